From an optimization exercise on the open Yosys and OpenROAD flow, aimed at small area, a short achievable clock period and few clock cycles; shortcuts taken in it are not production practice. Where RTL was checked, it was by simulation tests only, not by an equivalence proof against the original. Runs are listed by start time; runs that overlapped did not see each other's results, and the first one shown may already differ from the original design. Not every run is shown, and edits may drop behaviour that the tests do not exercise. Only the layout flow was run in runs 5 to 8, 11, 12, 14 to 17, 20 to 25 and 31 to 33; the RTL was not checked for function there. Power and IR drop assume default switching activity.

## flow/config.mk

```make
export PLATFORM = sky130hd
export DESIGN_NAME = pjv_engine
export DESIGN_NICKNAME = pjv_engine
export VERILOG_FILES = /design/flow/design.v
export SDC_FILE = /design/flow/constraint.sdc
export NUM_CORES = 4
export LEC_CHECK = 0
export CAP_MARGIN = 20
export CORE_MARGIN = 2
export CORE_UTILIZATION = 40
export SLEW_MARGIN = 20
```

## flow/constraint.sdc

```tcl
create_clock -name core_clock -period 8.0 [get_ports {clk}]
set_input_delay 1.6000 -clock core_clock [delete_from_list [all_inputs] [get_ports {clk}]]
set_output_delay 1.6000 -clock core_clock [all_outputs]
set_load 0.01 [all_outputs]
```

## flow/design.v

```verilog
`timescale 1ns/10ps
module pjv_div (
    input  wire        clk,
    input  wire        rst,
    input  wire        start,
    input  wire [23:0] dividend,
    input  wire [15:0] divisor,
    output reg         busy,
    output wire [23:0] quotient,
    output wire [15:0] remainder
);
    reg [23:0] q;
    reg [16:0] r;
    reg [15:0] d;
    reg [4:0]  count;
    wire [16:0] r_shift = {r[15:0], q[23]};
    wire        fits    = r_shift >= {1'b0, d};
    wire [16:0] r_next  = fits ? (r_shift - {1'b0, d}) : r_shift;
    assign quotient  = q;
    assign remainder = r[15:0];
    always @(posedge clk) begin
        if (rst) begin
            busy  <= 1'b0;
            count <= 5'd0;
        end else if (start) begin
            q     <= dividend;
            r     <= 17'd0;
            d     <= divisor;
            count <= 5'd24;
            busy  <= 1'b1;
        end else if (busy) begin
            q     <= {q[22:0], fits};
            r     <= r_next;
            count <= count - 5'd1;
            if (count == 5'd1)
                busy <= 1'b0;
        end
    end
endmodule
`timescale 1ns/10ps
module pjv_engine (
    input  wire        clk,
    input  wire        rst,
    input  wire        reg_we,
    input  wire [3:0]  reg_addr,
    input  wire [31:0] reg_wdata,
    output reg  [31:0] reg_rdata,
    input  wire        kbuf_wr,       
    output wire        busy,
    output reg         kmem_re,
    output reg  [16:0] kmem_addr,
    input  wire [7:0]  kmem_rdata,
    output reg         dmem_re,
    output reg  [11:0] dmem_raddr,
    input  wire [7:0]  dmem_rdata,
    output reg         dmem_we,
    output reg  [11:0] dmem_waddr,
    output reg  [7:0]  dmem_wdata
);
    localparam [31:0] DMAX = 32'd4096;
    localparam [3:0] R_CMD = 4'd0, R_STATUS = 4'd1, R_ERRCODE = 4'd2,
                     R_ERRSUB = 4'd3, R_ERREXP = 4'd4, R_ERRACT = 4'd5,
                     R_KBUF_LEN = 4'd6, R_DLEN = 4'd7, R_KLEN = 4'd8,
                     R_JFREQ = 4'd9, R_JLEN = 4'd10;
    localparam [1:0] E_INVARG = 2'd1, E_INVFMT = 2'd2;
    localparam [3:0] SUB_HEADER = 4'd1, SUB_FINALIZER = 4'd2, SUB_LENGTH = 4'd3,
                     SUB_TRUNCATED = 4'd4, SUB_KEYLEN = 4'd5, SUB_NOKEY = 4'd6,
                     SUB_BADCMD = 4'd7, SUB_DLEN = 4'd8;
    localparam [3:0] S_IDLE = 4'd0,
                     S_KD0  = 4'd1,   
                     S_KD1  = 4'd2,   
                     S_KD2  = 4'd3,   
                     S_KD3  = 4'd4,   
                     S_KD4  = 4'd5,   
                     S_KD5  = 4'd6,   
                     S_KD6  = 4'd7,   
                     S_KD7  = 4'd8,   
                     S_KD8  = 4'd9,   
                     S_JINT = 4'd10,  
                     S_JQ   = 4'd11,  
                     S_JM   = 4'd12,  
                     S_RD   = 4'd13,  
                     S_WR   = 4'd14;  
    reg [3:0] state;
    reg        kvalid, ok, err;
    reg [1:0]  errcode;
    reg [3:0]  errsub;
    reg [31:0] errexp, erract;
    reg [31:0] kbuf_len, dlen;
    reg [15:0] klen;
    reg [7:0]  jfreq;
    reg [23:0] jlen;
    reg        dir;         
    reg [8:0]  jint;        
    reg [15:0] jdm;         
    reg [15:0] pos;         
    reg [8:0]  cnt;         
    reg        pol;         
    reg [11:0] idx;         
    reg [3:0]  pass;        
    assign busy = (state != S_IDLE);
    reg         div_start;
    reg  [23:0] div_dividend;
    reg  [15:0] div_divisor;
    wire        div_busy;
    wire [23:0] div_q;
    wire [15:0] div_r;
    pjv_div u_div (
        .clk       (clk),
        .rst       (rst),
        .start     (div_start),
        .dividend  (div_dividend),
        .divisor   (div_divisor),
        .busy      (div_busy),
        .quotient  (div_q),
        .remainder (div_r)
    );
    always @(*) begin
        case (reg_addr)
            R_STATUS:   reg_rdata = {29'd0, err, ok, kvalid};
            R_ERRCODE:  reg_rdata = {30'd0, errcode};
            R_ERRSUB:   reg_rdata = {28'd0, errsub};
            R_ERREXP:   reg_rdata = errexp;
            R_ERRACT:   reg_rdata = erract;
            R_KBUF_LEN: reg_rdata = kbuf_len;
            R_DLEN:     reg_rdata = dlen;
            R_KLEN:     reg_rdata = kvalid ? {16'd0, klen} : 32'd0;
            R_JFREQ:    reg_rdata = kvalid ? {24'd0, jfreq} : 32'd0;
            R_JLEN:     reg_rdata = kvalid ? {8'd0, jlen} : 32'd0;
            default:    reg_rdata = 32'd0;
        endcase
    end
    wire        add_key   = (dir == pol);
    wire [7:0]  new_byte  = add_key ? (dmem_rdata + kmem_rdata) : (dmem_rdata - kmem_rdata);
    wire        jump      = (cnt == 9'd1);
    wire [16:0] pos_inc   = {1'b0, pos} + 17'd1 + (jump ? {1'b0, jdm} : 17'd0);
    wire [16:0] pos_next  = (pos_inc >= {1'b0, klen}) ? (pos_inc - {1'b0, klen}) : pos_inc;
    wire        last_idx  = ({20'd0, idx} == dlen - 32'd1);
    wire        last_step = last_idx && (pass == 4'd9);
    wire [15:0] kl        = {klen[15:8], kmem_rdata};
    wire [31:0] kl_plus8  = {16'd0, kl} + 32'd8;
    wire [16:0] jint_prod = jfreq * dlen[12:4];
    always @(*) begin
        kmem_re      = 1'b0;
        kmem_addr    = 17'd0;
        dmem_re      = 1'b0;
        dmem_raddr   = idx;
        dmem_we      = 1'b0;
        dmem_waddr   = idx;
        dmem_wdata   = new_byte;
        case (state)
            S_KD0: begin kmem_re = 1'b1; kmem_addr = 17'd0; end
            S_KD1: begin kmem_re = 1'b1; kmem_addr = 17'd1; end
            S_KD2: begin kmem_re = 1'b1; kmem_addr = 17'd2; end
            S_KD3: begin kmem_re = 1'b1; kmem_addr = {1'b0, kl} + 17'd7; end
            S_KD4: begin kmem_re = 1'b1; kmem_addr = 17'd3; end
            S_KD5: begin kmem_re = 1'b1; kmem_addr = 17'd4; end
            S_KD6: begin kmem_re = 1'b1; kmem_addr = 17'd5; end
            S_KD7: begin kmem_re = 1'b1; kmem_addr = 17'd6; end
            S_RD: begin
                kmem_re   = 1'b1;
                kmem_addr = {1'b0, pos} + 17'd7;
                dmem_re   = 1'b1;
            end
            S_WR: dmem_we = 1'b1;
            default: ;
        endcase
    end
    task automatic finish_ok;
        begin
            ok      <= 1'b1;
            err     <= 1'b0;
            errcode <= 2'd0;
            errsub  <= 4'd0;
            errexp  <= 32'd0;
            erract  <= 32'd0;
            state   <= S_IDLE;
        end
    endtask
    task automatic finish_err(input [1:0] code, input [3:0] sub,
                              input [31:0] exp_v, input [31:0] act_v);
        begin
            ok      <= 1'b0;
            err     <= 1'b1;
            errcode <= code;
            errsub  <= sub;
            errexp  <= exp_v;
            erract  <= act_v;
            state   <= S_IDLE;
        end
    endtask
    always @(posedge clk) begin
        div_start <= 1'b0;
        if (rst) begin
            state    <= S_IDLE;
            kvalid   <= 1'b0;
            ok       <= 1'b0;
            err      <= 1'b0;
            errcode  <= 2'd0;
            errsub   <= 4'd0;
            errexp   <= 32'd0;
            erract   <= 32'd0;
            kbuf_len <= 32'd0;
            dlen     <= 32'd0;
            klen     <= 16'd0;
            jfreq    <= 8'd0;
            jlen     <= 24'd0;
        end else begin
            case (state)
                S_IDLE: begin
                    if (kbuf_wr)
                        kvalid <= 1'b0;
                    if (reg_we) begin
                        case (reg_addr)
                            R_KBUF_LEN: begin
                                kbuf_len <= reg_wdata;
                                kvalid   <= 1'b0;
                            end
                            R_DLEN: dlen <= reg_wdata;
                            R_CMD: begin
                                if (reg_wdata == 32'd1) begin
                                    kvalid <= 1'b0;
                                    if (kbuf_len < 32'd8)
                                        finish_err(E_INVFMT, SUB_TRUNCATED, 32'd8, kbuf_len);
                                    else
                                        state <= S_KD0;
                                end else if (reg_wdata == 32'd2 || reg_wdata == 32'd3) begin
                                    dir <= reg_wdata[0];
                                    if (!kvalid)
                                        finish_err(E_INVFMT, SUB_NOKEY, 32'd0, 32'd0);
                                    else if (dlen > DMAX)
                                        finish_err(E_INVARG, SUB_DLEN, DMAX, dlen);
                                    else begin
                                        div_dividend <= {7'd0, jint_prod};
                                        div_divisor  <= 16'd255;
                                        div_start    <= 1'b1;
                                        state        <= S_JINT;
                                    end
                                end else begin
                                    finish_err(E_INVARG, SUB_BADCMD, 32'd0, reg_wdata);
                                end
                            end
                            default: ;
                        endcase
                    end
                end
                S_KD0: state <= S_KD1;
                S_KD1: begin
                    if (kmem_rdata != 8'hFF)
                        finish_err(E_INVFMT, SUB_HEADER, 32'hFF, {24'd0, kmem_rdata});
                    else
                        state <= S_KD2;
                end
                S_KD2: begin
                    klen[15:8] <= kmem_rdata;
                    state      <= S_KD3;
                end
                S_KD3: begin
                    klen[7:0] <= kmem_rdata;
                    if (kbuf_len != kl_plus8)
                        finish_err(E_INVFMT, SUB_LENGTH, kl_plus8, kbuf_len);
                    else if (kl < 16'd4)
                        finish_err(E_INVFMT, SUB_KEYLEN, 32'd4, {16'd0, kl});
                    else
                        state <= S_KD4;
                end
                S_KD4: begin
                    if (kmem_rdata != 8'h00)
                        finish_err(E_INVFMT, SUB_FINALIZER, 32'd0, {24'd0, kmem_rdata});
                    else
                        state <= S_KD5;
                end
                S_KD5: begin
                    jfreq <= kmem_rdata;
                    state <= S_KD6;
                end
                S_KD6: begin
                    jlen[23:16] <= kmem_rdata;
                    state       <= S_KD7;
                end
                S_KD7: begin
                    jlen[15:8] <= kmem_rdata;
                    state      <= S_KD8;
                end
                S_KD8: begin
                    jlen[7:0] <= kmem_rdata;
                    kvalid    <= 1'b1;
                    finish_ok();
                end
                S_JINT: begin
                    if (!div_busy && !div_start) begin
                        jint         <= (div_q < 24'd2) ? 9'd2 : div_q[8:0];
                        div_dividend <= jlen;
                        div_divisor  <= klen;
                        div_start    <= 1'b1;
                        state        <= S_JQ;
                    end
                end
                S_JQ: begin
                    if (!div_busy && !div_start) begin
                        div_dividend <= div_q;
                        div_divisor  <= klen;
                        div_start    <= 1'b1;
                        state        <= S_JM;
                    end
                end
                S_JM: begin
                    if (!div_busy && !div_start) begin
                        jdm  <= div_r;
                        pos  <= 16'd0;
                        cnt  <= jint;
                        pol  <= 1'b0;
                        idx  <= 12'd0;
                        pass <= 4'd0;
                        if (dlen == 32'd0)
                            finish_ok();
                        else
                            state <= S_RD;
                    end
                end
                S_RD: state <= S_WR;
                S_WR: begin
                    pos <= pos_next[15:0];
                    if (jump) begin
                        cnt <= jint;
                        pol <= ~pol;
                    end else begin
                        cnt <= cnt - 9'd1;
                    end
                    if (last_idx) begin
                        idx  <= 12'd0;
                        pass <= pass + 4'd1;
                    end else begin
                        idx <= idx + 12'd1;
                    end
                    if (last_step)
                        finish_ok();
                    else
                        state <= S_RD;
                end
                default: state <= S_IDLE;
            endcase
        end
    end
endmodule
```

## flow/run.sh

```bash
#!/bin/bash
# synth_recipe.tcl (not shown) runs the flow's synth.tcl, then flattens the netlist and writes it again
# the make line also repeats each setting of config.mk as NAME=value (left out here)
make -C /OpenROAD-flow-scripts/flow DESIGN_CONFIG=/design/flow/config.mk WORK_HOME=/design/flow/orfs CLKGATE_MAP_FILE= SYNTH_SCRIPT=/design/flow/synth_recipe.tcl finish
```

==> notes.md, run 1 <==
number of input and output port buffers inserted=140; wire length on met3=6050 µm; global-route wire length before repair=125000 µm; Post-Synthesis Net Count=2931; most used flip-flop cell after synthesis=dfxtp_1; DIE WIDTH=247 µm; number of DRC markers in iteration 0=2094; Post-Route Skew=0.0178 ns; Slew HR=22.6%; count of instances resized after the clock tree is built=0; Static Leak=9.66 nW; count of standard-cell rows=89; type of the worst setup path=register to output pin; number of synthesized register bits=345; initial core utilization=40.2%; maximum level of the CTS H-tree=2; CP max stage delay=0.62 ns; top library cells by usage in the layout, fill and taps aside=402 x nand2_1, 234 x a21oi_1, 180 x dfxtp_1, 177 x nor2_1, 164 x edfxtp_1; fill cell count=5683; Critical Path Sink Type=output pin; post-synthesis instance area=0.0237 mm²; number of clock sinks seen by CTS=345; area of the core=0.0588 mm²; Max Clock Freq=149 MHz; number of synthesized flops with an enable pin=164; placed cell area=0.0256 mm²; final hold violations=0; initial antenna violation count=1; Hold/Removal Path Class=register to register; total global-route track usage=26.6%; slew of the pin with the lowest slew margin=1.15 ns; residual antenna-violating net count after detailed routing=0; global route total overflow=0; most common cell after layout, fill and taps aside=nand2_1; first drt pass iteration count=6; Tot Pwr=4.17 mW; Reg-to-Reg End=pos[11]; Critical Path Sink=kmem_addr[15]; total inserted antenna cells=0; Power Density=154 mW/mm²; vertical die dimension=247 µm; final critical delay including setup and external delays=6.73 ns; maximum vdd ir drop=0.145 mV; launch instance of the worst register-to-register path=cnt[5]; register-to-register setup slack=1.84 ns; total number of vias=21345; worst-skew pair later-pin latency=0.58 ns; Clock Tree Root=clkbuf_16; minimum setup slack after placement=1.38 ns; detailed route wirelength on metal2=37100 µm; weighted congestion at the end of routability-driven global placement=0.933; die outline area=0.0611 mm²; number of endpoints failing setup at the final stage=0; dpl hpwl=60400 µm; depth of the worst register-to-register path=19; wire length reported by the detailed router=82000 µm; critical path fanouts, max=29; post-synthesis instance total=2723; worst setup path startpoint=state[2]; number of global-route vias before repair=20474; number of nets at the end of the flow=2963; CTS Buf Count=42; RSZ-0062 raised after global routing=false; wire length the detailed router placed on met1=34600 µm; crit share post-route=84.1%; average vias per placed instance=5.99; number of buffers added for setup after CTS=0; CP Launch Type=register; WP data arrival=5.13 ns; layout cell share with drive strength beyond 1=9.61%; CTS Buffer Depth=3; final instance area=0.0271 mm²; result of the run=no timing/DRC/antenna violations; maximum number of pins on one net before global-route repair=77; I/O pins=141; proportion of register bits with asynchronous set or reset after synthesis=0%; highest layer used for signal routing=met5; synthesis warning total=2; Max Cap Violations=0; area grow syn2layout=14.5%; hold_buf cts=0; remaining design rule violation count=0; sum of negative setup slack=0 ns; portion of the post-synthesis area used by sequential elements=36.1%; pins over their slew limit=0; Mapped Avg Cell Area=8.69 µm²; required time at the endpoint of the critical path=6.40 ns; post-route setup slack=1.27 ns; number of different library cells in the post-synthesis netlist=99; CTS tree=done; clock transition at the registers of the reported paths=0.06 ns; standard cell with the maximum stage delay on the critical path=clkdlybuf4s50_1; routed length per instance=23.0 µm; worst-path cell chain=buf_4, nor2b_1, nand3_1, inv_2, mux2i_1, nand2b_1, nor2_1, and2_1, nand2_1, xnor2_1, o22ai_1, clkdlybuf4s50_1
==> flip-flops by register name (all words and copies together) (netlist names), 12 cells and up <==
signal	cells
dlen	32
erract	32
kbuf_len	32
div_dividend	24
jlen	24
u_div.q	24
errexp	17
div_divisor	16
jdm	16
klen	16
pos	16
u_div.d	16
u_div.r	16
idx	12
==> synth_stat cells, types with 63 or more instances <==
master / number / area, µm²
o21ai_0: 90 / 450
a22oi_1: 63 / 473
nor2_1: 179 / 672
clkbuf_1: 148 / 556
nor3_1: 69 / 345
xnor2_1: 93 / 815
nand2_1: 402 / 1510
a21oi_1: 234 / 1170
ha_1: 106 / 1330
inv_1: 140 / 526
nand3_1: 70 / 350
dfxtp_1: 181 / 3620
edfxtp_1: 164 / 4920
==> report_power, final <==
part | switching [mW] | internal, mW | total [mW]
combinational | 0.160 | 0.109 | 0.269
clock | 0.813 | 1.23 | 2.05
sequential | 0.0134 | 1.84 | 1.85
total | 0.986 | 3.18 | 4.17
==> metal layers <==
layer | vias to the layer above | track usage (%)
li1 | 9811 | -
met3 | 210 | 3.66
met1 | 10301 | 35.6
met5 | - | 0
met2 | 1021 | 42.5
met4 | 2 | 12.5
==> per-stage QoR <==
stage / cells / hold slack [ns] / utilization [%]
floorplan: 2723 / 0.400 / -
global placement: 3484 / 0.409 / 43.6
detailed placement: 3484 / 0.405 / 43.6
CTS: 3561 / 0.419 / 46.1
global route: 3561 / 0.424 / 46.1
finish: 3561 / 0.418 / 46.1
==> worst max-delay path: cells and delay by family (launching register included) <==
kind | cells | cell delay (ns)
AOI/OAI and AO/OA | 1 | 0.29
xor gates and xnor gates | 1 | 0.14
buffers and inverters | 3 | 1.53
DFF | 1 | 0.32
muxes | 1 | 0.42
and+or+nand+nor | 6 | 1.86
==> cells by family after synthesis <==
| family | after synthesis | share of synthesized area [%] |
|---|---|---|
| AOI/OAI and AO/OA | 691 | 20.0 |
| DFF | 345 | 36.1 |
| muxes | 75 | 3.40 |
| xor gates and xnor gates | 148 | 5.59 |
| and+or+nand+nor | 963 | 19.3 |
| adders and majority gates | 153 | 9.54 |
| buffers and inverters | 348 | 6.06 |
==> cell type report <==
class / count / area [µm²] / share of cell area [%]
clock buffer: 54 / 1210 / 4.47
multi-input combinational: 2030 / 13800 / 50.8
inverter: 143 / 537 / 1.98
sequential: 345 / 8550 / 31.6
clock inverter: 23 / 270 / 0.997
tap: 773 / 967 / 3.57
timing repair buffer: 193 / 1800 / 6.63
==> worst min-delay path by stage <==
stage	end	slack [ns]	cells past startpoint	startpoint
global route	u_div.d[12]	0.42	0	div_divisor[12]
CTS	u_div.d[12]	0.42	0	div_divisor[12]
global placement	u_div.d[4]	0.41	0	div_divisor[4]
finish	u_div.d[4]	0.42	0	div_divisor[4]
detailed placement	u_div.d[12]	0.40	0	div_divisor[12]
floorplan	u_div.d[0]	0.40	0	div_divisor[0]
Testbench counts, summed over its fixed seeds: cycles 603,916.
==> run 2: changes to the inputs <==
==> flow/design.v (replaced) <==
`timescale 1ns/10ps
module pjv_madd (
    input  wire [15:0] a,
    input  wire [15:0] b,
    input  wire        cin,
    input  wire [15:0] m,
    output wire [15:0] y,
    output wire        w
);
    wire [16:0] s = {1'b0, a} + {1'b0, b} + {16'd0, cin};
    wire [17:0] t = {1'b0, s} - {2'b00, m};
    assign w = ~t[17];
    assign y = w ? t[15:0] : s[15:0];
endmodule
`timescale 1ns/10ps
module pjv_engine (
    input  wire        clk,
    input  wire        rst,
    input  wire        reg_we,
    input  wire [3:0]  reg_addr,
    input  wire [31:0] reg_wdata,
    output reg  [31:0] reg_rdata,
    input  wire        kbuf_wr,       
    output wire        busy,
    output reg         kmem_re,
    output reg  [16:0] kmem_addr,
    input  wire [7:0]  kmem_rdata,
    output reg         dmem_re,
    output wire [11:0] dmem_raddr,
    input  wire [7:0]  dmem_rdata,
    output wire        dmem_we,
    output wire [11:0] dmem_waddr,
    output wire [7:0]  dmem_wdata
);
    localparam [3:0] R_CMD = 4'd0, R_STATUS = 4'd1, R_ERRCODE = 4'd2,
                     R_ERRSUB = 4'd3, R_ERREXP = 4'd4, R_ERRACT = 4'd5,
                     R_KBUF_LEN = 4'd6, R_DLEN = 4'd7, R_KLEN = 4'd8,
                     R_JFREQ = 4'd9, R_JLEN = 4'd10;
    localparam [3:0] SUB_HEADER = 4'd1, SUB_FINALIZER = 4'd2, SUB_LENGTH = 4'd3,
                     SUB_TRUNCATED = 4'd4, SUB_KEYLEN = 4'd5, SUB_NOKEY = 4'd6,
                     SUB_BADCMD = 4'd7, SUB_DLEN = 4'd8;
    localparam [3:0] S_IDLE = 4'd0,
                     S_KD0  = 4'd1,   
                     S_KD1  = 4'd2,   
                     S_KD2  = 4'd3,   
                     S_KD3  = 4'd4,   
                     S_KD4  = 4'd5,   
                     S_KD5  = 4'd6,   
                     S_KD6  = 4'd7,   
                     S_KD7  = 4'd8,   
                     S_KD8  = 4'd9,   
                     S_JD   = 4'd10,  
                     S_JI   = 4'd11,  
                     S_JS   = 4'd12,  
                     S_RUN  = 4'd13,  
                     S_LAST = 4'd14;  
    reg [3:0] state;
    reg        kvalid, ok;
    reg [3:0]  errsub;
    reg [31:0] erract, kbuf_len, dlen;
    reg [15:0] klen;
    reg [7:0]  jfreq;
    reg [23:0] jlen;
    reg [15:0] jdm;
    reg        dir;         
    reg [8:0]  jint;        
    reg [15:0] pos;         
    reg [8:0]  cnt;         
    reg        jmp;         
    reg        pol;         
    reg [11:0] idx;         
    reg [3:0]  pass;        
    reg        v1;          
    reg        sub1;        
    reg [11:0] widx;        
    reg [4:0]  bitn;        
    reg        ph;          
    reg        qb;          
    assign busy = (state != S_IDLE);
    wire       err     = (errsub != 4'd0);
    wire [1:0] errcode = (errsub == SUB_BADCMD || errsub == SUB_DLEN) ? 2'd1 :
                         err ? 2'd2 : 2'd0;
    reg [16:0] errexp;
    always @(*) begin
        case (errsub)
            SUB_TRUNCATED: errexp = 17'd8;
            SUB_HEADER:    errexp = 17'hFF;
            SUB_LENGTH:    errexp = {1'b0, klen} + 17'd8;
            SUB_KEYLEN:    errexp = 17'd4;
            SUB_DLEN:      errexp = 17'd4096;
            default:       errexp = 17'd0;
        endcase
    end
    always @(*) begin
        case (reg_addr)
            R_STATUS:   reg_rdata = {29'd0, err, ok, kvalid};
            R_ERRCODE:  reg_rdata = {30'd0, errcode};
            R_ERRSUB:   reg_rdata = {28'd0, errsub};
            R_ERREXP:   reg_rdata = {15'd0, errexp};
            R_ERRACT:   reg_rdata = erract;
            R_KBUF_LEN: reg_rdata = kbuf_len;
            R_DLEN:     reg_rdata = dlen;
            R_KLEN:     reg_rdata = kvalid ? {16'd0, klen} : 32'd0;
            R_JFREQ:    reg_rdata = kvalid ? {24'd0, jfreq} : 32'd0;
            R_JLEN:     reg_rdata = kvalid ? {8'd0, jlen} : 32'd0;
            default:    reg_rdata = 32'd0;
        endcase
    end
    wire        jd  = (state == S_JD);
    wire [15:0] ma_a   = (jd && ph) ? jdm : pos;
    wire [15:0] ma_b   = jd ? (ph ? jdm : pos) : (jmp ? jdm : 16'd0);
    wire        ma_cin = jd ? (ph ? qb : jlen[bitn]) : 1'b1;
    wire [15:0] ma_y;
    wire        ma_w;
    pjv_madd u_madd (
        .a   (ma_a),
        .b   (ma_b),
        .cin (ma_cin),
        .m   (klen),
        .y   (ma_y),
        .w   (ma_w)
    );
    wire        ji_bit = dlen[4 + bitn[3:0]];
    wire [9:0]  ji_t   = {1'b0, cnt[7:0], 1'b0} + (ji_bit ? {2'd0, jfreq} : 10'd0);
    wire [9:0]  ji_t1  = ji_t - 10'd255;
    wire [9:0]  ji_t2  = ji_t - 10'd510;
    wire        n1       = (dlen[11:0] == 12'd1);       
    wire        issue    = !(n1 && v1);
    wire        last_idx = (idx == dlen[11:0] - 12'd1);
    wire        last_step = last_idx && (pass == 4'd9);
    wire [7:0]  kx = sub1 ? ~kmem_rdata : kmem_rdata;
    assign dmem_wdata = dmem_rdata + kx + {7'd0, sub1};
    assign dmem_we    = v1;
    assign dmem_waddr = widx;
    assign dmem_raddr = idx;
    wire [15:0] kl       = {klen[15:8], kmem_rdata};
    wire [31:0] kl_plus8 = {16'd0, kl} + 32'd8;
    always @(*) begin
        kmem_re   = 1'b0;
        kmem_addr = {1'b0, pos} + 17'd7;
        dmem_re   = 1'b0;
        case (state)
            S_KD0: begin kmem_re = 1'b1; kmem_addr = 17'd0; end
            S_KD1: begin kmem_re = 1'b1; kmem_addr = 17'd1; end
            S_KD2: begin kmem_re = 1'b1; kmem_addr = 17'd2; end
            S_KD3: begin kmem_re = 1'b1; kmem_addr = {1'b0, kl} + 17'd7; end
            S_KD4: begin kmem_re = 1'b1; kmem_addr = 17'd3; end
            S_KD5: begin kmem_re = 1'b1; kmem_addr = 17'd4; end
            S_KD6: begin kmem_re = 1'b1; kmem_addr = 17'd5; end
            S_KD7: begin kmem_re = 1'b1; kmem_addr = 17'd6; end
            S_RUN: begin kmem_re = issue; dmem_re = issue; end
            default: ;
        endcase
    end
    task automatic finish_ok;
        begin
            ok     <= 1'b1;
            errsub <= 4'd0;
            erract <= 32'd0;
            state  <= S_IDLE;
        end
    endtask
    task automatic finish_err(input [3:0] sub, input [31:0] act_v);
        begin
            ok     <= 1'b0;
            errsub <= sub;
            erract <= act_v;
            state  <= S_IDLE;
        end
    endtask
    always @(posedge clk) begin
        if (rst) begin
            state    <= S_IDLE;
            kvalid   <= 1'b0;
            ok       <= 1'b0;
            errsub   <= 4'd0;
            erract   <= 32'd0;
            kbuf_len <= 32'd0;
            dlen     <= 32'd0;
            v1       <= 1'b0;
        end else begin
            v1 <= 1'b0;
            case (state)
                S_IDLE: begin
                    if (kbuf_wr)
                        kvalid <= 1'b0;
                    if (reg_we) begin
                        case (reg_addr)
                            R_KBUF_LEN: begin
                                kbuf_len <= reg_wdata;
                                kvalid   <= 1'b0;
                            end
                            R_DLEN: dlen <= reg_wdata;
                            R_CMD: begin
                                if (reg_wdata == 32'd1) begin
                                    kvalid <= 1'b0;
                                    if (kbuf_len < 32'd8)
                                        finish_err(SUB_TRUNCATED, kbuf_len);
                                    else
                                        state <= S_KD0;
                                end else if (reg_wdata == 32'd2 || reg_wdata == 32'd3) begin
                                    dir <= reg_wdata[0];
                                    if (!kvalid)
                                        finish_err(SUB_NOKEY, 32'd0);
                                    else if (dlen > 32'd4096)
                                        finish_err(SUB_DLEN, dlen);
                                    else begin
                                        jint  <= 9'd0;
                                        cnt   <= 9'd0;
                                        bitn  <= 5'd8;
                                        state <= S_JI;
                                    end
                                end else begin
                                    finish_err(SUB_BADCMD, reg_wdata);
                                end
                            end
                            default: ;
                        endcase
                    end
                end
                S_KD0: state <= S_KD1;
                S_KD1: begin
                    if (kmem_rdata != 8'hFF)
                        finish_err(SUB_HEADER, {24'd0, kmem_rdata});
                    else
                        state <= S_KD2;
                end
                S_KD2: begin
                    klen[15:8] <= kmem_rdata;
                    state      <= S_KD3;
                end
                S_KD3: begin
                    klen[7:0] <= kmem_rdata;
                    if (kbuf_len != kl_plus8)
                        finish_err(SUB_LENGTH, kbuf_len);
                    else if (kl < 16'd4)
                        finish_err(SUB_KEYLEN, {16'd0, kl});
                    else
                        state <= S_KD4;
                end
                S_KD4: begin
                    if (kmem_rdata != 8'h00)
                        finish_err(SUB_FINALIZER, {24'd0, kmem_rdata});
                    else
                        state <= S_KD5;
                end
                S_KD5: begin
                    jfreq <= kmem_rdata;
                    state <= S_KD6;
                end
                S_KD6: begin
                    jlen[23:16] <= kmem_rdata;
                    state       <= S_KD7;
                end
                S_KD7: begin
                    jlen[15:8] <= kmem_rdata;
                    state      <= S_KD8;
                end
                S_KD8: begin
                    jlen[7:0] <= kmem_rdata;
                    pos   <= 16'd0;
                    jdm   <= 16'd0;
                    ph    <= 1'b0;
                    bitn  <= 5'd23;
                    state <= S_JD;
                end
                S_JD: begin
                    ph <= ~ph;
                    if (!ph) begin
                        pos <= ma_y;
                        qb  <= ma_w;
                    end else begin
                        jdm  <= ma_y;
                        bitn <= bitn - 5'd1;
                        if (bitn == 5'd0) begin
                            kvalid <= 1'b1;
                            finish_ok();
                        end
                    end
                end
                S_JI: begin
                    if (!ji_t2[9]) begin
                        jint <= {jint[7:0], 1'b0} + 9'd2;
                        cnt  <= {1'b0, ji_t2[7:0]};
                    end else if (!ji_t1[9]) begin
                        jint <= {jint[7:0], 1'b1};
                        cnt  <= {1'b0, ji_t1[7:0]};
                    end else begin
                        jint <= {jint[7:0], 1'b0};
                        cnt  <= {1'b0, ji_t[7:0]};
                    end
                    bitn <= bitn - 5'd1;
                    if (bitn == 5'd0)
                        state <= S_JS;
                end
                S_JS: begin
                    if (jint < 9'd2) begin
                        jint <= 9'd2;
                        cnt  <= 9'd2;
                    end else begin
                        cnt  <= jint;
                    end
                    jmp  <= 1'b0;
                    pos  <= 16'd0;
                    pol  <= 1'b0;
                    idx  <= 12'd0;
                    pass <= 4'd0;
                    if (dlen[12:0] == 13'd0)
                        finish_ok();
                    else
                        state <= S_RUN;
                end
                S_RUN: begin
                    if (issue) begin
                        v1   <= 1'b1;
                        sub1 <= (dir != pol);
                        widx <= idx;
                        pos  <= ma_y;
                        if (jmp) begin
                            cnt <= jint;
                            pol <= ~pol;
                        end else begin
                            cnt <= cnt - 9'd1;
                        end
                        jmp <= !jmp && (cnt == 9'd2);
                        if (last_idx) begin
                            idx  <= 12'd0;
                            pass <= pass + 4'd1;
                        end else begin
                            idx <= idx + 12'd1;
                        end
                        if (last_step)
                            state <= S_LAST;
                    end
                end
                S_LAST: finish_ok();
                default: state <= S_IDLE;
            endcase
        end
    end
endmodule
==> notes.md, run 2 <==
post-route setup slack=0.855 ns; vertical die dimension=212 µm; Static Leak=7.05 nW; total global-route track usage=26.6%; number of input and output port buffers inserted=140; met1 GRT Util=36.0%; worst-path cell chain=nand2b_1, or2_1, or2_2, inv_2, nand2_1, a21o_1, fa_1, fa_1, nor2b_1, o31a_1, o31ai_1, or3_1, a21oi_1, xor2_1, ha_1, a21o_1, or3_1, o211ai_1, a21boi_0, a211oi_1; top library cells by usage in the layout, fill and taps aside=268 x nand2_1, 230 x a21oi_1, 166 x nor2_1, 137 x edfxtp_1, 137 x clkdlybuf4s50_1; number of clock sinks seen by CTS=244; maximum number of pins on one net before global-route repair=74; number of different library cells in the post-synthesis netlist=95; post-synthesis instance total=2011; maximum level of the CTS H-tree=1; fill cell count=4165; standard cell with the maximum stage delay on the critical path=o211ai_1; cell depth of the worst hold path=2; count of standard-cell rows=76; launch instance of the worst register-to-register path=state[2]; CTS Buffer Depth=3; Hold/Removal Path Class=register to register; wire length reported by the detailed router=60500 µm; weighted congestion at the end of routability-driven global placement=0.910; maximum vdd ir drop=0.178 mV; portion of the post-synthesis area used by sequential elements=36.3%; area grow syn2layout=15.7%; number of synthesized register bits=244; area of the core=0.0428 mm²; biggest regs=dlen: 32 flops, erract: 32 flops, kbuf_len: 32 flops; Post-Synthesis Net Count=2131; proportion of register bits with asynchronous set or reset after synthesis=0%; minimum setup slack after placement=0.957 ns; Hold Path End=dlen[22]; Power Density=156 mW/mm²; initial core utilization=40.3%; Max Cap Violations=0; global route total overflow=0; final instance count without filler cells=2658; area occupied by multi-input gates=0.0102 mm²; residual antenna-violating net count after detailed routing=0; pins over their slew limit=0; hold path startpoint=dlen[22]; I/O pins=141; number of endpoints failing setup at the final stage=0; CP Launch Type=register; Tot Pwr=3.10 mW; synthesis warning total=1; worst-skew pair later-pin latency=0.58 ns; Top delay family on crit path=compound AO/OA/AOI/OAI gates; routed length per instance=22.7 µm; final hold violations=0; number of DRC markers in iteration 0=1578; RSZ-0062 raised after global routing=false; remaining design rule violation count=0; Reg-to-Reg End=jdm[0]; Critical Path Sink Type=register; post-synthesis instance area=0.0172 mm²; global-route wire length before repair=92700 µm; clock transition at the registers of the reported paths=0.06 ns; hold_buf cts=0; leading post-synthesis cells by cell area=edfxtp_1 24%, dfxtp_1 12%, a21oi_1 6.7%; CP max stage delay=0.76 ns; number of synthesized flops with an enable pin=137; number of buffer and inverter stages on the critical path=1; most common cell after layout, fill and taps aside=nand2_1; total number of vias=16282; Slew HR=29.3%; CTS Buf Count=29; number of global-route vias before repair=15480; die outline area=0.0448 mm²; most frequent cell after synthesis=nand2_1; DIE WIDTH=212 µm; layout cell share with drive strength beyond 1=8.62%; depth of the worst register-to-register path=20; met3 layer usage reported by global route=3.66%; Mapped Avg Cell Area=8.57 µm²; final critical delay including setup and external delays=7.14 ns; dpl hpwl=43800 µm; count of instances resized after the clock tree is built=0; critical path fanouts, max=20; first drt pass iteration count=7; Max Clock Freq=140 MHz; storage element area=0.00626 mm²; type of the worst setup path=register to register; sum of negative setup slack=0 ns; layer with the highest usage=met2; Clock Tree Root=clkbuf_16; slew of the pin with the lowest slew margin=1.06 ns; number of nets at the end of the flow=2209; average vias per placed instance=6.13; WP data arrival=7.54 ns; register-to-register setup slack=0.86 ns; synth cell count leaders=268 x nand2_1, 230 x a21oi_1, 167 x nor2_1, 137 x edfxtp_1, 116 x o21ai_0; required time at the endpoint of the critical path=8.40 ns; Cell Count Post-Placement=2603; number of buffers added for setup after CTS=0; crit share post-route=89.3%; most used flip-flop cell after synthesis=edfxtp_1; portion of synthesized cell area occupied by the leading cell type=23.9%; CTS tree=done; initial antenna violation count=1; placed cell area=0.0190 mm²; final instance area=0.0199 mm²; met2 layer usage reported by global route=44.2%; result of the run=no timing/DRC/antenna violations; library cell occupying the most area in the post-synthesis netlist=edfxtp_1; Post-Route Skew=0.0239 ns
[run 2: cell count changes after synthesis, moves of 41 or more]
cell,change
clkbuf_1,-66
dfxtp_1,-74
nand2_1,-134
fa_1,-41
ha_1,-47
inv_1,-94
[run 2: kinds of logic (layout without fill, tap and decap cells)]
| family | after synthesis | after routing | share of synthesized area [%] |
|---|---|---|---|
| AO/OA/AOI/OAI | 575 | 575 | 21.0 |
| XOR/XNOR | 122 | 122 | 6.20 |
| multiplexers | 100 | 100 | 7.00 |
| other | 0 | 1 | 0 |
| buffers and inverters | 182 | 282 | 4.72 |
| AND/OR/NAND/NOR | 723 | 723 | 19.9 |
| flip-flops | 244 | 244 | 36.3 |
| adder cells (fa/ha/maj) | 65 | 65 | 4.92 |
[run 2: cell type report]
type	instances	share of cell area [%]
clock inverters	17	0.552
diodes	1	0.0125
inverters	49	0.922
clock buffers	36	3.97
well taps	546	3.43
repair buffers	180	8.49
flip-flops and latches	244	31.4
multi-input cells	1585	51.3
[run 2: layer usage]
| metal | wire [µm] | vias to the layer above |
|---|---|---|
| met5 | 0 | - |
| met1 | 25900 | 7924 |
| met3 | 4170 | 113 |
| li1 | - | 7562 |
| met2 | 28600 | 683 |
| met4 | 1780 | 0 |
[run 2: tightest hold or removal path, cell delays in order, from the launching register on]
cell     delay, ns
dfxtp_1       0.33
nand2_1       0.06
a21oi_1       0.05
[run 2: how the worst max path moves through the flow]
stage	startpoint	end	cells past startpoint
floorplan	bitn[1]	jdm[10]	22
global placement	state[2]	jdm[11]	21
detailed placement	state[2]	jdm[0]	20
CTS	state[2]	pos[0]	20
global route	state[2]	jdm[0]	20
finish	state[2]	jdm[0]	20
[run 2: stage by stage]
| step | util [%] | hold slack, ns |
|---|---|---|
| 2_1_floorplan | - | 0.458 |
| 3_3_place_gp | 44.4 | 0.473 |
| 3_5_place_dp | 44.4 | 0.484 |
| 4_1_cts | 46.5 | 0.494 |
| 5_1_grt | 46.6 | 0.517 |
| 6_report | 46.6 | 0.490 |
[run 2: power breakdown]
group | total (mW) | switching [mW] | internal, mW
registers | 1.40 | 0.0400 | 1.36
logic | 0.416 | 0.244 | 0.172
clock network | 1.29 | 0.563 | 0.728
Testbench counts for the RTL of run 2, summed over its fixed seeds: cycles 301,310.
==> run 3: changes to the inputs <==
--- a/flow/config.mk
+++ b/flow/config.mk
@@ -5,7 +5,9 @@
 export SDC_FILE = /design/flow/constraint.sdc
 export NUM_CORES = 4
 export LEC_CHECK = 0
+export ABC_CLOCK_PERIOD_IN_PS = 4500
 export CAP_MARGIN = 20
 export CORE_MARGIN = 2
 export CORE_UTILIZATION = 40
+export SETUP_SLACK_MARGIN = 3.0
 export SLEW_MARGIN = 20
==> notes.md, run 3 <==
initial antenna violation count=2; number of DRC markers in iteration 0=1765; portion of synthesized cell area occupied by the leading cell type=23.9%; result of the run=no timing/DRC/antenna violations; post-synthesis instance total=2011; layout cell share with drive strength beyond 1=18.3%; routed length per instance=22.7 µm; remaining design rule violation count=0; final critical delay including setup and external delays=5.68 ns; number of clock sinks seen by CTS=244; critical path fanouts, max=32; CTS tree=done; global-route wire length before repair=95400 µm; portion of the post-synthesis area used by sequential elements=36.3%; number of synthesized register bits=244; area of the core=0.0428 mm²; most used flip-flop cell after synthesis=edfxtp_1; type of the worst setup path=register to register; Post-Route Skew=0.0156 ns; final hold violations=0; global route total overflow=0; worst-path cell chain=buf_12, nand2b_4, or2_4, buf_12, or2_4, inv_8, nand2_1, a21o_1, fa_2, fa_2, nor2b_2, o31a_1, o31ai_4, or3_4, a21oi_4, xor2_2, ha_4, a21o_1, or3_4, o211ai_1, buf_4, buf_8, a221o_1, a21oi_1; weighted congestion at the end of routability-driven global placement=0.903; pins over their slew limit=0; Tot Pwr=3.28 mW; Mapped Avg Cell Area=8.57 µm²; maximum level of the CTS H-tree=1; Clock Tree Root=clkbuf_16; WP data arrival=6.01 ns; die outline area=0.0448 mm²; launch instance of the worst register-to-register path=state[0]; I/O pins=141; dpl hpwl=43200 µm; RSZ-0062 raised after global routing=true; total number of vias=16849; area grow syn2layout=26.2%; hold_buf cts=0; first drt pass iteration count=6; Slew HR=32.1%; synth cell count leaders=268 x nand2_1, 230 x a21oi_1, 167 x nor2_1, 137 x edfxtp_1, 116 x o21ai_0; required time at the endpoint of the critical path=8.33 ns; average vias per placed instance=6.12; worst setup path startpoint=state[0]; leading post-synthesis cells by cell area=edfxtp_1 24%, dfxtp_1 12%, a21oi_1 6.7%; CTS Buffer Depth=3; standard cell with the maximum stage delay on the critical path=fa_2; biggest regs=dlen: 32 flops, erract: 32 flops, kbuf_len: 32 flops; number of nets at the end of the flow=2301; vertical die dimension=212 µm; Post-Synthesis Net Count=2131; top library cells by usage in the layout, fill and taps aside=263 x nand2_1, 214 x a21oi_1, 151 x nor2_1, 137 x edfxtp_1, 106 x dfxtp_1; clock transition at the registers of the reported paths=0.06 ns; Max Cap Violations=0; most frequent cell after synthesis=nand2_1; DIE WIDTH=212 µm; Max Clock Freq=176 MHz; wire length reported by the detailed router=62600 µm; fill cell count=3979; maximum vdd ir drop=0.145 mV; worst-skew pair later-pin latency=0.58 ns; Hold/Removal Path Class=register to register; number of synthesized flops with an enable pin=137; post-synthesis instance area=0.0172 mm²; initial core utilization=40.3%; CP Launch Type=register; Cell Count Post-Placement=2604; final instance count without filler cells=2752; Static Leak=8.08 nW; most common cell after layout, fill and taps aside=nand2_1; count of standard-cell rows=76; maximum number of pins on one net before global-route repair=80; hold path startpoint=dlen[24]; Critical Path Sink Type=register; residual antenna-violating net count after detailed routing=0; proportion of register bits with asynchronous set or reset after synthesis=0%; sum of negative setup slack=0 ns; slew of the pin with the lowest slew margin=1.02 ns; library cell occupying the most area in the post-synthesis netlist=edfxtp_1; number of different library cells in the post-synthesis netlist=95; total global-route track usage=27.4%; CTS Buf Count=29; synthesis warning total=1; number of input and output port buffers inserted=140; worst hold slack after final layout=0.489 ns; Power Density=151 mW/mm²; crit share post-route=70.9%; number of global-route vias before repair=16226; number of endpoints failing setup at the final stage=0; CP max stage delay=0.42 ns
[run 3: cell families after synthesis]
| kind of cell | after synthesis | share of synthesized area [%] |
|---|---|---|
| simple gates | 723 | 19.9 |
| compound gates | 575 | 21.0 |
| flops | 244 | 36.3 |
| buf+inv | 182 | 4.72 |
| xor+xnor | 122 | 6.20 |
| mux | 100 | 7.00 |
| fa+ha+maj | 65 | 4.92 |
[run 3: per-stage QoR]
stage | setup slack [ns] | cell area [µm²] | util, %
after detailed placement | 1.53 | 19100 | 44.6
final | 2.32 | 21800 | 50.9
after global placement | 1.65 | 19100 | 44.6
after CTS | 2.51 | 21300 | 49.7
after floorplan | 2.56 | 17300 | -
after global routing | 2.11 | 21800 | 50.9
[run 3: final timing paths]
kind         endpoint  slack [ns]  depth (start not counted)
max reg2reg   pos[12]        2.32                         24
min reg2reg  dlen[24]        0.49                          2
max           pos[12]        2.32                         24
min          dlen[24]        0.49                          2
[run 3: cell type report]
class	count	area (µm²)	area share [%]
clock buffer	39	826	3.80
tap	546	683	3.14
multi-input combinational	1587	10900	50.2
clock inverter	15	196	0.903
timing repair buffer	270	2680	12.3
inverter	49	191	0.880
sequential	244	6260	28.8
antenna	2	5.00	0.0230
[run 3: where the power goes]
group | switching [mW] | leakage (nW) | internal (mW)
clock | 0.569 | 0.506 | 0.856
combinational | 0.262 | 5.41 | 0.197
sequential | 0.0404 | 2.16 | 1.36
[run 3: routing by layer]
metal	up-vias	wire length, µm	global-route usage, %	share of wire, %
met1	8145	26300	36.6	42
met2	779	28400	43.9	45
met3	171	4960	4.73	7.9
met5	-	0	0	0
li1	7754	-	-	-
met4	0	2900	11.4	4.6
[run 3: worst max-delay path, delay by kind of cell, from the launching register on]
kind            cells  cell delay, ns
fa+ha+maj           3            1.04
compound gates      8            1.44
flops               1            0.32
xor+xnor            1            0.24
buf+inv             5            0.72
simple gates        7            1.64
[run 3: repair_timing]
item                                    4_1_cts  5_1_grt
cloned                                        5        1
setup buffers                                60       26
gates resized for setup                     237       81
endpoints found under the setup margin      114       86
pin swaps                                    50       37
==> run 4: changes to the inputs <==
--- a/flow/config.mk
+++ b/flow/config.mk
@@ -5,7 +5,6 @@
 export SDC_FILE = /design/flow/constraint.sdc
 export NUM_CORES = 4
 export LEC_CHECK = 0
-export ABC_CLOCK_PERIOD_IN_PS = 4500
 export CAP_MARGIN = 20
 export CORE_MARGIN = 2
 export CORE_UTILIZATION = 40
==> notes.md, run 4 <==
result of the run=no timing/DRC/antenna violations; first drt pass iteration count=6; residual antenna-violating net count after detailed routing=0; Max Clock Freq=176 MHz; global-route wire length before repair=95400 µm; detailed route wirelength on metal2=28400 µm; number of input and output port buffers inserted=140; simple logic cell fraction of the synthesized area=19.9%; Post-Synthesis Net Count=2131; library cell occupying the most area in the post-synthesis netlist=edfxtp_1; multiplexer area fraction after synthesis=7.00%; portion of the post-synthesis area used by sequential elements=36.3%; number of global-route vias before repair=16226; die outline area=0.0448 mm²; number of synthesized flops with an enable pin=137; I/O pins=141; Critical Path Sink Type=register; Static Leak=8.08 nW; proportion of register bits with asynchronous set or reset after synthesis=0%; area grow syn2layout=26.2%; wire length on met3=4960 µm; CTS Buffer Depth=3; largest family of logic cells by synthesized area=compound AO/OA/AOI/OAI gates; initial antenna violation count=2; number of different library cells in the post-synthesis netlist=95; most common cell after layout, fill and taps aside=nand2_1; post-synthesis instance area=0.0172 mm²; CP max stage delay=0.42 ns; DIE WIDTH=212 µm; Compound-Gate Fraction of Synth Area=21.0%; most used flip-flop cell after synthesis=edfxtp_1; WP data arrival=6.01 ns; launch instance of the worst register-to-register path=state[0]; pins over their slew limit=0; weighted congestion at the end of routability-driven global placement=0.903; xor/xnor cell area share of the yosys netlist=6.20%; area of the core=0.0428 mm²; standard cell with the maximum stage delay on the critical path=fa_2; depth of the worst register-to-register path=24; layout cell share with drive strength beyond 1=18.3%; worst-path cell chain=buf_12, nand2b_4, or2_4, buf_12, or2_4, inv_8, nand2_1, a21o_1, fa_2, fa_2, nor2b_2, o31a_1, o31ai_4, or3_4, a21oi_4, xor2_2, ha_4, a21o_1, or3_4, o211ai_1, buf_4, buf_8, a221o_1, a21oi_1; final instance area=0.0218 mm²; average vias per placed instance=6.12; leading post-synthesis cells by cell area=edfxtp_1 24%, dfxtp_1 12%, a21oi_1 6.7%; synth cell count leaders=268 x nand2_1, 230 x a21oi_1, 167 x nor2_1, 137 x edfxtp_1, 116 x o21ai_0; critical path fanouts, max=32; wire length reported by the detailed router=62600 µm; total number of vias=16849; remaining design rule violation count=0; synthesis warning total=1; Hold/Removal Path Class=register to register; adder-cell share of the synthesized area=4.92%; Cell Count Post-Placement=2604; Clock Tree Root=clkbuf_16; initial core utilization=40.3%; RSZ-0062 raised after global routing=true; Top delay family on crit path=simple AND/OR/NAND/NOR gates; maximum level of the CTS H-tree=1; global route total overflow=0; register-to-register setup slack=2.32 ns; routed length per instance=22.7 µm; total global-route track usage=27.4%; number of synthesized register bits=244; vertical die dimension=212 µm; final instance count without filler cells=2752; number of clock sinks seen by CTS=244; biggest regs=dlen: 32 flops, erract: 32 flops, kbuf_len: 32 flops; Power Density=151 mW/mm²; Max Cap Violations=0; sum of negative setup slack=0 ns; worst setup path startpoint=state[0]; number of DRC markers in iteration 0=1765; type of the worst setup path=register to register; final hold violations=0; number of endpoints failing setup at the final stage=0; cell depth of the worst hold path=2; final critical delay including setup and external delays=5.68 ns; Post-Route Skew=0.0156 ns; CP Launch Type=register; most frequent cell after synthesis=nand2_1; maximum number of pins on one net before global-route repair=80; top library cells by usage in the layout, fill and taps aside=263 x nand2_1, 214 x a21oi_1, 151 x nor2_1, 137 x edfxtp_1, 106 x dfxtp_1; number of nets at the end of the flow=2301; CTS tree=done; Mapped Avg Cell Area=8.57 µm²; maximum vdd ir drop=0.145 mV; placed cell area=0.0191 mm²; slew of the pin with the lowest slew margin=1.02 ns; worst-skew pair later-pin latency=0.58 ns; clock transition at the registers of the reported paths=0.06 ns; Hold Path End=dlen[24]; CTS Buf Count=29; dpl hpwl=43200 µm; required time at the endpoint of the critical path=8.33 ns; portion of synthesized cell area occupied by the leading cell type=23.9%; hold path startpoint=dlen[24]; Slew HR=32.1%; Reg-to-Reg End=pos[12]; wire length the detailed router placed on met1=26300 µm; post-synthesis instance total=2011; count of standard-cell rows=76; number of buffer and inverter stages on the critical path=5; highest layer used for signal routing=met4; crit share post-route=70.9%
-- run 4: timing repair --
action / in CTS / in global routing
pin swaps: 50 / 37
setup endpoints to repair: 114 / 86
setup buffers: 60 / 26
hold buffers: 0 / 0
gates resized for setup: 237 / 81
gates cloned: 5 / 1
-- run 4: final cells by class --
| class | count | area, µm² |
|---|---|---|
| timing repair buffer | 270 | 2680 |
| tap | 546 | 683 |
| inverter | 49 | 191 |
| clock buffer | 39 | 826 |
| multi-input combinational | 1587 | 10900 |
| sequential | 244 | 6260 |
| clock inverter | 15 | 196 |
| fill | 3979 | 21000 |
| antenna | 2 | 5.00 |
-- run 4: worst register-to-register path: cells and delay by family (launching register included) --
kind / cells / cell delay [ns]
compound gates: 8 / 1.44
simple gates: 7 / 1.66
fa+ha+maj: 3 / 1.05
flops: 1 / 0.32
buf+inv: 5 / 0.72
xor+xnor: 1 / 0.24
-- run 4: through the flow --
| step | total power [mW] | hold slack [ns] | util [%] | setup WS (ns) |
|---|---|---|---|---|
| floorplan | 1.66 | 0.458 | - | 2.56 |
| global placement | 1.82 | 0.474 | 44.6 | 1.65 |
| detailed placement | 1.83 | 0.481 | 44.6 | 1.53 |
| CTS | 3.27 | 0.489 | 49.7 | 2.51 |
| global route | 3.37 | 0.512 | 50.9 | 2.11 |
| finish | 3.28 | 0.489 | 50.9 | 2.32 |
-- run 4: logic make-up (layout without fill, tap and decap cells) --
group | count (synthesis) | after routing
flops | 244 | 244
other cells | 0 | 2
simple gates | 723 | 725
buf+inv | 182 | 373
fa+ha+maj | 65 | 65
mux | 100 | 100
compound gates | 575 | 575
xor+xnor | 122 | 122
-- run 4: how the worst max path moves through the flow --
stage                    to  cells after the start
floorplan           jdm[12]                     22
global placement     pos[8]                     22
detailed placement  pos[13]                     22
CTS                 pos[13]                     23
global route        pos[12]                     25
finish              pos[12]                     24
-- run 4: power breakdown --
| group | total (mW) | switching (mW) | internal, mW |
|---|---|---|---|
| registers | 1.40 | 0.0404 | 1.36 |
| clock network | 1.43 | 0.569 | 0.856 |
| logic | 0.459 | 0.262 | 0.197 |
| total | 3.28 | 0.872 | 2.41 |
-- run 4: per-layer routing --
metal  global-route usage, %  up-vias
li1                        -     7754
met1                    36.6     8145
met2                    43.9      779
met3                    4.73      171
met4                    11.4        0
met5                       0        -
==> run 5: changes to the inputs <==
==> flow/design.v (replaced) <==
`timescale 1ns/10ps
module pjv_madd (
    input  wire [15:0] a,
    input  wire [15:0] b,
    input  wire        cin,
    input  wire [15:0] m,
    output wire [15:0] y,
    output wire        w
);
    wire [16:0] s = {1'b0, a} + {1'b0, b} + {16'd0, cin};
    wire [17:0] t = {2'b00, a} + {2'b00, b} + {2'b11, ~m} + {17'd0, cin} + 18'd1;
    assign w = ~t[17];
    assign y = w ? t[15:0] : s[15:0];
endmodule
`timescale 1ns/10ps
module pjv_engine (
    input  wire        clk,
    input  wire        rst,
    input  wire        reg_we,
    input  wire [3:0]  reg_addr,
    input  wire [31:0] reg_wdata,
    output reg  [31:0] reg_rdata,
    input  wire        kbuf_wr,       
    output wire        busy,
    output wire        kmem_re,
    output wire [16:0] kmem_addr,
    input  wire [7:0]  kmem_rdata,
    output wire        dmem_re,
    output wire [11:0] dmem_raddr,
    input  wire [7:0]  dmem_rdata,
    output wire        dmem_we,
    output wire [11:0] dmem_waddr,
    output wire [7:0]  dmem_wdata
);
    localparam [3:0] R_CMD = 4'd0, R_STATUS = 4'd1, R_ERRCODE = 4'd2,
                     R_ERRSUB = 4'd3, R_ERREXP = 4'd4, R_ERRACT = 4'd5,
                     R_KBUF_LEN = 4'd6, R_DLEN = 4'd7, R_KLEN = 4'd8,
                     R_JFREQ = 4'd9, R_JLEN = 4'd10;
    localparam [3:0] SUB_HEADER = 4'd1, SUB_FINALIZER = 4'd2, SUB_LENGTH = 4'd3,
                     SUB_TRUNCATED = 4'd4, SUB_KEYLEN = 4'd5, SUB_NOKEY = 4'd6,
                     SUB_BADCMD = 4'd7, SUB_DLEN = 4'd8;
    reg st_idle;    
    reg st_kd;      
    reg st_jd;      
    reg st_ji;      
    reg st_js;      
    reg st_run;     
    reg        kvalid, ok;
    reg [3:0]  errsub;
    reg [31:0] erract, kbuf_len, dlen;
    reg [15:0] klen;
    reg [7:0]  jfreq;
    reg [23:0] jlen;
    reg [15:0] jdm;
    reg [3:0]  kc;          
    reg [5:0]  bc;          
    reg        qb;          
    reg        dir;         
    reg [8:0]  jint;        
    reg [15:0] pos;         
    reg [8:0]  cnt;         
    reg        jmp;         
    reg        pol;         
    reg [11:0] wi;          
    reg        wl;          
    reg [3:0]  pass;        
    reg        v1;          
    reg        sub1;        
    assign busy = ~st_idle;
    wire       err     = (errsub != 4'd0);
    wire [1:0] errcode = (errsub == SUB_BADCMD || errsub == SUB_DLEN) ? 2'd1 :
                         err ? 2'd2 : 2'd0;
    wire [16:0] klen8  = {1'b0, klen} + 17'd8;
    reg  [16:0] errexp;
    always @(*) begin
        case (errsub)
            SUB_TRUNCATED: errexp = 17'd8;
            SUB_HEADER:    errexp = 17'hFF;
            SUB_LENGTH:    errexp = klen8;
            SUB_KEYLEN:    errexp = 17'd4;
            SUB_DLEN:      errexp = 17'd4096;
            default:       errexp = 17'd0;
        endcase
    end
    always @(*) begin
        case (reg_addr)
            R_STATUS:   reg_rdata = {29'd0, err, ok, kvalid};
            R_ERRCODE:  reg_rdata = {30'd0, errcode};
            R_ERRSUB:   reg_rdata = {28'd0, errsub};
            R_ERREXP:   reg_rdata = {15'd0, errexp};
            R_ERRACT:   reg_rdata = erract;
            R_KBUF_LEN: reg_rdata = kbuf_len;
            R_DLEN:     reg_rdata = dlen;
            R_KLEN:     reg_rdata = kvalid ? {16'd0, klen} : 32'd0;
            R_JFREQ:    reg_rdata = kvalid ? {24'd0, jfreq} : 32'd0;
            R_JLEN:     reg_rdata = kvalid ? {8'd0, jlen} : 32'd0;
            default:    reg_rdata = 32'd0;
        endcase
    end
    wire        ph     = ~bc[0];
    wire        jd_odd = st_jd & ph;
    wire        jd_evn = st_jd & ~ph;
    wire [15:0] ma_a   = jd_odd ? jdm : pos;
    wire [15:0] ma_b   = ((jd_odd | (~st_jd & jmp)) ? jdm : 16'd0) |
                         (jd_evn ? pos : 16'd0);
    wire        ma_cin = ~st_jd | (ph ? qb : jlen[bc[5:1]]);
    wire [15:0] ma_y;
    wire        ma_w;
    pjv_madd u_madd (
        .a   (ma_a),
        .b   (ma_b),
        .cin (ma_cin),
        .m   (klen),
        .y   (ma_y),
        .w   (ma_w)
    );
    wire        ji_bit = dlen[4 + bc[3:0]];
    wire [9:0]  ji_t   = {1'b0, cnt[7:0], 1'b0} + (ji_bit ? {2'd0, jfreq} : 10'd0);
    wire [9:0]  ji_t1  = ji_t - 10'd255;
    wire [9:0]  ji_t2  = ji_t - 10'd510;
    wire [11:0] nm1    = dlen[11:0] - 12'd1;         
    wire [11:0] ri     = wl ? 12'd0 : wi + 12'd1;    
    wire        n1     = (nm1 == 12'd0);             
    wire        done   = wl && (pass == 4'd10);
    wire        issue  = st_run && !done && !(n1 && v1);
    wire [7:0]  kx = sub1 ? ~kmem_rdata : kmem_rdata;
    assign dmem_wdata = dmem_rdata + kx + {7'd0, sub1};
    assign dmem_we    = v1;
    assign dmem_waddr = wi;
    assign dmem_raddr = ri;
    assign dmem_re    = issue;
    wire        kd_lo   = st_kd && !kc[3] && (kc[2:0] != 3'd7);
    assign kmem_addr = kd_lo ? {14'd0, kc[2:0]} : ({1'b0, pos} + 17'd7);
    assign kmem_re   = issue | (st_kd && !kc[3]);
    wire [7:0]  kb = kmem_rdata;      
    task automatic finish(input [3:0] sub, input [31:0] act_v);
        begin
            ok      <= (sub == 4'd0);
            errsub  <= sub;
            erract  <= act_v;
            st_idle <= 1'b1;
            st_kd   <= 1'b0;
            st_jd   <= 1'b0;
            st_ji   <= 1'b0;
            st_js   <= 1'b0;
            st_run  <= 1'b0;
        end
    endtask
    always @(posedge clk) begin
        if (rst) begin
            st_idle  <= 1'b1;
            st_kd    <= 1'b0;
            st_jd    <= 1'b0;
            st_ji    <= 1'b0;
            st_js    <= 1'b0;
            st_run   <= 1'b0;
            kvalid   <= 1'b0;
            ok       <= 1'b0;
            errsub   <= 4'd0;
            erract   <= 32'd0;
            kbuf_len <= 32'd0;
            dlen     <= 32'd0;
            v1       <= 1'b0;
        end else begin
            v1 <= issue;
            if (st_idle) begin
                if (kbuf_wr)
                    kvalid <= 1'b0;
                if (reg_we) begin
                    case (reg_addr)
                        R_KBUF_LEN: begin
                            kbuf_len <= reg_wdata;
                            kvalid   <= 1'b0;
                        end
                        R_DLEN: dlen <= reg_wdata;
                        R_CMD: begin
                            if (reg_wdata == 32'd1) begin
                                kvalid <= 1'b0;
                                if (kbuf_len < 32'd8)
                                    finish(SUB_TRUNCATED, kbuf_len);
                                else begin
                                    kc      <= 4'd0;
                                    st_idle <= 1'b0;
                                    st_kd   <= 1'b1;
                                end
                            end else if (reg_wdata == 32'd2 || reg_wdata == 32'd3) begin
                                dir <= reg_wdata[0];
                                if (!kvalid)
                                    finish(SUB_NOKEY, 32'd0);
                                else if (dlen > 32'd4096)
                                    finish(SUB_DLEN, dlen);
                                else begin
                                    jint    <= 9'd0;
                                    cnt     <= 9'd0;
                                    bc      <= 6'd8;
                                    st_idle <= 1'b0;
                                    st_ji   <= 1'b1;
                                end
                            end else begin
                                finish(SUB_BADCMD, reg_wdata);
                            end
                        end
                        default: ;
                    endcase
                end
            end
            if (st_kd) begin
                kc <= kc + 4'd1;
                case (kc)
                    4'd1: if (kb != 8'hFF) finish(SUB_HEADER, {24'd0, kb});
                    4'd2: klen[15:8] <= kb;
                    4'd3: klen[7:0]  <= kb;
                    4'd4: begin
                        jfreq <= kb;
                        pos   <= klen;
                        if (kbuf_len != {15'd0, klen8})
                            finish(SUB_LENGTH, kbuf_len);
                        else if (klen < 16'd4)
                            finish(SUB_KEYLEN, {30'd0, kbuf_len[1:0]});   
                    end
                    4'd5: jlen[23:16] <= kb;
                    4'd6: jlen[15:8]  <= kb;
                    4'd7: jlen[7:0]   <= kb;
                    4'd8: begin
                        if (kb != 8'h00)
                            finish(SUB_FINALIZER, {24'd0, kb});
                        else begin
                            pos   <= 16'd0;
                            jdm   <= 16'd0;
                            bc    <= 6'd47;
                            st_kd <= 1'b0;
                            st_jd <= 1'b1;
                        end
                    end
                    default: ;
                endcase
            end
            if (st_jd) begin
                bc <= bc - 6'd1;
                if (!ph) begin
                    pos <= ma_y;
                    qb  <= ma_w;
                end else begin
                    jdm <= ma_y;
                    if (bc == 6'd0) begin
                        kvalid <= 1'b1;
                        finish(4'd0, 32'd0);
                    end
                end
            end
            if (st_ji) begin
                if (!ji_t2[9]) begin
                    jint <= {jint[7:0], 1'b0} + 9'd2;
                    cnt  <= {1'b0, ji_t2[7:0]};
                end else if (!ji_t1[9]) begin
                    jint <= {jint[7:0], 1'b1};
                    cnt  <= {1'b0, ji_t1[7:0]};
                end else begin
                    jint <= {jint[7:0], 1'b0};
                    cnt  <= {1'b0, ji_t[7:0]};
                end
                bc <= bc - 6'd1;
                if (bc[3:0] == 4'd0) begin
                    st_ji <= 1'b0;
                    st_js <= 1'b1;
                end
            end
            if (st_js) begin
                if (jint < 9'd2) begin
                    jint <= 9'd2;
                    cnt  <= 9'd2;
                end else begin
                    cnt  <= jint;
                end
                jmp  <= 1'b0;
                pos  <= 16'd0;
                pol  <= 1'b0;
                wi   <= nm1;
                wl   <= 1'b1;
                pass <= 4'd0;
                st_js <= 1'b0;
                if (dlen[12:0] == 13'd0)
                    finish(4'd0, 32'd0);
                else
                    st_run <= 1'b1;
            end
            if (issue) begin
                sub1 <= (dir != pol);
                wi   <= ri;
                wl   <= (ri == nm1);
                if (wl)
                    pass <= pass + 4'd1;
                pos  <= ma_y;
                if (jmp) begin
                    cnt <= jint;
                    pol <= ~pol;
                end else begin
                    cnt <= cnt - 9'd1;
                end
                jmp <= !jmp && (cnt == 9'd2);
            end
            if (st_run && done)
                finish(4'd0, 32'd0);
        end
    end
endmodule
--- a/flow/config.mk
+++ b/flow/config.mk
@@ -8,5 +8,5 @@
 export CAP_MARGIN = 20
 export CORE_MARGIN = 2
 export CORE_UTILIZATION = 40
-export SETUP_SLACK_MARGIN = 3.0
+export SETUP_SLACK_MARGIN = 3.5
 export SLEW_MARGIN = 20
==> notes.md, run 5 <==
worst hold slack after final layout=0.489 ns; most common cell after layout, fill and taps aside=nand2_1; number of nets at the end of the flow=2489; Clock Tree Root=clkbuf_16; slew of the pin with the lowest slew margin=1.03 ns; vertical die dimension=215 µm; CTS Buffer Depth=3; count of standard-cell rows=77; remaining design rule violation count=0; post-synthesis instance total=2111; worst setup path startpoint=bc[0]; CTS Buf Count=30; top library cells by usage in the layout, fill and taps aside=256 x nand2_1, 181 x a21oi_1, 178 x nor2_1, 130 x edfxtp_1, 119 x buf_4; required time at the endpoint of the critical path=8.28 ns; most frequent cell on the critical path=o21ai_2; pins over their slew limit=0; total global-route track usage=28.7%; number of input and output port buffers inserted=140; CP max stage delay=0.47 ns; total number of vias=18375; Post-Synthesis Net Count=2255; I/O pins=141; dpl hpwl=47500 µm; first drt pass iteration count=6; Reg-to-Reg End=pos[8]; power dissipated by switching net loads=1.07 mW; library cell occupying the most area in the post-synthesis netlist=edfxtp_1; depth of the worst register-to-register path=30; CTS tree=done; WP data arrival=6.15 ns; biggest regs=dlen: 32 flops, erract: 32 flops, kbuf_len: 32 flops; final critical delay including setup and external delays=5.87 ns; crit share post-route=73.4%; area of the core=0.0441 mm²; most frequent cell after synthesis=nand2_1; Slew HR=30.8%; Final Util=53.7%; initial antenna violation count=0; relative contribution of sequential cells to total power=38.2%; Max Cap Violations=0; share of power burned in the clock network=38.7%; RSZ-0062 raised after global routing=true; weighted congestion at the end of routability-driven global placement=0.962; combinational group share of total power=23.1%; portion of synthesized cell area occupied by the leading cell type=21.9%; synthesis warning total=1; routed length per instance=23.6 µm; number of DRC markers in iteration 0=2018; standard cell with the maximum stage delay on the critical path=edfxtp_1; number of endpoints failing setup at the final stage=0; clock transition at the registers of the reported paths=0.06 ns; number of synthesized flops with an enable pin=130; global-route wire length before repair=104000 µm; DIE WIDTH=215 µm; cell depth of the worst hold path=2; sum of negative setup slack=0 ns; Hold/Removal Path Class=register to register; Power Density=150 mW/mm²; residual antenna-violating net count after detailed routing=0; Max Clock Freq=170 MHz; wire length reported by the detailed router=69800 µm; Mapped Avg Cell Area=8.46 µm²; minimum setup slack after placement=1.17 ns; worst-skew pair later-pin latency=0.63 ns; launch instance of the worst register-to-register path=bc[0]; global route total overflow=0; number of synthesized register bits=239; leading post-synthesis cells by cell area=edfxtp_1 22%, dfxtp_1 12%, ha_1 5.7%; Critical Path Sink Type=register; critical path fanouts, max=6; synth cell count leaders=268 x nand2_1, 201 x a21oi_1, 192 x nor2_1, 144 x o21ai_0, 130 x edfxtp_1; post-route setup slack=2.13 ns; total inserted antenna cells=0; final hold violations=0; Static Leak=8.92 nW; CP Launch Type=register; Critical Path Sink=pos[8]; average vias per placed instance=6.21; maximum number of pins on one net before global-route repair=75; layout cell share with drive strength beyond 1=24.8%; Post-Route Skew=0.0813 ns; maximum vdd ir drop=0.194 mV; Pint=2.48 mW; type of the worst setup path=register to register; number of global-route vias before repair=17207; initial core utilization=40.5%; number of clock sinks seen by CTS=239; number of different library cells in the post-synthesis netlist=95; area grow syn2layout=32.6%; post-synthesis instance area=0.0179 mm²; fraction of power spent switching nets=30.2%; portion of the post-synthesis area used by sequential elements=34.1%; proportion of register bits with asynchronous set or reset after synthesis=0%; maximum level of the CTS H-tree=1; die outline area=0.0463 mm²; result of the run=no timing/DRC/antenna violations; register-to-register setup slack=2.13 ns; most used flip-flop cell after synthesis=edfxtp_1
[run 5: changes by cell type after synthesis, sizes merged, moves of 20 or more]
cell / previous run / this run
inv: 47 / 67
o21ai: 127 / 160
a22oi: 30 / 60
nor2: 167 / 194
o32ai: 0 / 21
a21oi: 230 / 203
ha: 59 / 82
[run 5: what timing repair did]
action,4_1_cts,5_1_grt
pin swaps,67,88
endpoints found under the hold margin,0,0
setup buffers,92,62
endpoints found under the setup margin,140,105
gates resized for setup,399,183
cloned,5,0
hold buffers,0,0
[run 5: worst min path at each step]
| stage | from | end | slack, ns |
|---|---|---|---|
| finish | dlen[29] | dlen[29] | 0.49 |
| global route | dlen[27] | dlen[27] | 0.51 |
| CTS | dlen[29] | dlen[29] | 0.49 |
| detailed placement | dlen[29] | dlen[29] | 0.47 |
| global placement | dlen[25] | dlen[25] | 0.47 |
| floorplan | dlen[27] | dlen[27] | 0.45 |
[run 5: final cells by class]
type | count | area, µm²
fill | 4110 | 20400
multi-input combinational | 1678 | 12400
sequential | 239 | 6100
timing repair buffer | 329 | 3200
clock buffer | 42 | 902
tap | 592 | 741
inverter | 67 | 278
clock inverter | 13 | 98.8
[run 5: logic make-up after synthesis]
| kind of cell | after synthesis | share of synthesized area [%] |
|---|---|---|
| compound gates | 613 | 21.7 |
| xor+xnor | 141 | 7.33 |
| fa+ha+maj | 88 | 6.42 |
| buf+inv | 197 | 4.48 |
| flops | 239 | 34.1 |
| mux | 88 | 6.19 |
| simple gates | 745 | 19.7 |
[run 5: critical path: cells and delay by family (launching register included)]
kind / cells / cell delay, ns
DFF: 1 / 0.47
and+or+nand+nor: 4 / 0.60
buffers and inverters: 5 / 0.57
xor gates and xnor gates: 2 / 0.39
muxes: 1 / 0.25
AOI/OAI and AO/OA: 14 / 2.11
adders and majority gates: 4 / 1.11
[run 5: per-stage QoR]
stage,instances,area [µm²],total power [mW]
floorplan,2111,18000,1.76
global placement,2746,19800,1.97
detailed placement,2746,19800,1.98
CTS,2898,22600,3.47
global route,2960,23700,3.66
finish,2960,23700,3.55
[run 5: power by group through the flow]
stage | Combinational, mW | Sequential [mW] | Clock, mW
2_1_floorplan | 0.394 | 1.36 | 0
3_3_place_gp | 0.587 | 1.38 | 0
3_5_place_dp | 0.593 | 1.38 | 0
4_1_cts | 0.737 | 1.35 | 1.38
5_1_grt | 0.874 | 1.36 | 1.43
6_report | 0.822 | 1.36 | 1.38
[run 5: routing by layer]
metal / routed length (µm) / global-route usage [%]
met4: 2380 / 9.68
met2: 31100 / 44.2
met5: 0 / 0
met3: 6570 / 4.90
met1: 29700 / 40.6
==> run 6: changes to the inputs <==
--- a/flow/config.mk
+++ b/flow/config.mk
@@ -8,5 +8,5 @@
 export CAP_MARGIN = 20
 export CORE_MARGIN = 2
 export CORE_UTILIZATION = 40
-export SETUP_SLACK_MARGIN = 3.5
+export SETUP_SLACK_MARGIN = 4.0
 export SLEW_MARGIN = 20
==> notes.md, run 6 <==
result of the run=no timing/DRC/antenna violations; Tot Pwr=3.56 mW; global route total overflow=0; sum of negative setup slack=0 ns; total inserted antenna cells=0; number of synthesized flops with an enable pin=130; area of the core=0.0441 mm²; top library cells by usage in the layout, fill and taps aside=248 x nand2_1, 179 x a21oi_1, 158 x nor2_1, 130 x edfxtp_1, 116 x buf_4; WP data arrival=6.07 ns; critical path fanouts, max=8; most used flip-flop cell after synthesis=edfxtp_1; routed length per instance=23.9 µm; depth of the worst register-to-register path=28; die outline area=0.0463 mm²; pins over their slew limit=0; Post-Route Skew=0.0317 ns; portion of synthesized cell area occupied by the leading cell type=21.9%; Slew HR=33.5%; weighted congestion at the end of routability-driven global placement=0.956; CP Launch Type=register; leading post-synthesis cells by cell area=edfxtp_1 22%, dfxtp_1 12%, ha_1 5.7%; Critical Path Sink Type=register; most common cell after layout, fill and taps aside=nand2_1; Hold/Removal Path Class=register to register; dpl hpwl=47600 µm; number of cells on the critical path=28; crit share post-route=72.2%; library cell occupying the most area in the post-synthesis netlist=edfxtp_1; initial core utilization=40.5%; number of nets at the end of the flow=2491; Critical Path Sink=pos[3]; total global-route track usage=29.5%; number of buffer and inverter stages on the critical path=4; I/O pins=141; global-route wire length before repair=107000 µm; CP max stage delay=0.48 ns; remaining design rule violation count=0; number of input and output port buffers inserted=140; launch instance of the worst register-to-register path=bc[0]; area occupied by multi-input gates=0.0127 mm²; number of endpoints failing setup at the final stage=0; number of global-route vias before repair=17174; area grow syn2layout=35.0%; layout cell share with drive strength beyond 1=27.4%; fill cell count=4019; synthesis warning total=1; storage element area=0.00610 mm²; residual antenna-violating net count after detailed routing=0; most frequent cell on the critical path=o21ai_2; Max Clock Freq=173 MHz; standard cell with the maximum stage delay on the critical path=edfxtp_1; Reg-to-Reg End=pos[3]; post-synthesis instance area=0.0179 mm²; synth cell count leaders=268 x nand2_1, 201 x a21oi_1, 192 x nor2_1, 144 x o21ai_0, 130 x edfxtp_1; wire length reported by the detailed router=70800 µm; hold_buf cts=0; type of the worst setup path=register to register; maximum vdd ir drop=0.171 mV; first drt pass iteration count=6; Max Cap Violations=0; required time at the endpoint of the critical path=8.29 ns; post-synthesis instance total=2111; number of different library cells in the post-synthesis netlist=95; slew of the pin with the lowest slew margin=0.984 ns; CTS Buffer Depth=3; DIE WIDTH=215 µm; number of synthesized register bits=239; vertical die dimension=215 µm; Power Density=148 mW/mm²; CTS tree=done; Mapped Avg Cell Area=8.46 µm²; final critical delay including setup and external delays=5.77 ns; most frequent cell after synthesis=nand2_1; portion of the post-synthesis area used by sequential elements=34.1%; Top delay family on crit path=compound AO/OA/AOI/OAI gates; Clock Tree Root=clkbuf_16; average vias per placed instance=6.14; RSZ-0062 raised after global routing=true; number of DRC markers in iteration 0=1933; Static Leak=9.21 nW; Post-Synthesis Net Count=2255; biggest regs=dlen: 32 flops, erract: 32 flops, kbuf_len: 32 flops; final hold violations=0; number of clock sinks seen by CTS=239; clock transition at the registers of the reported paths=0.06 ns; initial antenna violation count=0; count of standard-cell rows=77; worst setup path startpoint=bc[0]; maximum number of pins on one net before global-route repair=75; worst-skew pair later-pin latency=0.60 ns; maximum level of the CTS H-tree=1; register-to-register setup slack=2.23 ns; total number of vias=18191; proportion of register bits with asynchronous set or reset after synthesis=0%; CTS Buf Count=29
==> run 6: changes by cell type in the layout (fill, tap and decap cells not counted), sizes merged <==
cell and delta:
inv +2, nand2 +1, nor2 -1, clkinv -4
a41o -1, dlygate4sd2 +18, bufinv +3, clkbuf -10
clkdlybuf4s50 -37, clkinvlp -1, clkdlybuf4s15 +1, buf +17
bufbuf +1, dlymetal6s2s +12
==> run 6: how the worst min path moves through the flow <==
stage	from	endpoint	slack, ns	cells after the start
detailed placement	dlen[23]	dlen[23]	0.48	2
CTS	dlen[30]	dlen[30]	0.49	2
global placement	dlen[25]	dlen[25]	0.47	2
floorplan	dlen[27]	dlen[27]	0.45	2
finish	dlen[30]	dlen[30]	0.49	2
global route	dlen[30]	dlen[30]	0.50	2
==> run 6: stage by stage <==
stage	util, %	cell area, µm²	hold slack [ns]	instances	setup slack, ns
after floorplan	-	18700	0.451	2111	2.24
after global placement	45.9	20300	0.469	2743	1.28
after detailed placement	45.9	20300	0.478	2743	1.12
after CTS	52.5	23200	0.487	2929	2.34
after global routing	54.6	24100	0.502	2961	2.05
final	54.6	24100	0.487	2961	2.23
==> run 6: worst register-to-register path, delay by kind of cell, from the launching register on <==
kind                     cells  cell delay [ns]
AND/OR/NAND/NOR              4             0.67
buffers and inverters        4             0.58
XOR/XNOR                     2             0.35
AO/OA/AOI/OAI               13             2.02
multiplexers                 1             0.27
adder cells (fa/ha/maj)      4             1.12
flip-flops                   1             0.48
==> run 6: per-layer routing <==
metal	GRT usage [%]	vias to the layer above	routed length, µm
li1	-	8247	-
met1	41.7	8801	30100
met2	44.9	974	31400
met3	5.11	169	6630
met4	11.3	0	2730
met5	0	-	0
==> run 6: cell type report <==
cell class | count | area share [%]
well taps | 592 | 3.07
multi-input cells | 1677 | 52.7
clock buffers | 40 | 3.39
repair buffers | 333 | 13.7
clock inverters | 13 | 0.660
flip-flops and latches | 239 | 25.3
inverters | 67 | 1.13
==> run 6: what timing repair did <==
item | CTS | global route
cloned | 9 | 0
pin swaps | 92 | 75
setup endpoints to repair | 176 | 154
resized for setup | 466 | 161
setup buffers | 124 | 32
==> run 6: kinds of logic (layout without fill, tap and decap cells) <==
kind of cell	Yosys count	after routing	synth area share (%)
muxes	88	88	6.19
and+or+nand+nor	745	747	19.7
AOI/OAI and AO/OA	613	613	21.7
adders and majority gates	88	88	6.42
DFF	239	239	34.1
xor gates and xnor gates	141	141	7.33
buffers and inverters	197	453	4.48
==> run 6: power breakdown <==
part / switching (mW) / total (mW) / internal [mW]
logic: 0.459 / 0.817 / 0.358
clock network: 0.574 / 1.38 / 0.810
registers: 0.0361 / 1.36 / 1.32
==> run 7: changes to the inputs <==
--- a/flow/design.v
+++ b/flow/design.v
@@ -8,7 +8,10 @@
     output wire        w
 );
     wire [16:0] s = {1'b0, a} + {1'b0, b} + {16'd0, cin};
-    wire [17:0] t = {2'b00, a} + {2'b00, b} + {2'b11, ~m} + {17'd0, cin} + 18'd1;
+    wire [15:0] nm = ~m;
+    wire [15:0] cs_x = a ^ b ^ nm;
+    wire [15:0] cs_c = (a & b) | (a & nm) | (b & nm);
+    wire [17:0] t = {2'b11, cs_x} + {1'b0, cs_c, 1'b1} + {17'd0, cin};
     assign w = ~t[17];
     assign y = w ? t[15:0] : s[15:0];
 endmodule
@@ -100,27 +103,28 @@
     wire        ph     = ~bc[0];
     wire        jd_odd = st_jd & ph;
     wire        jd_evn = st_jd & ~ph;
+    wire        ji_evn = st_ji & ~ph;
+    wire        ji_odd = st_ji & ph;
+    wire        ji_bit = dlen[4 + bc[4:1]];
     wire [15:0] ma_a   = jd_odd ? jdm : pos;
-    wire [15:0] ma_b   = ((jd_odd | (~st_jd & jmp)) ? jdm : 16'd0) |
-                         (jd_evn ? pos : 16'd0);
-    wire        ma_cin = ~st_jd | (ph ? qb : jlen[bc[5:1]]);
+    wire [15:0] ma_b   = ((jd_odd | (st_run & jmp)) ? jdm : 16'd0) |
+                         ((jd_evn | ji_evn) ? pos : 16'd0) |
+                         ((ji_odd & ji_bit) ? {8'd0, jfreq} : 16'd0);
+    wire        ma_cin = st_run | (jd_evn & jlen[bc[5:1]]) | (jd_odd & qb);
+    wire [15:0] ma_m   = st_ji ? 16'd255 : klen;
     wire [15:0] ma_y;
     wire        ma_w;
     pjv_madd u_madd (
         .a   (ma_a),
         .b   (ma_b),
         .cin (ma_cin),
-        .m   (klen),
+        .m   (ma_m),
         .y   (ma_y),
         .w   (ma_w)
     );
-    wire        ji_bit = dlen[4 + bc[3:0]];
-    wire [9:0]  ji_t   = {1'b0, cnt[7:0], 1'b0} + (ji_bit ? {2'd0, jfreq} : 10'd0);
-    wire [9:0]  ji_t1  = ji_t - 10'd255;
-    wire [9:0]  ji_t2  = ji_t - 10'd510;
     wire [11:0] nm1    = dlen[11:0] - 12'd1;         
     wire [11:0] ri     = wl ? 12'd0 : wi + 12'd1;    
-    wire        n1     = (nm1 == 12'd0);             
+    reg         n1;                                  
     wire        done   = wl && (pass == 4'd10);
     wire        issue  = st_run && !done && !(n1 && v1);
     wire [7:0]  kx = sub1 ? ~kmem_rdata : kmem_rdata;
@@ -191,8 +195,8 @@
                                     finish(SUB_DLEN, dlen);
                                 else begin
                                     jint    <= 9'd0;
-                                    cnt     <= 9'd0;
-                                    bc      <= 6'd8;
+                                    pos     <= 16'd0;
+                                    bc      <= 6'd17;
                                     st_idle <= 1'b0;
                                     st_ji   <= 1'b1;
                                 end
@@ -249,18 +253,13 @@
                 end
             end
             if (st_ji) begin
-                if (!ji_t2[9]) begin
-                    jint <= {jint[7:0], 1'b0} + 9'd2;
-                    cnt  <= {1'b0, ji_t2[7:0]};
-                end else if (!ji_t1[9]) begin
-                    jint <= {jint[7:0], 1'b1};
-                    cnt  <= {1'b0, ji_t1[7:0]};
-                end else begin
-                    jint <= {jint[7:0], 1'b0};
-                    cnt  <= {1'b0, ji_t[7:0]};
-                end
+                pos <= ma_y;
+                if (!ph)
+                    qb <= ma_w;
+                else
+                    jint <= {jint[7:0], qb ^ ma_w} + {7'd0, qb & ma_w, 1'b0};
                 bc <= bc - 6'd1;
-                if (bc[3:0] == 4'd0) begin
+                if (bc[4:0] == 5'd0) begin
                     st_ji <= 1'b0;
                     st_js <= 1'b1;
                 end
@@ -276,6 +275,7 @@
                 pos  <= 16'd0;
                 pol  <= 1'b0;
                 wi   <= nm1;
+                n1   <= (nm1 == 12'd0);
                 wl   <= 1'b1;
                 pass <= 4'd0;
                 st_js <= 1'b0;
==> notes.md, run 7 <==
result of the run=no timing/DRC/antenna violations; RSZ-0062 raised after global routing=true; global route total overflow=0; initial core utilization=40.6%; Clock Tree Root=clkbuf_16; number of synthesized flops with an enable pin=131; slew of the pin with the lowest slew margin=1.14 ns; area of the core=0.0419 mm²; proportion of register bits with asynchronous set or reset after synthesis=0%; Static Leak=8.82 nW; clock transition at the registers of the reported paths=0.06 ns; vertical die dimension=210 µm; top library cells by usage in the layout, fill and taps aside=263 x nand2_1, 150 x nor2_1, 137 x a21oi_1, 133 x buf_4, 131 x edfxtp_1; most common cell after layout, fill and taps aside=nand2_1; register-to-register setup slack=2.43 ns; number of synthesized register bits=240; average vias per placed instance=6.18; Power Density=147 mW/mm²; initial antenna violation count=0; count of standard-cell rows=75; remaining design rule violation count=0; number of DRC markers in iteration 0=1764; residual antenna-violating net count after detailed routing=0; number of global-route vias before repair=16433; dpl hpwl=44300 µm; Post-Synthesis Net Count=2132; number of endpoints failing setup at the final stage=0; number of buffer and inverter stages on the critical path=11; Slew HR=23.5%; maximum level of the CTS H-tree=1; cell depth of the worst hold path=2; number of nets at the end of the flow=2381; Critical Path Sink Type=register; first drt pass iteration count=6; Post-Route Skew=0.0297 ns; CTS Buffer Depth=3; routed length per instance=24.0 µm; most frequent cell on the critical path=buf_4; final hold violations=0; most frequent cell after synthesis=nand2_1; number of input and output port buffers inserted=140; synthesis warning total=1; CP Launch Type=register; final critical delay including setup and external delays=5.57 ns; Reg-to-Reg End=jdm[1]; total number of vias=17380; depth of the worst register-to-register path=24; most used flip-flop cell after synthesis=edfxtp_1; worst-skew pair later-pin latency=0.60 ns; CTS Buf Count=30; number of clock sinks seen by CTS=240; Hold Path End=dlen[22]; Hold/Removal Path Class=register to register; placed cell area=0.0192 mm²; launch instance of the worst register-to-register path=dlen[12]; Max Cap Violations=0; sum of negative setup slack=0 ns; critical path fanouts, max=8; Top delay family on crit path=buffers and inverters; worst-path cell chain=mux4_2, mux4_2, and2_4, buf_12, buf_4, a222oi_1, buf_4, fa_1, inv_1, ha_2, nor2_2, a211oi_4, o31ai_4, a211oi_2, buf_4, o41ai_4, buf_6, buf_4, buf_6, buf_12, buf_4, buf_6, mux2i_4, a22o_1; biggest regs=dlen: 32 flops, erract: 32 flops, kbuf_len: 32 flops; WP data arrival=5.91 ns; wire length reported by the detailed router=67400 µm; synth cell count leaders=282 x nand2_1, 178 x nor2_1, 168 x a21oi_1, 131 x edfxtp_1, 109 x dfxtp_1; standard cell with the maximum stage delay on the critical path=mux4_2; hold path startpoint=dlen[22]; global-route wire length before repair=99500 µm; total global-route track usage=29.2%; fill cell count=3720; weighted congestion at the end of routability-driven global placement=0.956; maximum number of pins on one net before global-route repair=74; die outline area=0.0442 mm²; maximum vdd ir drop=0.158 mV; post-synthesis instance area=0.0170 mm²; required time at the endpoint of the critical path=8.34 ns; CP max stage delay=0.53 ns; library cell occupying the most area in the post-synthesis netlist=edfxtp_1; number of different library cells in the post-synthesis netlist=84; portion of synthesized cell area occupied by the leading cell type=23.1%; Max Clock Freq=179 MHz; total inserted antenna cells=0; area grow syn2layout=34.3%; I/O pins=141; Mapped Avg Cell Area=8.51 µm²; leading post-synthesis cells by cell area=edfxtp_1 23%, dfxtp_1 13%, nand2_1 6.2%; CTS tree=done; post-synthesis instance total=2000; DIE WIDTH=210 µm; portion of the post-synthesis area used by sequential elements=35.9%; pins over their slew limit=0; crit share post-route=69.6%; type of the worst setup path=register to register; final instance area=0.0229 mm²; layout cell share with drive strength beyond 1=27.0%; hold_buf cts=0
run 7: cell types whose count changed in the layout (fill, tap and decap cells not counted), moves of 15 or more:
cell / before / now
a21oi_1: 179 / 137
buf_4: 116 / 133
buf_6: 62 / 43
fa_1: 3 / 19
ha_1: 69 / 47
inv_1: 58 / 81
mux2_2: 41 / 24
mux2i_1: 7 / 34
nand2_1: 248 / 263
o21ai_0: 98 / 58
run 7: stage by stage:
stage / power [mW] / hold WS [ns] / util [%] / setup slack, ns / cells
2_1_floorplan: 1.69 / 0.451 / - / 2.53 / 2000
4_1_cts: 3.31 / 0.488 / 52.6 / 2.54 / 2762
3_5_place_dp: 1.86 / 0.478 / 45.8 / 1.61 / 2580
3_3_place_gp: 1.85 / 0.469 / 45.8 / 1.74 / 2580
5_1_grt: 3.48 / 0.514 / 54.5 / 2.33 / 2812
6_report: 3.36 / 0.487 / 54.5 / 2.43 / 2812
run 7: how the worst max path moves through the flow:
stage / start / to / cells past startpoint
final: dlen[12] / jdm[1] / 24
after global placement: bc[1] / jint[6] / 20
after global routing: dlen[12] / jdm[1] / 24
after detailed placement: bc[1] / jint[8] / 20
after CTS: bc[1] / jint[8] / 22
after floorplan: bc[1] / jint[6] / 21
run 7: report_power, final:
group          total [mW]  internal (mW)  switching (mW)
Clock                1.33          0.764           0.568
Sequential           1.37           1.33          0.0372
Combinational       0.665          0.308           0.357
Total                3.36           2.40           0.963
run 7: layer usage:
layer	track usage, %	share of wire (%)	vias up
li1	-	-	7828
met1	38.0	40	8458
met2	47.5	46	872
met3	4.07	7.8	222
met4	14.7	6.0	0
met5	0	0	-
run 7: cells by family (layout without fill, tap and decap cells):
kind of cell | Yosys count | after routing | share of synthesized area, %
simple gates | 746 | 748 | 20.5
fa+ha+maj | 76 | 76 | 6.47
buf+inv | 212 | 481 | 4.93
flops | 240 | 240 | 35.9
xor+xnor | 114 | 114 | 5.86
compound gates | 526 | 528 | 20.1
mux | 86 | 86 | 6.16
run 7: repair_timing:
item,in CTS,in global routing
setup buffers,118,48
gates cloned,8,2
setup endpoints to repair,154,129
gates resized for setup,485,162
pin swaps,89,86
run 7: layout make-up:
cell class / count / area [µm²] / area share (%)
Clock inverter: 7 / 66.3 / 0.290
Inverter: 88 / 345 / 1.51
Multi-Input combinational cell: 1552 / 11600 / 50.8
Tap cell: 539 / 674 / 2.95
Sequential cell: 240 / 6120 / 26.7
Clock buffer: 49 / 893 / 3.91
Timing Repair Buffer: 337 / 3150 / 13.8
run 7: worst min-delay path: stages (launching register included):
cell and delay [ns]:
dfxtp_1 0.33, nand2_1 0.06, a21oi_1 0.05
==> run 8: changes to the inputs <==
--- a/flow/config.mk
+++ b/flow/config.mk
@@ -8,5 +8,5 @@
 export CAP_MARGIN = 20
 export CORE_MARGIN = 2
 export CORE_UTILIZATION = 40
-export SETUP_SLACK_MARGIN = 4.0
+export SETUP_SLACK_MARGIN = 3.5
 export SLEW_MARGIN = 20
==> notes.md, run 8 <==
Pint=2.43 mW; Hold/Removal Path Class=register to register; type of the worst setup path=register to register; crit share post-route=70.0%; most frequent cell on the critical path=buf_6; slew of the pin with the lowest slew margin=1.17 ns; CTS Buffer Depth=3; critical path fanouts, max=6; power dissipated by switching net loads=0.939 mW; number of nets at the end of the flow=2333; proportion of register bits with asynchronous set or reset after synthesis=0%; total number of vias=17228; number of synthesized flops with an enable pin=131; leading post-synthesis cells by cell area=edfxtp_1 23%, dfxtp_1 13%, nand2_1 6.2%; required time at the endpoint of the critical path=8.28 ns; fill cell count=3738; initial antenna violation count=0; total global-route track usage=29.6%; CTS Buf Count=29; share of power burned in the clock network=40.6%; Power Density=152 mW/mm²; CP Launch Type=register; weighted congestion at the end of routability-driven global placement=0.977; top library cells by usage in the layout, fill and taps aside=267 x nand2_1, 162 x nor2_1, 148 x a21oi_1, 131 x edfxtp_1, 109 x dfxtp_1; Post-Route Skew=0.0182 ns; combinational group share of total power=18.7%; worst-skew pair later-pin latency=0.58 ns; synth cell count leaders=282 x nand2_1, 178 x nor2_1, 168 x a21oi_1, 131 x edfxtp_1, 109 x dfxtp_1; depth of the worst register-to-register path=28; most frequent cell after synthesis=nand2_1; Static Leak=8.45 nW; number of DRC markers in iteration 0=1695; number of different library cells in the post-synthesis netlist=84; met3 layer usage reported by global route=4.22%; area of the core=0.0419 mm²; first drt pass iteration count=6; Critical Path Sink=pos[10]; final critical delay including setup and external delays=5.60 ns; library cell occupying the most area in the post-synthesis netlist=edfxtp_1; final hold violations=0; standard cell with the maximum stage delay on the critical path=edfxtp_1; maximum vdd ir drop=0.164 mV; portion of the post-synthesis area used by sequential elements=35.9%; Tot Pwr=3.37 mW; number of global-route vias before repair=16481; I/O pins=141; fraction of power spent switching nets=27.9%; number of cells on the critical path=28; total inserted antenna cells=0; maximum number of pins on one net before global-route repair=77; met1 GRT Util=38.9%; launch instance of the worst register-to-register path=bc[1]; residual antenna-violating net count after detailed routing=0; Final Util=53.0%; Critical Path Sink Type=register; area grow syn2layout=30.5%; number of input and output port buffers inserted=140; vertical die dimension=210 µm; final instance count without filler cells=2760; Post-Synthesis Net Count=2132; DIE WIDTH=210 µm; post-synthesis instance total=2000; met2 layer usage reported by global route=47.6%; WP data arrival=5.88 ns; Slew HR=22.0%; routed length per instance=24.4 µm; Top delay family on crit path=buffers and inverters; storage element area=0.00612 mm²; layout cell share with drive strength beyond 1=21.8%; maximum level of the CTS H-tree=1; die outline area=0.0442 mm²; global route total overflow=0; initial core utilization=40.6%; area occupied by multi-input gates=0.0113 mm²; hold_buf cts=0; placed cell area=0.0190 mm²; CP max stage delay=0.57 ns; register-to-register setup slack=2.40 ns; number of endpoints failing setup at the final stage=0; most common cell after layout, fill and taps aside=nand2_1; worst setup path startpoint=bc[1]; final instance area=0.0222 mm²; sum of negative setup slack=0 ns; Max Cap Violations=0; Mapped Avg Cell Area=8.51 µm²; biggest regs=dlen: 32 flops, erract: 32 flops, kbuf_len: 32 flops; Cell Count Post-Placement=2583; relative contribution of sequential cells to total power=40.7%; number of synthesized register bits=240; clock transition at the registers of the reported paths=0.06 ns; count of standard-cell rows=75; post-synthesis instance area=0.0170 mm²; average vias per placed instance=6.24; number of buffer and inverter stages on the critical path=16; remaining design rule violation count=0; global-route wire length before repair=101000 µm; wire length reported by the detailed router=67400 µm; CTS tree=done; Reg-to-Reg End=pos[10]; Max Clock Freq=179 MHz; Clock Tree Root=clkbuf_16; most used flip-flop cell after synthesis=edfxtp_1; pins over their slew limit=0; dpl hpwl=45500 µm; result of the run=no timing/DRC/antenna violations; layer with the highest usage=met2; RSZ-0062 raised after global routing=true; synthesis warning total=1; portion of synthesized cell area occupied by the leading cell type=23.1%; number of clock sinks seen by CTS=240
==> run 8: cell count changes in the layout (fill, tap and decap cells not counted), sizes merged <==
cell / change
a211oi: -1
buf: -67
bufbuf: +2
bufinv: +2
clkbuf: -15
clkdlybuf4s50: +41
clkinv: +5
dlygate4sd2: -11
dlymetal6s2s: -5
inv: -2
o21a: -1
==> run 8: how the worst min path moves through the flow <==
stage | startpoint | endpoint | slack [ns] | depth (start not counted)
3_3_place_gp | dlen[28] | dlen[28] | 0.47 | 2
5_1_grt | dlen[26] | dlen[26] | 0.51 | 2
3_5_place_dp | dlen[28] | dlen[28] | 0.47 | 2
2_1_floorplan | kbuf_len[21] | erract[21] | 0.45 | 2
4_1_cts | dlen[26] | dlen[26] | 0.49 | 2
6_report | kbuf_len[31] | erract[31] | 0.49 | 2
==> run 8: cell type report <==
type | count | area share, %
Clock inverter | 12 | 0.541
Clock buffer | 39 | 3.85
Tap cell | 539 | 3.04
Multi-Input combinational cell | 1550 | 50.8
Timing Repair Buffer | 292 | 12.7
Inverter | 88 | 1.54
Sequential cell | 240 | 27.5
==> run 8: cells by family (layout without fill, tap and decap cells) <==
kind of cell / Yosys count / count (layout) / share of synthesized area, %
compound gates: 526 / 526 / 20.1
xor+xnor: 114 / 114 / 5.86
fa+ha+maj: 76 / 76 / 6.47
buf+inv: 212 / 431 / 4.93
flops: 240 / 240 / 35.9
mux: 86 / 86 / 6.16
simple gates: 746 / 748 / 20.5
==> run 8: metal layers <==
layer	up-vias	share of wire, %
met5	-	0
met4	0	5.9
met3	254	7.7
met2	895	46
met1	8347	40
li1	7732	-
==> run 8: stage by stage <==
| step | setup slack, ns | hold WS [ns] |
|---|---|---|
| finish | 2.40 | 0.488 |
| global route | 2.26 | 0.510 |
| CTS | 2.49 | 0.490 |
| detailed placement | 1.55 | 0.473 |
| global placement | 1.65 | 0.468 |
| floorplan | 2.53 | 0.451 |
==> run 8: worst reg2reg max path, delay by kind of cell, from the launching register on <==
| family | cells | cell delay (ns) |
|---|---|---|
| flops | 1 | 0.57 |
| buf+inv | 16 | 1.49 |
| compound gates | 5 | 1.43 |
| xor+xnor | 1 | 0.06 |
| fa+ha+maj | 1 | 0.23 |
| simple gates | 2 | 0.24 |
| mux | 3 | 1.27 |
==> run 8: timing repair <==
action / CTS / global route
setup buffers: 79 / 41
endpoints found under the setup margin: 113 / 102
gates cloned: 6 / 0
resized for setup: 361 / 152
pin swaps: 55 / 70
==> run 8: power groups by stage <==
stage	combinational (mW)	sequential (mW)	clock (mW)
2_1_floorplan	0.299	1.37	0
3_3_place_gp	0.456	1.40	0
3_5_place_dp	0.458	1.40	0
4_1_cts	0.555	1.37	1.38
5_1_grt	0.670	1.37	1.43
6_report	0.628	1.37	1.37
==> run 9: changes to the inputs <==
--- a/flow/design.v
+++ b/flow/design.v
@@ -57,7 +57,8 @@
     reg [15:0] jdm;
     reg [3:0]  kc;          
     reg [5:0]  bc;          
-    reg        qb;          
+    reg        cb;          
+    reg        jb;          
     reg        dir;         
     reg [8:0]  jint;        
     reg [15:0] pos;         
@@ -105,12 +106,11 @@
     wire        jd_evn = st_jd & ~ph;
     wire        ji_evn = st_ji & ~ph;
     wire        ji_odd = st_ji & ph;
-    wire        ji_bit = dlen[4 + bc[4:1]];
     wire [15:0] ma_a   = jd_odd ? jdm : pos;
     wire [15:0] ma_b   = ((jd_odd | (st_run & jmp)) ? jdm : 16'd0) |
                          ((jd_evn | ji_evn) ? pos : 16'd0) |
-                         ((ji_odd & ji_bit) ? {8'd0, jfreq} : 16'd0);
-    wire        ma_cin = st_run | (jd_evn & jlen[bc[5:1]]) | (jd_odd & qb);
+                         ((ji_odd & jb) ? {8'd0, jfreq} : 16'd0);
+    wire        ma_cin = st_run | (st_jd & cb);
     wire [15:0] ma_m   = st_ji ? 16'd255 : klen;
     wire [15:0] ma_y;
     wire        ma_w;
@@ -231,6 +231,7 @@
                         else begin
                             pos   <= 16'd0;
                             jdm   <= 16'd0;
+                            cb    <= jlen[23];
                             bc    <= 6'd47;
                             st_kd <= 1'b0;
                             st_jd <= 1'b1;
@@ -243,9 +244,10 @@
                 bc <= bc - 6'd1;
                 if (!ph) begin
                     pos <= ma_y;
-                    qb  <= ma_w;
+                    cb  <= ma_w;
                 end else begin
                     jdm <= ma_y;
+                    cb  <= (bc[5:1] == 5'd0) ? 1'b0 : jlen[bc[5:1] - 5'd1];
                     if (bc == 6'd0) begin
                         kvalid <= 1'b1;
                         finish(4'd0, 32'd0);
@@ -255,9 +257,10 @@
             if (st_ji) begin
                 pos <= ma_y;
                 if (!ph)
-                    qb <= ma_w;
+                    cb <= ma_w;
                 else
-                    jint <= {jint[7:0], qb ^ ma_w} + {7'd0, qb & ma_w, 1'b0};
+                    jint <= {jint[7:0], cb ^ ma_w} + {7'd0, cb & ma_w, 1'b0};
+                jb <= dlen[4 + bc[4:1]];
                 bc <= bc - 6'd1;
                 if (bc[4:0] == 5'd0) begin
                     st_ji <= 1'b0;
--- a/flow/config.mk
+++ b/flow/config.mk
@@ -8,5 +8,6 @@
 export CAP_MARGIN = 20
 export CORE_MARGIN = 2
 export CORE_UTILIZATION = 40
-export SETUP_SLACK_MARGIN = 3.5
+export SETUP_SLACK_MARGIN = 4.0
 export SLEW_MARGIN = 20
+export TNS_END_PERCENT = 0
==> notes.md, run 9 <==
global route total overflow=0; highest layer used for signal routing=met4; wire length the detailed router placed on met1=26900 µm; maximum vdd ir drop=0.126 mV; number of clock sinks seen by CTS=241; number of DRC markers in iteration 0=1672; biggest regs=dlen: 32 flops, erract: 32 flops, kbuf_len: 32 flops; number of different library cells in the post-synthesis netlist=86; most common cell after layout, fill and taps aside=nand2_1; synthesis warning total=1; number of global-route vias before repair=16102; most frequent cell after synthesis=nand2_1; WP data arrival=3.41 ns; number of synthesized register bits=241; Critical Path Sink Type=output pin; count of standard-cell rows=76; Max Cap Violations=0; residual antenna-violating net count after detailed routing=0; Power Density=151 mW/mm²; clock transition at the registers of the reported paths=0.06 ns; portion of the post-synthesis area used by sequential elements=35.6%; final instance count without filler cells=2789; result of the run=no timing/DRC/antenna violations; worst-skew pair later-pin latency=0.57 ns; I/O pins=141; CTS Buf Count=26; layout cell share with drive strength beyond 1=12.1%; hold_buf cts=0; Max Clock Freq=200 MHz; DIE WIDTH=212 µm; proportion of register bits with asynchronous set or reset after synthesis=0%; worst hold slack after final layout=0.490 ns; leading post-synthesis cells by cell area=edfxtp_1 23%, dfxtp_1 13%, nand2_1 7.2%; fill cell count=4102; synth cell count leaders=332 x nand2_1, 216 x a21oi_1, 174 x nor2_1, 132 x edfxtp_1, 109 x dfxtp_1; Mapped Avg Cell Area=8.37 µm²; post-synthesis instance area=0.0173 mm²; slew of the pin with the lowest slew margin=1.12 ns; hold path startpoint=kbuf_len[22]; number of input and output port buffers inserted=140; final critical delay including setup and external delays=5.01 ns; crit share post-route=62.6%; number of endpoints failing setup at the final stage=0; total global-route track usage=28.1%; routed length per instance=23.0 µm; remaining design rule violation count=0; total number of vias=16837; weighted congestion at the end of routability-driven global placement=0.965; launch instance of the worst register-to-register path=bc[0]; global-route wire length before repair=96900 µm; CTS tree=done; average vias per placed instance=6.04; initial core utilization=40.3%; Clock Tree Root=clkbuf_16; type of the worst setup path=input port to output pin; library cell occupying the most area in the post-synthesis netlist=edfxtp_1; Static Leak=7.68 nW; Post-Route Skew=0.0115 ns; top library cells by usage in the layout, fill and taps aside=330 x nand2_1, 209 x a21oi_1, 170 x nor2_1, 132 x edfxtp_1, 108 x clkdlybuf4s50_1; Hold/Removal Path Class=register to register; final hold violations=0; required time at the endpoint of the critical path=6.40 ns; area of the core=0.0429 mm²; die outline area=0.0449 mm²; detailed route wirelength on metal2=29800 µm; initial antenna violation count=0; register-to-register setup slack=3.22 ns; Slew HR=24.9%; Post-Synthesis Net Count=2197; wire length reported by the detailed router=64200 µm; total inserted antenna cells=0; maximum number of pins on one net before global-route repair=78; Cell Count Post-Placement=2702; vertical die dimension=212 µm; depth of the worst register-to-register path=22; sum of negative setup slack=0 ns; most used flip-flop cell after synthesis=edfxtp_1; wire length on met3=4920 µm; Reg-to-Reg End=jint[7]; CP Launch Type=input port; critical path fanouts, max=13; maximum level of the CTS H-tree=1; first drt pass iteration count=6; number of synthesized flops with an enable pin=132; Hold Path End=kbuf_len[22]; CTS Buffer Depth=3; dpl hpwl=45200 µm; post-synthesis instance total=2063; number of nets at the end of the flow=2319; cell depth of the worst hold path=2; area grow syn2layout=20.1%; pins over their slew limit=0; RSZ-0062 raised after global routing=true; portion of synthesized cell area occupied by the leading cell type=22.9%
run 9: cell types whose count changed in the layout (fill, tap and decap cells not counted), sizes merged, moves of 8 or more:
cell,before,now
a2111o,13,1
a21oi,168,216
a222oi,12,2
a22oi,56,66
buf,185,88
clkbuf,49,34
clkdlybuf4s50,85,108
inv,87,67
mux2,30,39
mux2i,44,20
nand2,284,332
nor4,31,39
o221ai,15,1
run 9: layout make-up:
class                      count  area [µm²]  share of cell area, %
multi-input combinational   1626       10600                   51.1
timing repair buffer         221        2130                   10.3
inverter                      69         262                   1.26
clock buffer                  33         729                   3.52
clock inverter                14         135                  0.652
sequential                   241        6150                   29.7
tap                          585         732                   3.53
run 9: repair_timing:
| item | CTS | global route |
|---|---|---|
| setup buffers | 26 | 10 |
| endpoints found under the setup margin | 159 | 162 |
| pin swaps | 21 | 19 |
| cloned | 4 | 0 |
| resized for setup | 106 | 21 |
run 9: logic make-up after synthesis:
kind of cell	after synthesis	synth area share (%)
xor gates and xnor gates	109	5.69
DFF	241	35.6
AOI/OAI and AO/OA	572	20.9
buffers and inverters	196	4.52
muxes	71	5.27
adders and majority gates	78	6.52
and+or+nand+nor	796	21.5
run 9: worst max path at each step:
stage | start | to | slack [ns] | cells after the start
floorplan | kmem_rdata[0] | dmem_wdata[6] | 3.41 | 8
global placement | reg_addr[3] | reg_rdata[12] | 1.88 | 6
detailed placement | reg_addr[2] | reg_rdata[0] | 1.80 | 8
CTS | kmem_rdata[1] | dmem_wdata[7] | 2.99 | 12
global route | reg_addr[1] | reg_rdata[1] | 2.94 | 12
finish | reg_addr[1] | reg_rdata[0] | 2.99 | 10
run 9: stage by stage:
stage               power [mW]  cell area [µm²]  setup WS (ns)  util (%)
floorplan                 1.68            17400           3.41         -
global placement          1.86            19300           1.88      45.0
detailed placement        1.87            19300           1.80      45.0
CTS                       3.13            20600           2.99      48.1
global route              3.23            20700           2.94      48.4
finish                    3.12            20700           2.99      48.4
run 9: metal layers:
layer	vias up	global-route usage [%]
met3	157	3.75
met1	8174	37.9
met5	-	0
li1	7745	-
met4	0	11.5
met2	761	45.5
run 9: power by group:
part / total, mW / leakage [nW] / switching [mW] / internal (mW)
combinational: 0.509 / 5.13 / 0.292 / 0.217
sequential: 1.37 / 2.11 / 0.0366 / 1.33
clock: 1.24 / 0.435 / 0.534 / 0.711
total: 3.12 / 7.68 / 0.862 / 2.26
run 9: critical path, stage by stage:
cell	delay (ns)
buf_4	0.15
buf_12	0.16
nor2_1	0.15
nand3b_1	0.12
buf_4	0.15
or3_4	0.40
o311ai_0	0.11
a221oi_1	0.09
o31ai_1	0.17
clkdlybuf4s15_2	0.30
Testbench counts for the RTL of run 9, summed over its fixed seeds: cycles 301,670.
==> run 10: changes to the inputs <==
--- a/flow/config.mk
+++ b/flow/config.mk
@@ -10,4 +10,3 @@
 export CORE_UTILIZATION = 40
 export SETUP_SLACK_MARGIN = 4.0
 export SLEW_MARGIN = 20
-export TNS_END_PERCENT = 0
==> notes.md, run 10 <==
result of the run=no timing/DRC/antenna violations; I/O pins=141; Pint=2.40 mW; portion of the post-synthesis area used by sequential elements=35.6%; final instance count without filler cells=2898; synth cell count leaders=332 x nand2_1, 216 x a21oi_1, 174 x nor2_1, 132 x edfxtp_1, 109 x dfxtp_1; weighted congestion at the end of routability-driven global placement=0.964; fraction of power spent switching nets=28.7%; final critical delay including setup and external delays=4.92 ns; final hold violations=0; total number of vias=17607; hold path startpoint=dlen[20]; most common cell after layout, fill and taps aside=nand2_1; Clock Tree Root=clkbuf_16; crit share post-route=61.5%; dpl hpwl=45400 µm; die outline area=0.0449 mm²; share of power burned in the clock network=40.1%; portion of synthesized cell area occupied by the leading cell type=22.9%; average vias per placed instance=6.08; launch instance of the worst register-to-register path=bc[0]; Static Leak=8.68 nW; fill cell count=3927; cell depth of the worst hold path=2; number of DRC markers in iteration 0=1550; Post-Route Skew=0.0189 ns; CTS Buf Count=28; CP Launch Type=input port; residual antenna-violating net count after detailed routing=0; DIE WIDTH=212 µm; initial antenna violation count=0; library cell occupying the most area in the post-synthesis netlist=edfxtp_1; vertical die dimension=212 µm; maximum vdd ir drop=0.144 mV; proportion of register bits with asynchronous set or reset after synthesis=0%; remaining design rule violation count=0; layout cell share with drive strength beyond 1=25.6%; leading post-synthesis cells by cell area=edfxtp_1 23%, dfxtp_1 13%, nand2_1 7.2%; number of clock sinks seen by CTS=241; number of global-route vias before repair=16735; total inserted antenna cells=0; number of synthesized flops with an enable pin=132; RSZ-0062 raised after global routing=true; routed length per instance=23.9 µm; critical path fanouts, max=2; global-route wire length before repair=103000 µm; top library cells by usage in the layout, fill and taps aside=314 x nand2_1, 183 x a21oi_1, 148 x nor2_1, 132 x edfxtp_1, 110 x buf_4; number of endpoints failing setup at the final stage=0; CP max stage delay=0.36 ns; sum of negative setup slack=0 ns; first drt pass iteration count=8; register-to-register setup slack=3.22 ns; CTS tree=done; post-synthesis instance total=2063; storage element area=0.00615 mm²; number of nets at the end of the flow=2427; worst-skew pair later-pin latency=0.59 ns; total global-route track usage=30.0%; global route total overflow=0; maximum number of pins on one net before global-route repair=76; Max Clock Freq=203 MHz; standard cell with the maximum stage delay on the critical path=fa_2; initial core utilization=40.3%; Mapped Avg Cell Area=8.37 µm²; area grow syn2layout=33.7%; count of standard-cell rows=76; type of the worst setup path=input port to output pin; CTS Buffer Depth=3; power dissipated by switching net loads=0.965 mW; depth of the worst register-to-register path=20; number of different library cells in the post-synthesis netlist=86; pins over their slew limit=0; number of synthesized register bits=241; Power Density=146 mW/mm²; required time at the endpoint of the critical path=6.40 ns; area occupied by multi-input gates=0.0118 mm²; slew of the pin with the lowest slew margin=1.08 ns; clock transition at the registers of the reported paths=0.06 ns; worst-path cell chain=buf_6, buf_6, xor2_4, buf_6, fa_2, a21oi_2, nor2_1, nor2_2, o21bai_1, a21oi_1, xnor2_1, buf_2; relative contribution of sequential cells to total power=40.8%; post-synthesis instance area=0.0173 mm²; area of the core=0.0429 mm²; hold_buf cts=0; Slew HR=27.8%; wire length reported by the detailed router=69300 µm; Hold Path End=dlen[20]; Reg-to-Reg End=jint[7]; Cell Count Post-Placement=2695; number of input and output port buffers inserted=140; synthesis warning total=1; Post-Synthesis Net Count=2197; most frequent cell after synthesis=nand2_1; combinational group share of total power=19.2%; biggest regs=dlen: 32 flops, erract: 32 flops, kbuf_len: 32 flops; Critical Path Sink Type=output pin; Hold/Removal Path Class=register to register; Max Cap Violations=0; most used flip-flop cell after synthesis=edfxtp_1; maximum level of the CTS H-tree=1; WP data arrival=3.32 ns; most frequent cell on the critical path=buf_6
## run 10: cell counts after synthesis
No cell type changed its count.
## run 10: kinds of logic after synthesis
kind of cell             Yosys count  synth area share [%]
XOR/XNOR                         109                  5.69
multiplexers                      71                  5.27
buffers and inverters            196                  4.52
AND/OR/NAND/NOR                  796                  21.5
flip-flops                       241                  35.6
adder cells (fa/ha/maj)           78                  6.52
AO/OA/AOI/OAI                    572                  20.9
## run 10: per-layer routing
layer	vias up	global-route usage (%)	share of wire [%]
met5	-	0	0
met4	0	14.0	5.6
met3	227	2.85	7.1
met2	852	50.0	47
met1	8554	39.2	40
li1	7974	-	-
## run 10: how the worst max path moves through the flow
stage | startpoint | to | slack [ns]
floorplan | kmem_rdata[1] | dmem_wdata[7] | 3.44
global placement | reg_addr[2] | reg_rdata[15] | 1.84
detailed placement | reg_addr[2] | reg_rdata[0] | 1.82
CTS | kmem_rdata[1] | dmem_wdata[7] | 3.02
global route | kmem_rdata[1] | dmem_wdata[6] | 3.00
finish | kmem_rdata[1] | dmem_wdata[6] | 3.08
## run 10: critical path, delay by kind of cell
kind | cells | cell delay, ns
fa+ha+maj | 1 | 0.36
xor+xnor | 2 | 0.29
buf+inv | 4 | 0.51
compound gates | 3 | 0.35
simple gates | 2 | 0.19
## run 10: what timing repair did
| item | 4_1_cts | 5_1_grt |
|---|---|---|
| setup buffers | 105 | 37 |
| gates resized for setup | 447 | 130 |
| setup endpoints to repair | 158 | 116 |
| pin swaps | 78 | 81 |
| cloned | 8 | 3 |
## run 10: area by class of cell
type / count / area share (%)
clock buffers: 38 / 3.31
clock inverters: 12 / 0.775
inverters: 69 / 1.23
multi-input cells: 1629 / 51.1
flip-flops and latches: 241 / 26.6
well taps: 585 / 3.17
repair buffers: 324 / 13.8
## run 10: power by group through the flow
stage	Sequential (mW)	Combinational [mW]	Clock [mW]
2_1_floorplan	1.38	0.321	0
3_3_place_gp	1.40	0.477	0
3_5_place_dp	1.40	0.483	0
4_1_cts	1.37	0.576	1.36
5_1_grt	1.37	0.685	1.40
6_report	1.37	0.645	1.35
## run 10: metrics by stage
step                hold slack, ns  instance area (µm²)  utilization, %  power [mW]  setup WS, ns
floorplan                    0.453                17900               -        1.70          3.44
global placement             0.467                19600            45.8        1.87          1.84
detailed placement           0.479                19600            45.8        1.88          1.82
CTS                          0.490                22300            52.0        3.30          3.02
global route                 0.516                23100            53.9        3.46          3.00
finish                       0.492                23100            53.9        3.36          3.08
==> run 11: changes to the inputs <==
--- a/flow/design.v
+++ b/flow/design.v
@@ -1,12 +1,25 @@
 `timescale 1ns/10ps
 module pjv_madd (
-    input  wire [15:0] a,
-    input  wire [15:0] b,
-    input  wire        cin,
-    input  wire [15:0] m,
+    input  wire [15:0] pos,
+    input  wire [15:0] jdm,
+    input  wire [15:0] klen,
+    input  wire [7:0]  jfreq,
+    input  wire        run,
+    input  wire        jd,
+    input  wire        ji,
+    input  wire        ph,
+    input  wire        jmp,
+    input  wire        cb,
+    input  wire        jb,
     output wire [15:0] y,
     output wire        w
 );
+    wire [15:0] a   = (jd & ph) ? jdm : pos;
+    wire [15:0] b   = (((jd & ph) | (run & jmp)) ? jdm : 16'd0) |
+                      (((jd | ji) & ~ph) ? pos : 16'd0) |
+                      ((ji & ph & jb) ? {8'd0, jfreq} : 16'd0);
+    wire        cin = run | (jd & cb);
+    wire [15:0] m   = ji ? 16'd255 : klen;
     wire [16:0] s = {1'b0, a} + {1'b0, b} + {16'd0, cin};
     wire [15:0] nm = ~m;
     wire [15:0] cs_x = a ^ b ^ nm;
@@ -15,6 +28,61 @@
     assign w = ~t[17];
     assign y = w ? t[15:0] : s[15:0];
 endmodule
+module pjv_add8 (
+    input  wire [7:0] a,
+    input  wire [7:0] b,
+    output wire [7:0] y
+);
+    assign y = a + b;
+endmodule
+module pjv_rdmux (
+    input  wire [3:0]  addr,
+    input  wire        kvalid,
+    input  wire        ok,
+    input  wire [3:0]  errsub,
+    input  wire [31:0] erract,
+    input  wire [31:0] kbuf_len,
+    input  wire [31:0] dlen,
+    input  wire [15:0] klen,
+    input  wire [7:0]  jfreq,
+    input  wire [23:0] jlen,
+    output reg  [31:0] rdata
+);
+    localparam [3:0] R_STATUS = 4'd1, R_ERRCODE = 4'd2, R_ERRSUB = 4'd3,
+                     R_ERREXP = 4'd4, R_ERRACT = 4'd5, R_KBUF_LEN = 4'd6,
+                     R_DLEN = 4'd7, R_KLEN = 4'd8, R_JFREQ = 4'd9, R_JLEN = 4'd10;
+    localparam [3:0] SUB_HEADER = 4'd1, SUB_LENGTH = 4'd3, SUB_TRUNCATED = 4'd4,
+                     SUB_KEYLEN = 4'd5, SUB_BADCMD = 4'd7, SUB_DLEN = 4'd8;
+    wire       err     = (errsub != 4'd0);
+    wire [1:0] errcode = (errsub == SUB_BADCMD || errsub == SUB_DLEN) ? 2'd1 :
+                         err ? 2'd2 : 2'd0;
+    reg [16:0] errexp;
+    always @(*) begin
+        case (errsub)
+            SUB_TRUNCATED: errexp = 17'd8;
+            SUB_HEADER:    errexp = 17'hFF;
+            SUB_LENGTH:    errexp = {1'b0, klen} + 17'd8;
+            SUB_KEYLEN:    errexp = 17'd4;
+            SUB_DLEN:      errexp = 17'd4096;
+            default:       errexp = 17'd0;
+        endcase
+    end
+    always @(*) begin
+        case (addr)
+            R_STATUS:   rdata = {29'd0, err, ok, kvalid};
+            R_ERRCODE:  rdata = {30'd0, errcode};
+            R_ERRSUB:   rdata = {28'd0, errsub};
+            R_ERREXP:   rdata = {15'd0, errexp};
+            R_ERRACT:   rdata = erract;
+            R_KBUF_LEN: rdata = kbuf_len;
+            R_DLEN:     rdata = dlen;
+            R_KLEN:     rdata = kvalid ? {16'd0, klen} : 32'd0;
+            R_JFREQ:    rdata = kvalid ? {24'd0, jfreq} : 32'd0;
+            R_JLEN:     rdata = kvalid ? {8'd0, jlen} : 32'd0;
+            default:    rdata = 32'd0;
+        endcase
+    end
+endmodule
 `timescale 1ns/10ps
 module pjv_engine (
     input  wire        clk,
@@ -68,71 +136,60 @@
     reg [11:0] wi;          
     reg        wl;          
     reg [3:0]  pass;        
+    reg        vk;          
+    reg        ks;          
+    reg [7:0]  kreg;        
     reg        v1;          
-    reg        sub1;        
     assign busy = ~st_idle;
-    wire       err     = (errsub != 4'd0);
-    wire [1:0] errcode = (errsub == SUB_BADCMD || errsub == SUB_DLEN) ? 2'd1 :
-                         err ? 2'd2 : 2'd0;
-    wire [16:0] klen8  = {1'b0, klen} + 17'd8;
-    reg  [16:0] errexp;
-    always @(*) begin
-        case (errsub)
-            SUB_TRUNCATED: errexp = 17'd8;
-            SUB_HEADER:    errexp = 17'hFF;
-            SUB_LENGTH:    errexp = klen8;
-            SUB_KEYLEN:    errexp = 17'd4;
-            SUB_DLEN:      errexp = 17'd4096;
-            default:       errexp = 17'd0;
-        endcase
-    end
-    always @(*) begin
-        case (reg_addr)
-            R_STATUS:   reg_rdata = {29'd0, err, ok, kvalid};
-            R_ERRCODE:  reg_rdata = {30'd0, errcode};
-            R_ERRSUB:   reg_rdata = {28'd0, errsub};
-            R_ERREXP:   reg_rdata = {15'd0, errexp};
-            R_ERRACT:   reg_rdata = erract;
-            R_KBUF_LEN: reg_rdata = kbuf_len;
-            R_DLEN:     reg_rdata = dlen;
-            R_KLEN:     reg_rdata = kvalid ? {16'd0, klen} : 32'd0;
-            R_JFREQ:    reg_rdata = kvalid ? {24'd0, jfreq} : 32'd0;
-            R_JLEN:     reg_rdata = kvalid ? {8'd0, jlen} : 32'd0;
-            default:    reg_rdata = 32'd0;
-        endcase
-    end
-    wire        ph     = ~bc[0];
-    wire        jd_odd = st_jd & ph;
-    wire        jd_evn = st_jd & ~ph;
-    wire        ji_evn = st_ji & ~ph;
-    wire        ji_odd = st_ji & ph;
-    wire [15:0] ma_a   = jd_odd ? jdm : pos;
-    wire [15:0] ma_b   = ((jd_odd | (st_run & jmp)) ? jdm : 16'd0) |
-                         ((jd_evn | ji_evn) ? pos : 16'd0) |
-                         ((ji_odd & jb) ? {8'd0, jfreq} : 16'd0);
-    wire        ma_cin = st_run | (st_jd & cb);
-    wire [15:0] ma_m   = st_ji ? 16'd255 : klen;
+    wire [16:0] klen8 = {1'b0, klen} + 17'd8;
+    wire [31:0] rdata;
+    pjv_rdmux u_rdmux (
+        .addr     (reg_addr),
+        .kvalid   (kvalid),
+        .ok       (ok),
+        .errsub   (errsub),
+        .erract   (erract),
+        .kbuf_len (kbuf_len),
+        .dlen     (dlen),
+        .klen     (klen),
+        .jfreq    (jfreq),
+        .jlen     (jlen),
+        .rdata    (rdata)
+    );
+    always @(*) reg_rdata = rdata;
+    wire        ph = ~bc[0];
     wire [15:0] ma_y;
     wire        ma_w;
     pjv_madd u_madd (
-        .a   (ma_a),
-        .b   (ma_b),
-        .cin (ma_cin),
-        .m   (ma_m),
-        .y   (ma_y),
-        .w   (ma_w)
+        .pos    (pos),
+        .jdm    (jdm),
+        .klen   (klen),
+        .jfreq  (jfreq),
+        .run    (st_run),
+        .jd     (st_jd),
+        .ji     (st_ji),
+        .ph     (ph),
+        .jmp    (jmp),
+        .cb     (cb),
+        .jb     (jb),
+        .y      (ma_y),
+        .w      (ma_w)
     );
     wire [11:0] nm1    = dlen[11:0] - 12'd1;         
     wire [11:0] ri     = wl ? 12'd0 : wi + 12'd1;    
     reg         n1;                                  
     wire        done   = wl && (pass == 4'd10);
-    wire        issue  = st_run && !done && !(n1 && v1);
-    wire [7:0]  kx = sub1 ? ~kmem_rdata : kmem_rdata;
-    assign dmem_wdata = dmem_rdata + kx + {7'd0, sub1};
+    wire        issue  = st_run && !done && !(n1 && vk);
+    wire        dexe   = vk && !done;
+    pjv_add8 u_add8 (
+        .a (dmem_rdata),
+        .b (kreg),
+        .y (dmem_wdata)
+    );
     assign dmem_we    = v1;
     assign dmem_waddr = wi;
     assign dmem_raddr = ri;
-    assign dmem_re    = issue;
+    assign dmem_re    = dexe;
     wire        kd_lo   = st_kd && !kc[3] && (kc[2:0] != 3'd7);
     assign kmem_addr = kd_lo ? {14'd0, kc[2:0]} : ({1'b0, pos} + 17'd7);
     assign kmem_re   = issue | (st_kd && !kc[3]);
@@ -164,9 +221,11 @@
             erract   <= 32'd0;
             kbuf_len <= 32'd0;
             dlen     <= 32'd0;
+            vk       <= 1'b0;
             v1       <= 1'b0;
         end else begin
-            v1 <= issue;
+            vk <= issue;
+            v1 <= dexe;
             if (st_idle) begin
                 if (kbuf_wr)
                     kvalid <= 1'b0;
@@ -287,12 +346,15 @@
                 else
                     st_run <= 1'b1;
             end
-            if (issue) begin
-                sub1 <= (dir != pol);
+            if (dexe) begin
+                kreg <= ks ? (8'd0 - kmem_rdata) : kmem_rdata;
                 wi   <= ri;
                 wl   <= (ri == nm1);
                 if (wl)
                     pass <= pass + 4'd1;
+            end
+            if (issue) begin
+                ks   <= (dir != pol);
                 pos  <= ma_y;
                 if (jmp) begin
                     cnt <= jint;
--- a/flow/config.mk
+++ b/flow/config.mk
@@ -10,3 +10,6 @@
 export CORE_UTILIZATION = 40
 export SETUP_SLACK_MARGIN = 4.0
 export SLEW_MARGIN = 20
+export SYNTH_HIERARCHICAL = 1
+export SYNTH_MINIMUM_KEEP_SIZE = 0
+export TNS_END_PERCENT = 0
==> notes.md, run 11 <==
average vias per placed instance=6.18; hold_buf cts=0; Critical Path Sink Type=output pin; type of the worst setup path=input port to output pin; wire length reported by the detailed router=69300 µm; number of synthesized register bits=250; critical path fanouts, max=7; Clock Tree Root=clkbuf_16; simple logic cell fraction of the synthesized area=23.2%; adder-cell share of the synthesized area=6.25%; Hold/Removal Path Class=register to register; minimum setup slack after placement=1.82 ns; number of global-route vias before repair=17730; CTS tree=done; residual antenna-violating net count after detailed routing=0; most common cell after layout, fill and taps aside=nand2_1; global route total overflow=0; biggest regs=dlen: 32 flops, erract: 32 flops, kbuf_len: 32 flops; area grow syn2layout=17.8%; number of clock sinks seen by CTS=250; area occupied by multi-input gates=0.0118 mm²; proportion of register bits with asynchronous set or reset after synthesis=0%; I/O pins=141; initial core utilization=40.5%; final instance area=0.0222 mm²; synth cell count leaders=285 x nand2_1, 205 x a21oi_1, 193 x nor2_1, 140 x edfxtp_1, 137 x o21ai_0; total inserted antenna cells=0; fill cell count=4538; maximum number of pins on one net before global-route repair=77; pins over their slew limit=0; register-to-register setup slack=3.34 ns; number of different library cells in the post-synthesis netlist=110; Mapped Avg Cell Area=8.38 µm²; CTS Buf Count=30; required time at the endpoint of the critical path=6.40 ns; number of input and output port buffers inserted=140; leading post-synthesis cells by cell area=edfxtp_1 22%, dfxtp_1 12%, nand2_1 5.7%; maximum vdd ir drop=0.155 mV; result of the run=no timing/DRC/antenna violations; area of the core=0.0465 mm²; Post-Synthesis Net Count=2385; clock transition at the registers of the reported paths=0.06 ns; number of synthesized flops with an enable pin=140; number of nets at the end of the flow=2486; Cell Count Post-Placement=2901; remaining design rule violation count=0; xor/xnor cell area share of the yosys netlist=4.84%; Static Leak=8.14 nW; top library cells by usage in the layout, fill and taps aside=283 x nand2_1, 203 x a21oi_1, 187 x nor2_1, 140 x edfxtp_1, 137 x o21ai_0; CTS Buffer Depth=3; number of DRC markers in iteration 0=1737; number of buffer and inverter stages on the critical path=3; most used flip-flop cell after synthesis=edfxtp_1; final critical delay including setup and external delays=4.98 ns; most frequent cell after synthesis=nand2_1; final hold violations=0; post-synthesis instance total=2247; WP data arrival=3.38 ns; final instance count without filler cells=2979; standard cell with the maximum stage delay on the critical path=or4b_4; number of endpoints failing setup at the final stage=0; Post-Route Skew=0.0184 ns; synthesis warning total=8; multiplexer area fraction after synthesis=5.48%; initial antenna violation count=1; Max Clock Freq=201 MHz; slew of the pin with the lowest slew margin=1.12 ns; total global-route track usage=27.3%; DIE WIDTH=221 µm; Top delay family on crit path=simple AND/OR/NAND/NOR gates; dpl hpwl=50300 µm; Final Util=47.7%; crit share post-route=62.3%; post-route setup slack=3.02 ns; first drt pass iteration count=5; routed length per instance=23.2 µm; CP max stage delay=0.58 ns; largest family of logic cells by synthesized area=simple AND/OR/NAND/NOR gates; placed cell area=0.0208 mm²; portion of synthesized cell area occupied by the leading cell type=22.3%; worst-skew pair later-pin latency=0.59 ns; Power Density=154 mW/mm²; RSZ-0062 raised after global routing=true; portion of the post-synthesis area used by sequential elements=34.0%; Slew HR=25.0%; worst-path cell chain=buf_16, buf_12, or4b_4, or3b_4, a21oi_1, a211o_1, buf_2; layout cell share with drive strength beyond 1=10.6%; Max Cap Violations=0; weighted congestion at the end of routability-driven global placement=0.977; sum of negative setup slack=0 ns; vertical die dimension=221 µm; global-route wire length before repair=106000 µm; library cell occupying the most area in the post-synthesis netlist=edfxtp_1; post-synthesis instance area=0.0188 mm²; die outline area=0.0488 mm²; CP Launch Type=input port; count of standard-cell rows=79; total number of vias=18397; maximum level of the CTS H-tree=1; Compound-Gate Fraction of Synth Area=21.6%; storage element area=0.00641 mm²
## run 11: cell types whose count changed after synthesis, moves of 21 or more
cell,delta
nand3_1,+48
o21ai_0,+39
o31ai_1,+21
nor3_1,+30
nand2_1,-47
a22oi_1,-37
mux2i_1,+34
## run 11: layout make-up
class / instances / share of cell area (%)
Clock inverter: 18 / 0.846
Sequential cell: 250 / 28.9
Inverter: 84 / 1.45
Tap cell: 607 / 3.42
Timing Repair Buffer: 197 / 8.30
Timing Repair inverter: 1 / 0.0339
Clock buffer: 38 / 3.99
Multi-Input combinational cell: 1784 / 53.1
## run 11: final timing paths
kind / start / endpoint / cells after the start
worst min register to register: kbuf_len[21] / kbuf_len[21] / 2
worst max register to register: st_ji / jint[5] / 20
worst max-delay path: reg_addr[1] / reg_rdata[5] / 7
worst min-delay path: kbuf_len[21] / kbuf_len[21] / 2
## run 11: worst reg2reg max path: cells and delay by family (launching register included)
family	cells	cell delay [ns]
AO/OA/AOI/OAI	5	0.93
XOR/XNOR	1	0.15
adder cells (fa/ha/maj)	5	1.37
buffers and inverters	3	0.47
flip-flops	1	0.30
AND/OR/NAND/NOR	6	1.18
## run 11: power breakdown
| group | leakage, nW | total [mW] | switching, mW | internal [mW] |
|---|---|---|---|---|
| clock | 0.523 | 1.47 | 0.594 | 0.880 |
| sequential | 2.19 | 1.42 | 0.0388 | 1.38 |
| combinational | 5.43 | 0.528 | 0.313 | 0.215 |
## run 11: per-module statistics from Yosys (local to each module, per instance)
module / flip-flops and latches / cell area (µm²)
pjv_engine: 250 / 13900
pjv_madd: 0 / 2850
pjv_rdmux: 0 / 1780
pjv_add8: 0 / 332
## run 11: logic make-up after synthesis
logic type               count (synthesis)
AND/OR/NAND/NOR                        893
AO/OA/AOI/OAI                          619
flip-flops                             250
buffers and inverters                  213
XOR/XNOR                               104
multiplexers                            86
adder cells (fa/ha/maj)                 82
## run 11: layer usage
metal	GRT usage, %	vias up	routed length (µm)	part of all wire, %
li1	-	8484	-	-
met1	36.6	8902	29400	42
met2	44.1	854	31700	46
met3	3.28	157	4890	7.1
met4	12.4	0	3260	4.7
met5	0	-	0	0
## run 11: per-stage QoR
stage | hold slack, ns | power, mW
finish | 0.494 | 3.42
global route | 0.518 | 3.53
CTS | 0.492 | 3.43
detailed placement | 0.482 | 1.96
global placement | 0.475 | 1.95
floorplan | 0.453 | 1.77
## run 11: what timing repair did
action	in CTS	in global routing
cloned	2	0
setup buffers	15	4
gates resized for setup	110	14
setup endpoints to repair	160	161
pin swaps	12	4
==> run 12: changes to the inputs <==
--- a/flow/design.v
+++ b/flow/design.v
@@ -123,24 +123,25 @@
     reg [7:0]  jfreq;
     reg [23:0] jlen;
     reg [15:0] jdm;
-    reg [3:0]  kc;          
     reg [5:0]  bc;          
-    reg        cb;          
-    reg        jb;          
     reg        dir;         
-    reg [8:0]  jint;        
     reg [15:0] pos;         
-    reg [8:0]  cnt;         
-    reg        jmp;         
     reg        pol;         
-    reg [11:0] wi;          
-    reg        wl;          
-    reg [3:0]  pass;        
     reg        vk;          
     reg        ks;          
-    reg [7:0]  kreg;        
     reg        v1;          
     assign busy = ~st_idle;
+    wire [11:0] wi   = erract[11:0];    
+    wire [3:0]  pass = erract[15:12];   
+    wire        wl   = erract[16];      
+    wire        n1   = erract[17];      
+    wire [7:0]  kreg = erract[25:18];   
+    wire [3:0]  kc   = erract[29:26];   
+    wire        cb   = erract[30];      
+    wire        jb   = erract[31];      
+    wire [8:0]  jint = dlen[21:13];     
+    wire [8:0]  cnt  = dlen[30:22];     
+    wire        jmp  = dlen[31];        
     wire [16:0] klen8 = {1'b0, klen} + 17'd8;
     wire [31:0] rdata;
     pjv_rdmux u_rdmux (
@@ -177,10 +178,9 @@
     );
     wire [11:0] nm1    = dlen[11:0] - 12'd1;         
     wire [11:0] ri     = wl ? 12'd0 : wi + 12'd1;    
-    reg         n1;                                  
     wire        done   = wl && (pass == 4'd10);
     wire        issue  = st_run && !done && !(n1 && vk);
-    wire        dexe   = vk && !done;
+    wire        dexe   = vk && st_run && !done;
     pjv_add8 u_add8 (
         .a (dmem_rdata),
         .b (kreg),
@@ -242,7 +242,7 @@
                                 if (kbuf_len < 32'd8)
                                     finish(SUB_TRUNCATED, kbuf_len);
                                 else begin
-                                    kc      <= 4'd0;
+                                    erract[29:26]      <= 4'd0;
                                     st_idle <= 1'b0;
                                     st_kd   <= 1'b1;
                                 end
@@ -253,7 +253,6 @@
                                 else if (dlen > 32'd4096)
                                     finish(SUB_DLEN, dlen);
                                 else begin
-                                    jint    <= 9'd0;
                                     pos     <= 16'd0;
                                     bc      <= 6'd17;
                                     st_idle <= 1'b0;
@@ -268,7 +267,7 @@
                 end
             end
             if (st_kd) begin
-                kc <= kc + 4'd1;
+                erract[29:26] <= kc + 4'd1;
                 case (kc)
                     4'd1: if (kb != 8'hFF) finish(SUB_HEADER, {24'd0, kb});
                     4'd2: klen[15:8] <= kb;
@@ -290,7 +289,7 @@
                         else begin
                             pos   <= 16'd0;
                             jdm   <= 16'd0;
-                            cb    <= jlen[23];
+                            erract[30]    <= jlen[23];
                             bc    <= 6'd47;
                             st_kd <= 1'b0;
                             st_jd <= 1'b1;
@@ -303,10 +302,10 @@
                 bc <= bc - 6'd1;
                 if (!ph) begin
                     pos <= ma_y;
-                    cb  <= ma_w;
+                    erract[30]  <= ma_w;
                 end else begin
                     jdm <= ma_y;
-                    cb  <= (bc[5:1] == 5'd0) ? 1'b0 : jlen[bc[5:1] - 5'd1];
+                    erract[30]  <= (bc[5:1] == 5'd0) ? 1'b0 : jlen[bc[5:1] - 5'd1];
                     if (bc == 6'd0) begin
                         kvalid <= 1'b1;
                         finish(4'd0, 32'd0);
@@ -316,10 +315,10 @@
             if (st_ji) begin
                 pos <= ma_y;
                 if (!ph)
-                    cb <= ma_w;
+                    erract[30] <= ma_w;
                 else
-                    jint <= {jint[7:0], cb ^ ma_w} + {7'd0, cb & ma_w, 1'b0};
-                jb <= dlen[4 + bc[4:1]];
+                    dlen[21:13] <= {jint[7:0], cb ^ ma_w} + {7'd0, cb & ma_w, 1'b0};
+                erract[31] <= dlen[4 + bc[4:1]];
                 bc <= bc - 6'd1;
                 if (bc[4:0] == 5'd0) begin
                     st_ji <= 1'b0;
@@ -328,44 +327,48 @@
             end
             if (st_js) begin
                 if (jint < 9'd2) begin
-                    jint <= 9'd2;
-                    cnt  <= 9'd2;
+                    dlen[21:13] <= 9'd2;
+                    dlen[30:22]  <= 9'd2;
                 end else begin
-                    cnt  <= jint;
+                    dlen[30:22]  <= jint;
                 end
-                jmp  <= 1'b0;
+                dlen[31]  <= 1'b0;
                 pos  <= 16'd0;
                 pol  <= 1'b0;
-                wi   <= nm1;
-                n1   <= (nm1 == 12'd0);
-                wl   <= 1'b1;
-                pass <= 4'd0;
+                erract[11:0]   <= nm1;
+                erract[17]   <= (nm1 == 12'd0);
+                erract[16]   <= 1'b1;
+                erract[15:12] <= 4'd0;
                 st_js <= 1'b0;
-                if (dlen[12:0] == 13'd0)
+                if (dlen[12:0] == 13'd0) begin
+                    dlen[31:13] <= 19'd0;
                     finish(4'd0, 32'd0);
+                end
                 else
                     st_run <= 1'b1;
             end
             if (dexe) begin
-                kreg <= ks ? (8'd0 - kmem_rdata) : kmem_rdata;
-                wi   <= ri;
-                wl   <= (ri == nm1);
+                erract[25:18] <= ks ? (8'd0 - kmem_rdata) : kmem_rdata;
+                erract[11:0]   <= ri;
+                erract[16]   <= (ri == nm1);
                 if (wl)
-                    pass <= pass + 4'd1;
+                    erract[15:12] <= pass + 4'd1;
             end
             if (issue) begin
                 ks   <= (dir != pol);
                 pos  <= ma_y;
                 if (jmp) begin
-                    cnt <= jint;
+                    dlen[30:22] <= jint;
                     pol <= ~pol;
                 end else begin
-                    cnt <= cnt - 9'd1;
+                    dlen[30:22] <= cnt - 9'd1;
                 end
-                jmp <= !jmp && (cnt == 9'd2);
+                dlen[31] <= !jmp && (cnt == 9'd2);
             end
-            if (st_run && done)
+            if (st_run && done) begin
+                dlen[31:13] <= 19'd0;
                 finish(4'd0, 32'd0);
+            end
         end
     end
 endmodule
==> flow/flow/run.sh (new file) <==
#!/bin/bash
# Standard ORFS layout, with plain buffers (not delay cells) on the ports.
set -euo pipefail
export BUFFER_PORTS_ARGS="-buffer_cell sky130_fd_sc_hd__buf_2"
bash standard.sh > standard.log 2>&1
==> flow/standard.sh (new file) <==
#!/bin/bash
# synth_recipe.tcl (not shown) runs the flow's synth.tcl, then flattens the netlist and writes it again
# the make line also repeats each setting of config.mk as NAME=value (left out here)
make -C /OpenROAD-flow-scripts/flow DESIGN_CONFIG=/design/flow/config.mk WORK_HOME=/design/flow/orfs CLKGATE_MAP_FILE= SYNTH_SCRIPT=/design/flow/synth_recipe.tcl "${@:-finish}"
removed: flow/run.sh
==> notes.md, run 12 <==
global-route wire length before repair=111000 µm; Slew HR=26.2%; average vias per placed instance=6.43; Mapped Avg Cell Area=7.92 µm²; CP Launch Type=input port; type of the worst setup path=input port to output pin; standard cell with the maximum stage delay on the critical path=or4_4; storage element area=0.00488 mm²; number of endpoints failing setup at the final stage=0; slew of the pin with the lowest slew margin=1.10 ns; maximum vdd ir drop=0.154 mV; cell depth of the worst hold path=2; Top delay family on crit path=compound AO/OA/AOI/OAI gates; wire length reported by the detailed router=74800 µm; number of DRC markers in iteration 0=2393; DIE WIDTH=213 µm; register-to-register setup slack=3.39 ns; RSZ-0062 raised after global routing=true; Hold Path End=ok; number of clock sinks seen by CTS=199; global route total overflow=0; hold path startpoint=ok; post-synthesis instance total=2197; Max Cap Violations=0; total number of vias=18588; fill cell count=4317; portion of synthesized cell area occupied by the leading cell type=15.4%; synth cell count leaders=331 x nand2_1, 177 x o21ai_0, 171 x a21oi_1, 168 x nor2_1, 110 x dfxtp_1; Post-Route Skew=0.0150 ns; layout cell share with drive strength beyond 1=17.2%; most frequent cell after synthesis=nand2_1; remaining design rule violation count=0; required time at the endpoint of the critical path=6.40 ns; worst-path cell chain=buf_16, buf_16, or4_4, o32a_1, o32ai_2, a221o_1, buf_2; area of the core=0.0430 mm²; CTS tree=done; area grow syn2layout=13.8%; launch instance of the worst register-to-register path=st_run; Max Clock Freq=211 MHz; Reg-to-Reg End=dlen[20]; dpl hpwl=54500 µm; clock transition at the registers of the reported paths=0.08 ns; hold_buf cts=0; initial antenna violation count=2; number of synthesized register bits=199; number of nets at the end of the flow=2427; post-synthesis instance area=0.0174 mm²; number of different library cells in the post-synthesis netlist=110; synthesis warning total=8; crit share post-route=59.3%; biggest regs=dlen: 32 flops, erract: 32 flops, kbuf_len: 32 flops; Static Leak=7.65 nW; I/O pins=141; CTS Buf Count=17; proportion of register bits with asynchronous set or reset after synthesis=0%; depth of the worst register-to-register path=20; Critical Path Sink Type=output pin; number of input and output port buffers inserted=140; area occupied by multi-input gates=0.0118 mm²; most used flip-flop cell after synthesis=dfxtp_1; maximum number of pins on one net before global-route repair=56; CP max stage delay=0.55 ns; maximum level of the CTS H-tree=4; library cell occupying the most area in the post-synthesis netlist=edfxtp_1; final hold violations=0; top library cells by usage in the layout, fill and taps aside=328 x nand2_1, 173 x o21ai_0, 169 x a21oi_1, 164 x nor2_1, 136 x buf_2; Clock Tree Root=clkbuf_16; most frequent cell on the critical path=buf_16; most common cell after layout, fill and taps aside=nand2_1; result of the run=no timing/DRC/antenna violations; worst-skew pair later-pin latency=0.49 ns; number of buffer and inverter stages on the critical path=3; initial core utilization=40.5%; Post-Synthesis Net Count=2335; count of standard-cell rows=76; Power Density=131 mW/mm²; critical path fanouts, max=5; portion of the post-synthesis area used by sequential elements=28.0%; weighted congestion at the end of routability-driven global placement=0.987; final instance area=0.0198 mm²; sum of negative setup slack=0 ns; die outline area=0.0452 mm²; CTS Buffer Depth=2; vertical die dimension=213 µm; final critical delay including setup and external delays=4.75 ns; leading post-synthesis cells by cell area=edfxtp_1 15%, dfxtp_1 13%, nand2_1 7.1%; number of global-route vias before repair=17463; WP data arrival=3.15 ns; routed length per instance=25.9 µm; pins over their slew limit=0; number of synthesized flops with an enable pin=89; first drt pass iteration count=6; residual antenna-violating net count after detailed routing=0; Hold/Removal Path Class=register to register; total global-route track usage=32.8%; placed cell area=0.0185 mm²
## run 12: changes by cell type after synthesis, sizes merged, moves of 15 or more
| cell | previous run | this run |
|---|---|---|
| edfxtp | 140 | 89 |
| nand2 | 285 | 332 |
| o21ai | 141 | 183 |
| a21oi | 210 | 175 |
| nor3 | 74 | 40 |
| nand3 | 106 | 76 |
| mux2 | 21 | 48 |
| nor2 | 193 | 168 |
| o31ai | 34 | 9 |
| mux2i | 54 | 32 |
| buf | 27 | 47 |
| a22oi | 29 | 48 |
| a221o | 5 | 21 |
| clkbuf | 102 | 87 |
## run 12: area by class of cell
cell class / instances / share of cell area [%]
multi-input cells: 1785 / 59.7
inverters: 79 / 1.55
clock buffers: 17 / 2.15
well taps: 585 / 3.69
flip-flops and latches: 199 / 24.6
repair buffers: 207 / 7.40
clock inverters: 15 / 0.890
diodes: 2 / 0.0253
## run 12: per-module statistics from Yosys, one instance, submodules excluded
module / flops+latches / cell area (µm²) / cells
pjv_engine: 199 / 12400 / 1510
pjv_madd: 0 / 2850 / 378
pjv_rdmux: 0 / 1800 / 267
pjv_add8: 0 / 332 / 42
## run 12: repair_timing
| action | 4_1_cts | 5_1_grt |
|---|---|---|
| setup buffers | 18 | 13 |
| cloned | 5 | 1 |
| endpoints found under the hold margin | 0 | 0 |
| resized for setup | 34 | 24 |
| pin swaps | 6 | 8 |
| endpoints found under the setup margin | 162 | 154 |
## run 12: tightest hold or removal path, delay by kind of cell, from the launching register on
kind	cells	cell delay, ns
AO/OA/AOI/OAI	1	0.07
AND/OR/NAND/NOR	1	0.06
flip-flops	1	0.32
## run 12: metal layers
layer,routed length [µm],part of all wire [%],track usage [%],vias to the layer above
met5,9,0.012,0,-
met4,4460,6.0,17.7,2
met3,7850,10,6.77,279
met2,33300,45,52.1,1195
met1,29200,39,41.8,8850
li1,-,-,-,8262
## run 12: power breakdown
part           total [mW]  internal [mW]  switching [mW]  leakage [nW]
Combinational       0.542          0.209           0.333          5.64
Clock               0.933          0.450           0.483         0.292
Sequential           1.13           1.08          0.0435          1.72
## run 12: worst max-delay path by stage
stage	start	end	slack, ns	depth (start not counted)
4_1_cts	reg_addr[3]	reg_rdata[1]	3.24	7
5_1_grt	reg_addr[1]	reg_rdata[0]	3.20	9
6_report	reg_addr[1]	reg_rdata[1]	3.25	7
3_5_place_dp	reg_addr[1]	reg_rdata[8]	2.24	7
3_3_place_gp	reg_addr[1]	reg_rdata[8]	2.31	7
2_1_floorplan	dmem_rdata[0]	dmem_wdata[6]	3.76	6
## run 12: per-stage QoR
step	power (mW)	setup WS [ns]	util (%)	hold slack, ns	cells
finish	2.60	3.25	46.1	0.504	2889
global route	2.68	3.20	46.1	0.533	2887
CTS	2.58	3.24	45.6	0.503	2873
detailed placement	1.64	2.24	43.1	0.488	2818
global placement	1.64	2.31	43.1	0.492	2818
floorplan	1.47	3.76	-	0.459	2197
## run 12: cell families after synthesis
kind of cell | synth area share [%]
and+or+nand+nor | 24.3
DFF | 28.0
muxes | 6.02
xor gates and xnor gates | 5.18
adders and majority gates | 6.76
AOI/OAI and AO/OA | 24.2
buffers and inverters | 5.50
==> run 13: changes to the inputs <==
==> flow/design.v: back to that of run 9 <==
--- a/flow/config.mk
+++ b/flow/config.mk
@@ -10,6 +10,4 @@
 export CORE_UTILIZATION = 40
 export SETUP_SLACK_MARGIN = 4.0
 export SLEW_MARGIN = 20
-export SYNTH_HIERARCHICAL = 1
-export SYNTH_MINIMUM_KEEP_SIZE = 0
 export TNS_END_PERCENT = 0
==> notes.md, run 13 <==
I/O pins=141; Post-Synthesis Net Count=2197; maximum level of the CTS H-tree=1; post-synthesis instance area=0.0173 mm²; weighted congestion at the end of routability-driven global placement=0.954; RSZ-0062 raised after global routing=true; initial antenna violation count=0; final hold violations=0; worst-path cell chain=buf_12, buf_16, inv_1, nor2_2, buf_6, a22o_1, a222oi_1, o21ai_1, buf_2; number of clock sinks seen by CTS=241; number of global-route vias before repair=15797; register-to-register setup slack=3.34 ns; fill cell count=4196; library cell occupying the most area in the post-synthesis netlist=edfxtp_1; Static Leak=7.69 nW; minimum setup slack after placement=1.95 ns; required time at the endpoint of the critical path=6.40 ns; leading post-synthesis cells by cell area=edfxtp_1 23%, dfxtp_1 13%, nand2_1 7.2%; global-route wire length before repair=95000 µm; total number of vias=16919; maximum vdd ir drop=0.171 mV; biggest regs=dlen: 32 flops, erract: 32 flops, kbuf_len: 32 flops; maximum number of pins on one net before global-route repair=76; slew of the pin with the lowest slew margin=1.07 ns; Max Cap Violations=0; depth of the worst register-to-register path=21; wire length reported by the detailed router=63700 µm; CP Launch Type=input port; hold_buf cts=0; die outline area=0.0449 mm²; number of nets at the end of the flow=2315; top library cells by usage in the layout, fill and taps aside=329 x nand2_1, 209 x a21oi_1, 167 x nor2_1, 133 x buf_2, 132 x edfxtp_1; number of synthesized register bits=241; pins over their slew limit=0; WP data arrival=3.26 ns; crit share post-route=60.7%; routed length per instance=22.8 µm; type of the worst setup path=input port to output pin; Clock Tree Root=clkbuf_16; synth cell count leaders=332 x nand2_1, 216 x a21oi_1, 174 x nor2_1, 132 x edfxtp_1, 109 x dfxtp_1; number of input and output port buffers inserted=140; Max Clock Freq=206 MHz; total global-route track usage=27.5%; global route total overflow=0; post-synthesis instance total=2063; most used flip-flop cell after synthesis=edfxtp_1; number of different library cells in the post-synthesis netlist=86; area of the core=0.0429 mm²; portion of the post-synthesis area used by sequential elements=35.6%; Power Density=156 mW/mm²; CTS tree=done; total inserted antenna cells=0; most common cell after layout, fill and taps aside=nand2_1; Mapped Avg Cell Area=8.37 µm²; Final Util=47.0%; CTS Buf Count=28; standard cell with the maximum stage delay on the critical path=a222oi_1; final critical delay including setup and external delays=4.86 ns; layout cell share with drive strength beyond 1=18.1%; clock transition at the registers of the reported paths=0.06 ns; sum of negative setup slack=0 ns; CP max stage delay=0.32 ns; Hold/Removal Path Class=register to register; remaining design rule violation count=0; portion of synthesized cell area occupied by the leading cell type=22.9%; first drt pass iteration count=7; number of synthesized flops with an enable pin=132; worst-skew pair later-pin latency=0.60 ns; DIE WIDTH=212 µm; cell depth of the worst hold path=2; average vias per placed instance=6.07; worst hold slack after final layout=0.485 ns; vertical die dimension=212 µm; critical path fanouts, max=33; dpl hpwl=44900 µm; result of the run=no timing/DRC/antenna violations; synthesis warning total=1; CTS Buffer Depth=3; Slew HR=27.7%; number of endpoints failing setup at the final stage=0; Post-Route Skew=0.0240 ns; area grow syn2layout=16.7%; residual antenna-violating net count after detailed routing=0; Critical Path Sink Type=output pin; proportion of register bits with asynchronous set or reset after synthesis=0%; initial core utilization=40.3%; number of DRC markers in iteration 0=1491; post-route setup slack=3.14 ns; most frequent cell after synthesis=nand2_1; count of standard-cell rows=76
run 13: cell count changes in the layout (fill, tap and decap cells not counted), moves of 12 or more:
cell / change
clkbuf_16: +12
edfxtp_1: +43
o21ai_2: +20
nor3b_1: -13
nand3_1: -19
a221oi_1: -14
a22oi_1: +19
a31oi_1: -12
a21oi_1: +40
o21ai_0: -81
a221o_1: -15
mux2i_1: -12
o32ai_1: +13
run 13: cells by family after synthesis:
kind of cell | count (synthesis) | synth area share [%]
xor gates and xnor gates | 109 | 5.69
AOI/OAI and AO/OA | 572 | 20.9
adders and majority gates | 78 | 6.52
muxes | 71 | 5.27
DFF | 241 | 35.6
buffers and inverters | 196 | 4.52
and+or+nand+nor | 796 | 21.5
run 13: worst paths after layout:
kind | start | end
worst max-delay path | reg_addr[1] | reg_rdata[12]
worst min-delay path | dlen[29] | dlen[29]
worst max register to register | bc[0] | jint[7]
worst min register to register | dlen[29] | dlen[29]
run 13: repair_timing:
| action | 4_1_cts | 5_1_grt |
|---|---|---|
| resized for setup | 45 | 37 |
| setup endpoints to repair | 140 | 147 |
| setup buffers | 20 | 17 |
| cloned | 2 | 2 |
| pin swaps | 13 | 23 |
run 13: layer usage:
| metal | global-route usage [%] | wire, µm |
|---|---|---|
| met5 | 0 | 0 |
| met4 | 12.2 | 2860 |
| met3 | 3.62 | 4990 |
| met2 | 45.0 | 29800 |
| met1 | 36.3 | 26000 |
run 13: final cells by class:
type | count | area [µm²] | share of cell area, %
Sequential cell | 241 | 6150 | 30.5
Multi-Input combinational cell | 1627 | 10600 | 52.8
Clock inverter | 9 | 82.6 | 0.410
Clock buffer | 42 | 837 | 4.15
Timing Repair Buffer | 214 | 1450 | 7.19
Inverter | 69 | 262 | 1.30
Tap cell | 585 | 732 | 3.63
run 13: per-stage QoR:
stage,power [mW],cell area (µm²),std cells
4_1_cts,3.13,19800,2768
3_5_place_dp,1.84,18500,2695
2_1_floorplan,1.68,17400,2063
3_3_place_gp,1.83,18500,2695
5_1_grt,3.25,20200,2787
6_report,3.14,20200,2787
run 13: report_power, final:
part           internal (mW)  switching (mW)
Clock                  0.726           0.559
Combinational          0.189           0.290
Sequential              1.33          0.0371
Total                   2.25           0.887
run 13: worst max-delay path: cells and delay by family:
family / cells / cell delay [ns]
AO/OA/AOI/OAI: 3 / 0.74
AND/OR/NAND/NOR: 1 / 0.06
buffers and inverters: 5 / 0.82
Testbench counts for the RTL of run 13, summed over its fixed seeds: cycles 301,670.
==> run 14: changes to the inputs <==
==> flow/design.v (replaced) <==
`timescale 1ns/10ps
module pjv_madd (
    input  wire [15:0] pos,
    input  wire [15:0] jdm,
    input  wire [15:0] klen,
    input  wire [7:0]  jfreq,
    input  wire        run,
    input  wire        jd,
    input  wire        ji,
    input  wire        ph,
    input  wire        jmp,
    input  wire        cb,
    input  wire        jb,
    output wire [15:0] y,
    output wire        w
);
    wire [15:0] a   = (jd & ph) ? jdm : pos;
    wire [15:0] b   = (((jd & ph) | (run & jmp)) ? jdm : 16'd0) |
                      (((jd | ji) & ~ph) ? pos : 16'd0) |
                      ((ji & ph & jb) ? {8'd0, jfreq} : 16'd0);
    wire        cin = run | (jd & cb);
    wire [15:0] m   = ji ? 16'd255 : klen;
    wire [16:0] s = {1'b0, a} + {1'b0, b} + {16'd0, cin};
    wire [15:0] nm = ~m;
    wire [15:0] cs_x = a ^ b ^ nm;
    wire [15:0] cs_c = (a & b) | (a & nm) | (b & nm);
    wire [17:0] t = {2'b11, cs_x} + {1'b0, cs_c, 1'b1} + {17'd0, cin};
    assign w = ~t[17];
    assign y = w ? t[15:0] : s[15:0];
endmodule
module pjv_add8 (
    input  wire [7:0] a,
    input  wire [7:0] b,
    output wire [7:0] y
);
    assign y = a + b;
endmodule
module pjv_rdmux (
    input  wire [3:0]  addr,
    input  wire        kvalid,
    input  wire        ok,
    input  wire [3:0]  errsub,
    input  wire [31:0] erract,
    input  wire [31:0] kbuf_len,
    input  wire [31:0] dlen,
    input  wire [15:0] klen,
    input  wire [7:0]  jfreq,
    input  wire [23:0] jlen,
    output reg  [31:0] rdata
);
    localparam [3:0] R_STATUS = 4'd1, R_ERRCODE = 4'd2, R_ERRSUB = 4'd3,
                     R_ERREXP = 4'd4, R_ERRACT = 4'd5, R_KBUF_LEN = 4'd6,
                     R_DLEN = 4'd7, R_KLEN = 4'd8, R_JFREQ = 4'd9, R_JLEN = 4'd10;
    localparam [3:0] SUB_HEADER = 4'd1, SUB_LENGTH = 4'd3, SUB_TRUNCATED = 4'd4,
                     SUB_KEYLEN = 4'd5, SUB_BADCMD = 4'd7, SUB_DLEN = 4'd8;
    wire       err     = (errsub != 4'd0);
    wire [1:0] errcode = (errsub == SUB_BADCMD || errsub == SUB_DLEN) ? 2'd1 :
                         err ? 2'd2 : 2'd0;
    reg [16:0] errexp;
    always @(*) begin
        case (errsub)
            SUB_TRUNCATED: errexp = 17'd8;
            SUB_HEADER:    errexp = 17'hFF;
            SUB_LENGTH:    errexp = {1'b0, klen} + 17'd8;
            SUB_KEYLEN:    errexp = 17'd4;
            SUB_DLEN:      errexp = 17'd4096;
            default:       errexp = 17'd0;
        endcase
    end
    always @(*) begin
        case (addr)
            R_STATUS:   rdata = {29'd0, err, ok, kvalid};
            R_ERRCODE:  rdata = {30'd0, errcode};
            R_ERRSUB:   rdata = {28'd0, errsub};
            R_ERREXP:   rdata = {15'd0, errexp};
            R_ERRACT:   rdata = erract;
            R_KBUF_LEN: rdata = kbuf_len;
            R_DLEN:     rdata = dlen;
            R_KLEN:     rdata = kvalid ? {16'd0, klen} : 32'd0;
            R_JFREQ:    rdata = kvalid ? {24'd0, jfreq} : 32'd0;
            R_JLEN:     rdata = kvalid ? {8'd0, jlen} : 32'd0;
            default:    rdata = 32'd0;
        endcase
    end
endmodule
`timescale 1ns/10ps
module pjv_engine (
    input  wire        clk,
    input  wire        rst,
    input  wire        reg_we,
    input  wire [3:0]  reg_addr,
    input  wire [31:0] reg_wdata,
    output reg  [31:0] reg_rdata,
    input  wire        kbuf_wr,       
    output wire        busy,
    output wire        kmem_re,
    output wire [16:0] kmem_addr,
    input  wire [7:0]  kmem_rdata,
    output wire        dmem_re,
    output wire [11:0] dmem_raddr,
    input  wire [7:0]  dmem_rdata,
    output wire        dmem_we,
    output wire [11:0] dmem_waddr,
    output wire [7:0]  dmem_wdata
);
    localparam [3:0] R_CMD = 4'd0, R_STATUS = 4'd1, R_ERRCODE = 4'd2,
                     R_ERRSUB = 4'd3, R_ERREXP = 4'd4, R_ERRACT = 4'd5,
                     R_KBUF_LEN = 4'd6, R_DLEN = 4'd7, R_KLEN = 4'd8,
                     R_JFREQ = 4'd9, R_JLEN = 4'd10;
    localparam [3:0] SUB_HEADER = 4'd1, SUB_FINALIZER = 4'd2, SUB_LENGTH = 4'd3,
                     SUB_TRUNCATED = 4'd4, SUB_KEYLEN = 4'd5, SUB_NOKEY = 4'd6,
                     SUB_BADCMD = 4'd7, SUB_DLEN = 4'd8;
    reg st_idle;    
    reg st_kd;      
    reg st_jd;      
    reg st_ji;      
    reg st_js;      
    reg st_run;     
    reg        kvalid, ok;
    reg [3:0]  errsub;
    reg [31:0] erract, kbuf_len, dlen;
    reg [15:0] klen;
    reg [7:0]  jfreq;
    reg [23:0] jlen;
    reg [15:0] jdm;
    reg [5:0]  bc;          
    reg        dir;         
    reg [15:0] pos;         
    reg        pol;         
    reg        vk;          
    reg        ks;          
    reg        v1;          
    assign busy = ~st_idle;
    wire [11:0] wi   = erract[11:0];    
    wire [3:0]  pass = erract[15:12];   
    wire        wl   = erract[16];      
    wire        n1   = erract[17];      
    wire [7:0]  kreg = erract[25:18];   
    wire [3:0]  kc   = erract[29:26];   
    wire        cb   = erract[30];      
    wire        jb   = erract[31];      
    wire [8:0]  jint = dlen[21:13];     
    wire [8:0]  jint_f = {jint[7:0], 1'b0} + {7'd0, cb & jb, cb ^ jb};
    wire [8:0]  cnt  = dlen[30:22];     
    wire        jmp  = dlen[31];        
    wire [16:0] klen8 = {1'b0, klen} + 17'd8;
    wire [31:0] rdata;
    pjv_rdmux u_rdmux (
        .addr     (reg_addr),
        .kvalid   (kvalid),
        .ok       (ok),
        .errsub   (errsub),
        .erract   (erract),
        .kbuf_len (kbuf_len),
        .dlen     (dlen),
        .klen     (klen),
        .jfreq    (jfreq),
        .jlen     (jlen),
        .rdata    (rdata)
    );
    always @(*) reg_rdata = rdata;
    wire        ph = ~bc[0];
    wire [15:0] ma_y;
    wire        ma_w;
    pjv_madd u_madd (
        .pos    (pos),
        .jdm    (jdm),
        .klen   (klen),
        .jfreq  (jfreq),
        .run    (st_run),
        .jd     (st_jd),
        .ji     (st_ji),
        .ph     (ph),
        .jmp    (jmp),
        .cb     (cb),
        .jb     (jb),
        .y      (ma_y),
        .w      (ma_w)
    );
    wire [11:0] nm1    = dlen[11:0] - 12'd1;         
    wire [11:0] ri     = wl ? 12'd0 : wi + 12'd1;    
    wire        done   = wl && (pass == 4'd10);
    wire        issue  = st_run && !done && !(n1 && vk);
    wire        dexe   = vk && st_run && !done;
    pjv_add8 u_add8 (
        .a (dmem_rdata),
        .b (kreg),
        .y (dmem_wdata)
    );
    assign dmem_we    = v1;
    assign dmem_waddr = wi;
    assign dmem_raddr = ri;
    assign dmem_re    = dexe;
    wire        kd_lo   = st_kd && !kc[3] && (kc[2:0] != 3'd7);
    assign kmem_addr = kd_lo ? {14'd0, kc[2:0]} : ({1'b0, pos} + 17'd7);
    assign kmem_re   = issue | (st_kd && !kc[3]);
    wire [7:0]  kb = kmem_rdata;      
    task automatic finish(input [3:0] sub, input [31:0] act_v);
        begin
            ok      <= (sub == 4'd0);
            errsub  <= sub;
            erract  <= act_v;
            st_idle <= 1'b1;
            st_kd   <= 1'b0;
            st_jd   <= 1'b0;
            st_ji   <= 1'b0;
            st_js   <= 1'b0;
            st_run  <= 1'b0;
        end
    endtask
    always @(posedge clk) begin
        if (rst) begin
            st_idle  <= 1'b1;
            st_kd    <= 1'b0;
            st_jd    <= 1'b0;
            st_ji    <= 1'b0;
            st_js    <= 1'b0;
            st_run   <= 1'b0;
            kvalid   <= 1'b0;
            ok       <= 1'b0;
            errsub   <= 4'd0;
            erract   <= 32'd0;
            kbuf_len <= 32'd0;
            dlen     <= 32'd0;
            vk       <= 1'b0;
            v1       <= 1'b0;
        end else begin
            vk <= issue;
            v1 <= dexe;
            if (st_idle) begin
                if (kbuf_wr)
                    kvalid <= 1'b0;
                if (reg_we) begin
                    case (reg_addr)
                        R_KBUF_LEN: begin
                            kbuf_len <= reg_wdata;
                            kvalid   <= 1'b0;
                        end
                        R_DLEN: dlen <= reg_wdata;
                        R_CMD: begin
                            if (reg_wdata == 32'd1) begin
                                kvalid <= 1'b0;
                                if (kbuf_len < 32'd8)
                                    finish(SUB_TRUNCATED, kbuf_len);
                                else begin
                                    erract[29:26]      <= 4'd0;
                                    st_idle <= 1'b0;
                                    st_kd   <= 1'b1;
                                end
                            end else if (reg_wdata == 32'd2 || reg_wdata == 32'd3) begin
                                dir <= reg_wdata[0];
                                if (!kvalid)
                                    finish(SUB_NOKEY, 32'd0);
                                else if (dlen > 32'd4096)
                                    finish(SUB_DLEN, dlen);
                                else begin
                                    pos     <= 16'd0;
                                    erract[31:30] <= 2'b00;
                                    bc      <= 6'd17;
                                    st_idle <= 1'b0;
                                    st_ji   <= 1'b1;
                                end
                            end else begin
                                finish(SUB_BADCMD, reg_wdata);
                            end
                        end
                        default: ;
                    endcase
                end
            end
            if (st_kd) begin
                erract[29:26] <= kc + 4'd1;
                case (kc)
                    4'd1: if (kb != 8'hFF) finish(SUB_HEADER, {24'd0, kb});
                    4'd2: klen[15:8] <= kb;
                    4'd3: klen[7:0]  <= kb;
                    4'd4: begin
                        jfreq <= kb;
                        pos   <= klen;
                        if (kbuf_len != {15'd0, klen8})
                            finish(SUB_LENGTH, kbuf_len);
                        else if (klen < 16'd4)
                            finish(SUB_KEYLEN, {30'd0, kbuf_len[1:0]});   
                    end
                    4'd5: jlen[23:16] <= kb;
                    4'd6: jlen[15:8]  <= kb;
                    4'd7: jlen[7:0]   <= kb;
                    4'd8: begin
                        if (kb != 8'h00)
                            finish(SUB_FINALIZER, {24'd0, kb});
                        else begin
                            pos   <= 16'd0;
                            jdm   <= 16'd0;
                            erract[30]    <= jlen[23];
                            bc    <= 6'd47;
                            st_kd <= 1'b0;
                            st_jd <= 1'b1;
                        end
                    end
                    default: ;
                endcase
            end
            if (st_jd) begin
                bc <= bc - 6'd1;
                if (!ph) begin
                    pos <= ma_y;
                    erract[30]  <= ma_w;
                end else begin
                    jdm <= ma_y;
                    erract[30]  <= (bc[5:1] == 5'd0) ? 1'b0 : jlen[bc[5:1] - 5'd1];
                    if (bc == 6'd0) begin
                        kvalid <= 1'b1;
                        finish(4'd0, 32'd0);
                    end
                end
            end
            if (st_ji) begin
                pos <= ma_y;
                if (!ph) begin
                    dlen[21:13] <= jint_f;
                    erract[30]  <= ma_w;
                    erract[31]  <= dlen[4 + bc[4:1]];
                end else begin
                    erract[31]  <= ma_w;
                end
                bc <= bc - 6'd1;
                if (bc[4:0] == 5'd0) begin
                    st_ji <= 1'b0;
                    st_js <= 1'b1;
                end
            end
            if (st_js) begin
                if (jint_f < 9'd2) begin
                    dlen[21:13] <= 9'd2;
                    dlen[30:22] <= 9'd2;
                end else begin
                    dlen[21:13] <= jint_f;
                    dlen[30:22] <= jint_f;
                end
                dlen[31]  <= 1'b0;
                pos  <= 16'd0;
                pol  <= 1'b0;
                erract[11:0]   <= nm1;
                erract[17]   <= (nm1 == 12'd0);
                erract[16]   <= 1'b1;
                erract[15:12] <= 4'd0;
                st_js <= 1'b0;
                if (dlen[12:0] == 13'd0) begin
                    dlen[31:13] <= 19'd0;
                    finish(4'd0, 32'd0);
                end
                else
                    st_run <= 1'b1;
            end
            if (dexe) begin
                erract[25:18] <= ks ? (8'd0 - kmem_rdata) : kmem_rdata;
                erract[11:0]   <= ri;
                erract[16]   <= (ri == nm1);
                if (wl)
                    erract[15:12] <= pass + 4'd1;
            end
            if (issue) begin
                ks   <= (dir != pol);
                pos  <= ma_y;
                if (jmp) begin
                    dlen[30:22] <= jint;
                    pol <= ~pol;
                end else begin
                    dlen[30:22] <= cnt - 9'd1;
                end
                dlen[31] <= !jmp && (cnt == 9'd2);
            end
            if (st_run && done) begin
                dlen[31:13] <= 19'd0;
                finish(4'd0, 32'd0);
            end
        end
    end
endmodule
==> notes.md, run 14 <==
weighted congestion at the end of routability-driven global placement=0.995; number of global-route vias before repair=17442; result of the run=no timing/DRC/antenna violations; DIE WIDTH=211 µm; share of power burned in the clock network=35.6%; first drt pass iteration count=6; post-synthesis instance area=0.0171 mm²; fraction of power spent switching nets=32.1%; top library cells by usage in the layout, fill and taps aside=252 x nand2_1, 185 x nor2_1, 182 x a21oi_1, 136 x buf_2, 120 x o21ai_0; CTS Buf Count=17; proportion of register bits with asynchronous set or reset after synthesis=0%; number of synthesized flops with an enable pin=89; slew of the pin with the lowest slew margin=1.17 ns; pins over their slew limit=0; relative contribution of sequential cells to total power=45.5%; Hold Path End=kbuf_len[21]; required time at the endpoint of the critical path=6.40 ns; remaining design rule violation count=0; post-synthesis instance total=2161; routed length per instance=27.2 µm; Mapped Avg Cell Area=7.89 µm²; total number of vias=18312; CTS Buffer Depth=2; crit share post-route=61.5%; clock transition at the registers of the reported paths=0.09 ns; Static Leak=7.50 nW; library cell occupying the most area in the post-synthesis netlist=edfxtp_1; worst-skew pair later-pin latency=0.48 ns; initial antenna violation count=3; Power Density=129 mW/mm²; number of clock sinks seen by CTS=199; number of input and output port buffers inserted=140; combinational group share of total power=18.8%; portion of synthesized cell area occupied by the leading cell type=15.7%; CTS tree=done; number of buffer and inverter stages on the critical path=5; launch instance of the worst register-to-register path=st_ji; portion of the post-synthesis area used by sequential elements=28.6%; Hold/Removal Path Class=register to register; leading post-synthesis cells by cell area=edfxtp_1 16%, dfxtp_1 13%, nand2_1 5.6%; Slew HR=21.2%; number of synthesized register bits=199; synthesis warning total=2; sum of negative setup slack=0 ns; most frequent cell after synthesis=nand2_1; number of endpoints failing setup at the final stage=0; area of the core=0.0420 mm²; total global-route track usage=33.4%; die outline area=0.0443 mm²; Reg-to-Reg End=pos[11]; most common cell after layout, fill and taps aside=nand2_1; CP Launch Type=input port; number of DRC markers in iteration 0=2474; worst-path cell chain=buf_8, buf_12, nor2b_4, buf_6, nor2b_4, buf_6, a222oi_1, o41ai_2, buf_2; residual antenna-violating net count after detailed routing=0; RSZ-0062 raised after global routing=true; final hold violations=0; dpl hpwl=53600 µm; maximum number of pins on one net before global-route repair=56; I/O pins=141; standard cell with the maximum stage delay on the critical path=a222oi_1; critical path fanouts, max=4; type of the worst setup path=input port to output pin; Max Cap Violations=0; layout cell share with drive strength beyond 1=15.6%; cell depth of the worst hold path=2; register-to-register setup slack=3.25 ns; hold_buf cts=0; Clock Tree Root=clkbuf_16; number of different library cells in the post-synthesis netlist=87; global-route wire length before repair=111000 µm; final critical delay including setup and external delays=4.92 ns; Tot Pwr=2.47 mW; Max Clock Freq=203 MHz; count of standard-cell rows=75; biggest regs=dlen: 32 flops, erract: 32 flops, kbuf_len: 32 flops; depth of the worst register-to-register path=15; maximum vdd ir drop=0.142 mV; Post-Route Skew=0.0239 ns; synth cell count leaders=255 x nand2_1, 188 x nor2_1, 187 x a21oi_1, 139 x clkbuf_1, 122 x o21ai_0; Pint=1.68 mW; CP max stage delay=0.57 ns; initial core utilization=40.6%; power dissipated by switching net loads=0.794 mW; Critical Path Sink Type=output pin; WP data arrival=3.32 ns; average vias per placed instance=6.61; number of nets at the end of the flow=2353; vertical die dimension=211 µm; most used flip-flop cell after synthesis=dfxtp_1; Top delay family on crit path=compound AO/OA/AOI/OAI gates; global route total overflow=0; area grow syn2layout=12.6%; maximum level of the CTS H-tree=4; Post-Synthesis Net Count=2298; hold path startpoint=kbuf_len[21]; wire length reported by the detailed router=75400 µm
run 14: what timing repair did:
item | in CTS | in global routing
setup endpoints to repair | 131 | 141
gates resized for setup | 38 | 8
cloned | 6 | 0
pin swaps | 6 | 4
setup buffers | 21 | 3
run 14: routing by layer:
layer  track usage (%)  wire length (µm)  share of wire, %  vias up
met1              42.5             29200                39     8669
met2              51.7             32400                43     1290
met3              8.78              8900                12      333
met5                 0                 0                 0        -
li1                  -                 -                 -     8020
met4              18.0              4840               6.4        0
run 14: worst reg2reg max path: stages (launching register included):
cell	delay, ns
dfxtp_1	0.42
nor2_1	0.49
nor2_4	0.16
buf_4	0.24
a22o_1	0.28
fa_1	0.47
ha_1	0.35
a21oi_1	0.16
o21ai_0	0.13
or4_1	0.41
a21oi_1	0.25
o31ai_1	0.20
a21oi_4	0.19
buf_4	0.27
mux2_2	0.39
o22ai_1	0.16
run 14: final cells by class:
type | instances | area [µm²]
Antenna cell | 1 | 2.50
Clock buffer | 18 | 439
Clock inverter | 14 | 115
Fill cell | 4211 | 22800
Inverter | 93 | 353
Multi-Input combinational cell | 1695 | 11300
Sequential cell | 199 | 4870
Tap cell | 539 | 674
Timing Repair Buffer | 210 | 1450
run 14: cells by family (layout without fill, tap and decap cells):
group,count (synthesis),in the layout,share of synthesized area (%)
AOI/OAI and AO/OA,625,625,24.0
xor gates and xnor gates,106,106,5.61
adders and majority gates,81,81,6.82
buffers and inverters,268,335,6.32
DFF,199,199,28.6
muxes,92,92,6.41
other,0,1,0
and+or+nand+nor,790,791,22.2
run 14: how the worst max path moves through the flow:
| stage | from | slack (ns) | depth (start not counted) | to |
|---|---|---|---|---|
| 3_3_place_gp | reg_addr[3] | 2.37 | 8 | reg_rdata[15] |
| 4_1_cts | reg_addr[1] | 3.18 | 9 | reg_rdata[15] |
| 5_1_grt | bc[0] | 3.09 | 14 | pos[11] |
| 3_5_place_dp | reg_addr[3] | 2.26 | 8 | reg_rdata[15] |
| 2_1_floorplan | reg_addr[0] | 3.34 | 6 | reg_rdata[15] |
| 6_report | reg_addr[1] | 3.08 | 9 | reg_rdata[12] |
run 14: power groups by stage:
stage | clock [mW] | combinational [mW] | sequential [mW]
finish | 0.882 | 0.466 | 1.13
global route | 0.915 | 0.497 | 1.13
CTS | 0.881 | 0.450 | 1.12
detailed placement | 0 | 0.421 | 1.15
global placement | 0 | 0.414 | 1.15
floorplan | 0 | 0.294 | 1.12
run 14: stage by stage:
step,cell area [µm²],utilization [%],hold WS (ns),setup WS [ns],std cells
global route,19200,45.7,0.532,3.09,2768
global placement,18100,43.0,0.481,2.37,2706
finish,19200,45.7,0.512,3.08,2769
detailed placement,18100,43.0,0.497,2.26,2706
floorplan,17100,-,0.456,3.34,2161
CTS,19200,45.6,0.509,3.18,2765
==> run 15: changes to the inputs <==
--- a/flow/design.v
+++ b/flow/design.v
@@ -277,12 +277,15 @@
                     4'd4: begin
                         jfreq <= kb;
                         pos   <= klen;
-                        if (kbuf_len != {15'd0, klen8})
+                        erract[31] <= (kbuf_len != {15'd0, klen8});   
+                    end
+                    4'd5: begin
+                        jlen[23:16] <= kb;
+                        if (jb)
                             finish(SUB_LENGTH, kbuf_len);
                         else if (klen < 16'd4)
                             finish(SUB_KEYLEN, {30'd0, kbuf_len[1:0]});   
                     end
-                    4'd5: jlen[23:16] <= kb;
                     4'd6: jlen[15:8]  <= kb;
                     4'd7: jlen[7:0]   <= kb;
                     4'd8: begin
--- a/flow/config.mk
+++ b/flow/config.mk
@@ -10,4 +10,6 @@
 export CORE_UTILIZATION = 40
 export SETUP_SLACK_MARGIN = 4.0
 export SLEW_MARGIN = 20
+export SYNTH_HIERARCHICAL = 1
+export SYNTH_MINIMUM_KEEP_SIZE = 0
 export TNS_END_PERCENT = 0
==> notes.md, run 15 <==
leading post-synthesis cells by cell area=edfxtp_1 15%, dfxtp_1 12%, nand2_1 5.6%; final instance count without filler cells=2892; maximum number of pins on one net before global-route repair=41; hold_buf cts=0; worst-skew pair later-pin latency=0.47 ns; RSZ-0062 raised after global routing=true; routed length per instance=26.7 µm; Hold Path End=kbuf_len[28]; combinational group share of total power=21.9%; slew of the pin with the lowest slew margin=1.13 ns; synth cell count leaders=264 x nand2_1, 207 x nor2_1, 183 x a21oi_1, 127 x o21ai_0, 110 x dfxtp_1; relative contribution of sequential cells to total power=42.9%; Reg-to-Reg End=jdm[14]; required time at the endpoint of the critical path=6.40 ns; number of clock sinks seen by CTS=199; number of endpoints failing setup at the final stage=0; post-route setup slack=3.34 ns; most frequent cell after synthesis=nand2_1; Hold/Removal Path Class=register to register; layout cell share with drive strength beyond 1=16.2%; Post-Route Skew=0.0154 ns; number of synthesized flops with an enable pin=89; Pint=1.80 mW; total global-route track usage=32.4%; dpl hpwl=56900 µm; result of the run=no timing/DRC/antenna violations; global route total overflow=0; number of global-route vias before repair=17852; register-to-register setup slack=3.53 ns; post-synthesis instance area=0.0177 mm²; global-route wire length before repair=114000 µm; most used flip-flop cell after synthesis=dfxtp_1; minimum setup slack after placement=2.56 ns; power dissipated by switching net loads=0.836 mW; crit share post-route=58.2%; portion of the post-synthesis area used by sequential elements=27.6%; Post-Synthesis Net Count=2342; worst hold slack after final layout=0.501 ns; I/O pins=141; most common cell after layout, fill and taps aside=nand2_1; CTS tree=done; share of power burned in the clock network=35.2%; Critical Path Sink Type=output pin; Power Density=133 mW/mm²; Tot Pwr=2.64 mW; synthesis warning total=8; Max Cap Violations=0; area of the core=0.0439 mm²; total inserted antenna cells=0; Slew HR=24.7%; Mapped Avg Cell Area=8.02 µm²; count of standard-cell rows=77; portion of synthesized cell area occupied by the leading cell type=15.1%; type of the worst setup path=input port to output pin; top library cells by usage in the layout, fill and taps aside=261 x nand2_1, 205 x nor2_1, 181 x a21oi_1, 136 x buf_2, 123 x o21ai_0; area grow syn2layout=12.4%; pins over their slew limit=0; maximum vdd ir drop=0.140 mV; placed cell area=0.0188 mm²; initial core utilization=40.2%; WP data arrival=3.06 ns; number of nets at the end of the flow=2425; Final Util=45.2%; Clock Tree Root=clkbuf_16; clock transition at the registers of the reported paths=0.08 ns; number of input and output port buffers inserted=140; number of DRC markers in iteration 0=2275; final critical delay including setup and external delays=4.66 ns; fill cell count=4532; fraction of power spent switching nets=31.7%; first drt pass iteration count=9; launch instance of the worst register-to-register path=bc[0]; depth of the worst register-to-register path=14; CTS Buffer Depth=2; average vias per placed instance=6.57; proportion of register bits with asynchronous set or reset after synthesis=0%; CTS Buf Count=17; die outline area=0.0459 mm²; remaining design rule violation count=0; number of different library cells in the post-synthesis netlist=108; vertical die dimension=214 µm; number of synthesized register bits=199; sum of negative setup slack=0 ns; initial antenna violation count=0; Static Leak=7.71 nW; maximum level of the CTS H-tree=4; CP Launch Type=input port; critical path fanouts, max=6; final hold violations=0; weighted congestion at the end of routability-driven global placement=0.965; library cell occupying the most area in the post-synthesis netlist=edfxtp_1; DIE WIDTH=214 µm; residual antenna-violating net count after detailed routing=0; post-synthesis instance total=2204; cell depth of the worst hold path=2; biggest regs=dlen: 32 flops, erract: 32 flops, kbuf_len: 32 flops; Max Clock Freq=215 MHz; final instance area=0.0199 mm²; wire length reported by the detailed router=77200 µm; Cell Count Post-Placement=2840; hold path startpoint=kbuf_len[28]; total number of vias=18986
run 15: power groups by stage:
stage	Clock [mW]	Combinational (mW)	Sequential [mW]
finish	0.927	0.578	1.13
global route	0.970	0.615	1.13
CTS	0.930	0.554	1.13
detailed placement	0	0.530	1.15
global placement	0	0.524	1.15
floorplan	0	0.368	1.13
run 15: logic make-up (layout without fill, tap and decap cells):
family	Yosys count	count (layout)	share of synthesized area [%]
AO/OA/AOI/OAI	649	649	24.5
AND/OR/NAND/NOR	854	855	24.1
flip-flops	199	199	27.6
multiplexers	95	95	6.55
XOR/XNOR	103	103	5.11
adder cells (fa/ha/maj)	82	82	6.66
buffers and inverters	222	317	5.55
run 15: cell type report:
type	count	area, µm²	area share, %
Timing Repair Buffer	199	1360	6.86
Clock inverter	13	170	0.857
Inverter	86	325	1.64
Tap cell	592	741	3.73
Clock buffer	19	433	2.18
Multi-Input combinational cell	1784	11900	60.2
Sequential cell	199	4880	24.6
run 15: routing by layer:
| layer | GRT usage, % | vias to the layer above | wire (µm) |
|---|---|---|---|
| met2 | 51.4 | 1244 | 34300 |
| met3 | 4.96 | 310 | 7250 |
| met4 | 18.8 | 0 | 5270 |
| li1 | - | 8352 | - |
| met1 | 42.0 | 9080 | 30400 |
| met5 | 0 | - | 0 |
run 15: Yosys stat by module, one instance, submodules excluded:
| module | flops+latches | copies in the design | cell area [µm²] | cells inside |
|---|---|---|---|---|
| pjv_add8 | 0 | 1 | 332 | 42 |
| pjv_rdmux | 0 | 1 | 1800 | 267 |
| pjv_engine | 199 | 1 | 12700 | 1517 |
| pjv_madd | 0 | 1 | 2850 | 378 |
run 15: worst max-delay path by stage:
stage,start,endpoint
finish,reg_addr[0],reg_rdata[1]
global route,reg_addr[1],reg_rdata[15]
detailed placement,bc[0],erract[31]
floorplan,dmem_rdata[0],dmem_wdata[6]
CTS,reg_addr[3],reg_rdata[1]
global placement,reg_addr[1],reg_rdata[8]
run 15: repair_timing:
item	CTS	global route
cloned	3	2
setup buffers	8	7
pin swaps	3	2
setup endpoints to repair	122	126
resized for setup	32	11
run 15: critical path: stages:
cell	delay (ns)
buf_16	0.12
buf_12	0.12
or4_4	0.55
o32a_1	0.20
o32ai_2	0.12
a221o_1	0.20
buf_2	0.14
==> run 16: changes to the inputs <==
--- a/flow/design.v
+++ b/flow/design.v
@@ -31,9 +31,10 @@
 module pjv_add8 (
     input  wire [7:0] a,
     input  wire [7:0] b,
+    input  wire       cin,
     output wire [7:0] y
 );
-    assign y = a + b;
+    assign y = a + b + {7'd0, cin};
 endmodule
 module pjv_rdmux (
     input  wire [3:0]  addr,
@@ -44,6 +45,7 @@
     input  wire [31:0] kbuf_len,
     input  wire [31:0] dlen,
     input  wire [15:0] klen,
+    input  wire [16:0] klen8,
     input  wire [7:0]  jfreq,
     input  wire [23:0] jlen,
     output reg  [31:0] rdata
@@ -61,7 +63,7 @@
         case (errsub)
             SUB_TRUNCATED: errexp = 17'd8;
             SUB_HEADER:    errexp = 17'hFF;
-            SUB_LENGTH:    errexp = {1'b0, klen} + 17'd8;
+            SUB_LENGTH:    errexp = klen8;
             SUB_KEYLEN:    errexp = 17'd4;
             SUB_DLEN:      errexp = 17'd4096;
             default:       errexp = 17'd0;
@@ -136,6 +138,7 @@
     wire        wl   = erract[16];      
     wire        n1   = erract[17];      
     wire [7:0]  kreg = erract[25:18];   
+    wire        ksw  = erract[26];      
     wire [3:0]  kc   = erract[29:26];   
     wire        cb   = erract[30];      
     wire        jb   = erract[31];      
@@ -154,6 +157,7 @@
         .kbuf_len (kbuf_len),
         .dlen     (dlen),
         .klen     (klen),
+        .klen8    (klen8),
         .jfreq    (jfreq),
         .jlen     (jlen),
         .rdata    (rdata)
@@ -183,9 +187,10 @@
     wire        issue  = st_run && !done && !(n1 && vk);
     wire        dexe   = vk && st_run && !done;
     pjv_add8 u_add8 (
-        .a (dmem_rdata),
-        .b (kreg),
-        .y (dmem_wdata)
+        .a   (dmem_rdata),
+        .b   (kreg),
+        .cin (ksw),
+        .y   (dmem_wdata)
     );
     assign dmem_we    = v1;
     assign dmem_waddr = wi;
@@ -356,7 +361,8 @@
                     st_run <= 1'b1;
             end
             if (dexe) begin
-                erract[25:18] <= ks ? (8'd0 - kmem_rdata) : kmem_rdata;
+                erract[25:18] <= kmem_rdata ^ {8{ks}};
+                erract[26]    <= ks;
                 erract[11:0]   <= ri;
                 erract[16]   <= (ri == nm1);
                 if (wl)
==> notes.md, run 16 <==
critical path fanouts, max=15; Clock Tree Root=clkbuf_16; maximum level of the CTS H-tree=4; clock transition at the registers of the reported paths=0.10 ns; residual antenna-violating net count after detailed routing=0; Max Clock Freq=209 MHz; post-synthesis instance total=2055; I/O pins=141; CTS Buffer Depth=2; synth cell count leaders=283 x nand2_1, 167 x a21oi_1, 139 x nor2_1, 110 x dfxtp_1, 104 x o21ai_0; Post-Route Skew=0.0209 ns; final critical delay including setup and external delays=4.79 ns; Max Cap Violations=0; slew of the pin with the lowest slew margin=1.21 ns; proportion of register bits with asynchronous set or reset after synthesis=0%; most common cell after layout, fill and taps aside=nand2_1; number of clock sinks seen by CTS=199; CTS tree=done; Cell Count Post-Placement=2629; initial core utilization=40.3%; number of synthesized register bits=199; crit share post-route=59.9%; routed length per instance=27.9 µm; global route total overflow=0; wire length reported by the detailed router=75200 µm; CTS Buf Count=17; pins over their slew limit=0; count of standard-cell rows=75; hold_buf cts=0; library cell occupying the most area in the post-synthesis netlist=edfxtp_1; Hold/Removal Path Class=register to register; most used flip-flop cell after synthesis=dfxtp_1; Tot Pwr=2.57 mW; number of input and output port buffers inserted=140; top library cells by usage in the layout, fill and taps aside=281 x nand2_1, 167 x a21oi_1, 136 x buf_2, 135 x nor2_1, 106 x dfxtp_1; number of global-route vias before repair=16937; synthesis warning total=8; leading post-synthesis cells by cell area=edfxtp_1 16%, dfxtp_1 13%, nand2_1 6.3%; Critical Path Sink Type=output pin; layout cell share with drive strength beyond 1=15.0%; post-route setup slack=3.21 ns; average vias per placed instance=6.68; most frequent cell after synthesis=nand2_1; weighted congestion at the end of routability-driven global placement=1.01; minimum setup slack after placement=1.92 ns; number of nets at the end of the flow=2275; DIE WIDTH=209 µm; RSZ-0062 raised after global routing=true; maximum number of pins on one net before global-route repair=44; final instance count without filler cells=2693; number of DRC markers in iteration 0=2495; global-route wire length before repair=110000 µm; area of the core=0.0417 mm²; WP data arrival=3.19 ns; portion of the post-synthesis area used by sequential elements=29.1%; result of the run=no timing/DRC/antenna violations; Mapped Avg Cell Area=8.16 µm²; CP Launch Type=input port; initial antenna violation count=2; total global-route track usage=33.8%; Static Leak=7.57 nW; die outline area=0.0436 mm²; number of endpoints failing setup at the final stage=0; total number of vias=17978; maximum vdd ir drop=0.146 mV; register-to-register setup slack=3.40 ns; worst-skew pair later-pin latency=0.50 ns; type of the worst setup path=input port to output pin; final hold violations=0; worst hold slack after final layout=0.512 ns; required time at the endpoint of the critical path=6.40 ns; area grow syn2layout=13.4%; Post-Synthesis Net Count=2190; biggest regs=dlen: 32 flops, erract: 32 flops, kbuf_len: 32 flops; sum of negative setup slack=0 ns; number of different library cells in the post-synthesis netlist=103; remaining design rule violation count=0; dpl hpwl=54200 µm; vertical die dimension=209 µm; first drt pass iteration count=13; number of synthesized flops with an enable pin=89; Slew HR=18.3%; Power Density=135 mW/mm²; portion of synthesized cell area occupied by the leading cell type=15.9%; post-synthesis instance area=0.0168 mm²
==> run 16: Yosys stat by module (local to each module, per instance) <==
module,area [µm²],cells inside,copies in the design,flops+latches
pjv_add8,345,43,1,0
pjv_engine,12700,1481,1,199
pjv_rdmux,1230,185,1,0
pjv_madd,2540,346,1,0
==> run 16: timing repair <==
item	4_1_cts	5_1_grt
setup buffers	19	7
endpoints found under the setup margin	121	144
gates resized for setup	50	9
cloned	5	0
pin swaps	7	4
==> run 16: layout make-up <==
cell class                      count  area [µm²]
Multi-Input combinational cell   1634       11100
Inverter                           94         353
Antenna cell                        1        2.50
Timing Repair Buffer              194        1360
Fill cell                        4211       22600
Clock inverter                     14         153
Sequential cell                   199        4880
Clock buffer                       18         450
Tap cell                          539         674
==> run 16: power by group <==
group          internal (mW)  leakage (nW)  total [mW]  switching, mW
combinational          0.193          5.55       0.493          0.301
sequential              1.08          1.72        1.13         0.0482
clock                  0.465         0.302       0.942          0.477
total                   1.74          7.57        2.57          0.826
==> run 16: cells by family (layout without fill, tap and decap cells) <==
group                    Yosys count  count (layout)  synth area share [%]
buffers and inverters            222             320                  5.64
multiplexers                      51              51                  3.93
AND/OR/NAND/NOR                  778             778                  23.2
AO/OA/AOI/OAI                    607             607                  25.0
XOR/XNOR                         119             119                  6.30
flip-flops                       199             199                  29.1
adder cells (fa/ha/maj)           79              79                  6.83
other                              0               1                     0
==> run 16: through the flow <==
step	utilization [%]	area [µm²]
CTS	45.4	18900
finish	45.6	19000
floorplan	-	16800
detailed placement	42.7	17800
global placement	42.7	17800
global route	45.6	19000
==> run 16: per-layer routing <==
| metal | up-vias | wire [µm] | track usage [%] |
|---|---|---|---|
| li1 | 7815 | - | - |
| met1 | 8642 | 29900 | 44.8 |
| met2 | 1252 | 32100 | 50.6 |
| met3 | 269 | 9000 | 8.45 |
| met4 | 0 | 4210 | 17.9 |
| met5 | - | 0 | 0 |
==> run 16: final timing paths <==
check,startpoint,cells after the start,end
setup reg to reg,bc[0],18,pos[1]
hold / removal,kbuf_len[28],2,kbuf_len[28]
setup / recovery,reg_addr[3],7,reg_rdata[16]
hold reg to reg,kbuf_len[28],2,kbuf_len[28]
==> run 16: worst max-delay path, cell delays in order <==
cell,delay (ns)
buf_6,0.18
nor2b_4,0.06
and3_4,0.21
buf_12,0.16
a222oi_1,0.59
nand3_1,0.19
buf_2,0.20
==> run 17: changes to the inputs <==
--- a/flow/config.mk
+++ b/flow/config.mk
@@ -8,7 +8,7 @@
 export CAP_MARGIN = 20
 export CORE_MARGIN = 2
 export CORE_UTILIZATION = 40
-export SETUP_SLACK_MARGIN = 4.0
+export SETUP_SLACK_MARGIN = 4.5
 export SLEW_MARGIN = 20
 export SYNTH_HIERARCHICAL = 1
 export SYNTH_MINIMUM_KEEP_SIZE = 0
==> notes.md, run 17 <==
first drt pass iteration count=13; I/O pins=141; remaining design rule violation count=0; top library cells by usage in the layout, fill and taps aside=281 x nand2_1, 167 x a21oi_1, 136 x buf_2, 135 x nor2_1, 106 x dfxtp_1; number of global-route vias before repair=16937; number of nets at the end of the flow=2275; number of synthesized register bits=199; number of input and output port buffers inserted=140; total global-route track usage=33.8%; library cell occupying the most area in the post-synthesis netlist=edfxtp_1; maximum level of the CTS H-tree=4; most frequent cell after synthesis=nand2_1; Post-Synthesis Net Count=2190; result of the run=no timing/DRC/antenna violations; CTS Buffer Depth=2; post-synthesis instance total=2055; WP data arrival=3.19 ns; Max Clock Freq=209 MHz; Clock Tree Root=clkbuf_16; maximum vdd ir drop=0.146 mV; fraction of power spent switching nets=32.2%; routed length per instance=27.9 µm; wire length reported by the detailed router=75200 µm; critical path fanouts, max=15; type of the worst setup path=input port to output pin; layout cell share with drive strength beyond 1=15.0%; Post-Route Skew=0.0209 ns; DIE WIDTH=209 µm; synthesis warning total=8; weighted congestion at the end of routability-driven global placement=1.01; maximum number of pins on one net before global-route repair=44; Critical Path Sink Type=output pin; vertical die dimension=209 µm; number of clock sinks seen by CTS=199; combinational group share of total power=19.2%; CTS Buf Count=17; portion of synthesized cell area occupied by the leading cell type=15.9%; Hold/Removal Path Class=register to register; number of endpoints failing setup at the final stage=0; global route total overflow=0; final critical delay including setup and external delays=4.79 ns; Cell Count Post-Placement=2629; Max Cap Violations=0; CTS tree=done; Mapped Avg Cell Area=8.16 µm²; clock transition at the registers of the reported paths=0.10 ns; synth cell count leaders=283 x nand2_1, 167 x a21oi_1, 139 x nor2_1, 110 x dfxtp_1, 104 x o21ai_0; count of standard-cell rows=75; CP Launch Type=input port; number of synthesized flops with an enable pin=89; most used flip-flop cell after synthesis=dfxtp_1; crit share post-route=59.9%; area grow syn2layout=13.4%; slew of the pin with the lowest slew margin=1.21 ns; initial antenna violation count=2; average vias per placed instance=6.68; Static Leak=7.57 nW; share of power burned in the clock network=36.7%; residual antenna-violating net count after detailed routing=0; leading post-synthesis cells by cell area=edfxtp_1 16%, dfxtp_1 13%, nand2_1 6.3%; Pint=1.74 mW; portion of the post-synthesis area used by sequential elements=29.1%; final hold violations=0; RSZ-0062 raised after global routing=true; power dissipated by switching net loads=0.826 mW; pins over their slew limit=0; area of the core=0.0417 mm²; Power Density=135 mW/mm²; proportion of register bits with asynchronous set or reset after synthesis=0%; die outline area=0.0436 mm²; Slew HR=18.3%; initial core utilization=40.3%; most common cell after layout, fill and taps aside=nand2_1; number of DRC markers in iteration 0=2495; total number of vias=17978; dpl hpwl=54200 µm; biggest regs=dlen: 32 flops, erract: 32 flops, kbuf_len: 32 flops; required time at the endpoint of the critical path=6.40 ns; worst-skew pair later-pin latency=0.50 ns; final instance count without filler cells=2693; number of different library cells in the post-synthesis netlist=103; hold_buf cts=0; sum of negative setup slack=0 ns; relative contribution of sequential cells to total power=44.1%; post-synthesis instance area=0.0168 mm²; global-route wire length before repair=110000 µm
## run 17: cell type report
class	instances	area [µm²]
multi-input cells	1634	11100
clock buffers	18	450
clock inverters	14	153
flip-flops and latches	199	4880
inverters	94	353
repair buffers	194	1360
fillers	4211	22600
well taps	539	674
diodes	1	2.50
## run 17: final timing paths
kind                              startpoint             to  slack, ns  depth (start not counted)
worst min-delay path            kbuf_len[28]   kbuf_len[28]       0.51                          2
worst min register to register  kbuf_len[28]   kbuf_len[28]       0.51                          2
worst max register to register         bc[0]         pos[1]       3.40                         18
worst max-delay path             reg_addr[3]  reg_rdata[16]       3.21                          7
## run 17: what timing repair did
action / CTS / global route
setup buffers: 19 / 7
endpoints found under the setup margin: 154 / 153
pin swaps: 7 / 4
cloned: 5 / 0
resized for setup: 50 / 9
## run 17: per-module statistics from Yosys (local to each module, per instance)
module	cells inside	flops+latches
pjv_add8	43	0
pjv_engine	1481	199
pjv_madd	346	0
pjv_rdmux	185	0
## run 17: cells by family (layout without fill, tap and decap cells)
kind of cell,Yosys count,count (layout),synth area share [%]
simple gates,778,778,23.2
compound gates,607,607,25.0
mux,51,51,3.93
buf+inv,222,320,5.64
flops,199,199,29.1
xor+xnor,119,119,6.30
fa+ha+maj,79,79,6.83
other cells,0,1,0
## run 17: per-layer routing
metal / global-route usage, % / vias to the layer above / part of all wire, %
li1: - / 7815 / -
met1: 44.8 / 8642 / 40
met2: 50.6 / 1252 / 43
met3: 8.45 / 269 / 12
met4: 17.9 / 0 / 5.6
met5: 0 / - / 0
## run 17: power groups by stage
stage               Combinational [mW]  Clock (mW)  Sequential (mW)
floorplan                        0.304           0             1.13
global placement                 0.444           0             1.15
detailed placement               0.449           0             1.15
CTS                              0.475       0.940             1.13
global route                     0.525       0.976             1.13
finish                           0.493       0.942             1.13
## run 17: critical path, cell delays in order
cell,delay (ns)
buf_6,0.18
nor2b_4,0.06
and3_4,0.21
buf_12,0.16
a222oi_1,0.59
nand3_1,0.19
buf_2,0.20
## run 17: through the flow
stage / instance area (µm²) / hold WS, ns / util, % / setup slack (ns) / total power [mW]
6_report: 19000 / 0.512 / 45.6 / 3.21 / 2.57
5_1_grt: 19000 / 0.537 / 45.6 / 3.22 / 2.64
4_1_cts: 18900 / 0.505 / 45.4 / 3.25 / 2.54
3_5_place_dp: 17800 / 0.492 / 42.7 / 1.92 / 1.60
3_3_place_gp: 17800 / 0.483 / 42.7 / 2.07 / 1.60
2_1_floorplan: 16800 / 0.448 / - / 3.56 / 1.43
==> run 18: changes to the inputs <==
--- a/flow/design.v
+++ b/flow/design.v
@@ -125,7 +125,6 @@
     reg [7:0]  jfreq;
     reg [23:0] jlen;
     reg [15:0] jdm;
-    reg [5:0]  bc;          
     reg        dir;         
     reg [15:0] pos;         
     reg        pol;         
@@ -139,6 +138,7 @@
     wire        n1   = erract[17];      
     wire [7:0]  kreg = erract[25:18];   
     wire        ksw  = erract[26];      
+    wire [5:0]  bc   = erract[23:18];   
     wire [3:0]  kc   = erract[29:26];   
     wire        cb   = erract[30];      
     wire        jb   = erract[31];      
@@ -188,7 +188,7 @@
     wire        dexe   = vk && st_run && !done;
     pjv_add8 u_add8 (
         .a   (dmem_rdata),
-        .b   (kreg),
+        .b   (kreg ^ {8{ksw}}),
         .cin (ksw),
         .y   (dmem_wdata)
     );
@@ -205,6 +205,7 @@
             ok      <= (sub == 4'd0);
             errsub  <= sub;
             erract  <= act_v;
+            pos     <= 16'd0;      
             st_idle <= 1'b1;
             st_kd   <= 1'b0;
             st_jd   <= 1'b0;
@@ -225,6 +226,7 @@
             ok       <= 1'b0;
             errsub   <= 4'd0;
             erract   <= 32'd0;
+            pos      <= 16'd0;
             kbuf_len <= 32'd0;
             dlen     <= 32'd0;
             vk       <= 1'b0;
@@ -259,9 +261,8 @@
                                 else if (dlen > 32'd4096)
                                     finish(SUB_DLEN, dlen);
                                 else begin
-                                    pos     <= 16'd0;
                                     erract[31:30] <= 2'b00;
-                                    bc      <= 6'd17;
+                                    erract[23:18]      <= 6'd17;
                                     st_idle <= 1'b0;
                                     st_ji   <= 1'b1;
                                 end
@@ -300,7 +301,7 @@
                             pos   <= 16'd0;
                             jdm   <= 16'd0;
                             erract[30]    <= jlen[23];
-                            bc    <= 6'd47;
+                            erract[23:18]    <= 6'd47;
                             st_kd <= 1'b0;
                             st_jd <= 1'b1;
                         end
@@ -309,7 +310,7 @@
                 endcase
             end
             if (st_jd) begin
-                bc <= bc - 6'd1;
+                erract[23:18] <= bc - 6'd1;
                 if (!ph) begin
                     pos <= ma_y;
                     erract[30]  <= ma_w;
@@ -331,7 +332,7 @@
                 end else begin
                     erract[31]  <= ma_w;
                 end
-                bc <= bc - 6'd1;
+                erract[23:18] <= bc - 6'd1;
                 if (bc[4:0] == 5'd0) begin
                     st_ji <= 1'b0;
                     st_js <= 1'b1;
@@ -361,7 +362,7 @@
                     st_run <= 1'b1;
             end
             if (dexe) begin
-                erract[25:18] <= kmem_rdata ^ {8{ks}};
+                erract[25:18] <= kmem_rdata;
                 erract[26]    <= ks;
                 erract[11:0]   <= ri;
                 erract[16]   <= (ri == nm1);
--- a/flow/config.mk
+++ b/flow/config.mk
@@ -8,7 +8,7 @@
 export CAP_MARGIN = 20
 export CORE_MARGIN = 2
 export CORE_UTILIZATION = 40
-export SETUP_SLACK_MARGIN = 4.5
+export SETUP_SLACK_MARGIN = 4.0
 export SLEW_MARGIN = 20
 export SYNTH_HIERARCHICAL = 1
 export SYNTH_MINIMUM_KEEP_SIZE = 0
==> notes.md, run 18 <==
result of the run=no timing/DRC/antenna violations; Post-Synthesis Net Count=2242; Final Util=45.8%; fill cell count=4123; number of different library cells in the post-synthesis netlist=108; area grow syn2layout=12.8%; type of the worst setup path=input port to output pin; final hold violations=0; simple logic cell fraction of the synthesized area=24.0%; clock transition at the registers of the reported paths=0.08 ns; proportion of register bits with asynchronous set or reset after synthesis=0%; Slew HR=23.9%; layout cell share with drive strength beyond 1=14.9%; number of DRC markers in iteration 0=2604; Max Cap Violations=0; most used flip-flop cell after synthesis=dfxtp_1; number of nets at the end of the flow=2317; weighted congestion at the end of routability-driven global placement=1.00; multiplexer area fraction after synthesis=3.85%; I/O pins=141; global route total overflow=0; DIE WIDTH=208 µm; count of standard-cell rows=74; Critical Path Sink Type=output pin; Mapped Avg Cell Area=7.89 µm²; Power Density=124 mW/mm²; initial antenna violation count=0; number of synthesized flops with an enable pin=67; number of synthesized register bits=193; remaining design rule violation count=0; Compound-Gate Fraction of Synth Area=25.3%; Hold/Removal Path Class=register to register; CTS Buffer Depth=2; average vias per placed instance=6.63; global-route wire length before repair=111000 µm; routed length per instance=27.7 µm; Post-Route Skew=0.0165 ns; worst hold slack after final layout=0.491 ns; most common cell after layout, fill and taps aside=nand2_1; biggest regs=dlen: 32 flops, erract: 32 flops, kbuf_len: 32 flops; final instance area=0.0187 mm²; Static Leak=7.54 nW; area of the core=0.0409 mm²; CP Launch Type=input port; total number of vias=18082; RSZ-0062 raised after global routing=true; pins over their slew limit=0; Tot Pwr=2.33 mW; critical path fanouts, max=7; portion of synthesized cell area occupied by the leading cell type=15.2%; required time at the endpoint of the critical path=6.40 ns; largest family of logic cells by synthesized area=compound AO/OA/AOI/OAI gates; initial core utilization=40.6%; slew of the pin with the lowest slew margin=1.13 ns; leading post-synthesis cells by cell area=dfxtp_1 15%, edfxtp_1 12%, nand2_1 7.0%; xor/xnor cell area share of the yosys netlist=6.78%; sum of negative setup slack=0 ns; portion of the post-synthesis area used by sequential elements=27.3%; WP data arrival=3.17 ns; adder-cell share of the synthesized area=6.90%; number of clock sinks seen by CTS=193; placed cell area=0.0176 mm²; Max Clock Freq=209 MHz; final critical delay including setup and external delays=4.77 ns; library cell occupying the most area in the post-synthesis netlist=dfxtp_1; CTS tree=done; die outline area=0.0432 mm²; first drt pass iteration count=12; crit share post-route=59.7%; worst-skew pair later-pin latency=0.48 ns; vertical die dimension=208 µm; maximum level of the CTS H-tree=4; residual antenna-violating net count after detailed routing=0; Clock Tree Root=clkbuf_16; total inserted antenna cells=0; post-synthesis instance area=0.0166 mm²; most frequent cell after synthesis=nand2_1; maximum number of pins on one net before global-route repair=40; register-to-register setup slack=3.46 ns; maximum vdd ir drop=0.133 mV; wire length reported by the detailed router=75600 µm; storage element area=0.00454 mm²; synthesis warning total=8; top library cells by usage in the layout, fill and taps aside=311 x nand2_1, 163 x a21oi_1, 160 x nor2_1, 136 x buf_2, 124 x dfxtp_1; number of endpoints failing setup at the final stage=0; area occupied by multi-input gates=0.0113 mm²; number of input and output port buffers inserted=140; dpl hpwl=54900 µm; total global-route track usage=33.8%; number of global-route vias before repair=16989; CTS Buf Count=17; post-synthesis instance total=2107; synth cell count leaders=312 x nand2_1, 165 x a21oi_1, 162 x nor2_1, 126 x dfxtp_1, 112 x o21ai_0
run 18: cell count changes in the layout (fill, tap and decap cells not counted), moves of 10 or more:
| cell | delta |
|---|---|
| a221o_1 | -21 |
| a22oi_1 | +13 |
| and2_1 | -11 |
| dfxtp_1 | +18 |
| edfxtp_1 | -22 |
| inv_1 | -10 |
| nand2_1 | +30 |
| nor2_1 | +25 |
| nor2b_1 | -13 |
| or3_1 | -10 |
run 18: metal layers:
metal  vias to the layer above  track usage [%]  part of all wire [%]
li1                       7926                -                     -
met1                      8689             45.0                    39
met2                      1213             53.4                    45
met3                       254             6.11                    11
met4                         0             15.5                   5.2
met5                         -                0                     0
run 18: per-stage QoR:
| stage | instances | setup WS [ns] |
|---|---|---|
| global route | 2727 | 3.20 |
| global placement | 2670 | 2.44 |
| finish | 2727 | 3.23 |
| detailed placement | 2671 | 2.40 |
| floorplan | 2107 | 3.56 |
| CTS | 2714 | 3.27 |
run 18: kinds of logic after synthesis:
family | count (synthesis)
compound gates | 618
xor+xnor | 127
fa+ha+maj | 79
buf+inv | 225
flops | 193
mux | 48
simple gates | 817
run 18: worst max-delay path: stages:
cell and delay [ns]:
buf_16 0.12, nor2b_4 0.13, and2_4 0.18, buf_12 0.14, buf_4 0.13, a222oi_1 0.48, nand3_1 0.19, buf_2 0.19
run 18: power breakdown:
part           internal, mW  total, mW  switching (mW)
logic                 0.128      0.355           0.227
registers              1.03       1.06          0.0320
clock network         0.458      0.918           0.459
total                  1.61       2.33           0.718
run 18: modules after synthesis, one instance, submodules excluded:
module,area [µm²],flops+latches
pjv_add8,345,0
pjv_engine,12500,193
pjv_madd,2540,0
pjv_rdmux,1230,0
run 18: path summary, 6_finish.rpt:
path | start | to | depth (start not counted)
hold / removal | ks | erract[26] | 2
setup reg to reg | st_jd | jdm[1] | 17
hold reg to reg | ks | erract[26] | 2
setup / recovery | reg_addr[0] | reg_rdata[16] | 8
run 18: final cells by class:
type	count	area share, %
multi-input combinational	1689	60.1
sequential	193	24.2
timing repair buffer	199	7.28
tap	532	3.55
clock buffer	18	2.40
inverter	82	1.64
clock inverter	14	0.794
run 18: timing repair:
item	4_1_cts	5_1_grt
pin swaps	13	3
hold endpoints to repair	0	0
gates resized for setup	44	9
endpoints found under the setup margin	115	134
setup buffers	8	11
hold buffers	0	0
gates cloned	3	2
Testbench counts for the RTL of run 18, summed over its fixed seeds: cycles 301,710.
==> run 19: changes to the inputs <==
==> flow/flow/run.sh (replaced) <==
#!/bin/bash
# Standard ORFS layout, with plain buffers (not delay cells) on the ports and
# no dummy balancing loads in the clock tree.
set -euo pipefail
export BUFFER_PORTS_ARGS="-buffer_cell sky130_fd_sc_hd__buf_2"
export CTS_ARGS="-sink_clustering_enable -repair_clock_nets -dont_use_dummy_load"
bash standard.sh > standard.log 2>&1
--- a/flow/config.mk
+++ b/flow/config.mk
@@ -7,7 +7,7 @@
 export LEC_CHECK = 0
 export CAP_MARGIN = 20
 export CORE_MARGIN = 2
-export CORE_UTILIZATION = 40
+export CORE_UTILIZATION = 50
 export SETUP_SLACK_MARGIN = 4.0
 export SLEW_MARGIN = 20
 export SYNTH_HIERARCHICAL = 1
==> notes.md, run 19 <==
result of the run=no timing/DRC/antenna violations; most common cell after layout, fill and taps aside=nand2_1; RSZ-0062 raised after global routing=true; standard cell with the maximum stage delay on the critical path=a2111oi_2; dpl hpwl=54500 µm; first drt pass iteration count=10; Critical Path Sink Type=output pin; leading post-synthesis cells by cell area=dfxtp_1 15%, edfxtp_1 12%, nand2_1 7.0%; Power Density=118 mW/mm²; routed length per instance=28.6 µm; proportion of register bits with asynchronous set or reset after synthesis=0%; most used flip-flop cell after synthesis=dfxtp_1; vertical die dimension=186 µm; power dissipated by switching net loads=0.647 mW; number of buffer and inverter stages on the critical path=4; area grow syn2layout=10.2%; area of the core=0.0326 mm²; required time at the endpoint of the critical path=6.40 ns; combinational group share of total power=16.2%; layout cell share with drive strength beyond 1=14.1%; launch instance of the worst register-to-register path=erract[18]; layer with the highest usage=met2; maximum vdd ir drop=0.156 mV; maximum number of pins on one net before global-route repair=36; met2 layer usage reported by global route=65.4%; number of DRC markers in iteration 0=2922; Static Leak=7.40 nW; type of the worst setup path=input port to output pin; number of input and output port buffers inserted=140; maximum level of the CTS H-tree=4; number of clock sinks seen by CTS=193; crit share post-route=59.4%; fraction of power spent switching nets=29.9%; number of synthesized register bits=193; hold path startpoint=ks; Post-Synthesis Net Count=2242; number of synthesized flops with an enable pin=67; relative contribution of sequential cells to total power=49.0%; global route total overflow=0; Mapped Avg Cell Area=7.89 µm²; final hold violations=0; initial core utilization=50.9%; CTS Buffer Depth=2; total number of vias=18159; number of different library cells in the post-synthesis netlist=108; count of standard-cell rows=66; cell depth of the worst hold path=2; Clock Tree Root=clkbuf_16; portion of the post-synthesis area used by sequential elements=27.3%; number of endpoints failing setup at the final stage=0; weighted congestion at the end of routability-driven global placement=1.03; CP max stage delay=0.48 ns; met3 layer usage reported by global route=10.2%; most frequent cell after synthesis=nand2_1; CTS tree=done; I/O pins=141; worst-path cell chain=buf_16, nor2b_4, and2_4, buf_12, buf_4, a2111oi_2, o211ai_1, buf_2; Tot Pwr=2.17 mW; worst setup path startpoint=reg_addr[0]; share of power burned in the clock network=34.9%; final critical delay including setup and external delays=4.75 ns; total global-route track usage=42.8%; biggest regs=dlen: 32 flops, erract: 32 flops, kbuf_len: 32 flops; Slew HR=23.8%; Max Cap Violations=0; DIE WIDTH=186 µm; average vias per placed instance=6.94; die outline area=0.0347 mm²; Hold/Removal Path Class=register to register; library cell occupying the most area in the post-synthesis netlist=dfxtp_1; hold_buf cts=0; depth of the worst register-to-register path=16; Reg-to-Reg End=jdm[1]; wire length reported by the detailed router=74900 µm; fill cell count=3139; WP data arrival=3.15 ns; global-route wire length before repair=109000 µm; clock transition at the registers of the reported paths=0.06 ns; post-synthesis instance total=2107; CP Launch Type=input port; number of global-route vias before repair=16542; Pint=1.52 mW; number of nets at the end of the flow=2312; Post-Route Skew=0.0178 ns; portion of synthesized cell area occupied by the leading cell type=15.2%; critical path fanouts, max=12; register-to-register setup slack=3.44 ns; sum of negative setup slack=0 ns; Top delay family on crit path=compound AO/OA/AOI/OAI gates; top library cells by usage in the layout, fill and taps aside=311 x nand2_1, 164 x a21oi_1, 160 x nor2_1, 136 x buf_2, 124 x dfxtp_1; pins over their slew limit=0; CTS Buf Count=17; slew of the pin with the lowest slew margin=1.14 ns; post-synthesis instance area=0.0166 mm²; remaining design rule violation count=0; worst-skew pair later-pin latency=0.46 ns; met1 GRT Util=56.7%; Max Clock Freq=210 MHz; initial antenna violation count=1; synth cell count leaders=312 x nand2_1, 165 x a21oi_1, 162 x nor2_1, 126 x dfxtp_1, 112 x o21ai_0; worst hold slack after final layout=0.489 ns; synthesis warning total=8; residual antenna-violating net count after detailed routing=0; Hold Path End=erract[26]
## run 19: cell counts after synthesis
No cell type changed its count.
## run 19: metrics by stage
stage / std cells / instance area, µm² / util, % / setup slack (ns)
finish: 2618 / 18300 / 56.1 / 3.25
CTS: 2612 / 18200 / 55.7 / 3.28
detailed placement: 2588 / 17600 / 53.9 / 2.64
global route: 2617 / 18300 / 56.1 / 3.20
global placement: 2588 / 17600 / 53.9 / 2.72
floorplan: 2107 / 16600 / - / 3.56
## run 19: routing by layer
metal	wire length [µm]	share of wire, %
met5	0	0
met4	4390	5.9
met3	9030	12
met2	32500	43
met1	29000	39
## run 19: cell type report
| cell class | instances | area, µm² | share of cell area, % |
|---|---|---|---|
| antenna | 1 | 2.50 | 0.0137 |
| clock buffer | 17 | 425 | 2.32 |
| inverter | 82 | 308 | 1.68 |
| multi-input combinational | 1689 | 11200 | 61.4 |
| sequential | 193 | 4540 | 24.8 |
| tap | 442 | 553 | 3.02 |
| timing repair buffer | 194 | 1240 | 6.76 |
## run 19: power groups by stage
stage | sequential [mW] | clock, mW | combinational, mW
after global placement | 1.08 | 0 | 0.323
after detailed placement | 1.08 | 0 | 0.326
after CTS | 1.06 | 0.753 | 0.333
after floorplan | 1.06 | 0 | 0.218
after global routing | 1.06 | 0.788 | 0.367
final | 1.06 | 0.756 | 0.351
## run 19: per-module statistics from Yosys (local to each module, per instance)
module / flip-flops and latches / cells / area [µm²]
pjv_rdmux: 0 / 185 / 1230
pjv_madd: 0 / 346 / 2540
pjv_add8: 0 / 43 / 345
pjv_engine: 193 / 1533 / 12500
## run 19: tightest hold or removal path: stages (launching register included)
cell	delay, ns
edfxtp_1	0.32
a32oi_1	0.06
nor2_1	0.07
## run 19: timing repair
item	4_1_cts	5_1_grt
gates cloned	1	2
gates resized for setup	31	12
setup buffers	6	2
pin swaps	7	3
endpoints found under the setup margin	123	136
## run 19: cell families (layout without fill, tap and decap cells)
| kind of cell | Yosys count | in the layout | synth area share, % |
|---|---|---|---|
| compound gates | 618 | 618 | 25.3 |
| xor+xnor | 127 | 127 | 6.78 |
| fa+ha+maj | 79 | 79 | 6.90 |
| buf+inv | 225 | 293 | 5.90 |
| flops | 193 | 193 | 27.3 |
| mux | 48 | 48 | 3.85 |
| other cells | 0 | 1 | 0 |
| simple gates | 817 | 817 | 24.0 |
## run 19: worst max path at each step
| stage | to | slack [ns] | cells after the start |
|---|---|---|---|
| floorplan | dmem_wdata[6] | 3.56 | 6 |
| global placement | reg_rdata[1] | 2.72 | 7 |
| detailed placement | reg_rdata[1] | 2.64 | 7 |
| CTS | dmem_wdata[6] | 3.28 | 8 |
| global route | dmem_wdata[6] | 3.20 | 8 |
| finish | reg_rdata[1] | 3.25 | 8 |
==> run 20: changes to the inputs <==
--- a/flow/design.v
+++ b/flow/design.v
@@ -48,11 +48,8 @@
     input  wire [16:0] klen8,
     input  wire [7:0]  jfreq,
     input  wire [23:0] jlen,
-    output reg  [31:0] rdata
+    output wire [31:0] rdata
 );
-    localparam [3:0] R_STATUS = 4'd1, R_ERRCODE = 4'd2, R_ERRSUB = 4'd3,
-                     R_ERREXP = 4'd4, R_ERRACT = 4'd5, R_KBUF_LEN = 4'd6,
-                     R_DLEN = 4'd7, R_KLEN = 4'd8, R_JFREQ = 4'd9, R_JLEN = 4'd10;
     localparam [3:0] SUB_HEADER = 4'd1, SUB_LENGTH = 4'd3, SUB_TRUNCATED = 4'd4,
                      SUB_KEYLEN = 4'd5, SUB_BADCMD = 4'd7, SUB_DLEN = 4'd8;
     wire       err     = (errsub != 4'd0);
@@ -69,21 +66,16 @@
             default:       errexp = 17'd0;
         endcase
     end
+    reg [31:0] g0, g1, g2;
     always @(*) begin
-        case (addr)
-            R_STATUS:   rdata = {29'd0, err, ok, kvalid};
-            R_ERRCODE:  rdata = {30'd0, errcode};
-            R_ERRSUB:   rdata = {28'd0, errsub};
-            R_ERREXP:   rdata = {15'd0, errexp};
-            R_ERRACT:   rdata = erract;
-            R_KBUF_LEN: rdata = kbuf_len;
-            R_DLEN:     rdata = dlen;
-            R_KLEN:     rdata = kvalid ? {16'd0, klen} : 32'd0;
-            R_JFREQ:    rdata = kvalid ? {24'd0, jfreq} : 32'd0;
-            R_JLEN:     rdata = kvalid ? {8'd0, jlen} : 32'd0;
-            default:    rdata = 32'd0;
+        case (addr[1:0])
+            2'd0: begin g0 = 32'd0;                  g1 = {15'd0, errexp}; g2 = {16'd0, klen};  end
+            2'd1: begin g0 = {29'd0, err, ok, kvalid}; g1 = erract;        g2 = {24'd0, jfreq}; end
+            2'd2: begin g0 = {30'd0, errcode};       g1 = kbuf_len;        g2 = {8'd0, jlen};   end
+            default: begin g0 = {28'd0, errsub};     g1 = dlen;            g2 = 32'd0;          end
         endcase
     end
+    assign rdata = addr[3] ? ((addr[2] | ~kvalid) ? 32'd0 : g2) : (addr[2] ? g1 : g0);
 endmodule
 `timescale 1ns/10ps
 module pjv_engine (
@@ -200,6 +192,13 @@
     assign kmem_addr = kd_lo ? {14'd0, kc[2:0]} : ({1'b0, pos} + 17'd7);
     assign kmem_re   = issue | (st_kd && !kc[3]);
     wire [7:0]  kb = kmem_rdata;      
+    task automatic finish_cmd(input [3:0] sub, input [31:0] act_v);
+        begin
+            ok      <= (sub == 4'd0);
+            errsub  <= sub;
+            erract  <= act_v;
+        end
+    endtask
     task automatic finish(input [3:0] sub, input [31:0] act_v);
         begin
             ok      <= (sub == 4'd0);
@@ -248,7 +247,7 @@
                             if (reg_wdata == 32'd1) begin
                                 kvalid <= 1'b0;
                                 if (kbuf_len < 32'd8)
-                                    finish(SUB_TRUNCATED, kbuf_len);
+                                    finish_cmd(SUB_TRUNCATED, kbuf_len);
                                 else begin
                                     erract[29:26]      <= 4'd0;
                                     st_idle <= 1'b0;
@@ -257,9 +256,9 @@
                             end else if (reg_wdata == 32'd2 || reg_wdata == 32'd3) begin
                                 dir <= reg_wdata[0];
                                 if (!kvalid)
-                                    finish(SUB_NOKEY, 32'd0);
+                                    finish_cmd(SUB_NOKEY, 32'd0);
                                 else if (dlen > 32'd4096)
-                                    finish(SUB_DLEN, dlen);
+                                    finish_cmd(SUB_DLEN, dlen);
                                 else begin
                                     erract[31:30] <= 2'b00;
                                     erract[23:18]      <= 6'd17;
@@ -267,7 +266,7 @@
                                     st_ji   <= 1'b1;
                                 end
                             end else begin
-                                finish(SUB_BADCMD, reg_wdata);
+                                finish_cmd(SUB_BADCMD, reg_wdata);
                             end
                         end
                         default: ;
==> notes.md, run 20 <==
result of the run=no timing/DRC/antenna violations; Mapped Avg Cell Area=7.91 µm²; Post-Synthesis Net Count=2268; library cell occupying the most area in the post-synthesis netlist=dfxtp_1; maximum level of the CTS H-tree=4; clock transition at the registers of the reported paths=0.08 ns; first drt pass iteration count=7; vertical die dimension=188 µm; worst-skew pair later-pin latency=0.46 ns; post-route setup slack=3.29 ns; most frequent cell after synthesis=nor2_1; launch instance of the worst register-to-register path=erract[18]; post-synthesis instance area=0.0169 mm²; Critical Path Sink=reg_rdata[16]; minimum setup slack after placement=2.60 ns; critical path fanouts, max=12; layout cell share with drive strength beyond 1=14.2%; required time at the endpoint of the critical path=6.40 ns; area occupied by multi-input gates=0.0115 mm²; number of input and output port buffers inserted=140; Clock Tree Root=clkbuf_16; WP data arrival=3.11 ns; Cell Count Post-Placement=2610; I/O pins=141; Critical Path Sink Type=output pin; type of the worst setup path=input port to output pin; sum of negative setup slack=0 ns; area grow syn2layout=10.4%; portion of the post-synthesis area used by sequential elements=26.9%; proportion of register bits with asynchronous set or reset after synthesis=0%; register-to-register setup slack=3.46 ns; maximum vdd ir drop=0.172 mV; post-synthesis instance total=2133; residual antenna-violating net count after detailed routing=0; CTS Buf Count=17; final instance area=0.0186 mm²; DIE WIDTH=188 µm; Max Clock Freq=212 MHz; total global-route track usage=40.4%; Static Leak=7.40 nW; weighted congestion at the end of routability-driven global placement=0.987; Max Cap Violations=0; Slew HR=20.5%; crit share post-route=58.9%; number of DRC markers in iteration 0=2033; number of synthesized register bits=193; initial antenna violation count=3; final instance count without filler cells=2641; RSZ-0062 raised after global routing=true; depth of the worst register-to-register path=18; die outline area=0.0352 mm²; synth cell count leaders=223 x nor2_1, 210 x nand2_1, 161 x a21oi_1, 126 x dfxtp_1, 117 x o21ai_0; Power Density=115 mW/mm²; number of clock sinks seen by CTS=193; portion of synthesized cell area occupied by the leading cell type=15.0%; fill cell count=3301; pins over their slew limit=0; average vias per placed instance=6.83; Final Util=55.8%; wire length reported by the detailed router=72600 µm; number of different library cells in the post-synthesis netlist=92; CTS tree=done; CP Launch Type=input port; total number of vias=18051; initial core utilization=50.6%; Post-Route Skew=0.0221 ns; Hold/Removal Path Class=register to register; maximum number of pins on one net before global-route repair=60; hold_buf cts=0; leading post-synthesis cells by cell area=dfxtp_1 15%, edfxtp_1 12%, nor2_1 5.0%; number of nets at the end of the flow=2328; synthesis warning total=8; remaining design rule violation count=0; number of synthesized flops with an enable pin=67; final hold violations=0; number of global-route vias before repair=17184; area of the core=0.0334 mm²; most used flip-flop cell after synthesis=dfxtp_1; global-route wire length before repair=108000 µm; CTS Buffer Depth=2; worst setup path startpoint=reg_addr[1]; count of standard-cell rows=67; top library cells by usage in the layout, fill and taps aside=221 x nor2_1, 209 x nand2_1, 159 x a21oi_1, 138 x buf_2, 122 x dfxtp_1; biggest regs=dlen: 32 flops, erract: 32 flops, kbuf_len: 32 flops; Reg-to-Reg End=jdm[1]; routed length per instance=27.5 µm; dpl hpwl=53400 µm; number of endpoints failing setup at the final stage=0; slew of the pin with the lowest slew margin=1.19 ns; storage element area=0.00454 mm²; most common cell after layout, fill and taps aside=nor2_1; global route total overflow=0; final critical delay including setup and external delays=4.71 ns; placed cell area=0.0178 mm²
## run 20: kinds of logic after synthesis
| family | count (synthesis) | share of synthesized area, % |
|---|---|---|
| DFF | 193 | 26.9 |
| xor gates and xnor gates | 118 | 6.13 |
| adders and majority gates | 79 | 6.79 |
| muxes | 110 | 7.62 |
| AOI/OAI and AO/OA | 626 | 24.4 |
| buffers and inverters | 232 | 5.81 |
| and+or+nand+nor | 775 | 22.4 |
## run 20: how the worst min path moves through the flow
stage	start	endpoint	cells after the start
6_report	ks	erract[26]	2
5_1_grt	ks	erract[26]	2
4_1_cts	ks	erract[26]	2
3_5_place_dp	ks	erract[26]	2
3_3_place_gp	ks	erract[26]	2
2_1_floorplan	ks	erract[26]	2
## run 20: layout make-up
class / instances / area share (%)
repair buffers: 190 / 6.68
flip-flops and latches: 193 / 24.4
well taps: 448 / 3.01
inverters: 83 / 1.67
clock buffers: 17 / 2.29
multi-input cells: 1708 / 61.9
diodes: 2 / 0.0269
## run 20: per-stage QoR
step / total power [mW] / hold slack [ns]
floorplan: 1.27 / 0.447
global placement: 1.39 / 0.479
detailed placement: 1.40 / 0.487
CTS: 2.14 / 0.509
global route: 2.20 / 0.529
finish: 2.15 / 0.509
## run 20: critical path, stage by stage
cell	delay, ns
buf_16	0.14
buf_16	0.14
or3_4	0.35
nor3_4	0.24
buf_4	0.15
a21oi_1	0.05
o2bb2ai_1	0.24
buf_2	0.19
## run 20: where the power goes
part | leakage (nW) | total (mW) | switching (mW) | internal [mW]
registers | 1.64 | 1.06 | 0.0320 | 1.03
logic | 5.56 | 0.343 | 0.217 | 0.127
clock network | 0.209 | 0.746 | 0.376 | 0.371
total | 7.40 | 2.15 | 0.624 | 1.53
## run 20: timing repair
action | CTS | global route
resized for setup | 29 | 11
gates cloned | 3 | 0
setup endpoints to repair | 120 | 111
pin swaps | 8 | 0
setup buffers | 9 | 0
## run 20: per-module statistics from Yosys (local to each module, per instance)
module | flops+latches | times used | cells inside
pjv_add8 | 0 | 1 | 43
pjv_rdmux | 0 | 1 | 235
pjv_madd | 0 | 1 | 346
pjv_engine | 193 | 1 | 1509
## run 20: metal layers
metal | up-vias | global-route usage [%] | routed length [µm]
li1 | 7949 | - | -
met1 | 8639 | 50.3 | 27600
met2 | 1168 | 64.5 | 32600
met3 | 293 | 9.10 | 7580
met4 | 2 | 23.3 | 4810
met5 | - | 0 | 14
==> run 21: changes to the inputs <==
--- a/flow/design.v
+++ b/flow/design.v
@@ -48,8 +48,11 @@
     input  wire [16:0] klen8,
     input  wire [7:0]  jfreq,
     input  wire [23:0] jlen,
-    output wire [31:0] rdata
+    output reg  [31:0] rdata
 );
+    localparam [3:0] R_STATUS = 4'd1, R_ERRCODE = 4'd2, R_ERRSUB = 4'd3,
+                     R_ERREXP = 4'd4, R_ERRACT = 4'd5, R_KBUF_LEN = 4'd6,
+                     R_DLEN = 4'd7, R_KLEN = 4'd8, R_JFREQ = 4'd9, R_JLEN = 4'd10;
     localparam [3:0] SUB_HEADER = 4'd1, SUB_LENGTH = 4'd3, SUB_TRUNCATED = 4'd4,
                      SUB_KEYLEN = 4'd5, SUB_BADCMD = 4'd7, SUB_DLEN = 4'd8;
     wire       err     = (errsub != 4'd0);
@@ -66,16 +69,21 @@
             default:       errexp = 17'd0;
         endcase
     end
-    reg [31:0] g0, g1, g2;
     always @(*) begin
-        case (addr[1:0])
-            2'd0: begin g0 = 32'd0;                  g1 = {15'd0, errexp}; g2 = {16'd0, klen};  end
-            2'd1: begin g0 = {29'd0, err, ok, kvalid}; g1 = erract;        g2 = {24'd0, jfreq}; end
-            2'd2: begin g0 = {30'd0, errcode};       g1 = kbuf_len;        g2 = {8'd0, jlen};   end
-            default: begin g0 = {28'd0, errsub};     g1 = dlen;            g2 = 32'd0;          end
+        case (addr)
+            R_STATUS:   rdata = {29'd0, err, ok, kvalid};
+            R_ERRCODE:  rdata = {30'd0, errcode};
+            R_ERRSUB:   rdata = {28'd0, errsub};
+            R_ERREXP:   rdata = {15'd0, errexp};
+            R_ERRACT:   rdata = erract;
+            R_KBUF_LEN: rdata = kbuf_len;
+            R_DLEN:     rdata = dlen;
+            R_KLEN:     rdata = kvalid ? {16'd0, klen} : 32'd0;
+            R_JFREQ:    rdata = kvalid ? {24'd0, jfreq} : 32'd0;
+            R_JLEN:     rdata = kvalid ? {8'd0, jlen} : 32'd0;
+            default:    rdata = 32'd0;
         endcase
     end
-    assign rdata = addr[3] ? ((addr[2] | ~kvalid) ? 32'd0 : g2) : (addr[2] ? g1 : g0);
 endmodule
 `timescale 1ns/10ps
 module pjv_engine (
==> notes.md, run 21 <==
share of power burned in the clock network=35.4%; final instance area=0.0184 mm²; crit share post-route=61.1%; hold path startpoint=ks; synthesis warning total=8; worst setup path startpoint=reg_addr[1]; DIE WIDTH=186 µm; global route total overflow=0; Slew HR=20.8%; portion of synthesized cell area occupied by the leading cell type=15.2%; remaining design rule violation count=0; Cell Count Post-Placement=2551; top library cells by usage in the layout, fill and taps aside=220 x nand2_1, 195 x nor2_1, 137 x a21oi_1, 136 x buf_2, 121 x dfxtp_1; maximum vdd ir drop=0.158 mV; vertical die dimension=186 µm; total global-route track usage=42.7%; first drt pass iteration count=9; synth cell count leaders=222 x nand2_1, 197 x nor2_1, 139 x a21oi_1, 126 x dfxtp_1, 113 x o21ai_0; maximum number of pins on one net before global-route repair=60; minimum setup slack after placement=2.21 ns; number of input and output port buffers inserted=140; count of standard-cell rows=66; dpl hpwl=53400 µm; average vias per placed instance=6.95; pins over their slew limit=0; number of different library cells in the post-synthesis netlist=95; CTS Buffer Depth=2; Hold/Removal Path Class=register to register; initial antenna violation count=4; Mapped Avg Cell Area=7.94 µm²; Critical Path Sink Type=output pin; residual antenna-violating net count after detailed routing=0; most common cell after layout, fill and taps aside=nand2_1; global-route wire length before repair=108000 µm; post-synthesis instance total=2083; most used flip-flop cell after synthesis=dfxtp_1; number of synthesized flops with an enable pin=67; CTS Buf Count=17; post-route setup slack=3.11 ns; number of clock sinks seen by CTS=193; number of DRC markers in iteration 0=2556; result of the run=no timing/DRC/antenna violations; post-synthesis instance area=0.0165 mm²; library cell occupying the most area in the post-synthesis netlist=dfxtp_1; biggest regs=dlen: 32 flops, erract: 32 flops, kbuf_len: 32 flops; number of synthesized register bits=193; maximum level of the CTS H-tree=4; worst-skew pair later-pin latency=0.48 ns; sum of negative setup slack=0 ns; fraction of power spent switching nets=28.8%; power dissipated by switching net loads=0.612 mW; weighted congestion at the end of routability-driven global placement=0.991; wire length reported by the detailed router=74200 µm; Final Util=56.4%; I/O pins=141; number of global-route vias before repair=17064; Post-Route Skew=0.0400 ns; portion of the post-synthesis area used by sequential elements=27.4%; Pint=1.51 mW; Clock Tree Root=clkbuf_16; Power Density=116 mW/mm²; area of the core=0.0325 mm²; required time at the endpoint of the critical path=6.40 ns; launch instance of the worst register-to-register path=dlen[31]; CTS tree=done; clock transition at the registers of the reported paths=0.07 ns; layout cell share with drive strength beyond 1=14.0%; Max Cap Violations=0; combinational group share of total power=14.6%; final critical delay including setup and external delays=4.89 ns; Tot Pwr=2.12 mW; final hold violations=0; type of the worst setup path=input port to output pin; initial core utilization=50.8%; leading post-synthesis cells by cell area=dfxtp_1 15%, edfxtp_1 12%, nand2_1 5.0%; most frequent cell after synthesis=nand2_1; Post-Synthesis Net Count=2218; RSZ-0062 raised after global routing=true; critical path fanouts, max=29; area grow syn2layout=11.0%; relative contribution of sequential cells to total power=50.0%; slew of the pin with the lowest slew margin=1.19 ns; routed length per instance=28.6 µm; die outline area=0.0346 mm²; WP data arrival=3.29 ns; Static Leak=7.35 nW; number of nets at the end of the flow=2280; Max Clock Freq=205 MHz; hold_buf cts=0; worst hold slack after final layout=0.518 ns; placed cell area=0.0175 mm²; CP Launch Type=input port; number of endpoints failing setup at the final stage=0; final instance count without filler cells=2590; proportion of register bits with asynchronous set or reset after synthesis=0%; total number of vias=18004
run 21: cell types whose count changed in the layout (fill, tap and decap cells not counted), sizes merged, moves of 9 or more:
cell	previous run	this run
o2bb2ai	14	5
o22ai	26	14
nand2	210	222
mux2	34	18
mux2i	65	53
nor2	224	197
a21oi	161	139
a222oi	0	28
run 21: critical path, cell delays in order:
cell,delay (ns)
buf_12,0.14
nor4bb_4,0.16
buf_4,0.25
a32o_1,0.27
a221oi_1,0.41
o21ai_0,0.21
buf_2,0.21
run 21: final cells by class:
class                      count  area [µm²]
antenna                        5        12.5
clock buffer                  17         425
fill                        3173       14200
multi-input combinational   1654       11200
sequential                   193        4540
tap                          442         553
timing repair buffer         188        1230
inverter                      91         349
run 21: repair_timing:
item / in CTS / in global routing
setup endpoints to repair: 120 / 122
pin swaps: 7 / 2
hold endpoints to repair: 0 / 0
resized for setup: 49 / 9
setup buffers: 11 / 3
cloned: 3 / 0
run 21: cell families (layout without fill, tap and decap cells):
logic type,count (synthesis),in the layout,synth area share (%)
and+or+nand+nor,773,773,23.0
AOI/OAI and AO/OA,602,602,24.6
buffers and inverters,236,296,5.88
DFF,193,193,27.4
xor gates and xnor gates,118,118,6.25
muxes,82,82,5.95
adders and majority gates,79,79,6.93
other,0,5,0
run 21: Yosys stat by module, one instance, submodules excluded:
module | area [µm²] | flops+latches | cells inside
pjv_rdmux | 1230 | 0 | 185
pjv_add8 | 345 | 0 | 43
pjv_engine | 12400 | 193 | 1509
pjv_madd | 2540 | 0 | 346
run 21: routing by layer:
layer / vias up / GRT usage, % / wire length (µm)
met5: - / 0 / 63
met4: 4 / 27.1 / 5220
met3: 303 / 10.1 / 8540
met2: 1287 / 65.9 / 32500
met1: 8568 / 53.5 / 27800
li1: 7842 / - / -
run 21: final timing paths:
kind | end | slack (ns) | cells after the start
setup / recovery | reg_rdata[3] | 3.11 | 7
hold / removal | erract[26] | 0.52 | 2
setup reg to reg | jdm[1] | 3.42 | 16
hold reg to reg | erract[26] | 0.52 | 2
run 21: power groups by stage:
stage | clock [mW] | combinational, mW | sequential, mW
6_report | 0.752 | 0.309 | 1.06
5_1_grt | 0.784 | 0.326 | 1.06
4_1_cts | 0.757 | 0.296 | 1.06
3_5_place_dp | 0 | 0.282 | 1.08
3_3_place_gp | 0 | 0.280 | 1.08
2_1_floorplan | 0 | 0.180 | 1.06
==> run 22: changes to the inputs <==
--- a/flow/design.v
+++ b/flow/design.v
@@ -4,22 +4,18 @@
     input  wire [15:0] jdm,
     input  wire [15:0] klen,
     input  wire [7:0]  jfreq,
-    input  wire        run,
-    input  wire        jd,
-    input  wire        ji,
-    input  wire        ph,
-    input  wire        jmp,
-    input  wire        cb,
-    input  wire        jb,
+    input  wire        sa,
+    input  wire        sbj,
+    input  wire        sbp,
+    input  wire        sbf,
+    input  wire        m255,
+    input  wire        cin,
     output wire [15:0] y,
     output wire        w
 );
-    wire [15:0] a   = (jd & ph) ? jdm : pos;
-    wire [15:0] b   = (((jd & ph) | (run & jmp)) ? jdm : 16'd0) |
-                      (((jd | ji) & ~ph) ? pos : 16'd0) |
-                      ((ji & ph & jb) ? {8'd0, jfreq} : 16'd0);
-    wire        cin = run | (jd & cb);
-    wire [15:0] m   = ji ? 16'd255 : klen;
+    wire [15:0] a = sa ? jdm : pos;
+    wire [15:0] b = (sbj ? jdm : 16'd0) | (sbp ? pos : 16'd0) | (sbf ? {8'd0, jfreq} : 16'd0);
+    wire [15:0] m = m255 ? 16'd255 : klen;
     wire [16:0] s = {1'b0, a} + {1'b0, b} + {16'd0, cin};
     wire [15:0] nm = ~m;
     wire [15:0] cs_x = a ^ b ^ nm;
@@ -34,31 +30,69 @@
     input  wire       cin,
     output wire [7:0] y
 );
-    assign y = a + b + {7'd0, cin};
+    wire [7:0] p = a ^ b;
+    wire [7:0] g = a & b;
+    wire [7:0] g1, p1;
+    assign g1[0] = g[0] | (p[0] & cin);
+    assign p1[0] = 1'b0;
+    genvar i;
+    generate
+        for (i = 1; i < 8; i = i + 1) begin : l1
+            assign g1[i] = g[i] | (p[i] & g[i-1]);
+            assign p1[i] = p[i] & p[i-1];
+        end
+    endgenerate
+    wire [7:0] g2, p2;
+    assign g2[0] = g1[0];
+    assign p2[0] = 1'b0;
+    assign g2[1] = g1[1] | (p1[1] & cin);
+    assign p2[1] = 1'b0;
+    generate
+        for (i = 2; i < 8; i = i + 1) begin : l2
+            assign g2[i] = g1[i] | (p1[i] & g1[i-2]);
+            assign p2[i] = p1[i] & p1[i-2];
+        end
+    endgenerate
+    wire [7:0] c;
+    assign c[0] = g2[0];
+    assign c[1] = g2[1];
+    assign c[2] = g2[2] | (p2[2] & cin);
+    assign c[3] = g2[3] | (p2[3] & cin);
+    generate
+        for (i = 4; i < 8; i = i + 1) begin : l3
+            assign c[i] = g2[i] | (p2[i] & g2[i-4]);
+        end
+    endgenerate
+    assign y = p ^ {c[6:0], cin};
 endmodule
-module pjv_rdmux (
+module pjv_rddec (
     input  wire [3:0]  addr,
     input  wire        kvalid,
-    input  wire        ok,
+    output wire [10:1] sel
+);
+    assign sel[1]  = (addr == 4'd1);
+    assign sel[2]  = (addr == 4'd2);
+    assign sel[3]  = (addr == 4'd3);
+    assign sel[4]  = (addr == 4'd4);
+    assign sel[5]  = (addr == 4'd5);
+    assign sel[6]  = (addr == 4'd6);
+    assign sel[7]  = (addr == 4'd7);
+    assign sel[8]  = (addr == 4'd8) & kvalid;
+    assign sel[9]  = (addr == 4'd9) & kvalid;
+    assign sel[10] = (addr == 4'd10) & kvalid;
+endmodule
+module pjv_errval (
     input  wire [3:0]  errsub,
-    input  wire [31:0] erract,
-    input  wire [31:0] kbuf_len,
-    input  wire [31:0] dlen,
-    input  wire [15:0] klen,
     input  wire [16:0] klen8,
-    input  wire [7:0]  jfreq,
-    input  wire [23:0] jlen,
-    output reg  [31:0] rdata
+    output wire        err,
+    output wire [1:0]  errcode,
+    output reg  [16:0] errexp
 );
-    localparam [3:0] R_STATUS = 4'd1, R_ERRCODE = 4'd2, R_ERRSUB = 4'd3,
-                     R_ERREXP = 4'd4, R_ERRACT = 4'd5, R_KBUF_LEN = 4'd6,
-                     R_DLEN = 4'd7, R_KLEN = 4'd8, R_JFREQ = 4'd9, R_JLEN = 4'd10;
     localparam [3:0] SUB_HEADER = 4'd1, SUB_LENGTH = 4'd3, SUB_TRUNCATED = 4'd4,
                      SUB_KEYLEN = 4'd5, SUB_BADCMD = 4'd7, SUB_DLEN = 4'd8;
-    wire       err     = (errsub != 4'd0);
-    wire [1:0] errcode = (errsub == SUB_BADCMD || errsub == SUB_DLEN) ? 2'd1 :
-                         err ? 2'd2 : 2'd0;
-    reg [16:0] errexp;
+    assign err     = (errsub != 4'd0);
+    assign errcode = (errsub == SUB_BADCMD || errsub == SUB_DLEN) ? 2'd1 :
+                     err ? 2'd2 : 2'd0;
     always @(*) begin
         case (errsub)
             SUB_TRUNCATED: errexp = 17'd8;
@@ -69,21 +103,33 @@
             default:       errexp = 17'd0;
         endcase
     end
-    always @(*) begin
-        case (addr)
-            R_STATUS:   rdata = {29'd0, err, ok, kvalid};
-            R_ERRCODE:  rdata = {30'd0, errcode};
-            R_ERRSUB:   rdata = {28'd0, errsub};
-            R_ERREXP:   rdata = {15'd0, errexp};
-            R_ERRACT:   rdata = erract;
-            R_KBUF_LEN: rdata = kbuf_len;
-            R_DLEN:     rdata = dlen;
-            R_KLEN:     rdata = kvalid ? {16'd0, klen} : 32'd0;
-            R_JFREQ:    rdata = kvalid ? {24'd0, jfreq} : 32'd0;
-            R_JLEN:     rdata = kvalid ? {8'd0, jlen} : 32'd0;
-            default:    rdata = 32'd0;
-        endcase
-    end
+endmodule
+module pjv_rdsel (
+    input  wire [10:1] sel,
+    input  wire        kvalid,
+    input  wire        ok,
+    input  wire        err,
+    input  wire [1:0]  errcode,
+    input  wire [3:0]  errsub,
+    input  wire [16:0] errexp,
+    input  wire [31:0] erract,
+    input  wire [31:0] kbuf_len,
+    input  wire [31:0] dlen,
+    input  wire [15:0] klen,
+    input  wire [7:0]  jfreq,
+    input  wire [23:0] jlen,
+    output wire [31:0] rdata
+);
+    assign rdata = ({32{sel[1]}}  & {29'd0, err, ok, kvalid}) |
+                   ({32{sel[2]}}  & {30'd0, errcode}) |
+                   ({32{sel[3]}}  & {28'd0, errsub}) |
+                   ({32{sel[4]}}  & {15'd0, errexp}) |
+                   ({32{sel[5]}}  & erract) |
+                   ({32{sel[6]}}  & kbuf_len) |
+                   ({32{sel[7]}}  & dlen) |
+                   ({32{sel[8]}}  & {16'd0, klen}) |
+                   ({32{sel[9]}}  & {24'd0, jfreq}) |
+                   ({32{sel[10]}} & {8'd0, jlen});
 endmodule
 `timescale 1ns/10ps
 module pjv_engine (
@@ -128,14 +174,19 @@
     reg        dir;         
     reg [15:0] pos;         
     reg        pol;         
+    reg        sa, sbj, sbp, sbf;   
     reg        vk;          
     reg        ks;          
     reg        v1;          
+    reg        vw;          
+    reg [7:0]  wsum;        
+    reg [11:0] widx;        
     assign busy = ~st_idle;
     wire [11:0] wi   = erract[11:0];    
     wire [3:0]  pass = erract[15:12];   
     wire        wl   = erract[16];      
     wire        n1   = erract[17];      
+    wire        n2   = erract[27];      
     wire [7:0]  kreg = erract[25:18];   
     wire        ksw  = erract[26];      
     wire [5:0]  bc   = erract[23:18];   
@@ -147,17 +198,35 @@
     wire [8:0]  cnt  = dlen[30:22];     
     wire        jmp  = dlen[31];        
     wire [16:0] klen8 = {1'b0, klen} + 17'd8;
+    wire [10:1] rsel;
     wire [31:0] rdata;
-    pjv_rdmux u_rdmux (
+    pjv_rddec u_rddec (
         .addr     (reg_addr),
         .kvalid   (kvalid),
+        .sel      (rsel)
+    );
+    wire        err;
+    wire [1:0]  errcode;
+    wire [16:0] errexp;
+    pjv_errval u_errval (
+        .errsub   (errsub),
+        .klen8    (klen8),
+        .err      (err),
+        .errcode  (errcode),
+        .errexp   (errexp)
+    );
+    pjv_rdsel u_rdsel (
+        .sel      (rsel),
+        .kvalid   (kvalid),
         .ok       (ok),
+        .err      (err),
+        .errcode  (errcode),
         .errsub   (errsub),
+        .errexp   (errexp),
         .erract   (erract),
         .kbuf_len (kbuf_len),
         .dlen     (dlen),
         .klen     (klen),
-        .klen8    (klen8),
         .jfreq    (jfreq),
         .jlen     (jlen),
         .rdata    (rdata)
@@ -171,29 +240,30 @@
         .jdm    (jdm),
         .klen   (klen),
         .jfreq  (jfreq),
-        .run    (st_run),
-        .jd     (st_jd),
-        .ji     (st_ji),
-        .ph     (ph),
-        .jmp    (jmp),
-        .cb     (cb),
-        .jb     (jb),
+        .sa     (sa),
+        .sbj    (sbj),
+        .sbp    (sbp),
+        .sbf    (sbf),
+        .m255   (st_ji),
+        .cin    (st_run | (st_jd & cb)),
         .y      (ma_y),
         .w      (ma_w)
     );
     wire [11:0] nm1    = dlen[11:0] - 12'd1;         
     wire [11:0] ri     = wl ? 12'd0 : wi + 12'd1;    
     wire        done   = wl && (pass == 4'd10);
-    wire        issue  = st_run && !done && !(n1 && vk);
+    wire        issue  = st_run && !done && !(n1 && (vk || v1)) && !(n2 && vk && v1);
     wire        dexe   = vk && st_run && !done;
+    wire [7:0]  nbyte;
     pjv_add8 u_add8 (
         .a   (dmem_rdata),
         .b   (kreg ^ {8{ksw}}),
         .cin (ksw),
-        .y   (dmem_wdata)
+        .y   (nbyte)
     );
-    assign dmem_we    = v1;
-    assign dmem_waddr = wi;
+    assign dmem_we    = vw;
+    assign dmem_waddr = widx;
+    assign dmem_wdata = wsum;
     assign dmem_raddr = ri;
     assign dmem_re    = dexe;
     wire        kd_lo   = st_kd && !kc[3] && (kc[2:0] != 3'd7);
@@ -238,9 +308,15 @@
             dlen     <= 32'd0;
             vk       <= 1'b0;
             v1       <= 1'b0;
+            vw       <= 1'b0;
         end else begin
             vk <= issue;
             v1 <= dexe;
+            vw <= v1;
+            if (v1) begin
+                wsum <= nbyte;
+                widx <= wi;
+            end
             if (st_idle) begin
                 if (kbuf_wr)
                     kvalid <= 1'b0;
@@ -269,6 +345,10 @@
                                     finish_cmd(SUB_DLEN, dlen);
                                 else begin
                                     erract[31:30] <= 2'b00;
+                                    sa  <= 1'b0;
+                                    sbj <= 1'b0;
+                                    sbp <= 1'b1;
+                                    sbf <= 1'b0;
                                     erract[23:18]      <= 6'd17;
                                     st_idle <= 1'b0;
                                     st_ji   <= 1'b1;
@@ -308,6 +388,10 @@
                             pos   <= 16'd0;
                             jdm   <= 16'd0;
                             erract[30]    <= jlen[23];
+                            sa  <= 1'b0;
+                            sbj <= 1'b0;
+                            sbp <= 1'b1;
+                            sbf <= 1'b0;
                             erract[23:18]    <= 6'd47;
                             st_kd <= 1'b0;
                             st_jd <= 1'b1;
@@ -318,6 +402,9 @@
             end
             if (st_jd) begin
                 erract[23:18] <= bc - 6'd1;
+                sa  <= !ph;
+                sbj <= !ph;
+                sbp <= ph;
                 if (!ph) begin
                     pos <= ma_y;
                     erract[30]  <= ma_w;
@@ -336,8 +423,12 @@
                     dlen[21:13] <= jint_f;
                     erract[30]  <= ma_w;
                     erract[31]  <= dlen[4 + bc[4:1]];
+                    sbp <= 1'b0;
+                    sbf <= dlen[4 + bc[4:1]];
                 end else begin
                     erract[31]  <= ma_w;
+                    sbp <= 1'b1;
+                    sbf <= 1'b0;
                 end
                 erract[23:18] <= bc - 6'd1;
                 if (bc[4:0] == 5'd0) begin
@@ -354,10 +445,15 @@
                     dlen[30:22] <= jint_f;
                 end
                 dlen[31]  <= 1'b0;
+                sa  <= 1'b0;
+                sbj <= 1'b0;
+                sbp <= 1'b0;
+                sbf <= 1'b0;
                 pos  <= 16'd0;
                 pol  <= 1'b0;
                 erract[11:0]   <= nm1;
                 erract[17]   <= (nm1 == 12'd0);
+                erract[27]   <= (nm1 == 12'd1);
                 erract[16]   <= 1'b1;
                 erract[15:12] <= 4'd0;
                 st_js <= 1'b0;
@@ -386,8 +482,9 @@
                     dlen[30:22] <= cnt - 9'd1;
                 end
                 dlen[31] <= !jmp && (cnt == 9'd2);
+                sbj      <= !jmp && (cnt == 9'd2);
             end
-            if (st_run && done) begin
+            if (st_run && done && !v1) begin
                 dlen[31:13] <= 19'd0;
                 finish(4'd0, 32'd0);
             end
==> notes.md, run 22 <==
number of endpoints failing setup at the final stage=0; CP Launch Type=input port; final hold violations=0; synth cell count leaders=267 x nand2_1, 164 x a21oi_1, 163 x nor2_1, 127 x dfxtp_1, 97 x o21ai_0; number of global-route vias before repair=17486; area of the core=0.0337 mm²; minimum setup slack after placement=3.00 ns; worst-path cell chain=buf_12, nand3b_4, nor3_4, buf_12, a222oi_1, nand3_1, buf_2; Critical Path Sink=reg_rdata[4]; slew of the pin with the lowest slew margin=1.24 ns; critical path fanouts, max=7; Post-Synthesis Net Count=2220; number of synthesized flops with an enable pin=91; Critical Path Sink Type=output pin; CP max stage delay=0.49 ns; clock transition at the registers of the reported paths=0.06 ns; crit share post-route=55.8%; DIE WIDTH=189 µm; post-synthesis instance total=2084; type of the worst setup path=input port to output pin; number of DRC markers in iteration 0=2989; launch instance of the worst register-to-register path=st_ji; maximum vdd ir drop=0.163 mV; result of the run=no timing/DRC/antenna violations; CTS Buffer Depth=3; area grow syn2layout=13.0%; most used flip-flop cell after synthesis=dfxtp_1; routed length per instance=29.6 µm; portion of the post-synthesis area used by sequential elements=30.7%; global-route wire length before repair=115000 µm; layout cell share with drive strength beyond 1=15.7%; die outline area=0.0358 mm²; maximum number of pins on one net before global-route repair=41; biggest regs=dlen: 32 flops, erract: 32 flops, kbuf_len: 32 flops; most common cell after layout, fill and taps aside=nand2_1; first drt pass iteration count=9; synthesis warning total=8; Max Cap Violations=0; final critical delay including setup and external delays=4.46 ns; Post-Route Skew=0.0459 ns; Reg-to-Reg End=erract[31]; portion of synthesized cell area occupied by the leading cell type=15.9%; WP data arrival=2.86 ns; library cell occupying the most area in the post-synthesis netlist=edfxtp_1; Static Leak=7.70 nW; dpl hpwl=56900 µm; number of synthesized register bits=218; initial core utilization=50.9%; maximum level of the CTS H-tree=1; Max Clock Freq=224 MHz; top library cells by usage in the layout, fill and taps aside=266 x nand2_1, 163 x a21oi_1, 155 x nor2_1, 136 x buf_2, 125 x dfxtp_1; depth of the worst register-to-register path=15; worst-skew pair later-pin latency=0.58 ns; Clock Tree Root=clkbuf_16; I/O pins=141; total global-route track usage=42.9%; sum of negative setup slack=0 ns; number of nets at the end of the flow=2330; number of input and output port buffers inserted=140; leading post-synthesis cells by cell area=edfxtp_1 16%, dfxtp_1 15%, nand2_1 5.8%; worst setup path startpoint=reg_addr[2]; most frequent cell after synthesis=nand2_1; CTS Buf Count=27; residual antenna-violating net count after detailed routing=0; global route total overflow=0; Power Density=141 mW/mm²; post-synthesis instance area=0.0172 mm²; weighted congestion at the end of routability-driven global placement=1.01; total number of vias=18721; wire length reported by the detailed router=78300 µm; remaining design rule violation count=0; required time at the endpoint of the critical path=6.40 ns; CTS tree=done; number of clock sinks seen by CTS=218; post-route setup slack=3.54 ns; initial antenna violation count=1; final instance count without filler cells=2643; count of standard-cell rows=67; pins over their slew limit=0; register-to-register setup slack=3.64 ns; vertical die dimension=189 µm; Hold/Removal Path Class=register to register; most frequent cell on the critical path=buf_12; Final Util=57.6%; standard cell with the maximum stage delay on the critical path=a222oi_1; average vias per placed instance=7.08; number of different library cells in the post-synthesis netlist=96; Mapped Avg Cell Area=8.24 µm²; proportion of register bits with asynchronous set or reset after synthesis=0%; RSZ-0062 raised after global routing=true; Slew HR=17.3%; Cell Count Post-Placement=2577
## run 22: changes by cell type in the layout (fill, tap and decap cells not counted), moves of 12 or more
| cell | delta |
|---|---|
| nand2_1 | +46 |
| nor2_1 | -40 |
| a22oi_1 | +38 |
| mux2i_1 | -30 |
| a21oi_1 | +26 |
| edfxtp_1 | +24 |
| buf_4 | +20 |
| o21ai_1 | -18 |
| o21ai_0 | -17 |
| nand3b_1 | -14 |
| nand3_1 | +12 |
## run 22: timing repair
item                                    in CTS  in global routing
gates cloned                                 0                  0
pin swaps                                    9                 12
resized for setup                           33                 14
hold buffers                                 0                  0
endpoints found under the setup margin      93                114
setup buffers                               30                  6
## run 22: logic make-up (layout without fill, tap and decap cells)
family / Yosys count / count (layout) / share of synthesized area [%]
AND/OR/NAND/NOR: 770 / 770 / 21.8
AO/OA/AOI/OAI: 625 / 625 / 25.2
flip-flops: 218 / 218 / 30.7
buffers and inverters: 217 / 325 / 5.34
XOR/XNOR: 122 / 122 / 6.23
adder cells (fa/ha/maj): 80 / 80 / 6.71
multiplexers: 52 / 52 / 4.03
other: 0 / 3 / 0
## run 22: stage by stage
step,cell area (µm²),hold slack [ns],power [mW]
5_1_grt,19400,0.534,2.81
2_1_floorplan,17200,0.452,1.52
3_3_place_gp,18200,0.497,1.67
4_1_cts,19300,0.509,2.73
3_5_place_dp,18200,0.501,1.67
6_report,19400,0.505,2.74
## run 22: critical path, delay by kind of cell
| kind | cells | cell delay, ns |
|---|---|---|
| simple gates | 3 | 0.36 |
| compound gates | 1 | 0.49 |
| buf+inv | 3 | 0.40 |
## run 22: layout make-up
| class | count | area (µm²) |
|---|---|---|
| fillers | 3225 | 14300 |
| multi-input cells | 1649 | 11100 |
| flip-flops and latches | 218 | 5280 |
| repair buffers | 213 | 1440 |
| clock buffers | 27 | 676 |
| well taps | 448 | 561 |
| inverters | 85 | 319 |
| diodes | 3 | 7.51 |
## run 22: modules after synthesis (local to each module, per instance)
module | cells inside | flip-flops and latches | cell area [µm²]
pjv_engine | 1544 | 218 | 13000
pjv_madd | 309 | 0 | 2530
pjv_rdsel | 125 | 0 | 875
pjv_add8 | 47 | 0 | 350
pjv_errval | 44 | 0 | 274
pjv_rddec | 15 | 0 | 104
## run 22: per-layer routing
metal	vias to the layer above	global-route usage, %	part of all wire, %
met5	-	0	0
met2	1541	63.3	42
li1	7985	-	-
met1	8859	56.8	38
met4	0	22.0	6.3
met3	336	12.8	14
## run 22: how the worst min path moves through the flow
stage                     slack (ns)          from           end  cells after the start
final                           0.51  kbuf_len[21]  kbuf_len[21]                      2
after global routing            0.53  kbuf_len[20]  kbuf_len[20]                      2
after CTS                       0.51  kbuf_len[21]  kbuf_len[21]                      2
after detailed placement        0.50  kbuf_len[21]  kbuf_len[21]                      2
after global placement          0.50  kbuf_len[20]  kbuf_len[20]                      2
after floorplan                 0.45     erract[2]       widx[2]                      0
## run 22: where the power goes
group / switching, mW / internal [mW] / leakage, nW
sequential: 0.0301 / 1.17 / 1.86
clock: 0.467 / 0.586 / 0.333
combinational: 0.309 / 0.181 / 5.51
total: 0.806 / 1.94 / 7.70
==> run 23: changes to the inputs <==
==> flow/flow/run.sh (replaced) <==
#!/bin/bash
# Standard ORFS layout, with plain buffers (not delay cells) on the ports and
# a clock tree of larger sink clusters without dummy balancing loads.
set -euo pipefail
export BUFFER_PORTS_ARGS="-buffer_cell sky130_fd_sc_hd__buf_2"
export CTS_ARGS="-sink_clustering_enable -repair_clock_nets -dont_use_dummy_load -sink_clustering_size 30 -sink_clustering_max_diameter 100"
bash standard.sh > standard.log 2>&1
==> notes.md, run 23 <==
number of cells on the critical path=7; routed length per instance=29.7 µm; proportion of register bits with asynchronous set or reset after synthesis=0%; hold_buf cts=0; weighted congestion at the end of routability-driven global placement=1.01; number of nets at the end of the flow=2315; Max Cap Violations=0; worst-skew pair later-pin latency=0.53 ns; count of standard-cell rows=67; Power Density=125 mW/mm²; depth of the worst register-to-register path=16; portion of the post-synthesis area used by sequential elements=30.7%; final critical delay including setup and external delays=4.45 ns; CP Launch Type=input port; Top delay family on crit path=simple AND/OR/NAND/NOR gates; number of input and output port buffers inserted=140; layout cell share with drive strength beyond 1=15.1%; Static Leak=7.52 nW; top library cells by usage in the layout, fill and taps aside=266 x nand2_1, 163 x a21oi_1, 155 x nor2_1, 136 x buf_2, 125 x dfxtp_1; initial antenna violation count=2; total global-route track usage=42.8%; type of the worst setup path=input port to output pin; post-synthesis instance area=0.0172 mm²; number of clock sinks seen by CTS=218; Post-Route Skew=0.0593 ns; synthesis warning total=8; number of buffer and inverter stages on the critical path=3; required time at the endpoint of the critical path=6.40 ns; worst-path cell chain=buf_6, nand2b_4, nor2_4, buf_12, a22oi_1, nand3_1, buf_2; final instance area=0.0190 mm²; wire length reported by the detailed router=78100 µm; maximum number of pins on one net before global-route repair=41; WP data arrival=2.85 ns; highest layer used for signal routing=met4; wire length on met3=10800 µm; Slew HR=19.9%; number of different library cells in the post-synthesis netlist=96; result of the run=no timing/DRC/antenna violations; remaining design rule violation count=0; residual antenna-violating net count after detailed routing=0; placed cell area=0.0182 mm²; initial core utilization=50.9%; dpl hpwl=56900 µm; most used flip-flop cell after synthesis=dfxtp_1; first drt pass iteration count=7; library cell occupying the most area in the post-synthesis netlist=edfxtp_1; total inserted antenna cells=0; CTS Buffer Depth=3; Mapped Avg Cell Area=8.24 µm²; RSZ-0062 raised after global routing=true; wire length the detailed router placed on met1=29700 µm; most frequent cell after synthesis=nand2_1; total number of vias=18432; number of DRC markers in iteration 0=3088; slew of the pin with the lowest slew margin=1.20 ns; number of endpoints failing setup at the final stage=0; I/O pins=141; Hold/Removal Path Class=register to register; clock transition at the registers of the reported paths=0.12 ns; detailed route wirelength on metal2=32700 µm; CTS tree=done; standard cell with the maximum stage delay on the critical path=nor2_4; global-route wire length before repair=115000 µm; number of synthesized register bits=218; DIE WIDTH=189 µm; most common cell after layout, fill and taps aside=nand2_1; portion of synthesized cell area occupied by the leading cell type=15.9%; biggest regs=dlen: 32 flops, erract: 32 flops, kbuf_len: 32 flops; number of global-route vias before repair=17362; synth cell count leaders=267 x nand2_1, 164 x a21oi_1, 163 x nor2_1, 127 x dfxtp_1, 97 x o21ai_0; Critical Path Sink Type=output pin; Max Clock Freq=225 MHz; CP max stage delay=0.24 ns; worst hold slack after final layout=0.516 ns; leading post-synthesis cells by cell area=edfxtp_1 16%, dfxtp_1 15%, nand2_1 5.8%; crit share post-route=55.6%; critical path fanouts, max=25; maximum level of the CTS H-tree=1; Clock Tree Root=clkbuf_16; vertical die dimension=189 µm; final hold violations=0; Post-Synthesis Net Count=2220; pins over their slew limit=0; post-synthesis instance total=2084; area grow syn2layout=10.8%; fill cell count=3251; cell depth of the worst hold path=2; number of synthesized flops with an enable pin=91; global route total overflow=0; die outline area=0.0358 mm²; area of the core=0.0337 mm²; sum of negative setup slack=0 ns; average vias per placed instance=7.02; maximum vdd ir drop=0.131 mV; CTS Buf Count=13
==> run 23: cell types whose count changed in the layout (fill, tap and decap cells not counted) <==
cell / previous run / this run
buf_4: 60 / 59
diode_2: 3 / 0
buf_8: 4 / 3
clkbuf_16: 27 / 13
buf_6: 1 / 3
buf_12: 12 / 11
==> run 23: worst register-to-register path: stages (launching register included) <==
cell      delay, ns
edfxtp_1       0.46
buf_12         0.18
a222oi_1       0.30
inv_1          0.17
fa_1           0.50
ha_1           0.30
nor2b_1        0.16
o31ai_4        0.24
a21oi_2        0.14
a211o_2        0.36
a41oi_2        0.26
buf_12         0.22
inv_1          0.13
a22oi_1        0.19
o31ai_1        0.12
a311oi_1       0.31
a21oi_1        0.11
==> run 23: area by class of cell <==
type,count,area (µm²),area share (%)
clock buffer,13,325,1.71
inverter,85,319,1.68
multi-input combinational,1649,11100,58.4
sequential,218,5280,27.7
tap,448,561,2.95
timing repair buffer,212,1420,7.48
==> run 23: kinds of logic after synthesis <==
logic type	Yosys count	share of synthesized area, %
AND/OR/NAND/NOR	770	21.8
AO/OA/AOI/OAI	625	25.2
flip-flops	218	30.7
buffers and inverters	217	5.34
XOR/XNOR	122	6.23
adder cells (fa/ha/maj)	80	6.71
multiplexers	52	4.03
==> run 23: what timing repair did <==
action	CTS	global route
pin swaps	10	10
resized for setup	34	14
hold endpoints to repair	0	0
setup buffers	29	6
endpoints found under the setup margin	94	117
==> run 23: worst paths after layout <==
path / from / endpoint / slack [ns]
worst max-delay path: reg_addr[3] / reg_rdata[13] / 3.55
worst max register to register: sbp / erract[31] / 3.74
worst min register to register: kbuf_len[20] / kbuf_len[20] / 0.52
worst min-delay path: kbuf_len[20] / kbuf_len[20] / 0.52
==> run 23: layer usage <==
layer  track usage (%)  vias up
met4              21.3        0
met2              63.9     1433
li1                  -     7956
met1              56.7     8717
met3              12.3      326
met5                 0        -
==> run 23: where the power goes <==
group / total [mW] / switching (mW) / internal [mW]
clock: 0.695 / 0.401 / 0.294
sequential: 1.20 / 0.0299 / 1.17
combinational: 0.489 / 0.309 / 0.180
total: 2.38 / 0.740 / 1.64
==> run 23: per-module statistics from Yosys, one instance, submodules excluded <==
module | flip-flops and latches | times used
pjv_add8 | 0 | 1
pjv_engine | 218 | 1
pjv_errval | 0 | 1
pjv_madd | 0 | 1
pjv_rddec | 0 | 1
pjv_rdsel | 0 | 1
==> run 23: metrics by stage <==
step	power, mW	utilization (%)	worst slack, ns	instances
after floorplan	1.52	-	3.97	2084
after CTS	2.36	56.2	3.58	2619
after global placement	1.67	53.9	3.00	2577
final	2.38	56.4	3.55	2625
after detailed placement	1.67	53.9	3.00	2577
after global routing	2.44	56.4	3.53	2625
==> run 24: changes to the inputs <==
--- a/flow/design.v
+++ b/flow/design.v
@@ -175,9 +175,8 @@
     reg [15:0] pos;         
     reg        pol;         
     reg        sa, sbj, sbp, sbf;   
-    reg        vk;          
-    reg        ks;          
     reg        v1;          
+    reg        ks;          
     reg        vw;          
     reg [7:0]  wsum;        
     reg [11:0] widx;        
@@ -187,8 +186,6 @@
     wire        wl   = erract[16];      
     wire        n1   = erract[17];      
     wire        n2   = erract[27];      
-    wire [7:0]  kreg = erract[25:18];   
-    wire        ksw  = erract[26];      
     wire [5:0]  bc   = erract[23:18];   
     wire [3:0]  kc   = erract[29:26];   
     wire        cb   = erract[30];      
@@ -252,20 +249,19 @@
     wire [11:0] nm1    = dlen[11:0] - 12'd1;         
     wire [11:0] ri     = wl ? 12'd0 : wi + 12'd1;    
     wire        done   = wl && (pass == 4'd10);
-    wire        issue  = st_run && !done && !(n1 && (vk || v1)) && !(n2 && vk && v1);
-    wire        dexe   = vk && st_run && !done;
+    wire        issue  = st_run && !done && !(n1 && (v1 || vw)) && !(n2 && v1 && vw);
     wire [7:0]  nbyte;
     pjv_add8 u_add8 (
         .a   (dmem_rdata),
-        .b   (kreg ^ {8{ksw}}),
-        .cin (ksw),
+        .b   (kmem_rdata ^ {8{ks}}),
+        .cin (ks),
         .y   (nbyte)
     );
     assign dmem_we    = vw;
     assign dmem_waddr = widx;
     assign dmem_wdata = wsum;
     assign dmem_raddr = ri;
-    assign dmem_re    = dexe;
+    assign dmem_re    = issue;
     wire        kd_lo   = st_kd && !kc[3] && (kc[2:0] != 3'd7);
     assign kmem_addr = kd_lo ? {14'd0, kc[2:0]} : ({1'b0, pos} + 17'd7);
     assign kmem_re   = issue | (st_kd && !kc[3]);
@@ -306,12 +302,10 @@
             pos      <= 16'd0;
             kbuf_len <= 32'd0;
             dlen     <= 32'd0;
-            vk       <= 1'b0;
             v1       <= 1'b0;
             vw       <= 1'b0;
         end else begin
-            vk <= issue;
-            v1 <= dexe;
+            v1 <= issue;
             vw <= v1;
             if (v1) begin
                 wsum <= nbyte;
@@ -464,15 +458,11 @@
                 else
                     st_run <= 1'b1;
             end
-            if (dexe) begin
-                erract[25:18] <= kmem_rdata;
-                erract[26]    <= ks;
+            if (issue) begin
                 erract[11:0]   <= ri;
                 erract[16]   <= (ri == nm1);
                 if (wl)
                     erract[15:12] <= pass + 4'd1;
-            end
-            if (issue) begin
                 ks   <= (dir != pol);
                 pos  <= ma_y;
                 if (jmp) begin
==> flow/flow/run.sh (replaced) <==
#!/bin/bash
# Standard ORFS layout, with plain buffers (not delay cells) on the ports and
# no dummy balancing loads in the clock tree.
set -euo pipefail
export BUFFER_PORTS_ARGS="-buffer_cell sky130_fd_sc_hd__buf_2"
export CTS_ARGS="-sink_clustering_enable -repair_clock_nets -dont_use_dummy_load"
bash standard.sh > standard.log 2>&1
==> notes.md, run 24 <==
CTS tree=done; post-route setup slack=3.56 ns; multiplexer area fraction after synthesis=4.03%; biggest regs=dlen: 32 flops, erract: 32 flops, kbuf_len: 32 flops; portion of synthesized cell area occupied by the leading cell type=16.2%; Static Leak=7.76 nW; maximum number of pins on one net before global-route repair=59; slew of the pin with the lowest slew margin=1.13 ns; final hold violations=0; depth of the worst register-to-register path=13; WP data arrival=2.84 ns; critical path fanouts, max=8; number of nets at the end of the flow=2295; remaining design rule violation count=0; pins over their slew limit=0; die outline area=0.0352 mm²; proportion of register bits with asynchronous set or reset after synthesis=0%; first drt pass iteration count=10; most common cell after layout, fill and taps aside=nand2_1; storage element area=0.00526 mm²; residual antenna-violating net count after detailed routing=0; I/O pins=141; Slew HR=24.9%; number of DRC markers in iteration 0=2562; global route total overflow=0; final critical delay including setup and external delays=4.44 ns; maximum level of the CTS H-tree=1; hold_buf cts=0; wire length reported by the detailed router=72200 µm; CTS Buf Count=27; register-to-register setup slack=3.67 ns; Post-Synthesis Net Count=2157; result of the run=no timing/DRC/antenna violations; worst setup path startpoint=reg_addr[3]; total number of vias=17864; most used flip-flop cell after synthesis=dfxtp_1; synthesis warning total=8; number of synthesized flops with an enable pin=91; largest family of logic cells by synthesized area=compound AO/OA/AOI/OAI gates; number of synthesized register bits=217; initial core utilization=50.6%; RSZ-0062 raised after global routing=true; fill cell count=3128; xor/xnor cell area share of the yosys netlist=6.52%; number of global-route vias before repair=16878; launch instance of the worst register-to-register path=sbp; top library cells by usage in the layout, fill and taps aside=238 x nand2_1, 198 x a21oi_1, 155 x nor2_1, 136 x buf_2, 126 x dfxtp_1; leading post-synthesis cells by cell area=edfxtp_1 16%, dfxtp_1 15%, a21oi_1 5.9%; worst hold slack after final layout=0.497 ns; CP Launch Type=input port; weighted congestion at the end of routability-driven global placement=0.998; number of endpoints failing setup at the final stage=0; number of clock sinks seen by CTS=217; number of different library cells in the post-synthesis netlist=97; post-synthesis instance total=2021; area occupied by multi-input gates=0.0110 mm²; library cell occupying the most area in the post-synthesis netlist=edfxtp_1; cell depth of the worst hold path=2; total global-route track usage=39.7%; layout cell share with drive strength beyond 1=17.6%; most frequent cell after synthesis=nand2_1; Post-Route Skew=0.0248 ns; average vias per placed instance=6.86; CTS Buffer Depth=3; crit share post-route=55.5%; DIE WIDTH=188 µm; Critical Path Sink Type=output pin; Mapped Avg Cell Area=8.35 µm²; Clock Tree Root=clkbuf_16; clock transition at the registers of the reported paths=0.05 ns; number of input and output port buffers inserted=140; adder-cell share of the synthesized area=6.82%; Tot Pwr=2.72 mW; vertical die dimension=188 µm; area grow syn2layout=15.1%; initial antenna violation count=1; global-route wire length before repair=106000 µm; Hold/Removal Path Class=register to register; type of the worst setup path=input port to output pin; area of the core=0.0334 mm²; required time at the endpoint of the critical path=6.40 ns; count of standard-cell rows=67; post-synthesis instance area=0.0169 mm²; Max Clock Freq=225 MHz; Power Density=140 mW/mm²; synth cell count leaders=238 x nand2_1, 199 x a21oi_1, 164 x nor2_1, 126 x dfxtp_1, 91 x edfxtp_1; simple logic cell fraction of the synthesized area=20.8%; Reg-to-Reg End=jdm[8]; maximum vdd ir drop=0.137 mV; Hold Path End=kbuf_len[30]; portion of the post-synthesis area used by sequential elements=31.1%; sum of negative setup slack=0 ns; routed length per instance=27.7 µm; Compound-Gate Fraction of Synth Area=25.4%; total inserted antenna cells=0; hold path startpoint=kbuf_len[30]; minimum setup slack after placement=2.83 ns; Max Cap Violations=0; dpl hpwl=50900 µm; worst-skew pair later-pin latency=0.57 ns
-- run 24: cell count changes after synthesis, sizes merged, moves of 7 or more --
cell / previous run / this run
inv: 83 / 75
a21boi: 8 / 1
or4: 4 / 15
nand3: 75 / 46
o31ai: 13 / 5
a22o: 28 / 43
a21oi: 174 / 208
nand2: 268 / 241
-- run 24: kinds of logic after synthesis --
group | after synthesis
adder cells (fa/ha/maj) | 80
buffers and inverters | 208
AND/OR/NAND/NOR | 715
XOR/XNOR | 124
AO/OA/AOI/OAI | 626
flip-flops | 217
multiplexers | 51
-- run 24: layout make-up --
cell class              instances  share of cell area (%)
clock buffers                  27                    3.48
multi-input cells            1597                    56.4
flip-flops and latches        217                    27.1
inverters                      76                    1.47
well taps                     448                    2.89
repair buffers                240                    8.68
-- run 24: per-layer routing --
layer	GRT usage (%)	vias up	part of all wire, %
met5	0	-	0.032
met4	20.8	2	6.4
met3	7.86	289	11
met2	63.0	1246	45
met1	51.5	8554	38
li1	-	7773	-
-- run 24: repair_timing --
action / 4_1_cts / 5_1_grt
pin swaps: 15 / 20
endpoints found under the setup margin: 116 / 120
cloned: 2 / 0
setup buffers: 47 / 23
gates resized for setup: 42 / 22
-- run 24: worst max-delay path: stages --
cell and delay [ns]:
buf_12 0.11, nand2b_4 0.17, buf_6 0.13, nor3_4 0.16, buf_6 0.18, a22oi_2 0.08
nand3_1 0.23, buf_2 0.17
-- run 24: through the flow --
stage,cells,area [µm²],utilization (%)
after floorplan,2021,16900,-
after global placement,2505,17800,53.4
after detailed placement,2506,17800,53.4
after CTS,2582,19100,57.4
after global routing,2605,19400,58.2
final,2605,19400,58.2
-- run 24: worst max-delay path by stage --
stage / to / slack [ns] / cells past startpoint
floorplan: reg_rdata[3] / 3.98 / 5
global placement: reg_rdata[0] / 2.90 / 8
detailed placement: reg_rdata[0] / 2.83 / 8
CTS: reg_rdata[0] / 3.59 / 8
global route: reg_rdata[12] / 3.48 / 9
finish: reg_rdata[12] / 3.56 / 8
-- run 24: power by group --
group	internal, mW	leakage, nW	switching (mW)
Sequential	1.17	1.86	0.0269
Clock	0.585	0.333	0.470
Combinational	0.183	5.58	0.289
Total	1.94	7.76	0.786
-- run 24: modules after synthesis, one instance, submodules excluded --
module | flip-flops and latches | cells
pjv_add8 | 0 | 47
pjv_engine | 217 | 1481
pjv_errval | 0 | 44
pjv_rddec | 0 | 15
pjv_madd | 0 | 309
pjv_rdsel | 0 | 125
==> run 25: changes to the inputs <==
--- a/flow/config.mk
+++ b/flow/config.mk
@@ -5,11 +5,11 @@
 export SDC_FILE = /design/flow/constraint.sdc
 export NUM_CORES = 4
 export LEC_CHECK = 0
-export CAP_MARGIN = 20
+export CAP_MARGIN = 0
 export CORE_MARGIN = 2
 export CORE_UTILIZATION = 50
 export SETUP_SLACK_MARGIN = 4.0
-export SLEW_MARGIN = 20
+export SLEW_MARGIN = 0
 export SYNTH_HIERARCHICAL = 1
 export SYNTH_MINIMUM_KEEP_SIZE = 0
 export TNS_END_PERCENT = 0
==> notes.md, run 25 <==
result of the run=no timing/DRC/antenna violations; Mapped Avg Cell Area=8.35 µm²; Max Clock Freq=223 MHz; I/O pins=141; weighted congestion at the end of routability-driven global placement=0.998; library cell occupying the most area in the post-synthesis netlist=edfxtp_1; total number of vias=17734; area of the core=0.0334 mm²; number of DRC markers in iteration 0=2248; synthesis warning total=8; synth cell count leaders=238 x nand2_1, 199 x a21oi_1, 164 x nor2_1, 126 x dfxtp_1, 91 x edfxtp_1; crit share post-route=56.0%; WP data arrival=2.88 ns; final critical delay including setup and external delays=4.48 ns; combinational group share of total power=17.4%; Max Cap Violations=0; leading post-synthesis cells by cell area=edfxtp_1 16%, dfxtp_1 15%, a21oi_1 5.9%; slew of the pin with the lowest slew margin=1.15 ns; power dissipated by switching net loads=0.780 mW; critical path fanouts, max=9; dpl hpwl=50900 µm; fraction of power spent switching nets=28.7%; CTS Buf Count=27; maximum number of pins on one net before global-route repair=59; Pint=1.94 mW; multiplexer area fraction after synthesis=4.03%; type of the worst setup path=input port to output pin; Clock Tree Root=clkbuf_16; vertical die dimension=188 µm; most frequent cell after synthesis=nand2_1; final hold violations=0; pins over their slew limit=0; worst-skew pair later-pin latency=0.55 ns; largest family of logic cells by synthesized area=compound AO/OA/AOI/OAI gates; maximum level of the CTS H-tree=1; relative contribution of sequential cells to total power=43.9%; storage element area=0.00526 mm²; DIE WIDTH=188 µm; count of standard-cell rows=67; RSZ-0062 raised after global routing=true; area occupied by multi-input gates=0.0109 mm²; maximum vdd ir drop=0.137 mV; portion of synthesized cell area occupied by the leading cell type=16.2%; share of power burned in the clock network=38.7%; Post-Synthesis Net Count=2157; CTS Buffer Depth=3; clock transition at the registers of the reported paths=0.06 ns; global-route wire length before repair=106000 µm; Tot Pwr=2.72 mW; number of global-route vias before repair=16838; initial antenna violation count=0; Post-Route Skew=0.0223 ns; total global-route track usage=39.2%; required time at the endpoint of the critical path=6.40 ns; wire length reported by the detailed router=71400 µm; layout cell share with drive strength beyond 1=16.9%; worst hold slack after final layout=0.504 ns; biggest regs=dlen: 32 flops, erract: 32 flops, kbuf_len: 32 flops; average vias per placed instance=6.83; Slew HR=22.9%; adder-cell share of the synthesized area=6.82%; xor/xnor cell area share of the yosys netlist=6.52%; Compound-Gate Fraction of Synth Area=25.4%; number of clock sinks seen by CTS=217; portion of the post-synthesis area used by sequential elements=31.1%; proportion of register bits with asynchronous set or reset after synthesis=0%; CP Launch Type=input port; most common cell after layout, fill and taps aside=nand2_1; post-route setup slack=3.52 ns; total inserted antenna cells=0; residual antenna-violating net count after detailed routing=0; remaining design rule violation count=0; first drt pass iteration count=9; number of endpoints failing setup at the final stage=0; sum of negative setup slack=0 ns; initial core utilization=50.6%; post-synthesis instance total=2021; number of synthesized flops with an enable pin=91; number of input and output port buffers inserted=140; simple logic cell fraction of the synthesized area=20.8%; Hold/Removal Path Class=register to register; number of nets at the end of the flow=2288; CTS tree=done; minimum setup slack after placement=2.84 ns; die outline area=0.0352 mm²; area grow syn2layout=14.4%; routed length per instance=27.5 µm; Power Density=141 mW/mm²; fill cell count=3137; hold_buf cts=0; number of synthesized register bits=217; Static Leak=7.72 nW; most used flip-flop cell after synthesis=dfxtp_1; post-synthesis instance area=0.0169 mm²; top library cells by usage in the layout, fill and taps aside=238 x nand2_1, 198 x a21oi_1, 156 x nor2_1, 136 x buf_2, 126 x dfxtp_1; number of different library cells in the post-synthesis netlist=97; global route total overflow=0; Critical Path Sink Type=output pin
-- run 25: final timing paths --
| kind | startpoint | end | slack [ns] | depth (start not counted) |
|---|---|---|---|---|
| setup / recovery | reg_addr[0] | reg_rdata[0] | 3.52 | 6 |
| hold / removal | kbuf_len[19] | kbuf_len[19] | 0.50 | 2 |
| setup reg to reg | sbp | jdm[8] | 3.79 | 14 |
| hold reg to reg | kbuf_len[19] | kbuf_len[19] | 0.50 | 2 |
-- run 25: timing repair --
action | in CTS | in global routing
hold endpoints to repair | 0 | 0
pin swaps | 13 | 9
endpoints found under the setup margin | 116 | 120
resized for setup | 31 | 11
setup buffers | 38 | 24
cloned | 2 | 2
-- run 25: power by group through the flow --
stage	sequential, mW	clock, mW	combinational [mW]
after floorplan	1.20	0	0.312
after global placement	1.22	0	0.425
after detailed placement	1.22	0	0.429
after CTS	1.19	1.05	0.454
after global routing	1.19	1.09	0.511
final	1.19	1.05	0.472
-- run 25: cells by family (layout without fill, tap and decap cells) --
family	count (synthesis)	count (layout)
fa+ha+maj	80	80
compound gates	626	626
flops	217	217
mux	51	51
xor+xnor	124	124
simple gates	715	716
buf+inv	208	336
-- run 25: per-module statistics from Yosys (local to each module, per instance) --
module	times used	cells inside	flip-flops and latches
pjv_engine	1	1481	217
pjv_madd	1	309	0
pjv_rdsel	1	125	0
pjv_add8	1	47	0
pjv_errval	1	44	0
pjv_rddec	1	15	0
-- run 25: critical path, stage by stage --
cell and delay [ns]:
buf_8 0.13, nand2_1 0.09, nor3_1 0.55, a22oi_1 0.16, nand4_1 0.18, buf_2 0.16
-- run 25: metrics by stage --
| step | area [µm²] | instances | util [%] |
|---|---|---|---|
| floorplan | 16900 | 2021 | - |
| global placement | 17800 | 2505 | 53.4 |
| detailed placement | 17800 | 2505 | 53.4 |
| CTS | 19000 | 2572 | 57.0 |
| global route | 19300 | 2598 | 57.9 |
| finish | 19300 | 2598 | 57.9 |
-- run 25: layout make-up --
type                            count  area share, %
Multi-Input combinational cell   1597           56.4
Clock buffer                       27           3.50
Timing Repair Buffer              233           8.48
Tap cell                          448           2.90
Sequential cell                   217           27.2
Inverter                           76           1.48
-- run 25: per-layer routing --
layer  global-route usage (%)  up-vias  part of all wire, %
met2                     63.0     1187                   45
met4                     18.4        0                  6.0
met3                     6.12      263                   10
met1                     52.0     8504                   39
li1                         -     7780                    -
met5                        0        -                    0
==> run 26: changes to the inputs <==
--- a/flow/design.v
+++ b/flow/design.v
@@ -179,13 +179,13 @@
     reg        ks;          
     reg        vw;          
     reg [7:0]  wsum;        
-    reg [11:0] widx;        
     assign busy = ~st_idle;
     wire [11:0] wi   = erract[11:0];    
     wire [3:0]  pass = erract[15:12];   
     wire        wl   = erract[16];      
     wire        n1   = erract[17];      
     wire        n2   = erract[27];      
+    wire [11:0] widx = {erract[31:28], erract[25:18]};   
     wire [5:0]  bc   = erract[23:18];   
     wire [3:0]  kc   = erract[29:26];   
     wire        cb   = erract[30];      
@@ -309,7 +309,7 @@
             vw <= v1;
             if (v1) begin
                 wsum <= nbyte;
-                widx <= wi;
+                {erract[31:28], erract[25:18]} <= wi;
             end
             if (st_idle) begin
                 if (kbuf_wr)
--- a/flow/config.mk
+++ b/flow/config.mk
@@ -5,11 +5,11 @@
 export SDC_FILE = /design/flow/constraint.sdc
 export NUM_CORES = 4
 export LEC_CHECK = 0
-export CAP_MARGIN = 0
+export CAP_MARGIN = 20
 export CORE_MARGIN = 2
 export CORE_UTILIZATION = 50
 export SETUP_SLACK_MARGIN = 4.0
-export SLEW_MARGIN = 0
+export SLEW_MARGIN = 20
 export SYNTH_HIERARCHICAL = 1
 export SYNTH_MINIMUM_KEEP_SIZE = 0
 export TNS_END_PERCENT = 0
==> notes.md, run 26 <==
number of DRC markers in iteration 0=2480; maximum vdd ir drop=0.157 mV; vertical die dimension=188 µm; maximum number of pins on one net before global-route repair=44; leading post-synthesis cells by cell area=dfxtp_1 15%, edfxtp_1 14%, nand2_1 6.0%; final critical delay including setup and external delays=4.50 ns; residual antenna-violating net count after detailed routing=0; WP data arrival=2.90 ns; hold_buf cts=0; standard cell with the maximum stage delay on the critical path=nor3_4; number of synthesized flops with an enable pin=79; synth cell count leaders=270 x nand2_1, 164 x a21oi_1, 159 x nor2_1, 126 x dfxtp_1, 121 x o21ai_0; area grow syn2layout=13.2%; global-route wire length before repair=112000 µm; number of global-route vias before repair=17295; total number of vias=18536; initial antenna violation count=4; pins over their slew limit=0; number of input and output port buffers inserted=140; portion of the post-synthesis area used by sequential elements=28.8%; synthesis warning total=8; slew of the pin with the lowest slew margin=1.14 ns; number of synthesized register bits=205; Max Clock Freq=222 MHz; CTS Buffer Depth=3; RSZ-0062 raised after global routing=true; Critical Path Sink Type=output pin; Clock Tree Root=clkbuf_16; library cell occupying the most area in the post-synthesis netlist=dfxtp_1; most frequent cell on the critical path=buf_6; crit share post-route=56.2%; Mapped Avg Cell Area=8.05 µm²; remaining design rule violation count=0; most frequent cell after synthesis=nand2_1; count of standard-cell rows=67; most used flip-flop cell after synthesis=dfxtp_1; I/O pins=141; CTS Buf Count=26; worst hold slack after final layout=0.507 ns; first drt pass iteration count=8; sum of negative setup slack=0 ns; type of the worst setup path=input port to output pin; average vias per placed instance=6.94; top library cells by usage in the layout, fill and taps aside=270 x nand2_1, 164 x a21oi_1, 154 x nor2_1, 137 x buf_2, 126 x dfxtp_1; die outline area=0.0355 mm²; CP max stage delay=0.23 ns; wire length reported by the detailed router=75300 µm; post-synthesis instance total=2112; worst-skew pair later-pin latency=0.58 ns; number of buffer and inverter stages on the critical path=4; storage element area=0.00489 mm²; biggest regs=dlen: 32 flops, erract: 32 flops, kbuf_len: 32 flops; Slew HR=23.5%; number of different library cells in the post-synthesis netlist=95; fill cell count=3180; Hold/Removal Path Class=register to register; Power Density=138 mW/mm²; Max Cap Violations=0; number of clock sinks seen by CTS=205; number of endpoints failing setup at the final stage=0; DIE WIDTH=188 µm; CP Launch Type=input port; clock transition at the registers of the reported paths=0.05 ns; final hold violations=0; Static Leak=7.56 nW; post-synthesis instance area=0.0170 mm²; area occupied by multi-input gates=0.0112 mm²; Post-Route Skew=0.0763 ns; critical path fanouts, max=7; most common cell after layout, fill and taps aside=nand2_1; maximum level of the CTS H-tree=1; portion of synthesized cell area occupied by the leading cell type=14.8%; Top delay family on crit path=simple AND/OR/NAND/NOR gates; layout cell share with drive strength beyond 1=15.1%; CTS tree=done; global route total overflow=0; proportion of register bits with asynchronous set or reset after synthesis=0%; area of the core=0.0335 mm²; dpl hpwl=54500 µm; result of the run=no timing/DRC/antenna violations; Post-Synthesis Net Count=2248; number of nets at the end of the flow=2359; routed length per instance=28.2 µm; required time at the endpoint of the critical path=6.40 ns; initial core utilization=50.7%; worst-path cell chain=buf_8, nand2b_4, buf_6, nor3_4, buf_6, a22oi_1, nand3_1, buf_2; total global-route track usage=41.7%; weighted congestion at the end of routability-driven global placement=1.03
==> run 26: changes by cell type after synthesis, moves of 12 or more <==
cell / previous run / this run
o21ai_0: 84 / 121
a21oi_1: 199 / 164
nand2_1: 238 / 270
nand3_1: 46 / 72
a22o_1: 43 / 21
mux2i_1: 24 / 44
o211ai_1: 8 / 24
inv_1: 75 / 88
buf_4: 1 / 13
edfxtp_1: 91 / 79
nor3_1: 45 / 57
==> run 26: Yosys stat by module (local to each module, per instance) <==
module | cells inside | times used | cell area (µm²) | flip-flops and latches
pjv_madd | 309 | 1 | 2530 | 0
pjv_rdsel | 125 | 1 | 875 | 0
pjv_errval | 44 | 1 | 274 | 0
pjv_rddec | 15 | 1 | 104 | 0
pjv_engine | 1572 | 1 | 12900 | 205
pjv_add8 | 47 | 1 | 350 | 0
==> run 26: logic make-up after synthesis <==
kind of cell	after synthesis	synth area share (%)
simple gates	761	21.5
compound gates	642	25.8
buf+inv	232	6.03
flops	205	28.8
xor+xnor	123	6.42
fa+ha+maj	80	6.77
mux	69	4.71
==> run 26: area by class of cell <==
class	count	area share [%]
Antenna cell	2	0.0260
Sequential cell	205	25.4
Multi-Input combinational cell	1676	58.3
Inverter	89	1.74
Tap cell	448	2.91
Clock buffer	26	3.38
Timing Repair Buffer	225	8.25
==> run 26: layer usage <==
metal	wire length [µm]	GRT usage [%]	vias up	part of all wire (%)
met5	0	0	-	0
met4	4250	21.3	0	5.6
met3	10300	10.3	276	14
met2	30900	60.6	1423	41
met1	29800	57.5	8803	40
li1	-	-	8034	-
==> run 26: metrics by stage <==
step                      setup slack [ns]  total power, mW  instances  area, µm²  util, %
after CTS                             3.58             2.64       2659      19100     57.1
after floorplan                       3.98             1.47       2112      17000        -
after global placement                2.94             1.61       2599      18000     53.5
after global routing                  3.48             2.73       2669      19200     57.4
after detailed placement              2.94             1.62       2599      18000     53.5
final                                 3.50             2.66       2671      19200     57.4
==> run 26: path summary, 6_finish.rpt <==
| path | startpoint | end | slack [ns] | cells after the start |
|---|---|---|---|---|
| hold / removal | kbuf_len[24] | kbuf_len[24] | 0.51 | 2 |
| setup reg to reg | sbf | jdm[8] | 3.74 | 13 |
| setup / recovery | reg_addr[3] | reg_rdata[14] | 3.50 | 8 |
| hold reg to reg | kbuf_len[24] | kbuf_len[24] | 0.51 | 2 |
==> run 26: power breakdown <==
group / internal, mW / total [mW] / leakage [nW] / switching, mW
clock: 0.565 / 1.02 / 0.320 / 0.458
sequential: 1.10 / 1.13 / 1.74 / 0.0300
combinational: 0.190 / 0.502 / 5.50 / 0.312
==> run 26: worst register-to-register path: cells and delay by family, from the launching register on <==
kind            cells  cell delay [ns]
compound gates      7             1.66
buf+inv             2             0.41
simple gates        1             0.06
fa+ha+maj           2             0.84
mux                 1             0.39
flops               1             0.59
==> run 26: repair_timing <==
item                                    in CTS  in global routing
gates cloned                                 3                  0
endpoints found under the hold margin        0                  0
pin swaps                                   16                  4
setup buffers                               31                  9
resized for setup                           36                  3
endpoints found under the setup margin      94                110
Testbench counts for the RTL of run 26, summed over its fixed seeds: cycles 301,710.
==> run 27: changes to the inputs <==
==> flow/flow/run.sh (replaced) <==
#!/bin/bash
# Standard ORFS layout, with the smallest plain buffers on the ports (timing
# repair sizes up the ones that need it) and no dummy balancing loads in the
# clock tree.
set -euo pipefail
export BUFFER_PORTS_ARGS="-buffer_cell sky130_fd_sc_hd__buf_1"
export CTS_ARGS="-sink_clustering_enable -repair_clock_nets -dont_use_dummy_load"
bash standard.sh > standard.log 2>&1
==> notes.md, run 27 <==
leading post-synthesis cells by cell area=dfxtp_1 15%, edfxtp_1 14%, nand2_1 6.0%; CTS Buffer Depth=3; hold_buf cts=0; number of clock sinks seen by CTS=205; slew of the pin with the lowest slew margin=1.08 ns; DIE WIDTH=188 µm; sum of negative setup slack=0 ns; CTS tree=done; biggest regs=dlen: 32 flops, erract: 32 flops, kbuf_len: 32 flops; hold path startpoint=st_ji; most frequent cell after synthesis=nand2_1; proportion of register bits with asynchronous set or reset after synthesis=0%; CP Launch Type=register; Pint=1.83 mW; launch instance of the worst register-to-register path=sbp; required time at the endpoint of the critical path=6.40 ns; number of different library cells in the post-synthesis netlist=95; result of the run=no timing/DRC/antenna violations; portion of the post-synthesis area used by sequential elements=28.8%; Hold/Removal Path Class=register to register; die outline area=0.0355 mm²; combinational group share of total power=19.3%; area grow syn2layout=13.1%; CP max stage delay=0.69 ns; wire length reported by the detailed router=75700 µm; Hold Path End=st_ji; power dissipated by switching net loads=0.785 mW; most frequent cell on the critical path=inv_1; count of standard-cell rows=67; number of synthesized register bits=205; critical path fanouts, max=21; worst-skew pair later-pin latency=0.57 ns; Mapped Avg Cell Area=8.05 µm²; post-synthesis instance total=2112; I/O pins=141; final instance area=0.0192 mm²; Post-Route Skew=0.0489 ns; residual antenna-violating net count after detailed routing=0; layout cell share with drive strength beyond 1=10.6%; register-to-register setup slack=3.80 ns; dpl hpwl=54400 µm; initial core utilization=50.7%; routed length per instance=28.2 µm; total global-route track usage=41.6%; relative contribution of sequential cells to total power=43.1%; Critical Path Sink Type=output pin; total number of vias=18617; pins over their slew limit=0; Power Density=136 mW/mm²; most common cell after layout, fill and taps aside=nand2_1; maximum vdd ir drop=0.171 mV; standard cell with the maximum stage delay on the critical path=dfxtp_2; synthesis warning total=8; worst hold slack after final layout=0.482 ns; most used flip-flop cell after synthesis=dfxtp_1; Post-Synthesis Net Count=2248; library cell occupying the most area in the post-synthesis netlist=dfxtp_1; number of nets at the end of the flow=2367; maximum number of pins on one net before global-route repair=38; fraction of power spent switching nets=30.0%; share of power burned in the clock network=37.6%; Static Leak=7.22 nW; number of endpoints failing setup at the final stage=0; Top delay family on crit path=buffers and inverters; initial antenna violation count=1; Max Cap Violations=0; average vias per placed instance=6.95; number of global-route vias before repair=17349; Max Clock Freq=222 MHz; maximum level of the CTS H-tree=1; WP data arrival=2.91 ns; number of DRC markers in iteration 0=2682; top library cells by usage in the layout, fill and taps aside=270 x nand2_1, 164 x a21oi_1, 154 x nor2_1, 125 x dfxtp_1, 118 x o21ai_0; first drt pass iteration count=9; Reg-to-Reg End=pos[14]; number of buffer and inverter stages on the critical path=4; post-synthesis instance area=0.0170 mm²; synth cell count leaders=270 x nand2_1, 164 x a21oi_1, 159 x nor2_1, 126 x dfxtp_1, 121 x o21ai_0; final hold violations=0; RSZ-0062 raised after global routing=true; vertical die dimension=188 µm; number of input and output port buffers inserted=140; Tot Pwr=2.62 mW; crit share post-route=56.4%; remaining design rule violation count=0; CTS Buf Count=25; final critical delay including setup and external delays=4.51 ns; global-route wire length before repair=112000 µm; number of synthesized flops with an enable pin=79; worst-path cell chain=inv_1, o2111ai_4, buf_4, inv_1, buf_1; global route total overflow=0; weighted congestion at the end of routability-driven global placement=1.02; cell depth of the worst hold path=1; area of the core=0.0335 mm²; clock transition at the registers of the reported paths=0.06 ns; Clock Tree Root=clkbuf_16; Slew HR=27.3%; portion of synthesized cell area occupied by the leading cell type=14.8%; depth of the worst register-to-register path=14; placed cell area=0.0178 mm²; type of the worst setup path=register to output pin
run 27: worst max-delay path by stage:
stage	from	to	slack (ns)	cells after the start
3_5_place_dp	reg_addr[0]	reg_rdata[0]	3.09	8
4_1_cts	reg_addr[3]	reg_rdata[9]	3.61	8
6_report	v1	dmem_re	3.49	5
3_3_place_gp	reg_addr[0]	reg_rdata[16]	2.80	6
5_1_grt	reg_addr[1]	erract[4]	3.48	8
2_1_floorplan	reg_addr[2]	reg_rdata[0]	3.98	6
run 27: logic make-up (layout without fill, tap and decap cells):
logic type	Yosys count	after routing	share of synthesized area (%)
other	0	1	0
XOR/XNOR	123	123	6.42
AO/OA/AOI/OAI	642	642	25.8
buffers and inverters	232	348	6.03
flip-flops	205	205	28.8
adder cells (fa/ha/maj)	80	80	6.77
multiplexers	69	69	4.71
AND/OR/NAND/NOR	761	762	21.5
run 27: layout make-up:
class / instances / area, µm²
Antenna cell: 1 / 2.50
Clock buffer: 25 / 626
Fill cell: 3228 / 14300
Inverter: 89 / 334
Multi-Input combinational cell: 1676 / 11300
Sequential cell: 205 / 4900
Tap cell: 448 / 561
Timing Repair Buffer: 234 / 1560
run 27: metrics by stage:
stage / utilization [%] / worst slack (ns) / instances
after CTS: 56.9 / 3.61 / 2667
after global routing: 57.4 / 3.48 / 2677
final: 57.4 / 3.49 / 2678
after floorplan: - / 3.98 / 2112
after detailed placement: 53.2 / 3.09 / 2607
after global placement: 53.2 / 2.80 / 2606
run 27: Yosys stat by module, one instance, submodules excluded:
module / area, µm² / flip-flops and latches / cells / times used
pjv_engine: 12900 / 205 / 1572 / 1
pjv_madd: 2530 / 0 / 309 / 1
pjv_rdsel: 875 / 0 / 125 / 1
pjv_add8: 350 / 0 / 47 / 1
pjv_errval: 274 / 0 / 44 / 1
pjv_rddec: 104 / 0 / 15 / 1
run 27: routing by layer:
| metal | track usage (%) | routed length [µm] | vias to the layer above | part of all wire (%) |
|---|---|---|---|---|
| met4 | 19.1 | 3920 | 0 | 5.2 |
| li1 | - | - | 8051 | - |
| met3 | 9.78 | 10200 | 256 | 14 |
| met1 | 57.9 | 30000 | 8874 | 40 |
| met5 | 0 | 0 | - | 0 |
| met2 | 61.0 | 31500 | 1436 | 42 |
run 27: timing repair:
action                                  CTS  global route
gates resized for setup                  63             6
pin swaps                                16             5
cloned                                    4             2
endpoints found under the setup margin   98           124
setup buffers                            31             8
run 27: power groups by stage:
stage,combinational (mW),clock (mW),sequential (mW)
final,0.506,0.986,1.13
after CTS,0.486,0.987,1.13
after global placement,0.454,0,1.15
after global routing,0.544,1.02,1.13
after floorplan,0.336,0,1.13
after detailed placement,0.461,0,1.15
==> run 28: changes to the inputs <==
==> flow/flow/run.sh (replaced) <==
#!/bin/bash
# Standard ORFS layout, with plain buffers (not delay cells) on the ports and
# a clock tree of sink clusters of up to 20 flip-flops, without dummy
# balancing loads.
set -euo pipefail
export BUFFER_PORTS_ARGS="-buffer_cell sky130_fd_sc_hd__buf_2"
export CTS_ARGS="-sink_clustering_enable -repair_clock_nets -dont_use_dummy_load -sink_clustering_size 20 -sink_clustering_max_diameter 80"
bash standard.sh > standard.log 2>&1
==> notes.md, run 28 <==
most frequent cell after synthesis=nand2_1; top library cells by usage in the layout, fill and taps aside=270 x nand2_1, 164 x a21oi_1, 154 x nor2_1, 137 x buf_2, 126 x dfxtp_1; Final Util=56.9%; Max Clock Freq=222 MHz; crit share post-route=56.3%; maximum vdd ir drop=0.144 mV; total number of vias=18545; remaining design rule violation count=0; final hold violations=0; most common cell after layout, fill and taps aside=nand2_1; RSZ-0062 raised after global routing=true; largest family of logic cells by synthesized area=compound AO/OA/AOI/OAI gates; Cell Count Post-Placement=2599; vertical die dimension=188 µm; required time at the endpoint of the critical path=6.40 ns; final instance count without filler cells=2667; post-synthesis instance total=2112; total global-route track usage=41.5%; multiplexer area fraction after synthesis=4.71%; number of clock sinks seen by CTS=205; maximum number of pins on one net before global-route repair=44; die outline area=0.0355 mm²; Tot Pwr=2.47 mW; Max Cap Violations=0; clock transition at the registers of the reported paths=0.09 ns; Slew HR=22.5%; library cell occupying the most area in the post-synthesis netlist=dfxtp_1; Clock Tree Root=clkbuf_16; maximum level of the CTS H-tree=1; biggest regs=dlen: 32 flops, erract: 32 flops, kbuf_len: 32 flops; Hold/Removal Path Class=register to register; placed cell area=0.0180 mm²; synthesis warning total=8; slew of the pin with the lowest slew margin=1.15 ns; weighted congestion at the end of routability-driven global placement=1.03; number of different library cells in the post-synthesis netlist=95; worst hold slack after final layout=0.514 ns; global route total overflow=0; portion of synthesized cell area occupied by the leading cell type=14.8%; number of nets at the end of the flow=2355; CTS Buffer Depth=3; area of the core=0.0335 mm²; global-route wire length before repair=111000 µm; number of global-route vias before repair=17350; fill cell count=3195; number of endpoints failing setup at the final stage=0; pins over their slew limit=0; critical path fanouts, max=12; Mapped Avg Cell Area=8.05 µm²; post-synthesis instance area=0.0170 mm²; Static Leak=7.49 nW; number of input and output port buffers inserted=140; routed length per instance=28.2 µm; initial core utilization=50.7%; wire length reported by the detailed router=75200 µm; final critical delay including setup and external delays=4.51 ns; initial antenna violation count=5; Power Density=129 mW/mm²; proportion of register bits with asynchronous set or reset after synthesis=0%; residual antenna-violating net count after detailed routing=0; number of synthesized flops with an enable pin=79; portion of the post-synthesis area used by sequential elements=28.8%; DIE WIDTH=188 µm; type of the worst setup path=input port to output pin; post-route setup slack=3.49 ns; count of standard-cell rows=67; sum of negative setup slack=0 ns; number of DRC markers in iteration 0=2628; Critical Path Sink Type=output pin; WP data arrival=2.91 ns; final instance area=0.0191 mm²; average vias per placed instance=6.95; Compound-Gate Fraction of Synth Area=25.8%; CTS tree=done; Post-Synthesis Net Count=2248; layout cell share with drive strength beyond 1=15.0%; synth cell count leaders=270 x nand2_1, 164 x a21oi_1, 159 x nor2_1, 126 x dfxtp_1, 121 x o21ai_0; minimum setup slack after placement=2.94 ns; CP Launch Type=input port; xor/xnor cell area share of the yosys netlist=6.42%; leading post-synthesis cells by cell area=dfxtp_1 15%, edfxtp_1 14%, nand2_1 6.0%; CTS Buf Count=19; Post-Route Skew=0.0794 ns; number of synthesized register bits=205; I/O pins=141; first drt pass iteration count=8; simple logic cell fraction of the synthesized area=21.5%; area grow syn2layout=12.2%; worst-skew pair later-pin latency=0.55 ns; result of the run=no timing/DRC/antenna violations; adder-cell share of the synthesized area=6.77%; dpl hpwl=54500 µm; most used flip-flop cell after synthesis=dfxtp_1
==> run 28: changes by cell type in the layout (fill, tap and decap cells not counted), moves of 3 or more <==
| cell | delta |
|---|---|
| a22oi_2 | -5 |
| buf_4 | -6 |
| buf_2 | +118 |
| buf_1 | -116 |
| buf_6 | +3 |
| clkbuf_16 | -8 |
| a22oi_1 | +5 |
==> run 28: path summary, 6_finish.rpt <==
kind                start            to  slack [ns]  cells past startpoint
max reg2reg           sbj       pos[14]        3.75                     15
min reg2reg  kbuf_len[24]  kbuf_len[24]        0.51                      2
min          kbuf_len[24]  kbuf_len[24]        0.51                      2
max           reg_addr[0]  reg_rdata[5]        3.49                      7
==> run 28: where the power goes <==
group / internal [mW] / switching [mW]
clock: 0.419 / 0.421
sequential: 1.10 / 0.0301
combinational: 0.190 / 0.312
total: 1.71 / 0.764
==> run 28: Yosys stat by module (local to each module, per instance) <==
| module | area (µm²) | copies in the design | cells inside | flip-flops and latches |
|---|---|---|---|---|
| pjv_rdsel | 875 | 1 | 125 | 0 |
| pjv_rddec | 104 | 1 | 15 | 0 |
| pjv_add8 | 350 | 1 | 47 | 0 |
| pjv_errval | 274 | 1 | 44 | 0 |
| pjv_engine | 12900 | 1 | 1572 | 205 |
| pjv_madd | 2530 | 1 | 309 | 0 |
==> run 28: per-layer routing <==
| metal | GRT usage [%] | vias up | part of all wire, % |
|---|---|---|---|
| met1 | 56.7 | 8766 | 40 |
| met4 | 19.4 | 2 | 5.7 |
| li1 | - | 8010 | - |
| met2 | 61.0 | 1467 | 41 |
| met5 | 0 | - | 0.084 |
| met3 | 11.0 | 300 | 13 |
==> run 28: worst max-delay path, cell delays in order <==
cell,delay (ns)
buf_8,0.13
nand2b_4,0.16
buf_4,0.17
nor2_4,0.44
a222oi_1,0.15
nand3_1,0.12
buf_2,0.13
==> run 28: timing repair <==
action / CTS / global route
gates resized for setup: 36 / 4
cloned: 3 / 0
setup buffers: 30 / 13
endpoints found under the setup margin: 94 / 111
pin swaps: 16 / 3
hold buffers: 0 / 0
==> run 28: kinds of logic after synthesis <==
family	after synthesis
simple gates	761
compound gates	642
buf+inv	232
flops	205
xor+xnor	123
fa+ha+maj	80
mux	69
==> run 28: cell type report <==
| type | count | area [µm²] | share of cell area, % |
|---|---|---|---|
| multi-input combinational | 1676 | 11200 | 58.8 |
| timing repair buffer | 228 | 1600 | 8.37 |
| sequential | 205 | 4890 | 25.7 |
| antenna | 2 | 5.00 | 0.0262 |
| tap | 448 | 561 | 2.94 |
| clock buffer | 19 | 475 | 2.49 |
| inverter | 89 | 334 | 1.75 |
==> run 29: changes to the inputs <==
==> flow/flow/run.sh (replaced) <==
#!/bin/bash
# Standard ORFS layout, with plain buffers (not delay cells) on the ports and
# no dummy balancing loads in the clock tree.
set -euo pipefail
export BUFFER_PORTS_ARGS="-buffer_cell sky130_fd_sc_hd__buf_2"
export CTS_ARGS="-sink_clustering_enable -repair_clock_nets -dont_use_dummy_load"
bash standard.sh > standard.log 2>&1
--- a/flow/config.mk
+++ b/flow/config.mk
@@ -8,7 +8,7 @@
 export CAP_MARGIN = 20
 export CORE_MARGIN = 2
 export CORE_UTILIZATION = 50
-export SETUP_SLACK_MARGIN = 4.0
+export SETUP_SLACK_MARGIN = 3.45
 export SLEW_MARGIN = 20
 export SYNTH_HIERARCHICAL = 1
 export SYNTH_MINIMUM_KEEP_SIZE = 0
==> notes.md, run 29 <==
result of the run=no timing/DRC/antenna violations; Post-Route Skew=0.0351 ns; number of input and output port buffers inserted=140; Reg-to-Reg End=jdm[8]; Power Density=140 mW/mm²; clock transition at the registers of the reported paths=0.05 ns; biggest regs=dlen: 32 flops, erract: 32 flops, kbuf_len: 32 flops; total global-route track usage=40.8%; area of the core=0.0335 mm²; I/O pins=141; residual antenna-violating net count after detailed routing=0; layer with the highest usage=met2; final critical delay including setup and external delays=4.71 ns; first drt pass iteration count=8; final instance count without filler cells=2638; number of nets at the end of the flow=2328; layout cell share with drive strength beyond 1=13.8%; Mapped Avg Cell Area=8.05 µm²; RSZ-0062 raised after global routing=true; met1 GRT Util=56.7%; CP max stage delay=0.34 ns; routed length per instance=28.1 µm; most frequent cell after synthesis=nand2_1; Critical Path Sink=reg_rdata[16]; portion of synthesized cell area occupied by the leading cell type=14.8%; launch instance of the worst register-to-register path=sbp; CP Launch Type=input port; count of standard-cell rows=67; most common cell after layout, fill and taps aside=nand2_1; maximum level of the CTS H-tree=1; number of clock sinks seen by CTS=205; remaining design rule violation count=0; portion of the post-synthesis area used by sequential elements=28.8%; register-to-register setup slack=3.74 ns; WP data arrival=3.11 ns; total inserted antenna cells=0; most used flip-flop cell after synthesis=dfxtp_1; library cell occupying the most area in the post-synthesis netlist=dfxtp_1; met3 layer usage reported by global route=10.1%; number of global-route vias before repair=16998; global-route wire length before repair=110000 µm; sum of negative setup slack=0 ns; initial core utilization=50.7%; depth of the worst register-to-register path=14; CTS tree=done; Hold/Removal Path Class=register to register; die outline area=0.0355 mm²; synthesis warning total=8; CTS Buf Count=26; number of endpoints failing setup at the final stage=0; required time at the endpoint of the critical path=6.40 ns; worst-path cell chain=buf_2, nand2_1, nor2_2, buf_6, a222oi_1, nand2_1, buf_2; worst setup path startpoint=reg_addr[1]; maximum number of pins on one net before global-route repair=36; Slew HR=23.5%; slew of the pin with the lowest slew margin=1.14 ns; DIE WIDTH=188 µm; Max Cap Violations=0; top library cells by usage in the layout, fill and taps aside=270 x nand2_1, 164 x a21oi_1, 154 x nor2_1, 139 x buf_2, 126 x dfxtp_1; area grow syn2layout=10.6%; critical path fanouts, max=27; synth cell count leaders=270 x nand2_1, 164 x a21oi_1, 159 x nor2_1, 126 x dfxtp_1, 121 x o21ai_0; leading post-synthesis cells by cell area=dfxtp_1 15%, edfxtp_1 14%, nand2_1 6.0%; met2 layer usage reported by global route=60.2%; Critical Path Sink Type=output pin; number of DRC markers in iteration 0=2743; number of different library cells in the post-synthesis netlist=95; global route total overflow=0; number of synthesized flops with an enable pin=79; standard cell with the maximum stage delay on the critical path=buf_6; hold_buf cts=0; pins over their slew limit=0; vertical die dimension=188 µm; crit share post-route=58.8%; post-synthesis instance area=0.0170 mm²; Post-Synthesis Net Count=2248; Max Clock Freq=213 MHz; number of synthesized register bits=205; dpl hpwl=54000 µm; average vias per placed instance=6.91; Clock Tree Root=clkbuf_16; post-synthesis instance total=2112; weighted congestion at the end of routability-driven global placement=1.02; worst-skew pair later-pin latency=0.55 ns; proportion of register bits with asynchronous set or reset after synthesis=0%; wire length reported by the detailed router=74100 µm; total number of vias=18222; final hold violations=0; type of the worst setup path=input port to output pin; initial antenna violation count=1; Cell Count Post-Placement=2598; Static Leak=7.34 nW; CTS Buffer Depth=3; maximum vdd ir drop=0.168 mV
==> run 29: per-stage QoR <==
| step | total power, mW | setup WS [ns] | hold slack, ns | utilization, % | area [µm²] |
|---|---|---|---|---|---|
| after CTS | 2.61 | 3.37 | 0.509 | 55.8 | 18700 |
| final | 2.63 | 3.29 | 0.517 | 56.1 | 18800 |
| after global routing | 2.70 | 3.26 | 0.521 | 56.1 | 18800 |
| after global placement | 1.61 | 2.94 | 0.494 | 53.5 | 17900 |
| after detailed placement | 1.61 | 2.94 | 0.497 | 53.5 | 18000 |
| after floorplan | 1.47 | 3.90 | 0.459 | - | 17000 |
==> run 29: per-layer routing <==
| metal | wire length [µm] | up-vias | part of all wire [%] |
|---|---|---|---|
| met2 | 30900 | 1363 | 42 |
| met4 | 3550 | 2 | 4.8 |
| li1 | - | 7969 | - |
| met3 | 10100 | 236 | 14 |
| met5 | 11 | - | 0.015 |
| met1 | 29500 | 8652 | 40 |
==> run 29: power by group <==
group          internal [mW]  total (mW)  switching [mW]
combinational          0.181       0.489           0.308
sequential              1.10        1.13          0.0294
clock                  0.565        1.01           0.444
==> run 29: what timing repair did <==
item / CTS / global route
gates cloned: 1 / 0
setup endpoints to repair: 33 / 59
setup buffers: 4 / 9
resized for setup: 9 / 0
pin swaps: 4 / 1
==> run 29: cells by family after synthesis <==
logic type                 share of synthesized area, %
muxes                                              4.71
xor gates and xnor gates                           6.42
DFF                                                28.8
adders and majority gates                          6.77
AOI/OAI and AO/OA                                  25.8
and+or+nand+nor                                    21.5
buffers and inverters                              6.03
==> run 29: worst max-delay path: cells and delay by family <==
| family | cells | cell delay, ns |
|---|---|---|
| buffers and inverters | 3 | 0.72 |
| AOI/OAI and AO/OA | 1 | 0.16 |
| and+or+nand+nor | 3 | 0.62 |
==> run 29: worst min path at each step <==
stage,start,end,slack (ns),cells past startpoint
6_report,kbuf_len[28],kbuf_len[28],0.52,2
2_1_floorplan,errsub[3],errsub[3],0.46,2
3_5_place_dp,kbuf_len[20],kbuf_len[20],0.50,2
3_3_place_gp,kbuf_len[24],kbuf_len[24],0.49,2
4_1_cts,kbuf_len[27],kbuf_len[27],0.51,2
5_1_grt,kbuf_len[20],kbuf_len[20],0.52,2
==> run 29: area by class of cell <==
class	count	area, µm²
flip-flops and latches	205	4890
inverters	89	334
multi-input cells	1676	11200
fillers	3273	14700
clock buffers	26	651
well taps	448	561
repair buffers	194	1180
==> run 29: Yosys stat by module (local to each module, per instance) <==
module      copies in the design  area, µm²  cells
pjv_engine                     1      12900   1572
pjv_add8                       1        350     47
pjv_rdsel                      1        875    125
pjv_errval                     1        274     44
pjv_madd                       1       2530    309
pjv_rddec                      1        104     15
==> run 30: changes to the inputs <==
--- a/flow/config.mk
+++ b/flow/config.mk
@@ -7,8 +7,9 @@
 export LEC_CHECK = 0
 export CAP_MARGIN = 20
 export CORE_MARGIN = 2
-export CORE_UTILIZATION = 50
-export SETUP_SLACK_MARGIN = 3.45
+export CORE_UTILIZATION = 55
+export PLACE_DENSITY = 0.75
+export SETUP_SLACK_MARGIN = 4.0
 export SLEW_MARGIN = 20
 export SYNTH_HIERARCHICAL = 1
 export SYNTH_MINIMUM_KEEP_SIZE = 0
==> notes.md, run 30 <==
slew of the pin with the lowest slew margin=1.27 ns; final critical delay including setup and external delays=4.47 ns; CTS Buffer Depth=3; routed length per instance=29.6 µm; biggest regs=dlen: 32 flops, erract: 32 flops, kbuf_len: 32 flops; total inserted antenna cells=0; most used flip-flop cell after synthesis=dfxtp_1; number of clock sinks seen by CTS=205; most frequent cell after synthesis=nand2_1; DIE WIDTH=180 µm; global route total overflow=0; Cell Count Post-Placement=2543; Clock Tree Root=clkbuf_16; type of the worst setup path=input port to output pin; multiplexer area fraction after synthesis=4.71%; CTS tree=done; average vias per placed instance=7.28; Post-Route Skew=0.0314 ns; Compound-Gate Fraction of Synth Area=25.8%; final hold violations=0; Critical Path Sink Type=output pin; wire length reported by the detailed router=77400 µm; number of DRC markers in iteration 0=3220; dpl hpwl=55200 µm; number of input and output port buffers inserted=140; maximum vdd ir drop=0.145 mV; number of global-route vias before repair=17511; library cell occupying the most area in the post-synthesis netlist=dfxtp_1; portion of synthesized cell area occupied by the leading cell type=14.8%; required time at the endpoint of the critical path=6.40 ns; portion of the post-synthesis area used by sequential elements=28.8%; initial antenna violation count=1; number of different library cells in the post-synthesis netlist=95; sum of negative setup slack=0 ns; Mapped Avg Cell Area=8.05 µm²; crit share post-route=55.9%; result of the run=no timing/DRC/antenna violations; vertical die dimension=180 µm; number of synthesized flops with an enable pin=79; area of the core=0.0305 mm²; CTS Buf Count=25; Post-Synthesis Net Count=2248; die outline area=0.0323 mm²; WP data arrival=2.87 ns; area grow syn2layout=12.8%; first drt pass iteration count=12; number of nets at the end of the flow=2354; maximum level of the CTS H-tree=1; clock transition at the registers of the reported paths=0.06 ns; count of standard-cell rows=64; residual antenna-violating net count after detailed routing=0; initial core utilization=55.7%; number of endpoints failing setup at the final stage=0; Max Cap Violations=0; Power Density=138 mW/mm²; synthesis warning total=8; Hold/Removal Path Class=register to register; RSZ-0062 raised after global routing=true; Static Leak=7.55 nW; largest family of logic cells by synthesized area=compound AO/OA/AOI/OAI gates; xor/xnor cell area share of the yosys netlist=6.42%; CP Launch Type=input port; total global-route track usage=45.9%; Slew HR=15.2%; leading post-synthesis cells by cell area=dfxtp_1 15%, edfxtp_1 14%, nand2_1 6.0%; weighted congestion at the end of routability-driven global placement=1.03; number of synthesized register bits=205; remaining design rule violation count=0; simple logic cell fraction of the synthesized area=21.5%; pins over their slew limit=0; worst-skew pair later-pin latency=0.56 ns; worst hold slack after final layout=0.514 ns; adder-cell share of the synthesized area=6.77%; post-synthesis instance total=2112; hold_buf cts=0; synth cell count leaders=270 x nand2_1, 164 x a21oi_1, 159 x nor2_1, 126 x dfxtp_1, 121 x o21ai_0; I/O pins=141; Final Util=62.8%; most common cell after layout, fill and taps aside=nand2_1; total number of vias=19007; layout cell share with drive strength beyond 1=15.1%; post-synthesis instance area=0.0170 mm²; final instance count without filler cells=2612; global-route wire length before repair=114000 µm; maximum number of pins on one net before global-route repair=58; critical path fanouts, max=16; top library cells by usage in the layout, fill and taps aside=270 x nand2_1, 164 x a21oi_1, 152 x nor2_1, 136 x buf_2, 126 x dfxtp_1; Max Clock Freq=224 MHz; proportion of register bits with asynchronous set or reset after synthesis=0%
run 30: cell count changes in the layout (fill, tap and decap cells not counted), sizes merged:
cell / change
buf: +25
clkbuf: +1
nor2: -1
bufbuf: +1
run 30: modules after synthesis, one instance, submodules excluded:
| module | copies in the design | flops+latches |
|---|---|---|
| pjv_madd | 1 | 0 |
| pjv_engine | 1 | 205 |
| pjv_add8 | 1 | 0 |
| pjv_rdsel | 1 | 0 |
| pjv_rddec | 1 | 0 |
| pjv_errval | 1 | 0 |
run 30: cell families (layout without fill, tap and decap cells):
group	Yosys count	after routing
AND/OR/NAND/NOR	761	761
AO/OA/AOI/OAI	642	642
buffers and inverters	232	336
flip-flops	205	205
XOR/XNOR	123	123
adder cells (fa/ha/maj)	80	80
multiplexers	69	69
run 30: final cells by class:
type | count | area (µm²)
clock buffer | 25 | 626
fill | 2738 | 11300
inverter | 89 | 334
multi-input combinational | 1675 | 11200
sequential | 205 | 4890
tap | 396 | 495
timing repair buffer | 222 | 1590
run 30: stage by stage:
step | power, mW | area (µm²) | setup slack (ns)
2_1_floorplan | 1.47 | 17000 | 3.98
3_3_place_gp | 1.61 | 17900 | 2.92
3_5_place_dp | 1.62 | 17900 | 2.99
4_1_cts | 2.60 | 19000 | 3.58
5_1_grt | 2.70 | 19200 | 3.51
6_report | 2.64 | 19200 | 3.53
run 30: layer usage:
layer  share of wire [%]  vias to the layer above  track usage (%)
li1                    -                     8034                -
met1                  36                     8891             60.6
met2                  42                     1699             68.3
met3                  15                      381             12.4
met4                 6.9                        2             25.1
met5               0.017                        -                0
run 30: timing repair:
item                       CTS  global route
gates cloned                 2             2
setup endpoints to repair   91           109
pin swaps                    8             8
resized for setup           32             3
setup buffers               27            13
run 30: final timing paths:
kind	start	endpoint	slack [ns]	cells after the start
worst max-delay path	reg_addr[1]	reg_rdata[16]	3.53	7
worst max register to register	sbf	jdm[8]	3.68	13
worst min register to register	kbuf_len[21]	kbuf_len[21]	0.51	2
worst min-delay path	kbuf_len[21]	kbuf_len[21]	0.51	2
run 30: where the power goes:
| group | leakage [nW] | switching, mW | total, mW | internal, mW |
|---|---|---|---|---|
| Clock | 0.308 | 0.446 | 0.991 | 0.545 |
| Combinational | 5.50 | 0.321 | 0.515 | 0.194 |
| Sequential | 1.74 | 0.0311 | 1.13 | 1.10 |
run 30: worst max-delay path: stages:
cell and delay (ns):
buf_12 0.12, nand2b_4 0.16, nor2_4 0.20, bufbuf_16 0.35, a22oi_1 0.10, nand2_1 0.18, buf_2 0.16
==> run 31: changes to the inputs <==
--- a/flow/design.v
+++ b/flow/design.v
@@ -104,7 +104,9 @@
         endcase
     end
 endmodule
-module pjv_rdsel (
+module pjv_rdsel16 #(
+    parameter HI = 0             
+) (
     input  wire [10:1] sel,
     input  wire        kvalid,
     input  wire        ok,
@@ -118,18 +120,50 @@
     input  wire [15:0] klen,
     input  wire [7:0]  jfreq,
     input  wire [23:0] jlen,
-    output wire [31:0] rdata
+    output wire [15:0] rdata
 );
-    assign rdata = ({32{sel[1]}}  & {29'd0, err, ok, kvalid}) |
-                   ({32{sel[2]}}  & {30'd0, errcode}) |
-                   ({32{sel[3]}}  & {28'd0, errsub}) |
-                   ({32{sel[4]}}  & {15'd0, errexp}) |
-                   ({32{sel[5]}}  & erract) |
-                   ({32{sel[6]}}  & kbuf_len) |
-                   ({32{sel[7]}}  & dlen) |
-                   ({32{sel[8]}}  & {16'd0, klen}) |
-                   ({32{sel[9]}}  & {24'd0, jfreq}) |
-                   ({32{sel[10]}} & {8'd0, jlen});
+    wire [31:0] all = ({32{sel[1]}}  & {29'd0, err, ok, kvalid}) |
+                      ({32{sel[2]}}  & {30'd0, errcode}) |
+                      ({32{sel[3]}}  & {28'd0, errsub}) |
+                      ({32{sel[4]}}  & {15'd0, errexp}) |
+                      ({32{sel[5]}}  & erract) |
+                      ({32{sel[6]}}  & kbuf_len) |
+                      ({32{sel[7]}}  & dlen) |
+                      ({32{sel[8]}}  & {16'd0, klen}) |
+                      ({32{sel[9]}}  & {24'd0, jfreq}) |
+                      ({32{sel[10]}} & {8'd0, jlen});
+    assign rdata = HI ? all[31:16] : all[15:0];
+endmodule
+module pjv_cmddec (
+    input  wire        we,
+    input  wire [3:0]  addr,
+    input  wire [31:0] wdata,
+    output wire        wr_kbuf_len,
+    output wire        wr_dlen,
+    output wire        cmd,
+    output wire        cmd_kdec,
+    output wire        cmd_xf
+);
+    assign wr_kbuf_len = we && (addr == 4'd6);
+    assign wr_dlen     = we && (addr == 4'd7);
+    assign cmd         = we && (addr == 4'd0);
+    assign cmd_kdec    = (wdata == 32'd1);
+    assign cmd_xf      = (wdata[31:1] == 31'd1);    
+endmodule
+module pjv_kaddr (
+    input  wire        lo,
+    input  wire [2:0]  kc,
+    input  wire [15:0] pos,
+    output wire [16:0] addr
+);
+    assign addr = lo ? {14'd0, kc} : ({1'b0, pos} + 17'd7);
+endmodule
+module pjv_rnext (
+    input  wire        wl,
+    input  wire [11:0] wi,
+    output wire [11:0] ri
+);
+    assign ri = wl ? 12'd0 : wi + 12'd1;
 endmodule
 `timescale 1ns/10ps
 module pjv_engine (
@@ -195,12 +229,17 @@
     wire [8:0]  cnt  = dlen[30:22];     
     wire        jmp  = dlen[31];        
     wire [16:0] klen8 = {1'b0, klen} + 17'd8;
-    wire [10:1] rsel;
+    wire [10:1] rsel_lo, rsel_hi;
     wire [31:0] rdata;
-    pjv_rddec u_rddec (
+    pjv_rddec u_rddec_lo (
         .addr     (reg_addr),
         .kvalid   (kvalid),
-        .sel      (rsel)
+        .sel      (rsel_lo)
+    );
+    pjv_rddec u_rddec_hi (
+        .addr     (reg_addr),
+        .kvalid   (kvalid),
+        .sel      (rsel_hi)
     );
     wire        err;
     wire [1:0]  errcode;
@@ -212,8 +251,24 @@
         .errcode  (errcode),
         .errexp   (errexp)
     );
-    pjv_rdsel u_rdsel (
-        .sel      (rsel),
+    pjv_rdsel16 #(.HI(0)) u_rdsel_lo (
+        .sel      (rsel_lo),
+        .kvalid   (kvalid),
+        .ok       (ok),
+        .err      (err),
+        .errcode  (errcode),
+        .errsub   (errsub),
+        .errexp   (errexp),
+        .erract   (erract),
+        .kbuf_len (kbuf_len),
+        .dlen     (dlen),
+        .klen     (klen),
+        .jfreq    (jfreq),
+        .jlen     (jlen),
+        .rdata    (rdata[15:0])
+    );
+    pjv_rdsel16 #(.HI(1)) u_rdsel_hi (
+        .sel      (rsel_hi),
         .kvalid   (kvalid),
         .ok       (ok),
         .err      (err),
@@ -226,7 +281,7 @@
         .klen     (klen),
         .jfreq    (jfreq),
         .jlen     (jlen),
-        .rdata    (rdata)
+        .rdata    (rdata[31:16])
     );
     always @(*) reg_rdata = rdata;
     wire        ph = ~bc[0];
@@ -247,7 +302,12 @@
         .w      (ma_w)
     );
     wire [11:0] nm1    = dlen[11:0] - 12'd1;         
-    wire [11:0] ri     = wl ? 12'd0 : wi + 12'd1;    
+    wire [11:0] ri;                                  
+    pjv_rnext u_rnext (
+        .wl (wl),
+        .wi (wi),
+        .ri (ri)
+    );
     wire        done   = wl && (pass == 4'd10);
     wire        issue  = st_run && !done && !(n1 && (v1 || vw)) && !(n2 && v1 && vw);
     wire [7:0]  nbyte;
@@ -263,9 +323,25 @@
     assign dmem_raddr = ri;
     assign dmem_re    = issue;
     wire        kd_lo   = st_kd && !kc[3] && (kc[2:0] != 3'd7);
-    assign kmem_addr = kd_lo ? {14'd0, kc[2:0]} : ({1'b0, pos} + 17'd7);
+    pjv_kaddr u_kaddr (
+        .lo   (kd_lo),
+        .kc   (kc[2:0]),
+        .pos  (pos),
+        .addr (kmem_addr)
+    );
     assign kmem_re   = issue | (st_kd && !kc[3]);
     wire [7:0]  kb = kmem_rdata;      
+    wire        wr_kbuf_len, wr_dlen, cmd, cmd_kdec, cmd_xf;
+    pjv_cmddec u_cmddec (
+        .we          (reg_we),
+        .addr        (reg_addr),
+        .wdata       (reg_wdata),
+        .wr_kbuf_len (wr_kbuf_len),
+        .wr_dlen     (wr_dlen),
+        .cmd         (cmd),
+        .cmd_kdec    (cmd_kdec),
+        .cmd_xf      (cmd_xf)
+    );
     task automatic finish_cmd(input [3:0] sub, input [31:0] act_v);
         begin
             ok      <= (sub == 4'd0);
@@ -314,45 +390,41 @@
             if (st_idle) begin
                 if (kbuf_wr)
                     kvalid <= 1'b0;
-                if (reg_we) begin
-                    case (reg_addr)
-                        R_KBUF_LEN: begin
-                            kbuf_len <= reg_wdata;
-                            kvalid   <= 1'b0;
+                if (wr_kbuf_len) begin
+                    kbuf_len <= reg_wdata;
+                    kvalid   <= 1'b0;
+                end
+                if (wr_dlen)
+                    dlen <= reg_wdata;
+                if (cmd) begin
+                    if (cmd_kdec) begin
+                        kvalid <= 1'b0;
+                        if (kbuf_len < 32'd8)
+                            finish_cmd(SUB_TRUNCATED, kbuf_len);
+                        else begin
+                            erract[29:26]      <= 4'd0;
+                            st_idle <= 1'b0;
+                            st_kd   <= 1'b1;
                         end
-                        R_DLEN: dlen <= reg_wdata;
-                        R_CMD: begin
-                            if (reg_wdata == 32'd1) begin
-                                kvalid <= 1'b0;
-                                if (kbuf_len < 32'd8)
-                                    finish_cmd(SUB_TRUNCATED, kbuf_len);
-                                else begin
-                                    erract[29:26]      <= 4'd0;
-                                    st_idle <= 1'b0;
-                                    st_kd   <= 1'b1;
-                                end
-                            end else if (reg_wdata == 32'd2 || reg_wdata == 32'd3) begin
-                                dir <= reg_wdata[0];
-                                if (!kvalid)
-                                    finish_cmd(SUB_NOKEY, 32'd0);
-                                else if (dlen > 32'd4096)
-                                    finish_cmd(SUB_DLEN, dlen);
-                                else begin
-                                    erract[31:30] <= 2'b00;
-                                    sa  <= 1'b0;
-                                    sbj <= 1'b0;
-                                    sbp <= 1'b1;
-                                    sbf <= 1'b0;
-                                    erract[23:18]      <= 6'd17;
-                                    st_idle <= 1'b0;
-                                    st_ji   <= 1'b1;
-                                end
-                            end else begin
-                                finish_cmd(SUB_BADCMD, reg_wdata);
-                            end
+                    end else if (cmd_xf) begin
+                        dir <= reg_wdata[0];
+                        if (!kvalid)
+                            finish_cmd(SUB_NOKEY, 32'd0);
+                        else if (dlen > 32'd4096)
+                            finish_cmd(SUB_DLEN, dlen);
+                        else begin
+                            erract[31:30] <= 2'b00;
+                            sa  <= 1'b0;
+                            sbj <= 1'b0;
+                            sbp <= 1'b1;
+                            sbf <= 1'b0;
+                            erract[23:18]      <= 6'd17;
+                            st_idle <= 1'b0;
+                            st_ji   <= 1'b1;
                         end
-                        default: ;
-                    endcase
+                    end else begin
+                        finish_cmd(SUB_BADCMD, reg_wdata);
+                    end
                 end
             end
             if (st_kd) begin
==> notes.md, run 31 <==
sum of negative setup slack=0 ns; Cell Count Post-Placement=2552; Hold Path End=st_run; initial core utilization=55.9%; layout cell share with drive strength beyond 1=16.4%; met3 layer usage reported by global route=14.2%; area grow syn2layout=11.8%; result of the run=no timing/DRC/antenna violations; fill cell count=2723; total global-route track usage=46.3%; number of clock sinks seen by CTS=205; Reg-to-Reg End=pos[7]; I/O pins=141; maximum vdd ir drop=0.148 mV; CP Launch Type=register; wire length reported by the detailed router=78900 µm; combinational group share of total power=19.4%; average vias per placed instance=7.30; Hold/Removal Path Class=register to register; global-route wire length before repair=115000 µm; synthesis warning total=8; number of nets at the end of the flow=2368; number of input and output port buffers inserted=140; vertical die dimension=181 µm; dpl hpwl=57200 µm; maximum number of pins on one net before global-route repair=57; Final Util=62.5%; required time at the endpoint of the critical path=6.40 ns; routed length per instance=30.0 µm; post-synthesis instance total=2137; Static Leak=7.53 nW; minimum setup slack after placement=2.53 ns; Critical Path Sink Type=output pin; Post-Route Skew=0.0311 ns; remaining design rule violation count=0; post-route setup slack=3.53 ns; Max Clock Freq=224 MHz; worst-skew pair later-pin latency=0.54 ns; met2 layer usage reported by global route=69.1%; total number of vias=19171; residual antenna-violating net count after detailed routing=0; relative contribution of sequential cells to total power=43.2%; share of power burned in the clock network=37.3%; CTS Buffer Depth=3; first drt pass iteration count=9; Max Cap Violations=0; final critical delay including setup and external delays=4.47 ns; power dissipated by switching net loads=0.799 mW; type of the worst setup path=register to output pin; Pint=1.83 mW; met1 GRT Util=60.0%; die outline area=0.0326 mm²; DIE WIDTH=181 µm; initial antenna violation count=3; number of endpoints failing setup at the final stage=0; maximum level of the CTS H-tree=1; Power Density=137 mW/mm²; number of DRC markers in iteration 0=3483; hold path startpoint=st_run; pins over their slew limit=0; depth of the worst register-to-register path=13; count of standard-cell rows=64; register-to-register setup slack=3.71 ns; critical path fanouts, max=9; layer with the highest usage=met2; biggest regs=dlen: 32 flops, erract: 32 flops, kbuf_len: 32 flops; cell depth of the worst hold path=2; fraction of power spent switching nets=30.4%; clock transition at the registers of the reported paths=0.06 ns; weighted congestion at the end of routability-driven global placement=1.08; CTS Buf Count=25; global route total overflow=0; RSZ-0062 raised after global routing=true; post-synthesis instance area=0.0172 mm²; final instance count without filler cells=2627; worst setup path startpoint=erract[3]; Post-Synthesis Net Count=2273; Mapped Avg Cell Area=8.03 µm²; Slew HR=23.4%; area of the core=0.0307 mm²; WP data arrival=2.87 ns; most common cell after layout, fill and taps aside=nand2_1; final hold violations=0; crit share post-route=55.9%; number of global-route vias before repair=17709; CTS tree=done; Clock Tree Root=clkbuf_16; slew of the pin with the lowest slew margin=1.14 ns; launch instance of the worst register-to-register path=st_ji; top library cells by usage in the layout, fill and taps aside=291 x nand2_1, 192 x a21oi_1, 136 x buf_2, 133 x nor2_1, 125 x dfxtp_1
==> run 31: what timing repair did <==
action	CTS	global route
hold buffers	0	0
endpoints found under the setup margin	118	120
pin swaps	11	8
setup buffers	23	24
resized for setup	38	10
gates cloned	1	1
==> run 31: how the worst max path moves through the flow <==
| stage | to | cells past startpoint |
|---|---|---|
| after floorplan | reg_rdata[1] | 6 |
| after global routing | reg_rdata[5] | 7 |
| after CTS | reg_rdata[6] | 7 |
| after global placement | erract[16] | 11 |
| after detailed placement | erract[16] | 11 |
| final | dmem_raddr[11] | 4 |
==> run 31: area by class of cell <==
cell class	count	area [µm²]	share of cell area, %
clock buffers	25	626	3.26
well taps	396	495	2.58
multi-input cells	1698	11400	59.7
inverters	81	304	1.59
diodes	1	2.50	0.0130
flip-flops and latches	205	4900	25.5
repair buffers	221	1410	7.34
==> run 31: critical path: stages (launching register included) <==
cell     delay [ns]
dfxtp_1        0.83
nand4_1        0.32
or4_1          0.54
a21oi_1        0.42
buf_2          0.22
==> run 31: metal layers <==
| metal | routed length [µm] | vias to the layer above |
|---|---|---|
| met1 | 28700 | 8960 |
| li1 | - | 8101 |
| met3 | 11500 | 412 |
| met5 | 38 | - |
| met4 | 5770 | 6 |
| met2 | 32900 | 1692 |
==> run 31: stage by stage <==
| stage | total power [mW] | hold WS (ns) | area, µm² |
|---|---|---|---|
| after floorplan | 1.46 | 0.450 | 17200 |
| after global placement | 1.61 | 0.483 | 17900 |
| after detailed placement | 1.62 | 0.498 | 17900 |
| after CTS | 2.58 | 0.506 | 18900 |
| after global routing | 2.68 | 0.538 | 19200 |
| final | 2.62 | 0.511 | 19200 |
==> run 31: power by group through the flow <==
stage | Clock [mW] | Combinational [mW] | Sequential [mW]
after floorplan | 0 | 0.325 | 1.13
after detailed placement | 0 | 0.462 | 1.16
final | 0.979 | 0.510 | 1.13
after global placement | 0 | 0.454 | 1.16
after CTS | 0.970 | 0.475 | 1.14
after global routing | 1.00 | 0.541 | 1.13
==> run 32: changes to the inputs <==
--- a/flow/design.v
+++ b/flow/design.v
@@ -134,37 +134,6 @@
                       ({32{sel[10]}} & {8'd0, jlen});
     assign rdata = HI ? all[31:16] : all[15:0];
 endmodule
-module pjv_cmddec (
-    input  wire        we,
-    input  wire [3:0]  addr,
-    input  wire [31:0] wdata,
-    output wire        wr_kbuf_len,
-    output wire        wr_dlen,
-    output wire        cmd,
-    output wire        cmd_kdec,
-    output wire        cmd_xf
-);
-    assign wr_kbuf_len = we && (addr == 4'd6);
-    assign wr_dlen     = we && (addr == 4'd7);
-    assign cmd         = we && (addr == 4'd0);
-    assign cmd_kdec    = (wdata == 32'd1);
-    assign cmd_xf      = (wdata[31:1] == 31'd1);    
-endmodule
-module pjv_kaddr (
-    input  wire        lo,
-    input  wire [2:0]  kc,
-    input  wire [15:0] pos,
-    output wire [16:0] addr
-);
-    assign addr = lo ? {14'd0, kc} : ({1'b0, pos} + 17'd7);
-endmodule
-module pjv_rnext (
-    input  wire        wl,
-    input  wire [11:0] wi,
-    output wire [11:0] ri
-);
-    assign ri = wl ? 12'd0 : wi + 12'd1;
-endmodule
 `timescale 1ns/10ps
 module pjv_engine (
     input  wire        clk,
@@ -302,12 +271,7 @@
         .w      (ma_w)
     );
     wire [11:0] nm1    = dlen[11:0] - 12'd1;         
-    wire [11:0] ri;                                  
-    pjv_rnext u_rnext (
-        .wl (wl),
-        .wi (wi),
-        .ri (ri)
-    );
+    wire [11:0] ri     = wl ? 12'd0 : wi + 12'd1;    
     wire        done   = wl && (pass == 4'd10);
     wire        issue  = st_run && !done && !(n1 && (v1 || vw)) && !(n2 && v1 && vw);
     wire [7:0]  nbyte;
@@ -323,25 +287,9 @@
     assign dmem_raddr = ri;
     assign dmem_re    = issue;
     wire        kd_lo   = st_kd && !kc[3] && (kc[2:0] != 3'd7);
-    pjv_kaddr u_kaddr (
-        .lo   (kd_lo),
-        .kc   (kc[2:0]),
-        .pos  (pos),
-        .addr (kmem_addr)
-    );
+    assign kmem_addr = kd_lo ? {14'd0, kc[2:0]} : ({1'b0, pos} + 17'd7);
     assign kmem_re   = issue | (st_kd && !kc[3]);
     wire [7:0]  kb = kmem_rdata;      
-    wire        wr_kbuf_len, wr_dlen, cmd, cmd_kdec, cmd_xf;
-    pjv_cmddec u_cmddec (
-        .we          (reg_we),
-        .addr        (reg_addr),
-        .wdata       (reg_wdata),
-        .wr_kbuf_len (wr_kbuf_len),
-        .wr_dlen     (wr_dlen),
-        .cmd         (cmd),
-        .cmd_kdec    (cmd_kdec),
-        .cmd_xf      (cmd_xf)
-    );
     task automatic finish_cmd(input [3:0] sub, input [31:0] act_v);
         begin
             ok      <= (sub == 4'd0);
@@ -390,41 +338,45 @@
             if (st_idle) begin
                 if (kbuf_wr)
                     kvalid <= 1'b0;
-                if (wr_kbuf_len) begin
-                    kbuf_len <= reg_wdata;
-                    kvalid   <= 1'b0;
-                end
-                if (wr_dlen)
-                    dlen <= reg_wdata;
-                if (cmd) begin
-                    if (cmd_kdec) begin
-                        kvalid <= 1'b0;
-                        if (kbuf_len < 32'd8)
-                            finish_cmd(SUB_TRUNCATED, kbuf_len);
-                        else begin
-                            erract[29:26]      <= 4'd0;
-                            st_idle <= 1'b0;
-                            st_kd   <= 1'b1;
+                if (reg_we) begin
+                    case (reg_addr)
+                        R_KBUF_LEN: begin
+                            kbuf_len <= reg_wdata;
+                            kvalid   <= 1'b0;
                         end
-                    end else if (cmd_xf) begin
-                        dir <= reg_wdata[0];
-                        if (!kvalid)
-                            finish_cmd(SUB_NOKEY, 32'd0);
-                        else if (dlen > 32'd4096)
-                            finish_cmd(SUB_DLEN, dlen);
-                        else begin
-                            erract[31:30] <= 2'b00;
-                            sa  <= 1'b0;
-                            sbj <= 1'b0;
-                            sbp <= 1'b1;
-                            sbf <= 1'b0;
-                            erract[23:18]      <= 6'd17;
-                            st_idle <= 1'b0;
-                            st_ji   <= 1'b1;
+                        R_DLEN: dlen <= reg_wdata;
+                        R_CMD: begin
+                            if (reg_wdata == 32'd1) begin
+                                kvalid <= 1'b0;
+                                if (kbuf_len < 32'd8)
+                                    finish_cmd(SUB_TRUNCATED, kbuf_len);
+                                else begin
+                                    erract[29:26]      <= 4'd0;
+                                    st_idle <= 1'b0;
+                                    st_kd   <= 1'b1;
+                                end
+                            end else if (reg_wdata == 32'd2 || reg_wdata == 32'd3) begin
+                                dir <= reg_wdata[0];
+                                if (!kvalid)
+                                    finish_cmd(SUB_NOKEY, 32'd0);
+                                else if (dlen > 32'd4096)
+                                    finish_cmd(SUB_DLEN, dlen);
+                                else begin
+                                    erract[31:30] <= 2'b00;
+                                    sa  <= 1'b0;
+                                    sbj <= 1'b0;
+                                    sbp <= 1'b1;
+                                    sbf <= 1'b0;
+                                    erract[23:18]      <= 6'd17;
+                                    st_idle <= 1'b0;
+                                    st_ji   <= 1'b1;
+                                end
+                            end else begin
+                                finish_cmd(SUB_BADCMD, reg_wdata);
+                            end
                         end
-                    end else begin
-                        finish_cmd(SUB_BADCMD, reg_wdata);
-                    end
+                        default: ;
+                    endcase
                 end
             end
             if (st_kd) begin
==> notes.md, run 32 <==
result of the run=no timing/DRC/antenna violations; maximum number of pins on one net before global-route repair=57; post-synthesis instance total=2078; Static Leak=7.53 nW; detailed route wirelength on metal2=30300 µm; Critical Path Sink Type=output pin; CTS Buf Count=25; slew of the pin with the lowest slew margin=1.25 ns; global route total overflow=0; top library cells by usage in the layout, fill and taps aside=196 x nand2_1, 188 x nor2_1, 136 x buf_2, 131 x a21oi_1, 126 x dfxtp_1; wire length reported by the detailed router=75800 µm; post-synthesis instance area=0.0173 mm²; Max Clock Freq=224 MHz; final critical delay including setup and external delays=4.47 ns; first drt pass iteration count=8; area of the core=0.0307 mm²; number of input and output port buffers inserted=140; Power Density=135 mW/mm²; type of the worst setup path=register to output pin; number of clock sinks seen by CTS=205; pins over their slew limit=0; Clock Tree Root=clkbuf_16; worst hold slack after final layout=0.560 ns; area grow syn2layout=11.0%; share of power burned in the clock network=37.3%; number of DRC markers in iteration 0=3271; combinational group share of total power=19.0%; WP data arrival=2.87 ns; remaining design rule violation count=0; Post-Route Skew=0.0724 ns; CP max stage delay=0.90 ns; CP Launch Type=register; Top delay family on crit path=flip-flops; CTS tree=done; standard cell with the maximum stage delay on the critical path=dfxtp_1; crit share post-route=55.9%; required time at the endpoint of the critical path=6.40 ns; total number of vias=18771; Max Cap Violations=0; global-route wire length before repair=110000 µm; Post-Synthesis Net Count=2214; number of nets at the end of the flow=2300; worst-path cell chain=nand4b_1, o2111ai_2, buf_4, nand2_1, buf_2; initial antenna violation count=0; CTS Buffer Depth=3; final hold violations=0; routed length per instance=29.6 µm; worst-skew pair later-pin latency=0.56 ns; dpl hpwl=54600 µm; hold_buf cts=0; layout cell share with drive strength beyond 1=16.2%; average vias per placed instance=7.34; final instance count without filler cells=2558; Slew HR=16.6%; power dissipated by switching net loads=0.768 mW; highest layer used for signal routing=met4; biggest regs=dlen: 32 flops, erract: 32 flops, kbuf_len: 32 flops; clock transition at the registers of the reported paths=0.06 ns; Cell Count Post-Placement=2490; initial core utilization=56.2%; fraction of power spent switching nets=29.6%; number of buffer and inverter stages on the critical path=2; number of global-route vias before repair=17161; maximum level of the CTS H-tree=1; number of endpoints failing setup at the final stage=0; total global-route track usage=44.5%; wire length on met3=11400 µm; relative contribution of sequential cells to total power=43.7%; count of standard-cell rows=64; Hold/Removal Path Class=register to register; Pint=1.82 mW; sum of negative setup slack=0 ns; die outline area=0.0329 mm²; critical path fanouts, max=30; Mapped Avg Cell Area=8.32 µm²; maximum vdd ir drop=0.168 mV; vertical die dimension=181 µm; weighted congestion at the end of routability-driven global placement=1.08; total inserted antenna cells=0; most common cell after layout, fill and taps aside=nand2_1; synthesis warning total=8; residual antenna-violating net count after detailed routing=0; RSZ-0062 raised after global routing=true; I/O pins=141; DIE WIDTH=181 µm; wire length the detailed router placed on met1=29300 µm
run 32: per-stage QoR:
step                setup WS, ns  power [mW]  cell area [µm²]  utilization [%]
floorplan                   3.96        1.46            17300                -
global placement            2.80        1.60            17900             58.3
detailed placement          2.80        1.60            17900             58.3
CTS                         3.63        2.57            19000             61.8
global route                3.54        2.66            19200             62.4
finish                      3.53        2.59            19200             62.4
run 32: worst reg2reg max path, delay by kind of cell, from the launching register on:
| kind | cells | cell delay [ns] |
|---|---|---|
| compound gates | 7 | 1.54 |
| fa+ha+maj | 3 | 1.13 |
| flops | 1 | 0.55 |
| simple gates | 2 | 0.28 |
| xor+xnor | 1 | 0.21 |
| buf+inv | 1 | 0.19 |
| mux | 1 | 0.17 |
run 32: path summary, 6_finish.rpt:
kind,startpoint,end,slack [ns],cells past startpoint
worst max-delay path,erract[16],kmem_re,3.53,5
worst min-delay path,kbuf_len[25],kbuf_len[25],0.56,2
worst max register to register,jfreq[0],pos[14],3.76,15
worst min register to register,kbuf_len[25],kbuf_len[25],0.56,2
run 32: power groups by stage:
| stage | Clock (mW) | Combinational, mW | Sequential, mW |
|---|---|---|---|
| after global routing | 1.00 | 0.525 | 1.13 |
| final | 0.966 | 0.492 | 1.13 |
| after global placement | 0 | 0.439 | 1.16 |
| after detailed placement | 0 | 0.447 | 1.16 |
| after floorplan | 0 | 0.330 | 1.13 |
| after CTS | 0.965 | 0.467 | 1.13 |
run 32: final cells by class:
| cell class | instances | area (µm²) |
|---|---|---|
| Clock buffer | 25 | 626 |
| Fill cell | 2744 | 11600 |
| Inverter | 79 | 300 |
| Multi-Input combinational cell | 1646 | 11500 |
| Sequential cell | 205 | 4890 |
| Tap cell | 396 | 495 |
| Timing Repair Buffer | 207 | 1380 |
run 32: timing repair:
| item | 4_1_cts | 5_1_grt |
|---|---|---|
| hold endpoints to repair | 0 | 0 |
| gates cloned | 1 | 0 |
| endpoints found under the setup margin | 99 | 125 |
| setup buffers | 22 | 20 |
| pin swaps | 11 | 3 |
| gates resized for setup | 36 | 6 |
run 32: layer usage:
metal  GRT usage (%)  up-vias
li1                -     7932
met1            60.6     8892
met2            63.2     1601
met3            13.9      346
met4            22.8        0
met5           0.593        -
==> run 33: changes to the inputs <==
==> flow/design.v: back to that of run 31 <==
--- a/flow/config.mk
+++ b/flow/config.mk
@@ -7,8 +7,8 @@
 export LEC_CHECK = 0
 export CAP_MARGIN = 20
 export CORE_MARGIN = 2
-export CORE_UTILIZATION = 55
-export PLACE_DENSITY = 0.75
+export CORE_UTILIZATION = 62
+export PLACE_DENSITY = 0.8
 export SETUP_SLACK_MARGIN = 4.0
 export SLEW_MARGIN = 20
 export SYNTH_HIERARCHICAL = 1
==> notes.md, run 33 <==
result of the run=no timing/DRC/antenna violations; maximum vdd ir drop=0.160 mV; Hold/Removal Path Class=register to register; final instance count without filler cells=2568; worst-skew pair later-pin latency=0.54 ns; I/O pins=141; area grow syn2layout=11.4%; wire length the detailed router placed on met1=26300 µm; number of input and output port buffers inserted=140; Max Cap Violations=0; number of nets at the end of the flow=2364; standard cell with the maximum stage delay on the critical path=a22o_1; maximum level of the CTS H-tree=1; Slew HR=27.8%; routed length per instance=29.6 µm; Tot Pwr=2.59 mW; Mapped Avg Cell Area=8.03 µm²; CTS tree=done; placed cell area=0.0178 mm²; type of the worst setup path=input port to output pin; Clock Tree Root=clkbuf_16; weighted congestion at the end of routability-driven global placement=1.10; CTS Buffer Depth=3; layout cell share with drive strength beyond 1=16.1%; synthesis warning total=8; required time at the endpoint of the critical path=6.40 ns; fill cell count=2205; CTS Buf Count=24; maximum number of pins on one net before global-route repair=58; area of the core=0.0270 mm²; Cell Count Post-Placement=2494; DIE WIDTH=170 µm; die outline area=0.0290 mm²; count of standard-cell rows=60; Post-Route Skew=0.0306 ns; CP max stage delay=0.23 ns; global-route wire length before repair=111000 µm; average vias per placed instance=7.58; total number of vias=19458; number of global-route vias before repair=17941; dpl hpwl=54300 µm; highest layer used for signal routing=met4; most frequent cell on the critical path=buf_12; number of buffer and inverter stages on the critical path=3; CP Launch Type=input port; residual antenna-violating net count after detailed routing=0; global route total overflow=0; wire length reported by the detailed router=75900 µm; RSZ-0062 raised after global routing=true; detailed route wirelength on metal2=31200 µm; number of endpoints failing setup at the final stage=0; initial core utilization=63.5%; Power Density=135 mW/mm²; WP data arrival=2.92 ns; final instance area=0.0191 mm²; first drt pass iteration count=9; Static Leak=7.52 nW; post-synthesis instance area=0.0172 mm²; sum of negative setup slack=0 ns; number of DRC markers in iteration 0=3870; total global-route track usage=51.1%; pins over their slew limit=0; post-synthesis instance total=2137; biggest regs=dlen: 32 flops, erract: 32 flops, kbuf_len: 32 flops; remaining design rule violation count=0; vertical die dimension=170 µm; wire length on met3=12800 µm; Critical Path Sink Type=output pin; most common cell after layout, fill and taps aside=nand2_1; worst hold slack after final layout=0.498 ns; final hold violations=0; crit share post-route=56.5%; initial antenna violation count=1; slew of the pin with the lowest slew margin=1.07 ns; Post-Synthesis Net Count=2273; top library cells by usage in the layout, fill and taps aside=291 x nand2_1, 193 x a21oi_1, 136 x buf_2, 131 x nor2_1, 124 x dfxtp_1; number of clock sinks seen by CTS=205; hold_buf cts=0; clock transition at the registers of the reported paths=0.06 ns; worst-path cell chain=buf_12, nand2b_4, buf_12, nor2_4, a22o_1, a221oi_2, nand4_1, buf_2; Max Clock Freq=221 MHz; final critical delay including setup and external delays=4.52 ns; critical path fanouts, max=8; Top delay family on crit path=simple AND/OR/NAND/NOR gates
==> run 33: final timing paths <==
check,slack (ns),depth (start not counted),startpoint,end
max,3.48,8,reg_addr[3],reg_rdata[1]
min,0.50,2,kbuf_len[19],kbuf_len[19]
max reg2reg,3.56,12,sbf,pos[12]
min reg2reg,0.50,2,kbuf_len[19],kbuf_len[19]
==> run 33: area by class of cell <==
type	instances	area [µm²]	share of cell area, %
multi-input combinational	1698	11400	59.9
sequential	205	4900	25.6
timing repair buffer	218	1440	7.54
clock buffer	24	601	3.14
tap	341	427	2.23
inverter	81	304	1.59
antenna	1	2.50	0.0131
==> run 33: worst reg2reg max path, cell delays in order (launching register included) <==
cell      delay (ns)
edfxtp_1        0.59
a222oi_1        0.51
inv_1           0.15
fa_1            0.48
ha_1            0.39
o211ai_1        0.13
a21oi_2         0.16
o21ai_2         0.13
and4_4          0.21
nor2_4          0.60
mux2i_1         0.55
a22oi_1         0.21
o21ai_0         0.24
==> run 33: repair_timing <==
action | 4_1_cts | 5_1_grt
pin swaps | 13 | 4
endpoints found under the setup margin | 114 | 109
cloned | 2 | 0
setup buffers | 30 | 17
gates resized for setup | 44 | 7
==> run 33: through the flow <==
stage	setup slack, ns	utilization (%)
6_report	3.48	70.7
2_1_floorplan	3.97	-
4_1_cts	3.58	70.0
3_3_place_gp	2.71	65.9
5_1_grt	3.50	70.7
3_5_place_dp	2.57	65.9
==> run 33: power by group <==
part	switching (mW)	internal, mW	total, mW
combinational	0.324	0.181	0.504
clock	0.428	0.523	0.951
sequential	0.0325	1.10	1.13
total	0.784	1.80	2.59
==> run 33: per-layer routing <==
metal | track usage, % | vias up
li1 | - | 8099
met1 | 65.9 | 8982
met2 | 75.5 | 1905
met3 | 16.3 | 472
met4 | 28.7 | 0
met5 | 0 | -

-- separate check: timing with driven ports --
Ports are ideal in the flow. The routed layouts listed here were re-timed in OpenROAD.
Step 1, drivers: a clkbuf_16 drives clk and a buf_2 each remaining input, both assumed.
Step 2 adds t to the input delays and takes it off the output delays; t is the mean of the earliest and latest rising clock arrival at the registers after step 1. Input paths then give back, and output paths get back, about the clock's delay inside the block.
a / b / c = no drivers / after step 1 / after step 2; a / b = the first two.
| run | t (ns) | setup slack, ns | worst register clock-pin slew, ns |
|---|---|---|---|
| run 1 | 0.627 | 1.269 / 1.213 / 1.338 | 0.06 / 0.06 |
| run 2 | 0.625 | 0.855 / 0.855 / 0.855 | 0.06 / 0.06 |
| run 3 | 0.627 | 2.325 / 2.325 / 2.325 | 0.06 / 0.06 |
| run 4 | 0.627 | 2.325 / 2.325 / 2.325 | 0.06 / 0.06 |
| run 5 | 0.652 | 2.129 / 2.129 / 2.129 | 0.07 / 0.07 |
| run 6 | 0.645 | 2.226 / 2.226 / 2.226 | 0.07 / 0.07 |
| run 7 | 0.645 | 2.429 / 2.429 / 2.429 | 0.06 / 0.06 |
| run 8 | 0.631 | 2.399 / 2.399 / 2.399 | 0.07 / 0.07 |
| run 9 | 0.623 | 2.988 / 2.963 / 2.633 | 0.07 / 0.07 |
| run 10 | 0.631 | 3.082 / 3.049 / 3.049 | 0.07 / 0.07 |
| run 11 | 0.637 | 3.019 / 2.956 / 2.870 | 0.07 / 0.07 |
| run 12 | 0.534 | 3.254 / 3.143 / 2.892 | 0.09 / 0.09 |
| run 13 | 0.648 | 3.141 / 3.092 / 2.734 | 0.07 / 0.07 |
| run 14 | 0.524 | 3.081 / 3.036 / 2.639 | 0.10 / 0.10 |
| run 15 | 0.520 | 3.344 / 3.262 / 2.953 | 0.08 / 0.08 |
| run 16 | 0.543 | 3.207 / 3.111 / 2.849 | 0.10 / 0.10 |
| run 17 | 0.543 | 3.207 / 3.111 / 2.849 | 0.10 / 0.10 |
| run 18 | 0.531 | 3.226 / 3.088 / 2.759 | 0.09 / 0.09 |
| run 19 | 0.512 | 3.246 / 3.099 / 2.906 | 0.08 / 0.08 |
| run 20 | 0.510 | 3.289 / 3.148 / 3.083 | 0.08 / 0.08 |
| run 21 | 0.514 | 3.113 / 3.018 / 2.969 | 0.09 / 0.09 |
| run 22 | 0.610 | 3.536 / 3.456 / 3.250 | 0.06 / 0.06 |
| run 23 | 0.561 | 3.552 / 3.481 / 3.277 | 0.12 / 0.12 |
| run 24 | 0.609 | 3.559 / 3.493 / 3.120 | 0.06 / 0.06 |
| run 25 | 0.594 | 3.523 / 3.469 / 3.036 | 0.06 / 0.06 |
| run 26 | 0.599 | 3.503 / 3.464 / 3.045 | 0.06 / 0.06 |
| run 27 | 0.601 | 3.489 / 3.433 / 3.073 | 0.06 / 0.06 |
| run 28 | 0.565 | 3.493 / 3.447 / 3.004 | 0.09 / 0.09 |
| run 29 | 0.591 | 3.295 / 3.273 / 3.273 | 0.06 / 0.06 |
| run 30 | 0.599 | 3.530 / 3.476 / 3.085 | 0.06 / 0.06 |
| run 31 | 0.583 | 3.527 / 3.471 / 3.115 | 0.06 / 0.06 |
| run 32 | 0.586 | 3.529 / 3.472 / 3.074 | 0.06 / 0.06 |
| run 33 | 0.580 | 3.483 / 3.412 / 3.010 | 0.07 / 0.07 |
After both steps every run listed still meets setup and hold. The setup slack of run 28, which loses most, moves by -0.046 ns with the drivers and by -0.489 ns with both steps.
